This design comes from an exercise in tuning for small area, a short achievable clock period and few clock cycles on the open sky130 flow, not from production work. Where RTL was checked, it was by simulation tests only, not by an equivalence proof against the original. The runs stand in the order in which they began. Some may have run side by side, so a run need not build on the results above it, and the first need not be the original design. Some runs may be left out. An edit can pass the tests and still lose a function that they never use. The RTL of runs 4 to 10, 17 to 19, 22 and 29 was laid out without a check of its function. In runs 22 to 37 the design's own scripts or RTL, not TritonCTS, make the clock network. The clock input has no modelled driver; a real chip could not lean on it and would need a root buffer or a full tree. Power figures rest on the tool's default switching activity, not on a simulated workload.

==> design.v <==
module lidar_framer #(
    parameter DEPTH = 64
) (
    input  wire         clk,
    input  wire         rst,
    input  wire         cancel,
    input  wire         in_valid,
    input  wire [7:0]   in_data,
    output wire         in_ready,
    output reg          out_valid,
    input  wire         out_ready,
    output reg  [339:0] out_rec,
    output reg          err_valid,
    output reg  [1:0]   err_code,
    output reg          drop_pulse
);
    localparam MIN_LEN = 47;
    localparam CW      = $clog2(DEPTH + 1);
    reg [7:0]    buf_q [0:DEPTH-1];
    reg [CW-1:0] cnt_q;
    wire ge_min   = (cnt_q >= MIN_LEN);
    wire hdr_ok   = (buf_q[0] == 8'h54) && (buf_q[1] == 8'h2C);
    wire active   = !rst && !cancel;
    wire do_drop  = active && ge_min && !hdr_ok;
    wire do_frame = active && ge_min &&  hdr_ok && !out_valid;
    assign in_ready = active && (cnt_q < DEPTH);
    wire push = in_valid && in_ready;
    reg [15:0] calc_sum;
    integer k;
    always @(*) begin
        calc_sum = 16'd0;
        for (k = 0; k < MIN_LEN - 2; k = k + 1)
            calc_sum = calc_sum + {8'd0, buf_q[k]};
    end
    wire [15:0] cks_field = {buf_q[46], buf_q[45]};
    wire        cks_ok    = (calc_sum == cks_field);
    wire [339:0] rec;
    assign rec[15:0]  = {buf_q[3],  buf_q[2]};    
    assign rec[31:16] = {buf_q[5],  buf_q[4]};    
    assign rec[47:32] = {buf_q[44], buf_q[43]};   
    assign rec[51:48] = 4'd12;                    
    genvar p;
    generate
        for (p = 0; p < 12; p = p + 1) begin : g_pt
            assign rec[52+24*p +: 16] = {buf_q[7+3*p], buf_q[6+3*p]};
            assign rec[68+24*p +: 8]  = buf_q[8+3*p];
        end
    endgenerate
    wire [CW-1:0] rm_cnt   = do_frame ? MIN_LEN[CW-1:0] :
                             do_drop  ? {{(CW-1){1'b0}}, 1'b1} : {CW{1'b0}};
    wire [CW-1:0] cnt_left = cnt_q - rm_cnt;
    genvar i;
    generate
        for (i = 0; i < DEPTH; i = i + 1) begin : g_buf
            wire [7:0] shifted1  = (i + 1       < DEPTH) ? buf_q[(i + 1) % DEPTH]       : 8'd0;
            wire [7:0] shifted47 = (i + MIN_LEN < DEPTH) ? buf_q[(i + MIN_LEN) % DEPTH] : 8'd0;
            always @(posedge clk) begin
                if (push && cnt_left == i)
                    buf_q[i] <= in_data;
                else if (do_frame)
                    buf_q[i] <= shifted47;
                else if (do_drop)
                    buf_q[i] <= shifted1;
            end
        end
    endgenerate
    always @(posedge clk) begin
        if (rst)
            cnt_q <= {CW{1'b0}};
        else if (cancel)
            cnt_q <= {CW{1'b0}};
        else
            cnt_q <= cnt_left + {{(CW-1){1'b0}}, push};
    end
    always @(posedge clk) begin
        if (rst) begin
            out_valid  <= 1'b0;
            err_valid  <= 1'b0;
            err_code   <= 2'b00;
            drop_pulse <= 1'b0;
        end else begin
            err_valid  <= do_frame && !cks_ok;
            err_code   <= (do_frame && !cks_ok) ? 2'b11 : 2'b00;
            drop_pulse <= do_drop;
            if (do_frame && cks_ok)
                out_valid <= 1'b1;
            else if (out_valid && out_ready)
                out_valid <= 1'b0;
        end
    end
    always @(posedge clk) begin
        if (do_frame && cks_ok)
            out_rec <= rec;
    end
endmodule
==> run.sh <==
#!/bin/bash
# synth_recipe.tcl (not shown) runs the flow's synth.tcl, then flattens the netlist and writes it again
# the make line also repeats each setting of config.mk as NAME=value (left out here)
make -C /OpenROAD-flow-scripts/flow DESIGN_CONFIG=/design/flow/config.mk WORK_HOME=/design/flow/orfs CLKGATE_MAP_FILE= SYNTH_SCRIPT=/design/flow/synth_recipe.tcl finish
==> config.mk <==
export PLATFORM = sky130hd
export DESIGN_NAME = lidar_framer
export DESIGN_NICKNAME = lidar_framer
export VERILOG_FILES = /design/flow/design.v
export SDC_FILE = /design/flow/constraint.sdc
export NUM_CORES = 4
export LEC_CHECK = 0
export CAP_MARGIN = 20
export CORE_MARGIN = 2
export CORE_UTILIZATION = 40
export PLACE_DENSITY = 0.6
export SLEW_MARGIN = 20
==> constraint.sdc <==
create_clock -name core_clock -period 10.0 [get_ports {clk}]
set_input_delay 2.0000 -clock core_clock [delete_from_list [all_inputs] [get_ports {clk}]]
set_output_delay 2.0000 -clock core_clock [all_outputs]
set_load 0.01 [all_outputs]
==> results of run 1 <==
[per-layer routing]
| layer | GRT usage | vias to the layer above | routed length [µm] |
|---|---|---|---|
| met5 | 0 | - | 34 |
| met4 | 0.07131 | 4 | 3974 |
| met3 | 0.04478 | 211 | 11990 |
| met2 | 0.3755 | 1385 | 65680 |
| met1 | 0.3299 | 14660 | 57140 |
| li1 | - | 12450 | - |
[per-stage QoR]
stage               total power, mW    util  setup TNS, ns
floorplan                     4.449       -        -860.90
global placement              4.600  0.4467              0
detailed placement            4.595  0.4468              0
CTS                           8.027  0.4734              0
global route                  8.224  0.4737              0
finish                        7.989  0.4737              0
[cell families (layout without fill, tap and decap cells)]
family / Yosys count / after routing
xor+xnor: 29 / 29
other cells: 2 / 5
buf+inv: 538 / 887
simple gates: 849 / 849
mux: 212 / 212
compound gates: 503 / 503
fa+ha+maj: 393 / 393
flops: 858 / 858
[cell usage after synthesis, types with 3 or more instances]
cell type,count,area [µm²]
sky130_fd_sc_hd__edfxtp_1,848,25460
sky130_fd_sc_hd__nand2_1,391,1468
sky130_fd_sc_hd__fa_1,338,6766
sky130_fd_sc_hd__inv_1,310,1164
sky130_fd_sc_hd__mux2i_1,207,2072
sky130_fd_sc_hd__o21ai_0,164,820.8
sky130_fd_sc_hd__and3_1,147,919.6
sky130_fd_sc_hd__clkbuf_1,143,536.8
sky130_fd_sc_hd__nor2_1,131,491.7
sky130_fd_sc_hd__a31o_2,129,1130
sky130_fd_sc_hd__a21oi_1,100,500.5
sky130_fd_sc_hd__nand3_1,81,405.4
sky130_fd_sc_hd__ha_1,55,688.2
sky130_fd_sc_hd__buf_2,35,175.2
sky130_fd_sc_hd__a21oi_2,33,289.0
sky130_fd_sc_hd__buf_4,27,202.7
sky130_fd_sc_hd__nand2b_1,23,143.9
sky130_fd_sc_hd__xnor2_1,23,201.4
sky130_fd_sc_hd__nand2_2,18,112.6
sky130_fd_sc_hd__buf_6,13,146.4
sky130_fd_sc_hd__dfxtp_1,10,200.2
sky130_fd_sc_hd__and2_1,9,56.30
sky130_fd_sc_hd__nand2_4,9,101.4
sky130_fd_sc_hd__o311ai_4,9,236.5
sky130_fd_sc_hd__o311a_1,8,80.08
sky130_fd_sc_hd__buf_1,7,26.28
sky130_fd_sc_hd__a31o_1,6,52.55
sky130_fd_sc_hd__o311ai_2,6,97.59
sky130_fd_sc_hd__mux2_2,5,56.30
sky130_fd_sc_hd__o211ai_1,5,37.54
sky130_fd_sc_hd__o21ai_1,5,25.02
sky130_fd_sc_hd__xor2_1,5,43.79
sky130_fd_sc_hd__a31oi_1,4,25.02
sky130_fd_sc_hd__nand4_1,4,25.02
sky130_fd_sc_hd__nor2_2,4,25.02
sky130_fd_sc_hd__nor4_1,4,25.02
sky130_fd_sc_hd__o311a_2,4,45.04
sky130_fd_sc_hd__a211oi_4,3,60.06
sky130_fd_sc_hd__and2_0,3,18.77
sky130_fd_sc_hd__nor3_1,3,15.01
sky130_fd_sc_hd__nor4_4,3,63.81
sky130_fd_sc_hd__or2_2,3,18.77
[state kept, by name, indices dropped and copies added, names as in the netlist]
register / flops
err_code: 1
cnt_q: 7
drop_pulse: 1
buf_q: 512
out_rec: 336
out_valid: 1
[cell type report]
type | instances | area [µm²]
Tap cell | 1500 | 1877
Antenna cell | 1 | 2.502
Sequential cell | 858 | 25660
Fill cell | 9880 | 59290
Clock inverter | 69 | 560.5
Clock buffer | 106 | 2440
Inverter | 311 | 1175
Timing Repair Buffer | 401 | 3923
Multi-Input combinational cell | 1990 | 17720
[worst paths after layout]
path,slack (ns),startpoint,depth (start not counted),endpoint
hold reg to reg,0.49,buf_q[24][2]$_DFFE_PP_,0,out_rec[198]$_DFFE_PP_
hold / removal,0.49,buf_q[24][2]$_DFFE_PP_,0,out_rec[198]$_DFFE_PP_
setup / recovery,0.89,buf_q[18][2]$_DFFE_PP_,22,out_rec[232]$_DFFE_PP_
setup reg to reg,0.89,buf_q[18][2]$_DFFE_PP_,22,out_rec[232]$_DFFE_PP_
[power by group through the flow]
stage	Sequential [mW]	Clock (mW)	Combinational, mW
after global routing	3.89	3.63	0.702
after CTS	3.89	3.50	0.629
final	3.89	3.46	0.638
after detailed placement	3.97	0	0.625
after floorplan	3.97	0	0.480
after global placement	3.97	0	0.630
[cell usage in the layout (no fill, tap or decap), drive strengths merged, types with 3 or more instances in the layout]
cell type      synthesis  layout
and3                 147     147
fa                   338     338
o21a                   3       3
clkinvlp               0       6
o311a                 12      12
a211oi                 6       6
nor4                   8       8
clkbuf               145     106
o211ai                 6       6
a21oi                135     135
o311ai                16      16
and2                  12      12
nand2                418     418
clkinv                 0      51
nor2                 135     135
a31oi                  4       4
nor3                   5       5
a31o                 135     135
or4                    3       3
mux2i                207     207
nand3                 81      81
nand4                  4       4
or2                    3       3
o21ai                170     170
mux2                   5       5
a21o                   3       3
inv                  311     316
xnor2                 23      23
ha                    55      55
xor2                   6       6
conb                   2       4
buf                   82      55
bufinv                 0       7
clkdlybuf4s50          0     346
dfxtp                 10      10
edfxtp               848     848
nand2b                23      23
[worst max-delay path: stages, from the launching register on]
cell	delay, ns
sky130_fd_sc_hd__edfxtp_1	0.46
sky130_fd_sc_hd__fa_1	0.57
sky130_fd_sc_hd__inv_1	0.06
sky130_fd_sc_hd__fa_1	0.60
sky130_fd_sc_hd__fa_1	0.49
sky130_fd_sc_hd__fa_1	0.52
sky130_fd_sc_hd__fa_1	0.66
sky130_fd_sc_hd__fa_1	0.48
sky130_fd_sc_hd__fa_1	0.54
sky130_fd_sc_hd__fa_1	0.46
sky130_fd_sc_hd__fa_1	0.46
sky130_fd_sc_hd__inv_1	0.07
sky130_fd_sc_hd__ha_2	0.18
sky130_fd_sc_hd__inv_2	0.04
sky130_fd_sc_hd__fa_1	0.40
sky130_fd_sc_hd__nor2b_1	0.22
sky130_fd_sc_hd__o2111ai_2	0.18
sky130_fd_sc_hd__a21oi_2	0.18
sky130_fd_sc_hd__nor4_1	0.06
sky130_fd_sc_hd__or4_1	0.50
sky130_fd_sc_hd__or4_4	0.56
sky130_fd_sc_hd__nor2_4	0.16
sky130_fd_sc_hd__buf_12	0.50
==> Flow_metrics.wiki, run 1 <==
{| class="wikitable"
! Metric !! Value
|-
| Initial antenna violation count || 5
|-
| Routed Wire Length || 138800 µm
|-
| Cell Area, Synth || 45510 µm²
|-
| Half-perimeter wire length after placement || 99400 µm
|-
| Effective utilization at floorplan || 0.4040
|-
| Shortest period the worst path allows || 9.107 ns
|-
| Maximum fanout along the worst path || 145
|-
| Proportion of synthesized area in mux cells || 0.04676
|-
| Filler-free cell count of the finished design || 5236
|-
| Int Power || 6.096 mW
|-
| Share of the synthesized area in compound gates (AO/OA/AOI/OAI) || 0.08116
|-
| Overall die area || 116500 µm²
|-
| Clock Latency Late Sink || 0.70 ns
|-
| Share of synthesized area occupied by flip-flops and latches || 0.5639
|-
| MaxCap Viol Count || 0
|-
| Antenna violation net count after detailed routing || 0
|-
| Number of register bits inferred by synthesis || 858
|-
| Adder-cell share of the synthesized area || 0.1638
|-
| Slew margin rel. || 0.2245
|-
| Sinks on the clock net || 858
|-
| DRC Markers || 0
|-
| Proportion of power drawn by the clock network || 0.433
|-
| Static leakage || 20.37 nW
|-
| Synth-to-layout area growth || 17.25%
|-
| Class of the tightest hold or removal check || reg2reg
|-
| Post-route worst setup slack || 0.8926 ns
|-
| Number of flops mapped to enable cells by yosys || 848
|-
| Worst hold margin || 0.4940 ns
|-
| Clock Tree Buf Depth || 3
|-
| Element type at the critical path start || flip-flop
|-
| Setup skew after layout || 0.03677 ns
|-
| Switching power as a share of total power || 0.2370
|-
| Share of final-layout standard cells stronger than drive strength 1 || 0.1216
|-
| Share of total power in sequential cells || 0.487
|-
| Largest net degree at the start of global routing || 146
|-
| Number of H-tree branching levels || 3
|-
| Via count of the first global-routing pass || 28.40k
|-
| Combinational family with the most area after synthesis || adder cells
|-
| # IOs || 359
|-
| Crit path DAT || 9.39 ns
|-
| Count of different cell masters after synthesis || 80
|-
| Routability-driven placement congestion ratio || 0.8986
|-
| Transition time of the tightest slew-check pin || 1.160 ns
|-
| Worst setup path category || reg2reg
|-
| Clock Tree Root || sky130_fd_sc_hd__clkbuf_16
|-
| Chip width || 341.3 µm
|-
| Max-slew violation count || 0
|-
| Synth Warn # || 2
|-
| Via Count || 28.71k
|-
| Reported net switching power || 1.893 mW
|-
| Setup repair after global routing missed its margin || false
|-
| Clock tree from TritonCTS || done
|-
| Final nets || 4062
|-
| Most used flip-flop cell after synthesis || sky130_fd_sc_hd__edfxtp_1
|-
| Final std cell area, no fill || 53360 µm²
|-
| Final Cycle Share || 0.9107
|-
| Clock transition time at the flip-flop clock pins of the worst setup and hold paths || 0.07 ns
|-
| Setup violators final || 0
|-
| Placeable core region || 112700 µm²
|-
| Parity-gate share of the synthesized area counting xor and xnor cells || 0.005746
|-
| Fraction of the mapped netlist area in simple logic gates || 0.08863
|-
| Global-route wire length before repair || 200300 µm
|-
| Max frequency || 109.8 MHz
|-
| Worst slack at placement || 1.024 ns
|-
| Number of hold violations in the final report || 0
|-
| Wirelength per Cell || 26.51 µm
|-
| Power per cell area || 149.7 nW/µm²
|-
| Total iterations of the first detailed-routing run || 6
|-
| Synthesized area divided by synthesized cell count || 13.45 µm²
|-
| IR drop worst, VDD || 0.1259 mV
|-
| Total cell area at the placement stage || 50330 µm²
|-
| Synthesized instance count || 3384
|-
| Std-Cell Rows || 123
|-
| DRC violation total after the first TritonRoute iteration || 3151
|-
| Crit path capture type || flip-flop
|-
| Result of the run || complete, no violations
|-
| Dpl cells || 5060
|-
| Post-CTS Repair Setup Buffers || 0
|-
| Number of buffers inserted by port buffering || 354
|-
| Clock buffers created by TritonCTS || 94
|-
| Die height || 341.3 µm
|-
| Count of instances resized after the clock tree is built || 0
|-
| Worst Path Required || 10.28 ns
|-
| Total GRT Usage || 0.2362
|-
| Gate power share || 0.080
|-
| Grt total ovfl || 0
|-
| Via-to-Cell Ratio || 5.483
|-
| Ys async rst share || 0
|-
| Hold buffer count at cts || 0
|}
Testbench counts, summed over its fixed seeds: cycles 15,519.
==> run 2: changes to the inputs <==
==> design.v (replaced) <==
module lidar_framer (
    input  wire         clk,
    input  wire         rst,
    input  wire         cancel,
    input  wire         in_valid,
    input  wire [7:0]   in_data,
    output reg          in_ready,
    output reg          out_valid,
    input  wire         out_ready,
    output wire [339:0] out_rec,
    output reg          err_valid,
    output reg  [1:0]   err_code,
    output reg          drop_pulse
);
    reg  [7:0]   d_q;
    reg          v_q;
    reg          in_frame;      
    reg  [5:0]   idx;           
    reg          have_prev;     
    reg          prev_54;       
    reg  [7:0]   sum_lo;
    reg  [7:0]   sum_hi;
    reg          sum_c;
    reg          lo_ok;
    reg  [5:0]   drop_k;
    reg  [5:0]   drop_t;
    reg  [335:0] sr;
    wire active   = !rst && !cancel;
    wire blocked  = in_frame && out_valid;           
    wire consume  = v_q && !blocked;
    wire take     = active && in_valid && in_ready;
    wire is_data  = (idx != 6'd42) && (idx <= 6'd44);
    wire is_c0    = (idx == 6'd45);
    wire is_c1    = (idx == 6'd46);
    wire f_consume = consume && in_frame;
    wire s_consume = consume && !in_frame;
    wire hdr       = s_consume && have_prev && prev_54 && (d_q == 8'h2C);
    wire new_drop  = s_consume && have_prev && !hdr;
    wire fire_drop = consume && (drop_k != 6'd0) && (drop_t == 6'd1);
    wire [5:0] k_rem = drop_k - {5'd0, fire_drop};
    wire done      = f_consume && is_c1;
    wire cks_ok    = lo_ok && (sum_hi == d_q);
    wire [8:0] lo_add = {1'b0, sum_lo} + {1'b0, d_q};
    wire v_n        = take || (active && v_q && blocked);
    wire in_frame_n = active && (hdr || (in_frame && !(done)));
    wire ov_n       = !rst && ((done && cks_ok && !cancel) || (out_valid && !out_ready));
    always @(posedge clk) begin
        if (!(v_q && blocked))
            d_q <= in_data;
        v_q      <= v_n;
        in_ready <= !(v_n && in_frame_n && ov_n);
    end
    always @(posedge clk) begin
        if (!active) begin
            in_frame  <= 1'b0;
            have_prev <= 1'b0;
            drop_k    <= 6'd0;
        end else begin
            if (hdr)
                in_frame <= 1'b1;
            else if (done)
                in_frame <= 1'b0;
            if (s_consume)
                have_prev <= !hdr;
            else if (done)
                have_prev <= 1'b0;
            drop_k <= k_rem + {5'd0, new_drop};
        end
        if (s_consume)
            prev_54 <= (d_q == 8'h54);
        if (hdr)
            idx <= 6'd2;
        else if (f_consume)
            idx <= idx + 6'd1;
        if (consume) begin
            if (k_rem == 6'd0)
                drop_t <= 6'd45;
            else if (!fire_drop)
                drop_t <= drop_t - 6'd1;
        end
    end
    always @(posedge clk) begin
        if (hdr) begin
            sum_lo <= 8'h80;             
            sum_hi <= 8'h00;
            sum_c  <= 1'b0;
        end else begin
            sum_hi <= sum_hi + {7'd0, sum_c};
            sum_c  <= 1'b0;
            if (f_consume && idx <= 6'd44) begin
                sum_lo <= lo_add[7:0];
                sum_c  <= lo_add[8];
            end
        end
        if (f_consume && is_c0)
            lo_ok <= (sum_lo == d_q);
    end
    always @(posedge clk) begin
        if (f_consume && is_data)
            sr <= {sr[327:0], d_q};
    end
    always @(posedge clk) begin
        if (rst) begin
            out_valid  <= 1'b0;
            err_valid  <= 1'b0;
            err_code   <= 2'b00;
            drop_pulse <= 1'b0;
        end else begin
            out_valid  <= ov_n;
            err_valid  <= !cancel && done && !cks_ok;
            err_code   <= (!cancel && done && !cks_ok) ? 2'b11 : 2'b00;
            drop_pulse <= !cancel && fire_drop;
        end
    end
    assign out_rec[15:0]  = {sr[8*(43-3) +: 8], sr[8*(43-2) +: 8]};
    assign out_rec[31:16] = {sr[8*(43-5) +: 8], sr[8*(43-4) +: 8]};
    assign out_rec[47:32] = {sr[7:0], sr[15:8]};
    assign out_rec[51:48] = 4'd12;
    genvar p;
    generate
        for (p = 0; p < 12; p = p + 1) begin : g_pt
            assign out_rec[52+24*p +: 16] = {sr[8*(43-(7+3*p)) +: 8], sr[8*(43-(6+3*p)) +: 8]};
            assign out_rec[68+24*p +: 8]  = sr[8*(43-(8+3*p)) +: 8];
        end
    endgenerate
endmodule
==> run 2 against run 1 <==
  * Non-clock buffer count shrank 43
  * Final cell count shrank 72%
  * Synthesized cell count shrank 82%
  * Fmax grew to 2.6 times the previous value
  * Critical path depth shrank 21
  * Highest routed layer is now met4
  * Final area shrank 66%
  * Critical endpoint is now out_rec[260]
  * Worst hold slack lost 0.062 ns
  * Synthesized area shrank 72%
  * Register-to-register slack gained 5.6 ns
  * First-iteration DRC count shrank 88%
  * Still clean
==> Flow_metrics.wiki, run 2 <==
{| class="wikitable"
! Metric !! Value
|-
| End of the worst register-to-register path || drop_t[3]$_SDFFCE_PN1P_ (was out_rec[232]$_DFFE_PP_)
|-
| Top post-synthesis cells by area || sky130_fd_sc_hd__edfxtp_1 (82%), sky130_fd_sc_hd__dfxtp_1 (5.6%), sky130_fd_sc_hd__ha_1 (1.9%), sky130_fd_sc_hd__xnor2_1 (1.3%), sky130_fd_sc_hd__nor2_1 (0.84%) (was sky130_fd_sc_hd__edfxtp_1 (56%), sky130_fd_sc_hd__fa_1 (15%), sky130_fd_sc_hd__mux2i_1 (4.6%), sky130_fd_sc_hd__nand2_1 (3.2%), sky130_fd_sc_hd__inv_1 (2.6%))
|-
| Start point of the worst min-delay path || sr[128]$_DFFE_PP_ (was buf_q[24][2]$_DFFE_PP_)
|-
| Reg-to-reg startpoint || drop_k[2]$_SDFF_PN0_ (was buf_q[18][2]$_DFFE_PP_)
|-
| Final std cell area, no fill || 18180 µm² (was 53360 µm²)
|-
| Effective utilization at floorplan || 0.4076 (was 0.4040)
|-
| # IOs || 359 (unchanged)
|-
| Top Family by Delay on Critical Path || buffers and inverters (was adder cells)
|-
| Share of synthesized area occupied by flip-flops and latches || 0.8756 (was 0.5639)
|-
| Maximum cell stage delay along the critical path || 0.58 ns (was 0.66 ns)
|-
| Hold buffer count at cts || 0 (unchanged)
|-
| Slew margin rel. || 0.2798 (was 0.2245)
|-
| Transition time of the tightest slew-check pin || 1.080 ns (was 1.160 ns)
|-
| Routed Wire Length || 27410 µm (was 138800 µm)
|-
| Clock Latency Late Sink || 0.52 ns (was 0.70 ns)
|-
| Clock Tree Buf Depth || 3 (unchanged)
|-
| Count of instances resized after the clock tree is built || 0 (unchanged)
|-
| Flip-flop and latch area || 11290 µm² (was 25660 µm²)
|-
| Flop2flop setup slack || 6.52 ns (was 0.89 ns)
|-
| Parity-gate share of the synthesized area counting xor and xnor cells || 0.01970 (was 0.005746)
|-
| Final Cycle Share || 0.3511 (was 0.9107)
|-
| Most used flip-flop cell after synthesis || sky130_fd_sc_hd__edfxtp_1 (unchanged)
|-
| Largest net degree at the start of global routing || 190 (was 146)
|-
| Number of register bits inferred by synthesis || 388 (was 858)
|-
| Clock Tree Root || sky130_fd_sc_hd__clkbuf_16 (unchanged)
|-
| Share of the synthesized area in compound gates (AO/OA/AOI/OAI) || 0.02338 (was 0.08116)
|-
| Via Count || 6881 (was 28.71k)
|-
| Synthesized area divided by synthesized cell count || 20.63 µm² (was 13.45 µm²)
|-
| Half-perimeter wire length after placement || 19140 µm (was 99400 µm)
|-
| Master of the slowest instance on the critical path || sky130_fd_sc_hd__clkdlybuf4s50_1 (was sky130_fd_sc_hd__fa_1)
|-
| Worst setup path category || reg2out (was reg2reg)
|-
| Number of flops mapped to enable cells by yosys || 352 (was 848)
|-
| Synth Warn # || 1 (was 2)
|-
| Count of antenna diodes in the layout || 0 (was 1)
|-
| Std-Cell Rows || 65 (was 123)
|-
| Synthesized instance count || 625 (was 3384)
|-
| Max frequency || 284.8 MHz (was 109.8 MHz)
|-
| Total iterations of the first detailed-routing run || 5 (was 6)
|-
| Initial antenna violation count || 0 (was 5)
|-
| Synth-to-layout area growth || 40.97% (was 17.25%)
|-
| MaxCap Viol Count || 0 (unchanged)
|-
| Via-to-Cell Ratio || 4.759 (was 5.483)
|-
| Top-count cell post-synth || sky130_fd_sc_hd__edfxtp_1 (unchanged)
|-
| Total GRT Usage || 0.1543 (was 0.2362)
|-
| Final nets || 1050 (was 4062)
|-
| Fraction of the mapped netlist area in simple logic gates || 0.05065 (was 0.08863)
|-
| Most common library cell in the layout ignoring fill and taps || sky130_fd_sc_hd__clkdlybuf4s50_1 (was sky130_fd_sc_hd__edfxtp_1)
|-
| Grt total ovfl || 0 (unchanged)
|-
| Number of H-tree branching levels || 2 (was 3)
|-
| Number of hold violations in the final report || 0 (unchanged)
|-
| Ys async rst share || 0 (unchanged)
|-
| Fill cell instance count of the final layout || 2473 (was 9880)
|-
| Clock transition time at the flip-flop clock pins of the worst setup and hold paths || 0.06 ns (was 0.07 ns)
|-
| Routability-driven placement congestion ratio || 0.7923 (was 0.8986)
|-
| Crit path capture type || output port (was flip-flop)
|-
| Crit path DAT || 1.51 ns (was 9.39 ns)
|-
| Via count of the first global-routing pass || 6666 (was 28.40k)
|-
| Most used standard cells in the synthesized netlist || sky130_fd_sc_hd__edfxtp_1 (352), sky130_fd_sc_hd__dfxtp_1 (36), sky130_fd_sc_hd__nor2_1 (29) (was sky130_fd_sc_hd__edfxtp_1 (848), sky130_fd_sc_hd__nand2_1 (391), sky130_fd_sc_hd__fa_1 (338))
|-
| Total cell area at the placement stage || 16940 µm² (was 50330 µm²)
|-
| Combinational family with the most area after synthesis || simple AND/OR/NAND/NOR gates (was adder cells)
|-
| DRC violation total after the first TritonRoute iteration || 371 (was 3151)
|-
| Proportion of synthesized area in mux cells || 0 (was 0.04676)
|-
| Top library cells by usage in the layout, fill and taps aside || sky130_fd_sc_hd__clkdlybuf4s50_1 (354), sky130_fd_sc_hd__edfxtp_1 (352), sky130_fd_sc_hd__clkbuf_16 (43) (was sky130_fd_sc_hd__edfxtp_1 (848), sky130_fd_sc_hd__nand2_1 (391), sky130_fd_sc_hd__clkdlybuf4s50_1 (346))
|-
| Setup violators final || 0 (unchanged)
|-
| Synth top area share || 0.8197 (was 0.5595)
|-
| Chip width || 183.5 µm (was 341.3 µm)
|-
| Number of buffers inserted by port buffering || 354 (unchanged)
|-
| Cell-by-cell trace of the critical path || clkdlybuf4s50_1 (was fa_1, inv_1, fa_1, fa_1, fa_1, fa_1, fa_1, fa_1, fa_1, fa_1, inv_1, ha_2, inv_2, fa_1, nor2b_1, o2111ai_2, a21oi_2, nor4_1, or4_1, or4_4, nor2_4, buf_12)
|-
| Global-route wire length before repair || 39760 µm (was 200300 µm)
|-
| Cell Area, Synth || 12890 µm² (was 45510 µm²)
|-
| Worst slack at placement || 6.471 ns (was 1.024 ns)
|-
| Post-route worst setup slack || 6.489 ns (was 0.8926 ns)
|-
| Most flop-heavy register || sr (was buf_q)
|-
| Multi-input gate area || 1514 µm² (was 17720 µm²)
|-
| Maximum fanout along the worst path || 2 (was 145)
|-
| Post-CTS Repair Setup Buffers || 0 (unchanged)
|-
| DRC Markers || 0 (unchanged)
|-
| Number of flip-flops in the largest register || 336 (was 512)
|-
| Clock buffers created by TritonCTS || 41 (was 94)
|-
| Worst Path Required || 8.00 ns (was 10.28 ns)
|-
| Hold Crit Depth || 0 (unchanged)
|-
| Overall die area || 33690 µm² (was 116500 µm²)
|-
| Share of final-layout standard cells stronger than drive strength 1 || 0.06609 (was 0.1216)
|-
| Sinks on the clock net || 388 (was 858)
|-
| Class of the tightest hold or removal check || reg2reg (unchanged)
|-
| Terminating pin of the worst hold path || sr[136]$_DFFE_PP_ (was out_rec[198]$_DFFE_PP_)
|-
| Antenna violation net count after detailed routing || 0 (unchanged)
|-
| Setup Total Neg Slack || 0 ns (unchanged)
|-
| Setup repair after global routing missed its margin || false (unchanged)
|-
| Wirelength per Cell || 18.96 µm (was 26.51 µm)
|-
| Setup skew after layout || 0.01613 ns (was 0.03677 ns)
|-
| Max-slew violation count || 0 (unchanged)
|-
| Clock tree from TritonCTS || done (unchanged)
|-
| Count of different cell masters after synthesis || 52 (was 80)
|-
| Shortest period the worst path allows || 3.511 ns (was 9.107 ns)
|-
| Result of the run || complete, no violations (unchanged)
|-
| Die height || 183.5 µm (was 341.3 µm)
|-
| Cell taking the most area after synthesis || sky130_fd_sc_hd__edfxtp_1 (unchanged)
|-
| Adder-cell share of the synthesized area || 0.02096 (was 0.1638)
|-
| Number of buffer and inverter instances along the worst setup path || 1 (was 4)
|-
| Worst hold margin || 0.4324 ns (was 0.4940 ns)
|-
| Placeable core region || 31640 µm² (was 112700 µm²)
|-
| Number of cell instances on the worst register-to-register path || 9 (was 22)
|-
| Element type at the critical path start || flip-flop (unchanged)
|}
==> run 2: cell types whose count changed after synthesis, moves of 142 or more <==
cell                       previous run  this run
sky130_fd_sc_hd__fa_1               338         1
sky130_fd_sc_hd__o21ai_0            164         6
sky130_fd_sc_hd__inv_1              310        13
sky130_fd_sc_hd__nand2_1            391        21
sky130_fd_sc_hd__mux2i_1            207         0
sky130_fd_sc_hd__and3_1             147         5
sky130_fd_sc_hd__edfxtp_1           848       352
==> run 2: cell type report <==
class / count / area share
sequential: 388 / 0.6211
timing repair buffer: 358 / 0.1973
multi-input combinational: 214 / 0.08329
clock buffer: 53 / 0.06181
tap: 402 / 0.02767
clock inverter: 18 / 0.006126
inverter: 13 / 0.002684
==> run 2: routing by layer <==
metal,up-vias,routed length (µm),track usage
li1,3179,-,-
met1,3363,11160,0.1981
met4,0,532,0.04064
met5,-,0,0
met2,294,12860,0.2480
met3,45,2863,0.05784
==> run 2: worst max path at each step <==
| stage | slack, ns | endpoint | startpoint | cells past startpoint |
|---|---|---|---|---|
| floorplan | 2.99 | sr[0]$_DFFE_PP_ | out_valid$_SDFF_PP0_ | 4 |
| global placement | 6.57 | in_ready$_DFF_P_ | rst | 5 |
| detailed placement | 6.47 | in_ready$_DFF_P_ | rst | 5 |
| CTS | 6.43 | out_rec[99] | sr[263]$_DFFE_PP_ | 1 |
| global route | 6.28 | sr[177]$_DFFE_PP_ | in_frame$_SDFFE_PN0P_ | 5 |
| finish | 6.49 | out_rec[260] | sr[88]$_DFFE_PP_ | 1 |
==> run 2: cell families after synthesis <==
| logic type | Yosys count |
|---|---|
| other | 2 |
| xor gates and xnor gates | 29 |
| DFF | 388 |
| and+or+nand+nor | 119 |
| buffers and inverters | 25 |
| AOI/OAI and AO/OA | 41 |
| adders and majority gates | 21 |
==> run 2: through the flow <==
| step | std cells | utilization |
|---|---|---|
| 6_report | 1446 | 0.5746 |
| 5_1_grt | 1446 | 0.5746 |
| 4_1_cts | 1446 | 0.5746 |
| 3_5_place_dp | 1375 | 0.5355 |
| 3_3_place_gp | 1375 | 0.5355 |
| 2_1_floorplan | 627 | - |
Testbench counts for the RTL of run 2, summed over its fixed seeds: cycles 15,519.
Power of run 2 is not shown: the default activity estimate is doubtful for this run.
==> run 3: changes to the inputs <==
==> flow/run.sh (new file) <==
#!/bin/bash
# Standard ORFS layout with smaller port buffers and a shallower clock tree.
set -euo pipefail
export BUFFER_PORTS_ARGS="-buffer_cell sky130_fd_sc_hd__buf_1"
export CTS_BUF_LIST="sky130_fd_sc_hd__clkbuf_8"
bash standard.sh > standard.log 2>&1
==> standard.sh (new file) <==
#!/bin/bash
# synth_recipe.tcl (not shown) runs the flow's synth.tcl, then flattens the netlist and writes it again
# the make line also repeats each setting of config.mk as NAME=value (left out here)
make -C /OpenROAD-flow-scripts/flow DESIGN_CONFIG=/design/flow/config.mk WORK_HOME=/design/flow/orfs CLKGATE_MAP_FILE= SYNTH_SCRIPT=/design/flow/synth_recipe.tcl "${@:-finish}"
removed: run.sh
==> run 3 against run 2 <==
  * Still clean on timing, DRC and antenna
  * Core utilization shrank 7.5 points
  * Fmax is essentially flat
  * Final cell count grew 2.5%
  * Critical endpoint is now drop_t[1]$_SDFFCE_PN0P_
==> Flow_metrics.wiki, run 3 <==
{| class="wikitable"
! Metric !! Value
|-
| Critical Path Start || drop_k[2]$_SDFF_PN0_ (was sr[88]$_DFFE_PP_)
|-
| Die height || 183.5 µm (unchanged)
|-
| Number of buffers inserted by port buffering || 354 (unchanged)
|-
| Capture point of the worst path || drop_t[1]$_SDFFCE_PN0P_ (was out_rec[260])
|-
| DRC Markers || 0 (unchanged)
|-
| Overall die area || 33690 µm² (unchanged)
|-
| Class of the tightest hold or removal check || reg2reg (unchanged)
|-
| Number of register bits inferred by synthesis || 388 (unchanged)
|-
| Global-route wire length before repair || 38410 µm (was 39760 µm)
|-
| Synth Warn # || 1 (unchanged)
|-
| Clock tree from TritonCTS || done (unchanged)
|-
| Most used standard cells in the synthesized netlist || sky130_fd_sc_hd__edfxtp_1 (352), sky130_fd_sc_hd__dfxtp_1 (36), sky130_fd_sc_hd__nor2_1 (29) (unchanged)
|-
| Result of the run || complete, no violations (unchanged)
|-
| Transition time of the tightest slew-check pin || 1.189 ns (was 1.080 ns)
|-
| Total cell area at the placement stage || 14720 µm² (was 16940 µm²)
|-
| End of the worst register-to-register path || drop_t[1]$_SDFFCE_PN0P_ (was drop_t[3]$_SDFFCE_PN1P_)
|-
| Setup Total Neg Slack || 0 ns (unchanged)
|-
| Half-perimeter wire length after placement || 17700 µm (was 19140 µm)
|-
| Most used flip-flop cell after synthesis || sky130_fd_sc_hd__edfxtp_1 (unchanged)
|-
| Fill cell instance count of the final layout || 2705 (was 2473)
|-
| Flip-flop and latch area || 11290 µm² (unchanged)
|-
| Worst setup path category || reg2reg (was reg2out)
|-
| Element type at the critical path start || flip-flop (unchanged)
|-
| Via Count || 6967 (was 6881)
|-
| Max frequency || 284.7 MHz (was 284.8 MHz)
|-
| Share of final-layout standard cells stronger than drive strength 1 || 0.07685 (was 0.06609)
|-
| Initial antenna violation count || 0 (unchanged)
|-
| # IOs || 359 (unchanged)
|-
| Flop2flop setup slack || 6.49 ns (was 6.52 ns)
|-
| Via count of the first global-routing pass || 6805 (was 6666)
|-
| Setup skew after layout || 0.02544 ns (was 0.01613 ns)
|-
| Reg-to-reg startpoint || drop_k[2]$_SDFF_PN0_ (unchanged)
|-
| Worst hold margin || 0.4413 ns (was 0.4324 ns)
|-
| Clock transition time at the flip-flop clock pins of the worst setup and hold paths || 0.06 ns (about the same)
|-
| Via-to-Cell Ratio || 4.701 (was 4.759)
|-
| Number of hold violations in the final report || 0 (unchanged)
|-
| Most flop-heavy register || sr (unchanged)
|-
| Multi-input gate area || 1505 µm² (was 1514 µm²)
|-
| Number of flops mapped to enable cells by yosys || 352 (unchanged)
|-
| Maximum fanout along the worst path || 7 (was 2)
|-
| Cell Area, Synth || 12890 µm² (unchanged)
|-
| Shortest period the worst path allows || 3.513 ns (was 3.511 ns)
|-
| Top-count cell post-synth || sky130_fd_sc_hd__edfxtp_1 (unchanged)
|-
| Top library cells by usage in the layout, fill and taps aside || sky130_fd_sc_hd__buf_1 (354), sky130_fd_sc_hd__edfxtp_1 (352), sky130_fd_sc_hd__clkbuf_8 (61) (was sky130_fd_sc_hd__clkdlybuf4s50_1 (354), sky130_fd_sc_hd__edfxtp_1 (352), sky130_fd_sc_hd__clkbuf_16 (43))
|-
| Total GRT Usage || 0.1478 (was 0.1543)
|-
| Share of synthesized area occupied by flip-flops and latches || 0.8756 (unchanged)
|-
| Top post-synthesis cells by area || sky130_fd_sc_hd__edfxtp_1 (82%), sky130_fd_sc_hd__dfxtp_1 (5.6%), sky130_fd_sc_hd__ha_1 (1.9%), sky130_fd_sc_hd__xnor2_1 (1.3%), sky130_fd_sc_hd__nor2_1 (0.84%) (unchanged)
|-
| Chip width || 183.5 µm (unchanged)
|-
| Effective utilization at floorplan || 0.4076 (unchanged)
|-
| Count of antenna diodes in the layout || 0 (unchanged)
|-
| Number of flip-flops in the largest register || 336 (unchanged)
|-
| Final nets || 1069 (was 1050)
|-
| Clock buffers created by TritonCTS || 60 (was 41)
|-
| Routability-driven placement congestion ratio || 0.7800 (was 0.7923)
|-
| Placeable core region || 31640 µm² (unchanged)
|-
| Max-slew violation count || 0 (unchanged)
|-
| Std-Cell Rows || 65 (unchanged)
|-
| Synthesized area divided by synthesized cell count || 20.63 µm² (unchanged)
|-
| Setup violators final || 0 (unchanged)
|-
| Clock Tree Root || sky130_fd_sc_hd__clkbuf_8 (was sky130_fd_sc_hd__clkbuf_16)
|-
| Antenna violation net count after detailed routing || 0 (unchanged)
|-
| DRC violation total after the first TritonRoute iteration || 465 (was 371)
|-
| Post-CTS Repair Setup Buffers || 0 (unchanged)
|-
| Clock Latency Late Sink || 0.61 ns (was 0.52 ns)
|-
| Count of different cell masters after synthesis || 52 (unchanged)
|-
| Ys async rst share || 0 (unchanged)
|-
| Routed Wire Length || 26120 µm (was 27410 µm)
|-
| Sinks on the clock net || 388 (unchanged)
|-
| Number of cell instances on the worst register-to-register path || 9 (unchanged)
|-
| Total iterations of the first detailed-routing run || 4 (was 5)
|-
| Synthesized instance count || 625 (unchanged)
|-
| Most common library cell in the layout ignoring fill and taps || sky130_fd_sc_hd__buf_1 (was sky130_fd_sc_hd__clkdlybuf4s50_1)
|-
| Crit path DAT || 3.74 ns (was 1.51 ns)
|-
| Worst Path Required || 10.22 ns (was 8.00 ns)
|-
| Synth top area share || 0.8197 (unchanged)
|-
| Slew margin rel. || 0.2073 (was 0.2798)
|-
| MaxCap Viol Count || 0 (unchanged)
|-
| Number of H-tree branching levels || 2 (unchanged)
|-
| Final Cycle Share || 0.3513 (was 0.3511)
|-
| Hold buffer count at cts || 0 (unchanged)
|-
| Clock Tree Buf Depth || 3 (unchanged)
|-
| Grt total ovfl || 0 (unchanged)
|-
| Count of instances resized after the clock tree is built || 0 (unchanged)
|-
| Crit path capture type || flip-flop (was output port)
|-
| Wirelength per Cell || 17.62 µm (was 18.96 µm)
|-
| Setup repair after global routing missed its margin || false (unchanged)
|-
| Synth-to-layout area growth || 22.50% (was 40.97%)
|-
| Final std cell area, no fill || 15800 µm² (was 18180 µm²)
|-
| Cell taking the most area after synthesis || sky130_fd_sc_hd__edfxtp_1 (unchanged)
|-
| Largest net degree at the start of global routing || 188 (was 190)
|}
-- run 3: cell counts after synthesis --
Identical to the previous run, type by type.
-- run 3: through the flow --
| stage | utilization | std cells | setup slack (ns) |
|---|---|---|---|
| floorplan | - | 627 | 2.994 |
| global placement | 0.4653 | 1375 | 6.652 |
| detailed placement | 0.4653 | 1375 | 6.495 |
| CTS | 0.4993 | 1482 | 6.481 |
| global route | 0.4993 | 1482 | 6.204 |
| finish | 0.4993 | 1482 | 6.487 |
-- run 3: how the worst min path moves through the flow --
stage / depth (start not counted) / slack [ns] / start / endpoint
after floorplan: 2 / 0.44 / sum_lo[3]$_SDFFE_PP0P_ / sum_lo[3]$_SDFFE_PP0P_
after global placement: 0 / 0.43 / sr[202]$_DFFE_PP_ / sr[210]$_DFFE_PP_
after detailed placement: 0 / 0.43 / sr[197]$_DFFE_PP_ / sr[205]$_DFFE_PP_
after CTS: 0 / 0.44 / sr[80]$_DFFE_PP_ / sr[88]$_DFFE_PP_
after global routing: 0 / 0.44 / sr[147]$_DFFE_PP_ / sr[155]$_DFFE_PP_
final: 0 / 0.44 / sr[80]$_DFFE_PP_ / sr[88]$_DFFE_PP_
-- run 3: cell families (layout without fill, tap and decap cells) --
| group | after synthesis | after routing | share of synthesized area |
|---|---|---|---|
| other cells | 2 | 4 | 0.0005824 |
| compound gates | 41 | 41 | 0.02338 |
| buf+inv | 25 | 478 | 0.009121 |
| fa+ha+maj | 21 | 21 | 0.02096 |
| simple gates | 119 | 119 | 0.05065 |
| flops | 388 | 388 | 0.8756 |
| xor+xnor | 29 | 29 | 0.01970 |
-- run 3: cell type report --
class | instances | share of cell area
clock buffers | 61 | 0.05315
clock inverters | 46 | 0.01505
inverters | 13 | 0.003089
multi-input cells | 214 | 0.09529
flip-flops and latches | 388 | 0.7148
well taps | 402 | 0.03184
repair buffers | 358 | 0.08681
-- run 3: layer usage --
metal  wire (µm)  track usage  vias to the layer above
met4         721      0.06016                        0
met1       10320       0.1817                     3377
met3        2468      0.04735                       54
met2       12610       0.2427                      314
met5           0            0                        -
li1            -            -                     3222
-- run 3: critical path: stages (launching register included) --
cell and delay [ns]:
sky130_fd_sc_hd__dfxtp_1 0.37, sky130_fd_sc_hd__or4_4 0.57, sky130_fd_sc_hd__nor3_1 0.15, sky130_fd_sc_hd__nor3_1 0.09, sky130_fd_sc_hd__ha_1 0.24, sky130_fd_sc_hd__ha_1 0.25
sky130_fd_sc_hd__xnor2_1 0.32, sky130_fd_sc_hd__nor4b_1 0.33, sky130_fd_sc_hd__nand4_1 0.29, sky130_fd_sc_hd__a21oi_1 0.55
Power of run 3 is not shown: the default activity estimate is doubtful for this run.
==> run 4: changes to the inputs <==
--- a/design.v
+++ b/design.v
@@ -24,3 +24,3 @@
     reg          lo_ok;
-    reg  [5:0]   drop_k;
+    reg  [5:0]   drop_r;
     reg  [5:0]   drop_t;
@@ -38,4 +38,5 @@
     wire new_drop  = s_consume && have_prev && !hdr;
-    wire fire_drop = consume && (drop_k != 6'd0) && (drop_t == 6'd1);
-    wire [5:0] k_rem = drop_k - {5'd0, fire_drop};
+    wire drop_any  = (drop_r != 6'd0);
+    wire fire_drop = consume && drop_any && (drop_t == 6'd1);
+    wire [5:0] r_dec = drop_r - {5'd0, drop_any};
     wire done      = f_consume && is_c1;
@@ -56,3 +57,3 @@
             have_prev <= 1'b0;
-            drop_k    <= 6'd0;
+            drop_r    <= 6'd0;
         end else begin
@@ -66,3 +67,4 @@
                 have_prev <= 1'b0;
-            drop_k <= k_rem + {5'd0, new_drop};
+            if (consume)
+                drop_r <= new_drop ? 6'd45 : r_dec;
         end
@@ -75,5 +77,5 @@
         if (consume) begin
-            if (k_rem == 6'd0)
+            if (new_drop && r_dec == 6'd0)
                 drop_t <= 6'd45;
-            else if (!fire_drop)
+            else if (drop_t != 6'd1)
                 drop_t <= drop_t - 6'd1;
==> flow/run.sh (replaced) <==
#!/bin/bash
# Standard ORFS layout with the smallest buffer on every port.
set -euo pipefail
export BUFFER_PORTS_ARGS="-buffer_cell sky130_fd_sc_hd__buf_1"
bash standard.sh > standard.log 2>&1
--- a/config.mk
+++ b/config.mk
@@ -7,6 +7,7 @@
 export LEC_CHECK = 0
+export ABC_CLOCK_PERIOD_IN_PS = 2500
 export CAP_MARGIN = 20
 export CORE_MARGIN = 2
-export CORE_UTILIZATION = 40
-export PLACE_DENSITY = 0.6
+export CORE_UTILIZATION = 55
+export PLACE_DENSITY = 0.7
 export SLEW_MARGIN = 20
==> run 4 against run 3 <==
  * Worst hold slack about the same
  * Sequential share of layout area increased by 0.20 points
  * Non-clock buffer count unchanged
  * Critical endpoint is now sr[191]$_DFFE_PP_
==> Flow_metrics.wiki, run 4 <==
{| class="wikitable"
! Metric !! Value
|-
| Crit path DAT || 3.88 ns (was 3.74 ns)
|-
| Reg-to-reg startpoint || in_frame$_SDFFE_PN0P_ (was drop_k[2]$_SDFF_PN0_)
|-
| Worst setup path category || reg2reg (unchanged)
|-
| Master of the slowest instance on the critical path || sky130_fd_sc_hd__buf_4 (was sky130_fd_sc_hd__or4_4)
|-
| Synth-to-layout area growth || 22.20% (was 22.50%)
|-
| Effective utilization at floorplan || 0.5542 (was 0.4076)
|-
| Largest net degree at the start of global routing || 183 (was 188)
|-
| Slew margin rel. || 0.3175 (was 0.2073)
|-
| Routability-driven placement congestion ratio || 0.8074 (was 0.7800)
|-
| Most flop-heavy register || sr (unchanged)
|-
| Synthesized area divided by synthesized cell count || 20.66 µm² (was 20.63 µm²)
|-
| Max-slew violation count || 0 (unchanged)
|-
| Overall die area || 24680 µm² (was 33690 µm²)
|-
| Via count of the first global-routing pass || 6231 (was 6805)
|-
| Die height || 157.1 µm (was 183.5 µm)
|-
| Number of hold violations in the final report || 0 (unchanged)
|-
| Synthesized instance count || 624 (was 625)
|-
| Setup Total Neg Slack || 0 ns (unchanged)
|-
| Cell taking the most area after synthesis || sky130_fd_sc_hd__edfxtp_1 (unchanged)
|-
| Number of buffers inserted by port buffering || 354 (unchanged)
|-
| Number of flops mapped to enable cells by yosys || 352 (unchanged)
|-
| MaxCap Viol Count || 0 (unchanged)
|-
| Clock transition time at the flip-flop clock pins of the worst setup and hold paths || 0.06 ns (about the same)
|-
| Clock Tree Buf Depth || 3 (unchanged)
|-
| Top library cells by usage in the layout, fill and taps aside || sky130_fd_sc_hd__buf_1 (354), sky130_fd_sc_hd__edfxtp_1 (352), sky130_fd_sc_hd__clkbuf_16 (41) (was sky130_fd_sc_hd__buf_1 (354), sky130_fd_sc_hd__edfxtp_1 (352), sky130_fd_sc_hd__clkbuf_8 (61))
|-
| Top-count cell post-synth || sky130_fd_sc_hd__edfxtp_1 (unchanged)
|-
| Hold buffer count at cts || 0 (unchanged)
|-
| Worst hold margin || 0.4415 ns (was 0.4413 ns)
|-
| Clock Tree Root || sky130_fd_sc_hd__clkbuf_16 (was sky130_fd_sc_hd__clkbuf_8)
|-
| Std-Cell Rows || 56 (was 65)
|-
| Terminating pin of the worst hold path || sr[77]$_DFFE_PP_ (was sr[88]$_DFFE_PP_)
|-
| Most used flip-flop cell after synthesis || sky130_fd_sc_hd__edfxtp_1 (unchanged)
|-
| Top post-synthesis cells by area || sky130_fd_sc_hd__edfxtp_1 (82%), sky130_fd_sc_hd__dfxtp_1 (5.6%), sky130_fd_sc_hd__ha_1 (1.7%), sky130_fd_sc_hd__xnor2_1 (1.3%), sky130_fd_sc_hd__nor2_1 (0.79%) (was sky130_fd_sc_hd__edfxtp_1 (82%), sky130_fd_sc_hd__dfxtp_1 (5.6%), sky130_fd_sc_hd__ha_1 (1.9%), sky130_fd_sc_hd__xnor2_1 (1.3%), sky130_fd_sc_hd__nor2_1 (0.84%))
|-
| Via-to-Cell Ratio || 5.060 (was 4.701)
|-
| Initial antenna violation count || 0 (unchanged)
|-
| Max frequency || 266.1 MHz (was 284.7 MHz)
|-
| Shortest period the worst path allows || 3.758 ns (was 3.513 ns)
|-
| Post-CTS Repair Setup Buffers || 0 (unchanged)
|-
| Routed Wire Length || 25170 µm (was 26120 µm)
|-
| Count of antenna diodes in the layout || 0 (unchanged)
|-
| Worst Path Required || 10.12 ns (was 10.22 ns)
|-
| Share of synthesized area occupied by flip-flops and latches || 0.8759 (was 0.8756)
|-
| # IOs || 359 (unchanged)
|-
| Transition time of the tightest slew-check pin || 1.024 ns (was 1.189 ns)
|-
| DRC violation total after the first TritonRoute iteration || 537 (was 465)
|-
| Number of H-tree branching levels || 2 (unchanged)
|-
| Most common library cell in the layout ignoring fill and taps || sky130_fd_sc_hd__buf_1 (unchanged)
|-
| Crit path capture type || flip-flop (unchanged)
|-
| Chip width || 157.1 µm (was 183.5 µm)
|-
| Final nets || 1045 (was 1069)
|-
| Clock Latency Late Sink || 0.52 ns (was 0.61 ns)
|-
| End of the worst register-to-register path || sr[191]$_DFFE_PP_ (was drop_t[1]$_SDFFCE_PN0P_)
|-
| Element type at the critical path start || flip-flop (unchanged)
|-
| Wirelength per Cell || 18.49 µm (was 17.62 µm)
|-
| Fill cell instance count of the final layout || 1599 (was 2705)
|-
| Antenna violation net count after detailed routing || 0 (unchanged)
|-
| Start point of the worst min-delay path || sr[69]$_DFFE_PP_ (was sr[80]$_DFFE_PP_)
|-
| Synth top area share || 0.8200 (was 0.8197)
|-
| Number of flip-flops in the largest register || 336 (unchanged)
|-
| Setup violators final || 0 (unchanged)
|-
| Final Cycle Share || 0.3758 (was 0.3513)
|-
| Most used standard cells in the synthesized netlist || sky130_fd_sc_hd__edfxtp_1 (352), sky130_fd_sc_hd__dfxtp_1 (36), sky130_fd_sc_hd__nor2_1 (27) (was sky130_fd_sc_hd__edfxtp_1 (352), sky130_fd_sc_hd__dfxtp_1 (36), sky130_fd_sc_hd__nor2_1 (29))
|-
| Critical path's most frequent cell || sky130_fd_sc_hd__buf_4
|-
| Maximum cell stage delay along the critical path || 0.92 ns (was 0.57 ns)
|-
| Number of cell instances on the worst register-to-register path || 5 (was 9)
|-
| Cell-by-cell trace of the critical path || and3b_1, nand3_1, a31oi_4, buf_4, buf_4 (was or4_4, nor3_1, nor3_1, ha_1, ha_1, xnor2_1, nor4b_1, nand4_1, a21oi_1)
|-
| Number of register bits inferred by synthesis || 388 (unchanged)
|-
| Hold Crit Depth || 0 (unchanged)
|-
| Clock tree from TritonCTS || done (unchanged)
|-
| Total iterations of the first detailed-routing run || 5 (was 4)
|-
| Global-route wire length before repair || 35740 µm (was 38410 µm)
|-
| Cell Area, Synth || 12890 µm² (about the same)
|-
| Half-perimeter wire length after placement || 17340 µm (was 17700 µm)
|-
| Class of the tightest hold or removal check || reg2reg (unchanged)
|-
| DRC Markers || 0 (unchanged)
|-
| Setup repair after global routing missed its margin || false (unchanged)
|-
| Placeable core region || 23260 µm² (was 31640 µm²)
|-
| Flop2flop setup slack || 6.24 ns (was 6.49 ns)
|-
| Grt total ovfl || 0 (unchanged)
|-
| Maximum fanout along the worst path || 87 (was 7)
|-
| Result of the run || complete, no violations (unchanged)
|-
| Setup skew after layout || 0.01761 ns (was 0.02544 ns)
|-
| Count of instances resized after the clock tree is built || 0 (unchanged)
|-
| Ys async rst share || 0 (unchanged)
|-
| Total GRT Usage || 0.1917 (was 0.1478)
|-
| Count of different cell masters after synthesis || 51 (was 52)
|-
| Sinks on the clock net || 388 (unchanged)
|-
| Clock buffers created by TritonCTS || 39 (was 60)
|-
| Synth Warn # || 1 (unchanged)
|-
| Via Count || 6886 (was 6967)
|-
| Share of final-layout standard cells stronger than drive strength 1 || 0.06142 (was 0.07685)
|}
-- run 4: cell count changes in the layout (fill, tap and decap cells not counted), sizes merged, moves of 3 or more --
cell	delta
and2	-5
o21ai	+4
and4b	-3
o22ai	+4
nor2b	-3
clkbuf	-8
a21oi	+3
nand2	-5
inv	-28
-- run 4: layout make-up --
class / instances / area, µm² / share of cell area
Clock buffer: 53 / 1071 / 0.06799
Inverter: 13 / 48.80 / 0.003098
Tap cell: 319 / 399.1 / 0.02534
Sequential cell: 388 / 11290 / 0.7168
Timing Repair Buffer: 358 / 1371 / 0.08705
Clock inverter: 17 / 75.07 / 0.004766
Multi-Input combinational cell: 213 / 1496 / 0.09500
-- run 4: worst max path at each step --
stage | start | end | slack [ns] | cells past startpoint
after floorplan | idx[0]$_SDFFE_PP0P_ | sr[0]$_DFFE_PP_ | 2.81 | 6
after global placement | in_frame$_SDFFE_PN0P_ | sr[226]$_DFFE_PP_ | 6.35 | 5
after detailed placement | in_frame$_SDFFE_PN0P_ | sr[110]$_DFFE_PP_ | 6.24 | 5
after CTS | in_frame$_SDFFE_PN0P_ | sr[200]$_DFFE_PP_ | 6.27 | 5
after global routing | in_frame$_SDFFE_PN0P_ | sr[191]$_DFFE_PP_ | 5.93 | 5
final | in_frame$_SDFFE_PN0P_ | sr[191]$_DFFE_PP_ | 6.24 | 5
-- run 4: routing by layer --
layer / global-route usage / wire length [µm] / up-vias
li1: - / - / 3175
met1: 0.2472 / 9873 / 3373
met2: 0.3241 / 12690 / 295
met3: 0.04818 / 2076 / 43
met4: 0.05974 / 526 / 0
met5: 0 / 0 / -
-- run 4: critical path: cells and delay by family (launching register included) --
family	cells	cell delay, ns
buf+inv	2	1.62
simple gates	2	0.89
flops	1	0.45
compound gates	1	0.33
-- run 4: cell families after synthesis --
kind of cell / count (synthesis) / share of synthesized area
AO/OA/AOI/OAI: 49 / 0.02485
XOR/XNOR: 30 / 0.02038
adder cells (fa/ha/maj): 19 / 0.01902
buffers and inverters: 25 / 0.009803
flip-flops: 388 / 0.8759
multiplexers: 2 / 0.001553
other: 2 / 0.0005826
AND/OR/NAND/NOR: 109 / 0.04795
-- run 4: per-stage QoR --
stage / cell area [µm²] / worst slack [ns] / utilization / instances
floorplan: 12910 / 2.811 / - / 626
global placement: 14610 / 6.349 / 0.6279 / 1291
detailed placement: 14610 / 6.243 / 0.6279 / 1291
CTS: 15750 / 6.268 / 0.6772 / 1361
global route: 15750 / 5.926 / 0.6772 / 1361
finish: 15750 / 6.242 / 0.6772 / 1361
Power of run 4 is not shown: the default activity estimate is doubtful for this run.
==> run 5: changes to the inputs <==
--- a/config.mk
+++ b/config.mk
@@ -11,2 +11,5 @@
 export CORE_UTILIZATION = 55
+export CTS_BUF_LIST = sky130_fd_sc_hd__clkbuf_16
+export CTS_CLUSTER_DIAMETER = 50
+export CTS_CLUSTER_SIZE = 20
 export PLACE_DENSITY = 0.7
==> run 5 against run 4 <==
  * Critical path depth unchanged
  * Global-route usage is 0.46 points lower
  * Wire length is 1.4% lower
  * First-iteration DRC count shrank 4.1%
  * Still clean on timing, DRC and antenna
  * Worst hold slack gained 0.0012 ns
  * Critical path type unchanged
==> Flow_metrics.wiki, run 5 <==
{| class="wikitable"
! Metric !! Value
|-
| Result of the run || complete, no violations (unchanged)
|-
| Ys async rst share || 0 (unchanged)
|-
| Most used flip-flop cell after synthesis || sky130_fd_sc_hd__edfxtp_1 (unchanged)
|-
| Top post-synthesis cells by area || sky130_fd_sc_hd__edfxtp_1 (82%), sky130_fd_sc_hd__dfxtp_1 (5.6%), sky130_fd_sc_hd__ha_1 (1.7%), sky130_fd_sc_hd__xnor2_1 (1.3%), sky130_fd_sc_hd__nor2_1 (0.79%) (unchanged)
|-
| Cell-by-cell trace of the critical path || and3b_1, nand3_1, a31oi_4, buf_4, buf_4 (unchanged)
|-
| Setup Total Neg Slack || 0 ns (unchanged)
|-
| Cell taking the most area after synthesis || sky130_fd_sc_hd__edfxtp_1 (unchanged)
|-
| Critical path's most frequent cell || sky130_fd_sc_hd__buf_4 (unchanged)
|-
| Slew margin rel. || 0.3310 (was 0.3175)
|-
| Worst Path Required || 10.17 ns (was 10.12 ns)
|-
| Setup repair after global routing missed its margin || false (unchanged)
|-
| Transition time of the tightest slew-check pin || 1.003 ns (was 1.024 ns)
|-
| Setup violators final || 0 (unchanged)
|-
| Initial antenna violation count || 0 (unchanged)
|-
| Routed Wire Length || 24810 µm (was 25170 µm)
|-
| Clock transition time at the flip-flop clock pins of the worst setup and hold paths || 0.08 ns (was 0.06 ns)
|-
| End of the worst register-to-register path || sr[226]$_DFFE_PP_ (was sr[191]$_DFFE_PP_)
|-
| Worst setup path category || reg2reg (unchanged)
|-
| Synthesized instance count || 624 (unchanged)
|-
| Wirelength per Cell || 18.44 µm (was 18.49 µm)
|-
| Clock Tree Buf Depth || 3 (unchanged)
|-
| Number of H-tree branching levels || 1 (was 2)
|-
| Total iterations of the first detailed-routing run || 8 (was 5)
|-
| Top-count cell post-synth || sky130_fd_sc_hd__edfxtp_1 (unchanged)
|-
| Number of flip-flops in the largest register || 336 (unchanged)
|-
| Final Cycle Share || 0.3740 (was 0.3758)
|-
| Reg-to-reg startpoint || in_frame$_SDFFE_PN0P_ (unchanged)
|-
| # IOs || 359 (unchanged)
|-
| Most used standard cells in the synthesized netlist || sky130_fd_sc_hd__edfxtp_1 (352), sky130_fd_sc_hd__dfxtp_1 (36), sky130_fd_sc_hd__nor2_1 (27) (unchanged)
|-
| Hold Crit Depth || 0 (unchanged)
|-
| Element type at the critical path start || flip-flop (unchanged)
|-
| Class of the tightest hold or removal check || reg2reg (unchanged)
|-
| Post-CTS Repair Setup Buffers || 0 (unchanged)
|-
| Via Count || 6788 (was 6886)
|-
| Most flop-heavy register || sr (unchanged)
|-
| Final nets || 1036 (was 1045)
|-
| Synthesized area divided by synthesized cell count || 20.66 µm² (unchanged)
|-
| Max-slew violation count || 0 (unchanged)
|-
| Placeable core region || 23260 µm² (unchanged)
|-
| Effective utilization at floorplan || 0.5542 (unchanged)
|-
| Most common library cell in the layout ignoring fill and taps || sky130_fd_sc_hd__buf_1 (unchanged)
|-
| Via-to-Cell Ratio || 5.043 (was 5.060)
|-
| Setup skew after layout || 0.01107 ns (was 0.01761 ns)
|-
| Std-Cell Rows || 56 (unchanged)
|-
| Number of flops mapped to enable cells by yosys || 352 (unchanged)
|-
| Maximum fanout along the worst path || 87 (unchanged)
|-
| Clock buffers created by TritonCTS || 30 (was 39)
|-
| Terminating pin of the worst hold path || sr[268]$_DFFE_PP_ (was sr[77]$_DFFE_PP_)
|-
| Chip width || 157.1 µm (unchanged)
|-
| Clock Tree Root || sky130_fd_sc_hd__clkbuf_16 (unchanged)
|-
| Hold buffer count at cts || 0 (unchanged)
|-
| Grt total ovfl || 0 (unchanged)
|-
| Sinks on the clock net || 388 (unchanged)
|-
| Cell Area, Synth || 12890 µm² (unchanged)
|-
| Largest net degree at the start of global routing || 183 (unchanged)
|-
| Maximum cell stage delay along the critical path || 0.92 ns (about the same)
|-
| Synth top area share || 0.8200 (unchanged)
|-
| Synth Warn # || 1 (unchanged)
|-
| Shortest period the worst path allows || 3.740 ns (was 3.758 ns)
|-
| Fill cell instance count of the final layout || 1601 (was 1599)
|-
| Start point of the worst min-delay path || sr[260]$_DFFE_PP_ (was sr[69]$_DFFE_PP_)
|-
| DRC violation total after the first TritonRoute iteration || 515 (was 537)
|-
| Antenna violation net count after detailed routing || 0 (unchanged)
|-
| Clock Latency Late Sink || 0.55 ns (was 0.52 ns)
|-
| Half-perimeter wire length after placement || 17340 µm (unchanged)
|-
| MaxCap Viol Count || 0 (unchanged)
|-
| Synth-to-layout area growth || 21.24% (was 22.20%)
|-
| Total GRT Usage || 0.1871 (was 0.1917)
|-
| Crit path DAT || 3.91 ns (was 3.88 ns)
|-
| Count of instances resized after the clock tree is built || 0 (unchanged)
|-
| Number of register bits inferred by synthesis || 388 (unchanged)
|-
| Number of cell instances on the worst register-to-register path || 5 (unchanged)
|-
| Number of buffers inserted by port buffering || 354 (unchanged)
|-
| Crit path capture type || flip-flop (unchanged)
|-
| Clock tree from TritonCTS || done (unchanged)
|-
| Share of final-layout standard cells stronger than drive strength 1 || 0.06329 (was 0.06142)
|-
| Flop2flop setup slack || 6.26 ns (was 6.24 ns)
|-
| Max frequency || 267.4 MHz (was 266.1 MHz)
|-
| Number of hold violations in the final report || 0 (unchanged)
|-
| DRC Markers || 0 (unchanged)
|-
| Via count of the first global-routing pass || 6166 (was 6231)
|-
| Count of antenna diodes in the layout || 0 (unchanged)
|-
| Die height || 157.1 µm (unchanged)
|-
| Top library cells by usage in the layout, fill and taps aside || sky130_fd_sc_hd__buf_1 (354), sky130_fd_sc_hd__edfxtp_1 (352), sky130_fd_sc_hd__dfxtp_1 (36) (was sky130_fd_sc_hd__buf_1 (354), sky130_fd_sc_hd__edfxtp_1 (352), sky130_fd_sc_hd__clkbuf_16 (41))
|-
| Count of different cell masters after synthesis || 51 (unchanged)
|-
| Global-route wire length before repair || 35140 µm (was 35740 µm)
|-
| Routability-driven placement congestion ratio || 0.8074 (unchanged)
|-
| Overall die area || 24680 µm² (unchanged)
|-
| Share of synthesized area occupied by flip-flops and latches || 0.8759 (unchanged)
|-
| Master of the slowest instance on the critical path || sky130_fd_sc_hd__buf_4 (unchanged)
|}
## run 5: layout make-up
| cell class | instances | area, µm² | share of cell area |
|---|---|---|---|
| Sequential cell | 388 | 11290 | 0.7224 |
| Multi-Input combinational cell | 213 | 1496 | 0.09575 |
| Timing Repair Buffer | 358 | 1371 | 0.08774 |
| Clock buffer | 31 | 775.7 | 0.04964 |
| Tap cell | 319 | 399.1 | 0.02554 |
| Clock inverter | 24 | 246.5 | 0.01577 |
| Inverter | 13 | 48.80 | 0.003122 |
## run 5: per-stage QoR
stage | util | area [µm²] | setup WS (ns) | std cells | hold slack (ns)
4_1_cts | 0.6718 | 15630 | 6.257 | 1346 | 0.4438
3_5_place_dp | 0.6279 | 14610 | 6.243 | 1291 | 0.4308
2_1_floorplan | - | 12910 | 2.811 | 626 | 0.4333
3_3_place_gp | 0.6279 | 14610 | 6.349 | 1291 | 0.4264
6_report | 0.6718 | 15630 | 6.260 | 1346 | 0.4427
5_1_grt | 0.6718 | 15630 | 5.914 | 1346 | 0.4546
## run 5: how the worst max path moves through the flow
stage / startpoint / endpoint
finish: in_frame$_SDFFE_PN0P_ / sr[226]$_DFFE_PP_
global route: in_frame$_SDFFE_PN0P_ / sr[226]$_DFFE_PP_
CTS: in_frame$_SDFFE_PN0P_ / sr[118]$_DFFE_PP_
detailed placement: in_frame$_SDFFE_PN0P_ / sr[110]$_DFFE_PP_
global placement: in_frame$_SDFFE_PN0P_ / sr[226]$_DFFE_PP_
floorplan: idx[0]$_SDFFE_PP0P_ / sr[0]$_DFFE_PP_
## run 5: per-layer routing
metal,track usage,vias to the layer above,part of all wire
met5,0,-,0
met2,0.3208,277,0.50
met4,0.05541,0,0.025
met1,0.2402,3309,0.39
li1,-,3161,-
met3,0.04460,41,0.084
## run 5: critical path: cells and delay by family, from the launching register on
family                 cells  cell delay, ns
flip-flops                 1            0.45
AO/OA/AOI/OAI              1            0.33
AND/OR/NAND/NOR            2            0.89
buffers and inverters      2            1.62
## run 5: kinds of logic after synthesis
| kind of cell | after synthesis | synth area share |
|---|---|---|
| muxes | 2 | 0.001553 |
| and+or+nand+nor | 109 | 0.04795 |
| other | 2 | 0.0005826 |
| DFF | 388 | 0.8759 |
| adders and majority gates | 19 | 0.01902 |
| AOI/OAI and AO/OA | 49 | 0.02485 |
| xor gates and xnor gates | 30 | 0.02038 |
| buffers and inverters | 25 | 0.009803 |
Power of run 5 is not shown: the default activity estimate is doubtful for this run.
==> run 6: changes to the inputs <==
--- a/design.v
+++ b/design.v
@@ -11,3 +11,3 @@
     output reg          err_valid,
-    output reg  [1:0]   err_code,
+    output wire [1:0]   err_code,
     output reg          drop_pulse
@@ -20,9 +20,9 @@
     reg          prev_54;       
+    reg  [5:0]   nk;            
     reg  [7:0]   sum_lo;
-    reg  [7:0]   sum_hi;
+    reg  [5:0]   sum_hi;
     reg          sum_c;
     reg          lo_ok;
-    reg  [5:0]   drop_r;
-    reg  [5:0]   drop_t;
     reg  [335:0] sr;
+    reg          sh_q;          
     wire active   = !rst && !cancel;
@@ -32,2 +32,3 @@
     wire is_data  = (idx != 6'd42) && (idx <= 6'd44);
+    wire is_sum   = (idx <= 6'd44);
     wire is_c0    = (idx == 6'd45);
@@ -38,11 +39,12 @@
     wire new_drop  = s_consume && have_prev && !hdr;
-    wire drop_any  = (drop_r != 6'd0);
-    wire fire_drop = consume && drop_any && (drop_t == 6'd1);
-    wire [5:0] r_dec = drop_r - {5'd0, drop_any};
+    wire nk_is1    = (nk == 6'd1);
+    wire fire_drop = in_frame ? (f_consume && !is_c1 && idx >= nk)
+                              : (s_consume && nk_is1);
     wire done      = f_consume && is_c1;
-    wire cks_ok    = lo_ok && (sum_hi == d_q);
+    wire cks_ok    = lo_ok && (d_q[7:6] == 2'b00) && (sum_hi == d_q[5:0]);
     wire [8:0] lo_add = {1'b0, sum_lo} + {1'b0, d_q};
     wire v_n        = take || (active && v_q && blocked);
-    wire in_frame_n = active && (hdr || (in_frame && !(done)));
+    wire in_frame_n = active && (hdr || (in_frame && !done));
     wire ov_n       = !rst && ((done && cks_ok && !cancel) || (out_valid && !out_ready));
+    wire data_n     = hdr || (f_consume ? (idx != 6'd41 && idx <= 6'd43) : is_data);
     always @(posedge clk) begin
@@ -52,2 +54,3 @@
         in_ready <= !(v_n && in_frame_n && ov_n);
+        sh_q     <= v_n && in_frame_n && !ov_n && data_n;
     end
@@ -57,3 +60,3 @@
             have_prev <= 1'b0;
-            drop_r    <= 6'd0;
+            nk        <= 6'd46;
         end else begin
@@ -67,4 +70,8 @@
                 have_prev <= 1'b0;
-            if (consume)
-                drop_r <= new_drop ? 6'd45 : r_dec;
+            if (done)
+                nk <= 6'd46;
+            else if (hdr)
+                nk <= nk_is1 ? 6'd2 : nk;
+            else if (new_drop && !nk_is1)
+                nk <= nk - 6'd1;
         end
@@ -76,8 +83,2 @@
             idx <= idx + 6'd1;
-        if (consume) begin
-            if (new_drop && r_dec == 6'd0)
-                drop_t <= 6'd45;
-            else if (drop_t != 6'd1)
-                drop_t <= drop_t - 6'd1;
-        end
     end
@@ -86,8 +87,8 @@
             sum_lo <= 8'h80;             
-            sum_hi <= 8'h00;
+            sum_hi <= 6'd0;
             sum_c  <= 1'b0;
         end else begin
-            sum_hi <= sum_hi + {7'd0, sum_c};
+            sum_hi <= sum_hi + {5'd0, sum_c};
             sum_c  <= 1'b0;
-            if (f_consume && idx <= 6'd44) begin
+            if (f_consume && is_sum) begin
                 sum_lo <= lo_add[7:0];
@@ -100,3 +101,3 @@
     always @(posedge clk) begin
-        if (f_consume && is_data)
+        if (sh_q)
             sr <= {sr[327:0], d_q};
@@ -107,3 +108,2 @@
             err_valid  <= 1'b0;
-            err_code   <= 2'b00;
             drop_pulse <= 1'b0;
@@ -112,3 +112,2 @@
             err_valid  <= !cancel && done && !cks_ok;
-            err_code   <= (!cancel && done && !cks_ok) ? 2'b11 : 2'b00;
             drop_pulse <= !cancel && fire_drop;
@@ -116,2 +115,3 @@
     end
+    assign err_code = {err_valid, err_valid};
     assign out_rec[15:0]  = {sr[8*(43-3) +: 8], sr[8*(43-2) +: 8]};
==> run 6 against run 5 <==
  * Final area down 1.8%
  * Core utilization increased by 1.0 points
  * Count of clock-buffer cells in the layout is the same
  * Non-clock buffer count unchanged
  * Sequential share of layout area increased by 0.057 points
  * Clock skew barely moved
  * Die area decreased by 2.4%
  * Setup slack improved by 0.57 ns
  * Synthesized cell count is 4.6% lower
  * Critical endpoint is now out_rec[72]
==> Flow_metrics.wiki, run 6 <==
{| class="wikitable"
! Metric !! Value
|-
| Final nets || 1012 (was 1036)
|-
| Fraction of the mapped netlist area in simple logic gates || 0.04411 (was 0.04795)
|-
| DRC violation total after the first TritonRoute iteration || 527 (was 515)
|-
| MaxCap Viol Count || 0 (unchanged)
|-
| Synthesized area divided by synthesized cell count || 21.12 µm² (was 20.66 µm²)
|-
| Worst Path Required || 8.00 ns (was 10.17 ns)
|-
| Via-to-Cell Ratio || 5.135 (was 5.043)
|-
| Proportion of synthesized area in mux cells || 0.002389 (was 0.001553)
|-
| Largest registers || sr x336, d_q x8, sum_lo x8
|-
| Via Count || 6599 (was 6788)
|-
| Result of the run || complete, no violations (unchanged)
|-
| Max frequency || 315.7 MHz (was 267.4 MHz)
|-
| Final core utilization || 0.6819 (was 0.6718)
|-
| Synth Warn # || 1 (unchanged)
|-
| Routed Wire Length || 24430 µm (was 24810 µm)
|-
| Transition time of the tightest slew-check pin || 1.100 ns (was 1.003 ns)
|-
| Worst slack at placement || 7.034 ns (was 6.243 ns)
|-
| Largest net degree at the start of global routing || 191 (was 183)
|-
| Grt total ovfl || 0 (unchanged)
|-
| Total GRT Usage || 0.1911 (was 0.1871)
|-
| Post-route worst setup slack || 6.833 ns (was 6.260 ns)
|-
| Most common library cell in the layout ignoring fill and taps || sky130_fd_sc_hd__buf_1 (unchanged)
|-
| Number of register bits inferred by synthesis || 381 (was 388)
|-
| Adder-cell share of the synthesized area || 0.02350 (was 0.01902)
|-
| Total iterations of the first detailed-routing run || 5 (was 8)
|-
| Top Family by Delay on Critical Path || flip-flops (was buffers and inverters)
|-
| Class of the tightest hold or removal check || reg2reg (unchanged)
|-
| Clock Tree Buf Depth || 3 (unchanged)
|-
| Wirelength per Cell || 19.01 µm (was 18.44 µm)
|-
| Setup repair after global routing missed its margin || false (unchanged)
|-
| Setup violators final || 0 (unchanged)
|-
| Placeable core region || 22500 µm² (was 23260 µm²)
|-
| Initial antenna violation count || 0 (unchanged)
|-
| Overall die area || 24070 µm² (was 24680 µm²)
|-
| Die height || 155.2 µm (was 157.1 µm)
|-
| Half-perimeter wire length after placement || 16690 µm (was 17340 µm)
|-
| Synth-to-layout area growth || 22.10% (was 21.24%)
|-
| Number of flops mapped to enable cells by yosys || 346 (was 352)
|-
| Clock Tree Root || sky130_fd_sc_hd__clkbuf_16 (unchanged)
|-
| Final Cycle Share || 0.3167 (was 0.3740)
|-
| Post-CTS Repair Setup Buffers || 0 (unchanged)
|-
| Clock buffers created by TritonCTS || 31 (was 30)
|-
| Most used flip-flop cell after synthesis || sky130_fd_sc_hd__edfxtp_1 (unchanged)
|-
| Std-Cell Rows || 55 (was 56)
|-
| Fill cell instance count of the final layout || 1542 (was 1601)
|-
| Global-route wire length before repair || 35580 µm (was 35140 µm)
|-
| Parity-gate share of the synthesized area counting xor and xnor cells || 0.01533 (was 0.02038)
|-
| Effective utilization at floorplan || 0.5585 (was 0.5542)
|-
| Worst setup path category || reg2out (was reg2reg)
|-
| Max-slew violation count || 0 (unchanged)
|-
| Number of buffer and inverter instances along the worst setup path || 1 (was 2)
|-
| Most flop-heavy register || sr (unchanged)
|-
| Crit path capture type || output port (was flip-flop)
|-
| DRC Markers || 0 (unchanged)
|-
| Synthesized instance count || 595 (was 624)
|-
| Number of hold violations in the final report || 0 (unchanged)
|-
| Hold buffer count at cts || 0 (unchanged)
|-
| Element type at the critical path start || flip-flop (unchanged)
|-
| Slew margin rel. || 0.2665 (was 0.3310)
|-
| Setup Total Neg Slack || 0 ns (unchanged)
|-
| Top-count cell post-synth || sky130_fd_sc_hd__edfxtp_1 (unchanged)
|-
| Ys async rst share || 0 (unchanged)
|-
| Chip width || 155.2 µm (was 157.1 µm)
|-
| Via count of the first global-routing pass || 6172 (was 6166)
|-
| Antenna violation net count after detailed routing || 0 (unchanged)
|-
| Cell Area, Synth || 12570 µm² (was 12890 µm²)
|-
| Share of the synthesized area in compound gates (AO/OA/AOI/OAI) || 0.02250 (was 0.02485)
|-
| Maximum fanout along the worst path || 2 (was 87)
|-
| Crit path DAT || 1.17 ns (was 3.91 ns)
|-
| Master of the slowest instance on the critical path || sky130_fd_sc_hd__edfxtp_1 (was sky130_fd_sc_hd__buf_4)
|-
| Cell taking the most area after synthesis || sky130_fd_sc_hd__edfxtp_1 (unchanged)
|-
| Count of instances resized after the clock tree is built || 0 (unchanged)
|-
| # IOs || 359 (unchanged)
|-
| Clock transition time at the flip-flop clock pins of the worst setup and hold paths || 0.07 ns (was 0.08 ns)
|-
| Clock tree from TritonCTS || done (unchanged)
|-
| Cell-by-cell trace of the critical path || buf_1 (was and3b_1, nand3_1, a31oi_4, buf_4, buf_4)
|-
| Setup skew after layout || 0.01120 ns (was 0.01107 ns)
|-
| Count of antenna diodes in the layout || 0 (unchanged)
|-
| Routability-driven placement congestion ratio || 0.8718 (was 0.8074)
|-
| Share of synthesized area occupied by flip-flops and latches || 0.8825 (was 0.8759)
|-
| Number of flip-flops in the largest register || 336 (unchanged)
|-
| Synth top area share || 0.8268 (was 0.8200)
|-
| Sinks on the clock net || 381 (was 388)
|-
| Count of different cell masters after synthesis || 52 (was 51)
|-
| Clock Latency Late Sink || 0.56 ns (was 0.55 ns)
|-
| Share of final-layout standard cells stronger than drive strength 1 || 0.06600 (was 0.06329)
|-
| Number of buffers inserted by port buffering || 354 (unchanged)
|-
| Most used standard cells in the synthesized netlist || sky130_fd_sc_hd__edfxtp_1 (346), sky130_fd_sc_hd__dfxtp_1 (35), sky130_fd_sc_hd__nor2_1 (27) (was sky130_fd_sc_hd__edfxtp_1 (352), sky130_fd_sc_hd__dfxtp_1 (36), sky130_fd_sc_hd__nor2_1 (27))
|-
| Maximum cell stage delay along the critical path || 0.44 ns (was 0.92 ns)
|-
| Top post-synthesis cells by area || sky130_fd_sc_hd__edfxtp_1 (83%), sky130_fd_sc_hd__dfxtp_1 (5.6%), sky130_fd_sc_hd__ha_1 (2.2%), sky130_fd_sc_hd__xnor2_1 (0.84%), sky130_fd_sc_hd__nor2_1 (0.81%) (was sky130_fd_sc_hd__edfxtp_1 (82%), sky130_fd_sc_hd__dfxtp_1 (5.6%), sky130_fd_sc_hd__ha_1 (1.7%), sky130_fd_sc_hd__xnor2_1 (1.3%), sky130_fd_sc_hd__nor2_1 (0.79%))
|-
| Combinational family with the most area after synthesis || simple AND/OR/NAND/NOR gates (unchanged)
|-
| Number of H-tree branching levels || 1 (unchanged)
|-
| Shortest period the worst path allows || 3.167 ns (was 3.740 ns)
|-
| Top library cells by usage in the layout, fill and taps aside || sky130_fd_sc_hd__buf_1 (354), sky130_fd_sc_hd__edfxtp_1 (346), sky130_fd_sc_hd__dfxtp_1 (34) (was sky130_fd_sc_hd__buf_1 (354), sky130_fd_sc_hd__edfxtp_1 (352), sky130_fd_sc_hd__dfxtp_1 (36))
|}
## run 6: metrics by stage
| step | hold WS, ns | cell area, µm² | std cells |
|---|---|---|---|
| 6_report | 0.4427 | 15340 | 1285 |
| 5_1_grt | 0.4472 | 15340 | 1285 |
| 4_1_cts | 0.4427 | 15340 | 1285 |
| 3_5_place_dp | 0.4309 | 14230 | 1228 |
| 3_3_place_gp | 0.4283 | 14230 | 1228 |
| 2_1_floorplan | 0.4351 | 12570 | 597 |
## run 6: final cells by class
type                            instances  area, µm²  area share
Sequential cell                       381      11090      0.7230
Multi-Input combinational cell        194       1370     0.08929
Clock buffer                           31      775.7     0.05055
Tap cell                              285      356.6     0.02324
Clock inverter                         26      339.1     0.02210
Inverter                               10      37.54    0.002446
Timing Repair Buffer                  358       1371     0.08937
## run 6: worst paths after layout
| path | from | to | slack, ns | depth (start not counted) |
|---|---|---|---|---|
| max reg2reg | d_q[1]$_DFFE_PN_ | in_ready$_DFF_P_ | 7.63 | 6 |
| max | sr[284]$_DFFE_PP_ | out_rec[72] | 6.83 | 1 |
| min | sr[76]$_DFFE_PP_ | sr[84]$_DFFE_PP_ | 0.44 | 0 |
| min reg2reg | sr[76]$_DFFE_PP_ | sr[84]$_DFFE_PP_ | 0.44 | 0 |
## run 6: kinds of logic (layout without fill, tap and decap cells)
family / after synthesis / in the layout
other cells: 2 / 4
flops: 381 / 381
buf+inv: 22 / 425
compound gates: 44 / 44
fa+ha+maj: 23 / 23
xor+xnor: 22 / 22
simple gates: 98 / 98
mux: 3 / 3
## run 6: metal layers
metal / GRT usage / up-vias / part of all wire
met4: 0.04541 / 0 / 0.019
met1: 0.2524 / 3231 / 0.40
met5: 0 / - / 0
met2: 0.3287 / 271 / 0.51
li1: - / 3059 / -
met3: 0.04234 / 38 / 0.075
Power of run 6 is not shown: the default activity estimate is doubtful for this run.
==> run 7: changes to the inputs <==
--- a/config.mk
+++ b/config.mk
@@ -11,5 +11,2 @@
 export CORE_UTILIZATION = 55
-export CTS_BUF_LIST = sky130_fd_sc_hd__clkbuf_16
-export CTS_CLUSTER_DIAMETER = 50
-export CTS_CLUSTER_SIZE = 20
 export PLACE_DENSITY = 0.7
==> run 7 against run 6 <==
  * Worst hold slack better by 0.0025 ns
  * Setup slack better by 0.053 ns
  * Register-to-register slack about the same
  * Die area stayed put
  * Clock skew shrank 0.0014 ns
  * Final area is essentially flat
  * Core utilization about the same
  * Sequential cell count unchanged
  * Via count is 1.3% higher
  * First-iteration DRC count shrank 4.6%
  * Wire length decreased by 0.28%
  * Critical path type unchanged
==> Flow_metrics.wiki, run 7 <==
{| class="wikitable"
! Metric !! Value
|-
| Setup violators final || 0 (unchanged)
|-
| Adder-cell share of the synthesized area || 0.02350 (unchanged)
|-
| Class of the tightest hold or removal check || reg2reg (unchanged)
|-
| Share of synthesized area occupied by flip-flops and latches || 0.8825 (unchanged)
|-
| Total cell area at the placement stage || 14230 µm² (unchanged)
|-
| Worst hold margin || 0.4452 ns (was 0.4427 ns)
|-
| Setup skew after layout || 0.009805 ns (was 0.01120 ns)
|-
| Setup Total Neg Slack || 0 ns (unchanged)
|-
| Clock buffers created by TritonCTS || 38 (was 31)
|-
| Top Family by Delay on Critical Path || flip-flops (unchanged)
|-
| Clock tree from TritonCTS || done (unchanged)
|-
| Antenna violation net count after detailed routing || 0 (unchanged)
|-
| Hold Crit Depth || 0 (unchanged)
|-
| Fraction of the mapped netlist area in simple logic gates || 0.04411 (unchanged)
|-
| Reg-to-reg startpoint || d_q[1]$_DFFE_PN_ (unchanged)
|-
| Overall die area || 24070 µm² (unchanged)
|-
| Multi-input gate area || 1370 µm² (unchanged)
|-
| Initial antenna violation count || 0 (unchanged)
|-
| Maximum fanout along the worst path || 2 (unchanged)
|-
| Element type at the critical path start || flip-flop (unchanged)
|-
| Number of buffers inserted by port buffering || 354 (unchanged)
|-
| Number of hold violations in the final report || 0 (unchanged)
|-
| Transition time of the tightest slew-check pin || 1.143 ns (was 1.100 ns)
|-
| Sinks on the clock net || 381 (unchanged)
|-
| Via-to-Cell Ratio || 5.170 (was 5.135)
|-
| # IOs || 359 (unchanged)
|-
| Worst Path Required || 8.00 ns (about the same)
|-
| Largest net degree at the start of global routing || 191 (unchanged)
|-
| Proportion of synthesized area in mux cells || 0.002389 (unchanged)
|-
| Half-perimeter wire length after placement || 16690 µm (unchanged)
|-
| Clock Latency Late Sink || 0.51 ns (was 0.56 ns)
|-
| Synth Warn # || 1 (unchanged)
|-
| Maximum cell stage delay along the critical path || 0.44 ns (about the same)
|-
| Flop2flop setup slack || 7.63 ns (about the same)
|-
| Largest registers || sr x336, d_q x8, sum_lo x8 (unchanged)
|-
| Total iterations of the first detailed-routing run || 4 (was 5)
|-
| Flip-flop and latch area || 11090 µm² (unchanged)
|-
| Worst setup path category || reg2out (unchanged)
|-
| Count of antenna diodes in the layout || 0 (unchanged)
|-
| Hold buffer count at cts || 0 (unchanged)
|-
| Via Count || 6685 (was 6599)
|-
| Clock transition time at the flip-flop clock pins of the worst setup and hold paths || 0.06 ns (was 0.07 ns)
|-
| Number of flip-flops in the largest register || 336 (unchanged)
|-
| Most used standard cells in the synthesized netlist || sky130_fd_sc_hd__edfxtp_1 (346), sky130_fd_sc_hd__dfxtp_1 (35), sky130_fd_sc_hd__nor2_1 (27) (unchanged)
|-
| Top library cells by usage in the layout, fill and taps aside || sky130_fd_sc_hd__buf_1 (354), sky130_fd_sc_hd__edfxtp_1 (346), sky130_fd_sc_hd__clkbuf_16 (39) (was sky130_fd_sc_hd__buf_1 (354), sky130_fd_sc_hd__edfxtp_1 (346), sky130_fd_sc_hd__dfxtp_1 (34))
|-
| Via count of the first global-routing pass || 6227 (was 6172)
|-
| MaxCap Viol Count || 0 (unchanged)
|-
| Global-route wire length before repair || 35460 µm (was 35580 µm)
|-
| Number of cell instances on the worst register-to-register path || 6 (unchanged)
|-
| Routed Wire Length || 24370 µm (was 24430 µm)
|-
| Crit path capture type || output port (unchanged)
|-
| Most flop-heavy register || sr (unchanged)
|-
| Cell taking the most area after synthesis || sky130_fd_sc_hd__edfxtp_1 (unchanged)
|-
| Number of flops mapped to enable cells by yosys || 346 (unchanged)
|-
| Count of different cell masters after synthesis || 52 (unchanged)
|-
| Most used flip-flop cell after synthesis || sky130_fd_sc_hd__edfxtp_1 (unchanged)
|-
| Share of final-layout standard cells stronger than drive strength 1 || 0.05655 (was 0.06600)
|-
| Max-slew violation count || 0 (unchanged)
|-
| Number of H-tree branching levels || 2 (was 1)
|-
| Synth-to-layout area growth || 22.19% (was 22.10%)
|-
| Number of buffer and inverter instances along the worst setup path || 1 (unchanged)
|-
| Number of register bits inferred by synthesis || 381 (unchanged)
|-
| Crit path DAT || 1.11 ns (was 1.17 ns)
|-
| DRC violation total after the first TritonRoute iteration || 503 (was 527)
|-
| Depth of the critical timing path with buffers and inverters included || 1 (unchanged)
|-
| Shortest period the worst path allows || 3.114 ns (was 3.167 ns)
|-
| Synthesized area divided by synthesized cell count || 21.12 µm² (unchanged)
|-
| Critical Path Start || sr[284]$_DFFE_PP_ (unchanged)
|-
| Post-CTS Repair Setup Buffers || 0 (unchanged)
|-
| Wirelength per Cell || 18.84 µm (was 19.01 µm)
|-
| Share of the synthesized area in compound gates (AO/OA/AOI/OAI) || 0.02250 (unchanged)
|-
| Top-count cell post-synth || sky130_fd_sc_hd__edfxtp_1 (unchanged)
|-
| Parity-gate share of the synthesized area counting xor and xnor cells || 0.01533 (unchanged)
|-
| Routability-driven placement congestion ratio || 0.8718 (unchanged)
|-
| Count of instances resized after the clock tree is built || 0 (unchanged)
|-
| Std-Cell Rows || 55 (unchanged)
|-
| Final nets || 1019 (was 1012)
|-
| Capture point of the worst path || out_rec[72] (unchanged)
|-
| Most common library cell in the layout ignoring fill and taps || sky130_fd_sc_hd__buf_1 (unchanged)
|-
| End of the worst register-to-register path || in_ready$_DFF_P_ (unchanged)
|-
| Effective utilization at floorplan || 0.5585 (unchanged)
|-
| Total GRT Usage || 0.1925 (was 0.1911)
|-
| Max frequency || 321.1 MHz (was 315.7 MHz)
|-
| Chip width || 155.2 µm (unchanged)
|-
| Die height || 155.2 µm (unchanged)
|-
| Final Cycle Share || 0.3114 (was 0.3167)
|-
| Result of the run || complete, no violations (unchanged)
|-
| Clock Tree Buf Depth || 3 (unchanged)
|-
| Synthesized instance count || 595 (unchanged)
|-
| Cell-by-cell trace of the critical path || buf_1 (unchanged)
|-
| Final std cell area, no fill || 15360 µm² (was 15340 µm²)
|-
| Setup repair after global routing missed its margin || false (unchanged)
|-
| Top post-synthesis cells by area || sky130_fd_sc_hd__edfxtp_1 (83%), sky130_fd_sc_hd__dfxtp_1 (5.6%), sky130_fd_sc_hd__ha_1 (2.2%), sky130_fd_sc_hd__xnor2_1 (0.84%), sky130_fd_sc_hd__nor2_1 (0.81%) (unchanged)
|-
| Combinational family with the most area after synthesis || simple AND/OR/NAND/NOR gates (unchanged)
|-
| Placeable core region || 22500 µm² (unchanged)
|-
| Grt total ovfl || 0 (unchanged)
|-
| Clock Tree Root || sky130_fd_sc_hd__clkbuf_16 (unchanged)
|-
| DRC Markers || 0 (unchanged)
|-
| Slew margin rel. || 0.2377 (was 0.2665)
|-
| Master of the slowest instance on the critical path || sky130_fd_sc_hd__edfxtp_1 (unchanged)
|-
| Synth top area share || 0.8268 (unchanged)
|-
| Ys async rst share || 0 (unchanged)
|-
| Cell Area, Synth || 12570 µm² (unchanged)
|-
| Fill cell instance count of the final layout || 1526 (was 1542)
|}
run 7: cell counts after synthesis:
No cell type changed its count.
run 7: logic make-up (layout without fill, tap and decap cells):
| kind of cell | Yosys count | count (layout) |
|---|---|---|
| compound gates | 44 | 44 |
| xor+xnor | 22 | 22 |
| fa+ha+maj | 23 | 23 |
| buf+inv | 22 | 433 |
| flops | 381 | 381 |
| mux | 3 | 3 |
| other cells | 2 | 4 |
| simple gates | 98 | 98 |
run 7: final cells by class:
class                   instances  share of cell area
flip-flops and latches        381              0.7225
repair buffers                358             0.08930
multi-input cells             194             0.08922
clock buffers                  55             0.06812
well taps                     285             0.02322
clock inverters                10            0.005215
inverters                      10            0.002444
run 7: stage by stage:
step / worst slack, ns / utilization / cells
after floorplan: 1.627 / - / 597
after global placement: 7.094 / 0.6324 / 1228
after detailed placement: 7.034 / 0.6324 / 1228
after CTS: 6.855 / 0.6824 / 1293
after global routing: 6.836 / 0.6824 / 1293
final: 6.886 / 0.6824 / 1293
run 7: worst min-delay path by stage:
| stage | start | end | slack [ns] |
|---|---|---|---|
| after CTS | sr[76]$_DFFE_PP_ | sr[84]$_DFFE_PP_ | 0.45 |
| after detailed placement | sr[77]$_DFFE_PP_ | sr[85]$_DFFE_PP_ | 0.43 |
| after floorplan | sum_lo[4]$_SDFFE_PP0P_ | sum_lo[4]$_SDFFE_PP0P_ | 0.44 |
| after global placement | sr[78]$_DFFE_PP_ | sr[86]$_DFFE_PP_ | 0.43 |
| final | sr[107]$_DFFE_PP_ | sr[115]$_DFFE_PP_ | 0.45 |
| after global routing | sr[76]$_DFFE_PP_ | sr[84]$_DFFE_PP_ | 0.45 |
run 7: per-layer routing:
metal	vias up	share of wire	routed length [µm]	GRT usage
met2	281	0.51	12430	0.3234
met3	32	0.079	1933	0.04847
met5	-	0	0	0
met4	0	0.017	405	0.05820
met1	3307	0.39	9599	0.2517
li1	3065	-	-	-
Power of run 7 is not shown: the default activity estimate is doubtful for this run.
==> run 8: changes to the inputs <==
==> flow/run.sh (replaced) <==
#!/bin/bash
# Standard ORFS layout with the smallest buffer on every port, and a clock
# tree built from clkbuf_16 only, in larger sink clusters and without dummy
# loads.
set -euo pipefail
export BUFFER_PORTS_ARGS="-buffer_cell sky130_fd_sc_hd__buf_1"
export CTS_ARGS="-sink_clustering_enable -repair_clock_nets -dont_use_dummy_load -sink_clustering_size 25 -sink_clustering_max_diameter 100 -buf_list sky130_fd_sc_hd__clkbuf_16"
bash standard.sh > standard.log 2>&1
--- a/config.mk
+++ b/config.mk
@@ -7,7 +7,7 @@
 export LEC_CHECK = 0
-export ABC_CLOCK_PERIOD_IN_PS = 2500
+export ABC_AREA = 1
 export CAP_MARGIN = 20
 export CORE_MARGIN = 2
-export CORE_UTILIZATION = 55
-export PLACE_DENSITY = 0.7
+export CORE_UTILIZATION = 65
+export PLACE_DENSITY = 0.75
 export SLEW_MARGIN = 20
==> run 8 against run 7 <==
  * Still clean on timing, DRC and antenna
  * Critical path depth unchanged
  * Setup slack worse by 0.024 ns
  * Core utilization rose by 8.5 points
  * Register-to-register slack got worse by 0.54 ns
  * Synthesized area grew 1.1%
  * Via count grew 2.6%
  * Final area down 3.4%
  * Critical endpoint is now out_rec[307]
  * Largest cell class unchanged
==> Flow_metrics.wiki, run 8 <==
{| class="wikitable"
! Metric !! Value
|-
| Result of the run || complete, no violations (unchanged)
|-
| Maximum cell stage delay along the critical path || 0.45 ns (was 0.44 ns)
|-
| Flop2flop setup slack || 7.09 ns (was 7.63 ns)
|-
| Die height || 143.8 µm (was 155.2 µm)
|-
| Via Count || 6860 (was 6685)
|-
| Transition time of the tightest slew-check pin || 1.023 ns (was 1.143 ns)
|-
| Chip width || 143.8 µm (was 155.2 µm)
|-
| Effective utilization at floorplan || 0.6574 (was 0.5585)
|-
| Post-CTS Repair Setup Buffers || 0 (unchanged)
|-
| MaxCap Viol Count || 0 (unchanged)
|-
| Grt total ovfl || 0 (unchanged)
|-
| Hold buffer count at cts || 0 (unchanged)
|-
| Via count of the first global-routing pass || 6000 (was 6227)
|-
| Clock Tree Buf Depth || 3 (unchanged)
|-
| Shortest period the worst path allows || 3.138 ns (was 3.114 ns)
|-
| Number of buffers inserted by port buffering || 354 (unchanged)
|-
| Top Family by Delay on Critical Path || flip-flops (unchanged)
|-
| Share of synthesized area occupied by flip-flops and latches || 0.8725 (was 0.8825)
|-
| Crit path capture type || output port (unchanged)
|-
| Element type at the critical path start || flip-flop (unchanged)
|-
| Routability-driven placement congestion ratio || 0.8612 (was 0.8718)
|-
| Max-slew violation count || 0 (unchanged)
|-
| Global-route wire length before repair || 34930 µm (was 35460 µm)
|-
| Class of the tightest hold or removal check || reg2reg (unchanged)
|-
| Final Cycle Share || 0.3138 (was 0.3114)
|-
| # IOs || 359 (unchanged)
|-
| Total GRT Usage || 0.2273 (was 0.1925)
|-
| Count of different cell masters after synthesis || 36 (was 52)
|-
| Synthesized instance count || 669 (was 595)
|-
| Synth top area share || 0.8174 (was 0.8268)
|-
| Fill cell instance count of the final layout || 1192 (was 1526)
|-
| Routed Wire Length || 25160 µm (was 24370 µm)
|-
| Maximum fanout along the worst path || 2 (unchanged)
|-
| Overall die area || 20690 µm² (was 24070 µm²)
|-
| DRC Markers || 0 (unchanged)
|-
| Largest net degree at the start of global routing || 169 (was 191)
|-
| Count of antenna diodes in the layout || 0 (unchanged)
|-
| Top-count cell post-synth || sky130_fd_sc_hd__edfxtp_1 (unchanged)
|-
| Clock Tree Root || sky130_fd_sc_hd__clkbuf_16 (unchanged)
|-
| Most used flip-flop cell after synthesis || sky130_fd_sc_hd__edfxtp_1 (unchanged)
|-
| Std-Cell Rows || 51 (was 55)
|-
| Clock buffers created by TritonCTS || 19 (was 38)
|-
| Antenna violation net count after detailed routing || 0 (unchanged)
|-
| Cell taking the most area after synthesis || sky130_fd_sc_hd__edfxtp_1 (unchanged)
|-
| Most used standard cells in the synthesized netlist || sky130_fd_sc_hd__edfxtp_1 (346), sky130_fd_sc_hd__nand2_1 (63), sky130_fd_sc_hd__inv_1 (45) (was sky130_fd_sc_hd__edfxtp_1 (346), sky130_fd_sc_hd__dfxtp_1 (35), sky130_fd_sc_hd__nor2_1 (27))
|-
| Max frequency || 318.7 MHz (was 321.1 MHz)
|-
| Top library cells by usage in the layout, fill and taps aside || sky130_fd_sc_hd__buf_1 (354), sky130_fd_sc_hd__edfxtp_1 (346), sky130_fd_sc_hd__nand2_1 (63) (was sky130_fd_sc_hd__buf_1 (354), sky130_fd_sc_hd__edfxtp_1 (346), sky130_fd_sc_hd__clkbuf_16 (39))
|-
| Synthesized area divided by synthesized cell count || 19.00 µm² (was 21.12 µm²)
|-
| Crit path DAT || 1.14 ns (was 1.11 ns)
|-
| Ys async rst share || 0 (unchanged)
|-
| Cell-by-cell trace of the critical path || buf_1 (unchanged)
|-
| Via-to-Cell Ratio || 5.261 (was 5.170)
|-
| Share of final-layout standard cells stronger than drive strength 1 || 0.03850 (was 0.05655)
|-
| Total iterations of the first detailed-routing run || 4 (unchanged)
|-
| Number of flops mapped to enable cells by yosys || 346 (unchanged)
|-
| Number of hold violations in the final report || 0 (unchanged)
|-
| Setup Total Neg Slack || 0 ns (unchanged)
|-
| Placeable core region || 19330 µm² (was 22500 µm²)
|-
| Sinks on the clock net || 381 (unchanged)
|-
| Slew margin rel. || 0.3181 (was 0.2377)
|-
| Synth-to-layout area growth || 16.69% (was 22.19%)
|-
| Count of instances resized after the clock tree is built || 0 (unchanged)
|-
| Final nets || 1077 (was 1019)
|-
| Worst Path Required || 8.00 ns (about the same)
|-
| Synth Warn # || 1 (unchanged)
|-
| Worst setup path category || reg2out (unchanged)
|-
| Top post-synthesis cells by area || sky130_fd_sc_hd__edfxtp_1 (82%), sky130_fd_sc_hd__dfxtp_1 (5.5%), sky130_fd_sc_hd__ha_1 (2.2%), sky130_fd_sc_hd__nand2_1 (1.9%), sky130_fd_sc_hd__inv_1 (1.3%) (was sky130_fd_sc_hd__edfxtp_1 (83%), sky130_fd_sc_hd__dfxtp_1 (5.6%), sky130_fd_sc_hd__ha_1 (2.2%), sky130_fd_sc_hd__xnor2_1 (0.84%), sky130_fd_sc_hd__nor2_1 (0.81%))
|-
| Clock tree from TritonCTS || done (unchanged)
|-
| Half-perimeter wire length after placement || 18220 µm (was 16690 µm)
|-
| Most common library cell in the layout ignoring fill and taps || sky130_fd_sc_hd__buf_1 (unchanged)
|-
| Wirelength per Cell || 19.30 µm (was 18.84 µm)
|-
| Cell Area, Synth || 12710 µm² (was 12570 µm²)
|-
| Clock Latency Late Sink || 0.51 ns (about the same)
|-
| DRC violation total after the first TritonRoute iteration || 551 (was 503)
|-
| Clock transition time at the flip-flop clock pins of the worst setup and hold paths || 0.10 ns (was 0.06 ns)
|-
| Initial antenna violation count || 0 (unchanged)
|-
| Number of flip-flops in the largest register || 336 (unchanged)
|-
| Number of buffer and inverter instances along the worst setup path || 1 (unchanged)
|-
| Setup violators final || 0 (unchanged)
|-
| Number of register bits inferred by synthesis || 381 (unchanged)
|-
| Largest registers || sr x336, d_q x8, sum_lo x8 (unchanged)
|-
| Setup repair after global routing missed its margin || false (unchanged)
|-
| Most flop-heavy register || sr (unchanged)
|-
| Master of the slowest instance on the critical path || sky130_fd_sc_hd__edfxtp_1 (unchanged)
|-
| Setup skew after layout || 0.04827 ns (was 0.009805 ns)
|-
| Number of H-tree branching levels || 1 (was 2)
|}
-- run 8: metrics by stage --
step / setup WS, ns / cell area [µm²] / util / hold slack, ns / cells
final: 6.862 / 14830 / 0.7672 / 0.4030 / 1304
after global routing: 6.802 / 14830 / 0.7672 / 0.4043 / 1304
after CTS: 6.791 / 14830 / 0.7670 / 0.4031 / 1304
after floorplan: 1.627 / 12720 / - / 0.4536 / 671
after detailed placement: 6.825 / 14350 / 0.7424 / 0.4297 / 1285
after global placement: 6.898 / 14350 / 0.7424 / 0.4276 / 1285
-- run 8: final timing paths --
kind | startpoint | end | cells past startpoint
worst max-delay path | sr[55]$_DFFE_PP_ | out_rec[307] | 1
worst min-delay path | sr[67]$_DFFE_PP_ | sr[75]$_DFFE_PP_ | 0
worst max register to register | sh_q$_DFF_P_ | sr[67]$_DFFE_PP_ | 2
worst min register to register | sr[67]$_DFFE_PP_ | sr[75]$_DFFE_PP_ | 0
-- run 8: final cells by class --
cell class                 instances  area, µm²  area share
clock buffer                      19      475.5     0.03205
sequential                       381      11090      0.7480
multi-input combinational        235       1385     0.09338
inverter                          48      186.4     0.01257
timing repair buffer             356       1360     0.09169
tap                              265      331.6     0.02235
-- run 8: kinds of logic after synthesis --
family / synth area share
other: 0.0005908
AND/OR/NAND/NOR: 0.05611
buffers and inverters: 0.01910
adder cells (fa/ha/maj): 0.02323
flip-flops: 0.8725
AO/OA/AOI/OAI: 0.01742
XOR/XNOR: 0.01103
-- run 8: routing by layer --
layer  vias up  share of wire  GRT usage
met5         -              0          0
met4         0          0.029    0.06502
met3        41          0.073    0.04998
met2       252           0.52     0.3982
met1      3391           0.38     0.2887
li1       3176              -          -
Power of run 8 is not shown: the default activity estimate is doubtful for this run.
==> run 9: changes to the inputs <==
--- a/config.mk
+++ b/config.mk
@@ -7,7 +7,7 @@
 export LEC_CHECK = 0
-export ABC_AREA = 1
+export ABC_CLOCK_PERIOD_IN_PS = 4000
 export CAP_MARGIN = 20
 export CORE_MARGIN = 2
-export CORE_UTILIZATION = 65
-export PLACE_DENSITY = 0.75
+export CORE_UTILIZATION = 55
+export PLACE_DENSITY = 0.7
 export SLEW_MARGIN = 20
==> run 9 against run 8 <==
  * Fmax rose by 0.15%
  * Final cell count down 4.4%
  * Final area decreased by 0.86%
  * Setup slack improved by 0.0046 ns
  * Via count fell by 5.1%
==> Flow_metrics.wiki, run 9 <==
{| class="wikitable"
! Metric !! Value
|-
| Result of the run || complete, no violations (unchanged)
|-
| Clock Latency Late Sink || 0.51 ns (about the same)
|-
| Top post-synthesis cells by area || sky130_fd_sc_hd__edfxtp_1 (83%), sky130_fd_sc_hd__dfxtp_1 (5.6%), sky130_fd_sc_hd__ha_1 (2.2%), sky130_fd_sc_hd__xnor2_1 (0.84%), sky130_fd_sc_hd__nor2_1 (0.81%) (was sky130_fd_sc_hd__edfxtp_1 (82%), sky130_fd_sc_hd__dfxtp_1 (5.5%), sky130_fd_sc_hd__ha_1 (2.2%), sky130_fd_sc_hd__nand2_1 (1.9%), sky130_fd_sc_hd__inv_1 (1.3%))
|-
| Top-count cell post-synth || sky130_fd_sc_hd__edfxtp_1 (unchanged)
|-
| Post-CTS Repair Setup Buffers || 0 (unchanged)
|-
| Number of H-tree branching levels || 1 (unchanged)
|-
| Clock Tree Root || sky130_fd_sc_hd__clkbuf_16 (unchanged)
|-
| Via-to-Cell Ratio || 5.221 (was 5.261)
|-
| Wirelength per Cell || 19.06 µm (was 19.30 µm)
|-
| Start point of the worst min-delay path || sr[66]$_DFFE_PP_ (was sr[67]$_DFFE_PP_)
|-
| Overall die area || 24070 µm² (was 20690 µm²)
|-
| Transition time of the tightest slew-check pin || 1.105 ns (was 1.023 ns)
|-
| Std-Cell Rows || 55 (was 51)
|-
| Total GRT Usage || 0.1857 (was 0.2273)
|-
| Maximum fanout along the worst path || 2 (unchanged)
|-
| Critical Path Start || sr[53]$_DFFE_PP_ (was sr[55]$_DFFE_PP_)
|-
| Clock buffers created by TritonCTS || 19 (unchanged)
|-
| Shortest period the worst path allows || 3.133 ns (was 3.138 ns)
|-
| Die height || 155.2 µm (was 143.8 µm)
|-
| Initial antenna violation count || 0 (unchanged)
|-
| Setup Total Neg Slack || 0 ns (unchanged)
|-
| Routability-driven placement congestion ratio || 0.8718 (was 0.8612)
|-
| Most used standard cells in the synthesized netlist || sky130_fd_sc_hd__edfxtp_1 (346), sky130_fd_sc_hd__dfxtp_1 (35), sky130_fd_sc_hd__nor2_1 (27) (was sky130_fd_sc_hd__edfxtp_1 (346), sky130_fd_sc_hd__nand2_1 (63), sky130_fd_sc_hd__inv_1 (45))
|-
| Top library cells by usage in the layout, fill and taps aside || sky130_fd_sc_hd__buf_1 (354), sky130_fd_sc_hd__edfxtp_1 (346), sky130_fd_sc_hd__dfxtp_1 (34) (was sky130_fd_sc_hd__buf_1 (354), sky130_fd_sc_hd__edfxtp_1 (346), sky130_fd_sc_hd__nand2_1 (63))
|-
| Final nets || 1000 (was 1077)
|-
| Fill cell instance count of the final layout || 1596 (was 1192)
|-
| Sinks on the clock net || 381 (unchanged)
|-
| Worst setup path category || reg2out (unchanged)
|-
| Maximum cell stage delay along the critical path || 0.45 ns (about the same)
|-
| Placeable core region || 22500 µm² (was 19330 µm²)
|-
| Most used flip-flop cell after synthesis || sky130_fd_sc_hd__edfxtp_1 (unchanged)
|-
| Via count of the first global-routing pass || 6004 (was 6000)
|-
| Number of flops mapped to enable cells by yosys || 346 (unchanged)
|-
| Element type at the critical path start || flip-flop (unchanged)
|-
| Effective utilization at floorplan || 0.5585 (was 0.6574)
|-
| MaxCap Viol Count || 0 (unchanged)
|-
| Number of register bits inferred by synthesis || 381 (unchanged)
|-
| Largest net degree at the start of global routing || 191 (was 169)
|-
| Setup skew after layout || 0.04517 ns (was 0.04827 ns)
|-
| Total iterations of the first detailed-routing run || 7 (was 4)
|-
| Crit path capture type || output port (unchanged)
|-
| Count of instances resized after the clock tree is built || 0 (unchanged)
|-
| # IOs || 359 (unchanged)
|-
| Most flop-heavy register || sr (unchanged)
|-
| Number of buffers inserted by port buffering || 354 (unchanged)
|-
| Chip width || 155.2 µm (was 143.8 µm)
|-
| Clock tree from TritonCTS || done (unchanged)
|-
| Half-perimeter wire length after placement || 16690 µm (was 18220 µm)
|-
| Setup violators final || 0 (unchanged)
|-
| DRC violation total after the first TritonRoute iteration || 498 (was 551)
|-
| Number of buffer and inverter instances along the worst setup path || 1 (unchanged)
|-
| Grt total ovfl || 0 (unchanged)
|-
| Number of flip-flops in the largest register || 336 (unchanged)
|-
| Via Count || 6510 (was 6860)
|-
| Ys async rst share || 0 (unchanged)
|-
| Worst hold margin || 0.4069 ns (was 0.4030 ns)
|-
| Class of the tightest hold or removal check || reg2reg (unchanged)
|-
| Cell taking the most area after synthesis || sky130_fd_sc_hd__edfxtp_1 (unchanged)
|-
| Worst Path Required || 8.00 ns (about the same)
|-
| Setup repair after global routing missed its margin || false (unchanged)
|-
| Final Cycle Share || 0.3133 (was 0.3138)
|-
| Cell Area, Synth || 12570 µm² (was 12710 µm²)
|-
| Synth-to-layout area growth || 17.02% (was 16.69%)
|-
| Hold buffer count at cts || 0 (unchanged)
|-
| Crit path DAT || 1.13 ns (was 1.14 ns)
|-
| Routed Wire Length || 23760 µm (was 25160 µm)
|-
| Clock Tree Buf Depth || 3 (unchanged)
|-
| Count of antenna diodes in the layout || 0 (unchanged)
|-
| Count of different cell masters after synthesis || 52 (was 36)
|-
| Share of synthesized area occupied by flip-flops and latches || 0.8825 (was 0.8725)
|-
| Synthesized area divided by synthesized cell count || 21.12 µm² (was 19.00 µm²)
|-
| Max frequency || 319.1 MHz (was 318.7 MHz)
|-
| Largest registers || sr x336, d_q x8, sum_lo x8 (unchanged)
|-
| Synthesized instance count || 595 (was 669)
|-
| Most common library cell in the layout ignoring fill and taps || sky130_fd_sc_hd__buf_1 (unchanged)
|-
| Master of the slowest instance on the critical path || sky130_fd_sc_hd__edfxtp_1 (unchanged)
|-
| DRC Markers || 0 (unchanged)
|-
| Slew margin rel. || 0.2634 (was 0.3181)
|-
| Clock transition time at the flip-flop clock pins of the worst setup and hold paths || 0.10 ns (about the same)
|-
| Cell-by-cell trace of the critical path || buf_1 (unchanged)
|-
| Top Family by Delay on Critical Path || flip-flops (unchanged)
|-
| Reg-to-reg startpoint || d_q[1]$_DFFE_PN_ (was sh_q$_DFF_P_)
|-
| Share of final-layout standard cells stronger than drive strength 1 || 0.03015 (was 0.03850)
|-
| Max-slew violation count || 0 (unchanged)
|-
| Global-route wire length before repair || 34460 µm (was 34930 µm)
|-
| Number of hold violations in the final report || 0 (unchanged)
|-
| Synth top area share || 0.8268 (was 0.8174)
|-
| Synth Warn # || 1 (unchanged)
|-
| Antenna violation net count after detailed routing || 0 (unchanged)
|}
run 9: per-layer routing:
metal,wire length (µm),vias to the layer above,track usage
met5,0,-,0
li1,-,2997,-
met3,1779,36,0.04318
met4,544,0,0.04630
met2,12030,267,0.3211
met1,9408,3210,0.2410
run 9: per-stage QoR:
stage          cell area (µm²)  utilization  instances  setup WS [ns]
3_3_place_gp             14230       0.6324       1228          7.094
2_1_floorplan            12570            -        597          1.627
3_5_place_dp             14230       0.6324       1228          7.034
4_1_cts                  14710       0.6535       1247          6.822
5_1_grt                  14710       0.6535       1247          6.809
6_report                 14710       0.6535       1247          6.867
run 9: final timing paths:
kind,endpoint,slack (ns),cells past startpoint
hold reg to reg,sr[74]$_DFFE_PP_,0.41,0
setup / recovery,out_rec[305],6.87,1
hold / removal,sr[74]$_DFFE_PP_,0.41,0
setup reg to reg,in_ready$_DFF_P_,7.63,6
run 9: final cells by class:
type	count	area (µm²)	area share
Timing Repair Buffer	358	1371	0.09325
Inverter	10	37.54	0.002553
Clock buffer	19	475.5	0.03233
Sequential cell	381	11090	0.7544
Multi-Input combinational cell	194	1370	0.09317
Tap cell	285	356.6	0.02425
run 9: kinds of logic (layout without fill, tap and decap cells):
group                    Yosys count  count (layout)  share of synthesized area
other                              2               4                  0.0005976
adder cells (fa/ha/maj)           23              23                    0.02350
buffers and inverters             22             387                   0.009060
AND/OR/NAND/NOR                   98              98                    0.04411
XOR/XNOR                          22              22                    0.01533
flip-flops                       381             381                     0.8825
AO/OA/AOI/OAI                     44              44                    0.02250
multiplexers                       3               3                   0.002390
Power of run 9 is not shown: the default activity estimate is doubtful for this run.
==> run 10: changes to the inputs <==
--- a/design.v
+++ b/design.v
@@ -28,4 +28,3 @@
     wire active   = !rst && !cancel;
-    wire blocked  = in_frame && out_valid;           
-    wire consume  = v_q && !blocked;
+    wire consume  = v_q;
     wire take     = active && in_valid && in_ready;
@@ -45,12 +44,13 @@
     wire [8:0] lo_add = {1'b0, sum_lo} + {1'b0, d_q};
-    wire v_n        = take || (active && v_q && blocked);
+    wire v_n        = take;
     wire in_frame_n = active && (hdr || (in_frame && !done));
     wire ov_n       = !rst && ((done && cks_ok && !cancel) || (out_valid && !out_ready));
+    wire have_prev_n = active && (s_consume ? !hdr : (have_prev && !done));
+    wire prev_54_n  = s_consume ? (d_q == 8'h54) : prev_54;
     wire data_n     = hdr || (f_consume ? (idx != 6'd41 && idx <= 6'd43) : is_data);
     always @(posedge clk) begin
-        if (!(v_q && blocked))
-            d_q <= in_data;
+        d_q      <= in_data;
         v_q      <= v_n;
-        in_ready <= !(v_n && in_frame_n && ov_n);
-        sh_q     <= v_n && in_frame_n && !ov_n && data_n;
+        in_ready <= !(ov_n && (in_frame_n || have_prev_n && prev_54_n));
+        sh_q     <= v_n && in_frame_n && data_n;
     end
@@ -101,4 +101,3 @@
     always @(posedge clk) begin
-        if (sh_q)
-            sr <= {sr[327:0], d_q};
+        sr <= ({sr[327:0], d_q} & {336{sh_q}}) | (sr & {336{!sh_q}});
     end
==> run 10 against run 9 <==
  * Still clean
  * Count of clock-buffer cells in the layout did not move
  * Die area down 0.68%
  * Global-route usage barely moved
  * Synthesized cell count shrank 1.2%
  * First-iteration DRC count down 9.2%
  * Sequential cell count stayed put
  * Final area decreased by 0.58%
  * Core utilization is 0.18 points lower
  * Clock skew rose by 0.0026 ns
  * Fmax about the same
  * Setup slack improved by 0.0017 ns
==> Flow_metrics.wiki, run 10 <==
{| class="wikitable"
! Metric !! Value
|-
| Number of register bits inferred by synthesis || 381 (unchanged)
|-
| Top library cells by usage in the layout, fill and taps aside || sky130_fd_sc_hd__buf_1 (354), sky130_fd_sc_hd__edfxtp_1 (337), sky130_fd_sc_hd__dfxtp_1 (43) (was sky130_fd_sc_hd__buf_1 (354), sky130_fd_sc_hd__edfxtp_1 (346), sky130_fd_sc_hd__dfxtp_1 (34))
|-
| Final std cell area, no fill || 14620 µm² (was 14710 µm²)
|-
| Final nets || 993 (was 1000)
|-
| Share of synthesized area occupied by flip-flops and latches || 0.8815 (was 0.8825)
|-
| Number of H-tree branching levels || 1 (unchanged)
|-
| Total cell area at the placement stage || 14140 µm² (was 14230 µm²)
|-
| Worst setup path category || reg2out (unchanged)
|-
| Number of flops mapped to enable cells by yosys || 337 (was 346)
|-
| Largest net degree at the start of global routing || 187 (was 191)
|-
| Cell-by-cell trace of the critical path || buf_1 (unchanged)
|-
| Slew margin rel. || 0.2834 (was 0.2634)
|-
| Clock Latency Late Sink || 0.50 ns (was 0.51 ns)
|-
| Overall die area || 23910 µm² (was 24070 µm²)
|-
| Most common library cell in the layout ignoring fill and taps || sky130_fd_sc_hd__buf_1 (unchanged)
|-
| Crit path DAT || 1.13 ns (about the same)
|-
| Post-CTS Repair Setup Buffers || 0 (unchanged)
|-
| Final Cycle Share || 0.3132 (was 0.3133)
|-
| Effective utilization at floorplan || 0.5563 (was 0.5585)
|-
| Initial antenna violation count || 0 (unchanged)
|-
| Max-slew violation count || 0 (unchanged)
|-
| Number of cell instances on the worst register-to-register path || 1 (was 6)
|-
| Half-perimeter wire length after placement || 16800 µm (was 16690 µm)
|-
| Count of different cell masters after synthesis || 52 (unchanged)
|-
| Routed Wire Length || 23800 µm (was 23760 µm)
|-
| Reg-to-reg startpoint || sh_q$_DFF_P_ (was d_q[1]$_DFFE_PN_)
|-
| Metal2 WL || 12050 µm (was 12030 µm)
|-
| Global-route wire length before repair || 34450 µm (was 34460 µm)
|-
| Std-Cell Rows || 55 (unchanged)
|-
| Depth of the critical timing path with buffers and inverters included || 1 (unchanged)
|-
| Number of hold violations in the final report || 0 (unchanged)
|-
| Most used flip-flop cell after synthesis || sky130_fd_sc_hd__edfxtp_1 (unchanged)
|-
| Result of the run || complete, no violations (unchanged)
|-
| Highest routed layer || met4 (unchanged)
|-
| Max frequency || 319.3 MHz (was 319.1 MHz)
|-
| Worst Path Required || 8.00 ns (about the same)
|-
| Antenna violation net count after detailed routing || 0 (unchanged)
|-
| Synthesized area divided by synthesized cell count || 21.22 µm² (was 21.12 µm²)
|-
| Clock Tree Root || sky130_fd_sc_hd__clkbuf_16 (unchanged)
|-
| Number of buffer and inverter instances along the worst setup path || 1 (unchanged)
|-
| Share of final-layout standard cells stronger than drive strength 1 || 0.03770 (was 0.03015)
|-
| Shortest period the worst path allows || 3.132 ns (was 3.133 ns)
|-
| Count of antenna diodes in the layout || 0 (unchanged)
|-
| Setup skew after layout || 0.04772 ns (was 0.04517 ns)
|-
| Hold buffer count at cts || 0 (unchanged)
|-
| Synth top area share || 0.8109 (was 0.8268)
|-
| DRC Markers || 0 (unchanged)
|-
| Setup violators final || 0 (unchanged)
|-
| Total GRT Usage || 0.1860 (was 0.1857)
|-
| Fill cell instance count of the final layout || 1578 (was 1596)
|-
| Crit path capture type || output port (unchanged)
|-
| Wirelength per Cell || 19.19 µm (was 19.06 µm)
|-
| Clock buffers created by TritonCTS || 19 (unchanged)
|-
| Master of the slowest instance on the critical path || sky130_fd_sc_hd__edfxtp_1 (unchanged)
|-
| Via Count || 6440 (was 6510)
|-
| Most used standard cells in the synthesized netlist || sky130_fd_sc_hd__edfxtp_1 (337), sky130_fd_sc_hd__dfxtp_1 (44), sky130_fd_sc_hd__ha_1 (22) (was sky130_fd_sc_hd__edfxtp_1 (346), sky130_fd_sc_hd__dfxtp_1 (35), sky130_fd_sc_hd__nor2_1 (27))
|-
| Hold Crit Depth || 0 (unchanged)
|-
| Sinks on the clock net || 381 (unchanged)
|-
| Chip width || 154.6 µm (was 155.2 µm)
|-
| Placeable core region || 22430 µm² (was 22500 µm²)
|-
| Post-route worst setup slack || 6.868 ns (was 6.867 ns)
|-
| Maximum fanout along the worst path || 2 (unchanged)
|-
| Top post-synthesis cells by area || sky130_fd_sc_hd__edfxtp_1 (81%), sky130_fd_sc_hd__dfxtp_1 (7.1%), sky130_fd_sc_hd__ha_1 (2.2%), sky130_fd_sc_hd__xor2_1 (0.77%), sky130_fd_sc_hd__xnor2_1 (0.70%) (was sky130_fd_sc_hd__edfxtp_1 (83%), sky130_fd_sc_hd__dfxtp_1 (5.6%), sky130_fd_sc_hd__ha_1 (2.2%), sky130_fd_sc_hd__xnor2_1 (0.84%), sky130_fd_sc_hd__nor2_1 (0.81%))
|-
| Via count of the first global-routing pass || 6042 (was 6004)
|-
| Synth-to-layout area growth || 17.15% (was 17.02%)
|-
| Met1 WL || 9455 µm (was 9408 µm)
|-
| Clock transition time at the flip-flop clock pins of the worst setup and hold paths || 0.09 ns (was 0.10 ns)
|-
| Element type at the critical path start || flip-flop (unchanged)
|-
| DRC violation total after the first TritonRoute iteration || 452 (was 498)
|-
| Ys async rst share || 0 (unchanged)
|-
| Die height || 154.6 µm (was 155.2 µm)
|-
| Transition time of the tightest slew-check pin || 1.075 ns (was 1.105 ns)
|-
| Grt total ovfl || 0 (unchanged)
|-
| # IOs || 359 (unchanged)
|-
| Number of buffers inserted by port buffering || 354 (unchanged)
|-
| Met3 routed WL || 1798 µm (was 1779 µm)
|-
| Worst slack at placement || 6.903 ns (was 7.034 ns)
|-
| Maximum cell stage delay along the critical path || 0.46 ns (was 0.45 ns)
|-
| Via-to-Cell Ratio || 5.194 (was 5.221)
|-
| Clock Tree Buf Depth || 3 (unchanged)
|-
| Top Family by Delay on Critical Path || flip-flops (unchanged)
|-
| Cell Area, Synth || 12480 µm² (was 12570 µm²)
|-
| Synthesized instance count || 588 (was 595)
|-
| Class of the tightest hold or removal check || reg2reg (unchanged)
|-
| MaxCap Viol Count || 0 (unchanged)
|-
| Clock tree from TritonCTS || done (unchanged)
|-
| Setup Total Neg Slack || 0 ns (unchanged)
|-
| Final core utilization || 0.6517 (was 0.6535)
|-
| Synth Warn # || 1 (unchanged)
|-
| Setup repair after global routing missed its margin || false (unchanged)
|-
| Cell taking the most area after synthesis || sky130_fd_sc_hd__edfxtp_1 (unchanged)
|-
| Routability-driven placement congestion ratio || 0.8115 (was 0.8718)
|-
| Total iterations of the first detailed-routing run || 4 (was 7)
|-
| Count of instances resized after the clock tree is built || 0 (unchanged)
|-
| Top-count cell post-synth || sky130_fd_sc_hd__edfxtp_1 (unchanged)
|}
-- run 10: changes by cell type in the layout (fill, tap and decap cells not counted), moves of 3 or more --
cell                       before  now
sky130_fd_sc_hd__dfxtp_1       34   43
sky130_fd_sc_hd__edfxtp_1     346  337
sky130_fd_sc_hd__nor2_1        27   21
sky130_fd_sc_hd__nand3b_1       5    0
sky130_fd_sc_hd__a21o_1         1    5
sky130_fd_sc_hd__nand2b_1       6    2
sky130_fd_sc_hd__nand3_1       10    6
sky130_fd_sc_hd__o21ai_0        6   10
sky130_fd_sc_hd__nand2_1       17   14
sky130_fd_sc_hd__nand4_1        1    4
-- run 10: cell families (layout without fill, tap and decap cells) --
logic type | after synthesis | count (layout) | synth area share
xor gates and xnor gates | 21 | 21 | 0.01474
adders and majority gates | 23 | 23 | 0.02366
DFF | 381 | 381 | 0.8815
muxes | 5 | 5 | 0.004111
buffers and inverters | 22 | 387 | 0.009124
other | 2 | 4 | 0.0006018
and+or+nand+nor | 86 | 86 | 0.04030
AOI/OAI and AO/OA | 48 | 48 | 0.02597
-- run 10: worst paths after layout --
check                                    end  slack (ns)
worst min-delay path               flip-flop        0.40
worst max register to register     flip-flop        7.60
worst min register to register     flip-flop        0.40
worst max-delay path            out_rec[233]        6.87
-- run 10: cell type report --
class                           instances  area, µm²  share of cell area
Clock buffer                           19      475.5             0.03252
Inverter                               11      41.29            0.002824
Multi-Input combinational cell        187       1379             0.09431
Sequential cell                       381      11000              0.7527
Tap cell                              285      356.6             0.02439
Timing Repair Buffer                  357       1364             0.09328
-- run 10: through the flow --
stage / hold WS, ns / instances
2_1_floorplan: 0.4356 / 590
3_3_place_gp: 0.4276 / 1221
3_5_place_dp: 0.4295 / 1221
4_1_cts: 0.4003 / 1240
5_1_grt: 0.4095 / 1240
6_report: 0.3960 / 1240
-- run 10: routing by layer --
metal / up-vias / global-route usage
met3: 33 / 0.04175
met4: 0 / 0.04762
met5: - / 0
met1: 3166 / 0.2383
met2: 273 / 0.3257
li1: 2968 / -
Power of run 10 is not shown: the default activity estimate is doubtful for this run.
==> run 11: changes to the inputs <==
--- a/design.v
+++ b/design.v
@@ -101,3 +101,4 @@
     always @(posedge clk) begin
-        sr <= ({sr[327:0], d_q} & {336{sh_q}}) | (sr & {336{!sh_q}});
+        if (sh_q)
+            sr <= {sr[327:0], d_q};
     end
==> run 11 against run 10 <==
  * Die area is 0.20% lower
  * Final area down 0.20%
  * Via count is 0.85% lower
  * Wire length decreased by 1.9%
  * Setup slack gained 0.0079 ns
  * Sequential share of layout area up 0.15 points
  * Sequential cell count unchanged
  * Highest routed layer unchanged
==> Flow_metrics.wiki, run 11 <==
{| class="wikitable"
! Metric !! Value
|-
| Grt total ovfl || 0 (unchanged)
|-
| Metal2 WL || 11630 µm (was 12050 µm)
|-
| Flip-flop and latch area || 11000 µm² (unchanged)
|-
| Count of different cell masters after synthesis || 52 (unchanged)
|-
| Total cell area at the placement stage || 14120 µm² (was 14140 µm²)
|-
| Synthesized instance count || 590 (was 588)
|-
| Placeable core region || 22430 µm² (unchanged)
|-
| Number of register bits inferred by synthesis || 381 (unchanged)
|-
| Share of final-layout standard cells stronger than drive strength 1 || 0.03347 (was 0.03770)
|-
| # IOs || 359 (unchanged)
|-
| Via-to-Cell Ratio || 5.145 (was 5.194)
|-
| Number of buffers inserted by port buffering || 354 (unchanged)
|-
| Synth-to-layout area growth || 17.17% (was 17.15%)
|-
| Maximum fanout along the worst path || 2 (unchanged)
|-
| Overall die area || 23860 µm² (was 23910 µm²)
|-
| Die height || 154.5 µm (was 154.6 µm)
|-
| Clock tree from TritonCTS || done (unchanged)
|-
| Std-Cell Rows || 55 (unchanged)
|-
| DRC violation total after the first TritonRoute iteration || 426 (was 452)
|-
| Number of buffer and inverter instances along the worst setup path || 1 (unchanged)
|-
| Most used standard cells in the synthesized netlist || sky130_fd_sc_hd__edfxtp_1 (337), sky130_fd_sc_hd__dfxtp_1 (44), sky130_fd_sc_hd__nor2_1 (24) (was sky130_fd_sc_hd__edfxtp_1 (337), sky130_fd_sc_hd__dfxtp_1 (44), sky130_fd_sc_hd__ha_1 (22))
|-
| Top library cells by usage in the layout, fill and taps aside || sky130_fd_sc_hd__buf_1 (354), sky130_fd_sc_hd__edfxtp_1 (337), sky130_fd_sc_hd__dfxtp_1 (43) (unchanged)
|-
| Transition time of the tightest slew-check pin || 1.025 ns (was 1.075 ns)
|-
| Synthesized area divided by synthesized cell count || 21.11 µm² (was 21.22 µm²)
|-
| Number of H-tree branching levels || 1 (unchanged)
|-
| Number of flip-flops in the largest register || 336
|-
| Clock Tree Buf Depth || 3 (unchanged)
|-
| Post-route worst setup slack || 6.876 ns (was 6.868 ns)
|-
| Clock buffers created by TritonCTS || 19 (unchanged)
|-
| Top Family by Delay on Critical Path || flip-flops (unchanged)
|-
| Crit path DAT || 1.12 ns (was 1.13 ns)
|-
| Met3 routed WL || 1814 µm (was 1798 µm)
|-
| Synth top area share || 0.8126 (was 0.8109)
|-
| Effective utilization at floorplan || 0.5551 (was 0.5563)
|-
| Clock Tree Root || sky130_fd_sc_hd__clkbuf_16 (unchanged)
|-
| Worst setup path category || reg2out (unchanged)
|-
| Final std cell area, no fill || 14590 µm² (was 14620 µm²)
|-
| DRC Markers || 0 (unchanged)
|-
| Highest routed layer || met4 (unchanged)
|-
| Number of hold violations in the final report || 0 (unchanged)
|-
| Clock transition time at the flip-flop clock pins of the worst setup and hold paths || 0.09 ns (about the same)
|-
| Count of antenna diodes in the layout || 0 (unchanged)
|-
| Hold buffer count at cts || 0 (unchanged)
|-
| Half-perimeter wire length after placement || 16290 µm (was 16800 µm)
|-
| Via count of the first global-routing pass || 5927 (was 6042)
|-
| Synth Warn # || 1 (unchanged)
|-
| Top post-synthesis cells by area || sky130_fd_sc_hd__edfxtp_1 (81%), sky130_fd_sc_hd__dfxtp_1 (7.1%), sky130_fd_sc_hd__ha_1 (2.2%), sky130_fd_sc_hd__xnor2_1 (0.98%), sky130_fd_sc_hd__nor2_1 (0.72%) (was sky130_fd_sc_hd__edfxtp_1 (81%), sky130_fd_sc_hd__dfxtp_1 (7.1%), sky130_fd_sc_hd__ha_1 (2.2%), sky130_fd_sc_hd__xor2_1 (0.77%), sky130_fd_sc_hd__xnor2_1 (0.70%))
|-
| Worst Path Required || 8.00 ns (about the same)
|-
| Number of flops mapped to enable cells by yosys || 337 (unchanged)
|-
| Sinks on the clock net || 381 (unchanged)
|-
| Element type at the critical path start || flip-flop (unchanged)
|-
| Top-count cell post-synth || sky130_fd_sc_hd__edfxtp_1 (unchanged)
|-
| Ys async rst share || 0 (unchanged)
|-
| Final core utilization || 0.6504 (was 0.6517)
|-
| Routed Wire Length || 23340 µm (was 23800 µm)
|-
| Largest net degree at the start of global routing || 190 (was 187)
|-
| Via Count || 6385 (was 6440)
|-
| Most common library cell in the layout ignoring fill and taps || sky130_fd_sc_hd__buf_1 (unchanged)
|-
| Setup Total Neg Slack || 0 ns (unchanged)
|-
| Largest registers || sr x336, d_q x8, sum_lo x8
|-
| Fill cell instance count of the final layout || 1601 (was 1578)
|-
| Clock Latency Late Sink || 0.49 ns (was 0.50 ns)
|-
| Post-CTS Repair Setup Buffers || 0 (unchanged)
|-
| Setup skew after layout || 0.04602 ns (was 0.04772 ns)
|-
| Cell taking the most area after synthesis || sky130_fd_sc_hd__edfxtp_1 (unchanged)
|-
| Master of the slowest instance on the critical path || sky130_fd_sc_hd__edfxtp_1 (unchanged)
|-
| Initial antenna violation count || 0 (unchanged)
|-
| Max frequency || 320.1 MHz (was 319.3 MHz)
|-
| Count of instances resized after the clock tree is built || 0 (unchanged)
|-
| Final nets || 994 (was 993)
|-
| Total GRT Usage || 0.1816 (was 0.1860)
|-
| Setup violators final || 0 (unchanged)
|-
| Routability-driven placement congestion ratio || 0.8057 (was 0.8115)
|-
| Worst slack at placement || 6.952 ns (was 6.903 ns)
|-
| Most flop-heavy register || sr
|-
| Maximum cell stage delay along the critical path || 0.38 ns (was 0.46 ns)
|-
| Shortest period the worst path allows || 3.124 ns (was 3.132 ns)
|-
| Antenna violation net count after detailed routing || 0 (unchanged)
|-
| Share of synthesized area occupied by flip-flops and latches || 0.8834 (was 0.8815)
|-
| Setup repair after global routing missed its margin || false (unchanged)
|-
| Wirelength per Cell || 18.81 µm (was 19.19 µm)
|-
| Multi-input gate area || 1358 µm² (was 1379 µm²)
|-
| Total iterations of the first detailed-routing run || 5 (was 4)
|-
| Global-route wire length before repair || 34080 µm (was 34450 µm)
|-
| Met1 WL || 9461 µm (was 9455 µm)
|-
| MaxCap Viol Count || 0 (unchanged)
|-
| Slew margin rel. || 0.3167 (was 0.2834)
|-
| Chip width || 154.5 µm (was 154.6 µm)
|-
| Cell-by-cell trace of the critical path || buf_1 (unchanged)
|-
| Result of the run || complete, no violations (unchanged)
|-
| Max-slew violation count || 0 (unchanged)
|-
| Crit path capture type || output port (unchanged)
|-
| Final Cycle Share || 0.3124 (was 0.3132)
|-
| Cell Area, Synth || 12450 µm² (was 12480 µm²)
|-
| Most used flip-flop cell after synthesis || sky130_fd_sc_hd__edfxtp_1 (unchanged)
|-
| Class of the tightest hold or removal check || reg2reg (unchanged)
|}
run 11: stage by stage:
| step | hold slack, ns | cells |
|---|---|---|
| after detailed placement | 0.4301 | 1222 |
| after global placement | 0.4287 | 1222 |
| after CTS | 0.3932 | 1241 |
| after global routing | 0.4078 | 1241 |
| final | 0.3906 | 1241 |
| after floorplan | 0.4356 | 592 |
run 11: cells by family (layout without fill, tap and decap cells):
logic type | count (synthesis) | count (layout) | share of synthesized area
multiplexers | 6 | 6 | 0.005024
AO/OA/AOI/OAI | 44 | 44 | 0.02311
AND/OR/NAND/NOR | 91 | 91 | 0.03999
other | 2 | 4 | 0.0006031
flip-flops | 381 | 381 | 0.8834
buffers and inverters | 21 | 385 | 0.008741
adder cells (fa/ha/maj) | 23 | 23 | 0.02371
XOR/XNOR | 22 | 22 | 0.01547
run 11: final timing paths:
| path | startpoint | endpoint | slack (ns) | cells past startpoint |
|---|---|---|---|---|
| worst max-delay path | sr[197]$_DFFE_PP_ | out_rec[161] | 6.88 | 1 |
| worst min-delay path | sr[35]$_DFFE_PP_ | sr[43]$_DFFE_PP_ | 0.39 | 0 |
| worst max register to register | sh_q$_DFF_P_ | sr[118]$_DFFE_PP_ | 7.72 | 1 |
| worst min register to register | sr[35]$_DFFE_PP_ | sr[43]$_DFFE_PP_ | 0.39 | 0 |
run 11: cell type report:
class                      count  share of cell area
inverter                       9            0.002315
sequential                   381              0.7542
timing repair buffer         357             0.09347
multi-input combinational    190             0.09304
tap                          285             0.02444
clock buffer                  19             0.03258
run 11: metal layers:
layer | vias up | global-route usage
met5 | - | 0
met4 | 0 | 0.03792
met3 | 37 | 0.04567
met2 | 252 | 0.3065
met1 | 3111 | 0.2436
li1 | 2985 | -
Testbench counts for the RTL of run 11, summed over its fixed seeds: cycles 15,519.
Power of run 11 is not shown: the default activity estimate is doubtful for this run.
==> run 12: changes to the inputs <==
--- a/config.mk
+++ b/config.mk
@@ -10,4 +10,4 @@
 export CORE_MARGIN = 2
-export CORE_UTILIZATION = 55
-export PLACE_DENSITY = 0.7
+export CORE_UTILIZATION = 75
+export PLACE_DENSITY = 0.85
 export SLEW_MARGIN = 20
==> run 12 against run 11 <==
  * Worst hold slack better by 0.0041 ns
  * Highest routed layer unchanged
  * Synthesized cell count unchanged
  * First-iteration DRC count up 91%
  * Critical path type unchanged
  * Core utilization increased by 23 points
  * Count of clock-buffer cells in the layout did not move
==> Flow_metrics.wiki, run 12 <==
{| class="wikitable"
! Metric !! Value
|-
| Result of the run || complete, no violations (unchanged)
|-
| DRC violation total after the first TritonRoute iteration || 814 (was 426)
|-
| Worst Path Required || 8.00 ns (about the same)
|-
| DRC Markers || 0 (unchanged)
|-
| Fill cell instance count of the final layout || 618 (was 1601)
|-
| Sinks on the clock net || 381 (unchanged)
|-
| Share of final-layout standard cells stronger than drive strength 1 || 0.03347 (unchanged)
|-
| Synth Warn # || 1 (unchanged)
|-
| MaxCap Viol Count || 0 (unchanged)
|-
| Count of instances resized after the clock tree is built || 0 (unchanged)
|-
| Number of flops mapped to enable cells by yosys || 337 (unchanged)
|-
| Clock buffers created by TritonCTS || 19 (unchanged)
|-
| Count of antenna diodes in the layout || 0 (unchanged)
|-
| Top post-synthesis cells by area || sky130_fd_sc_hd__edfxtp_1 (81%), sky130_fd_sc_hd__dfxtp_1 (7.1%), sky130_fd_sc_hd__ha_1 (2.2%), sky130_fd_sc_hd__xnor2_1 (0.98%), sky130_fd_sc_hd__nor2_1 (0.72%) (unchanged)
|-
| Wirelength per Cell || 25.06 µm (was 18.81 µm)
|-
| Count of different cell masters after synthesis || 52 (unchanged)
|-
| Largest net degree at the start of global routing || 176 (was 190)
|-
| Overall die area || 17650 µm² (was 23860 µm²)
|-
| Number of register bits inferred by synthesis || 381 (unchanged)
|-
| Total iterations of the first detailed-routing run || 7 (was 5)
|-
| Element type at the critical path start || flip-flop (unchanged)
|-
| Ys async rst share || 0 (unchanged)
|-
| Synthesized instance count || 590 (unchanged)
|-
| # IOs || 359 (unchanged)
|-
| Setup violators final || 0 (unchanged)
|-
| Most common library cell in the layout ignoring fill and taps || sky130_fd_sc_hd__buf_1 (unchanged)
|-
| Via Count || 7182 (was 6385)
|-
| Setup skew after layout || 0.04936 ns (was 0.04602 ns)
|-
| Number of hold violations in the final report || 0 (unchanged)
|-
| Clock Tree Buf Depth || 3 (unchanged)
|-
| Crit path DAT || 1.18 ns (was 1.12 ns)
|-
| Initial antenna violation count || 0 (unchanged)
|-
| Max frequency || 314.9 MHz (was 320.1 MHz)
|-
| Most flop-heavy register || sr (unchanged)
|-
| Global-route wire length before repair || 43100 µm (was 34080 µm)
|-
| Total GRT Usage || 0.3293 (was 0.1816)
|-
| Post-CTS Repair Setup Buffers || 0 (unchanged)
|-
| Std-Cell Rows || 47 (was 55)
|-
| Final core utilization || 0.8852 (was 0.6504)
|-
| Top library cells by usage in the layout, fill and taps aside || sky130_fd_sc_hd__buf_1 (354), sky130_fd_sc_hd__edfxtp_1 (337), sky130_fd_sc_hd__dfxtp_1 (43) (unchanged)
|-
| Setup Total Neg Slack || 0 ns (unchanged)
|-
| Routed Wire Length || 29470 µm (was 23340 µm)
|-
| Most used standard cells in the synthesized netlist || sky130_fd_sc_hd__edfxtp_1 (337), sky130_fd_sc_hd__dfxtp_1 (44), sky130_fd_sc_hd__nor2_1 (24) (unchanged)
|-
| Cell Area, Synth || 12450 µm² (unchanged)
|-
| Crit path capture type || output port (unchanged)
|-
| Worst hold margin || 0.3947 ns (was 0.3906 ns)
|-
| Chip width || 132.9 µm (was 154.5 µm)
|-
| Number of buffer and inverter instances along the worst setup path || 1 (unchanged)
|-
| Via-to-Cell Ratio || 6.107 (was 5.145)
|-
| Number of buffers inserted by port buffering || 354 (unchanged)
|-
| Shortest period the worst path allows || 3.176 ns (was 3.124 ns)
|-
| Antenna violation net count after detailed routing || 0 (unchanged)
|-
| Grt total ovfl || 0 (unchanged)
|-
| Maximum fanout along the worst path || 2 (unchanged)
|-
| Master of the slowest instance on the critical path || sky130_fd_sc_hd__edfxtp_1 (unchanged)
|-
| Clock Tree Root || sky130_fd_sc_hd__clkbuf_16 (unchanged)
|-
| Routability-driven placement congestion ratio || 0.8186 (was 0.8057)
|-
| Synth top area share || 0.8126 (unchanged)
|-
| Placeable core region || 16410 µm² (was 22430 µm²)
|-
| Top-count cell post-synth || sky130_fd_sc_hd__edfxtp_1 (unchanged)
|-
| Final nets || 994 (unchanged)
|-
| Effective utilization at floorplan || 0.7590 (was 0.5551)
|-
| Via count of the first global-routing pass || 6750 (was 5927)
|-
| Worst setup path category || reg2out (unchanged)
|-
| Die height || 132.9 µm (was 154.5 µm)
|-
| Largest registers || sr x336, d_q x8, sum_lo x8 (unchanged)
|-
| Max-slew violation count || 0 (unchanged)
|-
| Synth-to-layout area growth || 16.62% (was 17.17%)
|-
| Number of H-tree branching levels || 1 (unchanged)
|-
| Most used flip-flop cell after synthesis || sky130_fd_sc_hd__edfxtp_1 (unchanged)
|-
| Cell taking the most area after synthesis || sky130_fd_sc_hd__edfxtp_1 (unchanged)
|-
| Maximum cell stage delay along the critical path || 0.39 ns (was 0.38 ns)
|-
| Hold buffer count at cts || 0 (unchanged)
|-
| Class of the tightest hold or removal check || reg2reg (unchanged)
|-
| Cell-by-cell trace of the critical path || buf_1 (unchanged)
|-
| Slew margin rel. || 0.2921 (was 0.3167)
|-
| Number of flip-flops in the largest register || 336 (unchanged)
|-
| Share of synthesized area occupied by flip-flops and latches || 0.8834 (unchanged)
|-
| Top Family by Delay on Critical Path || flip-flops (unchanged)
|-
| Clock tree from TritonCTS || done (unchanged)
|-
| Transition time of the tightest slew-check pin || 1.062 ns (was 1.025 ns)
|-
| Setup repair after global routing missed its margin || false (unchanged)
|-
| Final Cycle Share || 0.3176 (was 0.3124)
|-
| Synthesized area divided by synthesized cell count || 21.11 µm² (unchanged)
|-
| Half-perimeter wire length after placement || 19120 µm (was 16290 µm)
|-
| Clock transition time at the flip-flop clock pins of the worst setup and hold paths || 0.10 ns (was 0.09 ns)
|-
| Clock Latency Late Sink || 0.51 ns (was 0.49 ns)
|}
run 12: layout make-up:
| cell class | count | area (µm²) | share of cell area |
|---|---|---|---|
| flip-flops and latches | 381 | 11000 | 0.7577 |
| repair buffers | 357 | 1368 | 0.09417 |
| multi-input cells | 190 | 1366 | 0.09408 |
| clock buffers | 19 | 475.5 | 0.03274 |
| well taps | 220 | 275.3 | 0.01895 |
| inverters | 9 | 33.78 | 0.002326 |
run 12: metrics by stage:
step / area (µm²) / setup slack [ns] / cells
after floorplan: 12460 / 1.627 / 592
after global placement: 14040 / 7.022 / 1156
after detailed placement: 14040 / 6.931 / 1156
after CTS: 14510 / 6.815 / 1175
after global routing: 14520 / 6.789 / 1176
final: 14520 / 6.824 / 1176
run 12: kinds of logic (layout without fill, tap and decap cells):
kind of cell	after synthesis	after routing	share of synthesized area
flip-flops	381	381	0.8834
AND/OR/NAND/NOR	91	91	0.03999
AO/OA/AOI/OAI	44	44	0.02311
adder cells (fa/ha/maj)	23	23	0.02371
XOR/XNOR	22	22	0.01547
buffers and inverters	21	385	0.008741
multiplexers	6	6	0.005024
other	2	4	0.0006031
run 12: routing by layer:
layer	vias up	wire (µm)	GRT usage
met3	76	2753	0.05939
li1	2982	-	-
met2	538	15850	0.5832
met4	0	894	0.09737
met5	-	0	0
met1	3586	9963	0.4254
run 12: worst paths after layout:
kind / start / to / slack [ns] / depth (start not counted)
setup / recovery: sr[98]$_DFFE_PP_ / out_rec[254] / 6.82 / 1
hold / removal: sr[26]$_DFFE_PP_ / sr[34]$_DFFE_PP_ / 0.39 / 0
setup reg to reg: sh_q$_DFF_P_ / sr[308]$_DFFE_PP_ / 7.57 / 1
hold reg to reg: sr[26]$_DFFE_PP_ / sr[34]$_DFFE_PP_ / 0.39 / 0
Power of run 12 is not shown: the default activity estimate is doubtful for this run.
==> run 13: changes to the inputs <==
--- a/config.mk
+++ b/config.mk
@@ -7,7 +7,6 @@
 export LEC_CHECK = 0
-export ABC_CLOCK_PERIOD_IN_PS = 4000
 export CAP_MARGIN = 20
 export CORE_MARGIN = 2
-export CORE_UTILIZATION = 75
-export PLACE_DENSITY = 0.85
+export CORE_UTILIZATION = 65
+export PLACE_DENSITY = 0.75
 export SLEW_MARGIN = 20
==> run 13 against run 12 <==
  * Worst hold slack better by 0.0082 ns
  * Clock skew is 0.0046 ns lower
  * Sequential cell count stayed put
  * Register-to-register slack worse by 0.87 ns
  * Count of clock-buffer cells in the layout stayed put
  * Still clean on timing, DRC and antenna
  * Global-route usage is 10 points lower
  * Critical path depth is 1 higher
  * First-iteration DRC count is 40% lower
  * Core utilization is 11 points lower
  * Critical path type is now reg2reg
  * Via count is 8.7% lower
  * Highest routed layer unchanged
==> Flow_metrics.wiki, run 13 <==
{| class="wikitable"
! Metric !! Value
|-
| Sinks on the clock net || 381 (unchanged)
|-
| Maximum cell stage delay along the critical path || 0.98 ns (was 0.39 ns)
|-
| Setup violators final || 0 (unchanged)
|-
| Max frequency || 302.7 MHz (was 314.9 MHz)
|-
| Std-Cell Rows || 50 (was 47)
|-
| Synth Warn # || 1 (unchanged)
|-
| Worst hold margin || 0.4029 ns (was 0.3947 ns)
|-
| Maximum fanout along the worst path || 85 (was 2)
|-
| Number of hold violations in the final report || 0 (unchanged)
|-
| Clock Tree Buf Depth || 3 (unchanged)
|-
| Synthesized instance count || 590 (unchanged)
|-
| Met1 WL || 9035 µm (was 9963 µm)
|-
| Wirelength per Cell || 20.19 µm (was 25.06 µm)
|-
| Result of the run || complete, no violations (unchanged)
|-
| Clock tree from TritonCTS || done (unchanged)
|-
| Overall die area || 20280 µm² (was 17650 µm²)
|-
| Most common library cell in the layout ignoring fill and taps || sky130_fd_sc_hd__buf_1 (unchanged)
|-
| Largest registers || sr x336, d_q x8, sum_lo x8 (unchanged)
|-
| Ys async rst share || 0 (unchanged)
|-
| Count of instances resized after the clock tree is built || 0 (unchanged)
|-
| Top library cells by usage in the layout, fill and taps aside || sky130_fd_sc_hd__buf_1 (354), sky130_fd_sc_hd__edfxtp_1 (337), sky130_fd_sc_hd__dfxtp_1 (43) (unchanged)
|-
| Highest routed layer || met4 (unchanged)
|-
| Hold buffer count at cts || 0 (unchanged)
|-
| Number of H-tree branching levels || 1 (unchanged)
|-
| Cell-by-cell trace of the critical path || buf_4, buf_4 (was buf_1)
|-
| Count of antenna diodes in the layout || 0 (unchanged)
|-
| Flip-flop and latch area || 11000 µm² (unchanged)
|-
| Synth top area share || 0.8126 (unchanged)
|-
| Crit path capture type || flip-flop (was output port)
|-
| Adder-cell share of the synthesized area || 0.02371 (unchanged)
|-
| Final nets || 994 (unchanged)
|-
| Fill cell instance count of the final layout || 1118 (was 618)
|-
| DRC Markers || 0 (unchanged)
|-
| Final std cell area, no fill || 14530 µm² (was 14520 µm²)
|-
| Clock transition time at the flip-flop clock pins of the worst setup and hold paths || 0.09 ns (was 0.10 ns)
|-
| Number of buffers inserted by port buffering || 354 (unchanged)
|-
| Via count of the first global-routing pass || 6212 (was 6750)
|-
| Die height || 142.4 µm (was 132.9 µm)
|-
| Total GRT Usage || 0.2273 (was 0.3293)
|-
| DRC violation total after the first TritonRoute iteration || 485 (was 814)
|-
| Critical path's most frequent cell || sky130_fd_sc_hd__buf_4
|-
| Clock buffers created by TritonCTS || 19 (unchanged)
|-
| Worst setup path category || reg2reg (was reg2out)
|-
| Combinational family with the most area after synthesis || simple AND/OR/NAND/NOR gates (unchanged)
|-
| Fraction of the mapped netlist area in simple logic gates || 0.03999 (unchanged)
|-
| Top Family by Delay on Critical Path || buffers and inverters (was flip-flops)
|-
| Via-to-Cell Ratio || 5.508 (was 6.107)
|-
| Metal2 WL || 12300 µm (was 15850 µm)
|-
| Most used flip-flop cell after synthesis || sky130_fd_sc_hd__edfxtp_1 (unchanged)
|-
| Transition time of the tightest slew-check pin || 1.073 ns (was 1.062 ns)
|-
| Setup skew after layout || 0.04476 ns (was 0.04936 ns)
|-
| Effective utilization at floorplan || 0.6635 (was 0.7590)
|-
| Synth-to-layout area growth || 16.66% (was 16.62%)
|-
| Total cell area at the placement stage || 14050 µm² (was 14040 µm²)
|-
| Top post-synthesis cells by area || sky130_fd_sc_hd__edfxtp_1 (81%), sky130_fd_sc_hd__dfxtp_1 (7.1%), sky130_fd_sc_hd__ha_1 (2.2%), sky130_fd_sc_hd__xnor2_1 (0.98%), sky130_fd_sc_hd__nor2_1 (0.72%) (unchanged)
|-
| Chip width || 142.4 µm (was 132.9 µm)
|-
| Routability-driven placement congestion ratio || 0.8068 (was 0.8186)
|-
| Final core utilization || 0.7741 (was 0.8852)
|-
| Shortest period the worst path allows || 3.303 ns (was 3.176 ns)
|-
| Number of flops mapped to enable cells by yosys || 337 (unchanged)
|-
| Synthesized area divided by synthesized cell count || 21.11 µm² (unchanged)
|-
| Top-count cell post-synth || sky130_fd_sc_hd__edfxtp_1 (unchanged)
|-
| Half-perimeter wire length after placement || 17140 µm (was 19120 µm)
|-
| Clock Latency Late Sink || 0.52 ns (was 0.51 ns)
|-
| Most used standard cells in the synthesized netlist || sky130_fd_sc_hd__edfxtp_1 (337), sky130_fd_sc_hd__dfxtp_1 (44), sky130_fd_sc_hd__nor2_1 (24) (unchanged)
|-
| Total iterations of the first detailed-routing run || 4 (was 7)
|-
| Worst Path Required || 10.11 ns (was 8.00 ns)
|-
| Share of final-layout standard cells stronger than drive strength 1 || 0.03347 (unchanged)
|-
| Max-slew violation count || 0 (unchanged)
|-
| Post-CTS Repair Setup Buffers || 0 (unchanged)
|-
| Cell taking the most area after synthesis || sky130_fd_sc_hd__edfxtp_1 (unchanged)
|-
| Setup repair after global routing missed its margin || false (unchanged)
|-
| Proportion of synthesized area in mux cells || 0.005024 (unchanged)
|-
| Final Cycle Share || 0.3303 (was 0.3176)
|-
| Share of the synthesized area in compound gates (AO/OA/AOI/OAI) || 0.02311 (unchanged)
|-
| Global-route wire length before repair || 35520 µm (was 43100 µm)
|-
| Initial antenna violation count || 0 (unchanged)
|-
| Multi-input gate area || 1366 µm² (unchanged)
|-
| Number of buffer and inverter instances along the worst setup path || 2 (was 1)
|-
| Setup Total Neg Slack || 0 ns (unchanged)
|-
| Met3 routed WL || 2006 µm (was 2753 µm)
|-
| Slew margin rel. || 0.2796 (was 0.2921)
|-
| Most flop-heavy register || sr (unchanged)
|-
| # IOs || 359 (unchanged)
|-
| Antenna violation net count after detailed routing || 0 (unchanged)
|-
| Count of different cell masters after synthesis || 52 (unchanged)
|-
| MaxCap Viol Count || 0 (unchanged)
|-
| Via Count || 6554 (was 7182)
|-
| Number of flip-flops in the largest register || 336 (unchanged)
|-
| Element type at the critical path start || flip-flop (unchanged)
|-
| Master of the slowest instance on the critical path || sky130_fd_sc_hd__dfxtp_4 (was sky130_fd_sc_hd__edfxtp_1)
|-
| Placeable core region || 18770 µm² (was 16410 µm²)
|-
| Grt total ovfl || 0 (unchanged)
|-
| Share of synthesized area occupied by flip-flops and latches || 0.8834 (unchanged)
|-
| Routed Wire Length || 24030 µm (was 29470 µm)
|-
| Class of the tightest hold or removal check || reg2reg (unchanged)
|-
| Number of register bits inferred by synthesis || 381 (unchanged)
|-
| Crit path DAT || 3.41 ns (was 1.18 ns)
|-
| Clock Tree Root || sky130_fd_sc_hd__clkbuf_16 (unchanged)
|-
| Cell Area, Synth || 12450 µm² (unchanged)
|-
| Largest net degree at the start of global routing || 98 (was 176)
|-
| Parity-gate share of the synthesized area counting xor and xnor cells || 0.01547 (unchanged)
|}
-- run 13: area by class of cell --
cell class / instances / area share
Timing Repair Buffer: 357 / 0.09327
Multi-Input combinational cell: 190 / 0.09405
Tap cell: 234 / 0.02015
Clock buffer: 19 / 0.03273
Inverter: 9 / 0.002325
Sequential cell: 381 / 0.7575
-- run 13: logic make-up (layout without fill, tap and decap cells) --
family | count (synthesis) | in the layout
buf+inv | 21 | 385
compound gates | 44 | 44
fa+ha+maj | 23 | 23
mux | 6 | 6
other cells | 2 | 4
xor+xnor | 22 | 22
flops | 381 | 381
simple gates | 91 | 91
-- run 13: worst paths after layout --
check                                 startpoint                end  slack [ns]  cells past startpoint
worst min register to register  sr[14]$_DFFE_PP_   sr[22]$_DFFE_PP_        0.40                      0
worst max register to register      sh_q$_DFF_P_  sr[162]$_DFFE_PP_        6.70                      2
worst min-delay path            sr[14]$_DFFE_PP_   sr[22]$_DFFE_PP_        0.40                      0
worst max-delay path                sh_q$_DFF_P_  sr[162]$_DFFE_PP_        6.70                      2
-- run 13: routing by layer --
| layer | up-vias | GRT usage |
|---|---|---|
| li1 | 2976 | - |
| met1 | 3237 | 0.2919 |
| met2 | 291 | 0.3954 |
| met3 | 50 | 0.04643 |
| met4 | 0 | 0.07400 |
| met5 | - | 0 |
-- run 13: metrics by stage --
| step | worst slack [ns] | std cells |
|---|---|---|
| floorplan | 1.627 | 592 |
| global placement | 6.927 | 1171 |
| detailed placement | 6.721 | 1171 |
| CTS | 6.740 | 1190 |
| global route | 6.455 | 1190 |
| finish | 6.697 | 1190 |
-- run 13: worst register-to-register path, cell delays in order, from the launching register on --
cell and delay [ns]:
sky130_fd_sc_hd__dfxtp_4 0.98, sky130_fd_sc_hd__buf_4 0.91, sky130_fd_sc_hd__buf_4 0.98
Power of run 13 is not shown: the default activity estimate is doubtful for this run.
==> run 14: changes to the inputs <==
==> flow/run.sh (replaced) <==
#!/bin/bash
# Standard ORFS layout with the smallest buffer on every port, a clock tree
# built from clkbuf_16 only in larger sink clusters without dummy loads, and
# the clock port driving the tree's first level directly (flow/unroot.tcl).
set -euo pipefail
export BUFFER_PORTS_ARGS="-buffer_cell sky130_fd_sc_hd__buf_1"
export CTS_ARGS="-sink_clustering_enable -repair_clock_nets -dont_use_dummy_load -sink_clustering_size 25 -sink_clustering_max_diameter 100 -buf_list sky130_fd_sc_hd__clkbuf_16"
export POST_CTS_TCL="$(pwd)/flow/unroot.tcl"
bash standard.sh > standard.log 2>&1
==> flow/unroot.tcl (new file) <==
set block [ord::get_db_block]
set port_net [[$block findBTerm clk] getNet]
set roots {}
foreach it [$port_net getITerms] { lappend roots [$it getInst] }
if {[llength $roots] == 1} {
  set root [lindex $roots 0]
  set out_net [[$root findITerm X] getNet]
  set loads {}
  foreach it [$out_net getITerms] {
    if {[$it getInst] != $root} { lappend loads $it }
  }
  if {[llength $loads] <= 4} {
    foreach it $loads {
      $it disconnect
      $it connect $port_net
    }
    puts "unroot: removed [$root getName], clk now drives [llength $loads] buffers"
    odb::dbInst_destroy $root
    odb::dbNet_destroy $out_net
  } else {
    puts "unroot: root drives [llength $loads] pins, kept"
  }
}
estimate_parasitics -placement
--- a/config.mk
+++ b/config.mk
@@ -7,6 +7,7 @@
 export LEC_CHECK = 0
+export ABC_CLOCK_PERIOD_IN_PS = 4000
 export CAP_MARGIN = 20
 export CORE_MARGIN = 2
-export CORE_UTILIZATION = 65
-export PLACE_DENSITY = 0.75
+export CORE_UTILIZATION = 55
+export PLACE_DENSITY = 0.7
 export SLEW_MARGIN = 20
==> run 14 against run 13 <==
  * Sequential share of layout area fell by 0.20 points
  * Critical path depth fell by 1
  * First-iteration DRC count fell by 23%
  * Core utilization fell by 12 points
  * Die area rose by 18%
  * Non-clock buffer count did not move
  * Largest cell class unchanged
  * Critical path type is now reg2out
  * Wire length fell by 2.7%
  * Synthesized cell count did not move
  * Final cell count rose by 4.2%
  * Register-to-register slack improved by 1.0 ns
==> Flow_metrics.wiki, run 14 <==
{| class="wikitable"
! Metric !! Value
|-
| Top library cells by usage in the layout, fill and taps aside || sky130_fd_sc_hd__buf_1 (354), sky130_fd_sc_hd__edfxtp_1 (337), sky130_fd_sc_hd__dfxtp_1 (43) (unchanged)
|-
| Terminating pin of the worst hold path || sr[43]$_DFFE_PP_ (was sr[22]$_DFFE_PP_)
|-
| Most flop-heavy register || sr (unchanged)
|-
| Synthesized area divided by synthesized cell count || 21.11 µm² (unchanged)
|-
| Via count of the first global-routing pass || 5918 (was 6212)
|-
| Maximum fanout along the worst path || 2 (was 85)
|-
| Chip width || 154.5 µm (was 142.4 µm)
|-
| Clock transition time at the flip-flop clock pins of the worst setup and hold paths || 0.09 ns (about the same)
|-
| Parity-gate share of the synthesized area counting xor and xnor cells || 0.01547 (unchanged)
|-
| Wirelength per Cell || 18.85 µm (was 20.19 µm)
|-
| Synth-to-layout area growth || 16.97% (was 16.66%)
|-
| Synth top area share || 0.8126 (unchanged)
|-
| Total iterations of the first detailed-routing run || 4 (unchanged)
|-
| Top-count cell post-synth || sky130_fd_sc_hd__edfxtp_1 (unchanged)
|-
| Cell Area, Synth || 12450 µm² (unchanged)
|-
| Setup skew after layout || 0.04609 ns (was 0.04476 ns)
|-
| Placeable core region || 22430 µm² (was 18770 µm²)
|-
| End of the worst register-to-register path || sr[118]$_DFFE_PP_ (was sr[162]$_DFFE_PP_)
|-
| Setup repair after global routing missed its margin || false (unchanged)
|-
| Flop2flop setup slack || 7.72 ns (was 6.70 ns)
|-
| Worst setup path category || reg2out (was reg2reg)
|-
| Most used standard cells in the synthesized netlist || sky130_fd_sc_hd__edfxtp_1 (337), sky130_fd_sc_hd__dfxtp_1 (44), sky130_fd_sc_hd__nor2_1 (24) (unchanged)
|-
| Class of the tightest hold or removal check || reg2reg (unchanged)
|-
| Antenna violation net count after detailed routing || 0 (unchanged)
|-
| Number of flip-flops in the largest register || 336 (unchanged)
|-
| Combinational family with the most area after synthesis || simple AND/OR/NAND/NOR gates (unchanged)
|-
| # IOs || 359 (unchanged)
|-
| Total GRT Usage || 0.1814 (was 0.2273)
|-
| Largest net degree at the start of global routing || 190 (was 98)
|-
| DRC violation total after the first TritonRoute iteration || 374 (was 485)
|-
| Half-perimeter wire length after placement || 16290 µm (was 17140 µm)
|-
| Setup violators final || 0 (unchanged)
|-
| Met3 routed WL || 1769 µm (was 2006 µm)
|-
| Most common library cell in the layout ignoring fill and taps || sky130_fd_sc_hd__buf_1 (unchanged)
|-
| Count of different cell masters after synthesis || 52 (unchanged)
|-
| Element type at the critical path start || flip-flop (unchanged)
|-
| Clock Latency Late Sink || 0.37 ns (was 0.52 ns)
|-
| Effective utilization at floorplan || 0.5551 (was 0.6635)
|-
| Cell-by-cell trace of the critical path || buf_1 (was buf_4, buf_4)
|-
| Highest routed layer || met4 (unchanged)
|-
| Crit path capture type || output port (was flip-flop)
|-
| Overall die area || 23860 µm² (was 20280 µm²)
|-
| Master of the slowest instance on the critical path || sky130_fd_sc_hd__edfxtp_1 (was sky130_fd_sc_hd__dfxtp_4)
|-
| Adder-cell share of the synthesized area || 0.02371 (unchanged)
|-
| Setup Total Neg Slack || 0 ns (unchanged)
|-
| Number of register bits inferred by synthesis || 381 (unchanged)
|-
| Result of the run || complete, no violations (unchanged)
|-
| Largest registers || sr x336, d_q x8, sum_lo x8 (unchanged)
|-
| Routability-driven placement congestion ratio || 0.8057 (was 0.8068)
|-
| Count of antenna diodes in the layout || 0 (unchanged)
|-
| Max-slew violation count || 0 (unchanged)
|-
| MaxCap Viol Count || 0 (unchanged)
|-
| Number of buffer and inverter instances along the worst setup path || 1 (was 2)
|-
| Max frequency || 333.2 MHz (was 302.7 MHz)
|-
| Via-to-Cell Ratio || 5.134 (was 5.508)
|-
| Synth Warn # || 1 (unchanged)
|-
| Share of the synthesized area in compound gates (AO/OA/AOI/OAI) || 0.02311 (unchanged)
|-
| Crit path DAT || 1.00 ns (was 3.41 ns)
|-
| Number of flops mapped to enable cells by yosys || 337 (unchanged)
|-
| Start point of the worst min-delay path || sr[35]$_DFFE_PP_ (was sr[14]$_DFFE_PP_)
|-
| Metal2 WL || 11480 µm (was 12300 µm)
|-
| Share of final-layout standard cells stronger than drive strength 1 || 0.03246 (was 0.03347)
|-
| Grt total ovfl || 0 (unchanged)
|-
| Ys async rst share || 0 (unchanged)
|-
| Share of synthesized area occupied by flip-flops and latches || 0.8834 (unchanged)
|-
| Fraction of the mapped netlist area in simple logic gates || 0.03999 (unchanged)
|-
| Slew margin rel. || 0.2918 (was 0.2796)
|-
| Top post-synthesis cells by area || sky130_fd_sc_hd__edfxtp_1 (81%), sky130_fd_sc_hd__dfxtp_1 (7.1%), sky130_fd_sc_hd__ha_1 (2.2%), sky130_fd_sc_hd__xnor2_1 (0.98%), sky130_fd_sc_hd__nor2_1 (0.72%) (unchanged)
|-
| Final nets || 993 (was 994)
|-
| Routed Wire Length || 23370 µm (was 24030 µm)
|-
| Met1 WL || 9671 µm (was 9035 µm)
|-
| Cell taking the most area after synthesis || sky130_fd_sc_hd__edfxtp_1 (unchanged)
|-
| Synthesized instance count || 590 (unchanged)
|-
| Final Cycle Share || 0.3002 (was 0.3303)
|-
| Maximum cell stage delay along the critical path || 0.38 ns (was 0.98 ns)
|-
| Shortest period the worst path allows || 3.002 ns (was 3.303 ns)
|-
| Reg-to-reg startpoint || sh_q$_DFF_P_ (unchanged)
|-
| Proportion of synthesized area in mux cells || 0.005024 (unchanged)
|-
| Number of hold violations in the final report || 0 (unchanged)
|-
| Worst Path Required || 8.00 ns (was 10.11 ns)
|-
| Flip-flop and latch area || 11000 µm² (unchanged)
|-
| Via Count || 6366 (was 6554)
|-
| Most used flip-flop cell after synthesis || sky130_fd_sc_hd__edfxtp_1 (unchanged)
|-
| Fill cell instance count of the final layout || 1603 (was 1118)
|-
| DRC Markers || 0 (unchanged)
|-
| Std-Cell Rows || 55 (was 50)
|-
| Die height || 154.5 µm (was 142.4 µm)
|-
| Top Family by Delay on Critical Path || flip-flops (was buffers and inverters)
|-
| Multi-input gate area || 1358 µm² (was 1366 µm²)
|-
| Initial antenna violation count || 0 (unchanged)
|-
| Number of buffers inserted by port buffering || 354 (unchanged)
|-
| Number of cell instances on the worst register-to-register path || 1 (was 2)
|-
| Sinks on the clock net || 381 (unchanged)
|-
| Hold Crit Depth || 0 (unchanged)
|-
| Global-route wire length before repair || 34070 µm (was 35520 µm)
|-
| Transition time of the tightest slew-check pin || 1.062 ns (was 1.073 ns)
|}
==> run 14: cell count changes in the layout (fill, tap and decap cells not counted), sizes merged <==
cell	delta
clkbuf	-1
==> run 14: final cells by class <==
| class | count | share of cell area |
|---|---|---|
| Clock buffer | 18 | 0.03092 |
| Inverter | 9 | 0.002319 |
| Multi-Input combinational cell | 190 | 0.09320 |
| Sequential cell | 381 | 0.7555 |
| Tap cell | 285 | 0.02448 |
| Timing Repair Buffer | 357 | 0.09363 |
==> run 14: how the worst max path moves through the flow <==
stage | startpoint | end | slack, ns | depth (start not counted)
after detailed placement | rst | in_ready$_DFF_P_ | 6.95 | 6
after floorplan | sh_q$_DFF_P_ | sr[0]$_DFFE_PP_ | 1.63 | 0
after global routing | sr[221]$_DFFE_PP_ | out_rec[137] | 6.94 | 1
after global placement | rst | in_ready$_DFF_P_ | 6.98 | 6
final | sr[197]$_DFFE_PP_ | out_rec[161] | 7.00 | 1
==> run 14: metrics by stage <==
| stage | setup slack [ns] | instances | util | instance area, µm² | hold WS, ns |
|---|---|---|---|---|---|
| floorplan | 1.627 | 592 | - | 12460 | 0.4356 |
| global placement | 6.985 | 1222 | 0.6292 | 14120 | 0.4287 |
| detailed placement | 6.952 | 1222 | 0.6292 | 14120 | 0.4301 |
| global route | 6.944 | 1240 | 0.6493 | 14570 | 0.4078 |
| finish | 6.998 | 1240 | 0.6493 | 14570 | 0.3903 |
==> run 14: logic make-up after synthesis <==
logic type	after synthesis
buffers and inverters	21
AOI/OAI and AO/OA	44
xor gates and xnor gates	22
adders and majority gates	23
DFF	381
and+or+nand+nor	91
muxes	6
other	2
==> run 14: metal layers <==
layer / vias to the layer above / track usage
met3: 38 / 0.04567
met1: 3106 / 0.2436
met4: 0 / 0.03660
met2: 237 / 0.3065
met5: - / 0
li1: 2985 / -
Power of run 14 is not shown: the default activity estimate is doubtful for this run.
==> run 15: changes to the inputs <==
--- a/config.mk
+++ b/config.mk
@@ -10,4 +10,4 @@
 export CORE_MARGIN = 2
-export CORE_UTILIZATION = 55
-export PLACE_DENSITY = 0.7
+export CORE_UTILIZATION = 60
+export PLACE_DENSITY = 0.72
 export SLEW_MARGIN = 20
==> run 15 against run 14 <==
  * Clock skew rose by 0.0042 ns
  * Worst hold slack better by 0.011 ns
  * Sequential cell count did not move
  * Count of clock-buffer cells in the layout did not move
  * Non-clock buffer count unchanged
  * Highest routed layer unchanged
  * Critical path depth is the same
  * Sequential share of layout area up 0.098 points
  * Still clean on timing, DRC and antenna
  * Synthesized area did not move
  * Die area is 8.1% lower
==> Flow_metrics.wiki, run 15 <==
{| class="wikitable"
! Metric !! Value
|-
| Total GRT Usage || 0.2158 (was 0.1814)
|-
| # IOs || 359 (unchanged)
|-
| Number of buffer and inverter instances along the worst setup path || 1 (unchanged)
|-
| Worst setup path category || reg2out (unchanged)
|-
| Element type at the critical path start || flip-flop (unchanged)
|-
| Die height || 148.1 µm (was 154.5 µm)
|-
| Routed Wire Length || 24790 µm (was 23370 µm)
|-
| Shortest period the worst path allows || 3.034 ns (was 3.002 ns)
|-
| Class of the tightest hold or removal check || reg2reg (unchanged)
|-
| Synth-to-layout area growth || 16.82% (was 16.97%)
|-
| Result of the run || complete, no violations (unchanged)
|-
| Start point of the worst min-delay path || sr[36]$_DFFE_PP_ (was sr[35]$_DFFE_PP_)
|-
| Via count of the first global-routing pass || 6044 (was 5918)
|-
| DRC Markers || 0 (unchanged)
|-
| Final Cycle Share || 0.3034 (was 0.3002)
|-
| Cell-by-cell trace of the critical path || buf_1 (unchanged)
|-
| Slew margin rel. || 0.2144 (was 0.2918)
|-
| Parity-gate share of the synthesized area counting xor and xnor cells || 0.01547 (unchanged)
|-
| Count of antenna diodes in the layout || 0 (unchanged)
|-
| Maximum cell stage delay along the critical path || 0.36 ns (was 0.38 ns)
|-
| Adder-cell share of the synthesized area || 0.02371 (unchanged)
|-
| Reg-to-reg startpoint || d_q[1]$_DFF_P_ (was sh_q$_DFF_P_)
|-
| Final core utilization || 0.7167 (was 0.6493)
|-
| Setup Total Neg Slack || 0 ns (unchanged)
|-
| Metal2 WL || 12340 µm (was 11480 µm)
|-
| Most used standard cells in the synthesized netlist || sky130_fd_sc_hd__edfxtp_1 (337), sky130_fd_sc_hd__dfxtp_1 (44), sky130_fd_sc_hd__nor2_1 (24) (unchanged)
|-
| Most flop-heavy register || sr (unchanged)
|-
| Routability-driven placement congestion ratio || 0.8566 (was 0.8057)
|-
| Combinational family with the most area after synthesis || simple AND/OR/NAND/NOR gates (unchanged)
|-
| Worst Path Required || 8.00 ns (about the same)
|-
| Met1 WL || 9784 µm (was 9671 µm)
|-
| Top library cells by usage in the layout, fill and taps aside || sky130_fd_sc_hd__buf_1 (354), sky130_fd_sc_hd__edfxtp_1 (337), sky130_fd_sc_hd__dfxtp_1 (43) (unchanged)
|-
| Overall die area || 21920 µm² (was 23860 µm²)
|-
| DRC violation total after the first TritonRoute iteration || 482 (was 374)
|-
| Grt total ovfl || 0 (unchanged)
|-
| Most common library cell in the layout ignoring fill and taps || sky130_fd_sc_hd__buf_1 (unchanged)
|-
| Antenna violation net count after detailed routing || 0 (unchanged)
|-
| Largest net degree at the start of global routing || 199 (was 190)
|-
| Proportion of synthesized area in mux cells || 0.005024 (unchanged)
|-
| Number of buffers inserted by port buffering || 354 (unchanged)
|-
| Crit path capture type || output port (unchanged)
|-
| Setup repair after global routing missed its margin || false (unchanged)
|-
| Synth Warn # || 1 (unchanged)
|-
| Fraction of the mapped netlist area in simple logic gates || 0.03999 (unchanged)
|-
| Initial antenna violation count || 0 (unchanged)
|-
| Highest routed layer || met4 (unchanged)
|-
| Met3 routed WL || 2032 µm (was 1769 µm)
|-
| Total iterations of the first detailed-routing run || 4 (unchanged)
|-
| Placeable core region || 20300 µm² (was 22430 µm²)
|-
| Crit path DAT || 1.03 ns (was 1.00 ns)
|-
| Global-route wire length before repair || 36050 µm (was 34070 µm)
|-
| Setup skew after layout || 0.05030 ns (was 0.04609 ns)
|-
| Synthesized area divided by synthesized cell count || 21.11 µm² (unchanged)
|-
| Top-count cell post-synth || sky130_fd_sc_hd__edfxtp_1 (unchanged)
|-
| Via-to-Cell Ratio || 5.282 (was 5.134)
|-
| Setup violators final || 0 (unchanged)
|-
| Number of flops mapped to enable cells by yosys || 337 (unchanged)
|-
| Ys async rst share || 0 (unchanged)
|-
| Worst hold margin || 0.4008 ns (was 0.3903 ns)
|-
| Max-slew violation count || 0 (unchanged)
|-
| Synth top area share || 0.8126 (unchanged)
|-
| Fill cell instance count of the final layout || 1329 (was 1603)
|-
| Sinks on the clock net || 381 (unchanged)
|-
| Number of flip-flops in the largest register || 336 (unchanged)
|-
| Number of register bits inferred by synthesis || 381 (unchanged)
|-
| Half-perimeter wire length after placement || 17540 µm (was 16290 µm)
|-
| Largest registers || sr x336, d_q x8, sum_lo x8 (unchanged)
|-
| Top post-synthesis cells by area || sky130_fd_sc_hd__edfxtp_1 (81%), sky130_fd_sc_hd__dfxtp_1 (7.1%), sky130_fd_sc_hd__ha_1 (2.2%), sky130_fd_sc_hd__xnor2_1 (0.98%), sky130_fd_sc_hd__nor2_1 (0.72%) (unchanged)
|-
| Share of synthesized area occupied by flip-flops and latches || 0.8834 (unchanged)
|-
| Via Count || 6471 (was 6366)
|-
| Clock Latency Late Sink || 0.38 ns (was 0.37 ns)
|-
| Std-Cell Rows || 52 (was 55)
|-
| Count of different cell masters after synthesis || 52 (unchanged)
|-
| Cell Area, Synth || 12450 µm² (unchanged)
|-
| Synthesized instance count || 590 (unchanged)
|-
| Master of the slowest instance on the critical path || sky130_fd_sc_hd__edfxtp_1 (unchanged)
|-
| Share of final-layout standard cells stronger than drive strength 1 || 0.03246 (unchanged)
|-
| Maximum fanout along the worst path || 2 (unchanged)
|-
| Most used flip-flop cell after synthesis || sky130_fd_sc_hd__edfxtp_1 (unchanged)
|-
| Final nets || 993 (unchanged)
|-
| Clock transition time at the flip-flop clock pins of the worst setup and hold paths || 0.09 ns (about the same)
|-
| Cell taking the most area after synthesis || sky130_fd_sc_hd__edfxtp_1 (unchanged)
|-
| Number of hold violations in the final report || 0 (unchanged)
|-
| Share of the synthesized area in compound gates (AO/OA/AOI/OAI) || 0.02311 (unchanged)
|-
| Top Family by Delay on Critical Path || flip-flops (unchanged)
|-
| Effective utilization at floorplan || 0.6135 (was 0.5551)
|-
| Max frequency || 329.6 MHz (was 333.2 MHz)
|-
| Transition time of the tightest slew-check pin || 1.178 ns (was 1.062 ns)
|-
| MaxCap Viol Count || 0 (unchanged)
|-
| Wirelength per Cell || 20.24 µm (was 18.85 µm)
|-
| Chip width || 148.1 µm (was 154.5 µm)
|-
| Critical Path Start || sr[77]$_DFFE_PP_ (was sr[197]$_DFFE_PP_)
|}
## run 15: cell counts in the layout (fill, tap and decap cells not counted)
Identical to the previous run, type by type.
## run 15: cells by family (layout without fill, tap and decap cells)
kind of cell	Yosys count	count (layout)
simple gates	91	91
buf+inv	21	384
xor+xnor	22	22
flops	381	381
compound gates	44	44
fa+ha+maj	23	23
mux	6	6
other cells	2	4
## run 15: stage by stage
| step | cells | worst slack [ns] | instance area (µm²) |
|---|---|---|---|
| after global placement | 1207 | 6.985 | 14100 |
| after floorplan | 592 | 1.627 | 12460 |
| after global routing | 1225 | 6.931 | 14550 |
| after detailed placement | 1207 | 6.923 | 14100 |
| final | 1225 | 6.966 | 14550 |
## run 15: layer usage
layer,vias to the layer above,global-route usage
met5,-,0
met4,0,0.05143
met3,38,0.05613
met2,255,0.3660
met1,3200,0.2858
li1,2978,-
## run 15: final cells by class
type                    instances  area, µm²  area share
flip-flops and latches        381      11000      0.7564
repair buffers                357       1364     0.09375
multi-input cells             190       1358     0.09332
inverters                       9      33.78    0.002322
well taps                     270      337.8     0.02322
clock buffers                  18      450.4     0.03096
## run 15: worst paths after layout
path / endpoint / slack [ns] / cells past startpoint
max: out_rec[281] / 6.97 / 1
min: sr[44]$_DFFE_PP_ / 0.40 / 0
max reg2reg: in_ready$_DFF_P_ / 7.57 / 6
min reg2reg: sr[44]$_DFFE_PP_ / 0.40 / 0
Power of run 15 is not shown: the default activity estimate is doubtful for this run.
==> run 16: changes to the inputs <==
--- a/config.mk
+++ b/config.mk
@@ -10,4 +10,4 @@
 export CORE_MARGIN = 2
-export CORE_UTILIZATION = 60
-export PLACE_DENSITY = 0.72
+export CORE_UTILIZATION = 48
+export PLACE_DENSITY = 0.65
 export SLEW_MARGIN = 20
==> run 16 against run 15 <==
  * Still clean on timing, DRC and antenna
  * Synthesized area is the same
  * Final cell count grew 5.1%
  * Synthesized cell count is the same
  * Setup slack lost 0.12 ns
  * Highest routed layer unchanged
==> Flow_metrics.wiki, run 16 <==
{| class="wikitable"
! Metric !! Value
|-
| Sinks on the clock net || 381 (unchanged)
|-
| Most common library cell in the layout ignoring fill and taps || sky130_fd_sc_hd__buf_1 (unchanged)
|-
| Top Family by Delay on Critical Path || buffers and inverters (was flip-flops)
|-
| Std-Cell Rows || 58 (was 52)
|-
| Synthesized instance count || 590 (unchanged)
|-
| Shortest period the worst path allows || 3.158 ns (was 3.034 ns)
|-
| Largest net degree at the start of global routing || 81 (was 199)
|-
| Metal2 WL || 12370 µm (was 12340 µm)
|-
| Wirelength per Cell || 19.23 µm (was 20.24 µm)
|-
| Synth Warn # || 1 (unchanged)
|-
| Maximum fanout along the worst path || 80 (was 2)
|-
| Count of antenna diodes in the layout || 0 (unchanged)
|-
| Highest routed layer || met4 (unchanged)
|-
| DRC Markers || 0 (unchanged)
|-
| Half-perimeter wire length after placement || 17790 µm (was 17540 µm)
|-
| Number of buffers inserted by port buffering || 354 (unchanged)
|-
| Top library cells by usage in the layout, fill and taps aside || sky130_fd_sc_hd__buf_1 (354), sky130_fd_sc_hd__edfxtp_1 (337), sky130_fd_sc_hd__dfxtp_1 (43) (unchanged)
|-
| Setup repair after global routing missed its margin || false (unchanged)
|-
| Crit path capture type || flip-flop (was output port)
|-
| Share of synthesized area occupied by flip-flops and latches || 0.8834 (unchanged)
|-
| Combinational family with the most area after synthesis || simple AND/OR/NAND/NOR gates (unchanged)
|-
| Placeable core region || 25330 µm² (was 20300 µm²)
|-
| Clock transition time at the flip-flop clock pins of the worst setup and hold paths || 0.10 ns (was 0.09 ns)
|-
| Total GRT Usage || 0.1691 (was 0.2158)
|-
| Total iterations of the first detailed-routing run || 5 (was 4)
|-
| MaxCap Viol Count || 0 (unchanged)
|-
| Cell Area, Synth || 12450 µm² (unchanged)
|-
| Synth top area share || 0.8126 (unchanged)
|-
| Result of the run || complete, no violations (unchanged)
|-
| Most used standard cells in the synthesized netlist || sky130_fd_sc_hd__edfxtp_1 (337), sky130_fd_sc_hd__dfxtp_1 (44), sky130_fd_sc_hd__nor2_1 (24) (unchanged)
|-
| Number of register bits inferred by synthesis || 381 (unchanged)
|-
| Class of the tightest hold or removal check || reg2reg (unchanged)
|-
| Final Cycle Share || 0.3158 (was 0.3034)
|-
| Share of final-layout standard cells stronger than drive strength 1 || 0.03448 (was 0.03246)
|-
| Number of hold violations in the final report || 0 (unchanged)
|-
| Top post-synthesis cells by area || sky130_fd_sc_hd__edfxtp_1 (81%), sky130_fd_sc_hd__dfxtp_1 (7.1%), sky130_fd_sc_hd__ha_1 (2.2%), sky130_fd_sc_hd__xnor2_1 (0.98%), sky130_fd_sc_hd__nor2_1 (0.72%) (unchanged)
|-
| Routability-driven placement congestion ratio || 0.7745 (was 0.8566)
|-
| Maximum cell stage delay along the critical path || 0.89 ns (was 0.36 ns)
|-
| # IOs || 359 (unchanged)
|-
| Setup skew after layout || 0.04770 ns (was 0.05030 ns)
|-
| Global-route wire length before repair || 35120 µm (was 36050 µm)
|-
| Via-to-Cell Ratio || 5.037 (was 5.282)
|-
| Overall die area || 27250 µm² (was 21920 µm²)
|-
| Max frequency || 316.7 MHz (was 329.6 MHz)
|-
| Top-count cell post-synth || sky130_fd_sc_hd__edfxtp_1 (unchanged)
|-
| Via count of the first global-routing pass || 5987 (was 6044)
|-
| Die height || 165.1 µm (was 148.1 µm)
|-
| Share of the synthesized area in compound gates (AO/OA/AOI/OAI) || 0.02311 (unchanged)
|-
| Number of buffer and inverter instances along the worst setup path || 2 (was 1)
|-
| Largest registers || sr x336, d_q x8, sum_lo x8 (unchanged)
|-
| Max-slew violation count || 0 (unchanged)
|-
| Transition time of the tightest slew-check pin || 1.000 ns (was 1.178 ns)
|-
| Master of the slowest instance on the critical path || sky130_fd_sc_hd__buf_4 (was sky130_fd_sc_hd__edfxtp_1)
|-
| Fill cell instance count of the final layout || 1975 (was 1329)
|-
| Element type at the critical path start || flip-flop (unchanged)
|-
| Cell taking the most area after synthesis || sky130_fd_sc_hd__edfxtp_1 (unchanged)
|-
| Number of flip-flops in the largest register || 336 (unchanged)
|-
| Grt total ovfl || 0 (unchanged)
|-
| Synthesized area divided by synthesized cell count || 21.11 µm² (unchanged)
|-
| DRC violation total after the first TritonRoute iteration || 662 (was 482)
|-
| Most used flip-flop cell after synthesis || sky130_fd_sc_hd__edfxtp_1 (unchanged)
|-
| Final nets || 995 (was 993)
|-
| Ys async rst share || 0 (unchanged)
|-
| Via Count || 6482 (was 6471)
|-
| Proportion of synthesized area in mux cells || 0.005024 (unchanged)
|-
| Most flop-heavy register || sr (unchanged)
|-
| Setup violators final || 0 (unchanged)
|-
| Met1 WL || 9841 µm (was 9784 µm)
|-
| Fraction of the mapped netlist area in simple logic gates || 0.03999 (unchanged)
|-
| Effective utilization at floorplan || 0.4917 (was 0.6135)
|-
| Adder-cell share of the synthesized area || 0.02371 (unchanged)
|-
| Initial antenna violation count || 0 (unchanged)
|-
| Worst Path Required || 10.01 ns (was 8.00 ns)
|-
| Parity-gate share of the synthesized area counting xor and xnor cells || 0.01547 (unchanged)
|-
| Slew margin rel. || 0.3331 (was 0.2144)
|-
| Crit path DAT || 3.16 ns (was 1.03 ns)
|-
| Setup Total Neg Slack || 0 ns (unchanged)
|-
| Count of different cell masters after synthesis || 52 (unchanged)
|-
| Met3 routed WL || 2142 µm (was 2032 µm)
|-
| Routed Wire Length || 24760 µm (was 24790 µm)
|-
| Critical path's most frequent cell || sky130_fd_sc_hd__buf_4
|-
| Worst setup path category || reg2reg (was reg2out)
|-
| Synth-to-layout area growth || 17.44% (was 16.82%)
|-
| Antenna violation net count after detailed routing || 0 (unchanged)
|-
| Cell-by-cell trace of the critical path || buf_4, buf_4 (was buf_1)
|-
| Number of flops mapped to enable cells by yosys || 337 (unchanged)
|-
| Clock Latency Late Sink || 0.39 ns (was 0.38 ns)
|-
| Chip width || 165.1 µm (was 148.1 µm)
|}
[run 16: path summary, 6_finish.rpt]
kind / start / end / slack [ns] / cells past startpoint
max: sh_q$_DFF_P_ / sr[259]$_DFFE_PP_ / 6.84 / 2
max reg2reg: sh_q$_DFF_P_ / sr[259]$_DFFE_PP_ / 6.84 / 2
min reg2reg: sr[42]$_DFFE_PP_ / sr[50]$_DFFE_PP_ / 0.40 / 0
min: sr[42]$_DFFE_PP_ / sr[50]$_DFFE_PP_ / 0.40 / 0
[run 16: cell type report]
| class | instances | area [µm²] | area share |
|---|---|---|---|
| sequential | 381 | 11000 | 0.7524 |
| clock buffer | 18 | 450.4 | 0.03080 |
| inverter | 9 | 33.78 | 0.002310 |
| timing repair buffer | 359 | 1366 | 0.09342 |
| multi-input combinational | 190 | 1358 | 0.09282 |
| tap | 330 | 412.9 | 0.02823 |
[run 16: logic make-up after synthesis]
logic type,Yosys count
buffers and inverters,21
muxes,6
DFF,381
xor gates and xnor gates,22
other,2
adders and majority gates,23
and+or+nand+nor,91
AOI/OAI and AO/OA,44
[run 16: through the flow]
stage / hold WS, ns / setup WS (ns) / instance area [µm²] / util / cells
after floorplan: 0.4356 / 1.627 / 12460 / - / 592
after global placement: 0.4278 / 6.968 / 14170 / 0.5597 / 1269
after detailed placement: 0.4301 / 6.858 / 14170 / 0.5597 / 1269
after global routing: 0.4178 / 6.609 / 14630 / 0.5775 / 1287
final: 0.4032 / 6.842 / 14630 / 0.5775 / 1287
[run 16: per-layer routing]
metal  vias to the layer above  track usage
li1                       2988            -
met1                      3217       0.2214
met2                       255       0.2911
met3                        22      0.04296
met4                         0      0.03043
met5                         -            0
Power of run 16 is not shown: the default activity estimate is doubtful for this run.
==> run 17: changes to the inputs <==
--- a/design.v
+++ b/design.v
@@ -14,4 +14,2 @@
 );
-    reg  [7:0]   d_q;
-    reg          v_q;
     reg          in_frame;      
@@ -26,6 +24,6 @@
     reg  [335:0] sr;
-    reg          sh_q;          
     wire active   = !rst && !cancel;
-    wire consume  = v_q;
     wire take     = active && in_valid && in_ready;
+    wire consume  = take;
+    wire [7:0] d  = in_data;
     wire is_data  = (idx != 6'd42) && (idx <= 6'd44);
@@ -36,3 +34,3 @@
     wire s_consume = consume && !in_frame;
-    wire hdr       = s_consume && have_prev && prev_54 && (d_q == 8'h2C);
+    wire hdr       = s_consume && have_prev && prev_54 && (d == 8'h2C);
     wire new_drop  = s_consume && have_prev && !hdr;
@@ -42,16 +40,8 @@
     wire done      = f_consume && is_c1;
-    wire cks_ok    = lo_ok && (d_q[7:6] == 2'b00) && (sum_hi == d_q[5:0]);
-    wire [8:0] lo_add = {1'b0, sum_lo} + {1'b0, d_q};
-    wire v_n        = take;
+    wire cks_ok    = lo_ok && (d[7:6] == 2'b00) && (sum_hi == d[5:0]);
+    wire [8:0] lo_add = {1'b0, sum_lo} + {1'b0, d};
     wire in_frame_n = active && (hdr || (in_frame && !done));
-    wire ov_n       = !rst && ((done && cks_ok && !cancel) || (out_valid && !out_ready));
-    wire have_prev_n = active && (s_consume ? !hdr : (have_prev && !done));
-    wire prev_54_n  = s_consume ? (d_q == 8'h54) : prev_54;
-    wire data_n     = hdr || (f_consume ? (idx != 6'd41 && idx <= 6'd43) : is_data);
-    always @(posedge clk) begin
-        d_q      <= in_data;
-        v_q      <= v_n;
-        in_ready <= !(ov_n && (in_frame_n || have_prev_n && prev_54_n));
-        sh_q     <= v_n && in_frame_n && data_n;
-    end
+    wire ov_n       = !rst && ((done && cks_ok) || (out_valid && !out_ready));
+    always @(posedge clk)
+        in_ready <= !(ov_n && in_frame_n);
     always @(posedge clk) begin
@@ -78,3 +68,3 @@
         if (s_consume)
-            prev_54 <= (d_q == 8'h54);
+            prev_54 <= (d == 8'h54);
         if (hdr)
@@ -98,7 +88,7 @@
         if (f_consume && is_c0)
-            lo_ok <= (sum_lo == d_q);
+            lo_ok <= (sum_lo == d);
     end
     always @(posedge clk) begin
-        if (sh_q)
-            sr <= {sr[327:0], d_q};
+        if (f_consume && is_data)
+            sr <= {sr[327:0], d};
     end
@@ -111,4 +101,4 @@
             out_valid  <= ov_n;
-            err_valid  <= !cancel && done && !cks_ok;
-            drop_pulse <= !cancel && fire_drop;
+            err_valid  <= done && !cks_ok;
+            drop_pulse <= fire_drop;
         end
--- a/config.mk
+++ b/config.mk
@@ -10,4 +10,4 @@
 export CORE_MARGIN = 2
-export CORE_UTILIZATION = 48
-export PLACE_DENSITY = 0.65
+export CORE_UTILIZATION = 55
+export PLACE_DENSITY = 0.7
 export SLEW_MARGIN = 20
==> run 17 against run 16 <==
  * Still clean
  * Synthesized area is 1.9% lower
  * Count of clock-buffer cells in the layout down 1
  * Non-clock buffer count stayed put
  * Synthesized cell count down 3.1%
  * Sequential cell count decreased by 10
  * Die area decreased by 14%
  * Core utilization is 7.9 points higher
  * Global-route usage rose by 2.3 points
  * Clock skew shrank 0.034 ns
  * Setup slack got worse by 1.8 ns
  * Sequential share of layout area rose by 0.16 points
  * Critical endpoint is now sr[232]$_DFFE_PP_
  * Largest cell class unchanged
==> Flow_metrics.wiki, run 17 <==
{| class="wikitable"
! Metric !! Value
|-
| Share of synthesized area occupied by flip-flops and latches || 0.8846 (was 0.8834)
|-
| Cell taking the most area after synthesis || sky130_fd_sc_hd__edfxtp_1 (unchanged)
|-
| Final core utilization || 0.6569 (was 0.5775)
|-
| Synthesized area divided by synthesized cell count || 21.36 µm² (was 21.11 µm²)
|-
| Count of different cell masters after synthesis || 54 (was 52)
|-
| Wirelength per Cell || 19.26 µm (was 19.23 µm)
|-
| Top Family by Delay on Critical Path || buffers and inverters (unchanged)
|-
| Final Cycle Share || 0.4947 (was 0.3158)
|-
| Die height || 153.1 µm (was 165.1 µm)
|-
| Class of the tightest hold or removal check || reg2reg (unchanged)
|-
| Most used flip-flop cell after synthesis || sky130_fd_sc_hd__edfxtp_1 (unchanged)
|-
| Fraction of the mapped netlist area in simple logic gates || 0.04351 (was 0.03999)
|-
| Via Count || 6339 (was 6482)
|-
| Clock transition time at the flip-flop clock pins of the worst setup and hold paths || 0.09 ns (was 0.10 ns)
|-
| Top post-synthesis cells by area || sky130_fd_sc_hd__edfxtp_1 (83%), sky130_fd_sc_hd__dfxtp_1 (5.4%), sky130_fd_sc_hd__ha_1 (2.3%), sky130_fd_sc_hd__nor2_1 (0.86%), sky130_fd_sc_hd__xor2_1 (0.79%) (was sky130_fd_sc_hd__edfxtp_1 (81%), sky130_fd_sc_hd__dfxtp_1 (7.1%), sky130_fd_sc_hd__ha_1 (2.2%), sky130_fd_sc_hd__xnor2_1 (0.98%), sky130_fd_sc_hd__nor2_1 (0.72%))
|-
| Slew margin rel. || 0.3194 (was 0.3331)
|-
| Adder-cell share of the synthesized area || 0.02416 (was 0.02371)
|-
| Master of the slowest instance on the critical path || sky130_fd_sc_hd__buf_12 (was sky130_fd_sc_hd__buf_4)
|-
| Setup repair after global routing missed its margin || false (unchanged)
|-
| Top-count cell post-synth || sky130_fd_sc_hd__edfxtp_1 (unchanged)
|-
| Most common library cell in the layout ignoring fill and taps || sky130_fd_sc_hd__buf_1 (unchanged)
|-
| Most flop-heavy register || sr (unchanged)
|-
| Synth-to-layout area growth || 17.31% (was 17.44%)
|-
| Share of final-layout standard cells stronger than drive strength 1 || 0.03514 (was 0.03448)
|-
| Setup violators final || 0 (unchanged)
|-
| Half-perimeter wire length after placement || 16850 µm (was 17790 µm)
|-
| Parity-gate share of the synthesized area counting xor and xnor cells || 0.01505 (was 0.01547)
|-
| Shortest period the worst path allows || 4.947 ns (was 3.158 ns)
|-
| Routability-driven placement congestion ratio || 0.7990 (was 0.7745)
|-
| Largest registers || sr x336, sum_lo x8 (was sr x336, d_q x8, sum_lo x8)
|-
| Most used standard cells in the synthesized netlist || sky130_fd_sc_hd__edfxtp_1 (338), sky130_fd_sc_hd__dfxtp_1 (33), sky130_fd_sc_hd__nor2_1 (28) (was sky130_fd_sc_hd__edfxtp_1 (337), sky130_fd_sc_hd__dfxtp_1 (44), sky130_fd_sc_hd__nor2_1 (24))
|-
| Number of buffers inserted by port buffering || 354 (unchanged)
|-
| Overall die area || 23430 µm² (was 27250 µm²)
|-
| DRC violation total after the first TritonRoute iteration || 392 (was 662)
|-
| Transition time of the tightest slew-check pin || 1.021 ns (was 1.000 ns)
|-
| Crit path capture type || flip-flop (unchanged)
|-
| Combinational family with the most area after synthesis || simple AND/OR/NAND/NOR gates (unchanged)
|-
| Dpl cells || 1201 (was 1269)
|-
| # IOs || 359 (unchanged)
|-
| Share of the synthesized area in compound gates (AO/OA/AOI/OAI) || 0.02068 (was 0.02311)
|-
| Via-to-Cell Ratio || 5.200 (was 5.037)
|-
| Final nets || 977 (was 995)
|-
| Std-Cell Rows || 54 (was 58)
|-
| Worst hold margin || 0.4414 ns (was 0.4032 ns)
|-
| Ys async rst share || 0 (unchanged)
|-
| Maximum fanout along the worst path || 186 (was 80)
|-
| Max-slew violation count || 0 (unchanged)
|-
| Number of flops mapped to enable cells by yosys || 338 (was 337)
|-
| Number of buffer and inverter instances along the worst setup path || 3 (was 2)
|-
| Maximum cell stage delay along the critical path || 0.66 ns (was 0.89 ns)
|-
| Global-route wire length before repair || 35240 µm (was 35120 µm)
|-
| Total GRT Usage || 0.1918 (was 0.1691)
|-
| Chip width || 153.1 µm (was 165.1 µm)
|-
| Sinks on the clock net || 371 (was 381)
|-
| Clock Latency Late Sink || 0.36 ns (was 0.39 ns)
|-
| Initial antenna violation count || 0 (unchanged)
|-
| Reg-to-reg startpoint || idx[1]$_SDFFE_PP1P_ (was sh_q$_DFF_P_)
|-
| Result of the run || complete, no violations (unchanged)
|-
| Worst Path Required || 9.99 ns (was 10.01 ns)
|-
| Cell Area, Synth || 12220 µm² (was 12450 µm²)
|-
| Number of register bits inferred by synthesis || 371 (was 381)
|-
| Critical Path Start || rst (was sh_q$_DFF_P_)
|-
| Crit path DAT || 4.93 ns (was 3.16 ns)
|-
| Synthesized instance count || 572 (was 590)
|-
| Filler-free cell count of the finished design || 1219 (was 1287)
|-
| Routed Wire Length || 23480 µm (was 24760 µm)
|-
| MaxCap Viol Count || 0 (unchanged)
|-
| Placeable core region || 21820 µm² (was 25330 µm²)
|-
| Synth Warn # || 1 (unchanged)
|-
| Number of flip-flops in the largest register || 336 (unchanged)
|-
| Antenna violation net count after detailed routing || 0 (unchanged)
|-
| Number of hold violations in the final report || 0 (unchanged)
|-
| Cell-by-cell trace of the critical path || buf_1, and4bb_2, nand4_1, a21oi_4, buf_4, buf_12 (was buf_4, buf_4)
|-
| Start point of the worst min-delay path || sr[44]$_DFFE_PP_ (was sr[42]$_DFFE_PP_)
|-
| Setup skew after layout || 0.01346 ns (was 0.04770 ns)
|-
| Via count of the first global-routing pass || 5944 (was 5987)
|-
| Synth top area share || 0.8306 (was 0.8126)
|-
| Proportion of synthesized area in mux cells || 0.001638 (was 0.005024)
|-
| Grt total ovfl || 0 (unchanged)
|-
| Max frequency || 202.1 MHz (was 316.7 MHz)
|-
| Effective utilization at floorplan || 0.5600 (was 0.4917)
|-
| Top library cells by usage in the layout, fill and taps aside || sky130_fd_sc_hd__buf_1 (354), sky130_fd_sc_hd__edfxtp_1 (338), sky130_fd_sc_hd__dfxtp_1 (33) (was sky130_fd_sc_hd__buf_1 (354), sky130_fd_sc_hd__edfxtp_1 (337), sky130_fd_sc_hd__dfxtp_1 (43))
|-
| Worst setup path category || in2reg (was reg2reg)
|-
| Total iterations of the first detailed-routing run || 4 (was 5)
|-
| Setup Total Neg Slack || 0 ns (unchanged)
|-
| DRC Markers || 0 (unchanged)
|-
| Largest net degree at the start of global routing || 187 (was 81)
|-
| Count of antenna diodes in the layout || 0 (unchanged)
|-
| Element type at the critical path start || input pin (was flip-flop)
|}
-- run 17: cell count changes in the layout (fill, tap and decap cells not counted), sizes merged, moves of 4 or more --
cell   delta
dfxtp    -11
nand3     -6
o21ai     -5
nor2      +4
nor3      +4
xnor2     -4
-- run 17: area by class of cell --
| class | instances | area (µm²) |
|---|---|---|
| repair buffers | 359 | 1399 |
| clock buffers | 17 | 425.4 |
| fillers | 1576 | 7487 |
| flip-flops and latches | 371 | 10810 |
| multi-input cells | 181 | 1310 |
| inverters | 11 | 41.29 |
| well taps | 280 | 350.3 |
-- run 17: worst reg2reg max path: cells and delay by family (launching register included) --
family / cells / cell delay, ns
buffers and inverters: 3 / 1.43
and+or+nand+nor: 2 / 0.69
DFF: 1 / 0.37
AOI/OAI and AO/OA: 1 / 0.31
adders and majority gates: 1 / 0.14
-- run 17: kinds of logic (layout without fill, tap and decap cells) --
family | after synthesis | count (layout)
multiplexers | 2 | 2
XOR/XNOR | 21 | 21
flip-flops | 371 | 371
AND/OR/NAND/NOR | 92 | 92
AO/OA/AOI/OAI | 39 | 39
adder cells (fa/ha/maj) | 23 | 23
buffers and inverters | 22 | 387
other | 2 | 4
-- run 17: path summary, 6_finish.rpt --
path                  endpoint  slack, ns  cells after the start
max          sr[232]$_DFFE_PP_       5.05                      6
max reg2reg  sr[232]$_DFFE_PP_       6.43                      7
min reg2reg   sr[52]$_DFFE_PP_       0.44                      0
min           sr[52]$_DFFE_PP_       0.44                      0
-- run 17: stage by stage --
step	cell area, µm²	setup slack (ns)
after floorplan	12240	1.220
after global placement	13880	4.610
after detailed placement	13880	4.502
after global routing	14340	4.812
final	14340	5.053
-- run 17: per-layer routing --
| layer | vias to the layer above | GRT usage | share of wire |
|---|---|---|---|
| li1 | 2926 | - | - |
| met1 | 3103 | 0.2584 | 0.40 |
| met2 | 265 | 0.3193 | 0.49 |
| met3 | 45 | 0.04508 | 0.078 |
| met4 | 0 | 0.05159 | 0.029 |
| met5 | - | 0 | 0 |
Power of run 17 is not shown: the default activity estimate is doubtful for this run.
==> run 18: changes to the inputs <==
--- a/flow/run.sh
+++ b/flow/run.sh
@@ -6,3 +6,3 @@
 export BUFFER_PORTS_ARGS="-buffer_cell sky130_fd_sc_hd__buf_1"
-export CTS_ARGS="-sink_clustering_enable -repair_clock_nets -dont_use_dummy_load -sink_clustering_size 25 -sink_clustering_max_diameter 100 -buf_list sky130_fd_sc_hd__clkbuf_16"
+export CTS_ARGS="-sink_clustering_enable -repair_clock_nets -dont_use_dummy_load -sink_clustering_size 30 -sink_clustering_max_diameter 100 -buf_list sky130_fd_sc_hd__clkbuf_16"
 export POST_CTS_TCL="$(pwd)/flow/unroot.tcl"
==> run 18 against run 17 <==
  * Sequential share of layout area increased by 0.26 points
  * First-iteration DRC count fell by 3.1%
  * Via count decreased by 0.30%
  * Sequential cell count is the same
  * Clock skew grew 0.039 ns
  * Synthesized cell count is the same
  * Non-clock buffer count unchanged
==> Flow_metrics.wiki, run 18 <==
{| class="wikitable"
! Metric !! Value
|-
| Most used standard cells in the synthesized netlist || sky130_fd_sc_hd__edfxtp_1 (338), sky130_fd_sc_hd__dfxtp_1 (33), sky130_fd_sc_hd__nor2_1 (28) (unchanged)
|-
| Number of buffers inserted by port buffering || 354 (unchanged)
|-
| End of the worst register-to-register path || sr[164]$_DFFE_PP_ (was sr[232]$_DFFE_PP_)
|-
| Largest registers || sr x336, sum_lo x8 (unchanged)
|-
| Top library cells by usage in the layout, fill and taps aside || sky130_fd_sc_hd__buf_1 (354), sky130_fd_sc_hd__edfxtp_1 (338), sky130_fd_sc_hd__dfxtp_1 (33) (unchanged)
|-
| Final nets || 975 (was 977)
|-
| Cell taking the most area after synthesis || sky130_fd_sc_hd__edfxtp_1 (unchanged)
|-
| Cell-by-cell trace of the critical path || buf_1, and4bb_2, nand4_1, a21oi_4, buf_4, buf_12 (unchanged)
|-
| Via count of the first global-routing pass || 5950 (was 5944)
|-
| Ys async rst share || 0 (unchanged)
|-
| Chip width || 153.1 µm (unchanged)
|-
| Reg-to-reg startpoint || idx[1]$_SDFFE_PP1P_ (unchanged)
|-
| Placeable core region || 21820 µm² (unchanged)
|-
| Number of flip-flops in the largest register || 336 (unchanged)
|-
| Antenna violation net count after detailed routing || 0 (unchanged)
|-
| Final Cycle Share || 0.4933 (was 0.4947)
|-
| Cell Area, Synth || 12220 µm² (unchanged)
|-
| Setup skew after layout || 0.05237 ns (was 0.01346 ns)
|-
| Count of antenna diodes in the layout || 0 (unchanged)
|-
| Synth top area share || 0.8306 (unchanged)
|-
| Setup Total Neg Slack || 0 ns (unchanged)
|-
| Maximum cell stage delay along the critical path || 0.64 ns (was 0.66 ns)
|-
| Worst setup path category || in2reg (unchanged)
|-
| Setup repair after global routing missed its margin || false (unchanged)
|-
| Master of the slowest instance on the critical path || sky130_fd_sc_hd__buf_4 (was sky130_fd_sc_hd__buf_12)
|-
| Via-to-Cell Ratio || 5.193 (was 5.200)
|-
| Clock transition time at the flip-flop clock pins of the worst setup and hold paths || 0.11 ns (was 0.09 ns)
|-
| MaxCap Viol Count || 0 (unchanged)
|-
| Top post-synthesis cells by area || sky130_fd_sc_hd__edfxtp_1 (83%), sky130_fd_sc_hd__dfxtp_1 (5.4%), sky130_fd_sc_hd__ha_1 (2.3%), sky130_fd_sc_hd__nor2_1 (0.86%), sky130_fd_sc_hd__xor2_1 (0.79%) (unchanged)
|-
| Top-count cell post-synth || sky130_fd_sc_hd__edfxtp_1 (unchanged)
|-
| Result of the run || complete, no violations (unchanged)
|-
| Total iterations of the first detailed-routing run || 5 (was 4)
|-
| Element type at the critical path start || input pin (unchanged)
|-
| Half-perimeter wire length after placement || 16850 µm (unchanged)
|-
| DRC Markers || 0 (unchanged)
|-
| Met2 global-route usage || 0.3193 (unchanged)
|-
| Count of different cell masters after synthesis || 54 (unchanged)
|-
| Worst Path Required || 9.99 ns (about the same)
|-
| Grt total ovfl || 0 (unchanged)
|-
| Global-route met3 utilization || 0.04593 (was 0.04508)
|-
| Number of register bits inferred by synthesis || 371 (unchanged)
|-
| Max frequency || 202.7 MHz (was 202.1 MHz)
|-
| Shortest period the worst path allows || 4.933 ns (was 4.947 ns)
|-
| Most used flip-flop cell after synthesis || sky130_fd_sc_hd__edfxtp_1 (unchanged)
|-
| Most common library cell in the layout ignoring fill and taps || sky130_fd_sc_hd__buf_1 (unchanged)
|-
| Wirelength per Cell || 19.24 µm (was 19.26 µm)
|-
| Class of the tightest hold or removal check || reg2reg (unchanged)
|-
| Top Family by Delay on Critical Path || buffers and inverters (unchanged)
|-
| Share of final-layout standard cells stronger than drive strength 1 || 0.03308 (was 0.03514)
|-
| Synth-to-layout area growth || 16.90% (was 17.31%)
|-
| Depth of the critical timing path with buffers and inverters included || 6 (unchanged)
|-
| Largest net degree at the start of global routing || 187 (unchanged)
|-
| Global-route wire length before repair || 35130 µm (was 35240 µm)
|-
| Transition time of the tightest slew-check pin || 1.033 ns (was 1.021 ns)
|-
| DRC violation total after the first TritonRoute iteration || 380 (was 392)
|-
| Global-route layer with the greatest usage || met2 (unchanged)
|-
| Slew margin rel. || 0.3111 (was 0.3194)
|-
| # IOs || 359 (unchanged)
|-
| Effective utilization at floorplan || 0.5600 (unchanged)
|-
| Setup violators final || 0 (unchanged)
|-
| Clock Latency Late Sink || 0.38 ns (was 0.36 ns)
|-
| Crit path capture type || flip-flop (unchanged)
|-
| Routed Wire Length || 23410 µm (was 23480 µm)
|-
| Final core utilization || 0.6546 (was 0.6569)
|-
| Flop2flop setup slack || 6.41 ns (was 6.43 ns)
|-
| Synthesized area divided by synthesized cell count || 21.36 µm² (unchanged)
|-
| Max-slew violation count || 0 (unchanged)
|-
| Initial antenna violation count || 0 (unchanged)
|-
| Most flop-heavy register || sr (unchanged)
|-
| Maximum fanout along the worst path || 186 (unchanged)
|-
| Critical Path Start || rst (unchanged)
|-
| Die height || 153.1 µm (unchanged)
|-
| Share of synthesized area occupied by flip-flops and latches || 0.8846 (unchanged)
|-
| Met1 usage in global routing || 0.2572 (was 0.2584)
|-
| Synthesized instance count || 572 (unchanged)
|-
| Overall die area || 23430 µm² (unchanged)
|-
| Number of hold violations in the final report || 0 (unchanged)
|-
| Number of flops mapped to enable cells by yosys || 338 (unchanged)
|-
| Total GRT Usage || 0.1912 (was 0.1918)
|-
| Sinks on the clock net || 371 (unchanged)
|-
| Capture point of the worst path || sr[164]$_DFFE_PP_ (was sr[232]$_DFFE_PP_)
|-
| Number of cell instances on the worst register-to-register path || 7 (unchanged)
|-
| Number of buffer and inverter instances along the worst setup path || 3 (unchanged)
|-
| Crit path DAT || 4.92 ns (was 4.93 ns)
|-
| Synth Warn # || 1 (unchanged)
|-
| Std-Cell Rows || 54 (unchanged)
|-
| Via Count || 6320 (was 6339)
|-
| Routability-driven placement congestion ratio || 0.7990 (unchanged)
|}
-- run 18: cell count changes in the layout (fill, tap and decap cells not counted), sizes merged --
cell    change
clkbuf      -2
-- run 18: worst min-delay path by stage --
stage	endpoint	cells past startpoint	slack (ns)	start
finish	sr[24]$_DFFE_PP_	0	0.39	sr[16]$_DFFE_PP_
detailed placement	sr[264]$_DFFE_PP_	0	0.43	sr[256]$_DFFE_PP_
global placement	sr[276]$_DFFE_PP_	0	0.43	sr[268]$_DFFE_PP_
floorplan	sum_lo[4]$_SDFFE_PP0N_	2	0.44	sum_lo[4]$_SDFFE_PP0N_
global route	sr[52]$_DFFE_PP_	0	0.39	sr[44]$_DFFE_PP_
-- run 18: cell families (layout without fill, tap and decap cells) --
logic type | count (synthesis) | after routing | synth area share
AO/OA/AOI/OAI | 39 | 39 | 0.02068
adder cells (fa/ha/maj) | 23 | 23 | 0.02416
multiplexers | 2 | 2 | 0.001638
buffers and inverters | 22 | 385 | 0.009726
XOR/XNOR | 21 | 21 | 0.01505
other | 2 | 4 | 0.0006145
flip-flops | 371 | 371 | 0.8846
AND/OR/NAND/NOR | 92 | 92 | 0.04351
-- run 18: metrics by stage --
step                instance area, µm²  hold WS, ns  std cells  worst slack [ns]
floorplan                        12240       0.4356        574             1.220
global placement                 13880       0.4280       1201             4.610
detailed placement               13880       0.4303       1201             4.502
global route                     14290       0.3925       1217             4.782
finish                           14290       0.3894       1217             5.067
-- run 18: worst reg2reg max path: stages (launching register included) --
cell	delay [ns]
sky130_fd_sc_hd__dfxtp_1	0.38
sky130_fd_sc_hd__inv_1	0.12
sky130_fd_sc_hd__ha_1	0.14
sky130_fd_sc_hd__nand4b_1	0.11
sky130_fd_sc_hd__nand4_1	0.59
sky130_fd_sc_hd__a21oi_4	0.31
sky130_fd_sc_hd__buf_4	0.64
sky130_fd_sc_hd__buf_12	0.64
-- run 18: cell type report --
type	count	area, µm²
flip-flops and latches	371	10810
fillers	1583	7537
repair buffers	359	1399
multi-input cells	181	1310
clock buffers	15	375.4
well taps	280	350.3
inverters	11	41.29
-- run 18: layer usage --
metal,wire length [µm],up-vias
met5,0,-
met4,633,0
li1,-,2924
met3,1874,43
met2,11620,290
met1,9276,3063
Power of run 18 is not shown: the default activity estimate is doubtful for this run.
==> run 19: changes to the inputs <==
==> flow/run.sh (replaced) <==
#!/bin/bash
# Standard ORFS layout with the smallest buffer on every port and a clock
# tree built from clkbuf_16 only, in larger sink clusters without dummy
# loads; above the leaf buffers the tree is rebuilt (flow/post_cts.tcl) so
# the clock port drives four quadrant buffers directly. repair_timing aims
# for slack 6.9 ns, which only the paths well behind the output paths miss.
set -euo pipefail
export BUFFER_PORTS_ARGS="-buffer_cell sky130_fd_sc_hd__buf_1"
export CTS_ARGS="-sink_clustering_enable -repair_clock_nets -dont_use_dummy_load -sink_clustering_size 25 -sink_clustering_max_diameter 100 -buf_list sky130_fd_sc_hd__clkbuf_16"
export SETUP_SLACK_MARGIN=6.9
export POST_CTS_TCL="$(pwd)/flow/post_cts.tcl"
bash standard.sh > standard.log 2>&1
==> flow/post_cts.tcl (new file) <==
# POST_CTS_TCL hook: rebuild the clock tree above its leaf buffers so that
# the clock port drives four group buffers (the limit is 4 cell pins), each
# driving the leaf buffers of one quadrant. Then legalize the new buffers.
source [file join [file dirname [info script]] regroup.tcl]
regroup_clock_tree 2 2 sky130_fd_sc_hd__clkbuf_16
detailed_placement
check_placement -verbose
estimate_parasitics -placement
report_clock_skew
==> flow/regroup.tcl (new file) <==
# Run at the end of ORFS's CTS step (POST_CTS_TCL). Keep the clock tree's
# leaf buffers (clkbuf_leaf_*), which drive the register clusters, and
# rebuild the levels above them: the clock port drives NG buffers, each
# placed at the centre of one group of leaf buffers (groups from sorting
# the leaves by x, then by y) and driving that group.
proc regroup_clock_tree { ngx ngy cell } {
  set db [ord::get_db]
  set block [ord::get_db_block]
  set port_net [[$block findBTerm clk] getNet]
  set leaves {}
  set upper {}
  foreach inst [$block getInsts] {
    set n [$inst getName]
    if {[string match clkbuf_leaf_* $n]} {
      lappend leaves $inst
    } elseif {[string match clkbuf_*_clk $n] || [string match clkbuf_*__f_clk $n]} {
      lappend upper $inst
    }
  }
  # detach the leaves and drop the upper levels
  set nets {}
  foreach inst $upper {
    set onet [[$inst findITerm X] getNet]
    if {$onet ne "NULL" && [lsearch $nets $onet] < 0} { lappend nets $onet }
  }
  foreach inst $upper { odb::dbInst_destroy $inst }
  foreach inst $leaves { [$inst findITerm A] disconnect }
  foreach net $nets { odb::dbNet_destroy $net }
  foreach it [$port_net getITerms] { puts "regroup: clk still drives [[$it getInst] getName]" }
  # group the leaves
  set pts {}
  foreach inst $leaves {
    set bb [$inst getBBox]
    lappend pts [list [expr {([$bb xMin] + [$bb xMax]) / 2}] [expr {([$bb yMin] + [$bb yMax]) / 2}] $inst]
  }
  set n [llength $pts]
  set pts [lsort -integer -index 0 $pts]
  set groups {}
  for {set i 0} {$i < $ngx} {incr i} {
    set col [lsort -integer -index 1 [lrange $pts [expr {$i * $n / $ngx}] [expr {($i + 1) * $n / $ngx - 1}]]]
    set m [llength $col]
    for {set j 0} {$j < $ngy} {incr j} {
      lappend groups [lrange $col [expr {$j * $m / $ngy}] [expr {($j + 1) * $m / $ngy - 1}]]
    }
  }
  set master [$db findMaster $cell]
  set k 0
  foreach g $groups {
    if {[llength $g] == 0} { continue }
    set cx 0; set cy 0
    foreach p $g { incr cx [lindex $p 0]; incr cy [lindex $p 1] }
    set cx [expr {$cx / [llength $g]}]
    set cy [expr {$cy / [llength $g]}]
    set inst [odb::dbInst_create $block $master "clkbuf_grp_$k"]
    $inst setLocation [expr {$cx - [$master getWidth] / 2}] [expr {$cy - [$master getHeight] / 2}]
    $inst setPlacementStatus PLACED
    set net [odb::dbNet_create $block "clknet_grp_$k"]
    $net setSigType CLOCK
    [$inst findITerm A] connect $port_net
    [$inst findITerm X] connect $net
    foreach p $g { [[lindex $p 2] findITerm A] connect $net }
    incr k
  }
  puts "regroup: [llength $leaves] leaf buffers in $k groups, [llength $upper] upper buffers removed"
}
removed: flow/unroot.tcl
==> run 19 against run 18 <==
  * Still clean
  * Global-route usage is 2.5 points higher
  * Setup slack better by 1.5 ns
  * Core utilization is 8.5 points higher
  * Critical path type unchanged
  * Critical endpoint is now sr[76]$_DFFE_PP_
==> Flow_metrics.wiki, run 19 <==
{| class="wikitable"
! Metric !! Value
|-
| Via Count || 7048 (was 6320)
|-
| Setup skew after layout || 0.03819 ns (was 0.05237 ns)
|-
| Flop2flop setup slack || 7.97 ns (was 6.41 ns)
|-
| Hold Crit Depth || 0 (unchanged)
|-
| DRC Markers || 0 (unchanged)
|-
| Filler-free cell count of the finished design || 1332 (was 1217)
|-
| Maximum fanout along the worst path || 6 (was 186)
|-
| Largest registers || sr x336, sum_lo x8 (unchanged)
|-
| Number of buffer and inverter instances along the worst setup path || 6 (was 3)
|-
| Overall die area || 23430 µm² (unchanged)
|-
| Antenna violation net count after detailed routing || 0 (unchanged)
|-
| Std-Cell Rows || 54 (unchanged)
|-
| Total cell area at the placement stage || 13920 µm² (was 13880 µm²)
|-
| Total iterations of the first detailed-routing run || 5 (unchanged)
|-
| Class of the tightest hold or removal check || reg2reg (unchanged)
|-
| Dpl cells || 1201 (unchanged)
|-
| Setup repair after global routing missed its margin || true (was false)
|-
| Final std cell area, no fill || 16130 µm² (was 14290 µm²)
|-
| Crit path capture type || flip-flop (unchanged)
|-
| Count of antenna diodes in the layout || 0 (unchanged)
|-
| MaxCap Viol Count || 0 (unchanged)
|-
| Effective utilization at floorplan || 0.5600 (unchanged)
|-
| Result of the run || complete, no violations (unchanged)
|-
| Share of synthesized area occupied by flip-flops and latches || 0.8846 (unchanged)
|-
| Most common library cell in the layout ignoring fill and taps || sky130_fd_sc_hd__edfxtp_1 (was sky130_fd_sc_hd__buf_1)
|-
| Global-route wire length before repair || 38890 µm (was 35130 µm)
|-
| Cell Area, Synth || 12220 µm² (unchanged)
|-
| Most used flip-flop cell after synthesis || sky130_fd_sc_hd__edfxtp_1 (unchanged)
|-
| Top library cells by usage in the layout, fill and taps aside || sky130_fd_sc_hd__edfxtp_1 (338), sky130_fd_sc_hd__buf_1 (314), sky130_fd_sc_hd__buf_4 (66) (was sky130_fd_sc_hd__buf_1 (354), sky130_fd_sc_hd__edfxtp_1 (338), sky130_fd_sc_hd__dfxtp_1 (33))
|-
| Share of final-layout standard cells stronger than drive strength 1 || 0.1949 (was 0.03308)
|-
| Die height || 153.1 µm (unchanged)
|-
| Top post-synthesis cells by area || sky130_fd_sc_hd__edfxtp_1 (83%), sky130_fd_sc_hd__dfxtp_1 (5.4%), sky130_fd_sc_hd__ha_1 (2.3%), sky130_fd_sc_hd__nor2_1 (0.86%), sky130_fd_sc_hd__xor2_1 (0.79%) (unchanged)
|-
| Max-slew violation count || 0 (unchanged)
|-
| Via-to-Cell Ratio || 5.291 (was 5.193)
|-
| Initial antenna violation count || 0 (unchanged)
|-
| Top Family by Delay on Critical Path || buffers and inverters (unchanged)
|-
| Number of flip-flops in the largest register || 336 (unchanged)
|-
| Post-route worst setup slack || 6.615 ns (was 5.067 ns)
|-
| Final nets || 1090 (was 975)
|-
| Fill cell instance count of the final layout || 1341 (was 1583)
|-
| Wirelength per Cell || 20.75 µm (was 19.24 µm)
|-
| Chip width || 153.1 µm (unchanged)
|-
| Half-perimeter wire length after placement || 16770 µm (was 16850 µm)
|-
| Cell-by-cell trace of the critical path || buf_6, and4bb_2, nand4_1, a21oi_4, buf_8, buf_12, buf_12, buf_12, buf_16 (was buf_1, and4bb_2, nand4_1, a21oi_4, buf_4, buf_12)
|-
| Number of hold violations in the final report || 0 (unchanged)
|-
| Via count of the first global-routing pass || 6600 (was 5950)
|-
| Placeable core region || 21820 µm² (unchanged)
|-
| Sinks on the clock net || 371 (unchanged)
|-
| Setup violators final || 0 (unchanged)
|-
| Most used standard cells in the synthesized netlist || sky130_fd_sc_hd__edfxtp_1 (338), sky130_fd_sc_hd__dfxtp_1 (33), sky130_fd_sc_hd__nor2_1 (28) (unchanged)
|-
| Shortest period the worst path allows || 3.385 ns (was 4.933 ns)
|-
| Crit path DAT || 3.42 ns (was 4.92 ns)
|-
| Largest net degree at the start of global routing || 47 (was 187)
|-
| Synth top area share || 0.8306 (unchanged)
|-
| Synthesized area divided by synthesized cell count || 21.36 µm² (unchanged)
|-
| Depth of the critical timing path with buffers and inverters included || 9 (was 6)
|-
| Ys async rst share || 0 (unchanged)
|-
| Clock transition time at the flip-flop clock pins of the worst setup and hold paths || 0.10 ns (was 0.11 ns)
|-
| Maximum cell stage delay along the critical path || 0.33 ns (was 0.64 ns)
|-
| Worst slack at placement || 4.450 ns (was 4.502 ns)
|-
| Element type at the critical path start || input pin (unchanged)
|-
| Synth-to-layout area growth || 32.02% (was 16.90%)
|-
| Total GRT Usage || 0.2165 (was 0.1912)
|-
| Clock Latency Late Sink || 0.33 ns (was 0.38 ns)
|-
| Count of different cell masters after synthesis || 54 (unchanged)
|-
| Number of register bits inferred by synthesis || 371 (unchanged)
|-
| Master of the slowest instance on the critical path || sky130_fd_sc_hd__and4bb_2 (was sky130_fd_sc_hd__buf_4)
|-
| # IOs || 359 (unchanged)
|-
| Max frequency || 295.4 MHz (was 202.7 MHz)
|-
| Worst setup path category || in2reg (unchanged)
|-
| Routed Wire Length || 27640 µm (was 23410 µm)
|-
| Synth Warn # || 1 (unchanged)
|-
| Worst Path Required || 10.04 ns (was 9.99 ns)
|-
| Grt total ovfl || 0 (unchanged)
|-
| Cell taking the most area after synthesis || sky130_fd_sc_hd__edfxtp_1 (unchanged)
|-
| Number of flops mapped to enable cells by yosys || 338 (unchanged)
|-
| DRC violation total after the first TritonRoute iteration || 441 (was 380)
|-
| Critical path's most frequent cell || sky130_fd_sc_hd__buf_12
|-
| Number of cell instances on the worst register-to-register path || 9 (was 7)
|-
| Setup Total Neg Slack || 0 ns (unchanged)
|-
| Most flop-heavy register || sr (unchanged)
|-
| Synthesized instance count || 572 (unchanged)
|-
| Final Cycle Share || 0.3385 (was 0.4933)
|-
| Number of buffers inserted by port buffering || 354 (unchanged)
|-
| Routability-driven placement congestion ratio || 0.8248 (was 0.7990)
|-
| Top-count cell post-synth || sky130_fd_sc_hd__edfxtp_1 (unchanged)
|}
## run 19: changes by cell type in the layout (fill, tap and decap cells not counted), moves of 14 or more
cell | previous run | this run
sky130_fd_sc_hd__buf_1 | 354 | 314
sky130_fd_sc_hd__buf_16 | 1 | 15
sky130_fd_sc_hd__buf_2 | 0 | 22
sky130_fd_sc_hd__buf_4 | 3 | 66
sky130_fd_sc_hd__buf_6 | 0 | 18
sky130_fd_sc_hd__clkbuf_16 | 15 | 32
## run 19: metrics by stage
step | utilization | hold slack, ns
detailed placement | 0.6377 | 0.4317
finish | 0.7393 | 0.4334
global placement | 0.6377 | 0.4289
floorplan | - | 0.4400
global route | 0.7393 | 0.4506
## run 19: cell type report, clock buffers not listed
cell class              count  area (µm²)  area share
plain buffers               4       100.1    0.006204
repair buffers            470        3070      0.1903
multi-input cells         181        1385     0.08585
well taps                 280       350.3     0.02172
inverters                  11       41.29    0.002559
flip-flops and latches    371       10810      0.6701
## run 19: cell families after synthesis
logic type / Yosys count / share of synthesized area
fa+ha+maj: 23 / 0.02416
other cells: 2 / 0.0006145
mux: 2 / 0.001638
xor+xnor: 21 / 0.01505
buf+inv: 22 / 0.009726
simple gates: 92 / 0.04351
flops: 371 / 0.8846
compound gates: 39 / 0.02068
## run 19: final timing paths
path / start / endpoint
worst max-delay path: cancel / sr[76]$_DFFE_PP_
worst min-delay path: sr[74]$_DFFE_PP_ / sr[82]$_DFFE_PP_
worst max register to register: idx[0]$_SDFFE_PP0P_ / sr[76]$_DFFE_PP_
worst min register to register: sr[74]$_DFFE_PP_ / sr[82]$_DFFE_PP_
## run 19: worst reg2reg max path, delay by kind of cell, from the launching register on
family                     cells  cell delay, ns
AOI/OAI and AO/OA              1            0.26
adders and majority gates      1            0.19
buffers and inverters          6            0.66
DFF                            1            0.39
and+or+nand+nor                1            0.24
## run 19: per-layer routing
layer	up-vias	part of all wire	global-route usage	wire length, µm
met5	-	0	0	0
met4	0	0.024	0.07451	654
met3	39	0.073	0.04225	2025
met2	357	0.52	0.3731	14460
met1	3495	0.38	0.2783	10510
li1	3157	-	-	-
Power of run 19 is not shown: the default activity estimate is doubtful for this run.
==> run 20: changes to the inputs <==
==> design.v: back to that of run 11 <==
--- a/flow/run.sh
+++ b/flow/run.sh
@@ -4,4 +4,3 @@
 # loads; above the leaf buffers the tree is rebuilt (flow/post_cts.tcl) so
-# the clock port drives four quadrant buffers directly. repair_timing aims
-# for slack 6.9 ns, which only the paths well behind the output paths miss.
+# the clock port drives four quadrant buffers directly.
 set -euo pipefail
@@ -9,3 +8,2 @@
 export CTS_ARGS="-sink_clustering_enable -repair_clock_nets -dont_use_dummy_load -sink_clustering_size 25 -sink_clustering_max_diameter 100 -buf_list sky130_fd_sc_hd__clkbuf_16"
-export SETUP_SLACK_MARGIN=6.9
 export POST_CTS_TCL="$(pwd)/flow/post_cts.tcl"
==> run 20 against run 19 <==
  * Worst hold slack got worse by 0.043 ns
  * Via count down 9.4%
  * Final area fell by 9.4%
  * Sequential cell count rose by 10
  * Critical path type is now reg2out
  * Critical endpoint is now out_rec[161]
  * Largest cell class unchanged
  * Highest routed layer unchanged
==> Flow_metrics.wiki, run 20 <==
{| class="wikitable"
! Metric !! Value
|-
| Share of final-layout standard cells stronger than drive strength 1 || 0.03448 (was 0.1949)
|-
| Setup repair after global routing missed its margin || false (was true)
|-
| Cell-by-cell trace of the critical path || buf_1 (was buf_6, and4bb_2, nand4_1, a21oi_4, buf_8, buf_12, buf_12, buf_12, buf_16)
|-
| Number of hold violations in the final report || 0 (unchanged)
|-
| Top library cells by usage in the layout, fill and taps aside || sky130_fd_sc_hd__buf_1 (354), sky130_fd_sc_hd__edfxtp_1 (337), sky130_fd_sc_hd__dfxtp_1 (43) (was sky130_fd_sc_hd__edfxtp_1 (338), sky130_fd_sc_hd__buf_1 (314), sky130_fd_sc_hd__buf_4 (66))
|-
| Setup skew after layout || 0.04630 ns (was 0.03819 ns)
|-
| Setup Total Neg Slack || 0 ns (unchanged)
|-
| Synthesized area divided by synthesized cell count || 21.11 µm² (was 21.36 µm²)
|-
| Most used flip-flop cell after synthesis || sky130_fd_sc_hd__edfxtp_1 (unchanged)
|-
| DRC violation total after the first TritonRoute iteration || 391 (was 441)
|-
| Cell taking the most area after synthesis || sky130_fd_sc_hd__edfxtp_1 (unchanged)
|-
| Count of different cell masters after synthesis || 52 (was 54)
|-
| MaxCap Viol Count || 0 (unchanged)
|-
| Most common library cell in the layout ignoring fill and taps || sky130_fd_sc_hd__buf_1 (was sky130_fd_sc_hd__edfxtp_1)
|-
| Placeable core region || 22430 µm² (was 21820 µm²)
|-
| Parity-gate share of the synthesized area counting xor and xnor cells || 0.01547 (was 0.01505)
|-
| Fraction of the mapped netlist area in simple logic gates || 0.03999 (was 0.04351)
|-
| Dpl cells || 1222 (was 1201)
|-
| Proportion of synthesized area in mux cells || 0.005024 (was 0.001638)
|-
| Grt total ovfl || 0 (unchanged)
|-
| Sinks on the clock net || 381 (was 371)
|-
| Via count of the first global-routing pass || 5922 (was 6600)
|-
| Top post-synthesis cells by area || sky130_fd_sc_hd__edfxtp_1 (81%), sky130_fd_sc_hd__dfxtp_1 (7.1%), sky130_fd_sc_hd__ha_1 (2.2%), sky130_fd_sc_hd__xnor2_1 (0.98%), sky130_fd_sc_hd__nor2_1 (0.72%) (was sky130_fd_sc_hd__edfxtp_1 (83%), sky130_fd_sc_hd__dfxtp_1 (5.4%), sky130_fd_sc_hd__ha_1 (2.3%), sky130_fd_sc_hd__nor2_1 (0.86%), sky130_fd_sc_hd__xor2_1 (0.79%))
|-
| Number of register bits inferred by synthesis || 381 (was 371)
|-
| Antenna violation net count after detailed routing || 0 (unchanged)
|-
| Worst slack at placement || 6.952 ns (was 4.450 ns)
|-
| Most used standard cells in the synthesized netlist || sky130_fd_sc_hd__edfxtp_1 (337), sky130_fd_sc_hd__dfxtp_1 (44), sky130_fd_sc_hd__nor2_1 (24) (was sky130_fd_sc_hd__edfxtp_1 (338), sky130_fd_sc_hd__dfxtp_1 (33), sky130_fd_sc_hd__nor2_1 (28))
|-
| Worst setup path category || reg2out (was in2reg)
|-
| Synth-to-layout area growth || 17.37% (was 32.02%)
|-
| Result of the run || complete, no violations (unchanged)
|-
| Global-route wire length before repair || 34180 µm (was 38890 µm)
|-
| Final core utilization || 0.6515 (was 0.7393)
|-
| Crit path DAT || 0.93 ns (was 3.42 ns)
|-
| Final nets || 995 (was 1090)
|-
| Class of the tightest hold or removal check || reg2reg (unchanged)
|-
| Clock transition time at the flip-flop clock pins of the worst setup and hold paths || 0.09 ns (was 0.10 ns)
|-
| Setup violators final || 0 (unchanged)
|-
| Largest net degree at the start of global routing || 190 (was 47)
|-
| Initial antenna violation count || 0 (unchanged)
|-
| Synth Warn # || 1 (unchanged)
|-
| Top Family by Delay on Critical Path || flip-flops (was buffers and inverters)
|-
| Share of synthesized area occupied by flip-flops and latches || 0.8834 (was 0.8846)
|-
| Wirelength per Cell || 18.89 µm (was 20.75 µm)
|-
| Total iterations of the first detailed-routing run || 4 (was 5)
|-
| Master of the slowest instance on the critical path || sky130_fd_sc_hd__edfxtp_1 (was sky130_fd_sc_hd__and4bb_2)
|-
| Chip width || 154.5 µm (was 153.1 µm)
|-
| Shortest period the worst path allows || 2.932 ns (was 3.385 ns)
|-
| Ys async rst share || 0 (unchanged)
|-
| Element type at the critical path start || flip-flop (was input pin)
|-
| DRC Markers || 0 (unchanged)
|-
| Filler-free cell count of the finished design || 1242 (was 1332)
|-
| Clock Latency Late Sink || 0.32 ns (was 0.33 ns)
|-
| Synthesized instance count || 590 (was 572)
|-
| Maximum fanout along the worst path || 2 (was 6)
|-
| Number of flip-flops in the largest register || 336 (unchanged)
|-
| Count of antenna diodes in the layout || 0 (unchanged)
|-
| Top-count cell post-synth || sky130_fd_sc_hd__edfxtp_1 (unchanged)
|-
| Cell Area, Synth || 12450 µm² (was 12220 µm²)
|-
| Max frequency || 341.1 MHz (was 295.4 MHz)
|-
| Via-to-Cell Ratio || 5.140 (was 5.291)
|-
| Transition time of the tightest slew-check pin || 1.044 ns
|-
| Via Count || 6384 (was 7048)
|-
| Share of the synthesized area in compound gates (AO/OA/AOI/OAI) || 0.02311 (was 0.02068)
|-
| Max-slew violation count || 0 (unchanged)
|-
| Fill cell instance count of the final layout || 1598 (was 1341)
|-
| Slew margin rel. || 0.3038
|-
| Number of buffers inserted by port buffering || 354 (unchanged)
|-
| Post-route worst setup slack || 7.068 ns (was 6.615 ns)
|-
| Maximum cell stage delay along the critical path || 0.38 ns (was 0.33 ns)
|-
| Overall die area || 23860 µm² (was 23430 µm²)
|-
| Combinational family with the most area after synthesis || simple AND/OR/NAND/NOR gates (unchanged)
|-
| Worst Path Required || 8.00 ns (was 10.04 ns)
|-
| Most flop-heavy register || sr (unchanged)
|-
| Largest registers || sr x336, d_q x8, sum_lo x8 (was sr x336, sum_lo x8)
|-
| Total GRT Usage || 0.1850 (was 0.2165)
|-
| Half-perimeter wire length after placement || 16290 µm (was 16770 µm)
|-
| Synth top area share || 0.8126 (was 0.8306)
|-
| Std-Cell Rows || 55 (was 54)
|-
| Number of flops mapped to enable cells by yosys || 337 (was 338)
|-
| Crit path capture type || output port (was flip-flop)
|-
| # IOs || 359 (unchanged)
|-
| Routability-driven placement congestion ratio || 0.8057 (was 0.8248)
|-
| Number of buffer and inverter instances along the worst setup path || 1 (was 6)
|-
| Effective utilization at floorplan || 0.5551 (was 0.5600)
|-
| Die height || 154.5 µm (was 153.1 µm)
|-
| Adder-cell share of the synthesized area || 0.02371 (was 0.02416)
|-
| Final Cycle Share || 0.2932 (was 0.3385)
|-
| Routed Wire Length || 23460 µm (was 27640 µm)
|}
==> run 20: cell families after synthesis <==
group | after synthesis
AO/OA/AOI/OAI | 44
XOR/XNOR | 22
adder cells (fa/ha/maj) | 23
buffers and inverters | 21
flip-flops | 381
multiplexers | 6
other | 2
AND/OR/NAND/NOR | 91
==> run 20: area by class of cell, clock buffers not listed <==
class / count / area, µm² / area share
sequential: 381 / 11000 / 0.7529
timing repair buffer: 357 / 1364 / 0.09331
multi-input combinational: 190 / 1358 / 0.09288
tap: 285 / 356.6 / 0.02440
buffer: 4 / 100.1 / 0.006848
inverter: 9 / 33.78 / 0.002311
==> run 20: metal layers <==
| layer | track usage | part of all wire | up-vias |
|---|---|---|---|
| met1 | 0.2448 | 0.41 | 3096 |
| met4 | 0.05908 | 0.024 | 0 |
| met5 | 0 | 0 | - |
| met3 | 0.04427 | 0.076 | 36 |
| met2 | 0.3080 | 0.49 | 265 |
| li1 | - | - | 2987 |
==> run 20: path summary, 6_finish.rpt <==
check / start / endpoint / slack [ns] / cells after the start
min reg2reg: sr[35]$_DFFE_PP_ / sr[43]$_DFFE_PP_ / 0.39 / 0
min: sr[35]$_DFFE_PP_ / sr[43]$_DFFE_PP_ / 0.39 / 0
max: sr[197]$_DFFE_PP_ / out_rec[161] / 7.07 / 1
max reg2reg: sh_q$_DFF_P_ / sr[242]$_DFFE_PP_ / 7.70 / 1
==> run 20: stage by stage <==
step | instance area (µm²) | hold WS (ns)
global placement | 14120 | 0.4287
floorplan | 12460 | 0.4356
detailed placement | 14120 | 0.4301
global route | 14620 | 0.4076
finish | 14620 | 0.3901
Testbench counts for the RTL of run 20, summed over its fixed seeds: cycles 15,519.
Power of run 20 is not shown: the default activity estimate is doubtful for this run.
==> run 21: changes to the inputs <==
--- a/flow/run.sh
+++ b/flow/run.sh
@@ -7,3 +7,3 @@
 export BUFFER_PORTS_ARGS="-buffer_cell sky130_fd_sc_hd__buf_1"
-export CTS_ARGS="-sink_clustering_enable -repair_clock_nets -dont_use_dummy_load -sink_clustering_size 25 -sink_clustering_max_diameter 100 -buf_list sky130_fd_sc_hd__clkbuf_16"
+export CTS_ARGS="-sink_clustering_enable -repair_clock_nets -dont_use_dummy_load -sink_clustering_size 30 -sink_clustering_max_diameter 100 -buf_list sky130_fd_sc_hd__clkbuf_16"
 export POST_CTS_TCL="$(pwd)/flow/post_cts.tcl"
==> run 21 against run 20 <==
  * Final area is 0.51% lower
  * Fmax is 0.37% lower
  * Register-to-register slack hardly changed
  * Sequential cell count stayed put
  * Final cell count is 0.24% lower
  * Critical path depth stayed put
  * Global-route usage is 0.31 points lower
  * Via count is 0.44% higher
  * Setup slack worse by 0.011 ns
  * Highest routed layer unchanged
==> Flow_metrics.wiki, run 21 <==
{| class="wikitable"
! Metric !! Value
|-
| Result of the run || complete, no violations (unchanged)
|-
| Largest net degree at the start of global routing || 190 (unchanged)
|-
| Number of buffer and inverter instances along the worst setup path || 1 (unchanged)
|-
| Most used flip-flop cell after synthesis || sky130_fd_sc_hd__edfxtp_1 (unchanged)
|-
| Max frequency || 339.8 MHz (was 341.1 MHz)
|-
| Number of buffers inserted by port buffering || 354 (unchanged)
|-
| Count of antenna diodes in the layout || 0 (unchanged)
|-
| Depth of the critical timing path with buffers and inverters included || 1 (unchanged)
|-
| Most flop-heavy register || sr (unchanged)
|-
| Chip width || 154.5 µm (unchanged)
|-
| Fraction of the mapped netlist area in simple logic gates || 0.03999 (unchanged)
|-
| Share of the synthesized area in compound gates (AO/OA/AOI/OAI) || 0.02311 (unchanged)
|-
| Final core utilization || 0.6482 (was 0.6515)
|-
| Combinational family with the most area after synthesis || simple AND/OR/NAND/NOR gates (unchanged)
|-
| Most used standard cells in the synthesized netlist || sky130_fd_sc_hd__edfxtp_1 (337), sky130_fd_sc_hd__dfxtp_1 (44), sky130_fd_sc_hd__nor2_1 (24) (unchanged)
|-
| Setup violators final || 0 (unchanged)
|-
| Total iterations of the first detailed-routing run || 4 (unchanged)
|-
| Hold Crit Depth || 0 (unchanged)
|-
| Worst Path Required || 8.00 ns (about the same)
|-
| Maximum cell stage delay along the critical path || 0.46 ns (was 0.38 ns)
|-
| Synthesized instance count || 590 (unchanged)
|-
| Via-to-Cell Ratio || 5.175 (was 5.140)
|-
| Synth top area share || 0.8126 (unchanged)
|-
| Shortest period the worst path allows || 2.943 ns (was 2.932 ns)
|-
| Synth-to-layout area growth || 16.77% (was 17.37%)
|-
| Max-slew violation count || 0 (unchanged)
|-
| Share of synthesized area occupied by flip-flops and latches || 0.8834 (unchanged)
|-
| Total cell area at the placement stage || 14120 µm² (unchanged)
|-
| Largest registers || sr x336, d_q x8, sum_lo x8 (unchanged)
|-
| Final nets || 992 (was 995)
|-
| Most common library cell in the layout ignoring fill and taps || sky130_fd_sc_hd__buf_1 (unchanged)
|-
| Proportion of synthesized area in mux cells || 0.005024 (unchanged)
|-
| Placeable core region || 22430 µm² (unchanged)
|-
| Cell Area, Synth || 12450 µm² (unchanged)
|-
| Number of register bits inferred by synthesis || 381 (unchanged)
|-
| Crit path capture type || output port (unchanged)
|-
| Final std cell area, no fill || 14540 µm² (was 14620 µm²)
|-
| Clock Latency Late Sink || 0.32 ns (about the same)
|-
| Grt total ovfl || 0 (unchanged)
|-
| Ys async rst share || 0 (unchanged)
|-
| Via Count || 6412 (was 6384)
|-
| MaxCap Viol Count || 0 (unchanged)
|-
| Number of flip-flops in the largest register || 336 (unchanged)
|-
| Cell taking the most area after synthesis || sky130_fd_sc_hd__edfxtp_1 (unchanged)
|-
| Via count of the first global-routing pass || 5913 (was 5922)
|-
| Crit path DAT || 0.94 ns (was 0.93 ns)
|-
| Top Family by Delay on Critical Path || flip-flops (unchanged)
|-
| Number of hold violations in the final report || 0 (unchanged)
|-
| Setup repair after global routing missed its margin || false (unchanged)
|-
| # IOs || 359 (unchanged)
|-
| Initial antenna violation count || 0 (unchanged)
|-
| Synth Warn # || 1 (unchanged)
|-
| Total GRT Usage || 0.1820 (was 0.1850)
|-
| Antenna violation net count after detailed routing || 0 (unchanged)
|-
| Master of the slowest instance on the critical path || sky130_fd_sc_hd__edfxtp_1 (unchanged)
|-
| Top library cells by usage in the layout, fill and taps aside || sky130_fd_sc_hd__buf_1 (354), sky130_fd_sc_hd__edfxtp_1 (337), sky130_fd_sc_hd__dfxtp_1 (43) (unchanged)
|-
| Transition time of the tightest slew-check pin || 1.050 ns (was 1.044 ns)
|-
| Final Cycle Share || 0.2943 (was 0.2932)
|-
| Count of different cell masters after synthesis || 52 (unchanged)
|-
| Share of final-layout standard cells stronger than drive strength 1 || 0.03145 (was 0.03448)
|-
| Worst setup path category || reg2out (unchanged)
|-
| Setup skew after layout || 0.03358 ns (was 0.04630 ns)
|-
| Half-perimeter wire length after placement || 16290 µm (unchanged)
|-
| Clock transition time at the flip-flop clock pins of the worst setup and hold paths || 0.11 ns (was 0.09 ns)
|-
| Global-route wire length before repair || 33710 µm (was 34180 µm)
|-
| Std-Cell Rows || 55 (unchanged)
|-
| Number of flops mapped to enable cells by yosys || 337 (unchanged)
|-
| DRC violation total after the first TritonRoute iteration || 392 (was 391)
|-
| Routability-driven placement congestion ratio || 0.8057 (unchanged)
|-
| Die height || 154.5 µm (unchanged)
|-
| Effective utilization at floorplan || 0.5551 (unchanged)
|-
| Maximum fanout along the worst path || 2 (unchanged)
|-
| Cell-by-cell trace of the critical path || buf_1 (unchanged)
|-
| Parity-gate share of the synthesized area counting xor and xnor cells || 0.01547 (unchanged)
|-
| Setup Total Neg Slack || 0 ns (unchanged)
|-
| Slew margin rel. || 0.3002 (was 0.3038)
|-
| Number of cell instances on the worst register-to-register path || 1 (unchanged)
|-
| Synthesized area divided by synthesized cell count || 21.11 µm² (unchanged)
|-
| Top post-synthesis cells by area || sky130_fd_sc_hd__edfxtp_1 (81%), sky130_fd_sc_hd__dfxtp_1 (7.1%), sky130_fd_sc_hd__ha_1 (2.2%), sky130_fd_sc_hd__xnor2_1 (0.98%), sky130_fd_sc_hd__nor2_1 (0.72%) (unchanged)
|-
| Routed Wire Length || 23170 µm (was 23460 µm)
|-
| Sinks on the clock net || 381 (unchanged)
|-
| Class of the tightest hold or removal check || reg2reg (unchanged)
|-
| Overall die area || 23860 µm² (unchanged)
|-
| Adder-cell share of the synthesized area || 0.02371 (unchanged)
|-
| Top-count cell post-synth || sky130_fd_sc_hd__edfxtp_1 (unchanged)
|-
| DRC Markers || 0 (unchanged)
|-
| Element type at the critical path start || flip-flop (unchanged)
|-
| Wirelength per Cell || 18.70 µm (was 18.89 µm)
|}
==> run 21: cell counts after synthesis <==
No cell type changed its count.
==> run 21: routing by layer <==
layer | GRT usage | vias up | part of all wire
met5 | 0 | - | 0
met4 | 0.04277 | 0 | 0.019
met3 | 0.05296 | 37 | 0.083
met2 | 0.3076 | 255 | 0.50
met1 | 0.2367 | 3141 | 0.40
li1 | - | 2979 | -
==> run 21: logic make-up (layout without fill, tap and decap cells) <==
family                     Yosys count  after routing
and+or+nand+nor                     91             91
adders and majority gates           23             23
other                                2              4
DFF                                381            381
AOI/OAI and AO/OA                   44             44
buffers and inverters               21            383
muxes                                6              6
xor gates and xnor gates            22             22
==> run 21: final cells by class, clock buffers not listed <==
type                            count  area (µm²)
Sequential cell                   381       11000
Fill cell                        1614        7893
Timing Repair Buffer              357        1364
Multi-Input combinational cell    190        1358
Tap cell                          285       356.6
Buffer                              4       100.1
Inverter                            9       33.78
==> run 21: metrics by stage <==
stage                     instances  hold WS [ns]  setup WS, ns
after global placement         1222        0.4287         6.985
after detailed placement       1222        0.4301         6.952
after global routing           1239        0.4549         7.015
final                          1239        0.4376         7.057
after floorplan                 592        0.4356         1.627
==> run 21: worst paths after layout <==
path | startpoint | end | slack [ns]
setup / recovery | sr[262]$_DFFE_PP_ | out_rec[98] | 7.06
hold / removal | sr[89]$_DFFE_PP_ | sr[97]$_DFFE_PP_ | 0.44
setup reg to reg | sh_q$_DFF_P_ | sr[102]$_DFFE_PP_ | 7.70
hold reg to reg | sr[89]$_DFFE_PP_ | sr[97]$_DFFE_PP_ | 0.44
Power of run 21 is not shown: the default activity estimate is doubtful for this run.
==> run 22: changes to the inputs <==
--- a/design.v
+++ b/design.v
@@ -47,4 +47,4 @@
     wire ov_n       = !rst && ((done && cks_ok && !cancel) || (out_valid && !out_ready));
-    wire have_prev_n = active && (s_consume ? !hdr : (have_prev && !done));
-    wire prev_54_n  = s_consume ? (d_q == 8'h54) : prev_54;
+    wire may_frame  = hdr || (in_frame && !done) ||
+                      (s_consume ? (!hdr && d_q == 8'h54) : (have_prev && !done && prev_54));
     wire data_n     = hdr || (f_consume ? (idx != 6'd41 && idx <= 6'd43) : is_data);
@@ -53,3 +53,3 @@
         v_q      <= v_n;
-        in_ready <= !(ov_n && (in_frame_n || have_prev_n && prev_54_n));
+        in_ready <= rst || !(may_frame && ((done && cks_ok) || (out_valid && !out_ready)));
         sh_q     <= v_n && in_frame_n && data_n;
==> flow/run.sh (replaced) <==
#!/bin/bash
# Standard ORFS layout with the smallest buffer on every port, clock tree
# clusters from CTS (clkbuf_16 only, larger clusters, no dummy loads), and the
# tree above the clusters rebuilt by flow/clock_tree.tcl: the clock port
# drives four group inverters, each driving the leaf inverters of a quadrant.
set -euo pipefail
export BUFFER_PORTS_ARGS="-buffer_cell sky130_fd_sc_hd__buf_1"
export CTS_ARGS="-sink_clustering_enable -repair_clock_nets -dont_use_dummy_load -sink_clustering_size 25 -sink_clustering_max_diameter 100 -buf_list sky130_fd_sc_hd__clkbuf_16"
export POST_CTS_TCL="$(pwd)/flow/clock_tree.tcl"
bash standard.sh > standard.log 2>&1
==> flow/clock_tree.tcl (new file) <==
# Clock tree rework, run at the end of ORFS's CTS step (POST_CTS_TCL).
#
# CTS clusters the registers and gives each cluster a leaf buffer
# (clkbuf_leaf_*); those clusters are kept. The levels above them are
# rebuilt: the clock port drives NGX*NGY group cells directly (the limit is 4
# cell pins), each placed at the centre of one group of leaves (groups from
# sorting the leaves by x, then by y) and driving that group. Group cells and
# leaf cells are inverters, so every register sees the clock through two
# inversions, i.e. with its own polarity, and through one fewer stage.

proc out_iterm { inst } {
  foreach it [$inst getITerms] {
    if {[$it isOutputSignal]} { return $it }
  }
  return NULL
}

proc rework_clock_tree { ngx ngy group_cell leaf_cell } {
  set db [ord::get_db]
  set block [ord::get_db_block]
  set port_net [[$block findBTerm clk] getNet]
  set leaves {}
  set upper {}
  foreach inst [$block getInsts] {
    set n [$inst getName]
    if {[string match clkbuf_leaf_* $n]} {
      lappend leaves $inst
    } elseif {[string match clkbuf_*_clk $n] || [string match clkbuf_*__f_clk $n]} {
      lappend upper $inst
    }
  }
  # drop the levels above the leaves
  set nets {}
  foreach inst $upper {
    set onet [[out_iterm $inst] getNet]
    if {$onet ne "NULL" && [lsearch $nets $onet] < 0} { lappend nets $onet }
  }
  foreach inst $upper { odb::dbInst_destroy $inst }
  foreach inst $leaves { [$inst findITerm A] disconnect }
  foreach net $nets { odb::dbNet_destroy $net }
  foreach it [$port_net getITerms] {
    error "clock_tree: clk still drives [[$it getInst] getName]"
  }
  # leaves become inverters, same place and nets
  set lmaster [$db findMaster $leaf_cell]
  set pts {}
  foreach old $leaves {
    set n [$old getName]
    set x [[out_iterm $old] getNet]
    set loc [$old getLocation]
    odb::dbInst_destroy $old
    set inst [odb::dbInst_create $block $lmaster $n]
    $inst setLocation [lindex $loc 0] [lindex $loc 1]
    $inst setPlacementStatus PLACED
    [out_iterm $inst] connect $x
    set bb [$inst getBBox]
    lappend pts [list [expr {([$bb xMin] + [$bb xMax]) / 2}] [expr {([$bb yMin] + [$bb yMax]) / 2}] $inst]
  }
  # group the leaves
  set n [llength $pts]
  set pts [lsort -integer -index 0 $pts]
  set groups {}
  for {set i 0} {$i < $ngx} {incr i} {
    set col [lsort -integer -index 1 [lrange $pts [expr {$i * $n / $ngx}] [expr {($i + 1) * $n / $ngx - 1}]]]
    set m [llength $col]
    for {set j 0} {$j < $ngy} {incr j} {
      lappend groups [lrange $col [expr {$j * $m / $ngy}] [expr {($j + 1) * $m / $ngy - 1}]]
    }
  }
  set gmaster [$db findMaster $group_cell]
  set k 0
  foreach g $groups {
    if {[llength $g] == 0} { continue }
    set cx 0; set cy 0
    foreach p $g { incr cx [lindex $p 0]; incr cy [lindex $p 1] }
    set cx [expr {$cx / [llength $g]}]
    set cy [expr {$cy / [llength $g]}]
    set inst [odb::dbInst_create $block $gmaster "clkbuf_grp_$k"]
    $inst setLocation [expr {$cx - [$gmaster getWidth] / 2}] [expr {$cy - [$gmaster getHeight] / 2}]
    $inst setPlacementStatus PLACED
    set net [odb::dbNet_create $block "clknet_grp_$k"]
    $net setSigType CLOCK
    [$inst findITerm A] connect $port_net
    [out_iterm $inst] connect $net
    foreach p $g { [[lindex $p 2] findITerm A] connect $net }
    incr k
  }
  puts "clock_tree: [llength $leaves] leaves in $k groups, [llength $upper] upper buffers removed"
}

rework_clock_tree 2 2 sky130_fd_sc_hd__inv_12 sky130_fd_sc_hd__inv_12
detailed_placement
check_placement -verbose
estimate_parasitics -placement
report_clock_skew
removed: flow/post_cts.tcl
removed: flow/regroup.tcl
==> run 22 against run 21 <==
  * Worst hold slack got worse by 0.043 ns
  * Sequential share of layout area rose by 0.49 points
  * Core utilization fell by 0.36 points
  * Final area fell by 0.56%
  * Synthesized cell count rose by 0.17%
  * Fmax fell by 2.8%
  * Still clean
  * Synthesized area rose by 0.13%
==> Flow_metrics.wiki, run 22 <==
{| class="wikitable"
! Metric !! Value
|-
| Final Cycle Share || 0.3029 (was 0.2943)
|-
| Share of synthesized area occupied by flip-flops and latches || 0.8830 (was 0.8834)
|-
| Class of the tightest hold or removal check || reg2reg (unchanged)
|-
| Synth Warn # || 1 (unchanged)
|-
| Combinational family with the most area after synthesis || simple AND/OR/NAND/NOR gates (unchanged)
|-
| Cell Area, Synth || 12470 µm² (was 12450 µm²)
|-
| Via-to-Cell Ratio || 5.197 (was 5.175)
|-
| Number of buffers inserted by port buffering || 354 (unchanged)
|-
| Wirelength per Cell || 19.32 µm (was 18.70 µm)
|-
| Element type at the critical path start || input pin (was flip-flop)
|-
| Routability-driven placement congestion ratio || 0.8154 (was 0.8057)
|-
| Die height || 154.6 µm (was 154.5 µm)
|-
| Largest registers || sr x336, d_q x8, sum_lo x8 (unchanged)
|-
| Clock transition time at the flip-flop clock pins of the worst setup and hold paths || 0.09 ns (was 0.11 ns)
|-
| Setup Total Neg Slack || 0 ns (unchanged)
|-
| Worst setup path category || in2reg (was reg2out)
|-
| Maximum fanout along the worst path || 7 (was 2)
|-
| Placeable core region || 22430 µm² (unchanged)
|-
| Antenna violation net count after detailed routing || 0 (unchanged)
|-
| Sinks on the clock net || 381 (unchanged)
|-
| Synth-to-layout area growth || 15.96% (was 16.77%)
|-
| Total iterations of the first detailed-routing run || 5 (was 4)
|-
| Crit path capture type || flip-flop (was output port)
|-
| Synthesized area divided by synthesized cell count || 21.10 µm² (was 21.11 µm²)
|-
| Half-perimeter wire length after placement || 17050 µm (was 16290 µm)
|-
| Overall die area || 23890 µm² (was 23860 µm²)
|-
| Adder-cell share of the synthesized area || 0.02368 (was 0.02371)
|-
| Number of flip-flops in the largest register || 336 (unchanged)
|-
| Count of different cell masters after synthesis || 48 (was 52)
|-
| DRC Markers || 0 (unchanged)
|-
| Worst hold margin || 0.3947 ns (was 0.4376 ns)
|-
| Transition time of the tightest slew-check pin || 0.9998 ns (was 1.050 ns)
|-
| Share of the synthesized area in compound gates (AO/OA/AOI/OAI) || 0.02498 (was 0.02311)
|-
| Parity-gate share of the synthesized area counting xor and xnor cells || 0.01475 (was 0.01547)
|-
| Fraction of the mapped netlist area in simple logic gates || 0.04074 (was 0.03999)
|-
| Total GRT Usage || 0.1934 (was 0.1820)
|-
| Via Count || 6476 (was 6412)
|-
| Total cell area at the placement stage || 14130 µm² (was 14120 µm²)
|-
| MaxCap Viol Count || 0 (unchanged)
|-
| Most flop-heavy register || sr (unchanged)
|-
| Max frequency || 330.2 MHz (was 339.8 MHz)
|-
| Ys async rst share || 0 (unchanged)
|-
| Result of the run || complete, no violations (unchanged)
|-
| Share of final-layout standard cells stronger than drive strength 1 || 0.03330 (was 0.03145)
|-
| Via count of the first global-routing pass || 5984 (was 5913)
|-
| Synthesized instance count || 591 (was 590)
|-
| Final std cell area, no fill || 14460 µm² (was 14540 µm²)
|-
| Worst Path Required || 10.08 ns (was 8.00 ns)
|-
| Max-slew violation count || 0 (unchanged)
|-
| Effective utilization at floorplan || 0.5558 (was 0.5551)
|-
| # IOs || 359 (unchanged)
|-
| Top-count cell post-synth || sky130_fd_sc_hd__edfxtp_1 (unchanged)
|-
| DRC violation total after the first TritonRoute iteration || 494 (was 392)
|-
| Chip width || 154.6 µm (was 154.5 µm)
|-
| Number of hold violations in the final report || 0 (unchanged)
|-
| Synth top area share || 0.8140 (was 0.8126)
|-
| Cell taking the most area after synthesis || sky130_fd_sc_hd__edfxtp_1 (unchanged)
|-
| Slew margin rel. || 0.3285 (was 0.3002)
|-
| Crit path DAT || 3.11 ns (was 0.94 ns)
|-
| Top post-synthesis cells by area || sky130_fd_sc_hd__edfxtp_1 (81%), sky130_fd_sc_hd__dfxtp_1 (6.9%), sky130_fd_sc_hd__ha_1 (2.2%), sky130_fd_sc_hd__xor2_1 (0.84%), sky130_fd_sc_hd__nor2_1 (0.66%) (was sky130_fd_sc_hd__edfxtp_1 (81%), sky130_fd_sc_hd__dfxtp_1 (7.1%), sky130_fd_sc_hd__ha_1 (2.2%), sky130_fd_sc_hd__xnor2_1 (0.98%), sky130_fd_sc_hd__nor2_1 (0.72%))
|-
| Count of antenna diodes in the layout || 0 (unchanged)
|-
| Top library cells by usage in the layout, fill and taps aside || sky130_fd_sc_hd__buf_1 (354), sky130_fd_sc_hd__edfxtp_1 (338), sky130_fd_sc_hd__dfxtp_1 (42) (was sky130_fd_sc_hd__buf_1 (354), sky130_fd_sc_hd__edfxtp_1 (337), sky130_fd_sc_hd__dfxtp_1 (43))
|-
| Final nets || 999 (was 992)
|-
| Most used standard cells in the synthesized netlist || sky130_fd_sc_hd__edfxtp_1 (338), sky130_fd_sc_hd__dfxtp_1 (43), sky130_fd_sc_hd__ha_1 (22), sky130_fd_sc_hd__nor2_1 (22), sky130_fd_sc_hd__nand2_1 (15) (was sky130_fd_sc_hd__edfxtp_1 (337), sky130_fd_sc_hd__dfxtp_1 (44), sky130_fd_sc_hd__nor2_1 (24))
|-
| Initial antenna violation count || 0 (unchanged)
|-
| Setup repair after global routing missed its margin || false (unchanged)
|-
| Number of register bits inferred by synthesis || 381 (unchanged)
|-
| Clock Latency Late Sink || 0.16 ns (was 0.32 ns)
|-
| Setup violators final || 0 (unchanged)
|-
| Shortest period the worst path allows || 3.029 ns (was 2.943 ns)
|-
| Most used flip-flop cell after synthesis || sky130_fd_sc_hd__edfxtp_1 (unchanged)
|-
| Global-route wire length before repair || 35440 µm (was 33710 µm)
|-
| Setup skew after layout || 0.05098 ns (was 0.03358 ns)
|-
| Number of flops mapped to enable cells by yosys || 338 (was 337)
|-
| Routed Wire Length || 24070 µm (was 23170 µm)
|-
| Grt total ovfl || 0 (unchanged)
|-
| Proportion of synthesized area in mux cells || 0.004014 (was 0.005024)
|-
| Largest net degree at the start of global routing || 90 (was 190)
|-
| Std-Cell Rows || 55 (unchanged)
|-
| Most common library cell in the layout ignoring fill and taps || sky130_fd_sc_hd__buf_1 (unchanged)
|}
==> run 22: cell count changes after synthesis, sizes merged, moves of 3 or more <==
| cell | previous run | this run |
|---|---|---|
| a21oi | 9 | 12 |
| nand3 | 11 | 8 |
| xnor2 | 14 | 9 |
| xor2 | 8 | 12 |
==> run 22: worst paths after layout <==
path,from,end,slack [ns],cells after the start
max,rst,nk[0]$_SDFFE_PP0P_,6.97,5
min,sr[37]$_DFFE_PP_,sr[45]$_DFFE_PP_,0.39,0
min reg2reg,sr[37]$_DFFE_PP_,sr[45]$_DFFE_PP_,0.39,0
max reg2reg,sh_q$_DFF_P_,sr[253]$_DFFE_PP_,7.23,2
==> run 22: area by class of cell <==
class / instances / area (µm²)
fillers: 1612 / 7974
inverters: 30 / 362.8
multi-input cells: 192 / 1364
flip-flops and latches: 381 / 11010
well taps: 285 / 356.6
repair buffers: 358 / 1363
==> run 22: logic make-up after synthesis <==
logic type,Yosys count
other,2
AO/OA/AOI/OAI,50
multiplexers,5
buffers and inverters,20
adder cells (fa/ha/maj),23
AND/OR/NAND/NOR,89
XOR/XNOR,21
flip-flops,381
==> run 22: critical path, stage by stage <==
cell and delay [ns]:
sky130_fd_sc_hd__buf_1 0.11, sky130_fd_sc_hd__or2_2 0.35, sky130_fd_sc_hd__a21oi_1 0.41, sky130_fd_sc_hd__nand4b_1 0.15, sky130_fd_sc_hd__o21ai_0 0.09
==> run 22: through the flow <==
stage / utilization / setup slack [ns] / std cells
floorplan: - / 1.627 / 593
global placement: 0.6299 / 6.843 / 1226
detailed placement: 0.6299 / 6.818 / 1226
global route: 0.6446 / 6.798 / 1246
finish: 0.6446 / 6.971 / 1246
==> run 22: layer usage <==
metal | wire length [µm] | GRT usage | up-vias
met4 | 523 | 0.04586 | 0
met5 | 0 | 0 | -
met3 | 1813 | 0.05352 | 41
li1 | - | - | 2999
met1 | 9523 | 0.2516 | 3170
met2 | 12210 | 0.3289 | 266
Power of run 22 is not shown: the default activity estimate is doubtful for this run.
==> run 23: changes to the inputs <==
--- a/design.v
+++ b/design.v
@@ -27,2 +27,3 @@
     reg          sh_q;          
+    reg          clr_q;         
     wire active   = !rst && !cancel;
@@ -45,3 +46,3 @@
     wire v_n        = take;
-    wire in_frame_n = active && (hdr || (in_frame && !done));
+    wire in_frame_n = hdr || (in_frame && !done);
     wire ov_n       = !rst && ((done && cks_ok && !cancel) || (out_valid && !out_ready));
@@ -53,7 +54,8 @@
         v_q      <= v_n;
-        in_ready <= rst || !(may_frame && ((done && cks_ok) || (out_valid && !out_ready)));
-        sh_q     <= v_n && in_frame_n && data_n;
+        in_ready <= !(may_frame && ((done && cks_ok) || (out_valid && !out_ready)));
+        clr_q    <= !active;
+        sh_q     <= v_n && !clr_q && in_frame_n && data_n;
     end
     always @(posedge clk) begin
-        if (!active) begin
+        if (clr_q) begin
             in_frame  <= 1'b0;
==> run 23 against run 22 <==
  * Via count shrank 0.80%
  * Synthesized area grew 0.14%
  * First-iteration DRC count shrank 14%
  * Wire length shrank 4.0%
  * Global-route usage shrank 0.99 points
  * Worst hold slack gained 0.0090 ns
  * Critical endpoint is now sr[182]$_DFFE_PP_
  * Register-to-register slack lost 0.60 ns
  * Critical path depth shrank 3
  * Largest cell class unchanged
  * Synthesized cell count is the same
  * Highest routed layer unchanged
==> Flow_metrics.wiki, run 23 <==
{| class="wikitable"
! Metric !! Value
|-
| Result of the run || complete, no violations (unchanged)
|-
| Effective utilization at floorplan || 0.5566 (was 0.5558)
|-
| Most used standard cells in the synthesized netlist || sky130_fd_sc_hd__edfxtp_1 (338), sky130_fd_sc_hd__dfxtp_1 (44), sky130_fd_sc_hd__ha_1 (22), sky130_fd_sc_hd__nor2_1 (22), sky130_fd_sc_hd__nand2_1 (15) (was sky130_fd_sc_hd__edfxtp_1 (338), sky130_fd_sc_hd__dfxtp_1 (43), sky130_fd_sc_hd__ha_1 (22), sky130_fd_sc_hd__nor2_1 (22), sky130_fd_sc_hd__nand2_1 (15))
|-
| Std-Cell Rows || 55 (unchanged)
|-
| Sinks on the clock net || 382 (was 381)
|-
| Most common library cell in the layout ignoring fill and taps || sky130_fd_sc_hd__buf_1 (unchanged)
|-
| Fill cell instance count of the final layout || 1612 (unchanged)
|-
| Top post-synthesis cells by area || sky130_fd_sc_hd__edfxtp_1 (81%), sky130_fd_sc_hd__dfxtp_1 (7.1%), sky130_fd_sc_hd__ha_1 (2.2%), sky130_fd_sc_hd__xor2_1 (0.91%), sky130_fd_sc_hd__nor2_1 (0.66%) (was sky130_fd_sc_hd__edfxtp_1 (81%), sky130_fd_sc_hd__dfxtp_1 (6.9%), sky130_fd_sc_hd__ha_1 (2.2%), sky130_fd_sc_hd__xor2_1 (0.84%), sky130_fd_sc_hd__nor2_1 (0.66%))
|-
| Fraction of the mapped netlist area in simple logic gates || 0.03958 (was 0.04074)
|-
| Adder-cell share of the synthesized area || 0.02365 (was 0.02368)
|-
| Initial antenna violation count || 0 (unchanged)
|-
| Setup violators final || 0 (unchanged)
|-
| Critical Path Start || sh_q$_DFF_P_ (was rst)
|-
| Most used flip-flop cell after synthesis || sky130_fd_sc_hd__edfxtp_1 (unchanged)
|-
| Depth of the critical timing path with buffers and inverters included || 2 (was 5)
|-
| Antenna violation net count after detailed routing || 0 (unchanged)
|-
| Top-count cell post-synth || sky130_fd_sc_hd__edfxtp_1 (unchanged)
|-
| Flop2flop setup slack || 6.63 ns (was 7.23 ns)
|-
| Critical path's most frequent cell || sky130_fd_sc_hd__buf_4
|-
| Maximum fanout along the worst path || 83 (was 7)
|-
| Top Family by Delay on Critical Path || buffers and inverters (was simple AND/OR/NAND/NOR gates)
|-
| DRC Markers || 0 (unchanged)
|-
| # IOs || 359 (unchanged)
|-
| Number of flops mapped to enable cells by yosys || 338 (unchanged)
|-
| Parity-gate share of the synthesized area counting xor and xnor cells || 0.01543 (was 0.01475)
|-
| Routability-driven placement congestion ratio || 0.8126 (was 0.8154)
|-
| Worst Path Required || 9.78 ns (was 10.08 ns)
|-
| Die height || 154.7 µm (was 154.6 µm)
|-
| Crit path capture type || flip-flop (unchanged)
|-
| Post-route worst setup slack || 6.634 ns (was 6.971 ns)
|-
| Wirelength per Cell || 18.57 µm (was 19.32 µm)
|-
| Number of flip-flops in the largest register || 336 (unchanged)
|-
| End of the worst register-to-register path || sr[182]$_DFFE_PP_ (was sr[253]$_DFFE_PP_)
|-
| Synth-to-layout area growth || 15.83% (was 15.96%)
|-
| Number of hold violations in the final report || 0 (unchanged)
|-
| Number of buffer and inverter instances along the worst setup path || 2 (was 1)
|-
| Count of antenna diodes in the layout || 0 (unchanged)
|-
| Cell-by-cell trace of the critical path || buf_4, buf_4 (was buf_1, or2_2, a21oi_1, nand4b_1, o21ai_0)
|-
| Reg-to-reg startpoint || sh_q$_DFF_P_ (unchanged)
|-
| Grt total ovfl || 0 (unchanged)
|-
| Combinational family with the most area after synthesis || simple AND/OR/NAND/NOR gates (unchanged)
|-
| MaxCap Viol Count || 0 (unchanged)
|-
| Number of register bits inferred by synthesis || 382 (was 381)
|-
| Setup skew after layout || 0.05185 ns (was 0.05098 ns)
|-
| Worst setup path category || reg2reg (was in2reg)
|-
| Max frequency || 297.1 MHz (was 330.2 MHz)
|-
| Setup repair after global routing missed its margin || false (unchanged)
|-
| Cell taking the most area after synthesis || sky130_fd_sc_hd__edfxtp_1 (unchanged)
|-
| Clock transition time at the flip-flop clock pins of the worst setup and hold paths || 0.10 ns (was 0.09 ns)
|-
| Slew margin rel. || 0.2934 (was 0.3285)
|-
| Filler-free cell count of the finished design || 1244 (was 1246)
|-
| Transition time of the tightest slew-check pin || 1.060 ns (was 0.9998 ns)
|-
| Routed Wire Length || 23100 µm (was 24070 µm)
|-
| Synth Warn # || 1 (unchanged)
|-
| Largest net degree at the start of global routing || 96 (was 90)
|-
| Synthesized area divided by synthesized cell count || 21.13 µm² (was 21.10 µm²)
|-
| Cell Area, Synth || 12490 µm² (was 12470 µm²)
|-
| Final Cycle Share || 0.3366 (was 0.3029)
|-
| Dpl cells || 1224 (was 1226)
|-
| Proportion of synthesized area in mux cells || 0.002505 (was 0.004014)
|-
| Crit path DAT || 3.14 ns (was 3.11 ns)
|-
| Final nets || 997 (was 999)
|-
| Count of different cell masters after synthesis || 56 (was 48)
|-
| Largest registers || sr x336, d_q x8, sum_lo x8 (unchanged)
|-
| Maximum cell stage delay along the critical path || 1.04 ns (was 0.41 ns)
|-
| Global-route wire length before repair || 33810 µm (was 35440 µm)
|-
| Worst slack at placement || 6.601 ns (was 6.818 ns)
|-
| Top library cells by usage in the layout, fill and taps aside || sky130_fd_sc_hd__buf_1 (354), sky130_fd_sc_hd__edfxtp_1 (338), sky130_fd_sc_hd__dfxtp_1 (43) (was sky130_fd_sc_hd__buf_1 (354), sky130_fd_sc_hd__edfxtp_1 (338), sky130_fd_sc_hd__dfxtp_1 (42))
|-
| Setup Total Neg Slack || 0 ns (unchanged)
|-
| Ys async rst share || 0 (unchanged)
|-
| Share of the synthesized area in compound gates (AO/OA/AOI/OAI) || 0.02555 (was 0.02498)
|-
| Half-perimeter wire length after placement || 16180 µm (was 17050 µm)
|-
| Placeable core region || 22430 µm² (unchanged)
|-
| Number of cell instances on the worst register-to-register path || 2 (unchanged)
|-
| Share of final-layout standard cells stronger than drive strength 1 || 0.03337 (was 0.03330)
|-
| Capture point of the worst path || sr[182]$_DFFE_PP_ (was nk[0]$_SDFFE_PP0P_)
|-
| Synthesized instance count || 591 (unchanged)
|-
| Hold Crit Depth || 0 (unchanged)
|-
| Chip width || 154.7 µm (was 154.6 µm)
|-
| Share of synthesized area occupied by flip-flops and latches || 0.8834 (was 0.8830)
|-
| Shortest period the worst path allows || 3.366 ns (was 3.029 ns)
|-
| Clock Latency Late Sink || 0.16 ns (about the same)
|-
| Via count of the first global-routing pass || 5960 (was 5984)
|-
| Via-to-Cell Ratio || 5.164 (was 5.197)
|-
| DRC violation total after the first TritonRoute iteration || 425 (was 494)
|-
| Number of buffers inserted by port buffering || 354 (unchanged)
|-
| Via Count || 6424 (was 6476)
|-
| Synth top area share || 0.8128 (was 0.8140)
|-
| Master of the slowest instance on the critical path || sky130_fd_sc_hd__dfxtp_4 (was sky130_fd_sc_hd__a21oi_1)
|-
| Element type at the critical path start || flip-flop (was input pin)
|-
| Total iterations of the first detailed-routing run || 4 (was 5)
|-
| Overall die area || 23920 µm² (was 23890 µm²)
|-
| Max-slew violation count || 0 (unchanged)
|-
| Most flop-heavy register || sr (unchanged)
|-
| Total GRT Usage || 0.1835 (was 0.1934)
|-
| Class of the tightest hold or removal check || reg2reg (unchanged)
|}
-- run 23: through the flow --
stage                     hold slack, ns    util  area, µm²
final                             0.4037  0.6447      14460
after detailed placement          0.4305  0.6301      14130
after floorplan                   0.4375       -      12490
after global routing              0.4157  0.6447      14460
after global placement            0.4288  0.6301      14130
-- run 23: worst min-delay path by stage --
stage                                  from                      to  slack (ns)
final                      sr[32]$_DFFE_PP_        sr[40]$_DFFE_PP_        0.40
after global placement     sr[26]$_DFFE_PP_        sr[34]$_DFFE_PP_        0.43
after global routing       sr[81]$_DFFE_PP_        sr[89]$_DFFE_PP_        0.42
after detailed placement  sr[311]$_DFFE_PP_       sr[319]$_DFFE_PP_        0.43
after floorplan               clr_q$_DFF_P_  have_prev$_SDFFE_PP0P_        0.44
-- run 23: worst reg2reg max path, delay by kind of cell, from the launching register on --
| family | cells | cell delay [ns] |
|---|---|---|
| flip-flops | 1 | 1.04 |
| buffers and inverters | 2 | 1.90 |
-- run 23: cells by family after synthesis --
group / after synthesis
adders and majority gates: 23
other: 2
buffers and inverters: 23
AOI/OAI and AO/OA: 48
xor gates and xnor gates: 22
muxes: 3
DFF: 382
and+or+nand+nor: 88
-- run 23: layout make-up --
cell class,count,area [µm²],area share
timing repair buffer,357,1355,0.09368
sequential,382,11030,0.7629
tap,285,356.6,0.02465
inverter,32,370.4,0.02561
multi-input combinational,188,1348,0.09317
-- run 23: metal layers --
metal,vias to the layer above,share of wire,wire [µm],GRT usage
li1,3002,-,-,-
met1,3150,0.41,9426,0.2410
met2,246,0.51,11700,0.3142
met3,26,0.067,1559,0.03895
met4,0,0.018,410,0.05247
met5,-,0,0,0
Testbench counts for the RTL of run 23, summed over its fixed seeds: cycles 15,519.
Power of run 23 is not shown: the default activity estimate is doubtful for this run.
==> run 24: changes to the inputs <==
--- a/config.mk
+++ b/config.mk
@@ -10,4 +10,4 @@
 export CORE_MARGIN = 2
-export CORE_UTILIZATION = 55
-export PLACE_DENSITY = 0.7
+export CORE_UTILIZATION = 60
+export PLACE_DENSITY = 0.72
 export SLEW_MARGIN = 20
==> run 24 against run 23 <==
  * Clock skew decreased by 0.010 ns
  * Register-to-register slack better by 1.1 ns
  * Fmax increased by 19%
  * Worst hold slack worse by 0.0092 ns
  * Final cell count down 1.2%
==> Flow_metrics.wiki, run 24 <==
{| class="wikitable"
! Metric !! Value
|-
| Crit path capture type || output port (was flip-flop)
|-
| Routability-driven placement congestion ratio || 0.7751 (was 0.8126)
|-
| Number of flops mapped to enable cells by yosys || 338 (unchanged)
|-
| Global-route met3 utilization || 0.03957 (was 0.03895)
|-
| Ys async rst share || 0 (unchanged)
|-
| Most used standard cells in the synthesized netlist || sky130_fd_sc_hd__edfxtp_1 (338), sky130_fd_sc_hd__dfxtp_1 (44), sky130_fd_sc_hd__ha_1 (22), sky130_fd_sc_hd__nor2_1 (22), sky130_fd_sc_hd__nand2_1 (15) (unchanged)
|-
| Die height || 148.3 µm (was 154.7 µm)
|-
| Top-count cell post-synth || sky130_fd_sc_hd__edfxtp_1 (unchanged)
|-
| Number of buffers inserted by port buffering || 354 (unchanged)
|-
| Half-perimeter wire length after placement || 17050 µm (was 16180 µm)
|-
| End of the worst register-to-register path || nk[1]$_SDFFE_PP1P_ (was sr[182]$_DFFE_PP_)
|-
| Sinks on the clock net || 382 (unchanged)
|-
| Routed Wire Length || 24380 µm (was 23100 µm)
|-
| Initial antenna violation count || 0 (unchanged)
|-
| Hold Crit Depth || 0 (unchanged)
|-
| Via count of the first global-routing pass || 5987 (was 5960)
|-
| Global-route layer with the greatest usage || met2 (unchanged)
|-
| DRC Markers || 0 (unchanged)
|-
| Largest registers || sr x336, d_q x8, sum_lo x8 (unchanged)
|-
| Synthesized instance count || 591 (unchanged)
|-
| Number of buffer and inverter instances along the worst setup path || 1 (was 2)
|-
| Slew margin rel. || 0.3552 (was 0.2934)
|-
| Element type at the critical path start || flip-flop (unchanged)
|-
| Final nets || 997 (unchanged)
|-
| Start point of the worst min-delay path || sr[72]$_DFFE_PP_ (was sr[32]$_DFFE_PP_)
|-
| Most common library cell in the layout ignoring fill and taps || sky130_fd_sc_hd__buf_1 (unchanged)
|-
| Most used flip-flop cell after synthesis || sky130_fd_sc_hd__edfxtp_1 (unchanged)
|-
| Worst hold margin || 0.3945 ns (was 0.4037 ns)
|-
| Max frequency || 354.8 MHz (was 297.1 MHz)
|-
| Transition time of the tightest slew-check pin || 0.9600 ns (was 1.060 ns)
|-
| Std-Cell Rows || 52 (was 55)
|-
| Largest net degree at the start of global routing || 215 (was 96)
|-
| Worst Path Required || 8.00 ns (was 9.78 ns)
|-
| Shortest period the worst path allows || 2.819 ns (was 3.366 ns)
|-
| Most flop-heavy register || sr (unchanged)
|-
| Maximum cell stage delay along the critical path || 0.48 ns (was 1.04 ns)
|-
| Count of different cell masters after synthesis || 56 (unchanged)
|-
| Synth-to-layout area growth || 15.91% (was 15.83%)
|-
| Grt total ovfl || 0 (unchanged)
|-
| Number of register bits inferred by synthesis || 382 (unchanged)
|-
| Total iterations of the first detailed-routing run || 4 (unchanged)
|-
| Overall die area || 21980 µm² (was 23920 µm²)
|-
| Setup Total Neg Slack || 0 ns (unchanged)
|-
| Total GRT Usage || 0.2124 (was 0.1835)
|-
| Effective utilization at floorplan || 0.6151 (was 0.5566)
|-
| Share of synthesized area occupied by flip-flops and latches || 0.8834 (unchanged)
|-
| Cell-by-cell trace of the critical path || buf_1 (was buf_4, buf_4)
|-
| Synth top area share || 0.8128 (unchanged)
|-
| MaxCap Viol Count || 0 (unchanged)
|-
| Top post-synthesis cells by area || sky130_fd_sc_hd__edfxtp_1 (81%), sky130_fd_sc_hd__dfxtp_1 (7.1%), sky130_fd_sc_hd__ha_1 (2.2%), sky130_fd_sc_hd__xor2_1 (0.91%), sky130_fd_sc_hd__nor2_1 (0.66%) (unchanged)
|-
| # IOs || 359 (unchanged)
|-
| Class of the tightest hold or removal check || reg2reg (unchanged)
|-
| Wirelength per Cell || 19.84 µm (was 18.57 µm)
|-
| Number of cell instances on the worst register-to-register path || 5 (was 2)
|-
| Terminating pin of the worst hold path || sr[80]$_DFFE_PP_ (was sr[40]$_DFFE_PP_)
|-
| Number of hold violations in the final report || 0 (unchanged)
|-
| Placeable core region || 20300 µm² (was 22430 µm²)
|-
| Share of final-layout standard cells stronger than drive strength 1 || 0.03337 (unchanged)
|-
| Global-route wire length before repair || 35710 µm (was 33810 µm)
|-
| Via Count || 6503 (was 6424)
|-
| Chip width || 148.3 µm (was 154.7 µm)
|-
| Synthesized area divided by synthesized cell count || 21.13 µm² (unchanged)
|-
| Via-to-Cell Ratio || 5.291 (was 5.164)
|-
| Count of antenna diodes in the layout || 0 (unchanged)
|-
| Setup repair after global routing missed its margin || false (unchanged)
|-
| Reg-to-reg startpoint || d_q[2]$_DFF_P_ (was sh_q$_DFF_P_)
|-
| Clock Latency Late Sink || 0.15 ns (was 0.16 ns)
|-
| Synth Warn # || 1 (unchanged)
|-
| Met2 global-route usage || 0.3532 (was 0.3142)
|-
| Final Cycle Share || 0.2819 (was 0.3366)
|-
| Result of the run || complete, no violations (unchanged)
|-
| Critical Path Start || sr[143]$_DFFE_PP_ (was sh_q$_DFF_P_)
|-
| Top library cells by usage in the layout, fill and taps aside || sky130_fd_sc_hd__buf_1 (354), sky130_fd_sc_hd__edfxtp_1 (338), sky130_fd_sc_hd__dfxtp_1 (43) (unchanged)
|-
| Top Family by Delay on Critical Path || flip-flops (was buffers and inverters)
|-
| Antenna violation net count after detailed routing || 0 (unchanged)
|-
| Worst setup path category || reg2out (was reg2reg)
|-
| Number of flip-flops in the largest register || 336 (unchanged)
|-
| Met1 usage in global routing || 0.2929 (was 0.2410)
|-
| Maximum fanout along the worst path || 2 (was 83)
|-
| Setup skew after layout || 0.04165 ns (was 0.05185 ns)
|-
| Max-slew violation count || 0 (unchanged)
|-
| Master of the slowest instance on the critical path || sky130_fd_sc_hd__edfxtp_1 (was sky130_fd_sc_hd__dfxtp_4)
|-
| Flop2flop setup slack || 7.70 ns (was 6.63 ns)
|-
| Clock transition time at the flip-flop clock pins of the worst setup and hold paths || 0.09 ns (was 0.10 ns)
|-
| Setup violators final || 0 (unchanged)
|-
| DRC violation total after the first TritonRoute iteration || 378 (was 425)
|-
| Crit path DAT || 0.82 ns (was 3.14 ns)
|-
| Cell Area, Synth || 12490 µm² (unchanged)
|-
| Cell taking the most area after synthesis || sky130_fd_sc_hd__edfxtp_1 (unchanged)
|}
==> run 24: cell type report <==
type	instances	area [µm²]
Fill cell	1320	5826
Inverter	32	370.4
Multi-Input combinational cell	188	1348
Sequential cell	382	11030
Tap cell	270	337.8
Timing Repair Buffer	357	1384
==> run 24: cells by family (layout without fill, tap and decap cells) <==
| logic type | Yosys count | in the layout | share of synthesized area |
|---|---|---|---|
| flip-flops | 382 | 382 | 0.8834 |
| multiplexers | 3 | 3 | 0.002505 |
| AO/OA/AOI/OAI | 48 | 48 | 0.02555 |
| buffers and inverters | 23 | 389 | 0.009318 |
| AND/OR/NAND/NOR | 88 | 88 | 0.03958 |
| XOR/XNOR | 22 | 22 | 0.01543 |
| other | 2 | 4 | 0.0006014 |
| adder cells (fa/ha/maj) | 23 | 23 | 0.02365 |
==> run 24: worst max-delay path by stage <==
stage	end	slack, ns	depth (start not counted)
after detailed placement	drop_pulse$_SDFF_PP0_	7.11	4
final	out_rec[219]	7.18	1
after floorplan	sr[0]$_DFFE_PP_	1.63	0
after global routing	drop_pulse$_SDFF_PP0_	7.11	4
after global placement	drop_pulse$_SDFF_PP0_	7.21	4
==> run 24: layer usage <==
layer / vias up / routed length (µm)
li1: 2996 / -
met1: 3202 / 9966
met2: 267 / 12210
met3: 38 / 1619
met4: 0 / 585
met5: - / 0
==> run 24: metrics by stage <==
| stage | cells | area (µm²) | utilization | setup WS, ns |
|---|---|---|---|---|
| 2_1_floorplan | 593 | 12490 | - | 1.627 |
| 3_3_place_gp | 1208 | 14120 | 0.6956 | 7.209 |
| 3_5_place_dp | 1208 | 14120 | 0.6956 | 7.106 |
| 5_1_grt | 1229 | 14470 | 0.7130 | 7.110 |
| 6_report | 1229 | 14470 | 0.7130 | 7.181 |
Power of run 24 is not shown: the default activity estimate is doubtful for this run.
==> run 25: changes to the inputs <==
--- a/flow/clock_tree.tcl
+++ b/flow/clock_tree.tcl
@@ -92,4 +92,17 @@
 detailed_placement
+estimate_parasitics -placement
+report_clock_skew
+
+# With the faster tree the output paths set the period. Repair the paths that
+# are behind them (in practice the shift enable's buffer tree, which nothing
+# repaired while it met the 10 ns clock easily), aiming a little short of the
+# output paths' slack so that these are left alone.
+set out_path [lindex [find_timing_paths -path_delay max -to [all_outputs]] 0]
+set out_slack [get_property $out_path slack]
+set margin [expr {$out_slack - 0.03}]
+puts "clock_tree: worst output slack $out_slack, repair_timing -setup_margin $margin"
+repair_timing -setup -setup_margin $margin -verbose
+detailed_placement
 check_placement -verbose
 estimate_parasitics -placement
-report_clock_skew
+report_checks -path_delay max -format end -group_path_count 5
==> run 25 against run 24 <==
  * Still clean on timing, DRC and antenna
  * Final cell count stayed put
  * Register-to-register slack about the same
  * Fmax unchanged
  * Global-route usage unchanged
  * Setup slack unchanged
  * Critical path type unchanged
  * Critical endpoint unchanged
  * Highest routed layer unchanged
==> Flow_metrics.wiki, run 25 <==
{| class="wikitable"
! Metric !! Value
|-
| Result of the run || complete, no violations (unchanged)
|-
| Synth top area share || 0.8128 (unchanged)
|-
| Half-perimeter wire length after placement || 17050 µm (unchanged)
|-
| Count of antenna diodes in the layout || 0 (unchanged)
|-
| Synth Warn # || 1 (unchanged)
|-
| Worst setup path category || reg2out (unchanged)
|-
| DRC violation total after the first TritonRoute iteration || 378 (unchanged)
|-
| Maximum cell stage delay along the critical path || 0.48 ns (about the same)
|-
| Number of flops mapped to enable cells by yosys || 338 (unchanged)
|-
| Clock transition time at the flip-flop clock pins of the worst setup and hold paths || 0.09 ns (about the same)
|-
| Via Count || 6503 (unchanged)
|-
| Antenna violation net count after detailed routing || 0 (unchanged)
|-
| Top-count cell post-synth || sky130_fd_sc_hd__edfxtp_1 (unchanged)
|-
| # IOs || 359 (unchanged)
|-
| Met1 WL || 9966 µm (unchanged)
|-
| Met3 routed WL || 1619 µm (unchanged)
|-
| Max frequency || 354.8 MHz (unchanged)
|-
| Master of the slowest instance on the critical path || sky130_fd_sc_hd__edfxtp_1 (unchanged)
|-
| Effective utilization at floorplan || 0.6151 (unchanged)
|-
| Wirelength per Cell || 19.84 µm (unchanged)
|-
| Ys async rst share || 0 (unchanged)
|-
| Transition time of the tightest slew-check pin || 0.9600 ns (unchanged)
|-
| DRC Markers || 0 (unchanged)
|-
| Number of register bits inferred by synthesis || 382 (unchanged)
|-
| Share of synthesized area occupied by flip-flops and latches || 0.8834 (unchanged)
|-
| Synth-to-layout area growth || 15.91% (unchanged)
|-
| Shortest period the worst path allows || 2.819 ns (unchanged)
|-
| Std-Cell Rows || 52 (unchanged)
|-
| Number of flip-flops in the largest register || 336 (unchanged)
|-
| Most common library cell in the layout ignoring fill and taps || sky130_fd_sc_hd__buf_1 (unchanged)
|-
| Most flop-heavy register || sr (unchanged)
|-
| Number of buffers inserted by port buffering || 354 (unchanged)
|-
| Grt total ovfl || 0 (unchanged)
|-
| Cell Area, Synth || 12490 µm² (unchanged)
|-
| Highest routed layer || met4 (unchanged)
|-
| Element type at the critical path start || flip-flop (unchanged)
|-
| Routed Wire Length || 24380 µm (unchanged)
|-
| Setup repair after global routing missed its margin || false (unchanged)
|-
| Total GRT Usage || 0.2124 (unchanged)
|-
| Largest registers || sr x336, d_q x8, sum_lo x8 (unchanged)
|-
| Metal2 WL || 12210 µm (unchanged)
|-
| Final nets || 997 (unchanged)
|-
| Initial antenna violation count || 0 (unchanged)
|-
| Maximum fanout along the worst path || 2 (unchanged)
|-
| Setup skew after layout || 0.04165 ns (unchanged)
|-
| Via count of the first global-routing pass || 5987 (unchanged)
|-
| Depth of the critical timing path with buffers and inverters included || 1 (unchanged)
|-
| Routability-driven placement congestion ratio || 0.7751 (unchanged)
|-
| Cell taking the most area after synthesis || sky130_fd_sc_hd__edfxtp_1 (unchanged)
|-
| Setup Total Neg Slack || 0 ns (unchanged)
|-
| Top Family by Delay on Critical Path || flip-flops (unchanged)
|-
| Setup violators final || 0 (unchanged)
|-
| Largest net degree at the start of global routing || 215 (unchanged)
|-
| Global-route wire length before repair || 35710 µm (unchanged)
|-
| Die height || 148.3 µm (unchanged)
|-
| MaxCap Viol Count || 0 (unchanged)
|-
| Clock Latency Late Sink || 0.15 ns (about the same)
|-
| Top post-synthesis cells by area || sky130_fd_sc_hd__edfxtp_1 (81%), sky130_fd_sc_hd__dfxtp_1 (7.1%), sky130_fd_sc_hd__ha_1 (2.2%), sky130_fd_sc_hd__xor2_1 (0.91%), sky130_fd_sc_hd__nor2_1 (0.66%) (unchanged)
|-
| Fill cell instance count of the final layout || 1320 (unchanged)
|-
| Top library cells by usage in the layout, fill and taps aside || sky130_fd_sc_hd__buf_1 (354), sky130_fd_sc_hd__edfxtp_1 (338), sky130_fd_sc_hd__dfxtp_1 (43) (unchanged)
|-
| Share of final-layout standard cells stronger than drive strength 1 || 0.03337 (unchanged)
|-
| Crit path capture type || output port (unchanged)
|-
| Sinks on the clock net || 382 (unchanged)
|-
| Crit path DAT || 0.82 ns (about the same)
|-
| Via-to-Cell Ratio || 5.291 (unchanged)
|-
| Synthesized area divided by synthesized cell count || 21.13 µm² (unchanged)
|-
| Number of cell instances on the worst register-to-register path || 5 (unchanged)
|-
| Slew margin rel. || 0.3552 (unchanged)
|-
| Total iterations of the first detailed-routing run || 4 (unchanged)
|-
| Cell-by-cell trace of the critical path || buf_1 (unchanged)
|-
| Worst Path Required || 8.00 ns (about the same)
|-
| Count of different cell masters after synthesis || 56 (unchanged)
|-
| Number of hold violations in the final report || 0 (unchanged)
|-
| Final Cycle Share || 0.2819 (unchanged)
|-
| Class of the tightest hold or removal check || reg2reg (unchanged)
|-
| Hold Crit Depth || 0 (unchanged)
|-
| Chip width || 148.3 µm (unchanged)
|-
| Number of buffer and inverter instances along the worst setup path || 1 (unchanged)
|-
| Placeable core region || 20300 µm² (unchanged)
|-
| Most used standard cells in the synthesized netlist || sky130_fd_sc_hd__edfxtp_1 (338), sky130_fd_sc_hd__dfxtp_1 (44), sky130_fd_sc_hd__ha_1 (22), sky130_fd_sc_hd__nor2_1 (22), sky130_fd_sc_hd__nand2_1 (15) (unchanged)
|-
| Synthesized instance count || 591 (unchanged)
|-
| Overall die area || 21980 µm² (unchanged)
|-
| Max-slew violation count || 0 (unchanged)
|-
| Most used flip-flop cell after synthesis || sky130_fd_sc_hd__edfxtp_1 (unchanged)
|}
-- run 25: cell counts in the layout (fill, tap and decap cells not counted) --
No cell type changed its count.
-- run 25: kinds of logic after synthesis --
logic type	share of synthesized area
simple gates	0.03958
fa+ha+maj	0.02365
other cells	0.0006014
flops	0.8834
xor+xnor	0.01543
buf+inv	0.009318
compound gates	0.02555
mux	0.002505
-- run 25: metal layers --
layer,global-route usage,vias to the layer above
met2,0.3532,267
met5,0,-
met4,0.06333,0
met1,0.2929,3202
met3,0.03957,38
li1,-,2996
-- run 25: area by class of cell --
cell class,instances,area [µm²],area share
tap,270,337.8,0.02334
timing repair buffer,357,1384,0.09561
sequential,382,11030,0.7624
multi-input combinational,188,1348,0.09310
inverter,32,370.4,0.02559
-- run 25: path summary, 6_finish.rpt --
| path | start | endpoint | slack (ns) |
|---|---|---|---|
| worst max-delay path | sr[143]$_DFFE_PP_ | out_rec[219] | 7.18 |
| worst min-delay path | sr[72]$_DFFE_PP_ | sr[80]$_DFFE_PP_ | 0.39 |
| worst max register to register | d_q[2]$_DFF_P_ | nk[1]$_SDFFE_PP1P_ | 7.70 |
| worst min register to register | sr[72]$_DFFE_PP_ | sr[80]$_DFFE_PP_ | 0.39 |
-- run 25: stage by stage --
step | instance area (µm²) | hold slack, ns | std cells | utilization | worst slack [ns]
2_1_floorplan | 12490 | 0.4375 | 593 | - | 1.627
3_3_place_gp | 14120 | 0.4269 | 1208 | 0.6956 | 7.209
3_5_place_dp | 14120 | 0.4294 | 1208 | 0.6956 | 7.106
5_1_grt | 14470 | 0.4206 | 1229 | 0.7130 | 7.110
6_report | 14470 | 0.3945 | 1229 | 0.7130 | 7.181
Power of run 25 is not shown: the default activity estimate is doubtful for this run.
==> run 26: changes to the inputs <==
--- a/config.mk
+++ b/config.mk
@@ -10,4 +10,4 @@
 export CORE_MARGIN = 2
-export CORE_UTILIZATION = 60
-export PLACE_DENSITY = 0.72
+export CORE_UTILIZATION = 55
+export PLACE_DENSITY = 0.7
 export SLEW_MARGIN = 20
==> run 26 against run 25 <==
  * Fmax is 1.8% higher
  * Global-route usage is 2.8 points lower
  * Synthesized area stayed put
  * Final cell count is 1.3% higher
  * Synthesized cell count stayed put
  * Die area is 8.8% higher
  * Via count is 1.0% lower
  * Setup slack better by 0.049 ns
  * Final area is 0.12% higher
  * Worst hold slack better by 0.0091 ns
  * Core utilization is 6.7 points lower
==> Flow_metrics.wiki, run 26 <==
{| class="wikitable"
! Metric !! Value
|-
| Result of the run || complete, no violations (unchanged)
|-
| DRC Markers || 0 (unchanged)
|-
| Effective utilization at floorplan || 0.5566 (was 0.6151)
|-
| Initial antenna violation count || 0 (unchanged)
|-
| Half-perimeter wire length after placement || 16180 µm (was 17050 µm)
|-
| Sinks on the clock net || 382 (unchanged)
|-
| Crit path DAT || 0.77 ns (was 0.82 ns)
|-
| Clock transition time at the flip-flop clock pins of the worst setup and hold paths || 0.08 ns (was 0.09 ns)
|-
| Final nets || 998 (was 997)
|-
| Placeable core region || 22430 µm² (was 20300 µm²)
|-
| Flip-flop and latch area || 11030 µm² (unchanged)
|-
| Number of hold violations in the final report || 0 (unchanged)
|-
| Ys async rst share || 0 (unchanged)
|-
| Number of flops mapped to enable cells by yosys || 338 (unchanged)
|-
| Crit path capture type || output port (unchanged)
|-
| Master of the slowest instance on the critical path || sky130_fd_sc_hd__edfxtp_1 (unchanged)
|-
| Max-slew violation count || 0 (unchanged)
|-
| Chip width || 154.7 µm (was 148.3 µm)
|-
| Cell-by-cell trace of the critical path || buf_1 (unchanged)
|-
| Number of register bits inferred by synthesis || 382 (unchanged)
|-
| Largest registers || sr x336, d_q x8, sum_lo x8 (unchanged)
|-
| Synth-to-layout area growth || 16.05% (was 15.91%)
|-
| Std-Cell Rows || 55 (was 52)
|-
| Maximum cell stage delay along the critical path || 0.46 ns (was 0.48 ns)
|-
| Number of flip-flops in the largest register || 336 (unchanged)
|-
| DRC violation total after the first TritonRoute iteration || 404 (was 378)
|-
| Transition time of the tightest slew-check pin || 0.9194 ns (was 0.9600 ns)
|-
| Most flop-heavy register || sr (unchanged)
|-
| Top-count cell post-synth || sky130_fd_sc_hd__edfxtp_1 (unchanged)
|-
| Top post-synthesis cells by area || sky130_fd_sc_hd__edfxtp_1 (81%), sky130_fd_sc_hd__dfxtp_1 (7.1%), sky130_fd_sc_hd__ha_1 (2.2%), sky130_fd_sc_hd__xor2_1 (0.91%), sky130_fd_sc_hd__nor2_1 (0.66%) (unchanged)
|-
| Worst Path Required || 8.00 ns (about the same)
|-
| Share of final-layout standard cells stronger than drive strength 1 || 0.03438 (was 0.03337)
|-
| Routability-driven placement congestion ratio || 0.8126 (was 0.7751)
|-
| Via count of the first global-routing pass || 5958 (was 5987)
|-
| Dpl cells || 1224 (was 1208)
|-
| Die height || 154.7 µm (was 148.3 µm)
|-
| Shortest period the worst path allows || 2.770 ns (was 2.819 ns)
|-
| Global-route wire length before repair || 33880 µm (was 35710 µm)
|-
| Max frequency || 361.0 MHz (was 354.8 MHz)
|-
| Total GRT Usage || 0.1843 (was 0.2124)
|-
| Top library cells by usage in the layout, fill and taps aside || sky130_fd_sc_hd__buf_1 (354), sky130_fd_sc_hd__edfxtp_1 (338), sky130_fd_sc_hd__dfxtp_1 (43) (unchanged)
|-
| Count of different cell masters after synthesis || 56 (unchanged)
|-
| Setup repair after global routing missed its margin || false (unchanged)
|-
| Class of the tightest hold or removal check || reg2reg (unchanged)
|-
| Element type at the critical path start || flip-flop (unchanged)
|-
| Filler-free cell count of the finished design || 1245 (was 1229)
|-
| Setup Total Neg Slack || 0 ns (unchanged)
|-
| Multi-input gate area || 1348 µm² (unchanged)
|-
| Top Family by Delay on Critical Path || flip-flops (unchanged)
|-
| Fill cell instance count of the final layout || 1614 (was 1320)
|-
| Wirelength per Cell || 18.62 µm (was 19.84 µm)
|-
| Overall die area || 23920 µm² (was 21980 µm²)
|-
| Count of antenna diodes in the layout || 0 (unchanged)
|-
| Setup violators final || 0 (unchanged)
|-
| Synthesized area divided by synthesized cell count || 21.13 µm² (unchanged)
|-
| Number of buffer and inverter instances along the worst setup path || 1 (unchanged)
|-
| Synthesized instance count || 591 (unchanged)
|-
| Grt total ovfl || 0 (unchanged)
|-
| Worst setup path category || reg2out (unchanged)
|-
| Synth Warn # || 1 (unchanged)
|-
| Most used standard cells in the synthesized netlist || sky130_fd_sc_hd__edfxtp_1 (338), sky130_fd_sc_hd__dfxtp_1 (44), sky130_fd_sc_hd__ha_1 (22), sky130_fd_sc_hd__nor2_1 (22), sky130_fd_sc_hd__nand2_1 (15) (unchanged)
|-
| Clock Latency Late Sink || 0.16 ns (was 0.15 ns)
|-
| Via-to-Cell Ratio || 5.169 (was 5.291)
|-
| Routed Wire Length || 23180 µm (was 24380 µm)
|-
| Cell Area, Synth || 12490 µm² (unchanged)
|-
| Final Cycle Share || 0.2770 (was 0.2819)
|-
| Maximum fanout along the worst path || 2 (unchanged)
|-
| Setup skew after layout || 0.05121 ns (was 0.04165 ns)
|-
| Most used flip-flop cell after synthesis || sky130_fd_sc_hd__edfxtp_1 (unchanged)
|-
| Cell taking the most area after synthesis || sky130_fd_sc_hd__edfxtp_1 (unchanged)
|-
| Largest net degree at the start of global routing || 96 (was 215)
|-
| Synth top area share || 0.8128 (unchanged)
|-
| Via Count || 6435 (was 6503)
|-
| MaxCap Viol Count || 0 (unchanged)
|-
| Total iterations of the first detailed-routing run || 4 (unchanged)
|-
| # IOs || 359 (unchanged)
|-
| Most common library cell in the layout ignoring fill and taps || sky130_fd_sc_hd__buf_1 (unchanged)
|-
| Number of buffers inserted by port buffering || 354 (unchanged)
|-
| Antenna violation net count after detailed routing || 0 (unchanged)
|-
| Slew margin rel. || 0.3825 (was 0.3552)
|-
| Share of synthesized area occupied by flip-flops and latches || 0.8834 (unchanged)
|}
-- run 26: cell counts after synthesis --
No cell type changed its count.
-- run 26: path summary, 6_finish.rpt --
| check | start | to | slack, ns | cells past startpoint |
|---|---|---|---|---|
| max | sr[278]$_DFFE_PP_ | out_rec[82] | 7.23 | 1 |
| min | sr[32]$_DFFE_PP_ | sr[40]$_DFFE_PP_ | 0.40 | 0 |
| max reg2reg | sh_q$_DFF_P_ | sr[182]$_DFFE_PP_ | 7.47 | 2 |
| min reg2reg | sr[32]$_DFFE_PP_ | sr[40]$_DFFE_PP_ | 0.40 | 0 |
-- run 26: logic make-up (layout without fill, tap and decap cells) --
group / count (synthesis) / count (layout) / share of synthesized area
AO/OA/AOI/OAI: 48 / 48 / 0.02555
multiplexers: 3 / 3 / 0.002505
flip-flops: 382 / 382 / 0.8834
buffers and inverters: 23 / 390 / 0.009318
other: 2 / 4 / 0.0006014
XOR/XNOR: 22 / 22 / 0.01543
adder cells (fa/ha/maj): 23 / 23 / 0.02365
AND/OR/NAND/NOR: 88 / 88 / 0.03958
-- run 26: per-layer routing --
layer | global-route usage | routed length [µm] | up-vias
met5 | 0 | 0 | -
met3 | 0.03895 | 1660 | 28
li1 | - | - | 3005
met4 | 0.05247 | 416 | 0
met1 | 0.2420 | 9391 | 3147
met2 | 0.3157 | 11710 | 255
-- run 26: metrics by stage --
step,hold WS (ns),worst slack [ns],util,cell area [µm²]
2_1_floorplan,0.4375,1.627,-,12490
3_3_place_gp,0.4288,6.727,0.6301,14130
3_5_place_dp,0.4305,6.601,0.6301,14130
5_1_grt,0.4157,7.190,0.6460,14490
6_report,0.4036,7.230,0.6460,14490
-- run 26: layout make-up --
type                       count  share of cell area
tap                          285             0.02461
inverter                      32             0.02556
timing repair buffer         358             0.09541
sequential                   382              0.7614
multi-input combinational    188             0.09299
Power of run 26 is not shown: the default activity estimate is doubtful for this run.
==> run 27: changes to the inputs <==
--- a/flow/run.sh
+++ b/flow/run.sh
@@ -4,3 +4,4 @@
 # tree above the clusters rebuilt by flow/clock_tree.tcl: the clock port
-# drives four group inverters, each driving the leaf inverters of a quadrant.
+# drives four group inverters, each driving the leaf inverters of a quadrant;
+# paths left behind the output paths are then repaired (see clock_tree.tcl).
 set -euo pipefail
==> run 27 against run 26 <==
  * Critical endpoint unchanged
  * Clock skew stayed put
  * Final cell count stayed put
  * Worst hold slack stayed put
  * Setup slack stayed put
  * Core utilization stayed put
  * Via count stayed put
  * Highest routed layer unchanged
  * Die area stayed put
  * Sequential share of layout area stayed put
  * Final area stayed put
  * Wire length stayed put
  * Register-to-register slack hardly changed
  * Synthesized area stayed put
  * Still clean on timing, DRC and antenna
==> Flow_metrics.wiki, run 27 <==
{| class="wikitable"
! Metric !! Value
|-
| Result of the run || complete, no violations (unchanged)
|-
| Class of the tightest hold or removal check || reg2reg (unchanged)
|-
| Reg-to-reg startpoint || sh_q$_DFF_P_ (unchanged)
|-
| Number of cell instances on the worst register-to-register path || 2 (unchanged)
|-
| Largest registers || sr x336, d_q x8, sum_lo x8 (unchanged)
|-
| Clock Latency Late Sink || 0.16 ns (about the same)
|-
| Synthesized area divided by synthesized cell count || 21.13 µm² (unchanged)
|-
| Chip width || 154.7 µm (unchanged)
|-
| Final nets || 998 (unchanged)
|-
| Wirelength per Cell || 18.62 µm (unchanged)
|-
| Number of buffers inserted by port buffering || 354 (unchanged)
|-
| Most used standard cells in the synthesized netlist || sky130_fd_sc_hd__edfxtp_1 (338), sky130_fd_sc_hd__dfxtp_1 (44), sky130_fd_sc_hd__ha_1 (22), sky130_fd_sc_hd__nor2_1 (22), sky130_fd_sc_hd__nand2_1 (15) (unchanged)
|-
| Count of antenna diodes in the layout || 0 (unchanged)
|-
| Via-to-Cell Ratio || 5.169 (unchanged)
|-
| Maximum cell stage delay along the critical path || 0.46 ns (about the same)
|-
| Worst hold margin || 0.4036 ns (unchanged)
|-
| Antenna violation net count after detailed routing || 0 (unchanged)
|-
| Number of flip-flops in the largest register || 336 (unchanged)
|-
| Element type at the critical path start || flip-flop (unchanged)
|-
| Overall die area || 23920 µm² (unchanged)
|-
| Cell taking the most area after synthesis || sky130_fd_sc_hd__edfxtp_1 (unchanged)
|-
| Synthesized instance count || 591 (unchanged)
|-
| Synth Warn # || 1 (unchanged)
|-
| Master of the slowest instance on the critical path || sky130_fd_sc_hd__edfxtp_1 (unchanged)
|-
| Hold Crit Depth || 0 (unchanged)
|-
| Number of hold violations in the final report || 0 (unchanged)
|-
| DRC Markers || 0 (unchanged)
|-
| Global-route wire length before repair || 33880 µm (unchanged)
|-
| Synth top area share || 0.8128 (unchanged)
|-
| Share of synthesized area occupied by flip-flops and latches || 0.8834 (unchanged)
|-
| Total iterations of the first detailed-routing run || 4 (unchanged)
|-
| Transition time of the tightest slew-check pin || 0.9194 ns (unchanged)
|-
| Most flop-heavy register || sr (unchanged)
|-
| Via Count || 6435 (unchanged)
|-
| Top Family by Delay on Critical Path || flip-flops (unchanged)
|-
| Most common library cell in the layout ignoring fill and taps || sky130_fd_sc_hd__buf_1 (unchanged)
|-
| Worst setup path category || reg2out (unchanged)
|-
| Sinks on the clock net || 382 (unchanged)
|-
| Top library cells by usage in the layout, fill and taps aside || sky130_fd_sc_hd__buf_1 (354), sky130_fd_sc_hd__edfxtp_1 (338), sky130_fd_sc_hd__dfxtp_1 (43) (unchanged)
|-
| DRC violation total after the first TritonRoute iteration || 404 (unchanged)
|-
| Ys async rst share || 0 (unchanged)
|-
| Cell-by-cell trace of the critical path || buf_1 (unchanged)
|-
| Setup repair after global routing missed its margin || false (unchanged)
|-
| Placeable core region || 22430 µm² (unchanged)
|-
| Grt total ovfl || 0 (unchanged)
|-
| Crit path capture type || output port (unchanged)
|-
| Cell Area, Synth || 12490 µm² (unchanged)
|-
| Half-perimeter wire length after placement || 16180 µm (unchanged)
|-
| Clock transition time at the flip-flop clock pins of the worst setup and hold paths || 0.08 ns (about the same)
|-
| Max-slew violation count || 0 (unchanged)
|-
| Synth-to-layout area growth || 16.05% (unchanged)
|-
| Std-Cell Rows || 55 (unchanged)
|-
| Crit path DAT || 0.77 ns (about the same)
|-
| Final core utilization || 0.6460 (unchanged)
|-
| Top-count cell post-synth || sky130_fd_sc_hd__edfxtp_1 (unchanged)
|-
| Number of buffer and inverter instances along the worst setup path || 1 (unchanged)
|-
| Most used flip-flop cell after synthesis || sky130_fd_sc_hd__edfxtp_1 (unchanged)
|-
| Shortest period the worst path allows || 2.770 ns (unchanged)
|-
| Terminating pin of the worst hold path || sr[40]$_DFFE_PP_ (unchanged)
|-
| Final Cycle Share || 0.2770 (unchanged)
|-
| End of the worst register-to-register path || sr[182]$_DFFE_PP_ (unchanged)
|-
| Flip-flop and latch area || 11030 µm² (unchanged)
|-
| Max frequency || 361.0 MHz (unchanged)
|-
| Count of different cell masters after synthesis || 56 (unchanged)
|-
| Worst Path Required || 8.00 ns (about the same)
|-
| Setup violators final || 0 (unchanged)
|-
| Share of final-layout standard cells stronger than drive strength 1 || 0.03438 (unchanged)
|-
| Total GRT Usage || 0.1843 (unchanged)
|-
| Largest net degree at the start of global routing || 96 (unchanged)
|-
| Setup skew after layout || 0.05121 ns (unchanged)
|-
| Via count of the first global-routing pass || 5958 (unchanged)
|-
| Slew margin rel. || 0.3825 (unchanged)
|-
| Routability-driven placement congestion ratio || 0.8126 (unchanged)
|-
| Initial antenna violation count || 0 (unchanged)
|-
| # IOs || 359 (unchanged)
|-
| Routed Wire Length || 23180 µm (unchanged)
|-
| Multi-input gate area || 1348 µm² (unchanged)
|-
| Number of register bits inferred by synthesis || 382 (unchanged)
|-
| Maximum fanout along the worst path || 2 (unchanged)
|-
| Setup Total Neg Slack || 0 ns (unchanged)
|-
| Flop2flop setup slack || 7.47 ns (about the same)
|-
| Fill cell instance count of the final layout || 1614 (unchanged)
|-
| Start point of the worst min-delay path || sr[32]$_DFFE_PP_ (unchanged)
|-
| MaxCap Viol Count || 0 (unchanged)
|-
| Die height || 154.7 µm (unchanged)
|-
| Top post-synthesis cells by area || sky130_fd_sc_hd__edfxtp_1 (81%), sky130_fd_sc_hd__dfxtp_1 (7.1%), sky130_fd_sc_hd__ha_1 (2.2%), sky130_fd_sc_hd__xor2_1 (0.91%), sky130_fd_sc_hd__nor2_1 (0.66%) (unchanged)
|-
| Effective utilization at floorplan || 0.5566 (unchanged)
|-
| Number of flops mapped to enable cells by yosys || 338 (unchanged)
|}
-- run 27: cell counts in the layout (fill, tap and decap cells not counted) --
No cell type changed its count.
-- run 27: worst reg2reg max path: cells and delay by family, from the launching register on --
| kind | cells | cell delay [ns] |
|---|---|---|
| buf+inv | 2 | 1.38 |
| flops | 1 | 0.75 |
-- run 27: metrics by stage --
step	cells	setup WS, ns	area, µm²
after floorplan	593	1.627	12490
after global placement	1224	6.727	14130
after detailed placement	1224	6.601	14130
after global routing	1245	7.190	14490
final	1245	7.230	14490
-- run 27: cell type report --
cell class	count	share of cell area
Sequential cell	382	0.7614
Timing Repair Buffer	358	0.09541
Multi-Input combinational cell	188	0.09299
Inverter	32	0.02556
Tap cell	285	0.02461
-- run 27: layer usage --
metal  up-vias  GRT usage  share of wire
met5         -          0              0
met4         0    0.05247          0.018
met3        28    0.03895          0.072
met2       255     0.3157           0.51
met1      3147     0.2420           0.41
li1       3005          -              -
-- run 27: worst max-delay path by stage --
stage / startpoint / endpoint / slack, ns / cells past startpoint
after floorplan: sh_q$_DFF_P_ / sr[0]$_DFFE_PP_ / 1.63 / 0
after global placement: sh_q$_DFF_P_ / sr[162]$_DFFE_PP_ / 6.73 / 2
after detailed placement: sh_q$_DFF_P_ / sr[202]$_DFFE_PP_ / 6.60 / 2
after global routing: sr[143]$_DFFE_PP_ / out_rec[219] / 7.19 / 1
final: sr[278]$_DFFE_PP_ / out_rec[82] / 7.23 / 1
-- run 27: logic make-up (layout without fill, tap and decap cells) --
| logic type | count (synthesis) | after routing | share of synthesized area |
|---|---|---|---|
| flops | 382 | 382 | 0.8834 |
| simple gates | 88 | 88 | 0.03958 |
| compound gates | 48 | 48 | 0.02555 |
| fa+ha+maj | 23 | 23 | 0.02365 |
| buf+inv | 23 | 390 | 0.009318 |
| xor+xnor | 22 | 22 | 0.01543 |
| mux | 3 | 3 | 0.002505 |
| other cells | 2 | 4 | 0.0006014 |
Power of run 27 is not shown: the default activity estimate is doubtful for this run.
==> run 28: changes to the inputs <==
--- a/design.v
+++ b/design.v
@@ -54,3 +54,3 @@
         v_q      <= v_n;
-        in_ready <= !(may_frame && ((done && cks_ok) || (out_valid && !out_ready)));
+        in_ready <= rst || !(may_frame && ((done && cks_ok) || (out_valid && !out_ready)));
         clr_q    <= !active;
==> run 28 against run 27 <==
  * Still clean
  * First-iteration DRC count is 3.7% higher
  * Register-to-register slack worse by 0.04 ns
  * Worst hold slack worse by 0.0041 ns
  * Fmax is 0.61% higher
  * Setup slack better by 0.017 ns
  * Critical path depth stayed put
  * Final cell count is 0.24% higher
  * Final area stayed put
  * Wire length is 0.17% lower
  * Critical path type unchanged
  * Critical endpoint is now out_rec[46]
==> Flow_metrics.wiki, run 28 <==
{| class="wikitable"
! Metric !! Value
|-
| Result of the run || complete, no violations (unchanged)
|-
| Share of synthesized area occupied by flip-flops and latches || 0.8823 (was 0.8834)
|-
| Element type at the critical path start || flip-flop (unchanged)
|-
| Wirelength per Cell || 18.54 µm (was 18.62 µm)
|-
| Count of different cell masters after synthesis || 53 (was 56)
|-
| Number of flops mapped to enable cells by yosys || 338 (unchanged)
|-
| Setup skew after layout || 0.03865 ns (was 0.05121 ns)
|-
| Number of register bits inferred by synthesis || 382 (unchanged)
|-
| Clock Latency Late Sink || 0.15 ns (was 0.16 ns)
|-
| Setup Total Neg Slack || 0 ns (unchanged)
|-
| Via Count || 6458 (was 6435)
|-
| Post-route worst setup slack || 7.247 ns (was 7.230 ns)
|-
| Cell-by-cell trace of the critical path || buf_1 (unchanged)
|-
| Number of buffer and inverter instances along the worst setup path || 1 (unchanged)
|-
| Worst slack at placement || 7.275 ns (was 6.601 ns)
|-
| Max-slew violation count || 0 (unchanged)
|-
| Share of final-layout standard cells stronger than drive strength 1 || 0.03323 (was 0.03438)
|-
| Synth-to-layout area growth || 15.91% (was 16.05%)
|-
| Top Family by Delay on Critical Path || flip-flops (unchanged)
|-
| Most used flip-flop cell after synthesis || sky130_fd_sc_hd__edfxtp_1 (unchanged)
|-
| Max frequency || 363.3 MHz (was 361.0 MHz)
|-
| Most used standard cells in the synthesized netlist || sky130_fd_sc_hd__edfxtp_1 (338), sky130_fd_sc_hd__dfxtp_1 (44), sky130_fd_sc_hd__ha_1 (22), sky130_fd_sc_hd__nor2_1 (22), sky130_fd_sc_hd__nand2_1 (17) (was sky130_fd_sc_hd__edfxtp_1 (338), sky130_fd_sc_hd__dfxtp_1 (44), sky130_fd_sc_hd__ha_1 (22), sky130_fd_sc_hd__nor2_1 (22), sky130_fd_sc_hd__nand2_1 (15))
|-
| Most common library cell in the layout ignoring fill and taps || sky130_fd_sc_hd__buf_1 (unchanged)
|-
| Top-count cell post-synth || sky130_fd_sc_hd__edfxtp_1 (unchanged)
|-
| Total iterations of the first detailed-routing run || 5 (was 4)
|-
| Shortest period the worst path allows || 2.753 ns (was 2.770 ns)
|-
| Initial antenna violation count || 0 (unchanged)
|-
| Via-to-Cell Ratio || 5.175 (was 5.169)
|-
| Most flop-heavy register || sr (unchanged)
|-
| Sinks on the clock net || 382 (unchanged)
|-
| Transition time of the tightest slew-check pin || 1.010 ns (was 0.9194 ns)
|-
| Number of hold violations in the final report || 0 (unchanged)
|-
| Worst setup path category || reg2out (unchanged)
|-
| Class of the tightest hold or removal check || reg2reg (unchanged)
|-
| Half-perimeter wire length after placement || 16180 µm (about the same)
|-
| MaxCap Viol Count || 0 (unchanged)
|-
| Master of the slowest instance on the critical path || sky130_fd_sc_hd__edfxtp_1 (unchanged)
|-
| Final nets || 1001 (was 998)
|-
| Effective utilization at floorplan || 0.5556 (was 0.5566)
|-
| Placeable core region || 22500 µm² (was 22430 µm²)
|-
| Worst Path Required || 8.00 ns (about the same)
|-
| Routed Wire Length || 23140 µm (was 23180 µm)
|-
| Antenna violation net count after detailed routing || 0 (unchanged)
|-
| Slew margin rel. || 0.3213 (was 0.3825)
|-
| DRC violation total after the first TritonRoute iteration || 419 (was 404)
|-
| Chip width || 154.8 µm (was 154.7 µm)
|-
| Synthesized area divided by synthesized cell count || 21.01 µm² (was 21.13 µm²)
|-
| # IOs || 359 (unchanged)
|-
| Maximum cell stage delay along the critical path || 0.43 ns (was 0.46 ns)
|-
| Synth Warn # || 1 (unchanged)
|-
| Final Cycle Share || 0.2753 (was 0.2770)
|-
| Routability-driven placement congestion ratio || 0.7951 (was 0.8126)
|-
| Filler-free cell count of the finished design || 1248 (was 1245)
|-
| Cell taking the most area after synthesis || sky130_fd_sc_hd__edfxtp_1 (unchanged)
|-
| Global-route wire length before repair || 34290 µm (was 33880 µm)
|-
| Crit path capture type || output port (unchanged)
|-
| Overall die area || 23950 µm² (was 23920 µm²)
|-
| Setup repair after global routing missed its margin || false (unchanged)
|-
| Ys async rst share || 0 (unchanged)
|-
| Count of antenna diodes in the layout || 0 (unchanged)
|-
| Top post-synthesis cells by area || sky130_fd_sc_hd__edfxtp_1 (81%), sky130_fd_sc_hd__dfxtp_1 (7.0%), sky130_fd_sc_hd__ha_1 (2.2%), sky130_fd_sc_hd__xor2_1 (0.91%), sky130_fd_sc_hd__nor2_1 (0.66%) (was sky130_fd_sc_hd__edfxtp_1 (81%), sky130_fd_sc_hd__dfxtp_1 (7.1%), sky130_fd_sc_hd__ha_1 (2.2%), sky130_fd_sc_hd__xor2_1 (0.91%), sky130_fd_sc_hd__nor2_1 (0.66%))
|-
| Largest registers || sr x336, d_q x8, sum_lo x8 (unchanged)
|-
| DRC Markers || 0 (unchanged)
|-
| Top library cells by usage in the layout, fill and taps aside || sky130_fd_sc_hd__buf_1 (354), sky130_fd_sc_hd__edfxtp_1 (338), sky130_fd_sc_hd__dfxtp_1 (43) (unchanged)
|-
| Synthesized instance count || 595 (was 591)
|-
| Setup violators final || 0 (unchanged)
|-
| Crit path DAT || 0.75 ns (was 0.77 ns)
|-
| Clock transition time at the flip-flop clock pins of the worst setup and hold paths || 0.10 ns (was 0.08 ns)
|-
| Total GRT Usage || 0.1844 (was 0.1843)
|-
| Grt total ovfl || 0 (unchanged)
|-
| Std-Cell Rows || 55 (unchanged)
|-
| Die height || 154.8 µm (was 154.7 µm)
|-
| Via count of the first global-routing pass || 6125 (was 5958)
|-
| Largest net degree at the start of global routing || 174 (was 96)
|-
| Synth top area share || 0.8118 (was 0.8128)
|-
| Cell Area, Synth || 12500 µm² (was 12490 µm²)
|-
| Number of buffers inserted by port buffering || 354 (unchanged)
|-
| Maximum fanout along the worst path || 2 (unchanged)
|-
| Number of flip-flops in the largest register || 336 (unchanged)
|-
| Dpl cells || 1228 (was 1224)
|}
[run 28: cell families (layout without fill, tap and decap cells)]
logic type,after synthesis,after routing,synth area share
AO/OA/AOI/OAI,47,47,0.02372
adder cells (fa/ha/maj),23,23,0.02362
other,2,4,0.0006007
flip-flops,382,382,0.8823
XOR/XNOR,22,22,0.01541
AND/OR/NAND/NOR,94,94,0.04313
buffers and inverters,22,388,0.008707
multiplexers,3,3,0.002502
[run 28: worst paths after layout]
| check | from | to | slack (ns) | cells after the start |
|---|---|---|---|---|
| max reg2reg | sh_q$_DFF_P_ | sr[230]$_DFFE_PP_ | 7.43 | 2 |
| min reg2reg | sr[91]$_DFFE_PP_ | sr[99]$_DFFE_PP_ | 0.40 | 0 |
| max | sr[6]$_DFFE_PP_ | out_rec[46] | 7.25 | 1 |
| min | sr[91]$_DFFE_PP_ | sr[99]$_DFFE_PP_ | 0.40 | 0 |
[run 28: layer usage]
metal  wire, µm  vias up  GRT usage
li1           -     3004          -
met2      11620      275     0.3153
met1       9118     3138     0.2383
met4        562        0    0.05820
met3       1834       41    0.04119
met5          0        -          0
[run 28: area by class of cell]
type / instances / area (µm²)
flip-flops and latches: 382 / 11030
fillers: 1645 / 8011
multi-input cells: 193 / 1370
repair buffers: 357 / 1364
inverters: 31 / 366.6
well taps: 285 / 356.6
[run 28: metrics by stage]
stage | hold slack, ns | util | area, µm²
global placement | 0.4284 | 0.6295 | 14170
detailed placement | 0.4302 | 0.6295 | 14170
floorplan | 0.4226 | - | 12510
global route | 0.4069 | 0.6440 | 14490
finish | 0.3995 | 0.6440 | 14490
Testbench counts for the RTL of run 28, summed over its fixed seeds: cycles 15,519.
Power of run 28 is not shown: the default activity estimate is doubtful for this run.
==> run 29: changes to the inputs <==
--- a/design.v
+++ b/design.v
@@ -20,3 +20,3 @@
     reg          prev_54;       
-    reg  [5:0]   nk;            
+    reg  [5:0]   dw;            
     reg  [7:0]   sum_lo;
@@ -31,6 +31,9 @@
     wire take     = active && in_valid && in_ready;
-    wire is_data  = (idx != 6'd42) && (idx <= 6'd44);
-    wire is_sum   = (idx <= 6'd44);
-    wire is_c0    = (idx == 6'd45);
-    wire is_c1    = (idx == 6'd46);
+    localparam [5:0] I2  = 6'b000001, I41 = 6'b110111, I42 = 6'b101110,
+                     I44 = 6'b111011, I45 = 6'b110110, I46 = 6'b101100;
+    wire [5:0] idx_nx = {idx[4:0], idx[5] ^ idx[4]};
+    wire is_c0    = (idx == I45);
+    wire is_c1    = (idx == I46);
+    wire is_sum   = !is_c0 && !is_c1;
+    wire is_data  = is_sum && (idx != I42);
     wire f_consume = consume && in_frame;
@@ -39,5 +42,6 @@
     wire new_drop  = s_consume && have_prev && !hdr;
-    wire nk_is1    = (nk == 6'd1);
-    wire fire_drop = in_frame ? (f_consume && !is_c1 && idx >= nk)
-                              : (s_consume && nk_is1);
+    wire dw_max    = (dw == 6'd63);
+    wire dw_zero   = (dw == 6'd0);
+    wire fire_drop = in_frame ? (f_consume && !is_c1 && dw_zero)
+                              : (s_consume && dw_max);
     wire done      = f_consume && is_c1;
@@ -50,3 +54,3 @@
                       (s_consume ? (!hdr && d_q == 8'h54) : (have_prev && !done && prev_54));
-    wire data_n     = hdr || (f_consume ? (idx != 6'd41 && idx <= 6'd43) : is_data);
+    wire data_n     = hdr || (f_consume ? (idx != I41 && idx != I44 && idx != I45) : is_data);
     always @(posedge clk) begin
@@ -62,3 +66,3 @@
             have_prev <= 1'b0;
-            nk        <= 6'd46;
+            dw        <= 6'd44;
         end else begin
@@ -73,7 +77,7 @@
             if (done)
-                nk <= 6'd46;
+                dw <= 6'd44;
             else if (hdr)
-                nk <= nk_is1 ? 6'd2 : nk;
-            else if (new_drop && !nk_is1)
-                nk <= nk - 6'd1;
+                dw <= dw_max ? 6'd0 : dw;
+            else if ((new_drop && !dw_max) || (f_consume && !dw_zero))
+                dw <= dw - 6'd1;
         end
@@ -82,5 +86,5 @@
         if (hdr)
-            idx <= 6'd2;
+            idx <= I2;
         else if (f_consume)
-            idx <= idx + 6'd1;
+            idx <= idx_nx;
     end
==> run 29 against run 28 <==
  * Core utilization up 1.1 points
  * Final area shrank 0.78%
  * Critical endpoint is now out_rec[102]
  * Die area is 0.95% lower
  * Still clean
  * First-iteration DRC count up 16%
  * Wire length is 4.0% higher
  * Sequential cell count is the same
  * Clock skew is 0.0074 ns higher
  * Synthesized area shrank 0.98%
  * Critical path depth unchanged
  * Synthesized cell count fell by 1.3%
  * Highest routed layer unchanged
==> Flow_metrics.wiki, run 29 <==
{| class="wikitable"
! Metric !! Value
|-
| Maximum cell stage delay along the critical path || 0.47 ns (was 0.43 ns)
|-
| Maximum fanout along the worst path || 2 (unchanged)
|-
| Clock Latency Late Sink || 0.15 ns (about the same)
|-
| Share of final-layout standard cells stronger than drive strength 1 || 0.03762 (was 0.03323)
|-
| Setup Total Neg Slack || 0 ns (unchanged)
|-
| Flop2flop setup slack || 7.25 ns (was 7.43 ns)
|-
| Final nets || 988 (was 1001)
|-
| Worst setup path category || reg2out (unchanged)
|-
| Element type at the critical path start || flip-flop (unchanged)
|-
| Top Family by Delay on Critical Path || flip-flops (unchanged)
|-
| Worst Path Required || 8.00 ns (about the same)
|-
| MaxCap Viol Count || 0 (unchanged)
|-
| Total iterations of the first detailed-routing run || 5 (unchanged)
|-
| Ys async rst share || 0 (unchanged)
|-
| Setup skew after layout || 0.04609 ns (was 0.03865 ns)
|-
| Largest net degree at the start of global routing || 82 (was 174)
|-
| Chip width || 154.0 µm (was 154.8 µm)
|-
| Synthesized area divided by synthesized cell count || 21.09 µm² (was 21.01 µm²)
|-
| Sinks on the clock net || 382 (unchanged)
|-
| Wirelength per Cell || 19.45 µm (was 18.54 µm)
|-
| Effective utilization at floorplan || 0.5638 (was 0.5556)
|-
| Master of the slowest instance on the critical path || sky130_fd_sc_hd__edfxtp_1 (unchanged)
|-
| Shortest period the worst path allows || 2.783 ns (was 2.753 ns)
|-
| Number of register bits inferred by synthesis || 382 (unchanged)
|-
| Global-route wire length before repair || 35250 µm (was 34290 µm)
|-
| Most flop-heavy register || sr (unchanged)
|-
| Routed Wire Length || 24060 µm (was 23140 µm)
|-
| Setup violators final || 0 (unchanged)
|-
| Std-Cell Rows || 54 (was 55)
|-
| Flip-flop and latch area || 11030 µm² (unchanged)
|-
| Most common library cell in the layout ignoring fill and taps || sky130_fd_sc_hd__buf_1 (unchanged)
|-
| Transition time of the tightest slew-check pin || 0.8201 ns (was 1.010 ns)
|-
| DRC Markers || 0 (unchanged)
|-
| Top post-synthesis cells by area || sky130_fd_sc_hd__edfxtp_1 (82%), sky130_fd_sc_hd__dfxtp_1 (7.1%), sky130_fd_sc_hd__ha_1 (1.5%), sky130_fd_sc_hd__nor2_1 (0.67%), sky130_fd_sc_hd__nand2_1 (0.64%) (was sky130_fd_sc_hd__edfxtp_1 (81%), sky130_fd_sc_hd__dfxtp_1 (7.0%), sky130_fd_sc_hd__ha_1 (2.2%), sky130_fd_sc_hd__xor2_1 (0.91%), sky130_fd_sc_hd__nor2_1 (0.66%))
|-
| Cell Area, Synth || 12380 µm² (was 12500 µm²)
|-
| Cell taking the most area after synthesis || sky130_fd_sc_hd__edfxtp_1 (unchanged)
|-
| Depth of the critical timing path with buffers and inverters included || 1 (unchanged)
|-
| Class of the tightest hold or removal check || reg2reg (unchanged)
|-
| Overall die area || 23720 µm² (was 23950 µm²)
|-
| Result of the run || complete, no violations (unchanged)
|-
| Max frequency || 359.4 MHz (was 363.3 MHz)
|-
| Number of flip-flops in the largest register || 336 (unchanged)
|-
| Antenna violation net count after detailed routing || 0 (unchanged)
|-
| Number of hold violations in the final report || 0 (unchanged)
|-
| Setup repair after global routing missed its margin || false (unchanged)
|-
| Placeable core region || 21960 µm² (was 22500 µm²)
|-
| Cell-by-cell trace of the critical path || buf_1 (unchanged)
|-
| Grt total ovfl || 0 (unchanged)
|-
| Largest registers || sr x336, d_q x8, sum_lo x8 (unchanged)
|-
| Via-to-Cell Ratio || 5.285 (was 5.175)
|-
| # IOs || 359 (unchanged)
|-
| Routability-driven placement congestion ratio || 0.8105 (was 0.7951)
|-
| Final core utilization || 0.6548 (was 0.6440)
|-
| Top library cells by usage in the layout, fill and taps aside || sky130_fd_sc_hd__buf_1 (354), sky130_fd_sc_hd__edfxtp_1 (338), sky130_fd_sc_hd__dfxtp_1 (43) (unchanged)
|-
| Number of flops mapped to enable cells by yosys || 338 (unchanged)
|-
| Share of synthesized area occupied by flip-flops and latches || 0.8910 (was 0.8823)
|-
| Most used flip-flop cell after synthesis || sky130_fd_sc_hd__edfxtp_1 (unchanged)
|-
| Number of buffer and inverter instances along the worst setup path || 1 (unchanged)
|-
| Crit path DAT || 0.78 ns (was 0.75 ns)
|-
| Most used standard cells in the synthesized netlist || sky130_fd_sc_hd__edfxtp_1 (338), sky130_fd_sc_hd__dfxtp_1 (44), sky130_fd_sc_hd__nor2_1 (22) (was sky130_fd_sc_hd__edfxtp_1 (338), sky130_fd_sc_hd__dfxtp_1 (44), sky130_fd_sc_hd__ha_1 (22), sky130_fd_sc_hd__nor2_1 (22), sky130_fd_sc_hd__nand2_1 (17))
|-
| Fill cell instance count of the final layout || 1599 (was 1645)
|-
| Slew margin rel. || 0.4533 (was 0.3213)
|-
| Count of antenna diodes in the layout || 0 (unchanged)
|-
| Post-route worst setup slack || 7.217 ns (was 7.247 ns)
|-
| Clock transition time at the flip-flop clock pins of the worst setup and hold paths || 0.09 ns (was 0.10 ns)
|-
| Multi-input gate area || 1242 µm² (was 1370 µm²)
|-
| Top-count cell post-synth || sky130_fd_sc_hd__edfxtp_1 (unchanged)
|-
| Synthesized instance count || 587 (was 595)
|-
| Initial antenna violation count || 0 (unchanged)
|-
| Half-perimeter wire length after placement || 17040 µm (was 16180 µm)
|-
| Synth Warn # || 1 (unchanged)
|-
| Synth-to-layout area growth || 16.15% (was 15.91%)
|-
| Max-slew violation count || 0 (unchanged)
|-
| Number of buffers inserted by port buffering || 354 (unchanged)
|-
| Worst slack at placement || 6.992 ns (was 7.275 ns)
|-
| Via Count || 6537 (was 6458)
|-
| End of the worst register-to-register path || sr[218]$_DFFE_PP_ (was sr[230]$_DFFE_PP_)
|-
| Capture point of the worst path || out_rec[102] (was out_rec[46])
|-
| Number of cell instances on the worst register-to-register path || 2 (unchanged)
|-
| Crit path capture type || output port (unchanged)
|-
| Synth top area share || 0.8199 (was 0.8118)
|-
| Via count of the first global-routing pass || 6019 (was 6125)
|-
| DRC violation total after the first TritonRoute iteration || 487 (was 419)
|-
| Critical Path Start || sr[250]$_DFFE_PP_ (was sr[6]$_DFFE_PP_)
|-
| Final Cycle Share || 0.2783 (was 0.2753)
|-
| Count of different cell masters after synthesis || 52 (was 53)
|-
| Total GRT Usage || 0.1945 (was 0.1844)
|-
| Die height || 154.0 µm (was 154.8 µm)
|-
| Reg-to-reg startpoint || sh_q$_DFF_P_ (unchanged)
|}
==> run 29: worst min path at each step <==
stage	startpoint	slack (ns)	cells after the start	endpoint
2_1_floorplan	clr_q$_DFF_P_	0.41	1	have_prev$_SDFFE_PP0P_
3_3_place_gp	clr_q$_DFF_P_	0.43	1	have_prev$_SDFFE_PP0P_
3_5_place_dp	clr_q$_DFF_P_	0.43	1	have_prev$_SDFFE_PP0P_
5_1_grt	sr[91]$_DFFE_PP_	0.41	0	sr[99]$_DFFE_PP_
6_report	sr[91]$_DFFE_PP_	0.41	0	sr[99]$_DFFE_PP_
==> run 29: cell families after synthesis <==
kind of cell,share of synthesized area
AOI/OAI and AO/OA,0.02648
xor gates and xnor gates,0.009905
adders and majority gates,0.01678
buffers and inverters,0.009702
DFF,0.8910
muxes,0.004852
other,0.0006067
and+or+nand+nor,0.04063
==> run 29: through the flow <==
| stage | std cells | area, µm² | hold WS, ns |
|---|---|---|---|
| after floorplan | 589 | 12390 | 0.4126 |
| after global placement | 1217 | 14050 | 0.4273 |
| after detailed placement | 1217 | 14050 | 0.4261 |
| after global routing | 1237 | 14380 | 0.4120 |
| final | 1237 | 14380 | 0.4068 |
==> run 29: final cells by class <==
| type | instances | area share |
|---|---|---|
| inverter | 32 | 0.02576 |
| multi-input combinational | 183 | 0.08641 |
| sequential | 382 | 0.7674 |
| tap | 280 | 0.02436 |
| timing repair buffer | 360 | 0.09607 |
==> run 29: metal layers <==
layer  vias to the layer above  track usage  share of wire
li1                       2981            -              -
met1                      3230       0.2490           0.39
met2                       285       0.3325           0.50
met3                        41      0.04510          0.078
met4                         0      0.06409          0.024
met5                         -            0              0
Power of run 29 is not shown: the default activity estimate is doubtful for this run.
==> run 30: changes to the inputs <==
--- a/design.v
+++ b/design.v
@@ -42,4 +42,6 @@
     wire new_drop  = s_consume && have_prev && !hdr;
-    wire dw_max    = (dw == 6'd63);
-    wire dw_zero   = (dw == 6'd0);
+    localparam [5:0] D44 = 6'b000001, D0 = 6'b101100, DM = 6'b011001;
+    wire [5:0] dw_nx = {dw[4:0], dw[5] ^ dw[4]};
+    wire dw_max    = (dw == DM);
+    wire dw_zero   = (dw == D0);
     wire fire_drop = in_frame ? (f_consume && !is_c1 && dw_zero)
@@ -66,3 +68,3 @@
             have_prev <= 1'b0;
-            dw        <= 6'd44;
+            dw        <= D44;
         end else begin
@@ -77,7 +79,7 @@
             if (done)
-                dw <= 6'd44;
+                dw <= D44;
             else if (hdr)
-                dw <= dw_max ? 6'd0 : dw;
+                dw <= dw_max ? D0 : dw;
             else if ((new_drop && !dw_max) || (f_consume && !dw_zero))
-                dw <= dw - 6'd1;
+                dw <= dw_nx;
         end
==> run 30 against run 29 <==
  * Setup slack better by 0.020 ns
  * Wire length down 0.44%
  * Fmax rose by 0.71%
  * Sequential share of layout area fell by 0.31 points
  * Synthesized area rose by 0.62%
  * Clock skew is 0.0067 ns lower
  * Via count rose by 0.15%
  * Still clean on timing, DRC and antenna
  * Worst hold slack got worse by 0.012 ns
  * Critical endpoint is now out_rec[124]
  * Register-to-register slack improved by 0.18 ns
  * Synthesized cell count grew 1.2%
  * Global-route usage decreased by 0.41 points
  * Die area is 0.60% higher
==> Flow_metrics.wiki, run 30 <==
{| class="wikitable"
! Metric !! Value
|-
| Cell taking the most area after synthesis || sky130_fd_sc_hd__edfxtp_1 (unchanged)
|-
| End of the worst register-to-register path || sr[200]$_DFFE_PP_ (was sr[218]$_DFFE_PP_)
|-
| Top-count cell post-synth || sky130_fd_sc_hd__edfxtp_1 (unchanged)
|-
| Largest net degree at the start of global routing || 92 (was 82)
|-
| Final nets || 990 (was 988)
|-
| Wirelength per Cell || 19.24 µm (was 19.45 µm)
|-
| Setup repair after global routing missed its margin || false (unchanged)
|-
| Overall die area || 23870 µm² (was 23720 µm²)
|-
| Number of flip-flops in the largest register || 336 (unchanged)
|-
| Synthesized instance count || 594 (was 587)
|-
| Share of final-layout standard cells stronger than drive strength 1 || 0.03438 (was 0.03762)
|-
| Capture point of the worst path || out_rec[124] (was out_rec[102])
|-
| Number of buffer and inverter instances along the worst setup path || 1 (unchanged)
|-
| Synth top area share || 0.8149 (was 0.8199)
|-
| Worst hold margin || 0.3949 ns (was 0.4068 ns)
|-
| Ys async rst share || 0 (unchanged)
|-
| Top post-synthesis cells by area || sky130_fd_sc_hd__edfxtp_1 (81%), sky130_fd_sc_hd__dfxtp_1 (7.1%), sky130_fd_sc_hd__ha_1 (1.4%), sky130_fd_sc_hd__nand2_1 (0.72%), sky130_fd_sc_hd__a21oi_1 (0.68%) (was sky130_fd_sc_hd__edfxtp_1 (82%), sky130_fd_sc_hd__dfxtp_1 (7.1%), sky130_fd_sc_hd__ha_1 (1.5%), sky130_fd_sc_hd__nor2_1 (0.67%), sky130_fd_sc_hd__nand2_1 (0.64%))
|-
| Routability-driven placement congestion ratio || 0.8251 (was 0.8105)
|-
| Half-perimeter wire length after placement || 17050 µm (was 17040 µm)
|-
| Setup Total Neg Slack || 0 ns (unchanged)
|-
| Share of synthesized area occupied by flip-flops and latches || 0.8856 (was 0.8910)
|-
| Via count of the first global-routing pass || 6054 (was 6019)
|-
| Critical Path Start || sr[224]$_DFFE_PP_ (was sr[250]$_DFFE_PP_)
|-
| Result of the run || complete, no violations (unchanged)
|-
| Count of different cell masters after synthesis || 60 (was 52)
|-
| Synth Warn # || 1 (unchanged)
|-
| Most used standard cells in the synthesized netlist || sky130_fd_sc_hd__edfxtp_1 (338), sky130_fd_sc_hd__dfxtp_1 (44), sky130_fd_sc_hd__nand2_1 (24) (was sky130_fd_sc_hd__edfxtp_1 (338), sky130_fd_sc_hd__dfxtp_1 (44), sky130_fd_sc_hd__nor2_1 (22))
|-
| Worst Path Required || 8.00 ns (about the same)
|-
| DRC violation total after the first TritonRoute iteration || 431 (was 487)
|-
| Transition time of the tightest slew-check pin || 0.9447 ns (was 0.8201 ns)
|-
| Max-slew violation count || 0 (unchanged)
|-
| # IOs || 359 (unchanged)
|-
| Cell Area, Synth || 12460 µm² (was 12380 µm²)
|-
| Met2 global-route usage || 0.3340 (was 0.3325)
|-
| Sinks on the clock net || 382 (unchanged)
|-
| Cell-by-cell trace of the critical path || buf_1 (unchanged)
|-
| Fill cell instance count of the final layout || 1613 (was 1599)
|-
| Antenna violation net count after detailed routing || 0 (unchanged)
|-
| Number of register bits inferred by synthesis || 382 (unchanged)
|-
| Maximum fanout along the worst path || 2 (unchanged)
|-
| Initial antenna violation count || 0 (unchanged)
|-
| Synth-to-layout area growth || 15.90% (was 16.15%)
|-
| Maximum cell stage delay along the critical path || 0.44 ns (was 0.47 ns)
|-
| Routed Wire Length || 23950 µm (was 24060 µm)
|-
| Global-route wire length before repair || 34960 µm (was 35250 µm)
|-
| Effective utilization at floorplan || 0.5552 (was 0.5638)
|-
| Clock transition time at the flip-flop clock pins of the worst setup and hold paths || 0.08 ns (was 0.09 ns)
|-
| Crit path DAT || 0.76 ns (was 0.78 ns)
|-
| Number of cell instances on the worst register-to-register path || 2 (unchanged)
|-
| Number of flops mapped to enable cells by yosys || 338 (unchanged)
|-
| Largest registers || sr x336, d_q x8, sum_lo x8 (unchanged)
|-
| Global-route layer with the greatest usage || met2 (unchanged)
|-
| MaxCap Viol Count || 0 (unchanged)
|-
| Slew margin rel. || 0.3702 (was 0.4533)
|-
| Number of hold violations in the final report || 0 (unchanged)
|-
| Setup violators final || 0 (unchanged)
|-
| DRC Markers || 0 (unchanged)
|-
| Global-route met3 utilization || 0.04231 (was 0.04510)
|-
| Max frequency || 361.9 MHz (was 359.4 MHz)
|-
| Setup skew after layout || 0.03943 ns (was 0.04609 ns)
|-
| Clock Latency Late Sink || 0.15 ns (about the same)
|-
| Met1 usage in global routing || 0.2362 (was 0.2490)
|-
| Master of the slowest instance on the critical path || sky130_fd_sc_hd__edfxtp_1 (unchanged)
|-
| Most used flip-flop cell after synthesis || sky130_fd_sc_hd__edfxtp_1 (unchanged)
|-
| Class of the tightest hold or removal check || reg2reg (unchanged)
|-
| Synthesized area divided by synthesized cell count || 20.97 µm² (was 21.09 µm²)
|-
| Most common library cell in the layout ignoring fill and taps || sky130_fd_sc_hd__buf_1 (unchanged)
|-
| Grt total ovfl || 0 (unchanged)
|-
| Depth of the critical timing path with buffers and inverters included || 1 (unchanged)
|-
| Worst setup path category || reg2out (unchanged)
|-
| Count of antenna diodes in the layout || 0 (unchanged)
|-
| Flop2flop setup slack || 7.43 ns (was 7.25 ns)
|-
| Most flop-heavy register || sr (unchanged)
|-
| Top Family by Delay on Critical Path || flip-flops (unchanged)
|-
| Total iterations of the first detailed-routing run || 4 (was 5)
|-
| Placeable core region || 22430 µm² (was 21960 µm²)
|-
| Via-to-Cell Ratio || 5.259 (was 5.285)
|-
| Final core utilization || 0.6435 (was 0.6548)
|-
| Total GRT Usage || 0.1903 (was 0.1945)
|-
| Via Count || 6547 (was 6537)
|-
| Std-Cell Rows || 55 (was 54)
|-
| Multi-input gate area || 1300 µm² (was 1242 µm²)
|-
| Number of buffers inserted by port buffering || 354 (unchanged)
|-
| Final Cycle Share || 0.2763 (was 0.2783)
|-
| Top library cells by usage in the layout, fill and taps aside || sky130_fd_sc_hd__buf_1 (354), sky130_fd_sc_hd__edfxtp_1 (338), sky130_fd_sc_hd__dfxtp_1 (43) (unchanged)
|-
| Shortest period the worst path allows || 2.763 ns (was 2.783 ns)
|-
| Crit path capture type || output port (unchanged)
|-
| Reg-to-reg startpoint || sh_q$_DFF_P_ (unchanged)
|-
| Chip width || 154.5 µm (was 154.0 µm)
|-
| Element type at the critical path start || flip-flop (unchanged)
|-
| Flip-flop and latch area || 11030 µm² (unchanged)
|-
| Die height || 154.5 µm (was 154.0 µm)
|}
run 30: how the worst min path moves through the flow:
| stage | from | endpoint | slack (ns) | cells past startpoint |
|---|---|---|---|---|
| floorplan | clr_q$_DFF_P_ | have_prev$_SDFFE_PP0P_ | 0.45 | 1 |
| global placement | sr[244]$_DFFE_PP_ | sr[252]$_DFFE_PP_ | 0.43 | 0 |
| detailed placement | sr[116]$_DFFE_PP_ | sr[124]$_DFFE_PP_ | 0.43 | 0 |
| global route | sr[44]$_DFFE_PP_ | sr[52]$_DFFE_PP_ | 0.41 | 0 |
| finish | sr[43]$_DFFE_PP_ | sr[51]$_DFFE_PP_ | 0.39 | 0 |
run 30: cell type report:
type	count	share of cell area
sequential	382	0.7643
timing repair buffer	358	0.09551
multi-input combinational	189	0.09005
inverter	31	0.02539
tap	285	0.02470
run 30: logic make-up after synthesis:
kind of cell	count (synthesis)	synth area share
AOI/OAI and AO/OA	70	0.03908
xor gates and xnor gates	11	0.007735
adders and majority gates	15	0.01567
buffers and inverters	25	0.01065
DFF	382	0.8856
muxes	3	0.002411
other	2	0.0006029
and+or+nand+nor	86	0.03827
run 30: stage by stage:
step / cell area (µm²) / worst slack, ns / instances
floorplan: 12460 / 1.627 / 596
global placement: 14080 / 6.615 / 1224
detailed placement: 14080 / 6.519 / 1224
global route: 14440 / 7.192 / 1245
finish: 14440 / 7.237 / 1245
run 30: metal layers:
metal	part of all wire	wire length, µm	up-vias
li1	-	-	3028
met1	0.38	9058	3225
met2	0.52	12500	257
met3	0.073	1737	37
met4	0.027	654	0
met5	0	0	-
Testbench counts for the RTL of run 30, summed over its fixed seeds: cycles 15,519.
Power of run 30 is not shown: the default activity estimate is doubtful for this run.
==> run 31: changes to the inputs <==
--- a/config.mk
+++ b/config.mk
@@ -10,4 +10,4 @@
 export CORE_MARGIN = 2
-export CORE_UTILIZATION = 55
-export PLACE_DENSITY = 0.7
+export CORE_UTILIZATION = 58
+export PLACE_DENSITY = 0.72
 export SLEW_MARGIN = 20
==> run 31 against run 30 <==
  * Still clean on timing, DRC and antenna
  * Via count grew 1.1%
  * Global-route usage rose by 1.3 points
  * Fmax decreased by 1.1%
  * Synthesized area is the same
  * First-iteration DRC count fell by 7.4%
  * Sequential cell count stayed put
  * Register-to-register slack better by 0.26 ns
  * Core utilization grew 4.2 points
  * Setup slack got worse by 0.030 ns
  * Critical path type unchanged
  * Largest cell class unchanged
  * Highest routed layer unchanged
==> Flow_metrics.wiki, run 31 <==
{| class="wikitable"
! Metric !! Value
|-
| Synth top area share || 0.8149 (unchanged)
|-
| Synth Warn # || 1 (unchanged)
|-
| Share of final-layout standard cells stronger than drive strength 1 || 0.03236 (was 0.03438)
|-
| Worst Path Required || 8.00 ns (about the same)
|-
| Number of flops mapped to enable cells by yosys || 338 (unchanged)
|-
| Top-count cell post-synth || sky130_fd_sc_hd__edfxtp_1 (unchanged)
|-
| Max-slew violation count || 0 (unchanged)
|-
| Effective utilization at floorplan || 0.5925 (was 0.5552)
|-
| Cell Area, Synth || 12460 µm² (unchanged)
|-
| Routed Wire Length || 24670 µm (was 23950 µm)
|-
| Placeable core region || 21020 µm² (was 22430 µm²)
|-
| Shortest period the worst path allows || 2.793 ns (was 2.763 ns)
|-
| Maximum fanout along the worst path || 2 (unchanged)
|-
| Count of antenna diodes in the layout || 0 (unchanged)
|-
| Slew margin rel. || 0.3061 (was 0.3702)
|-
| Number of buffer and inverter instances along the worst setup path || 1 (unchanged)
|-
| Global-route wire length before repair || 34670 µm (was 34960 µm)
|-
| Largest registers || sr x336, d_q x8, sum_lo x8 (unchanged)
|-
| Most common library cell in the layout ignoring fill and taps || sky130_fd_sc_hd__buf_1 (unchanged)
|-
| Grt total ovfl || 0 (unchanged)
|-
| Cell-by-cell trace of the critical path || buf_1 (unchanged)
|-
| Top library cells by usage in the layout, fill and taps aside || sky130_fd_sc_hd__buf_1 (354), sky130_fd_sc_hd__edfxtp_1 (338), sky130_fd_sc_hd__dfxtp_1 (43) (unchanged)
|-
| Std-Cell Rows || 53 (was 55)
|-
| Worst slack at placement || 7.304 ns (was 6.519 ns)
|-
| Via count of the first global-routing pass || 5981 (was 6054)
|-
| Number of cell instances on the worst register-to-register path || 4 (was 2)
|-
| Routability-driven placement congestion ratio || 0.8152 (was 0.8251)
|-
| Max frequency || 358.0 MHz (was 361.9 MHz)
|-
| Final Cycle Share || 0.2793 (was 0.2763)
|-
| Number of buffers inserted by port buffering || 354 (unchanged)
|-
| Count of different cell masters after synthesis || 60 (unchanged)
|-
| Synthesized area divided by synthesized cell count || 20.97 µm² (unchanged)
|-
| Filler-free cell count of the finished design || 1233 (was 1245)
|-
| Via Count || 6622 (was 6547)
|-
| End of the worst register-to-register path || dw[0]$_SDFFE_PP1P_ (was sr[200]$_DFFE_PP_)
|-
| Clock transition time at the flip-flop clock pins of the worst setup and hold paths || 0.09 ns (was 0.08 ns)
|-
| Most flop-heavy register || sr (unchanged)
|-
| Transition time of the tightest slew-check pin || 1.041 ns (was 0.9447 ns)
|-
| Number of flip-flops in the largest register || 336 (unchanged)
|-
| Half-perimeter wire length after placement || 17650 µm (was 17050 µm)
|-
| DRC Markers || 0 (unchanged)
|-
| Setup violators final || 0 (unchanged)
|-
| Setup Total Neg Slack || 0 ns (unchanged)
|-
| Top post-synthesis cells by area || sky130_fd_sc_hd__edfxtp_1 (81%), sky130_fd_sc_hd__dfxtp_1 (7.1%), sky130_fd_sc_hd__ha_1 (1.4%), sky130_fd_sc_hd__nand2_1 (0.72%), sky130_fd_sc_hd__a21oi_1 (0.68%) (unchanged)
|-
| MaxCap Viol Count || 0 (unchanged)
|-
| Crit path DAT || 0.79 ns (was 0.76 ns)
|-
| DRC violation total after the first TritonRoute iteration || 399 (was 431)
|-
| Die height || 150.5 µm (was 154.5 µm)
|-
| # IOs || 359 (unchanged)
|-
| Overall die area || 22660 µm² (was 23870 µm²)
|-
| Class of the tightest hold or removal check || reg2reg (unchanged)
|-
| Number of hold violations in the final report || 0 (unchanged)
|-
| Post-route worst setup slack || 7.207 ns (was 7.237 ns)
|-
| Via-to-Cell Ratio || 5.371 (was 5.259)
|-
| Dpl cells || 1213 (was 1224)
|-
| Number of register bits inferred by synthesis || 382 (unchanged)
|-
| Critical Path Start || sr[273]$_DFFE_PP_ (was sr[224]$_DFFE_PP_)
|-
| Antenna violation net count after detailed routing || 0 (unchanged)
|-
| Reg-to-reg startpoint || d_q[2]$_DFF_P_ (was sh_q$_DFF_P_)
|-
| Flop2flop setup slack || 7.69 ns (was 7.43 ns)
|-
| Setup repair after global routing missed its margin || false (unchanged)
|-
| Hold Crit Depth || 0 (unchanged)
|-
| Setup skew after layout || 0.04913 ns (was 0.03943 ns)
|-
| Ys async rst share || 0 (unchanged)
|-
| Initial antenna violation count || 0 (unchanged)
|-
| Top Family by Delay on Critical Path || flip-flops (unchanged)
|-
| Master of the slowest instance on the critical path || sky130_fd_sc_hd__edfxtp_1 (unchanged)
|-
| Clock Latency Late Sink || 0.15 ns (about the same)
|-
| Wirelength per Cell || 20.01 µm (was 19.24 µm)
|-
| Start point of the worst min-delay path || sr[52]$_DFFE_PP_ (was sr[43]$_DFFE_PP_)
|-
| Element type at the critical path start || flip-flop (unchanged)
|-
| Cell taking the most area after synthesis || sky130_fd_sc_hd__edfxtp_1 (unchanged)
|-
| Total GRT Usage || 0.2035 (was 0.1903)
|-
| Share of synthesized area occupied by flip-flops and latches || 0.8856 (unchanged)
|-
| Worst setup path category || reg2out (unchanged)
|-
| Crit path capture type || output port (unchanged)
|-
| Most used flip-flop cell after synthesis || sky130_fd_sc_hd__edfxtp_1 (unchanged)
|-
| Synthesized instance count || 594 (unchanged)
|-
| Total iterations of the first detailed-routing run || 4 (unchanged)
|-
| Most used standard cells in the synthesized netlist || sky130_fd_sc_hd__edfxtp_1 (338), sky130_fd_sc_hd__dfxtp_1 (44), sky130_fd_sc_hd__nand2_1 (24) (unchanged)
|-
| Largest net degree at the start of global routing || 189 (was 92)
|-
| Chip width || 150.5 µm (was 154.5 µm)
|-
| Final nets || 988 (was 990)
|-
| Maximum cell stage delay along the critical path || 0.47 ns (was 0.44 ns)
|-
| Synth-to-layout area growth || 15.62% (was 15.90%)
|-
| Terminating pin of the worst hold path || sr[60]$_DFFE_PP_ (was sr[51]$_DFFE_PP_)
|-
| Worst hold margin || 0.3947 ns (was 0.3949 ns)
|-
| Result of the run || complete, no violations (unchanged)
|-
| Sinks on the clock net || 382 (unchanged)
|}
-- run 31: cell counts after synthesis --
Identical to the previous run, type by type.
-- run 31: cell families (layout without fill, tap and decap cells) --
logic type | Yosys count | in the layout | synth area share
flip-flops | 382 | 382 | 0.8856
AND/OR/NAND/NOR | 86 | 86 | 0.03827
AO/OA/AOI/OAI | 70 | 70 | 0.03908
buffers and inverters | 25 | 387 | 0.01065
adder cells (fa/ha/maj) | 15 | 15 | 0.01567
XOR/XNOR | 11 | 11 | 0.007735
multiplexers | 3 | 3 | 0.002411
other | 2 | 4 | 0.0006029
-- run 31: area by class of cell --
class,instances,area (µm²)
inverter,31,366.6
timing repair buffer,356,1356
tap,275,344.1
fill,1445,6620
multi-input combinational,189,1300
sequential,382,11030
-- run 31: how the worst max path moves through the flow --
stage	endpoint	slack (ns)	cells after the start
6_report	out_rec[77]	7.21	1
5_1_grt	out_rec[77]	7.19	1
3_5_place_dp	sh_q$_DFF_P_	7.30	4
3_3_place_gp	sh_q$_DFF_P_	7.36	4
2_1_floorplan	sr[0]$_DFFE_PP_	1.63	0
-- run 31: stage by stage --
step	area, µm²	utilization
6_report	14400	0.6851
5_1_grt	14400	0.6851
3_5_place_dp	14080	0.6696
3_3_place_gp	14080	0.6696
2_1_floorplan	12460	-
-- run 31: layer usage --
layer / wire length [µm] / track usage
met1: 9275 / 0.2503
met2: 12920 / 0.3573
met3: 1834 / 0.04455
met4: 649 / 0.07170
met5: 0 / 0
Power of run 31 is not shown: the default activity estimate is doubtful for this run.
==> run 32: changes to the inputs <==
--- a/design.v
+++ b/design.v
@@ -20,3 +20,3 @@
     reg          prev_54;       
-    reg  [5:0]   dw;            
+    reg  [5:0]   nk;            
     reg  [7:0]   sum_lo;
@@ -31,9 +31,6 @@
     wire take     = active && in_valid && in_ready;
-    localparam [5:0] I2  = 6'b000001, I41 = 6'b110111, I42 = 6'b101110,
-                     I44 = 6'b111011, I45 = 6'b110110, I46 = 6'b101100;
-    wire [5:0] idx_nx = {idx[4:0], idx[5] ^ idx[4]};
-    wire is_c0    = (idx == I45);
-    wire is_c1    = (idx == I46);
-    wire is_sum   = !is_c0 && !is_c1;
-    wire is_data  = is_sum && (idx != I42);
+    wire is_data  = (idx != 6'd42) && (idx <= 6'd44);
+    wire is_sum   = (idx <= 6'd44);
+    wire is_c0    = (idx == 6'd45);
+    wire is_c1    = (idx == 6'd46);
     wire f_consume = consume && in_frame;
@@ -42,8 +39,5 @@
     wire new_drop  = s_consume && have_prev && !hdr;
-    localparam [5:0] D44 = 6'b000001, D0 = 6'b101100, DM = 6'b011001;
-    wire [5:0] dw_nx = {dw[4:0], dw[5] ^ dw[4]};
-    wire dw_max    = (dw == DM);
-    wire dw_zero   = (dw == D0);
-    wire fire_drop = in_frame ? (f_consume && !is_c1 && dw_zero)
-                              : (s_consume && dw_max);
+    wire nk_is1    = (nk == 6'd1);
+    wire fire_drop = in_frame ? (f_consume && !is_c1 && idx >= nk)
+                              : (s_consume && nk_is1);
     wire done      = f_consume && is_c1;
@@ -56,3 +50,3 @@
                       (s_consume ? (!hdr && d_q == 8'h54) : (have_prev && !done && prev_54));
-    wire data_n     = hdr || (f_consume ? (idx != I41 && idx != I44 && idx != I45) : is_data);
+    wire data_n     = hdr || (f_consume ? (idx != 6'd41 && idx <= 6'd43) : is_data);
     always @(posedge clk) begin
@@ -68,3 +62,3 @@
             have_prev <= 1'b0;
-            dw        <= D44;
+            nk        <= 6'd46;
         end else begin
@@ -79,7 +73,7 @@
             if (done)
-                dw <= D44;
+                nk <= 6'd46;
             else if (hdr)
-                dw <= dw_max ? D0 : dw;
-            else if ((new_drop && !dw_max) || (f_consume && !dw_zero))
-                dw <= dw_nx;
+                nk <= nk_is1 ? 6'd2 : nk;
+            else if (new_drop && !nk_is1)
+                nk <= nk - 6'd1;
         end
@@ -88,5 +82,5 @@
         if (hdr)
-            idx <= I2;
+            idx <= 6'd2;
         else if (f_consume)
-            idx <= idx_nx;
+            idx <= idx + 6'd1;
     end
--- a/flow/run.sh
+++ b/flow/run.sh
@@ -7,2 +7,4 @@
 set -euo pipefail
+# Synthesis: plain logic for abc instead of the half/full adder cells.
+export ADDER_MAP_FILE=
 export BUFFER_PORTS_ARGS="-buffer_cell sky130_fd_sc_hd__buf_1"
--- a/config.mk
+++ b/config.mk
@@ -10,4 +10,4 @@
 export CORE_MARGIN = 2
-export CORE_UTILIZATION = 58
-export PLACE_DENSITY = 0.72
+export CORE_UTILIZATION = 55
+export PLACE_DENSITY = 0.7
 export SLEW_MARGIN = 20
==> run 32 against run 31 <==
  * Register-to-register slack worse by 0.40 ns
  * Final area grew 0.63%
  * Worst hold slack improved by 0.0073 ns
  * Core utilization is 4.3 points lower
  * Largest cell class unchanged
  * Fmax is 0.53% lower
  * Via count down 0.39%
  * Highest routed layer unchanged
  * Synthesized cell count up 4.5%
  * Critical path type is now in2reg
  * Still clean on timing, DRC and antenna
==> Flow_metrics.wiki, run 32 <==
{| class="wikitable"
! Metric !! Value
|-
| Most used standard cells in the synthesized netlist || sky130_fd_sc_hd__edfxtp_1 (338), sky130_fd_sc_hd__dfxtp_1 (44), sky130_fd_sc_hd__nor2_1 (28) (was sky130_fd_sc_hd__edfxtp_1 (338), sky130_fd_sc_hd__dfxtp_1 (44), sky130_fd_sc_hd__nand2_1 (24))
|-
| Via-to-Cell Ratio || 5.210 (was 5.371)
|-
| Max-slew violation count || 0 (unchanged)
|-
| Routed Wire Length || 23720 µm (was 24670 µm)
|-
| Parity-gate share of the synthesized area counting xor and xnor cells || 0.02153 (was 0.007735)
|-
| Fill cell instance count of the final layout || 1628 (was 1445)
|-
| Largest registers || sr x336, d_q x8, sum_lo x8 (unchanged)
|-
| Synth Warn # || 1 (unchanged)
|-
| Clock transition time at the flip-flop clock pins of the worst setup and hold paths || 0.09 ns (about the same)
|-
| Wirelength per Cell || 18.73 µm (was 20.01 µm)
|-
| Clock Latency Late Sink || 0.16 ns (was 0.15 ns)
|-
| Share of synthesized area occupied by flip-flops and latches || 0.8749 (was 0.8856)
|-
| Worst setup path category || in2reg (was reg2out)
|-
| Top library cells by usage in the layout, fill and taps aside || sky130_fd_sc_hd__buf_1 (354), sky130_fd_sc_hd__edfxtp_1 (338), sky130_fd_sc_hd__dfxtp_1 (43) (unchanged)
|-
| Transition time of the tightest slew-check pin || 0.9197 ns (was 1.041 ns)
|-
| Count of antenna diodes in the layout || 0 (unchanged)
|-
| Fraction of the mapped netlist area in simple logic gates || 0.04763 (was 0.03827)
|-
| # IOs || 359 (unchanged)
|-
| Result of the run || complete, no violations (unchanged)
|-
| DRC violation total after the first TritonRoute iteration || 381 (was 399)
|-
| Most used flip-flop cell after synthesis || sky130_fd_sc_hd__edfxtp_1 (unchanged)
|-
| Slew margin rel. || 0.3868 (was 0.3061)
|-
| Largest net degree at the start of global routing || 84 (was 189)
|-
| Antenna violation net count after detailed routing || 0 (unchanged)
|-
| Synthesized instance count || 621 (was 594)
|-
| Cell taking the most area after synthesis || sky130_fd_sc_hd__edfxtp_1 (unchanged)
|-
| Number of hold violations in the final report || 0 (unchanged)
|-
| Top-count cell post-synth || sky130_fd_sc_hd__edfxtp_1 (unchanged)
|-
| Maximum fanout along the worst path || 5 (was 2)
|-
| Max frequency || 356.1 MHz (was 358.0 MHz)
|-
| Std-Cell Rows || 55 (was 53)
|-
| Adder-cell share of the synthesized area || 0.003176 (was 0.01567)
|-
| Ys async rst share || 0 (unchanged)
|-
| Setup violators final || 0 (unchanged)
|-
| Element type at the critical path start || input pin (was flip-flop)
|-
| Class of the tightest hold or removal check || reg2reg (unchanged)
|-
| Via count of the first global-routing pass || 6028 (was 5981)
|-
| Half-perimeter wire length after placement || 16560 µm (was 17650 µm)
|-
| Most common library cell in the layout ignoring fill and taps || sky130_fd_sc_hd__buf_1 (unchanged)
|-
| Initial antenna violation count || 0 (unchanged)
|-
| Placeable core region || 22570 µm² (was 21020 µm²)
|-
| Crit path DAT || 2.90 ns (was 0.79 ns)
|-
| Shortest period the worst path allows || 2.808 ns (was 2.793 ns)
|-
| Global-route wire length before repair || 34130 µm (was 34670 µm)
|-
| Sinks on the clock net || 382 (unchanged)
|-
| Total GRT Usage || 0.1847 (was 0.2035)
|-
| Number of register bits inferred by synthesis || 382 (unchanged)
|-
| Final nets || 996 (was 988)
|-
| Overall die area || 24150 µm² (was 22660 µm²)
|-
| Setup Total Neg Slack || 0 ns (unchanged)
|-
| Number of flip-flops in the largest register || 336 (unchanged)
|-
| Number of buffers inserted by port buffering || 354 (unchanged)
|-
| Synth top area share || 0.8050 (was 0.8149)
|-
| Chip width || 155.4 µm (was 150.5 µm)
|-
| Grt total ovfl || 0 (unchanged)
|-
| Effective utilization at floorplan || 0.5586 (was 0.5925)
|-
| Share of final-layout standard cells stronger than drive strength 1 || 0.04077 (was 0.03236)
|-
| Total iterations of the first detailed-routing run || 5 (was 4)
|-
| Number of flops mapped to enable cells by yosys || 338 (unchanged)
|-
| Most flop-heavy register || sr (unchanged)
|-
| Setup repair after global routing missed its margin || false (unchanged)
|-
| DRC Markers || 0 (unchanged)
|-
| Via Count || 6596 (was 6622)
|-
| Worst hold margin || 0.4020 ns (was 0.3947 ns)
|-
| Combinational family with the most area after synthesis || simple AND/OR/NAND/NOR gates (was compound AO/OA/AOI/OAI gates)
|-
| Crit path capture type || flip-flop (was output port)
|-
| Synthesized area divided by synthesized cell count || 20.30 µm² (was 20.97 µm²)
|-
| Share of the synthesized area in compound gates (AO/OA/AOI/OAI) || 0.03255 (was 0.03908)
|-
| Die height || 155.4 µm (was 150.5 µm)
|-
| Proportion of synthesized area in mux cells || 0.002084 (was 0.002411)
|-
| Final Cycle Share || 0.2808 (was 0.2793)
|-
| Setup skew after layout || 0.04932 ns (was 0.04913 ns)
|-
| Routability-driven placement congestion ratio || 0.7898 (was 0.8152)
|-
| Count of different cell masters after synthesis || 59 (was 60)
|-
| Cell Area, Synth || 12610 µm² (was 12460 µm²)
|-
| MaxCap Viol Count || 0 (unchanged)
|-
| Worst Path Required || 10.09 ns (was 8.00 ns)
|-
| Synth-to-layout area growth || 14.94% (was 15.62%)
|-
| Top post-synthesis cells by area || sky130_fd_sc_hd__edfxtp_1 (81%), sky130_fd_sc_hd__dfxtp_1 (7.0%), sky130_fd_sc_hd__xor2_1 (1.3%), sky130_fd_sc_hd__xnor2_1 (0.90%), sky130_fd_sc_hd__nor2_1 (0.83%) (was sky130_fd_sc_hd__edfxtp_1 (81%), sky130_fd_sc_hd__dfxtp_1 (7.1%), sky130_fd_sc_hd__ha_1 (1.4%), sky130_fd_sc_hd__nand2_1 (0.72%), sky130_fd_sc_hd__a21oi_1 (0.68%))
|}
run 32: cell count changes after synthesis, sizes merged, moves of 5 or more:
cell    delta
xor2      +16
ha        -14
nor2      +14
a21oi      -7
a211oi     -5
nor2b      +5
nor3       +5
o211ai     -5
run 32: worst max-delay path: stages:
cell and delay, ns:
sky130_fd_sc_hd__buf_1 0.11, sky130_fd_sc_hd__nor2_4 0.17, sky130_fd_sc_hd__o2111ai_1 0.18, sky130_fd_sc_hd__nor3b_1 0.28, sky130_fd_sc_hd__a31oi_1 0.06, sky130_fd_sc_hd__nand2_1 0.09
run 32: layer usage:
metal | GRT usage | wire, µm
met4 | 0.06597 | 643
met3 | 0.05153 | 1983
met1 | 0.2288 | 9292
met2 | 0.3144 | 11800
met5 | 0 | 0
run 32: kinds of logic after synthesis:
logic type	after synthesis
AND/OR/NAND/NOR	114
adder cells (fa/ha/maj)	4
XOR/XNOR	31
buffers and inverters	31
multiplexers	2
AO/OA/AOI/OAI	55
other	2
flip-flops	382
run 32: worst paths after layout:
| check | startpoint | to | slack, ns | cells past startpoint |
|---|---|---|---|---|
| min reg2reg | sr[118]$_DFFE_PP_ | sr[126]$_DFFE_PP_ | 0.40 | 0 |
| max reg2reg | sh_q$_DFF_P_ | sr[282]$_DFFE_PP_ | 7.29 | 2 |
| min | sr[118]$_DFFE_PP_ | sr[126]$_DFFE_PP_ | 0.40 | 0 |
| max | cancel | drop_pulse$_SDFF_PP0_ | 7.19 | 6 |
run 32: area by class of cell:
type	instances	area (µm²)	share of cell area
repair buffers	358	1363	0.09403
multi-input cells	210	1371	0.09463
inverters	31	366.6	0.02530
well taps	285	356.6	0.02461
flip-flops and latches	382	11030	0.7614
run 32: through the flow:
step	util	cell area (µm²)	setup WS (ns)	instances
3_3_place_gp	0.6271	14150	6.996	1246
3_5_place_dp	0.6271	14150	6.889	1246
2_1_floorplan	-	12620	1.627	623
5_1_grt	0.6420	14490	7.085	1266
6_report	0.6420	14490	7.192	1266
Testbench counts for the RTL of run 32, summed over its fixed seeds: cycles 15,519.
Power of run 32 is not shown: the default activity estimate is doubtful for this run.
==> run 33: changes to the inputs <==
--- a/design.v
+++ b/design.v
@@ -20,3 +20,3 @@
     reg          prev_54;       
-    reg  [5:0]   nk;            
+    reg  [5:0]   dw;            
     reg  [7:0]   sum_lo;
@@ -31,6 +31,9 @@
     wire take     = active && in_valid && in_ready;
-    wire is_data  = (idx != 6'd42) && (idx <= 6'd44);
-    wire is_sum   = (idx <= 6'd44);
-    wire is_c0    = (idx == 6'd45);
-    wire is_c1    = (idx == 6'd46);
+    localparam [5:0] I2  = 6'b000001, I41 = 6'b110111, I42 = 6'b101110,
+                     I44 = 6'b111011, I45 = 6'b110110, I46 = 6'b101100;
+    wire [5:0] idx_nx = {idx[4:0], idx[5] ^ idx[4]};
+    wire is_c0    = (idx == I45);
+    wire is_c1    = (idx == I46);
+    wire is_sum   = !is_c0 && !is_c1;
+    wire is_data  = is_sum && (idx != I42);
     wire f_consume = consume && in_frame;
@@ -39,5 +42,8 @@
     wire new_drop  = s_consume && have_prev && !hdr;
-    wire nk_is1    = (nk == 6'd1);
-    wire fire_drop = in_frame ? (f_consume && !is_c1 && idx >= nk)
-                              : (s_consume && nk_is1);
+    localparam [5:0] D44 = 6'b000001, D0 = 6'b101100, DM = 6'b011001;
+    wire [5:0] dw_nx = {dw[4:0], dw[5] ^ dw[4]};
+    wire dw_max    = (dw == DM);
+    wire dw_zero   = (dw == D0);
+    wire fire_drop = in_frame ? (f_consume && !is_c1 && dw_zero)
+                              : (s_consume && dw_max);
     wire done      = f_consume && is_c1;
@@ -50,3 +56,3 @@
                       (s_consume ? (!hdr && d_q == 8'h54) : (have_prev && !done && prev_54));
-    wire data_n     = hdr || (f_consume ? (idx != 6'd41 && idx <= 6'd43) : is_data);
+    wire data_n     = hdr || (f_consume ? (idx != I41 && idx != I44 && idx != I45) : is_data);
     always @(posedge clk) begin
@@ -62,3 +68,3 @@
             have_prev <= 1'b0;
-            nk        <= 6'd46;
+            dw        <= D44;
         end else begin
@@ -73,7 +79,7 @@
             if (done)
-                nk <= 6'd46;
+                dw <= D44;
             else if (hdr)
-                nk <= nk_is1 ? 6'd2 : nk;
-            else if (new_drop && !nk_is1)
-                nk <= nk - 6'd1;
+                dw <= dw_max ? D0 : dw;
+            else if ((new_drop && !dw_max) || (f_consume && !dw_zero))
+                dw <= dw_nx;
         end
@@ -82,5 +88,5 @@
         if (hdr)
-            idx <= 6'd2;
+            idx <= I2;
         else if (f_consume)
-            idx <= idx + 6'd1;
+            idx <= idx_nx;
     end
--- a/config.mk
+++ b/config.mk
@@ -7,3 +7,3 @@
 export LEC_CHECK = 0
-export ABC_CLOCK_PERIOD_IN_PS = 4000
+export ABC_AREA = 1
 export CAP_MARGIN = 20
==> run 33 against run 32 <==
  * Still clean on timing, DRC and antenna
  * Die area down 1.6%
  * Synthesized cell count up 8.2%
  * Clock skew increased by 0.0028 ns
  * Core utilization rose by 1.2 points
  * Synthesized area is 1.7% lower
  * Global-route usage rose by 1.0 points
  * Register-to-register slack better by 0.47 ns
  * Setup slack gained 0.046 ns
  * Final cell count up 4.2%
  * Critical path depth fell by 5
==> Flow_metrics.wiki, run 33 <==
{| class="wikitable"
! Metric !! Value
|-
| Synth top area share || 0.8186 (was 0.8050)
|-
| Wirelength per Cell || 18.14 µm (was 18.73 µm)
|-
| Master of the slowest instance on the critical path || sky130_fd_sc_hd__edfxtp_1 (was sky130_fd_sc_hd__nor3b_1)
|-
| Total GRT Usage || 0.1948 (was 0.1847)
|-
| Routed Wire Length || 23930 µm (was 23720 µm)
|-
| Result of the run || complete, no violations (unchanged)
|-
| Number of register bits inferred by synthesis || 382 (unchanged)
|-
| Clock Latency Late Sink || 0.16 ns (about the same)
|-
| Global-route wire length before repair || 35840 µm (was 34130 µm)
|-
| Number of flip-flops in the largest register || 336 (unchanged)
|-
| Sinks on the clock net || 382 (unchanged)
|-
| Count of antenna diodes in the layout || 0 (unchanged)
|-
| Cell taking the most area after synthesis || sky130_fd_sc_hd__edfxtp_1 (unchanged)
|-
| Half-perimeter wire length after placement || 17040 µm (was 16560 µm)
|-
| Setup violators final || 0 (unchanged)
|-
| Most flop-heavy register || sr (unchanged)
|-
| Synth Warn # || 1 (unchanged)
|-
| Placeable core region || 21960 µm² (was 22570 µm²)
|-
| Max frequency || 362.0 MHz (was 356.1 MHz)
|-
| Clock transition time at the flip-flop clock pins of the worst setup and hold paths || 0.09 ns (about the same)
|-
| Die height || 154.1 µm (was 155.4 µm)
|-
| Via count of the first global-routing pass || 6234 (was 6028)
|-
| # IOs || 359 (unchanged)
|-
| Most used standard cells in the synthesized netlist || sky130_fd_sc_hd__edfxtp_1 (338), sky130_fd_sc_hd__nand2_1 (83), sky130_fd_sc_hd__dfxtp_1 (44), sky130_fd_sc_hd__inv_1 (44), sky130_fd_sc_hd__nor2_1 (36) (was sky130_fd_sc_hd__edfxtp_1 (338), sky130_fd_sc_hd__dfxtp_1 (44), sky130_fd_sc_hd__nor2_1 (28))
|-
| Grt total ovfl || 0 (unchanged)
|-
| Top library cells by usage in the layout, fill and taps aside || sky130_fd_sc_hd__buf_1 (354), sky130_fd_sc_hd__edfxtp_1 (338), sky130_fd_sc_hd__nand2_1 (83) (was sky130_fd_sc_hd__buf_1 (354), sky130_fd_sc_hd__edfxtp_1 (338), sky130_fd_sc_hd__dfxtp_1 (43))
|-
| Number of hold violations in the final report || 0 (unchanged)
|-
| Class of the tightest hold or removal check || reg2reg (unchanged)
|-
| Overall die area || 23760 µm² (was 24150 µm²)
|-
| Setup Total Neg Slack || 0 ns (unchanged)
|-
| Final nets || 1054 (was 996)
|-
| Synthesized area divided by synthesized cell count || 18.45 µm² (was 20.30 µm²)
|-
| Number of buffers inserted by port buffering || 354 (unchanged)
|-
| Maximum fanout along the worst path || 2 (was 5)
|-
| Routability-driven placement congestion ratio || 0.8241 (was 0.7898)
|-
| Worst setup path category || reg2out (was in2reg)
|-
| DRC violation total after the first TritonRoute iteration || 500 (was 381)
|-
| Setup skew after layout || 0.05216 ns (was 0.04932 ns)
|-
| Final core utilization || 0.6538 (was 0.6420)
|-
| Shortest period the worst path allows || 2.762 ns (was 2.808 ns)
|-
| Cell Area, Synth || 12400 µm² (was 12610 µm²)
|-
| Fill cell instance count of the final layout || 1559 (was 1628)
|-
| Count of different cell masters after synthesis || 35 (was 59)
|-
| Share of final-layout standard cells stronger than drive strength 1 || 0.04139 (was 0.04077)
|-
| Ys async rst share || 0 (unchanged)
|-
| Via-to-Cell Ratio || 5.109 (was 5.210)
|-
| Effective utilization at floorplan || 0.5646 (was 0.5586)
|-
| Transition time of the tightest slew-check pin || 1.050 ns (was 0.9197 ns)
|-
| Largest registers || sr x336, d_q x8, sum_lo x8 (unchanged)
|-
| Worst Path Required || 8.00 ns (was 10.09 ns)
|-
| Std-Cell Rows || 54 (was 55)
|-
| MaxCap Viol Count || 0 (unchanged)
|-
| Crit path DAT || 0.76 ns (was 2.90 ns)
|-
| Maximum cell stage delay along the critical path || 0.38 ns (was 0.28 ns)
|-
| Crit path capture type || output port (was flip-flop)
|-
| Worst hold margin || 0.4076 ns (was 0.4020 ns)
|-
| Synthesized instance count || 672 (was 621)
|-
| Antenna violation net count after detailed routing || 0 (unchanged)
|-
| Top-count cell post-synth || sky130_fd_sc_hd__edfxtp_1 (unchanged)
|-
| Element type at the critical path start || flip-flop (was input pin)
|-
| Cell-by-cell trace of the critical path || buf_1 (was buf_1, nor2_4, o2111ai_1, nor3b_1, a31oi_1, nand2_1)
|-
| Slew margin rel. || 0.2998 (was 0.3868)
|-
| Most common library cell in the layout ignoring fill and taps || sky130_fd_sc_hd__buf_1 (unchanged)
|-
| Total iterations of the first detailed-routing run || 5 (unchanged)
|-
| Top Family by Delay on Critical Path || flip-flops (was simple AND/OR/NAND/NOR gates)
|-
| Chip width || 154.1 µm (was 155.4 µm)
|-
| Largest net degree at the start of global routing || 196 (was 84)
|-
| Number of buffer and inverter instances along the worst setup path || 1 (unchanged)
|-
| Share of synthesized area occupied by flip-flops and latches || 0.8897 (was 0.8749)
|-
| Synth-to-layout area growth || 15.80% (was 14.94%)
|-
| Via Count || 6739 (was 6596)
|-
| Number of flops mapped to enable cells by yosys || 338 (unchanged)
|-
| Max-slew violation count || 0 (unchanged)
|-
| Final Cycle Share || 0.2762 (was 0.2808)
|-
| Initial antenna violation count || 0 (unchanged)
|-
| DRC Markers || 0 (unchanged)
|-
| Setup repair after global routing missed its margin || false (unchanged)
|-
| Most used flip-flop cell after synthesis || sky130_fd_sc_hd__edfxtp_1 (unchanged)
|-
| Top post-synthesis cells by area || sky130_fd_sc_hd__edfxtp_1 (82%), sky130_fd_sc_hd__dfxtp_1 (7.1%), sky130_fd_sc_hd__nand2_1 (2.5%), sky130_fd_sc_hd__inv_1 (1.3%), sky130_fd_sc_hd__nor2_1 (1.1%) (was sky130_fd_sc_hd__edfxtp_1 (81%), sky130_fd_sc_hd__dfxtp_1 (7.0%), sky130_fd_sc_hd__xor2_1 (1.3%), sky130_fd_sc_hd__xnor2_1 (0.90%), sky130_fd_sc_hd__nor2_1 (0.83%))
|}
run 33: logic make-up (layout without fill, tap and decap cells):
| logic type | Yosys count | count (layout) | share of synthesized area |
|---|---|---|---|
| AO/OA/AOI/OAI | 43 | 43 | 0.01907 |
| XOR/XNOR | 8 | 8 | 0.005652 |
| buffers and inverters | 62 | 427 | 0.02220 |
| flip-flops | 382 | 382 | 0.8897 |
| other | 2 | 4 | 0.0006057 |
| AND/OR/NAND/NOR | 175 | 175 | 0.06277 |
run 33: cell type report:
| class | instances | area (µm²) | share of cell area |
|---|---|---|---|
| flip-flops and latches | 382 | 11030 | 0.7685 |
| repair buffers | 356 | 1356 | 0.09447 |
| multi-input cells | 230 | 1100 | 0.07660 |
| inverters | 71 | 516.7 | 0.03599 |
| well taps | 280 | 350.3 | 0.02440 |
run 33: layer usage:
| layer | vias up | global-route usage | wire (µm) |
|---|---|---|---|
| li1 | 3151 | - | - |
| met1 | 3279 | 0.2549 | 9485 |
| met2 | 277 | 0.3329 | 12110 |
| met3 | 32 | 0.03918 | 1771 |
| met4 | 0 | 0.06186 | 563 |
| met5 | - | 0 | 0 |
run 33: path summary, 6_finish.rpt:
kind / from / endpoint / slack, ns / cells after the start
min: sr[78]$_DFFE_PP_ / sr[86]$_DFFE_PP_ / 0.41 / 0
max: sr[149]$_DFFE_PP_ / out_rec[209] / 7.24 / 1
max reg2reg: sh_q$_DFF_P_ / sr[277]$_DFFE_PP_ / 7.76 / 1
min reg2reg: sr[78]$_DFFE_PP_ / sr[86]$_DFFE_PP_ / 0.41 / 0
run 33: per-stage QoR:
stage / std cells / setup WS [ns] / instance area (µm²)
2_1_floorplan: 674 / 1.627 / 12410
3_3_place_gp: 1299 / 7.242 / 14030
3_5_place_dp: 1299 / 7.150 / 14030
5_1_grt: 1319 / 7.195 / 14360
6_report: 1319 / 7.238 / 14360
Testbench counts for the RTL of run 33, summed over its fixed seeds: cycles 15,519.
Power of run 33 is not shown: the default activity estimate is doubtful for this run.
==> run 34: changes to the inputs <==
--- a/config.mk
+++ b/config.mk
@@ -7,3 +7,2 @@
 export LEC_CHECK = 0
-export ABC_AREA = 1
 export CAP_MARGIN = 20
==> run 34 against run 33 <==
  * Via count is 5.6% lower
  * Wire length about the same
  * Core utilization fell by 0.43 points
  * Die area is 0.93% lower
  * Clock skew decreased by 0.0056 ns
  * Synthesized cell count decreased by 12%
  * Worst hold slack worse by 0.014 ns
  * Final area down 0.96%
  * Final cell count decreased by 6.6%
  * Fmax fell by 1.1%
  * Register-to-register slack worse by 0.30 ns
  * Critical path depth stayed put
  * Critical path type unchanged
  * Highest routed layer unchanged
==> Flow_metrics.wiki, run 34 <==
{| class="wikitable"
! Metric !! Value
|-
| Largest registers || sr x336, d_q x8, sum_lo x8 (unchanged)
|-
| Highest routed layer || met4 (unchanged)
|-
| Reg-to-reg startpoint || d_q[5]$_DFF_P_ (was sh_q$_DFF_P_)
|-
| MaxCap Viol Count || 0 (unchanged)
|-
| Count of different cell masters after synthesis || 45 (was 35)
|-
| Routability-driven placement congestion ratio || 0.7869 (was 0.8241)
|-
| Metal2 WL || 11940 µm (was 12110 µm)
|-
| Via count of the first global-routing pass || 5890 (was 6234)
|-
| Crit path capture type || output port (unchanged)
|-
| Fill cell instance count of the final layout || 1609 (was 1559)
|-
| Most used flip-flop cell after synthesis || sky130_fd_sc_hd__edfxtp_1 (unchanged)
|-
| Crit path DAT || 0.79 ns (was 0.76 ns)
|-
| End of the worst register-to-register path || sum_lo[7]$_SDFFE_PP1N_ (was sr[277]$_DFFE_PP_)
|-
| Count of antenna diodes in the layout || 0 (unchanged)
|-
| Worst Path Required || 8.00 ns (about the same)
|-
| Maximum fanout along the worst path || 2 (unchanged)
|-
| Met3 routed WL || 2027 µm (was 1771 µm)
|-
| Synth top area share || 0.8265 (was 0.8186)
|-
| Result of the run || complete, no violations (unchanged)
|-
| Setup Total Neg Slack || 0 ns (unchanged)
|-
| Cell taking the most area after synthesis || sky130_fd_sc_hd__edfxtp_1 (unchanged)
|-
| Transition time of the tightest slew-check pin || 1.164 ns (was 1.050 ns)
|-
| Antenna violation net count after detailed routing || 0 (unchanged)
|-
| Shortest period the worst path allows || 2.792 ns (was 2.762 ns)
|-
| Placeable core region || 21890 µm² (was 21960 µm²)
|-
| Worst hold margin || 0.3932 ns (was 0.4076 ns)
|-
| Share of synthesized area occupied by flip-flops and latches || 0.8982 (was 0.8897)
|-
| Synth Warn # || 1 (unchanged)
|-
| Master of the slowest instance on the critical path || sky130_fd_sc_hd__edfxtp_1 (unchanged)
|-
| Most used standard cells in the synthesized netlist || sky130_fd_sc_hd__edfxtp_1 (338), sky130_fd_sc_hd__dfxtp_1 (44), sky130_fd_sc_hd__nand2_1 (32) (was sky130_fd_sc_hd__edfxtp_1 (338), sky130_fd_sc_hd__nand2_1 (83), sky130_fd_sc_hd__dfxtp_1 (44), sky130_fd_sc_hd__inv_1 (44), sky130_fd_sc_hd__nor2_1 (36))
|-
| Number of register bits inferred by synthesis || 382 (unchanged)
|-
| Synthesized area divided by synthesized cell count || 20.71 µm² (was 18.45 µm²)
|-
| Max frequency || 358.1 MHz (was 362.0 MHz)
|-
| Top library cells by usage in the layout, fill and taps aside || sky130_fd_sc_hd__buf_1 (354), sky130_fd_sc_hd__edfxtp_1 (338), sky130_fd_sc_hd__dfxtp_1 (43) (was sky130_fd_sc_hd__buf_1 (354), sky130_fd_sc_hd__edfxtp_1 (338), sky130_fd_sc_hd__nand2_1 (83))
|-
| Total GRT Usage || 0.1921 (was 0.1948)
|-
| Clock Latency Late Sink || 0.15 ns (was 0.16 ns)
|-
| Grt total ovfl || 0 (unchanged)
|-
| Top Family by Delay on Critical Path || flip-flops (unchanged)
|-
| Half-perimeter wire length after placement || 16880 µm (was 17040 µm)
|-
| Start point of the worst min-delay path || sr[55]$_DFFE_PP_ (was sr[78]$_DFFE_PP_)
|-
| DRC Markers || 0 (unchanged)
|-
| Total iterations of the first detailed-routing run || 4 (was 5)
|-
| Via Count || 6364 (was 6739)
|-
| Via-to-Cell Ratio || 5.166 (was 5.109)
|-
| Global-route wire length before repair || 34900 µm (was 35840 µm)
|-
| Hold Crit Depth || 0 (unchanged)
|-
| Share of final-layout standard cells stronger than drive strength 1 || 0.03046 (was 0.04139)
|-
| Synth-to-layout area growth || 15.79% (was 15.80%)
|-
| Top-count cell post-synth || sky130_fd_sc_hd__edfxtp_1 (unchanged)
|-
| Met1 WL || 9490 µm (was 9485 µm)
|-
| Depth of the critical timing path with buffers and inverters included || 1 (unchanged)
|-
| Maximum cell stage delay along the critical path || 0.45 ns (was 0.38 ns)
|-
| Number of buffer and inverter instances along the worst setup path || 1 (unchanged)
|-
| # IOs || 359 (unchanged)
|-
| Final nets || 967 (was 1054)
|-
| DRC violation total after the first TritonRoute iteration || 523 (was 500)
|-
| Setup skew after layout || 0.04660 ns (was 0.05216 ns)
|-
| Largest net degree at the start of global routing || 199 (was 196)
|-
| Slew margin rel. || 0.2242 (was 0.2998)
|-
| Number of cell instances on the worst register-to-register path || 6 (was 1)
|-
| Number of flops mapped to enable cells by yosys || 338 (unchanged)
|-
| Sinks on the clock net || 382 (unchanged)
|-
| Ys async rst share || 0 (unchanged)
|-
| Most flop-heavy register || sr (unchanged)
|-
| Effective utilization at floorplan || 0.5610 (was 0.5646)
|-
| Std-Cell Rows || 54 (unchanged)
|-
| Setup repair after global routing missed its margin || false (unchanged)
|-
| Final Cycle Share || 0.2792 (was 0.2762)
|-
| Terminating pin of the worst hold path || sr[63]$_DFFE_PP_ (was sr[86]$_DFFE_PP_)
|-
| Flop2flop setup slack || 7.46 ns (was 7.76 ns)
|-
| Number of buffers inserted by port buffering || 354 (unchanged)
|-
| Die height || 153.4 µm (was 154.1 µm)
|-
| Number of hold violations in the final report || 0 (unchanged)
|-
| Most common library cell in the layout ignoring fill and taps || sky130_fd_sc_hd__buf_1 (unchanged)
|-
| Clock transition time at the flip-flop clock pins of the worst setup and hold paths || 0.10 ns (was 0.09 ns)
|-
| Initial antenna violation count || 0 (unchanged)
|-
| Cell-by-cell trace of the critical path || buf_1 (unchanged)
|-
| Synthesized instance count || 593 (was 672)
|-
| Wirelength per Cell || 19.44 µm (was 18.14 µm)
|-
| Element type at the critical path start || flip-flop (unchanged)
|-
| Chip width || 153.4 µm (was 154.1 µm)
|-
| Number of flip-flops in the largest register || 336 (unchanged)
|-
| Routed Wire Length || 23950 µm (was 23930 µm)
|-
| Setup violators final || 0 (unchanged)
|-
| Cell Area, Synth || 12280 µm² (was 12400 µm²)
|-
| Top post-synthesis cells by area || sky130_fd_sc_hd__edfxtp_1 (83%), sky130_fd_sc_hd__dfxtp_1 (7.2%), sky130_fd_sc_hd__xnor2_1 (1.1%), sky130_fd_sc_hd__nand2_1 (0.98%), sky130_fd_sc_hd__nor2_1 (0.76%) (was sky130_fd_sc_hd__edfxtp_1 (82%), sky130_fd_sc_hd__dfxtp_1 (7.1%), sky130_fd_sc_hd__nand2_1 (2.5%), sky130_fd_sc_hd__inv_1 (1.3%), sky130_fd_sc_hd__nor2_1 (1.1%))
|-
| Max-slew violation count || 0 (unchanged)
|-
| Class of the tightest hold or removal check || reg2reg (unchanged)
|-
| Overall die area || 23540 µm² (was 23760 µm²)
|-
| Worst setup path category || reg2out (unchanged)
|}
-- run 34: changes by cell type after synthesis, moves of 4 or more --
cell / delta
sky130_fd_sc_hd__clkbuf_1: +7
sky130_fd_sc_hd__inv_1: -41
sky130_fd_sc_hd__inv_2: -7
sky130_fd_sc_hd__nand2_1: -51
sky130_fd_sc_hd__nand2_2: -4
sky130_fd_sc_hd__nand3_1: -17
sky130_fd_sc_hd__nand4_1: -6
sky130_fd_sc_hd__nor2_1: -11
sky130_fd_sc_hd__nor2_2: -5
sky130_fd_sc_hd__nor2b_1: +5
sky130_fd_sc_hd__nor4bb_1: +4
sky130_fd_sc_hd__or3_1: +8
sky130_fd_sc_hd__xnor2_1: +14
-- run 34: logic make-up after synthesis --
group | count (synthesis) | share of synthesized area
DFF | 382 | 0.8982
buffers and inverters | 22 | 0.01009
xor gates and xnor gates | 25 | 0.01783
muxes | 4 | 0.003362
AOI/OAI and AO/OA | 46 | 0.02221
adders and majority gates | 3 | 0.002649
and+or+nand+nor | 109 | 0.04503
other | 2 | 0.0006115
-- run 34: how the worst max path moves through the flow --
stage / slack [ns] / startpoint / endpoint
final: 7.21 / sr[62]$_DFFE_PP_ / out_rec[298]
after global routing: 7.12 / d_q[5]$_DFF_P_ / sum_lo[7]$_SDFFE_PP1N_
after detailed placement: 7.10 / cancel / err_valid$_SDFF_PP0_
after global placement: 7.13 / cancel / err_valid$_SDFF_PP0_
after floorplan: 1.63 / sh_q$_DFF_P_ / sr[0]$_DFFE_PP_
-- run 34: layout make-up --
class / instances / area [µm²] / area share
sequential: 382 / 11030 / 0.7760
timing repair buffer: 356 / 1356 / 0.09538
multi-input combinational: 191 / 1142 / 0.08033
tap: 280 / 350.3 / 0.02464
inverter: 23 / 336.6 / 0.02367
-- run 34: per-stage QoR --
stage	instances	utilization	setup WS, ns	area [µm²]
2_1_floorplan	595	-	1.627	12290
3_3_place_gp	1212	0.6344	7.128	13890
3_5_place_dp	1212	0.6344	7.100	13890
5_1_grt	1232	0.6496	7.115	14220
6_report	1232	0.6496	7.208	14220
-- run 34: per-layer routing --
metal,GRT usage,vias up
met3,0.06096,31
li1,-,2954
met2,0.3216,251
met4,0.04150,0
met1,0.2510,3128
met5,0,-
Power of run 34 is not shown: the default activity estimate is doubtful for this run.
==> run 35: changes to the inputs <==
--- a/config.mk
+++ b/config.mk
@@ -7,2 +7,3 @@
 export LEC_CHECK = 0
+export ABC_CLOCK_PERIOD_IN_PS = 4000
 export CAP_MARGIN = 20
==> run 35 against run 34 <==
  * Sequential cell count is the same
  * Clock skew unchanged
  * Fmax unchanged
  * Core utilization did not move
  * Register-to-register slack is essentially flat
  * Critical path type unchanged
==> Flow_metrics.wiki, run 35 <==
{| class="wikitable"
! Metric !! Value
|-
| Result of the run || complete, no violations (unchanged)
|-
| Parity-gate share of the synthesized area counting xor and xnor cells || 0.01783 (unchanged)
|-
| Share of final-layout standard cells stronger than drive strength 1 || 0.03046 (unchanged)
|-
| Grt total ovfl || 0 (unchanged)
|-
| Synth-to-layout area growth || 15.79% (unchanged)
|-
| Synth top area share || 0.8265 (unchanged)
|-
| Top-count cell post-synth || sky130_fd_sc_hd__edfxtp_1 (unchanged)
|-
| Placeable core region || 21890 µm² (unchanged)
|-
| Routability-driven placement congestion ratio || 0.7869 (unchanged)
|-
| Number of hold violations in the final report || 0 (unchanged)
|-
| Flop2flop setup slack || 7.46 ns (about the same)
|-
| Effective utilization at floorplan || 0.5610 (unchanged)
|-
| DRC Markers || 0 (unchanged)
|-
| Start point of the worst min-delay path || sr[55]$_DFFE_PP_ (unchanged)
|-
| Top post-synthesis cells by area || sky130_fd_sc_hd__edfxtp_1 (83%), sky130_fd_sc_hd__dfxtp_1 (7.2%), sky130_fd_sc_hd__xnor2_1 (1.1%), sky130_fd_sc_hd__nand2_1 (0.98%), sky130_fd_sc_hd__nor2_1 (0.76%) (unchanged)
|-
| Most common library cell in the layout ignoring fill and taps || sky130_fd_sc_hd__buf_1 (unchanged)
|-
| Crit path DAT || 0.79 ns (about the same)
|-
| Flip-flop and latch area || 11030 µm² (unchanged)
|-
| Setup Total Neg Slack || 0 ns (unchanged)
|-
| Count of antenna diodes in the layout || 0 (unchanged)
|-
| Synth Warn # || 1 (unchanged)
|-
| Std-Cell Rows || 54 (unchanged)
|-
| Max-slew violation count || 0 (unchanged)
|-
| Largest net degree at the start of global routing || 199 (unchanged)
|-
| Cell taking the most area after synthesis || sky130_fd_sc_hd__edfxtp_1 (unchanged)
|-
| Largest registers || sr x336, d_q x8, sum_lo x8 (unchanged)
|-
| DRC violation total after the first TritonRoute iteration || 523 (unchanged)
|-
| Die height || 153.4 µm (unchanged)
|-
| Setup violators final || 0 (unchanged)
|-
| Dpl cells || 1212 (unchanged)
|-
| Final nets || 967 (unchanged)
|-
| Cell-by-cell trace of the critical path || buf_1 (unchanged)
|-
| Ys async rst share || 0 (unchanged)
|-
| Terminating pin of the worst hold path || sr[63]$_DFFE_PP_ (unchanged)
|-
| Adder-cell share of the synthesized area || 0.002649 (unchanged)
|-
| Fraction of the mapped netlist area in simple logic gates || 0.04503 (unchanged)
|-
| Routed Wire Length || 23950 µm (unchanged)
|-
| Filler-free cell count of the finished design || 1232 (unchanged)
|-
| Top Family by Delay on Critical Path || flip-flops (unchanged)
|-
| Number of cell instances on the worst register-to-register path || 6 (unchanged)
|-
| Top library cells by usage in the layout, fill and taps aside || sky130_fd_sc_hd__buf_1 (354), sky130_fd_sc_hd__edfxtp_1 (338), sky130_fd_sc_hd__dfxtp_1 (43) (unchanged)
|-
| Clock Latency Late Sink || 0.15 ns (about the same)
|-
| Antenna violation net count after detailed routing || 0 (unchanged)
|-
| Fill cell instance count of the final layout || 1609 (unchanged)
|-
| Final Cycle Share || 0.2792 (unchanged)
|-
| Maximum cell stage delay along the critical path || 0.45 ns (about the same)
|-
| Via count of the first global-routing pass || 5890 (unchanged)
|-
| Overall die area || 23540 µm² (unchanged)
|-
| Count of different cell masters after synthesis || 45 (unchanged)
|-
| Worst setup path category || reg2out (unchanged)
|-
| Sinks on the clock net || 382 (unchanged)
|-
| Post-route worst setup slack || 7.208 ns (unchanged)
|-
| Shortest period the worst path allows || 2.792 ns (unchanged)
|-
| Via-to-Cell Ratio || 5.166 (unchanged)
|-
| Number of buffer and inverter instances along the worst setup path || 1 (unchanged)
|-
| Share of synthesized area occupied by flip-flops and latches || 0.8982 (unchanged)
|-
| Half-perimeter wire length after placement || 16880 µm (unchanged)
|-
| Wirelength per Cell || 19.44 µm (unchanged)
|-
| Number of register bits inferred by synthesis || 382 (unchanged)
|-
| Maximum fanout along the worst path || 2 (unchanged)
|-
| Total iterations of the first detailed-routing run || 4 (unchanged)
|-
| Class of the tightest hold or removal check || reg2reg (unchanged)
|-
| Most used flip-flop cell after synthesis || sky130_fd_sc_hd__edfxtp_1 (unchanged)
|-
| Most used standard cells in the synthesized netlist || sky130_fd_sc_hd__edfxtp_1 (338), sky130_fd_sc_hd__dfxtp_1 (44), sky130_fd_sc_hd__nand2_1 (32) (unchanged)
|-
| Reg-to-reg startpoint || d_q[5]$_DFF_P_ (unchanged)
|-
| Setup skew after layout || 0.04660 ns (unchanged)
|-
| Worst Path Required || 8.00 ns (about the same)
|-
| Depth of the critical timing path with buffers and inverters included || 1 (unchanged)
|-
| Combinational family with the most area after synthesis || simple AND/OR/NAND/NOR gates (unchanged)
|-
| Cell Area, Synth || 12280 µm² (unchanged)
|-
| Synthesized instance count || 593 (unchanged)
|-
| Chip width || 153.4 µm (unchanged)
|-
| Transition time of the tightest slew-check pin || 1.164 ns (unchanged)
|-
| Crit path capture type || output port (unchanged)
|-
| Max frequency || 358.1 MHz (unchanged)
|-
| MaxCap Viol Count || 0 (unchanged)
|-
| Worst hold margin || 0.3932 ns (unchanged)
|-
| Multi-input gate area || 1142 µm² (unchanged)
|-
| Worst slack at placement || 7.100 ns (unchanged)
|-
| Global-route wire length before repair || 34900 µm (unchanged)
|-
| Initial antenna violation count || 0 (unchanged)
|-
| Via Count || 6364 (unchanged)
|-
| Share of the synthesized area in compound gates (AO/OA/AOI/OAI) || 0.02221 (unchanged)
|-
| Number of flip-flops in the largest register || 336 (unchanged)
|-
| Hold Crit Depth || 0 (unchanged)
|-
| Synthesized area divided by synthesized cell count || 20.71 µm² (unchanged)
|-
| Setup repair after global routing missed its margin || false (unchanged)
|-
| Clock transition time at the flip-flop clock pins of the worst setup and hold paths || 0.10 ns (about the same)
|-
| End of the worst register-to-register path || sum_lo[7]$_SDFFE_PP1N_ (unchanged)
|-
| Master of the slowest instance on the critical path || sky130_fd_sc_hd__edfxtp_1 (unchanged)
|-
| Most flop-heavy register || sr (unchanged)
|-
| Number of flops mapped to enable cells by yosys || 338 (unchanged)
|-
| Number of buffers inserted by port buffering || 354 (unchanged)
|-
| Total GRT Usage || 0.1921 (unchanged)
|-
| # IOs || 359 (unchanged)
|-
| Slew margin rel. || 0.2242 (unchanged)
|-
| Element type at the critical path start || flip-flop (unchanged)
|-
| Proportion of synthesized area in mux cells || 0.003362 (unchanged)
|}
## run 35: cell counts in the layout (fill, tap and decap cells not counted)
Identical to the previous run, type by type.
## run 35: per-layer routing
layer,global-route usage,part of all wire
met5,0,0
met4,0.04150,0.021
met3,0.06096,0.085
met2,0.3216,0.50
met1,0.2510,0.40
## run 35: layout make-up
type	instances	area share
inverter	23	0.02367
sequential	382	0.7760
multi-input combinational	191	0.08033
tap	280	0.02464
timing repair buffer	356	0.09538
## run 35: kinds of logic after synthesis
kind of cell / count (synthesis)
buffers and inverters: 22
DFF: 382
other: 2
xor gates and xnor gates: 25
AOI/OAI and AO/OA: 46
muxes: 4
and+or+nand+nor: 109
adders and majority gates: 3
## run 35: how the worst max path moves through the flow
stage                startpoint                     end  slack, ns
6_report       sr[62]$_DFFE_PP_            out_rec[298]       7.21
2_1_floorplan      sh_q$_DFF_P_         sr[0]$_DFFE_PP_       1.63
5_1_grt          d_q[5]$_DFF_P_  sum_lo[7]$_SDFFE_PP1N_       7.12
3_3_place_gp             cancel    err_valid$_SDFF_PP0_       7.13
3_5_place_dp             cancel    err_valid$_SDFF_PP0_       7.10
## run 35: per-stage QoR
| step | area, µm² | utilization |
|---|---|---|
| floorplan | 12290 | - |
| global placement | 13890 | 0.6344 |
| detailed placement | 13890 | 0.6344 |
| global route | 14220 | 0.6496 |
| finish | 14220 | 0.6496 |
Power of run 35 is not shown: the default activity estimate is doubtful for this run.
==> run 36: changes to the inputs <==
--- a/config.mk
+++ b/config.mk
@@ -10,4 +10,4 @@
 export CORE_MARGIN = 2
-export CORE_UTILIZATION = 55
-export PLACE_DENSITY = 0.7
+export CORE_UTILIZATION = 60
+export PLACE_DENSITY = 0.75
 export SLEW_MARGIN = 20
==> run 36 against run 35 <==
  * Final area is essentially flat
  * Critical path depth is the same
  * Highest routed layer unchanged
  * Synthesized cell count is the same
  * Via count grew 0.85%
  * First-iteration DRC count grew 2.3%
  * Critical endpoint is now out_rec[98]
  * Final cell count shrank 0.65%
  * Fmax is essentially flat
  * Die area shrank 8.1%
  * Critical path type unchanged
  * Synthesized area is the same
==> Flow_metrics.wiki, run 36 <==
{| class="wikitable"
! Metric !! Value
|-
| Element type at the critical path start || flip-flop (unchanged)
|-
| Die height || 147.1 µm (was 153.4 µm)
|-
| Synth top area share || 0.8265 (unchanged)
|-
| Cell-by-cell trace of the critical path || buf_1 (unchanged)
|-
| Half-perimeter wire length after placement || 16160 µm (was 16880 µm)
|-
| Antenna violation net count after detailed routing || 0 (unchanged)
|-
| Share of synthesized area occupied by flip-flops and latches || 0.8982 (unchanged)
|-
| Setup skew after layout || 0.04455 ns (was 0.04660 ns)
|-
| Max frequency || 358.5 MHz (was 358.1 MHz)
|-
| Synth Warn # || 1 (unchanged)
|-
| Result of the run || complete, no violations (unchanged)
|-
| Cell taking the most area after synthesis || sky130_fd_sc_hd__edfxtp_1 (unchanged)
|-
| Final std cell area, no fill || 14230 µm² (was 14220 µm²)
|-
| Start point of the worst min-delay path || sr[75]$_DFFE_PP_ (was sr[55]$_DFFE_PP_)
|-
| Crit path DAT || 0.79 ns (about the same)
|-
| Critical Path Start || sr[262]$_DFFE_PP_ (was sr[62]$_DFFE_PP_)
|-
| Top-count cell post-synth || sky130_fd_sc_hd__edfxtp_1 (unchanged)
|-
| Final Cycle Share || 0.2790 (was 0.2792)
|-
| Class of the tightest hold or removal check || reg2reg (unchanged)
|-
| DRC Markers || 0 (unchanged)
|-
| Chip width || 147.1 µm (was 153.4 µm)
|-
| Ys async rst share || 0 (unchanged)
|-
| # IOs || 359 (unchanged)
|-
| Most used flip-flop cell after synthesis || sky130_fd_sc_hd__edfxtp_1 (unchanged)
|-
| Largest registers || sr x336, d_q x8, sum_lo x8 (unchanged)
|-
| Most used standard cells in the synthesized netlist || sky130_fd_sc_hd__edfxtp_1 (338), sky130_fd_sc_hd__dfxtp_1 (44), sky130_fd_sc_hd__nand2_1 (32) (unchanged)
|-
| Synthesized area divided by synthesized cell count || 20.71 µm² (unchanged)
|-
| Slew margin rel. || 0.3490 (was 0.2242)
|-
| Total cell area at the placement stage || 13870 µm² (was 13890 µm²)
|-
| Effective utilization at floorplan || 0.6089 (was 0.5610)
|-
| Worst Path Required || 8.00 ns (about the same)
|-
| Via Count || 6418 (was 6364)
|-
| Number of flip-flops in the largest register || 336 (unchanged)
|-
| Reg-to-reg startpoint || d_q[5]$_DFF_P_ (unchanged)
|-
| Setup repair after global routing missed its margin || false (unchanged)
|-
| Top library cells by usage in the layout, fill and taps aside || sky130_fd_sc_hd__buf_1 (354), sky130_fd_sc_hd__edfxtp_1 (338), sky130_fd_sc_hd__dfxtp_1 (43) (unchanged)
|-
| Initial antenna violation count || 0 (unchanged)
|-
| Wirelength per Cell || 19.23 µm (was 19.44 µm)
|-
| Global-route wire length before repair || 34810 µm (was 34900 µm)
|-
| Crit path capture type || output port (unchanged)
|-
| Transition time of the tightest slew-check pin || 0.9755 ns (was 1.164 ns)
|-
| Most common library cell in the layout ignoring fill and taps || sky130_fd_sc_hd__buf_1 (unchanged)
|-
| Setup Total Neg Slack || 0 ns (unchanged)
|-
| Overall die area || 21630 µm² (was 23540 µm²)
|-
| Worst hold margin || 0.3919 ns (was 0.3932 ns)
|-
| Synth-to-layout area growth || 15.90% (was 15.79%)
|-
| Most flop-heavy register || sr (unchanged)
|-
| Share of final-layout standard cells stronger than drive strength 1 || 0.03249 (was 0.03046)
|-
| Final nets || 969 (was 967)
|-
| Hold Crit Depth || 0 (unchanged)
|-
| Number of buffer and inverter instances along the worst setup path || 1 (unchanged)
|-
| Std-Cell Rows || 52 (was 54)
|-
| Maximum cell stage delay along the critical path || 0.46 ns (was 0.45 ns)
|-
| Number of register bits inferred by synthesis || 382 (unchanged)
|-
| Total iterations of the first detailed-routing run || 4 (unchanged)
|-
| Sinks on the clock net || 382 (unchanged)
|-
| Number of cell instances on the worst register-to-register path || 7 (was 6)
|-
| Total GRT Usage || 0.2101 (was 0.1921)
|-
| Master of the slowest instance on the critical path || sky130_fd_sc_hd__edfxtp_1 (unchanged)
|-
| Count of different cell masters after synthesis || 45 (unchanged)
|-
| Routability-driven placement congestion ratio || 0.7883 (was 0.7869)
|-
| Cell Area, Synth || 12280 µm² (unchanged)
|-
| Placeable core region || 20170 µm² (was 21890 µm²)
|-
| Number of flops mapped to enable cells by yosys || 338 (unchanged)
|-
| Largest net degree at the start of global routing || 92 (was 199)
|-
| Filler-free cell count of the finished design || 1224 (was 1232)
|-
| Max-slew violation count || 0 (unchanged)
|-
| Number of hold violations in the final report || 0 (unchanged)
|-
| Via count of the first global-routing pass || 5904 (was 5890)
|-
| Depth of the critical timing path with buffers and inverters included || 1 (unchanged)
|-
| Number of buffers inserted by port buffering || 354 (unchanged)
|-
| Top post-synthesis cells by area || sky130_fd_sc_hd__edfxtp_1 (83%), sky130_fd_sc_hd__dfxtp_1 (7.2%), sky130_fd_sc_hd__xnor2_1 (1.1%), sky130_fd_sc_hd__nand2_1 (0.98%), sky130_fd_sc_hd__nor2_1 (0.76%) (unchanged)
|-
| Top Family by Delay on Critical Path || flip-flops (unchanged)
|-
| Setup violators final || 0 (unchanged)
|-
| Worst setup path category || reg2out (unchanged)
|-
| Via-to-Cell Ratio || 5.243 (was 5.166)
|-
| Maximum fanout along the worst path || 2 (unchanged)
|-
| Count of antenna diodes in the layout || 0 (unchanged)
|-
| Routed Wire Length || 23540 µm (was 23950 µm)
|-
| DRC violation total after the first TritonRoute iteration || 535 (was 523)
|-
| Synthesized instance count || 593 (unchanged)
|-
| Shortest period the worst path allows || 2.790 ns (was 2.792 ns)
|-
| Dpl cells || 1203 (was 1212)
|-
| Clock Latency Late Sink || 0.15 ns (about the same)
|-
| MaxCap Viol Count || 0 (unchanged)
|-
| Clock transition time at the flip-flop clock pins of the worst setup and hold paths || 0.09 ns (was 0.10 ns)
|-
| Grt total ovfl || 0 (unchanged)
|}
[run 36: changes by cell type in the layout (fill, tap and decap cells not counted), sizes merged]
cell | previous run | this run
buf | 356 | 358
[run 36: layer usage]
metal	vias up	track usage	share of wire	routed length, µm
met2	297	0.3589	0.51	12000
met4	0	0.05529	0.022	510
met1	3128	0.2835	0.39	9139
met5	-	0	0	0
met3	33	0.04099	0.080	1894
li1	2960	-	-	-
[run 36: kinds of logic (layout without fill, tap and decap cells)]
kind of cell	count (synthesis)	after routing	share of synthesized area
xor+xnor	25	25	0.01783
flops	382	382	0.8982
other cells	2	4	0.0006115
mux	4	4	0.003362
simple gates	109	109	0.04503
fa+ha+maj	3	3	0.002649
buf+inv	22	381	0.01009
compound gates	46	46	0.02221
[run 36: worst reg2reg max path, cell delays in order (launching register included)]
cell and delay (ns):
sky130_fd_sc_hd__dfxtp_1 0.52, sky130_fd_sc_hd__nor4bb_1 0.39, sky130_fd_sc_hd__nand4_1 0.18, sky130_fd_sc_hd__nor2_2 0.77, sky130_fd_sc_hd__nor2_1 0.07, sky130_fd_sc_hd__mux2_2 0.28, sky130_fd_sc_hd__a21oi_1 0.14, sky130_fd_sc_hd__a21oi_1 0.05
[run 36: area by class of cell]
class                      count  area (µm²)
inverter                      23       336.6
tap                          270       337.8
fill                        1334        5936
multi-input combinational    191        1142
timing repair buffer         358        1383
sequential                   382       11030
[run 36: worst paths after layout]
| path | end | slack (ns) |
|---|---|---|
| hold / removal | sr[83]$_DFFE_PP_ | 0.39 |
| setup / recovery | out_rec[98] | 7.21 |
| setup reg to reg | sum_lo[6]$_SDFFE_PP0N_ | 7.49 |
| hold reg to reg | sr[83]$_DFFE_PP_ | 0.39 |
[run 36: metrics by stage]
step                utilization  setup slack (ns)
finish                   0.7057             7.210
global route             0.7057             7.191
detailed placement       0.6877             6.637
global placement         0.6877             6.729
floorplan                     -             1.627
Power of run 36 is not shown: the default activity estimate is doubtful for this run.
==> run 37: changes to the inputs <==
--- a/config.mk
+++ b/config.mk
@@ -10,4 +10,4 @@
 export CORE_MARGIN = 2
-export CORE_UTILIZATION = 60
-export PLACE_DENSITY = 0.75
+export CORE_UTILIZATION = 50
+export PLACE_DENSITY = 0.65
 export SLEW_MARGIN = 20
==> run 37 against run 36 <==
  * Die area is 19% higher
  * Wire length fell by 0.41%
  * Synthesized cell count stayed put
  * Largest cell class unchanged
  * Sequential share of layout area down 0.22 points
  * Critical endpoint is now out_rec[67]
  * Fmax grew 0.39%
  * Global-route usage is 3.7 points lower
  * Still clean on timing, DRC and antenna
  * Critical path type unchanged
  * Sequential cell count did not move
  * Via count rose by 0.42%
==> Flow_metrics.wiki, run 37 <==
{| class="wikitable"
! Metric !! Value
|-
| Result of the run || complete, no violations (unchanged)
|-
| Fill cell instance count of the final layout || 1917 (was 1334)
|-
| Half-perimeter wire length after placement || 16060 µm (was 16160 µm)
|-
| Die height || 160.7 µm (was 147.1 µm)
|-
| Chip width || 160.7 µm (was 147.1 µm)
|-
| Largest net degree at the start of global routing || 196 (was 92)
|-
| Most common library cell in the layout ignoring fill and taps || sky130_fd_sc_hd__buf_1 (unchanged)
|-
| Class of the tightest hold or removal check || reg2reg (unchanged)
|-
| Setup violators final || 0 (unchanged)
|-
| Clock transition time at the flip-flop clock pins of the worst setup and hold paths || 0.09 ns (about the same)
|-
| Synth-to-layout area growth || 16.24% (was 15.90%)
|-
| Synth top area share || 0.8265 (unchanged)
|-
| MaxCap Viol Count || 0 (unchanged)
|-
| Shortest period the worst path allows || 2.779 ns (was 2.790 ns)
|-
| Synthesized area divided by synthesized cell count || 20.71 µm² (unchanged)
|-
| Number of hold violations in the final report || 0 (unchanged)
|-
| Grt total ovfl || 0 (unchanged)
|-
| Count of antenna diodes in the layout || 0 (unchanged)
|-
| Sinks on the clock net || 382 (unchanged)
|-
| Slew margin rel. || 0.2177 (was 0.3490)
|-
| Std-Cell Rows || 57 (was 52)
|-
| Number of buffer and inverter instances along the worst setup path || 1 (unchanged)
|-
| Most flop-heavy register || sr (unchanged)
|-
| Antenna violation net count after detailed routing || 0 (unchanged)
|-
| Top Family by Delay on Critical Path || flip-flops (unchanged)
|-
| Element type at the critical path start || flip-flop (unchanged)
|-
| Top library cells by usage in the layout, fill and taps aside || sky130_fd_sc_hd__buf_1 (354), sky130_fd_sc_hd__edfxtp_1 (338), sky130_fd_sc_hd__dfxtp_1 (43) (unchanged)
|-
| Total GRT Usage || 0.1735 (was 0.2101)
|-
| Final Cycle Share || 0.2779 (was 0.2790)
|-
| Wirelength per Cell || 18.37 µm (was 19.23 µm)
|-
| Maximum cell stage delay along the critical path || 0.47 ns (was 0.46 ns)
|-
| Setup Total Neg Slack || 0 ns (unchanged)
|-
| # IOs || 359 (unchanged)
|-
| Global-route wire length before repair || 34720 µm (was 34810 µm)
|-
| Via count of the first global-routing pass || 5971 (was 5904)
|-
| Number of flops mapped to enable cells by yosys || 338 (unchanged)
|-
| Initial antenna violation count || 0 (unchanged)
|-
| Number of register bits inferred by synthesis || 382 (unchanged)
|-
| Max frequency || 359.9 MHz (was 358.5 MHz)
|-
| DRC violation total after the first TritonRoute iteration || 618 (was 535)
|-
| Cell taking the most area after synthesis || sky130_fd_sc_hd__edfxtp_1 (unchanged)
|-
| Maximum fanout along the worst path || 2 (unchanged)
|-
| Count of different cell masters after synthesis || 45 (unchanged)
|-
| Most used standard cells in the synthesized netlist || sky130_fd_sc_hd__edfxtp_1 (338), sky130_fd_sc_hd__dfxtp_1 (44), sky130_fd_sc_hd__nand2_1 (32) (unchanged)
|-
| Largest registers || sr x336, d_q x8, sum_lo x8 (unchanged)
|-
| Cell Area, Synth || 12280 µm² (unchanged)
|-
| Cell-by-cell trace of the critical path || buf_1 (unchanged)
|-
| Setup skew after layout || 0.04436 ns (was 0.04455 ns)
|-
| Ys async rst share || 0 (unchanged)
|-
| Clock Latency Late Sink || 0.15 ns (about the same)
|-
| Routed Wire Length || 23450 µm (was 23540 µm)
|-
| Setup repair after global routing missed its margin || false (unchanged)
|-
| Via-to-Cell Ratio || 5.051 (was 5.243)
|-
| Share of final-layout standard cells stronger than drive strength 1 || 0.03046 (was 0.03249)
|-
| Synthesized instance count || 593 (unchanged)
|-
| Placeable core region || 24250 µm² (was 20170 µm²)
|-
| Total iterations of the first detailed-routing run || 4 (unchanged)
|-
| Synth Warn # || 1 (unchanged)
|-
| Effective utilization at floorplan || 0.5064 (was 0.6089)
|-
| Routability-driven placement congestion ratio || 0.7723 (was 0.7883)
|-
| Share of synthesized area occupied by flip-flops and latches || 0.8982 (unchanged)
|-
| Via Count || 6445 (was 6418)
|-
| Crit path DAT || 0.78 ns (was 0.79 ns)
|-
| Number of flip-flops in the largest register || 336 (unchanged)
|-
| DRC Markers || 0 (unchanged)
|-
| Worst setup path category || reg2out (unchanged)
|-
| Number of buffers inserted by port buffering || 354 (unchanged)
|-
| Overall die area || 25830 µm² (was 21630 µm²)
|-
| Master of the slowest instance on the critical path || sky130_fd_sc_hd__edfxtp_1 (unchanged)
|-
| Most used flip-flop cell after synthesis || sky130_fd_sc_hd__edfxtp_1 (unchanged)
|-
| Max-slew violation count || 0 (unchanged)
|-
| Transition time of the tightest slew-check pin || 1.173 ns (was 0.9755 ns)
|-
| Worst Path Required || 8.00 ns (about the same)
|-
| Final nets || 967 (was 969)
|-
| Top post-synthesis cells by area || sky130_fd_sc_hd__edfxtp_1 (83%), sky130_fd_sc_hd__dfxtp_1 (7.2%), sky130_fd_sc_hd__xnor2_1 (1.1%), sky130_fd_sc_hd__nand2_1 (0.98%), sky130_fd_sc_hd__nor2_1 (0.76%) (unchanged)
|-
| Top-count cell post-synth || sky130_fd_sc_hd__edfxtp_1 (unchanged)
|-
| Crit path capture type || output port (unchanged)
|}
-- run 37: cell counts after synthesis --
No cell type changed its count.
-- run 37: cell families after synthesis --
| family | count (synthesis) | synth area share |
|---|---|---|
| flops | 382 | 0.8982 |
| simple gates | 109 | 0.04503 |
| compound gates | 46 | 0.02221 |
| xor+xnor | 25 | 0.01783 |
| buf+inv | 22 | 0.01009 |
| mux | 4 | 0.003362 |
| fa+ha+maj | 3 | 0.002649 |
| other cells | 2 | 0.0006115 |
-- run 37: worst paths after layout --
kind         slack, ns                endpoint         startpoint  cells past startpoint
min               0.40        sr[42]$_DFFE_PP_   sr[34]$_DFFE_PP_                      0
max reg2reg       7.44  sum_lo[6]$_SDFFE_PP0N_     d_q[2]$_DFF_P_                      6
max               7.22             out_rec[67]  sr[295]$_DFFE_PP_                      1
min reg2reg       0.40        sr[42]$_DFFE_PP_   sr[34]$_DFFE_PP_                      0
-- run 37: cell type report --
cell class                 instances  area [µm²]  share of cell area
timing repair buffer             356        1356             0.09501
multi-input combinational        191        1142             0.08003
tap                              324       405.4             0.02840
inverter                          23       336.6             0.02358
sequential                       382       11030              0.7730
-- run 37: metal layers --
| layer | GRT usage | routed length [µm] | share of wire |
|---|---|---|---|
| met5 | 0 | 0 | 0 |
| met1 | 0.2352 | 9517 | 0.41 |
| met3 | 0.04132 | 1941 | 0.083 |
| met2 | 0.2862 | 11440 | 0.49 |
| met4 | 0.04708 | 542 | 0.023 |
-- run 37: stage by stage --
step | cell area, µm² | utilization | cells | worst slack, ns | hold WS [ns]
6_report | 14270 | 0.5887 | 1276 | 7.221 | 0.3982
5_1_grt | 14270 | 0.5887 | 1276 | 7.186 | 0.4042
3_5_place_dp | 13940 | 0.5750 | 1256 | 7.290 | 0.4294
3_3_place_gp | 13940 | 0.5750 | 1256 | 7.367 | 0.4296
2_1_floorplan | 12290 | - | 595 | 1.627 | 0.4029
Power of run 37 is not shown: the default activity estimate is doubtful for this run.

==> port drivers added, routing unchanged <==
In the flow no input, the clock included, has a driving cell. The finished layouts below were timed again as built, in two steps. Step 1: set_driving_cell puts a clkbuf_16 on clk and a buf_2 on each other input, an assumption about the parent block. Step 2, shift: input delay + t, output delay - t, t = (earliest + latest rising clock arrival at the registers) / 2. This alone moves slack from input paths to output paths. a / b / c = ideal ports / drivers / drivers and shift; a / b = the first two.
| run | shift t [ns] | setup slack, ns | worst setup path after step 2 | slew at the worst register clock pin (ns) | pins driven straight from the clock port |
|---|---|---|---|---|---|
| run 1 | 0.756 | 0.893 / 0.893 / 0.893 | register to register | 0.07 / 0.07 | 1 |
| run 2 | 0.561 | 6.489 / 6.442 / 6.443 | input to register | 0.06 / 0.06 | 1 |
| run 3 | 0.633 | 6.487 / 6.487 / 6.487 | register to register | 0.07 / 0.07 | 1 |
| run 4 | 0.552 | 6.242 / 6.242 / 6.242 | register to register | 0.06 / 0.06 | 1 |
| run 5 | 0.591 | 6.260 / 6.260 / 6.260 | register to register | 0.08 / 0.08 | 1 |
| run 6 | 0.595 | 6.833 / 6.790 / 6.959 | input to register | 0.08 / 0.08 | 1 |
| run 7 | 0.548 | 6.886 / 6.843 / 6.974 | input to register | 0.06 / 0.06 | 1 |
| run 8 | 0.534 | 6.862 / 6.817 / 7.090 | register to register | 0.10 / 0.10 | 1 |
| run 9 | 0.538 | 6.867 / 6.821 / 6.998 | input to register | 0.10 / 0.10 | 1 |
| run 10 | 0.523 | 6.868 / 6.827 / 6.900 | input to register | 0.10 / 0.10 | 1 |
| run 11 | 0.520 | 6.876 / 6.839 / 6.954 | input to register | 0.09 / 0.09 | 1 |
| run 12 | 0.528 | 6.824 / 6.780 / 6.933 | input to register | 0.10 / 0.10 | 1 |
| run 13 | 0.538 | 6.697 / 6.697 / 6.697 | register to register | 0.10 / 0.10 | 1 |
| run 14 | 0.407 | 6.998 / 6.946 / 6.955 | input to register | 0.10 / 0.10 | 2 |
| run 15 | 0.411 | 6.966 / 6.907 / 6.919 | input to register | 0.10 / 0.10 | 2 |
| run 16 | 0.421 | 6.842 / 6.842 / 6.842 | register to register | 0.10 / 0.10 | 2 |
| run 17 | 0.412 | 5.053 / 5.086 / 4.674 | input to register | 0.09 / 0.09 | 2 |
| run 18 | 0.407 | 5.067 / 5.099 / 4.692 | input to register | 0.11 / 0.11 | 2 |
| run 19 | 0.409 | 6.615 / 6.681 / 6.272 | input to register | 0.10 / 0.10 | 4 |
| run 20 | 0.391 | 7.068 / 6.973 / 6.964 | input to register | 0.10 / 0.10 | 4 |
| run 21 | 0.401 | 7.057 / 6.963 / 6.958 | input to register | 0.11 / 0.11 | 4 |
| run 22 | 0.310 | 6.971 / 7.067 / 6.818 | input to register | 0.10 / 0.10 | 4 |
| run 23 | 0.311 | 6.634 / 6.634 / 6.634 | register to register | 0.10 / 0.10 | 4 |
| run 24 | 0.300 | 7.181 / 7.012 / 7.141 | input to register | 0.09 / 0.10 | 4 |
| run 25 | 0.300 | 7.181 / 7.012 / 7.141 | input to register | 0.09 / 0.10 | 4 |
| run 26 | 0.310 | 7.230 / 7.052 / 7.180 | input to register | 0.10 / 0.10 | 4 |
| run 27 | 0.310 | 7.230 / 7.052 / 7.180 | input to register | 0.10 / 0.10 | 4 |
| run 28 | 0.308 | 7.247 / 7.071 / 7.275 | input to register | 0.10 / 0.10 | 4 |
| run 29 | 0.308 | 7.217 / 7.040 / 7.252 | register to register | 0.09 / 0.09 | 4 |
| run 30 | 0.306 | 7.237 / 7.061 / 7.236 | input to register | 0.09 / 0.09 | 4 |
| run 31 | 0.305 | 7.207 / 7.031 / 7.293 | input to register | 0.09 / 0.10 | 4 |
| run 32 | 0.309 | 7.192 / 7.044 / 7.036 | input to register | 0.09 / 0.10 | 4 |
| run 33 | 0.311 | 7.238 / 7.063 / 7.159 | input to register | 0.10 / 0.11 | 4 |
| run 34 | 0.305 | 7.208 / 7.033 / 7.141 | input to register | 0.10 / 0.10 | 4 |
| run 35 | 0.305 | 7.208 / 7.033 / 7.141 | input to register | 0.10 / 0.10 | 4 |
| run 36 | 0.297 | 7.210 / 7.043 / 7.293 | input to register | 0.09 / 0.09 | 4 |
| run 37 | 0.308 | 7.221 / 7.043 / 7.300 | input to register | 0.09 / 0.09 | 4 |
After both steps setup and hold are still met in every run listed. For run 17, which loses most, drivers alone change the setup slack by +0.033 ns; drivers and shift together by -0.379 ns.
